What follows belongs to an exercise in optimizing a design on an open flow for small area and a short achievable clock period; a production flow would make more cautious choices. RTL that was checked went through simulation tests only; none was proved equivalent to the original. The runs stand in the order in which they began. Some may have run side by side, so a run need not build on the results above it, and the first need not be the original design. The series may have gaps, and a smaller design here may also do less where the tests do not look. Only the layout flow was run in runs 2 to 4, 7, 11 to 15 and 26; the RTL was not checked for function there. Power figures rest on the tool's default switching activity, not on a simulated workload.

**design/flow/run.sh**
```bash
#!/bin/bash
# synth_recipe.tcl (not shown) runs the flow's synth.tcl, then flattens the netlist and writes it again
# the make line also repeats each setting of config.mk as NAME=value (left out here)
make -C /OpenROAD-flow-scripts/flow DESIGN_CONFIG=/design/flow/config.mk WORK_HOME=/design/flow/orfs CLKGATE_MAP_FILE= SYNTH_SCRIPT=/design/flow/synth_recipe.tcl finish
```
**design/flow/config.mk**
```make
export PLATFORM = sky130hd
export DESIGN_NAME = zre_mono
export DESIGN_NICKNAME = zre_mono
export VERILOG_FILES = /design/flow/design.v
export SDC_FILE = /design/flow/constraint.sdc
export NUM_CORES = 4
export LEC_CHECK = 0
export CAP_MARGIN = 20
export CORE_MARGIN = 2
export CORE_UTILIZATION = 40
export PLACE_DENSITY = 0.6
export SLEW_MARGIN = 20
```
**design/flow/constraint.sdc**
```tcl
create_clock -name core_clock -period 13.0 [get_ports {clk}]
set_input_delay 2.6000 -clock core_clock [delete_from_list [all_inputs] [get_ports {clk}]]
set_output_delay 2.6000 -clock core_clock [all_outputs]
set_load 0.01 [all_outputs]
```
**design/flow/design.v**
```verilog
module zre_mono (
    input  wire        clk,
    input  wire        rst,
    input  wire        start,
    input  wire [6:0]  black,
    input  wire        skip,
    input  wire [15:0] width,
    input  wire        pix_valid,
    input  wire [7:0]  pix_r,
    input  wire [7:0]  pix_g,
    input  wire [7:0]  pix_b,
    input  wire [7:0]  pix_a,
    input  wire        pix_last,
    output reg         dark_valid,
    output reg         dark,
    output reg         res_valid,
    output reg         res_err,
    output reg  [15:0] box_x,
    output reg  [15:0] box_y,
    output reg  [15:0] box_w,
    output reg  [15:0] box_h
);
    reg  [6:0]  cfg_p;        
    reg         cfg_err;      
    reg         cfg_skip;
    reg  [15:0] cfg_width;
    always @(posedge clk) begin
        if (start) begin
            cfg_p     <= (black == 7'd0) ? 7'd50 : black;
            cfg_err   <= (black > 7'd99);
            cfg_skip  <= skip;
            cfg_width <= width;
        end
    end
    reg        s1_valid;
    reg        s1_last;
    reg [7:0]  s1_r, s1_g, s1_b, s1_a;
    always @(posedge clk) begin
        if (rst) begin
            s1_valid <= 1'b0;
            s1_last  <= 1'b0;
        end else begin
            s1_valid <= pix_valid;
            s1_last  <= pix_valid & pix_last;
        end
        s1_r <= pix_r;
        s1_g <= pix_g;
        s1_b <= pix_b;
        s1_a <= pix_a;
    end
    wire [14:0] luma = 15'd30 * s1_r + 15'd59 * s1_g + 15'd11 * s1_b;
    wire [24:0] lhs  = luma * s1_a + 25'd76500 * (8'd255 - s1_a);
    wire [24:0] rhs  = 25'd65025 * cfg_p;
    wire        is_dark = !cfg_err && (lhs <= rhs);
    reg  [15:0] pos_x, pos_y;
    reg         found;
    reg  [15:0] min_x, max_x, min_y, max_y;
    reg         finish;
    always @(posedge clk) begin
        if (rst) begin
            finish <= 1'b0;
        end else begin
            finish <= s1_valid & s1_last;
        end
        if (start) begin
            pos_x <= 16'd0;
            pos_y <= 16'd0;
            found <= 1'b0;
            min_x <= 16'd0;
            max_x <= 16'd0;
            min_y <= 16'd0;
            max_y <= 16'd0;
        end else if (s1_valid) begin
            if (pos_x == cfg_width - 16'd1) begin
                pos_x <= 16'd0;
                pos_y <= pos_y + 16'd1;
            end else begin
                pos_x <= pos_x + 16'd1;
            end
            if (is_dark) begin
                found <= 1'b1;
                if (!found || pos_x < min_x) min_x <= pos_x;
                if (!found || pos_x > max_x) max_x <= pos_x;
                if (!found || pos_y < min_y) min_y <= pos_y;
                if (!found || pos_y > max_y) max_y <= pos_y;
            end
        end
    end
    always @(posedge clk) begin
        if (rst) begin
            dark_valid <= 1'b0;
            dark       <= 1'b0;
            res_valid  <= 1'b0;
            res_err    <= 1'b0;
            box_x      <= 16'd0;
            box_y      <= 16'd0;
            box_w      <= 16'd0;
            box_h      <= 16'd0;
        end else begin
            dark_valid <= s1_valid;
            if (s1_valid)
                dark <= is_dark;
            res_valid <= finish;
            if (finish) begin
                res_err <= cfg_err;
                if (cfg_err) begin
                    box_x <= 16'd0;
                    box_y <= 16'd0;
                    box_w <= 16'd0;
                    box_h <= 16'd0;
                end else if (cfg_skip) begin
                    box_x <= 16'd0;
                    box_y <= 16'd0;
                    box_w <= cfg_width;
                    box_h <= pos_y;
                end else if (found) begin
                    box_x <= min_x;
                    box_y <= min_y;
                    box_w <= max_x - min_x + 16'd1;
                    box_h <= max_y - min_y + 16'd1;
                end else begin
                    box_x <= 16'd0;
                    box_y <= 16'd0;
                    box_w <= 16'd0;
                    box_h <= 16'd0;
                end
            end
        end
    end
endmodule
```
==> flow_metrics.py, run 1 <==
metrics = {
    "sta": {
        "finalSetupViolCount": 0,
        "final.setup_skew_ps": 14.44,
        "finalHoldViolations": 0,
        "max_slew.worst_pin.slew_ps": 1098,
        "rsz0062_at_grt": "false",
        "clock.fmax_mhz": 81.28,
        "slew_violations": 0,
        "relSlewSlack": 0.2669,
        "fin_tns_setup_ps": 0,
        "fin_crit_ps": 12300,
        "period_share": 0.9464,
    },
    "worst_setup_path": {
        "cpMostUsedCell": "fa_1",
        "max_stage_delay_ps": 590,
        "cp_slowest_cell": "or4_1",
        "worstReg2RegStart": "s1_r[2]",
        "required_ps": 13500,
        "r2r_cells": 46,
        "r2r-end": "min_x[7]",
        "cp.arrival_ps": 12810,
        "path_class": "reg2reg",
        "worstSetupStartpoint": "s1_r[2]",
        "critPathCaptureType": "flip-flop",
        "cp_max_fo": 16,
        "start_kind": "flip-flop",
        "rrSetupSlack_ps": 700,
    },
    "floorplanning": {
        "die_h_um": 246.5,
        "dieArea_um2": 60780,
        "core_um2": 57920,
        "die_w_um": 246.5,
        "ioPinCount": 129,
        "start_util": 0.4063,
        "num_rows": 88,
    },
    "final_layout": {
        "final_util": 0.4605,
        "fin_area_um2": 26670,
        "drive_gt1_frac": 0.04043,
        "nets": 3314,
        "instances_no_fill": 3462,
        "synthToLayoutAreaGrowth_pct": 13.35,
    },
    "yosys": {
        "syn_area_per_cell_um2": 9.145,
        "yosysMostFrequentCell": "inv_1",
        "synth_cell_type_count": 84,
        "synth_common_cells": "439 x inv_1, 375 x ha_1, 205 x fa_1",
        "netlist_area_um2": 23530,
        "ys_warn_count": 1,
        "ys_seq_elements": 225,
        "synth-main-ff-cell": "dfxtp_1",
        "synthCells": 2573,
        "synth_area_leader_cell": "ha_1",
        "seq_area_frac_synth": 0.2021,
        "synthArstFlopShare": 0,
        "synth_edf_count": 25,
        "synth_area_leaders": "ha_1 20%, fa_1 17%, dfxtp_1 17%",
        "synth_top_area_share": 0.1994,
    },
    "clocking": {
        "htree_levels": 1,
        "clk_pin_slew_ps": 70,
        "cts_tree": "built",
        "clock_path_buffers": 3,
        "clkLatencyLatePin_ps": 590,
        "cts_buffers": 29,
        "clock_sinks": 225,
        "ctsHoldBuffers": 0,
        "cts-root-buf": "clkbuf_16",
    },
    "routing": {
        "dr.first_iter.drc_count": 768,
        "post_drt_wl_per_cell_um": 17.02,
        "drc": 0,
        "route.vias.total": 17740,
        "dr.pass1.iters": 6,
        "postRouteAntennaNets": 0,
        "routed_wl_um": 58910,
        "routed_via_density": 5.125,
    },
    "grt": {
        "grt_max_degree": 79,
        "grt-ovfl-total": 0,
        "antenna_found_initial": 1,
        "grt_pass1_vias": 18670,
        "grtUsageTotal": 0.1979,
        "grt_pass1_wl_um": 96430,
    },
    "status": {
        "status": "timing/DRC/antenna clean",
    },
    "placement": {
        "place.gp.congestion": 0.8812,
        "dp_hpwl_um": 47910,
        "placedCellCount": 3405,
        "place_area_um2": 25540,
        "port-buffer-count": 128,
    },
    "min_path": {
        "hold_depth": 2,
        "hold_end": "box_w[12]",
        "min_from": "box_w[12]",
        "hold_path.class": "reg2reg",
    },
    "run": {
        "max-cap-violations": 0,
    },
}
==> state kept, by name, summed over array words and instances, names as in the netlist, 7 cells and up <==
name and count:
min_x 16, min_y 16, box_y 16, max_x 16, pos_x 16, s1_g 8
s1_a 8, s1_r 8, cfg_p 7, pos_y 16, box_x 16, box_h 16
cfg_width 16, s1_b 8, box_w 16, max_y 16
==> critical path: cells and delay by family (launching register included) <==
family | cells | cell delay (ps)
adders and majority gates | 13 | 5600
DFF | 1 | 440
and+or+nand+nor | 8 | 1840
AOI/OAI and AO/OA | 14 | 2860
xor gates and xnor gates | 3 | 560
buffers and inverters | 7 | 650
muxes | 1 | 220
==> layout make-up <==
cell class,instances,area [um^2]
Antenna cell,1,2.502
Clock buffer,34,754.5
Clock inverter,20,282.8
Fill cell,5595,31240
Inverter,441,1655
Multi-Input combinational cell,1835,16870
Sequential cell,225,4755
Tap cell,765,957.2
Timing Repair Buffer,141,1391
==> through the flow <==
step | worst slack, ps | hold slack [ps]
after floorplan | 1542 | 436.7
after global placement | 649.7 | 464.3
after detailed placement | 298.9 | 461.5
after CTS | 246.7 | 475.0
after global routing | 8.246 | 504.3
final | 696.9 | 470.7
==> worst max-delay path by stage <==
stage	to	slack, ps
floorplan	min_x[10]	1540
global placement	min_y[0]	650
detailed placement	min_y[8]	300
CTS	min_y[8]	250
global route	min_x[11]	8
finish	min_x[7]	700
==> cell families (layout without fill, tap and decap cells) <==
family,after synthesis,in the layout,synth area share
adders and majority gates,580,580,0.3738
xor gates and xnor gates,122,122,0.04573
and+or+nand+nor,662,662,0.1505
muxes,71,71,0.03026
other,0,1,0
buffers and inverters,513,636,0.08364
AOI/OAI and AO/OA,400,400,0.1140
DFF,225,225,0.2021
==> what timing repair did <==
| action | in CTS | in global routing |
|---|---|---|
| setup buffers | 0 | 1 |
| setup endpoints to repair | 0 | 66 |
| resized for setup | 0 | 11 |
==> metal layers <==
metal  routed length, um  up-vias  global-route usage
li1                    -     8781                   -
met5                   0        -                   0
met2               29250      246              0.3529
met3                1771       87             0.02484
met4                1950        0             0.06308
met1               25940     8629              0.2469
==> cell usage in the layout, fill, tap and decap left out, types with 12 or more instances in the layout <==
cell	n
fa_1	205
nor3_1	26
xnor2_1	72
nand2_1	105
and2_1	79
mux2i_1	70
nor2b_1	46
o21a_1	12
nand4_1	24
o21bai_1	15
nand3_1	30
nor4_1	13
a21o_1	32
a31oi_1	15
and3_1	23
a211oi_1	18
inv_1	439
nand2b_1	116
o21ai_0	53
nor2_1	152
clkdlybuf4s50_1	126
clkbuf_16	29
ha_1	375
xor2_1	45
a21oi_1	125
dfxtp_1	200
a22oi_1	25
edfxtp_1	25
Power of run 1 is not shown: default switching activity piles up to over one toggle a cycle in this logic, so the estimate is an artifact.
==> run 2, diff against run 1 <==
==> design/flow/design.v (replaced) <==
module zre_mono (
    input  wire        clk,
    input  wire        rst,
    input  wire        start,
    input  wire [6:0]  black,
    input  wire        skip,
    input  wire [15:0] width,
    input  wire        pix_valid,
    input  wire [7:0]  pix_r,
    input  wire [7:0]  pix_g,
    input  wire [7:0]  pix_b,
    input  wire [7:0]  pix_a,
    input  wire        pix_last,
    output reg         dark_valid,
    output reg         dark,
    output reg         res_valid,
    output wire        res_err,
    output reg  [15:0] box_x,
    output reg  [15:0] box_y,
    output reg  [15:0] box_w,
    output reg  [15:0] box_h
);
    reg  [6:0]  cfg_p;
    reg         cfg_err;
    reg         cfg_skip;
    reg  [15:0] cfg_w;
    always @(posedge clk) begin
        if (start) begin
            cfg_p    <= (black == 7'd0) ? 7'd50 : black;
            cfg_err  <= (black > 7'd99);
            cfg_skip <= skip;
            cfg_w    <= width;
        end
    end
    wire [6:0] cfg_pn = ~cfg_p;
    assign res_err = cfg_err;
    reg        s0_v, s0_last;
    reg [7:0]  s0_r, s0_g, s0_b, s0_a;
    always @(posedge clk) begin
        s0_v    <= pix_valid & ~rst;
        s0_last <= pix_last;
        s0_r    <= pix_r;
        s0_g    <= pix_g;
        s0_b    <= pix_b;
        s0_a    <= pix_a;
    end
    wire [7:0] s0_rn = ~s0_r;
    wire [7:0] s0_gn = ~s0_g;
    wire [7:0] s0_bn = ~s0_b;
    reg        s1_v, s1_last, s1_ok;
    reg [6:0]  s1_a;
    reg [16:0] s1_d;
    wire [16:0] pp0 = s1_a[0] ? s1_d : 17'd0;
    wire [16:0] pp1 = s1_a[1] ? s1_d : 17'd0;
    wire [16:0] pp2 = s1_a[2] ? s1_d : 17'd0;
    wire [16:0] pp3 = s1_a[3] ? s1_d : 17'd0;
    wire [16:0] pp4 = s1_a[4] ? s1_d : 17'd0;
    wire [16:0] pp5 = s1_a[5] ? s1_d : 17'd0;
    wire [16:0] pp6 = s1_a[6] ? s1_d : 17'd0;
    wire d_1 = 1'b1 ^ s0_r[2];
    wire d_2 = 1'b1 & s0_r[2];
    wire d_3 = 1'b1 ^ s0_r[3] ^ s0_g[2];
    wire d_4 = (1'b1 & s0_r[3]) | (s0_g[2] & (1'b1 ^ s0_r[3]));
    wire d_5 = 1'b1 ^ s0_rn[0] ^ s0_r[4];
    wire d_6 = (1'b1 & s0_rn[0]) | (s0_r[4] & (1'b1 ^ s0_rn[0]));
    wire d_7 = s0_g[3] ^ s0_g[5];
    wire d_8 = s0_g[3] & s0_g[5];
    wire d_9 = s0_rn[1] ^ s0_r[5] ^ s0_gn[0];
    wire d_10 = (s0_rn[1] & s0_r[5]) | (s0_gn[0] & (s0_rn[1] ^ s0_r[5]));
    wire d_11 = s0_g[4] ^ s0_g[6] ^ s0_bn[3];
    wire d_12 = (s0_g[4] & s0_g[6]) | (s0_bn[3] & (s0_g[4] ^ s0_g[6]));
    wire d_13 = s0_rn[2] ^ s0_r[6] ^ s0_gn[1];
    wire d_14 = (s0_rn[2] & s0_r[6]) | (s0_gn[1] & (s0_rn[2] ^ s0_r[6]));
    wire d_15 = s0_g[5] ^ s0_g[7] ^ s0_bn[4];
    wire d_16 = (s0_g[5] & s0_g[7]) | (s0_bn[4] & (s0_g[5] ^ s0_g[7]));
    wire d_17 = s0_rn[3] ^ s0_r[7] ^ s0_gn[2];
    wire d_18 = (s0_rn[3] & s0_r[7]) | (s0_gn[2] & (s0_rn[3] ^ s0_r[7]));
    wire d_19 = 1'b1 ^ s0_r[0];
    wire d_20 = 1'b1 & s0_r[0];
    wire d_21 = 1'b1 ^ s0_r[1] ^ s0_g[0];
    wire d_22 = (1'b1 & s0_r[1]) | (s0_g[0] & (1'b1 ^ s0_r[1]));
    wire d_23 = s0_g[2] ^ s0_bn[1];
    wire d_24 = s0_g[2] & s0_bn[1];
    wire d_25 = d_1 ^ s0_g[1] ^ s0_g[3];
    wire d_26 = (d_1 & s0_g[1]) | (s0_g[3] & (d_1 ^ s0_g[1]));
    wire d_27 = s0_bn[0] ^ s0_bn[2] ^ s0_bn[3];
    wire d_28 = (s0_bn[0] & s0_bn[2]) | (s0_bn[3] & (s0_bn[0] ^ s0_bn[2]));
    wire d_29 = d_2 ^ d_3 ^ s0_g[4];
    wire d_30 = (d_2 & d_3) | (s0_g[4] & (d_2 ^ d_3));
    wire d_31 = s0_bn[1] ^ s0_bn[3] ^ s0_bn[4];
    wire d_32 = (s0_bn[1] & s0_bn[3]) | (s0_bn[4] & (s0_bn[1] ^ s0_bn[3]));
    wire d_33 = d_4 ^ d_5 ^ d_7;
    wire d_34 = (d_4 & d_5) | (d_7 & (d_4 ^ d_5));
    wire d_35 = s0_bn[2] ^ s0_bn[4] ^ s0_bn[5];
    wire d_36 = (s0_bn[2] & s0_bn[4]) | (s0_bn[5] & (s0_bn[2] ^ s0_bn[4]));
    wire d_37 = d_6 ^ d_8 ^ d_9;
    wire d_38 = (d_6 & d_8) | (d_9 & (d_6 ^ d_8));
    wire d_39 = d_11 ^ s0_bn[5] ^ s0_bn[6];
    wire d_40 = (d_11 & s0_bn[5]) | (s0_bn[6] & (d_11 ^ s0_bn[5]));
    wire d_41 = d_10 ^ d_12 ^ d_13;
    wire d_42 = (d_10 & d_12) | (d_13 & (d_10 ^ d_12));
    wire d_43 = d_15 ^ s0_bn[6] ^ s0_bn[7];
    wire d_44 = (d_15 & s0_bn[6]) | (s0_bn[7] & (d_15 ^ s0_bn[6]));
    wire d_45 = d_14 ^ d_16 ^ d_17;
    wire d_46 = (d_14 & d_16) | (d_17 & (d_14 ^ d_16));
    wire d_47 = s0_g[6] ^ s0_bn[5] ^ s0_bn[7];
    wire d_48 = (s0_g[6] & s0_bn[5]) | (s0_bn[7] & (s0_g[6] ^ s0_bn[5]));
    wire d_49 = d_18 ^ s0_rn[4] ^ s0_gn[3];
    wire d_50 = (d_18 & s0_rn[4]) | (s0_gn[3] & (d_18 ^ s0_rn[4]));
    wire d_51 = s0_g[7] ^ s0_bn[6];
    wire d_52 = s0_g[7] & s0_bn[6];
    wire d_53 = s0_rn[5] ^ s0_gn[4];
    wire d_54 = s0_rn[5] & s0_gn[4];
    wire d_55 = d_19 ^ s0_g[1];
    wire d_56 = d_19 & s0_g[1];
    wire d_57 = d_20 ^ d_21 ^ d_23;
    wire d_58 = (d_20 & d_21) | (d_23 & (d_20 ^ d_21));
    wire d_59 = d_22 ^ d_24 ^ d_25;
    wire d_60 = (d_22 & d_24) | (d_25 & (d_22 ^ d_24));
    wire d_61 = d_26 ^ d_28 ^ d_29;
    wire d_62 = (d_26 & d_28) | (d_29 & (d_26 ^ d_28));
    wire d_63 = d_30 ^ d_32 ^ d_33;
    wire d_64 = (d_30 & d_32) | (d_33 & (d_30 ^ d_32));
    wire d_65 = d_34 ^ d_36 ^ d_37;
    wire d_66 = (d_34 & d_36) | (d_37 & (d_34 ^ d_36));
    wire d_67 = d_38 ^ d_40 ^ d_41;
    wire d_68 = (d_38 & d_40) | (d_41 & (d_38 ^ d_40));
    wire d_69 = d_42 ^ d_44 ^ d_45;
    wire d_70 = (d_42 & d_44) | (d_45 & (d_42 ^ d_44));
    wire d_71 = d_46 ^ d_48 ^ d_49;
    wire d_72 = (d_46 & d_48) | (d_49 & (d_46 ^ d_48));
    wire d_73 = d_50 ^ d_52 ^ d_53;
    wire d_74 = (d_50 & d_52) | (d_53 & (d_50 ^ d_52));
    wire d_75 = d_54 ^ s0_rn[6];
    wire d_76 = d_54 & s0_rn[6];
    wire d_77 = 1'b1 ^ s0_g[0];
    wire d_78 = 1'b1 & s0_g[0];
    wire d_79 = d_55 ^ s0_bn[0] ^ s0_bn[1];
    wire d_80 = (d_55 & s0_bn[0]) | (s0_bn[1] & (d_55 ^ s0_bn[0]));
    wire d_81 = d_56 ^ d_57 ^ s0_bn[2];
    wire d_82 = (d_56 & d_57) | (s0_bn[2] & (d_56 ^ d_57));
    wire d_83 = d_58 ^ d_59 ^ d_27;
    wire d_84 = (d_58 & d_59) | (d_27 & (d_58 ^ d_59));
    wire d_85 = d_60 ^ d_61 ^ d_31;
    wire d_86 = (d_60 & d_61) | (d_31 & (d_60 ^ d_61));
    wire d_87 = d_62 ^ d_63 ^ d_35;
    wire d_88 = (d_62 & d_63) | (d_35 & (d_62 ^ d_63));
    wire d_89 = d_64 ^ d_65 ^ d_39;
    wire d_90 = (d_64 & d_65) | (d_39 & (d_64 ^ d_65));
    wire d_91 = d_66 ^ d_67 ^ d_43;
    wire d_92 = (d_66 & d_67) | (d_43 & (d_66 ^ d_67));
    wire d_93 = d_68 ^ d_69 ^ d_47;
    wire d_94 = (d_68 & d_69) | (d_47 & (d_68 ^ d_69));
    wire d_95 = d_70 ^ d_71 ^ d_51;
    wire d_96 = (d_70 & d_71) | (d_51 & (d_70 ^ d_71));
    wire d_97 = d_72 ^ d_73 ^ s0_bn[7];
    wire d_98 = (d_72 & d_73) | (s0_bn[7] & (d_72 ^ d_73));
    wire d_99 = d_74 ^ d_75 ^ s0_gn[5];
    wire d_100 = (d_74 & d_75) | (s0_gn[5] & (d_74 ^ d_75));
    wire d_101 = d_76 ^ s0_rn[7] ^ s0_gn[6];
    wire d_102 = (d_76 & s0_rn[7]) | (s0_gn[6] & (d_76 ^ s0_rn[7]));
    wire [16:0] d_r0 = {1'b0, 1'b1, 1'b1, d_102, d_100, d_98, d_96, d_94, d_92, d_90, d_88, d_86, d_84, d_82, d_80, d_78, d_77};
    wire [16:0] d_r1 = {1'b0, 1'b0, 1'b0, s0_gn[7], d_101, d_99, d_97, d_95, d_93, d_91, d_89, d_87, d_85, d_83, d_81, d_79, s0_bn[0]};
    wire [16:0] d_sum = d_r0 + d_r1;
    wire m_1 = 1'b1 ^ pp0[11];
    wire m_2 = 1'b1 & pp0[11];
    wire m_3 = 1'b1 ^ pp0[12] ^ pp1[11];
    wire m_4 = (1'b1 & pp0[12]) | (pp1[11] & (1'b1 ^ pp0[12]));
    wire m_5 = pp0[13] ^ pp1[12];
    wire m_6 = pp0[13] & pp1[12];
    wire m_7 = 1'b1 ^ pp0[14] ^ pp1[13];
    wire m_8 = (1'b1 & pp0[14]) | (pp1[13] & (1'b1 ^ pp0[14]));
    wire m_9 = pp0[15] ^ pp1[14];
    wire m_10 = pp0[15] & pp1[14];
    wire m_11 = 1'b1 ^ pp0[16] ^ pp1[15];
    wire m_12 = (1'b1 & pp0[16]) | (pp1[15] & (1'b1 ^ pp0[16]));
    wire m_13 = 1'b1 ^ pp0[4];
    wire m_14 = 1'b1 & pp0[4];
    wire m_15 = pp0[5] ^ pp1[4] ^ pp2[3];
    wire m_16 = (pp0[5] & pp1[4]) | (pp2[3] & (pp0[5] ^ pp1[4]));
    wire m_17 = 1'b1 ^ pp0[6] ^ pp1[5];
    wire m_18 = (1'b1 & pp0[6]) | (pp1[5] & (1'b1 ^ pp0[6]));
    wire m_19 = pp2[4] ^ pp3[3] ^ pp4[2];
    wire m_20 = (pp2[4] & pp3[3]) | (pp4[2] & (pp2[4] ^ pp3[3]));
    wire m_21 = 1'b1 ^ pp0[7] ^ pp1[6];
    wire m_22 = (1'b1 & pp0[7]) | (pp1[6] & (1'b1 ^ pp0[7]));
    wire m_23 = pp2[5] ^ pp3[4] ^ pp4[3];
    wire m_24 = (pp2[5] & pp3[4]) | (pp4[3] & (pp2[5] ^ pp3[4]));
    wire m_25 = pp5[2] ^ pp6[1];
    wire m_26 = pp5[2] & pp6[1];
    wire m_27 = pp0[8] ^ pp1[7] ^ pp2[6];
    wire m_28 = (pp0[8] & pp1[7]) | (pp2[6] & (pp0[8] ^ pp1[7]));
    wire m_29 = pp3[5] ^ pp4[4] ^ pp5[3];
    wire m_30 = (pp3[5] & pp4[4]) | (pp5[3] & (pp3[5] ^ pp4[4]));
    wire m_31 = pp6[2] ^ s1_d[1];
    wire m_32 = pp6[2] & s1_d[1];
    wire m_33 = pp0[9] ^ pp1[8] ^ pp2[7];
    wire m_34 = (pp0[9] & pp1[8]) | (pp2[7] & (pp0[9] ^ pp1[8]));
    wire m_35 = pp3[6] ^ pp4[5] ^ pp5[4];
    wire m_36 = (pp3[6] & pp4[5]) | (pp5[4] & (pp3[6] ^ pp4[5]));
    wire m_37 = pp6[3] ^ s1_d[2] ^ cfg_pn[0];
    wire m_38 = (pp6[3] & s1_d[2]) | (cfg_pn[0] & (pp6[3] ^ s1_d[2]));
    wire m_39 = pp0[10] ^ pp1[9] ^ pp2[8];
    wire m_40 = (pp0[10] & pp1[9]) | (pp2[8] & (pp0[10] ^ pp1[9]));
    wire m_41 = pp3[7] ^ pp4[6] ^ pp5[5];
    wire m_42 = (pp3[7] & pp4[6]) | (pp5[5] & (pp3[7] ^ pp4[6]));
    wire m_43 = pp6[4] ^ s1_d[3] ^ cfg_pn[1];
    wire m_44 = (pp6[4] & s1_d[3]) | (cfg_pn[1] & (pp6[4] ^ s1_d[3]));
    wire m_45 = m_1 ^ pp1[10] ^ pp2[9];
    wire m_46 = (m_1 & pp1[10]) | (pp2[9] & (m_1 ^ pp1[10]));
    wire m_47 = pp3[8] ^ pp4[7] ^ pp5[6];
    wire m_48 = (pp3[8] & pp4[7]) | (pp5[6] & (pp3[8] ^ pp4[7]));
    wire m_49 = pp6[5] ^ s1_d[4] ^ cfg_pn[2];
    wire m_50 = (pp6[5] & s1_d[4]) | (cfg_pn[2] & (pp6[5] ^ s1_d[4]));
    wire m_51 = m_2 ^ m_3 ^ pp2[10];
    wire m_52 = (m_2 & m_3) | (pp2[10] & (m_2 ^ m_3));
    wire m_53 = pp3[9] ^ pp4[8] ^ pp5[7];
    wire m_54 = (pp3[9] & pp4[8]) | (pp5[7] & (pp3[9] ^ pp4[8]));
    wire m_55 = pp6[6] ^ s1_d[5] ^ cfg_pn[3];
    wire m_56 = (pp6[6] & s1_d[5]) | (cfg_pn[3] & (pp6[6] ^ s1_d[5]));
    wire m_57 = m_4 ^ m_5 ^ pp2[11];
    wire m_58 = (m_4 & m_5) | (pp2[11] & (m_4 ^ m_5));
    wire m_59 = pp3[10] ^ pp4[9] ^ pp5[8];
    wire m_60 = (pp3[10] & pp4[9]) | (pp5[8] & (pp3[10] ^ pp4[9]));
    wire m_61 = pp6[7] ^ s1_d[6] ^ cfg_pn[4];
    wire m_62 = (pp6[7] & s1_d[6]) | (cfg_pn[4] & (pp6[7] ^ s1_d[6]));
    wire m_63 = m_6 ^ m_7 ^ pp2[12];
    wire m_64 = (m_6 & m_7) | (pp2[12] & (m_6 ^ m_7));
    wire m_65 = pp3[11] ^ pp4[10] ^ pp5[9];
    wire m_66 = (pp3[11] & pp4[10]) | (pp5[9] & (pp3[11] ^ pp4[10]));
    wire m_67 = pp6[8] ^ s1_d[7] ^ cfg_pn[5];
    wire m_68 = (pp6[8] & s1_d[7]) | (cfg_pn[5] & (pp6[8] ^ s1_d[7]));
    wire m_69 = m_8 ^ m_9 ^ pp2[13];
    wire m_70 = (m_8 & m_9) | (pp2[13] & (m_8 ^ m_9));
    wire m_71 = pp3[12] ^ pp4[11] ^ pp5[10];
    wire m_72 = (pp3[12] & pp4[11]) | (pp5[10] & (pp3[12] ^ pp4[11]));
    wire m_73 = pp6[9] ^ s1_d[8] ^ cfg_pn[6];
    wire m_74 = (pp6[9] & s1_d[8]) | (cfg_pn[6] & (pp6[9] ^ s1_d[8]));
    wire m_75 = m_10 ^ m_11 ^ pp2[14];
    wire m_76 = (m_10 & m_11) | (pp2[14] & (m_10 ^ m_11));
    wire m_77 = pp3[13] ^ pp4[12] ^ pp5[11];
    wire m_78 = (pp3[13] & pp4[12]) | (pp5[11] & (pp3[13] ^ pp4[12]));
    wire m_79 = pp6[10] ^ s1_d[9] ^ cfg_p[0];
    wire m_80 = (pp6[10] & s1_d[9]) | (cfg_p[0] & (pp6[10] ^ s1_d[9]));
    wire m_81 = m_12 ^ pp1[16] ^ pp2[15];
    wire m_82 = (m_12 & pp1[16]) | (pp2[15] & (m_12 ^ pp1[16]));
    wire m_83 = pp3[14] ^ pp4[13] ^ pp5[12];
    wire m_84 = (pp3[14] & pp4[13]) | (pp5[12] & (pp3[14] ^ pp4[13]));
    wire m_85 = pp6[11] ^ s1_d[10] ^ cfg_p[1];
    wire m_86 = (pp6[11] & s1_d[10]) | (cfg_p[1] & (pp6[11] ^ s1_d[10]));
    wire m_87 = 1'b1 ^ pp2[16] ^ pp3[15];
    wire m_88 = (1'b1 & pp2[16]) | (pp3[15] & (1'b1 ^ pp2[16]));
    wire m_89 = pp4[14] ^ pp5[13] ^ pp6[12];
    wire m_90 = (pp4[14] & pp5[13]) | (pp6[12] & (pp4[14] ^ pp5[13]));
    wire m_91 = s1_d[11] ^ cfg_p[2];
    wire m_92 = s1_d[11] & cfg_p[2];
    wire m_93 = pp3[16] ^ pp4[15] ^ pp5[14];
    wire m_94 = (pp3[16] & pp4[15]) | (pp5[14] & (pp3[16] ^ pp4[15]));
    wire m_95 = pp6[13] ^ s1_d[12];
    wire m_96 = pp6[13] & s1_d[12];
    wire m_97 = 1'b1 ^ pp4[16] ^ pp5[15];
    wire m_98 = (1'b1 & pp4[16]) | (pp5[15] & (1'b1 ^ pp4[16]));
    wire m_99 = 1'b1 ^ pp0[2];
    wire m_100 = 1'b1 & pp0[2];
    wire m_101 = pp0[3] ^ pp1[2] ^ pp2[1];
    wire m_102 = (pp0[3] & pp1[2]) | (pp2[1] & (pp0[3] ^ pp1[2]));
    wire m_103 = m_13 ^ pp1[3] ^ pp2[2];
    wire m_104 = (m_13 & pp1[3]) | (pp2[2] & (m_13 ^ pp1[3]));
    wire m_105 = pp3[1] ^ pp4[0];
    wire m_106 = pp3[1] & pp4[0];
    wire m_107 = m_14 ^ m_15 ^ pp3[2];
    wire m_108 = (m_14 & m_15) | (pp3[2] & (m_14 ^ m_15));
    wire m_109 = pp4[1] ^ pp5[0] ^ cfg_p[5];
    wire m_110 = (pp4[1] & pp5[0]) | (cfg_p[5] & (pp4[1] ^ pp5[0]));
    wire m_111 = m_16 ^ m_17 ^ m_19;
    wire m_112 = (m_16 & m_17) | (m_19 & (m_16 ^ m_17));
    wire m_113 = pp5[1] ^ pp6[0] ^ cfg_p[6];
    wire m_114 = (pp5[1] & pp6[0]) | (cfg_p[6] & (pp5[1] ^ pp6[0]));
    wire m_115 = m_18 ^ m_20 ^ m_21;
    wire m_116 = (m_18 & m_20) | (m_21 & (m_18 ^ m_20));
    wire m_117 = m_23 ^ m_25 ^ s1_d[0];
    wire m_118 = (m_23 & m_25) | (s1_d[0] & (m_23 ^ m_25));
    wire m_119 = m_22 ^ m_24 ^ m_26;
    wire m_120 = (m_22 & m_24) | (m_26 & (m_22 ^ m_24));
    wire m_121 = m_27 ^ m_29 ^ m_31;
    wire m_122 = (m_27 & m_29) | (m_31 & (m_27 ^ m_29));
    wire m_123 = m_28 ^ m_30 ^ m_32;
    wire m_124 = (m_28 & m_30) | (m_32 & (m_28 ^ m_30));
    wire m_125 = m_33 ^ m_35 ^ m_37;
    wire m_126 = (m_33 & m_35) | (m_37 & (m_33 ^ m_35));
    wire m_127 = m_34 ^ m_36 ^ m_38;
    wire m_128 = (m_34 & m_36) | (m_38 & (m_34 ^ m_36));
    wire m_129 = m_39 ^ m_41 ^ m_43;
    wire m_130 = (m_39 & m_41) | (m_43 & (m_39 ^ m_41));
    wire m_131 = m_40 ^ m_42 ^ m_44;
    wire m_132 = (m_40 & m_42) | (m_44 & (m_40 ^ m_42));
    wire m_133 = m_45 ^ m_47 ^ m_49;
    wire m_134 = (m_45 & m_47) | (m_49 & (m_45 ^ m_47));
    wire m_135 = m_46 ^ m_48 ^ m_50;
    wire m_136 = (m_46 & m_48) | (m_50 & (m_46 ^ m_48));
    wire m_137 = m_51 ^ m_53 ^ m_55;
    wire m_138 = (m_51 & m_53) | (m_55 & (m_51 ^ m_53));
    wire m_139 = m_52 ^ m_54 ^ m_56;
    wire m_140 = (m_52 & m_54) | (m_56 & (m_52 ^ m_54));
    wire m_141 = m_57 ^ m_59 ^ m_61;
    wire m_142 = (m_57 & m_59) | (m_61 & (m_57 ^ m_59));
    wire m_143 = m_58 ^ m_60 ^ m_62;
    wire m_144 = (m_58 & m_60) | (m_62 & (m_58 ^ m_60));
    wire m_145 = m_63 ^ m_65 ^ m_67;
    wire m_146 = (m_63 & m_65) | (m_67 & (m_63 ^ m_65));
    wire m_147 = m_64 ^ m_66 ^ m_68;
    wire m_148 = (m_64 & m_66) | (m_68 & (m_64 ^ m_66));
    wire m_149 = m_69 ^ m_71 ^ m_73;
    wire m_150 = (m_69 & m_71) | (m_73 & (m_69 ^ m_71));
    wire m_151 = m_70 ^ m_72 ^ m_74;
    wire m_152 = (m_70 & m_72) | (m_74 & (m_70 ^ m_72));
    wire m_153 = m_75 ^ m_77 ^ m_79;
    wire m_154 = (m_75 & m_77) | (m_79 & (m_75 ^ m_77));
    wire m_155 = m_76 ^ m_78 ^ m_80;
    wire m_156 = (m_76 & m_78) | (m_80 & (m_76 ^ m_78));
    wire m_157 = m_81 ^ m_83 ^ m_85;
    wire m_158 = (m_81 & m_83) | (m_85 & (m_81 ^ m_83));
    wire m_159 = m_82 ^ m_84 ^ m_86;
    wire m_160 = (m_82 & m_84) | (m_86 & (m_82 ^ m_84));
    wire m_161 = m_87 ^ m_89 ^ m_91;
    wire m_162 = (m_87 & m_89) | (m_91 & (m_87 ^ m_89));
    wire m_163 = m_88 ^ m_90 ^ m_92;
    wire m_164 = (m_88 & m_90) | (m_92 & (m_88 ^ m_90));
    wire m_165 = m_93 ^ m_95 ^ cfg_p[3];
    wire m_166 = (m_93 & m_95) | (cfg_p[3] & (m_93 ^ m_95));
    wire m_167 = m_94 ^ m_96 ^ m_97;
    wire m_168 = (m_94 & m_96) | (m_97 & (m_94 ^ m_96));
    wire m_169 = pp6[14] ^ s1_d[13] ^ cfg_p[4];
    wire m_170 = (pp6[14] & s1_d[13]) | (cfg_p[4] & (pp6[14] ^ s1_d[13]));
    wire m_171 = m_98 ^ pp5[16] ^ pp6[15];
    wire m_172 = (m_98 & pp5[16]) | (pp6[15] & (m_98 ^ pp5[16]));
    wire m_173 = s1_d[14] ^ cfg_p[5];
    wire m_174 = s1_d[14] & cfg_p[5];
    wire m_175 = 1'b1 ^ pp6[16] ^ s1_d[15];
    wire m_176 = (1'b1 & pp6[16]) | (s1_d[15] & (1'b1 ^ pp6[16]));
    wire m_177 = m_99 ^ pp1[1];
    wire m_178 = m_99 & pp1[1];
    wire m_179 = m_100 ^ m_101 ^ pp3[0];
    wire m_180 = (m_100 & m_101) | (pp3[0] & (m_100 ^ m_101));
    wire m_181 = m_102 ^ m_103 ^ m_105;
    wire m_182 = (m_102 & m_103) | (m_105 & (m_102 ^ m_103));
    wire m_183 = m_104 ^ m_106 ^ m_107;
    wire m_184 = (m_104 & m_106) | (m_107 & (m_104 ^ m_106));
    wire m_185 = m_108 ^ m_110 ^ m_111;
    wire m_186 = (m_108 & m_110) | (m_111 & (m_108 ^ m_110));
    wire m_187 = m_112 ^ m_114 ^ m_115;
    wire m_188 = (m_112 & m_114) | (m_115 & (m_112 ^ m_114));
    wire m_189 = m_116 ^ m_118 ^ m_119;
    wire m_190 = (m_116 & m_118) | (m_119 & (m_116 ^ m_118));
    wire m_191 = m_120 ^ m_122 ^ m_123;
    wire m_192 = (m_120 & m_122) | (m_123 & (m_120 ^ m_122));
    wire m_193 = m_124 ^ m_126 ^ m_127;
    wire m_194 = (m_124 & m_126) | (m_127 & (m_124 ^ m_126));
    wire m_195 = m_128 ^ m_130 ^ m_131;
    wire m_196 = (m_128 & m_130) | (m_131 & (m_128 ^ m_130));
    wire m_197 = m_132 ^ m_134 ^ m_135;
    wire m_198 = (m_132 & m_134) | (m_135 & (m_132 ^ m_134));
    wire m_199 = m_136 ^ m_138 ^ m_139;
    wire m_200 = (m_136 & m_138) | (m_139 & (m_136 ^ m_138));
    wire m_201 = m_140 ^ m_142 ^ m_143;
    wire m_202 = (m_140 & m_142) | (m_143 & (m_140 ^ m_142));
    wire m_203 = m_144 ^ m_146 ^ m_147;
    wire m_204 = (m_144 & m_146) | (m_147 & (m_144 ^ m_146));
    wire m_205 = m_148 ^ m_150 ^ m_151;
    wire m_206 = (m_148 & m_150) | (m_151 & (m_148 ^ m_150));
    wire m_207 = m_152 ^ m_154 ^ m_155;
    wire m_208 = (m_152 & m_154) | (m_155 & (m_152 ^ m_154));
    wire m_209 = m_156 ^ m_158 ^ m_159;
    wire m_210 = (m_156 & m_158) | (m_159 & (m_156 ^ m_158));
    wire m_211 = m_160 ^ m_162 ^ m_163;
    wire m_212 = (m_160 & m_162) | (m_163 & (m_160 ^ m_162));
    wire m_213 = m_164 ^ m_166 ^ m_167;
    wire m_214 = (m_164 & m_166) | (m_167 & (m_164 ^ m_166));
    wire m_215 = m_168 ^ m_170 ^ m_171;
    wire m_216 = (m_168 & m_170) | (m_171 & (m_168 ^ m_170));
    wire m_217 = m_172 ^ m_174 ^ m_175;
    wire m_218 = (m_172 & m_174) | (m_175 & (m_172 ^ m_174));
    wire m_219 = 1'b1 ^ m_176;
    wire m_220 = 1'b1 & m_176;
    wire m_221 = pp0[1] ^ pp1[0];
    wire m_222 = pp0[1] & pp1[0];
    wire m_223 = m_177 ^ pp2[0] ^ cfg_p[2];
    wire m_224 = (m_177 & pp2[0]) | (cfg_p[2] & (m_177 ^ pp2[0]));
    wire m_225 = m_178 ^ m_179 ^ cfg_p[3];
    wire m_226 = (m_178 & m_179) | (cfg_p[3] & (m_178 ^ m_179));
    wire m_227 = m_180 ^ m_181 ^ cfg_p[4];
    wire m_228 = (m_180 & m_181) | (cfg_p[4] & (m_180 ^ m_181));
    wire m_229 = m_182 ^ m_183 ^ m_109;
    wire m_230 = (m_182 & m_183) | (m_109 & (m_182 ^ m_183));
    wire m_231 = m_184 ^ m_185 ^ m_113;
    wire m_232 = (m_184 & m_185) | (m_113 & (m_184 ^ m_185));
    wire m_233 = m_186 ^ m_187 ^ m_117;
    wire m_234 = (m_186 & m_187) | (m_117 & (m_186 ^ m_187));
    wire m_235 = m_188 ^ m_189 ^ m_121;
    wire m_236 = (m_188 & m_189) | (m_121 & (m_188 ^ m_189));
    wire m_237 = m_190 ^ m_191 ^ m_125;
    wire m_238 = (m_190 & m_191) | (m_125 & (m_190 ^ m_191));
    wire m_239 = m_192 ^ m_193 ^ m_129;
    wire m_240 = (m_192 & m_193) | (m_129 & (m_192 ^ m_193));
    wire m_241 = m_194 ^ m_195 ^ m_133;
    wire m_242 = (m_194 & m_195) | (m_133 & (m_194 ^ m_195));
    wire m_243 = m_196 ^ m_197 ^ m_137;
    wire m_244 = (m_196 & m_197) | (m_137 & (m_196 ^ m_197));
    wire m_245 = m_198 ^ m_199 ^ m_141;
    wire m_246 = (m_198 & m_199) | (m_141 & (m_198 ^ m_199));
    wire m_247 = m_200 ^ m_201 ^ m_145;
    wire m_248 = (m_200 & m_201) | (m_145 & (m_200 ^ m_201));
    wire m_249 = m_202 ^ m_203 ^ m_149;
    wire m_250 = (m_202 & m_203) | (m_149 & (m_202 ^ m_203));
    wire m_251 = m_204 ^ m_205 ^ m_153;
    wire m_252 = (m_204 & m_205) | (m_153 & (m_204 ^ m_205));
    wire m_253 = m_206 ^ m_207 ^ m_157;
    wire m_254 = (m_206 & m_207) | (m_157 & (m_206 ^ m_207));
    wire m_255 = m_208 ^ m_209 ^ m_161;
    wire m_256 = (m_208 & m_209) | (m_161 & (m_208 ^ m_209));
    wire m_257 = m_210 ^ m_211 ^ m_165;
    wire m_258 = (m_210 & m_211) | (m_165 & (m_210 ^ m_211));
    wire m_259 = m_212 ^ m_213 ^ m_169;
    wire m_260 = (m_212 & m_213) | (m_169 & (m_212 ^ m_213));
    wire m_261 = m_214 ^ m_215 ^ m_173;
    wire m_262 = (m_214 & m_215) | (m_173 & (m_214 ^ m_215));
    wire m_263 = m_216 ^ m_217 ^ cfg_p[6];
    wire m_264 = (m_216 & m_217) | (cfg_p[6] & (m_216 ^ m_217));
    wire m_265 = m_218 ^ m_219 ^ s1_d[16];
    wire m_266 = (m_218 & m_219) | (s1_d[16] & (m_218 ^ m_219));
    wire [24:0] m_r0 = {m_266, m_264, m_262, m_260, m_258, m_256, m_254, m_252, m_250, m_248, m_246, m_244, m_242, m_240, m_238, m_236, m_234, m_232, m_230, m_228, m_226, m_224, m_222, m_221, pp0[0]};
    wire [24:0] m_r1 = {m_220, m_265, m_263, m_261, m_259, m_257, m_255, m_253, m_251, m_249, m_247, m_245, m_243, m_241, m_239, m_237, m_235, m_233, m_231, m_229, m_227, m_225, m_223, cfg_p[1], cfg_p[0]};
    wire [25:0] m_sum = {1'b0, m_r0} + {1'b0, m_r1};
    wire m_ge = m_sum[25];
    always @(posedge clk) begin
        s1_v    <= s0_v & ~rst;
        s1_last <= s0_last;
        s1_ok   <= s0_a[7];
        s1_a    <= s0_a[6:0];
        s1_d    <= d_sum;
    end
    reg s2_last;
    always @(posedge clk) begin
        dark_valid <= s1_v & ~rst;
        s2_last    <= s1_last;
        dark       <= m_ge & s1_ok & ~cfg_err;
    end
    reg  [15:0] x, yc;
    reg         found, rb, past, fin;
    wire        dk      = dark & ~cfg_skip;
    wire [15:0] x_inc   = x + 16'd1;
    wire        wrap    = (x_inc == cfg_w);
    wire        eq_min  = (x == box_x);
    wire        eq_mx   = (x == box_w);
    wire        upd_min = dk & (~found | ~rb);
    wire        upd_max = dk & (~found | past | eq_mx);
    always @(posedge clk) begin
        fin       <= dark_valid & s2_last & ~rst;
        res_valid <= fin & ~rst;
        if (start) begin
            x     <= 16'd0;
            yc    <= 16'd0;
            found <= 1'b0;
            rb    <= 1'b0;
            past  <= 1'b0;
            box_x <= 16'd0;
            box_y <= 16'd0;
            box_w <= 16'd0;
            box_h <= 16'd0;
        end else if (dark_valid) begin
            x     <= wrap ? 16'd0 : x_inc;
            rb    <= ~wrap & (rb | eq_min | upd_min);
            past  <= ~wrap & (past | eq_mx);
            found <= found | dk;
            if (upd_min) box_x <= x;
            if (upd_max) box_w <= x_inc;
            if (dk & ~found) begin
                box_y <= yc;
                box_h <= 16'd1;
                yc    <= wrap ? 16'd2 : 16'd1;
            end else begin
                if (dk) box_h <= yc;
                if (wrap) yc <= yc + 16'd1;
            end
        end else if (fin) begin
            if (cfg_skip & ~cfg_err) begin
                box_w <= cfg_w;
                box_h <= yc;
            end else if (found) begin
                box_w <= box_w - box_x;
            end
        end
    end
endmodule
==> run 2 against run 1 <==
Against the previous run:
- still clean
- largest cell class unchanged
- die area is 39% lower
- fmax grew to 2.7 times the previous value
- flip-flop and latch count is 35 lower
- clock skew is 0.74 ps lower
- critical endpoint is now dark
==> flow_metrics.py, run 2 <==
metrics = {
    "yosys": {
        "netlist_area_um2": 14240,
        "ys_warn_count": 1,
        "seq_area_frac_synth": 0.2846,
        "synth_cell_type_count": 73,
        "ys_seq_elements": 190,
        "synth_area_leader_cell": "dfxtp_1",
        "synth_edf_count": 25,
        "syn_area_per_cell_um2": 9.072,
        "synthCells": 1570,
        "synth_common_cells": "272 x inv_1, 187 x nand2_1, 165 x dfxtp_1",
        "synth_area_leaders": "dfxtp_1 23%, fa_1 21%, ha_1 7.2%",
        "synth_top_area_share": 0.2319,
        "synthArstFlopShare": 0,
        "yosysMostFrequentCell": "inv_1",
        "synth-main-ff-cell": "dfxtp_1",
    },
    "sta": {
        "max_slew.worst_pin.slew_ps": 1027,
        "fin_crit_ps": 4588,
        "relSlewSlack": 0.3154,
        "finalHoldViolations": 0,
        "period_share": 0.3530,
        "whs_ps": 319.8,
        "finalSetupViolCount": 0,
        "fin_tns_setup_ps": 0,
        "rsz0062_at_grt": "false",
        "final.setup_skew_ps": 13.70,
        "slew_violations": 0,
        "clock.fmax_mhz": 217.9,
    },
    "placement": {
        "port-buffer-count": 128,
        "dp_hpwl_um": 26950,
        "place.gp.congestion": 0.8662,
        "placedCellCount": 2091,
    },
    "min_path": {
        "min_from": "s0_a[5]",
        "hold_end": "s1_a[5]",
        "hold_depth": 0,
        "hold_path.class": "reg2reg",
    },
    "worst_setup_path": {
        "required_ps": 13340,
        "critPathTopFamily": "adder cells",
        "cp_num_buf_inv": 3,
        "r2r-end": "dark",
        "path_class": "reg2reg",
        "rrSetupSlack_ps": 8410,
        "worstReg2RegStart": "s1_a[0]",
        "start_kind": "flip-flop",
        "critPathCaptureType": "flip-flop",
        "r2r_cells": 17,
        "crit_chain": "nand2_1, ha_1, fa_1, fa_1, inv_1, fa_1, inv_1, fa_1, inv_1, ha_1, a21o_1, a21oi_1, nor2b_1, o211ai_1, a31oi_1, nor2_1, a21oi_1",
        "cp_slowest_cell": "dfxtp_1",
        "cp.arrival_ps": 4930,
        "cp_max_fo": 17,
        "max_stage_delay_ps": 770,
        "cpMostUsedCell": "fa_1",
    },
    "clocking": {
        "htree_levels": 4,
        "cts_setup_buffers": 0,
        "clk_pin_slew_ps": 70,
        "clock_path_buffers": 2,
        "clock_sinks": 190,
        "cts-root-buf": "clkbuf_16",
        "cts_resized": 0,
        "clkLatencyLatePin_ps": 460,
        "ctsHoldBuffers": 0,
        "cts_buffers": 17,
        "cts_tree": "built",
    },
    "floorplanning": {
        "num_rows": 69,
        "die_w_um": 192.7,
        "ioPinCount": 129,
        "die_h_um": 192.7,
        "start_util": 0.4034,
        "core_um2": 35310,
        "dieArea_um2": 37140,
    },
    "grt": {
        "grt-ovfl-total": 0,
        "grt_pass1_wl_um": 58370,
        "antenna_found_initial": 1,
        "grt_max_degree": 68,
        "grt_pass1_vias": 11170,
        "grtUsageTotal": 0.2017,
    },
    "final_layout": {
        "multi_input_area_um2": 8833,
        "nets": 1944,
        "seq_area_um2": 4055,
        "synthToLayoutAreaGrowth_pct": 15.28,
        "final_common_cell": "inv_1",
        "nFillCells": 3366,
        "final_util": 0.4650,
        "largest_register_ffs": 17,
        "top_register": "s1_d",
        "drive_gt1_frac": 0.03369,
        "n_antenna_cell": 0,
        "final_cell_mix": "272 x inv_1, 187 x nand2_1, 164 x dfxtp_1",
        "instances_no_fill": 2123,
    },
    "power": {
        "ir_drop_uv": 243.3,
        "power.switching_mw": 1.804,
        "seqPwrFrac": 0.186,
        "p_clk_frac": 0.140,
        "internal_power_mw": 2.125,
        "p_comb_frac": 0.673,
        "switching_share": 0.4592,
        "powerDensity_nw_per_um2": 239.3,
        "power_leakage_nw": 7.141,
    },
    "routing": {
        "route.vias.total": 10760,
        "routed_via_density": 5.068,
        "dr.pass1.iters": 5,
        "dr.first_iter.drc_count": 741,
        "post_drt_wl_per_cell_um": 16.51,
        "drc": 0,
        "postRouteAntennaNets": 0,
        "routed_wl_um": 35060,
    },
    "run": {
        "max-cap-violations": 0,
    },
    "status": {
        "status": "timing/DRC/antenna clean",
    },
}
==> run 2: changes by cell type in the layout (fill, tap and decap cells not counted), sizes merged, moves of 48 or more <==
cell / change
nand2b: -100
mux2i: -51
a21oi: -55
nor2: -62
inv: -168
ha: -293
and2: -48
fa: -53
nand2: +83
==> run 2: cell type report <==
cell class / instances / share of cell area
clock buffers: 19 / 0.02697
well taps: 461 / 0.03513
inverters: 272 / 0.06218
flip-flops and latches: 190 / 0.2470
clock inverters: 13 / 0.009753
multi-input cells: 1033 / 0.5379
repair buffers: 135 / 0.08107
==> run 2: through the flow <==
step	cell area [um^2]	power, mW	setup WS [ps]
6_report	16420	3.929	8412
5_1_grt	16420	4.487	8162
4_1_cts	16410	3.975	8379
3_5_place_dp	15810	3.405	8393
3_3_place_gp	15810	3.356	8408
2_1_floorplan	14240	2.723	8866
==> run 2: cell families (layout without fill, tap and decap cells) <==
group	Yosys count	in the layout	synth area share
AND/OR/NAND/NOR	484	484	0.1670
buffers and inverters	347	439	0.09566
XOR/XNOR	94	94	0.06079
flip-flops	190	190	0.2846
multiplexers	19	19	0.01335
AO/OA/AOI/OAI	202	202	0.09294
adder cells (fa/ha/maj)	234	234	0.2857
==> run 2: how the worst max path moves through the flow <==
stage               startpoint  endpoint  slack [ps]  cells after the start
global placement       s1_a[0]      dark        8410                     17
global route           s1_a[0]      dark        8160                     17
detailed placement     s1_a[0]      dark        8390                     17
CTS                    s1_a[0]      dark        8380                     17
floorplan              s1_a[0]      dark        8870                     18
finish                 s1_a[0]      dark        8410                     17
==> run 2: power groups by stage <==
stage / Clock, mW / Sequential [mW] / Combinational [mW]
after global routing: 0.588 / 0.740 / 3.16
after global placement: 0 / 0.745 / 2.61
after floorplan: 0 / 0.692 / 2.03
after detailed placement: 0 / 0.745 / 2.66
after CTS: 0.565 / 0.730 / 2.68
final: 0.550 / 0.733 / 2.65
==> run 2: routing by layer <==
metal	up-vias	global-route usage	share of wire
met5	-	0	0
met4	0	0.05813	0.017
met3	37	0.03655	0.048
met2	265	0.3269	0.46
met1	5241	0.2751	0.47
li1	5217	-	-
==> run 3, diff against run 2 <==
==> design/flow/design.v (replaced) <==
module zre_mono (
    input  wire        clk,
    input  wire        rst,
    input  wire        start,
    input  wire [6:0]  black,
    input  wire        skip,
    input  wire [15:0] width,
    input  wire        pix_valid,
    input  wire [7:0]  pix_r,
    input  wire [7:0]  pix_g,
    input  wire [7:0]  pix_b,
    input  wire [7:0]  pix_a,
    input  wire        pix_last,
    output reg         dark_valid,
    output reg         dark,
    output reg         res_valid,
    output wire        res_err,
    output reg  [15:0] box_x,
    output reg  [15:0] box_y,
    output reg  [15:0] box_w,
    output reg  [15:0] box_h
);
    reg  [6:0]  cfg_p;
    reg         cfg_err;
    reg         cfg_skip;
    reg  [15:0] cfg_w;
    always @(posedge clk) begin
        if (start) begin
            cfg_p    <= (black == 7'd0) ? 7'd50 : black;
            cfg_err  <= (black > 7'd99);
            cfg_skip <= skip;
            cfg_w    <= width;
        end
    end
    wire [6:0] cfg_pn = ~cfg_p;
    assign res_err = cfg_err;
    reg        s0_v, s0_last;
    reg [7:0]  s0_r, s0_g, s0_b, s0_a;
    always @(posedge clk) begin
        s0_v    <= pix_valid & ~rst;
        s0_last <= pix_last;
        s0_r    <= pix_r;
        s0_g    <= pix_g;
        s0_b    <= pix_b;
        s0_a    <= pix_a;
    end
    wire [7:0] s0_rn = ~s0_r;
    wire [7:0] s0_gn = ~s0_g;
    wire [7:0] s0_bn = ~s0_b;
    reg        s1_v, s1_last, s1_ok;
    reg [6:0]  s1_a;
    reg [16:0] s1_d;
    wire [16:0] pp0 = s1_a[0] ? s1_d : 17'd0;
    wire [16:0] pp1 = s1_a[1] ? s1_d : 17'd0;
    wire [16:0] pp2 = s1_a[2] ? s1_d : 17'd0;
    wire [16:0] pp3 = s1_a[3] ? s1_d : 17'd0;
    wire [16:0] pp4 = s1_a[4] ? s1_d : 17'd0;
    wire [16:0] pp5 = s1_a[5] ? s1_d : 17'd0;
    wire [16:0] pp6 = s1_a[6] ? s1_d : 17'd0;
    wire d_1, d_2;
    zre_ha u_d_1 (.a(s0_r[2]), .b(s0_g[1]), .s(d_1), .co(d_2));
    wire d_3, d_4;
    zre_fa u_d_3 (.a(s0_r[3]), .b(s0_g[2]), .c(s0_g[4]), .s(d_3), .co(d_4));
    wire d_5, d_6;
    zre_fa u_d_5 (.a(s0_rn[0]), .b(s0_r[4]), .c(s0_g[3]), .s(d_5), .co(d_6));
    wire d_7, d_8;
    zre_ha u_d_7 (.a(s0_g[5]), .b(s0_bn[2]), .s(d_7), .co(d_8));
    wire d_9, d_10;
    zre_fa u_d_9 (.a(s0_rn[1]), .b(s0_r[5]), .c(s0_gn[0]), .s(d_9), .co(d_10));
    wire d_11, d_12;
    zre_fa u_d_11 (.a(s0_g[4]), .b(s0_g[6]), .c(s0_bn[3]), .s(d_11), .co(d_12));
    wire d_13, d_14;
    zre_fa u_d_13 (.a(s0_rn[2]), .b(s0_r[6]), .c(s0_gn[1]), .s(d_13), .co(d_14));
    wire d_15, d_16;
    zre_fa u_d_15 (.a(s0_g[5]), .b(s0_g[7]), .c(s0_bn[4]), .s(d_15), .co(d_16));
    wire d_17, d_18;
    zre_fa u_d_17 (.a(s0_rn[3]), .b(s0_r[7]), .c(s0_gn[2]), .s(d_17), .co(d_18));
    wire d_19, d_20;
    zre_ha u_d_19 (.a(s0_r[0]), .b(s0_g[1]), .s(d_19), .co(d_20));
    wire d_21, d_22;
    zre_fa u_d_21 (.a(s0_r[1]), .b(s0_g[0]), .c(s0_g[2]), .s(d_21), .co(d_22));
    wire d_23, d_24;
    zre_ha u_d_23 (.a(s0_bn[1]), .b(s0_bn[2]), .s(d_23), .co(d_24));
    wire d_25, d_26;
    zre_fa u_d_25 (.a(d_1), .b(s0_g[3]), .c(s0_bn[0]), .s(d_25), .co(d_26));
    wire d_27, d_28;
    assign d_27 = ~(s0_bn[2] ^ s0_bn[3]);
    assign d_28 = s0_bn[2] | s0_bn[3];
    wire d_29, d_30;
    zre_fa u_d_29 (.a(d_2), .b(d_3), .c(s0_bn[1]), .s(d_29), .co(d_30));
    wire d_31, d_32;
    assign d_31 = ~(s0_bn[3] ^ s0_bn[4]);
    assign d_32 = s0_bn[3] | s0_bn[4];
    wire d_33, d_34;
    zre_fa u_d_33 (.a(d_4), .b(d_5), .c(d_7), .s(d_33), .co(d_34));
    wire d_35, d_36;
    assign d_35 = ~(s0_bn[4] ^ s0_bn[5]);
    assign d_36 = s0_bn[4] | s0_bn[5];
    wire d_37, d_38;
    zre_fa u_d_37 (.a(d_6), .b(d_8), .c(d_9), .s(d_37), .co(d_38));
    wire d_39, d_40;
    zre_fa u_d_39 (.a(d_11), .b(s0_bn[5]), .c(s0_bn[6]), .s(d_39), .co(d_40));
    wire d_41, d_42;
    zre_fa u_d_41 (.a(d_10), .b(d_12), .c(d_13), .s(d_41), .co(d_42));
    wire d_43, d_44;
    zre_fa u_d_43 (.a(d_15), .b(s0_bn[6]), .c(s0_bn[7]), .s(d_43), .co(d_44));
    wire d_45, d_46;
    zre_fa u_d_45 (.a(d_14), .b(d_16), .c(d_17), .s(d_45), .co(d_46));
    wire d_47, d_48;
    zre_fa u_d_47 (.a(s0_g[6]), .b(s0_bn[5]), .c(s0_bn[7]), .s(d_47), .co(d_48));
    wire d_49, d_50;
    zre_fa u_d_49 (.a(d_18), .b(s0_rn[4]), .c(s0_gn[3]), .s(d_49), .co(d_50));
    wire d_51, d_52;
    zre_ha u_d_51 (.a(s0_g[7]), .b(s0_bn[6]), .s(d_51), .co(d_52));
    wire d_53, d_54;
    zre_ha u_d_53 (.a(s0_rn[5]), .b(s0_gn[4]), .s(d_53), .co(d_54));
    wire d_55, d_56;
    zre_ha u_d_55 (.a(d_19), .b(s0_bn[0]), .s(d_55), .co(d_56));
    wire d_57, d_58;
    zre_fa u_d_57 (.a(d_20), .b(d_21), .c(d_23), .s(d_57), .co(d_58));
    wire d_59, d_60;
    zre_fa u_d_59 (.a(d_22), .b(d_24), .c(d_25), .s(d_59), .co(d_60));
    wire d_61, d_62;
    zre_fa u_d_61 (.a(d_26), .b(d_28), .c(d_29), .s(d_61), .co(d_62));
    wire d_63, d_64;
    zre_fa u_d_63 (.a(d_30), .b(d_32), .c(d_33), .s(d_63), .co(d_64));
    wire d_65, d_66;
    zre_fa u_d_65 (.a(d_34), .b(d_36), .c(d_37), .s(d_65), .co(d_66));
    wire d_67, d_68;
    zre_fa u_d_67 (.a(d_38), .b(d_40), .c(d_41), .s(d_67), .co(d_68));
    wire d_69, d_70;
    zre_fa u_d_69 (.a(d_42), .b(d_44), .c(d_45), .s(d_69), .co(d_70));
    wire d_71, d_72;
    zre_fa u_d_71 (.a(d_46), .b(d_48), .c(d_49), .s(d_71), .co(d_72));
    wire d_73, d_74;
    zre_fa u_d_73 (.a(d_50), .b(d_52), .c(d_53), .s(d_73), .co(d_74));
    wire d_75, d_76;
    zre_ha u_d_75 (.a(d_54), .b(s0_rn[6]), .s(d_75), .co(d_76));
    wire d_77, d_78;
    zre_ha u_d_77 (.a(s0_g[0]), .b(s0_bn[0]), .s(d_77), .co(d_78));
    wire d_79, d_80;
    assign d_79 = ~(d_55 ^ s0_bn[1]);
    assign d_80 = d_55 | s0_bn[1];
    wire d_81, d_82;
    assign d_81 = ~(d_56 ^ d_57);
    assign d_82 = d_56 | d_57;
    wire d_83, d_84;
    zre_fa u_d_83 (.a(d_58), .b(d_59), .c(d_27), .s(d_83), .co(d_84));
    wire d_85, d_86;
    zre_fa u_d_85 (.a(d_60), .b(d_61), .c(d_31), .s(d_85), .co(d_86));
    wire d_87, d_88;
    zre_fa u_d_87 (.a(d_62), .b(d_63), .c(d_35), .s(d_87), .co(d_88));
    wire d_89, d_90;
    zre_fa u_d_89 (.a(d_64), .b(d_65), .c(d_39), .s(d_89), .co(d_90));
    wire d_91, d_92;
    zre_fa u_d_91 (.a(d_66), .b(d_67), .c(d_43), .s(d_91), .co(d_92));
    wire d_93, d_94;
    zre_fa u_d_93 (.a(d_68), .b(d_69), .c(d_47), .s(d_93), .co(d_94));
    wire d_95, d_96;
    zre_fa u_d_95 (.a(d_70), .b(d_71), .c(d_51), .s(d_95), .co(d_96));
    wire d_97, d_98;
    zre_fa u_d_97 (.a(d_72), .b(d_73), .c(s0_bn[7]), .s(d_97), .co(d_98));
    wire d_99, d_100;
    zre_fa u_d_99 (.a(d_74), .b(d_75), .c(s0_gn[5]), .s(d_99), .co(d_100));
    wire d_101, d_102;
    zre_fa u_d_101 (.a(d_76), .b(s0_rn[7]), .c(s0_gn[6]), .s(d_101), .co(d_102));
    wire [16:0] d_r0 = {1'b0, 1'b1, 1'b1, d_102, d_100, d_98, d_96, d_94, d_92, d_90, d_88, d_86, d_84, d_82, d_80, d_78, d_77};
    wire [16:0] d_r1 = {1'b0, 1'b0, 1'b0, s0_gn[7], d_101, d_99, d_97, d_95, d_93, d_91, d_89, d_87, d_85, d_83, d_81, d_79, 1'b1};
    wire [16:0] d_sum = d_r0 + d_r1;
    wire m_1, m_2;
    zre_ha u_m_1 (.a(pp0[5]), .b(pp1[4]), .s(m_1), .co(m_2));
    wire m_3, m_4;
    zre_fa u_m_3 (.a(pp0[6]), .b(pp1[5]), .c(pp2[4]), .s(m_3), .co(m_4));
    wire m_5, m_6;
    zre_ha u_m_5 (.a(pp3[3]), .b(pp4[2]), .s(m_5), .co(m_6));
    wire m_7, m_8;
    zre_fa u_m_7 (.a(pp0[7]), .b(pp1[6]), .c(pp2[5]), .s(m_7), .co(m_8));
    wire m_9, m_10;
    zre_fa u_m_9 (.a(pp3[4]), .b(pp4[3]), .c(pp5[2]), .s(m_9), .co(m_10));
    wire m_11, m_12;
    zre_fa u_m_11 (.a(pp0[8]), .b(pp1[7]), .c(pp2[6]), .s(m_11), .co(m_12));
    wire m_13, m_14;
    zre_fa u_m_13 (.a(pp3[5]), .b(pp4[4]), .c(pp5[3]), .s(m_13), .co(m_14));
    wire m_15, m_16;
    zre_fa u_m_15 (.a(pp0[9]), .b(pp1[8]), .c(pp2[7]), .s(m_15), .co(m_16));
    wire m_17, m_18;
    zre_fa u_m_17 (.a(pp3[6]), .b(pp4[5]), .c(pp5[4]), .s(m_17), .co(m_18));
    wire m_19, m_20;
    zre_ha u_m_19 (.a(pp6[3]), .b(s1_d[2]), .s(m_19), .co(m_20));
    wire m_21, m_22;
    zre_fa u_m_21 (.a(pp0[10]), .b(pp1[9]), .c(pp2[8]), .s(m_21), .co(m_22));
    wire m_23, m_24;
    zre_fa u_m_23 (.a(pp3[7]), .b(pp4[6]), .c(pp5[5]), .s(m_23), .co(m_24));
    wire m_25, m_26;
    zre_fa u_m_25 (.a(pp6[4]), .b(s1_d[3]), .c(cfg_pn[1]), .s(m_25), .co(m_26));
    wire m_27, m_28;
    zre_fa u_m_27 (.a(pp0[11]), .b(pp1[10]), .c(pp2[9]), .s(m_27), .co(m_28));
    wire m_29, m_30;
    zre_fa u_m_29 (.a(pp3[8]), .b(pp4[7]), .c(pp5[6]), .s(m_29), .co(m_30));
    wire m_31, m_32;
    zre_fa u_m_31 (.a(pp6[5]), .b(s1_d[4]), .c(cfg_pn[2]), .s(m_31), .co(m_32));
    wire m_33, m_34;
    zre_fa u_m_33 (.a(pp0[12]), .b(pp1[11]), .c(pp2[10]), .s(m_33), .co(m_34));
    wire m_35, m_36;
    zre_fa u_m_35 (.a(pp3[9]), .b(pp4[8]), .c(pp5[7]), .s(m_35), .co(m_36));
    wire m_37, m_38;
    zre_fa u_m_37 (.a(pp6[6]), .b(s1_d[5]), .c(cfg_pn[3]), .s(m_37), .co(m_38));
    wire m_39, m_40;
    zre_fa u_m_39 (.a(pp0[13]), .b(pp1[12]), .c(pp2[11]), .s(m_39), .co(m_40));
    wire m_41, m_42;
    zre_fa u_m_41 (.a(pp3[10]), .b(pp4[9]), .c(pp5[8]), .s(m_41), .co(m_42));
    wire m_43, m_44;
    zre_fa u_m_43 (.a(pp6[7]), .b(s1_d[6]), .c(cfg_pn[4]), .s(m_43), .co(m_44));
    wire m_45, m_46;
    zre_fa u_m_45 (.a(pp0[14]), .b(pp1[13]), .c(pp2[12]), .s(m_45), .co(m_46));
    wire m_47, m_48;
    zre_fa u_m_47 (.a(pp3[11]), .b(pp4[10]), .c(pp5[9]), .s(m_47), .co(m_48));
    wire m_49, m_50;
    zre_fa u_m_49 (.a(pp6[8]), .b(s1_d[7]), .c(cfg_pn[5]), .s(m_49), .co(m_50));
    wire m_51, m_52;
    zre_fa u_m_51 (.a(pp0[15]), .b(pp1[14]), .c(pp2[13]), .s(m_51), .co(m_52));
    wire m_53, m_54;
    zre_fa u_m_53 (.a(pp3[12]), .b(pp4[11]), .c(pp5[10]), .s(m_53), .co(m_54));
    wire m_55, m_56;
    zre_fa u_m_55 (.a(pp6[9]), .b(s1_d[8]), .c(cfg_pn[6]), .s(m_55), .co(m_56));
    wire m_57, m_58;
    zre_fa u_m_57 (.a(pp0[16]), .b(pp1[15]), .c(pp2[14]), .s(m_57), .co(m_58));
    wire m_59, m_60;
    zre_fa u_m_59 (.a(pp3[13]), .b(pp4[12]), .c(pp5[11]), .s(m_59), .co(m_60));
    wire m_61, m_62;
    zre_fa u_m_61 (.a(pp6[10]), .b(s1_d[9]), .c(cfg_p[0]), .s(m_61), .co(m_62));
    wire m_63, m_64;
    zre_fa u_m_63 (.a(pp1[16]), .b(pp2[15]), .c(pp3[14]), .s(m_63), .co(m_64));
    wire m_65, m_66;
    zre_fa u_m_65 (.a(pp4[13]), .b(pp5[12]), .c(pp6[11]), .s(m_65), .co(m_66));
    wire m_67, m_68;
    zre_ha u_m_67 (.a(s1_d[10]), .b(cfg_p[1]), .s(m_67), .co(m_68));
    wire m_69, m_70;
    zre_fa u_m_69 (.a(pp2[16]), .b(pp3[15]), .c(pp4[14]), .s(m_69), .co(m_70));
    wire m_71, m_72;
    zre_fa u_m_71 (.a(pp5[13]), .b(pp6[12]), .c(s1_d[11]), .s(m_71), .co(m_72));
    wire m_73, m_74;
    zre_fa u_m_73 (.a(pp3[16]), .b(pp4[15]), .c(pp5[14]), .s(m_73), .co(m_74));
    wire m_75, m_76;
    zre_ha u_m_75 (.a(pp0[3]), .b(pp1[2]), .s(m_75), .co(m_76));
    wire m_77, m_78;
    zre_fa u_m_77 (.a(pp0[4]), .b(pp1[3]), .c(pp2[2]), .s(m_77), .co(m_78));
    wire m_79, m_80;
    zre_ha u_m_79 (.a(pp3[1]), .b(pp4[0]), .s(m_79), .co(m_80));
    wire m_81, m_82;
    zre_fa u_m_81 (.a(m_1), .b(pp2[3]), .c(pp3[2]), .s(m_81), .co(m_82));
    wire m_83, m_84;
    zre_fa u_m_83 (.a(pp4[1]), .b(pp5[0]), .c(cfg_p[5]), .s(m_83), .co(m_84));
    wire m_85, m_86;
    zre_fa u_m_85 (.a(m_2), .b(m_3), .c(m_5), .s(m_85), .co(m_86));
    wire m_87, m_88;
    zre_fa u_m_87 (.a(pp5[1]), .b(pp6[0]), .c(cfg_p[6]), .s(m_87), .co(m_88));
    wire m_89, m_90;
    zre_fa u_m_89 (.a(m_4), .b(m_6), .c(m_7), .s(m_89), .co(m_90));
    wire m_91, m_92;
    zre_fa u_m_91 (.a(m_9), .b(pp6[1]), .c(s1_d[0]), .s(m_91), .co(m_92));
    wire m_93, m_94;
    zre_fa u_m_93 (.a(m_8), .b(m_10), .c(m_11), .s(m_93), .co(m_94));
    wire m_95, m_96;
    zre_fa u_m_95 (.a(m_13), .b(pp6[2]), .c(s1_d[1]), .s(m_95), .co(m_96));
    wire m_97, m_98;
    zre_fa u_m_97 (.a(m_12), .b(m_14), .c(m_15), .s(m_97), .co(m_98));
    wire m_99, m_100;
    zre_fa u_m_99 (.a(m_17), .b(m_19), .c(cfg_pn[0]), .s(m_99), .co(m_100));
    wire m_101, m_102;
    zre_fa u_m_101 (.a(m_16), .b(m_18), .c(m_20), .s(m_101), .co(m_102));
    wire m_103, m_104;
    zre_fa u_m_103 (.a(m_21), .b(m_23), .c(m_25), .s(m_103), .co(m_104));
    wire m_105, m_106;
    zre_fa u_m_105 (.a(m_22), .b(m_24), .c(m_26), .s(m_105), .co(m_106));
    wire m_107, m_108;
    zre_fa u_m_107 (.a(m_27), .b(m_29), .c(m_31), .s(m_107), .co(m_108));
    wire m_109, m_110;
    zre_fa u_m_109 (.a(m_28), .b(m_30), .c(m_32), .s(m_109), .co(m_110));
    wire m_111, m_112;
    zre_fa u_m_111 (.a(m_33), .b(m_35), .c(m_37), .s(m_111), .co(m_112));
    wire m_113, m_114;
    zre_fa u_m_113 (.a(m_34), .b(m_36), .c(m_38), .s(m_113), .co(m_114));
    wire m_115, m_116;
    zre_fa u_m_115 (.a(m_39), .b(m_41), .c(m_43), .s(m_115), .co(m_116));
    wire m_117, m_118;
    zre_fa u_m_117 (.a(m_40), .b(m_42), .c(m_44), .s(m_117), .co(m_118));
    wire m_119, m_120;
    zre_fa u_m_119 (.a(m_45), .b(m_47), .c(m_49), .s(m_119), .co(m_120));
    wire m_121, m_122;
    zre_fa u_m_121 (.a(m_46), .b(m_48), .c(m_50), .s(m_121), .co(m_122));
    wire m_123, m_124;
    zre_fa u_m_123 (.a(m_51), .b(m_53), .c(m_55), .s(m_123), .co(m_124));
    wire m_125, m_126;
    zre_fa u_m_125 (.a(m_52), .b(m_54), .c(m_56), .s(m_125), .co(m_126));
    wire m_127, m_128;
    zre_fa u_m_127 (.a(m_57), .b(m_59), .c(m_61), .s(m_127), .co(m_128));
    wire m_129, m_130;
    zre_fa u_m_129 (.a(m_58), .b(m_60), .c(m_62), .s(m_129), .co(m_130));
    wire m_131, m_132;
    zre_fa u_m_131 (.a(m_63), .b(m_65), .c(m_67), .s(m_131), .co(m_132));
    wire m_133, m_134;
    zre_fa u_m_133 (.a(m_64), .b(m_66), .c(m_68), .s(m_133), .co(m_134));
    wire m_135, m_136;
    zre_fa u_m_135 (.a(m_69), .b(m_71), .c(cfg_p[2]), .s(m_135), .co(m_136));
    wire m_137, m_138;
    zre_fa u_m_137 (.a(m_70), .b(m_72), .c(m_73), .s(m_137), .co(m_138));
    wire m_139, m_140;
    zre_fa u_m_139 (.a(pp6[13]), .b(s1_d[12]), .c(cfg_p[3]), .s(m_139), .co(m_140));
    wire m_141, m_142;
    zre_fa u_m_141 (.a(m_74), .b(pp4[16]), .c(pp5[15]), .s(m_141), .co(m_142));
    wire m_143, m_144;
    zre_fa u_m_143 (.a(pp6[14]), .b(s1_d[13]), .c(cfg_p[4]), .s(m_143), .co(m_144));
    wire m_145, m_146;
    zre_fa u_m_145 (.a(pp5[16]), .b(pp6[15]), .c(s1_d[14]), .s(m_145), .co(m_146));
    wire m_147, m_148;
    zre_ha u_m_147 (.a(pp0[2]), .b(pp1[1]), .s(m_147), .co(m_148));
    wire m_149, m_150;
    zre_fa u_m_149 (.a(m_75), .b(pp2[1]), .c(pp3[0]), .s(m_149), .co(m_150));
    wire m_151, m_152;
    zre_fa u_m_151 (.a(m_76), .b(m_77), .c(m_79), .s(m_151), .co(m_152));
    wire m_153, m_154;
    zre_fa u_m_153 (.a(m_78), .b(m_80), .c(m_81), .s(m_153), .co(m_154));
    wire m_155, m_156;
    zre_fa u_m_155 (.a(m_82), .b(m_84), .c(m_85), .s(m_155), .co(m_156));
    wire m_157, m_158;
    zre_fa u_m_157 (.a(m_86), .b(m_88), .c(m_89), .s(m_157), .co(m_158));
    wire m_159, m_160;
    zre_fa u_m_159 (.a(m_90), .b(m_92), .c(m_93), .s(m_159), .co(m_160));
    wire m_161, m_162;
    zre_fa u_m_161 (.a(m_94), .b(m_96), .c(m_97), .s(m_161), .co(m_162));
    wire m_163, m_164;
    zre_fa u_m_163 (.a(m_98), .b(m_100), .c(m_101), .s(m_163), .co(m_164));
    wire m_165, m_166;
    zre_fa u_m_165 (.a(m_102), .b(m_104), .c(m_105), .s(m_165), .co(m_166));
    wire m_167, m_168;
    zre_fa u_m_167 (.a(m_106), .b(m_108), .c(m_109), .s(m_167), .co(m_168));
    wire m_169, m_170;
    zre_fa u_m_169 (.a(m_110), .b(m_112), .c(m_113), .s(m_169), .co(m_170));
    wire m_171, m_172;
    zre_fa u_m_171 (.a(m_114), .b(m_116), .c(m_117), .s(m_171), .co(m_172));
    wire m_173, m_174;
    zre_fa u_m_173 (.a(m_118), .b(m_120), .c(m_121), .s(m_173), .co(m_174));
    wire m_175, m_176;
    zre_fa u_m_175 (.a(m_122), .b(m_124), .c(m_125), .s(m_175), .co(m_176));
    wire m_177, m_178;
    zre_fa u_m_177 (.a(m_126), .b(m_128), .c(m_129), .s(m_177), .co(m_178));
    wire m_179, m_180;
    zre_fa u_m_179 (.a(m_130), .b(m_132), .c(m_133), .s(m_179), .co(m_180));
    wire m_181, m_182;
    zre_fa u_m_181 (.a(m_134), .b(m_136), .c(m_137), .s(m_181), .co(m_182));
    wire m_183, m_184;
    zre_fa u_m_183 (.a(m_138), .b(m_140), .c(m_141), .s(m_183), .co(m_184));
    wire m_185, m_186;
    zre_fa u_m_185 (.a(m_142), .b(m_144), .c(m_145), .s(m_185), .co(m_186));
    wire m_187, m_188;
    zre_fa u_m_187 (.a(m_146), .b(pp6[16]), .c(s1_d[15]), .s(m_187), .co(m_188));
    wire m_189, m_190;
    zre_ha u_m_189 (.a(pp0[1]), .b(pp1[0]), .s(m_189), .co(m_190));
    wire m_191, m_192;
    zre_fa u_m_191 (.a(m_147), .b(pp2[0]), .c(cfg_p[2]), .s(m_191), .co(m_192));
    wire m_193, m_194;
    zre_fa u_m_193 (.a(m_148), .b(m_149), .c(cfg_p[3]), .s(m_193), .co(m_194));
    wire m_195, m_196;
    zre_fa u_m_195 (.a(m_150), .b(m_151), .c(cfg_p[4]), .s(m_195), .co(m_196));
    wire m_197, m_198;
    zre_fa u_m_197 (.a(m_152), .b(m_153), .c(m_83), .s(m_197), .co(m_198));
    wire m_199, m_200;
    zre_fa u_m_199 (.a(m_154), .b(m_155), .c(m_87), .s(m_199), .co(m_200));
    wire m_201, m_202;
    zre_fa u_m_201 (.a(m_156), .b(m_157), .c(m_91), .s(m_201), .co(m_202));
    wire m_203, m_204;
    zre_fa u_m_203 (.a(m_158), .b(m_159), .c(m_95), .s(m_203), .co(m_204));
    wire m_205, m_206;
    zre_fa u_m_205 (.a(m_160), .b(m_161), .c(m_99), .s(m_205), .co(m_206));
    wire m_207, m_208;
    zre_fa u_m_207 (.a(m_162), .b(m_163), .c(m_103), .s(m_207), .co(m_208));
    wire m_209, m_210;
    zre_fa u_m_209 (.a(m_164), .b(m_165), .c(m_107), .s(m_209), .co(m_210));
    wire m_211, m_212;
    zre_fa u_m_211 (.a(m_166), .b(m_167), .c(m_111), .s(m_211), .co(m_212));
    wire m_213, m_214;
    zre_fa u_m_213 (.a(m_168), .b(m_169), .c(m_115), .s(m_213), .co(m_214));
    wire m_215, m_216;
    zre_fa u_m_215 (.a(m_170), .b(m_171), .c(m_119), .s(m_215), .co(m_216));
    wire m_217, m_218;
    zre_fa u_m_217 (.a(m_172), .b(m_173), .c(m_123), .s(m_217), .co(m_218));
    wire m_219, m_220;
    zre_fa u_m_219 (.a(m_174), .b(m_175), .c(m_127), .s(m_219), .co(m_220));
    wire m_221, m_222;
    zre_fa u_m_221 (.a(m_176), .b(m_177), .c(m_131), .s(m_221), .co(m_222));
    wire m_223, m_224;
    zre_fa u_m_223 (.a(m_178), .b(m_179), .c(m_135), .s(m_223), .co(m_224));
    wire m_225, m_226;
    zre_fa u_m_225 (.a(m_180), .b(m_181), .c(m_139), .s(m_225), .co(m_226));
    wire m_227, m_228;
    zre_fa u_m_227 (.a(m_182), .b(m_183), .c(m_143), .s(m_227), .co(m_228));
    wire m_229, m_230;
    zre_fa u_m_229 (.a(m_184), .b(m_185), .c(cfg_p[5]), .s(m_229), .co(m_230));
    wire m_231, m_232;
    zre_fa u_m_231 (.a(m_186), .b(m_187), .c(cfg_p[6]), .s(m_231), .co(m_232));
    wire m_233, m_234;
    zre_ha u_m_233 (.a(m_188), .b(s1_d[16]), .s(m_233), .co(m_234));
    wire [24:0] m_r0 = {m_234, m_232, m_230, m_228, m_226, m_224, m_222, m_220, m_218, m_216, m_214, m_212, m_210, m_208, m_206, m_204, m_202, m_200, m_198, m_196, m_194, m_192, m_190, m_189, pp0[0]};
    wire [24:0] m_r1 = {1'b0, m_233, m_231, m_229, m_227, m_225, m_223, m_221, m_219, m_217, m_215, m_213, m_211, m_209, m_207, m_205, m_203, m_201, m_199, m_197, m_195, m_193, m_191, cfg_p[1], cfg_p[0]};
    zre_cmp u_cmp (.r0(m_r0), .r1(m_r1), .c25(1'b0), .ge(m_ge));
    always @(posedge clk) begin
        s1_v    <= s0_v & ~rst;
        s1_last <= s0_last;
        s1_ok   <= s0_a[7];
        s1_a    <= s0_a[6:0];
        s1_d    <= d_sum;
    end
    reg s2_last;
    always @(posedge clk) begin
        dark_valid <= s1_v & ~rst;
        s2_last    <= s1_last;
        dark       <= m_ge & s1_ok & ~cfg_err;
    end
    reg  [15:0] x, yc;
    reg         found, rb, past, cy;
    reg  [3:0]  fin;
    wire        dk      = dark & ~cfg_skip;
    wire [15:0] x_inc   = x + 16'd1;
    wire        wrap    = (x_inc == cfg_w);
    wire        eq_min  = (x == box_x);
    wire        eq_mx   = (x == box_w);
    wire        upd_min = dk & (~found | ~rb);
    wire        upd_max = dk & (~found | past | eq_mx);
    wire        whole   = cfg_skip & ~cfg_err;
    wire [15:0] sub_s, sub_co;
    wire [15:0] sub_ci = {sub_co[14:12], cy, sub_co[10:8], cy, sub_co[6:4], cy, sub_co[2:0], 1'b1};
    genvar gi;
    generate
        for (gi = 0; gi < 16; gi = gi + 1) begin : g_sub
            zre_fa u_fa (.a(box_w[gi]), .b(~box_x[gi]), .c(sub_ci[gi]), .s(sub_s[gi]), .co(sub_co[gi]));
        end
    endgenerate
    always @(posedge clk) begin
        fin       <= {fin[2:0], dark_valid & s2_last} & {4{~rst}};
        res_valid <= fin[3] & ~rst;
        if (start) begin
            x     <= 16'd0;
            yc    <= 16'd0;
            found <= 1'b0;
            rb    <= 1'b0;
            past  <= 1'b0;
            box_x <= 16'd0;
            box_y <= 16'd0;
            box_w <= 16'd0;
            box_h <= 16'd0;
        end else if (dark_valid) begin
            x     <= wrap ? 16'd0 : x_inc;
            rb    <= ~wrap & (rb | eq_min | upd_min);
            past  <= ~wrap & (past | eq_mx);
            found <= found | dk;
            if (upd_min) box_x <= x;
            if (upd_max) box_w <= x_inc;
            if (dk & ~found) begin
                box_y <= yc;
                box_h <= 16'd1;
                yc    <= wrap ? 16'd2 : 16'd1;
            end else begin
                if (dk) box_h <= yc;
                if (wrap) yc <= yc + 16'd1;
            end
        end else begin
            if (fin[0]) begin
                if (whole) begin
                    box_w <= cfg_w;
                    box_h <= yc;
                end else begin
                    box_w[3:0] <= sub_s[3:0];
                end
            end
            if (fin[1] & ~whole) box_w[7:4]   <= sub_s[7:4];
            if (fin[2] & ~whole) box_w[11:8]  <= sub_s[11:8];
            if (fin[3] & ~whole) box_w[15:12] <= sub_s[15:12];
        end
        if (fin[0]) cy <= sub_co[3];
        if (fin[1]) cy <= sub_co[7];
        if (fin[2]) cy <= sub_co[11];
    end
endmodule
module zre_fa (
    input  wire a,
    input  wire b,
    input  wire c,
    output wire s,
    output wire co
);
    assign s  = a ^ b ^ c;
    assign co = (a & b) | (a & c) | (b & c);
endmodule
module zre_ha (
    input  wire a,
    input  wire b,
    output wire s,
    output wire co
);
    assign s  = a ^ b;
    assign co = a & b;
endmodule
module zre_cmp (
    input  wire [24:0] r0,
    input  wire [24:0] r1,
    input  wire        c25,
    output wire        ge
);
    wire s0 = r0[0] ^ r1[0];
    wire c0 = r0[0] & r1[0];
    wire s1 = r0[1] ^ r1[1];
    wire c1 = r0[1] & r1[1];
    wire s2 = ~(r0[2] ^ r1[2]);
    wire c2 = r0[2] | r1[2];
    wire s3 = r0[3] ^ r1[3];
    wire c3 = r0[3] & r1[3];
    wire s4 = ~(r0[4] ^ r1[4]);
    wire c4 = r0[4] | r1[4];
    wire s5 = r0[5] ^ r1[5];
    wire c5 = r0[5] & r1[5];
    wire s6 = ~(r0[6] ^ r1[6]);
    wire c6 = r0[6] | r1[6];
    wire s7 = ~(r0[7] ^ r1[7]);
    wire c7 = r0[7] | r1[7];
    wire s8 = r0[8] ^ r1[8];
    wire c8 = r0[8] & r1[8];
    wire s9 = r0[9] ^ r1[9];
    wire c9 = r0[9] & r1[9];
    wire s10 = r0[10] ^ r1[10];
    wire c10 = r0[10] & r1[10];
    wire s11 = ~(r0[11] ^ r1[11]);
    wire c11 = r0[11] | r1[11];
    wire s12 = ~(r0[12] ^ r1[12]);
    wire c12 = r0[12] | r1[12];
    wire s13 = r0[13] ^ r1[13];
    wire c13 = r0[13] & r1[13];
    wire s14 = ~(r0[14] ^ r1[14]);
    wire c14 = r0[14] | r1[14];
    wire s15 = r0[15] ^ r1[15];
    wire c15 = r0[15] & r1[15];
    wire s16 = ~(r0[16] ^ r1[16]);
    wire c16 = r0[16] | r1[16];
    wire s17 = r0[17] ^ r1[17];
    wire c17 = r0[17] & r1[17];
    wire s18 = ~(r0[18] ^ r1[18]);
    wire c18 = r0[18] | r1[18];
    wire s19 = r0[19] ^ r1[19];
    wire c19 = r0[19] & r1[19];
    wire s20 = ~(r0[20] ^ r1[20]);
    wire c20 = r0[20] | r1[20];
    wire s21 = r0[21] ^ r1[21];
    wire c21 = r0[21] & r1[21];
    wire s22 = ~(r0[22] ^ r1[22]);
    wire c22 = r0[22] | r1[22];
    wire s23 = ~(r0[23] ^ r1[23]);
    wire c23 = r0[23] | r1[23];
    wire s24 = r0[24] ^ r1[24];
    wire c24 = r0[24] & r1[24];
    wire g1 = s1 & c0;
    wire p1 = s1 | c0;
    wire g2 = s2 & c1;
    wire p2 = s2 | c1;
    wire g3 = s3 & c2;
    wire p3 = s3 | c2;
    wire g4 = s4 & c3;
    wire p4 = s4 | c3;
    wire g5 = s5 & c4;
    wire p5 = s5 | c4;
    wire g6 = s6 & c5;
    wire p6 = s6 | c5;
    wire g7 = s7 & c6;
    wire p7 = s7 | c6;
    wire g8 = s8 & c7;
    wire p8 = s8 | c7;
    wire g9 = s9 & c8;
    wire p9 = s9 | c8;
    wire g10 = s10 & c9;
    wire p10 = s10 | c9;
    wire g11 = s11 & c10;
    wire p11 = s11 | c10;
    wire g12 = s12 & c11;
    wire p12 = s12 | c11;
    wire g13 = s13 & c12;
    wire p13 = s13 | c12;
    wire g14 = s14 & c13;
    wire p14 = s14 | c13;
    wire g15 = s15 & c14;
    wire p15 = s15 | c14;
    wire g16 = s16 & c15;
    wire p16 = s16 | c15;
    wire g17 = s17 & c16;
    wire p17 = s17 | c16;
    wire g18 = s18 & c17;
    wire p18 = s18 | c17;
    wire g19 = s19 & c18;
    wire p19 = s19 | c18;
    wire g20 = s20 & c19;
    wire p20 = s20 | c19;
    wire g21 = s21 & c20;
    wire p21 = s21 | c20;
    wire g22 = s22 & c21;
    wire p22 = s22 | c21;
    wire g23 = s23 & c22;
    wire p23 = s23 | c22;
    wire g24 = s24 & c23;
    wire p24 = s24 | c23;
    wire G1 = g24 | (p24 & g23);
    wire P1 = p24 & p23;
    wire G2 = G1 | (P1 & g22);
    wire P2 = P1 & p22;
    wire G3 = g21 | (p21 & g20);
    wire P3 = p21 & p20;
    wire G4 = G3 | (P3 & g19);
    wire P4 = P3 & p19;
    wire G5 = G2 | (P2 & G4);
    wire P5 = P2 & P4;
    wire G6 = g18 | (p18 & g17);
    wire P6 = p18 & p17;
    wire G7 = G6 | (P6 & g16);
    wire P7 = P6 & p16;
    wire G8 = g15 | (p15 & g14);
    wire P8 = p15 & p14;
    wire G9 = G8 | (P8 & g13);
    wire P9 = P8 & p13;
    wire G10 = G7 | (P7 & G9);
    wire P10 = P7 & P9;
    wire G11 = G5 | (P5 & G10);
    wire P11 = P5 & P10;
    wire G12 = g12 | (p12 & g11);
    wire P12 = p12 & p11;
    wire G13 = G12 | (P12 & g10);
    wire P13 = P12 & p10;
    wire G14 = g9 | (p9 & g8);
    wire P14 = p9 & p8;
    wire G15 = G14 | (P14 & g7);
    wire P15 = P14 & p7;
    wire G16 = G13 | (P13 & G15);
    wire P16 = P13 & P15;
    wire G17 = g6 | (p6 & g5);
    wire P17 = p6 & p5;
    wire G18 = G17 | (P17 & g4);
    wire P18 = P17 & p4;
    wire G19 = g3 | (p3 & g2);
    wire P19 = p3 & p2;
    wire G20 = G19 | (P19 & g1);
    wire G21 = G18 | (P18 & G20);
    wire G22 = G16 | (P16 & G21);
    wire G23 = G11 | (P11 & G22);
    assign ge = G23 ^ c24 ^ c25;
endmodule
==> design/flow/flow/run.sh (new file) <==
#!/bin/bash
# Standard ORFS flow; ports buffered with buf_1 and setup repair aimed at a
# slack margin of 0 ns. Each step's output goes to its own log file here.
set -e
bash standard.sh synth > synth.log 2>&1
bash standard.sh "BUFFER_PORTS_ARGS=-buffer_cell sky130_fd_sc_hd__buf_1" SETUP_SLACK_MARGIN=0 finish > layout.log 2>&1
==> design/flow/standard.sh (new file) <==
#!/bin/bash
# synth_recipe.tcl (not shown) runs the flow's synth.tcl, then flattens the netlist and writes it again
# the make line also repeats each setting of config.mk as NAME=value (left out here)
make -C /OpenROAD-flow-scripts/flow DESIGN_CONFIG=/design/flow/config.mk WORK_HOME=/design/flow/orfs CLKGATE_MAP_FILE= SYNTH_SCRIPT=/design/flow/synth_recipe.tcl "${@:-finish}"
--- a/design/flow/config.mk
+++ b/design/flow/config.mk
@@ -11,2 +11,4 @@
 export PLACE_DENSITY = 0.6
 export SLEW_MARGIN = 20
+export SYNTH_HIERARCHICAL = 1
+export SYNTH_MINIMUM_KEEP_SIZE = 0
removed: design/flow/run.sh
==> run 3 against run 2 <==
Against the previous run:
- register-to-register slack lost 330 ps
- area after synthesis shrank 4.2%
- critical path type unchanged
- setup slack worse by 330 ps
- design area down 8.7%
- die area shrank 4.2%
- via count shrank 11%
- critical path depth shrank 1
- flip-flop and latch count is 4 higher
- clock skew about the same
- fmax is 6.8% lower
- hold slack better by 9.0 ps
==> flow_metrics.py, run 3 <==
metrics = {
    "worst_setup_path": {
        "path_class": "reg2reg",
        "cp_max_fo": 17,
        "cp.arrival_ps": 5320,
        "r2r_cells": 16,
        "critPathCaptureType": "flip-flop",
        "r2r-end": "dark",
        "worstReg2RegStart": "s1_a[5]",
        "start_kind": "flip-flop",
        "rrSetupSlack_ps": 8080,
        "required_ps": 13400,
    },
    "yosys": {
        "ys_warn_count": 8,
        "synth_cell_type_count": 76,
        "synth-adder-area-share": 0.2980,
        "syn_area_per_cell_um2": 10.19,
        "synth_xor_area_frac": 0.05816,
        "synth-compound-area-share": 0.07403,
        "yosys.area_share.simple": 0.1853,
        "netlist_area_um2": 13640,
        "synthArstFlopShare": 0,
        "synth_area_leader_cell": "dfxtp_1",
        "synth_common_cells": "168 x dfxtp_1, 162 x fa_1, 129 x nand2_1",
        "yosysMostFrequentCell": "dfxtp_1",
        "seq_area_frac_synth": 0.3038,
        "synth_edf_count": 26,
        "synth_top_area_share": 0.2466,
        "synth-main-ff-cell": "dfxtp_1",
        "synth.mux.area_fraction": 0.03046,
        "synth_area_leaders": "dfxtp_1 25%, fa_1 24%, and2_1 5.8%",
        "ys_seq_elements": 194,
        "synthCells": 1339,
        "synth_comb_area_leader": "adder cells",
    },
    "floorplanning": {
        "num_rows": 67,
        "dieArea_um2": 35590,
        "die_h_um": 188.7,
        "ioPinCount": 129,
        "core_um2": 33530,
        "start_util": 0.4068,
        "die_w_um": 188.7,
    },
    "routing": {
        "route.vias.total": 9623,
        "drc": 0,
        "dr.pass1.iters": 5,
        "dr.first_iter.drc_count": 560,
        "postRouteAntennaNets": 0,
        "routed_via_density": 5.081,
        "post_drt_wl_per_cell_um": 17.57,
        "routed_wl_um": 33270,
    },
    "placement": {
        "dp_hpwl_um": 25650,
        "port-buffer-count": 128,
        "place.gp.congestion": 0.8670,
    },
    "clocking": {
        "clock_path_buffers": 2,
        "cts_tree": "built",
        "cts_resized": 0,
        "cts-root-buf": "clkbuf_16",
        "clock_sinks": 194,
        "clkLatencyLatePin_ps": 460,
        "clk_pin_slew_ps": 80,
        "ctsHoldBuffers": 0,
        "htree_levels": 4,
        "cts_setup_buffers": 0,
        "cts_buffers": 17,
    },
    "final_layout": {
        "final_cell_mix": "167 x dfxtp_1, 162 x fa_1, 129 x nand2_1",
        "n_antenna_cell": 0,
        "largest_register_ffs": 17,
        "final_common_cell": "dfxtp_1",
        "synthToLayoutAreaGrowth_pct": 9.917,
        "top_register": "s1_d",
        "final_util": 0.4471,
        "nets": 1718,
        "drive_gt1_frac": 0.04219,
    },
    "min_path": {
        "hold_end": "s1_last",
        "min_from": "s0_last",
        "hold_path.class": "reg2reg",
        "hold_depth": 0,
    },
    "grt": {
        "antenna_found_initial": 1,
        "grt_max_degree": 77,
        "busiest_layer": "met2",
        "grt_pass1_vias": 9871,
        "grt-ovfl-total": 0,
        "grtUsageTotal": 0.1957,
        "grt_use_met2": 0.2965,
        "grt_use_met3": 0.04507,
        "met1_usage": 0.2771,
        "grt_pass1_wl_um": 54280,
    },
    "sta": {
        "final.setup_skew_ps": 13.74,
        "clock.fmax_mhz": 203.2,
        "finalSetupViolCount": 0,
        "fin_tns_setup_ps": 0,
        "max_slew.worst_pin.slew_ps": 930.1,
        "finalHoldViolations": 0,
        "rsz0062_at_grt": "false",
        "period_share": 0.3786,
        "relSlewSlack": 0.3776,
        "slew_violations": 0,
        "fin_crit_ps": 4921,
    },
    "status": {
        "status": "timing/DRC/antenna clean",
    },
    "run": {
        "max-cap-violations": 0,
    },
}
[run 3: cell types whose count changed in the layout (fill, tap and decap cells not counted), moves of 12 or more]
cell,previous run,this run
ha_1,82,62
mux2i_1,19,37
a22oi_1,14,2
buf_1,0,127
inv_1,272,100
nand2_1,187,129
clkdlybuf4s50_1,127,0
nor3_1,42,12
and2_1,31,127
nor2_1,88,64
[run 3: worst max path at each step]
stage | cells after the start | start | slack [ps] | end
floorplan | 17 | s1_a[3] | 8720 | dark
global placement | 16 | s1_a[6] | 8330 | dark
detailed placement | 16 | s1_a[5] | 8150 | dark
CTS | 16 | s1_a[5] | 8090 | dark
global route | 16 | s1_a[5] | 7750 | dark
finish | 16 | s1_a[5] | 8080 | dark
[run 3: through the flow]
step	cell area, um^2	hold WS (ps)	setup WS [ps]	instances
6_report	14990	328.9	8079	1894
5_1_grt	14990	345.8	7754	1894
4_1_cts	14990	329.1	8088	1894
3_5_place_dp	14420	312.1	8148	1862
3_3_place_gp	14420	313.2	8329	1862
2_1_floorplan	13640	309.6	8715	1340
[run 3: Yosys stat by module, one instance, submodules excluded]
module	cell area, um^2	cells inside	copies in the design
zre_mono	9325	1038	1
zre_fa	20.02	1	161
zre_ha	12.51	1	18
zre_cmp	865.8	122	1
[run 3: layer usage]
metal  wire [um]  vias to the layer above  part of all wire
met2       14540                      236              0.44
met5           0                        -                 0
li1            -                     4607                 -
met1       15930                     4735              0.48
met4         712                        0             0.021
met3        2087                       45             0.063
[run 3: cell type report]
class	instances	area (um^2)
clock buffers	19	432.9
clock inverters	13	135.1
fillers	3261	18540
inverters	101	381.6
multi-input cells	988	8830
flip-flops and latches	194	4145
well taps	448	560.5
repair buffers	131	506.7
[run 3: kinds of logic (layout without fill, tap and decap cells)]
logic type,Yosys count,in the layout
mux,41,41
xor+xnor,89,89
other cells,2,3
simple gates,469,469
compound gates,158,158
fa+ha+maj,228,228
flops,194,194
buf+inv,158,264
[run 3: critical path, cell delays in order (launching register included)]
cell,delay (ps)
dfxtp_1,750
and2_1,240
fa_1,430
fa_1,420
fa_1,530
fa_1,520
inv_1,50
ha_1,290
nor2b_1,150
a2111oi_0,570
nand4_1,180
nor2_1,190
o311a_1,220
nor4_2,60
xnor2_1,140
nand2_1,70
nor2_1,70
Power of run 3 is not shown: the default activity estimate is doubtful for this run.
==> run 4, diff against run 3 <==
==> design/flow/flow/run.sh (replaced) <==
#!/bin/bash
# Standard ORFS flow; ports buffered with buf_1 and setup repair aimed at a
# slack margin of 9.3 ns. Each step's output goes to its own log file here.
set -e
bash standard.sh synth > synth.log 2>&1
bash standard.sh "BUFFER_PORTS_ARGS=-buffer_cell sky130_fd_sc_hd__buf_1" SETUP_SLACK_MARGIN=9.3 finish > layout.log 2>&1
==> run 4 against run 3 <==
Against the previous run:
- setup slack improved by 660 ps
- hold slack about the same
- flip-flop and latch count unchanged
- first-iteration DRC count increased by 24%
- clock skew decreased by 1.7 ps
- cell count increased by 2.0%
==> flow_metrics.py, run 4 <==
metrics = {
    "final_layout": {
        "n_antenna_cell": 0,
        "instances_no_fill": 1932,
        "fin_area_um2": 15900,
        "top_register": "s1_d",
        "final_common_cell": "fa_1",
        "nets": 1756,
        "nFillCells": 3192,
        "largest_register_ffs": 17,
        "synthToLayoutAreaGrowth_pct": 16.59,
        "final_cell_mix": "131 x fa_1, 129 x nand2_1, 125 x and2_1",
        "drive_gt1_frac": 0.1503,
    },
    "floorplanning": {
        "ioPinCount": 129,
        "dieArea_um2": 35590,
        "die_w_um": 188.7,
        "die_h_um": 188.7,
        "core_um2": 33530,
        "num_rows": 67,
        "start_util": 0.4068,
    },
    "worst_setup_path": {
        "critPathTopFamily": "adder cells",
        "cp_num_buf_inv": 1,
        "cp_slowest_cell": "fa_1",
        "required_ps": 13350,
        "path_class": "reg2reg",
        "max_stage_delay_ps": 560,
        "cp.arrival_ps": 4600,
        "cpMostUsedCell": "fa_1",
        "cp_max_fo": 4,
        "critPathCaptureType": "flip-flop",
        "start_kind": "flip-flop",
        "crit_chain": "buf_12, and2_1, fa_1, fa_1, fa_1, fa_1, ha_1, nor2b_1, or3_1, o21ai_0, a21oi_1, o311a_1, nor4_2, xnor2_1, nand2_1, nor2_1",
    },
    "grt": {
        "grt_pass1_vias": 10240,
        "antenna_found_initial": 2,
        "grt-ovfl-total": 0,
        "grt_pass1_wl_um": 57320,
        "grtUsageTotal": 0.2078,
        "grt_max_degree": 79,
    },
    "routing": {
        "routed_via_density": 5.154,
        "dr.first_iter.drc_count": 695,
        "postRouteAntennaNets": 0,
        "post_drt_wl_per_cell_um": 18.84,
        "routed_wl_um": 36410,
        "met3_length_um": 2803,
        "dr.pass1.iters": 5,
        "drc": 0,
        "route.vias.total": 9958,
        "dr_wl_met2_um": 16320,
        "dr.max_layer_used": "met5",
        "wl_met1_um": 16700,
    },
    "yosys": {
        "synth-main-ff-cell": "dfxtp_1",
        "syn_area_per_cell_um2": 10.19,
        "yosysMostFrequentCell": "dfxtp_1",
        "synth_edf_count": 26,
        "synthCells": 1339,
        "synth_common_cells": "168 x dfxtp_1, 162 x fa_1, 129 x nand2_1",
        "ys_seq_elements": 194,
        "ys_warn_count": 8,
        "synth_area_leaders": "dfxtp_1 25%, fa_1 24%, and2_1 5.8%",
        "seq_area_frac_synth": 0.3038,
        "synth_top_area_share": 0.2466,
        "netlist_area_um2": 13640,
        "synthArstFlopShare": 0,
        "synth_area_leader_cell": "dfxtp_1",
        "synth_cell_type_count": 76,
    },
    "placement": {
        "place.gp.congestion": 0.8626,
        "port-buffer-count": 128,
        "place_area_um2": 14560,
        "placedCellCount": 1864,
        "dp_hpwl_um": 25700,
    },
    "clocking": {
        "clock_path_buffers": 2,
        "cts_buffers": 17,
        "clkLatencyLatePin_ps": 450,
        "clk_pin_slew_ps": 70,
        "htree_levels": 4,
        "clock_sinks": 194,
        "cts-root-buf": "clkbuf_16",
        "cts_tree": "built",
    },
    "sta": {
        "rsz0062_at_grt": "true",
        "fin_tns_setup_ps": 0,
        "final.setup_skew_ps": 11.99,
        "whs_ps": 328.6,
        "slew_violations": 0,
        "clock.fmax_mhz": 234.9,
        "finalSetupViolCount": 0,
        "fin_crit_ps": 4258,
        "period_share": 0.3275,
        "finalHoldViolations": 0,
        "max_slew.worst_pin.slew_ps": 883.1,
        "relSlewSlack": 0.4067,
    },
    "min_path": {
        "hold_path.class": "reg2reg",
    },
    "status": {
        "status": "timing/DRC/antenna clean",
    },
    "run": {
        "max-cap-violations": 0,
    },
}
[run 4: repair_timing]
item	4_1_cts	5_1_grt
pin swaps	25	29
hold buffers	0	0
setup buffers	20	13
cloned	2	1
setup endpoints to repair	48	39
gates resized for setup	91	48
[run 4: kinds of logic (layout without fill, tap and decap cells)]
family | Yosys count | count (layout) | share of synthesized area
DFF | 194 | 194 | 0.3038
other | 2 | 3 | 0.0005506
xor gates and xnor gates | 89 | 89 | 0.05816
muxes | 41 | 41 | 0.03046
buffers and inverters | 158 | 302 | 0.04972
and+or+nand+nor | 469 | 469 | 0.1853
AOI/OAI and AO/OA | 158 | 158 | 0.07403
adders and majority gates | 228 | 228 | 0.2980
[run 4: layout make-up]
class	count	area, um^2	share of cell area
Multi-Input combinational cell	988	9180	0.5773
Sequential cell	194	4233	0.2662
Timing Repair Buffer	169	970.9	0.06106
Tap cell	448	560.5	0.03525
Clock buffer	18	429.2	0.02699
Inverter	101	381.6	0.02400
Clock inverter	14	146.4	0.009206
[run 4: per-layer routing]
layer  GRT usage  vias to the layer above
met3     0.05774                       39
met4     0.04898                        2
met5           0                        -
met1      0.2898                     4931
li1            -                     4677
met2      0.3206                      309
[run 4: worst paths after layout]
kind            from       to  slack, ps  depth (start not counted)
min reg2reg  s1_last  s2_last        330                          0
max reg2reg  s1_a[0]     dark       8740                         16
min          s1_last  s2_last        330                          0
max          s1_a[0]     dark       8740                         16
[run 4: worst reg2reg max path: stages, from the launching register on]
cell and delay [ps]:
dfxtp_4 360, buf_12 140, and2_1 180, fa_1 560
fa_1 440, fa_1 520, fa_1 420, ha_1 290
nor2b_1 150, or3_1 300, o21ai_0 80, a21oi_1 60
o311a_1 130, nor4_2 300, xnor2_1 110, nand2_1 70
nor2_1 40
[run 4: per-module statistics from Yosys, one instance, submodules excluded]
module	cell area, um^2	flip-flops and latches	copies in the design
zre_cmp	865.8	0	1
zre_fa	20.02	0	161
zre_ha	12.51	0	18
zre_mono	9325	194	1
[run 4: through the flow]
step / worst slack (ps) / util
after floorplan: 8973 / -
after global placement: 8439 / 0.4341
after detailed placement: 8391 / 0.4342
after CTS: 8776 / 0.4653
after global routing: 8550 / 0.4742
final: 8742 / 0.4742
Power of run 4 is not shown: the default activity estimate is doubtful for this run.
==> run 5, diff against run 4 <==
--- a/design/flow/design.v
+++ b/design/flow/design.v
@@ -51,11 +51,12 @@
     reg [6:0]  s1_a;
     reg [16:0] s1_d;
-    wire [16:0] pp0 = s1_a[0] ? s1_d : 17'd0;
-    wire [16:0] pp1 = s1_a[1] ? s1_d : 17'd0;
-    wire [16:0] pp2 = s1_a[2] ? s1_d : 17'd0;
-    wire [16:0] pp3 = s1_a[3] ? s1_d : 17'd0;
-    wire [16:0] pp4 = s1_a[4] ? s1_d : 17'd0;
-    wire [16:0] pp5 = s1_a[5] ? s1_d : 17'd0;
-    wire [16:0] pp6 = s1_a[6] ? s1_d : 17'd0;
+    wire [16:0] s1_dn = ~s1_d;
+    wire [16:0] ppn0  = ~(s1_d & {17{s1_a[0]}});
+    wire [16:0] ppn1  = ~(s1_d & {17{s1_a[1]}});
+    wire [16:0] ppn2  = ~(s1_d & {17{s1_a[2]}});
+    wire [16:0] ppn3  = ~(s1_d & {17{s1_a[3]}});
+    wire [16:0] ppn4  = ~(s1_d & {17{s1_a[4]}});
+    wire [16:0] ppn5  = ~(s1_d & {17{s1_a[5]}});
+    wire [16:0] ppn6  = ~(s1_d & {17{s1_a[6]}});
     wire d_1, d_2;
     zre_ha u_d_1 (.a(s0_r[2]), .b(s0_g[1]), .s(d_1), .co(d_2));
@@ -85,16 +86,16 @@
     zre_fa u_d_25 (.a(d_1), .b(s0_g[3]), .c(s0_bn[0]), .s(d_25), .co(d_26));
     wire d_27, d_28;
-    assign d_27 = ~(s0_bn[2] ^ s0_bn[3]);
-    assign d_28 = s0_bn[2] | s0_bn[3];
+    zre_xnor2 u_d_27 (.a(s0_bn[2]), .b(s0_bn[3]), .y(d_27));
+    zre_or2 u_d_28 (.a(s0_bn[2]), .b(s0_bn[3]), .y(d_28));
     wire d_29, d_30;
     zre_fa u_d_29 (.a(d_2), .b(d_3), .c(s0_bn[1]), .s(d_29), .co(d_30));
     wire d_31, d_32;
-    assign d_31 = ~(s0_bn[3] ^ s0_bn[4]);
-    assign d_32 = s0_bn[3] | s0_bn[4];
+    zre_xnor2 u_d_31 (.a(s0_bn[3]), .b(s0_bn[4]), .y(d_31));
+    zre_or2 u_d_32 (.a(s0_bn[3]), .b(s0_bn[4]), .y(d_32));
     wire d_33, d_34;
     zre_fa u_d_33 (.a(d_4), .b(d_5), .c(d_7), .s(d_33), .co(d_34));
     wire d_35, d_36;
-    assign d_35 = ~(s0_bn[4] ^ s0_bn[5]);
-    assign d_36 = s0_bn[4] | s0_bn[5];
+    zre_xnor2 u_d_35 (.a(s0_bn[4]), .b(s0_bn[5]), .y(d_35));
+    zre_or2 u_d_36 (.a(s0_bn[4]), .b(s0_bn[5]), .y(d_36));
     wire d_37, d_38;
     zre_fa u_d_37 (.a(d_6), .b(d_8), .c(d_9), .s(d_37), .co(d_38));
@@ -140,9 +141,9 @@
     zre_ha u_d_77 (.a(s0_g[0]), .b(s0_bn[0]), .s(d_77), .co(d_78));
     wire d_79, d_80;
-    assign d_79 = ~(d_55 ^ s0_bn[1]);
-    assign d_80 = d_55 | s0_bn[1];
+    zre_xnor2 u_d_79 (.a(d_55), .b(s0_bn[1]), .y(d_79));
+    zre_or2 u_d_80 (.a(d_55), .b(s0_bn[1]), .y(d_80));
     wire d_81, d_82;
-    assign d_81 = ~(d_56 ^ d_57);
-    assign d_82 = d_56 | d_57;
+    zre_xnor2 u_d_81 (.a(d_56), .b(d_57), .y(d_81));
+    zre_or2 u_d_82 (.a(d_56), .b(d_57), .y(d_82));
     wire d_83, d_84;
     zre_fa u_d_83 (.a(d_58), .b(d_59), .c(d_27), .s(d_83), .co(d_84));
@@ -165,107 +166,268 @@
     wire d_101, d_102;
     zre_fa u_d_101 (.a(d_76), .b(s0_rn[7]), .c(s0_gn[6]), .s(d_101), .co(d_102));
-    wire [16:0] d_r0 = {1'b0, 1'b1, 1'b1, d_102, d_100, d_98, d_96, d_94, d_92, d_90, d_88, d_86, d_84, d_82, d_80, d_78, d_77};
-    wire [16:0] d_r1 = {1'b0, 1'b0, 1'b0, s0_gn[7], d_101, d_99, d_97, d_95, d_93, d_91, d_89, d_87, d_85, d_83, d_81, d_79, 1'b1};
-    wire [16:0] d_sum = d_r0 + d_r1;
+    wire d_103, d_104;
+    zre_inv u_d_103 (.a(d_77), .y(d_103));
+    assign d_104 = d_77;
+    wire d_105, d_106;
+    zre_ha u_d_105 (.a(d_78), .b(d_79), .s(d_105), .co(d_106));
+    wire d_107, d_108;
+    zre_ha u_d_107 (.a(d_80), .b(d_81), .s(d_107), .co(d_108));
+    wire d_109, d_110;
+    zre_ha u_d_109 (.a(d_82), .b(d_83), .s(d_109), .co(d_110));
+    wire d_111, d_112;
+    zre_ha u_d_111 (.a(d_84), .b(d_85), .s(d_111), .co(d_112));
+    wire d_113, d_114;
+    zre_ha u_d_113 (.a(d_86), .b(d_87), .s(d_113), .co(d_114));
+    wire d_115, d_116;
+    zre_ha u_d_115 (.a(d_88), .b(d_89), .s(d_115), .co(d_116));
+    wire d_117, d_118;
+    zre_ha u_d_117 (.a(d_90), .b(d_91), .s(d_117), .co(d_118));
+    wire d_119, d_120;
+    zre_ha u_d_119 (.a(d_92), .b(d_93), .s(d_119), .co(d_120));
+    wire d_121, d_122;
+    zre_ha u_d_121 (.a(d_94), .b(d_95), .s(d_121), .co(d_122));
+    wire d_123, d_124;
+    zre_ha u_d_123 (.a(d_96), .b(d_97), .s(d_123), .co(d_124));
+    wire d_125, d_126;
+    zre_ha u_d_125 (.a(d_98), .b(d_99), .s(d_125), .co(d_126));
+    wire d_127, d_128;
+    zre_ha u_d_127 (.a(d_100), .b(d_101), .s(d_127), .co(d_128));
+    wire d_129, d_130;
+    zre_ha u_d_129 (.a(d_102), .b(s0_gn[7]), .s(d_129), .co(d_130));
+    wire d_131;
+    zre_a21oi u_d_131 (.a1(d_105), .a2(d_104), .b(d_106), .y(d_131));
+    wire d_132;
+    zre_a21oi u_d_132 (.a1(d_109), .a2(d_108), .b(d_110), .y(d_132));
+    wire d_133;
+    zre_nand2 u_d_133 (.a(d_109), .b(d_107), .y(d_133));
+    wire d_134;
+    zre_a21oi u_d_134 (.a1(d_113), .a2(d_112), .b(d_114), .y(d_134));
+    wire d_135;
+    zre_nand2 u_d_135 (.a(d_113), .b(d_111), .y(d_135));
+    wire d_136;
+    zre_a21oi u_d_136 (.a1(d_117), .a2(d_116), .b(d_118), .y(d_136));
+    wire d_137;
+    zre_nand2 u_d_137 (.a(d_117), .b(d_115), .y(d_137));
+    wire d_138;
+    zre_a21oi u_d_138 (.a1(d_121), .a2(d_120), .b(d_122), .y(d_138));
+    wire d_139;
+    zre_nand2 u_d_139 (.a(d_121), .b(d_119), .y(d_139));
+    wire d_140;
+    zre_a21oi u_d_140 (.a1(d_125), .a2(d_124), .b(d_126), .y(d_140));
+    wire d_141;
+    zre_nand2 u_d_141 (.a(d_125), .b(d_123), .y(d_141));
+    wire d_142;
+    zre_a21oi u_d_142 (.a1(d_129), .a2(d_128), .b(d_130), .y(d_142));
+    wire d_143;
+    zre_nand2 u_d_143 (.a(d_129), .b(d_127), .y(d_143));
+    wire d_144;
+    zre_inv u_d_144 (.a(d_131), .y(d_144));
+    wire d_145;
+    zre_a21oi u_d_145 (.a1(d_107), .a2(d_144), .b(d_108), .y(d_145));
+    wire d_146;
+    zre_o21ai u_d_146 (.a1(d_133), .a2(d_131), .b(d_132), .y(d_146));
+    wire d_147;
+    zre_inv u_d_147 (.a(d_134), .y(d_147));
+    wire d_148;
+    zre_a21oi u_d_148 (.a1(d_115), .a2(d_147), .b(d_116), .y(d_148));
+    wire d_149;
+    zre_inv u_d_149 (.a(d_135), .y(d_149));
+    wire d_150;
+    zre_nand2 u_d_150 (.a(d_115), .b(d_149), .y(d_150));
+    wire d_151;
+    zre_o21ai u_d_151 (.a1(d_137), .a2(d_134), .b(d_136), .y(d_151));
+    wire d_152;
+    zre_nor2 u_d_152 (.a(d_137), .b(d_135), .y(d_152));
+    wire d_153;
+    zre_inv u_d_153 (.a(d_138), .y(d_153));
+    wire d_154;
+    zre_a21oi u_d_154 (.a1(d_123), .a2(d_153), .b(d_124), .y(d_154));
+    wire d_155;
+    zre_inv u_d_155 (.a(d_139), .y(d_155));
+    wire d_156;
+    zre_nand2 u_d_156 (.a(d_123), .b(d_155), .y(d_156));
+    wire d_157;
+    zre_o21ai u_d_157 (.a1(d_141), .a2(d_138), .b(d_140), .y(d_157));
+    wire d_158;
+    zre_nor2 u_d_158 (.a(d_141), .b(d_139), .y(d_158));
+    wire d_159;
+    zre_a21oi u_d_159 (.a1(d_111), .a2(d_146), .b(d_112), .y(d_159));
+    wire d_160;
+    zre_inv u_d_160 (.a(d_146), .y(d_160));
+    wire d_161;
+    zre_o21ai u_d_161 (.a1(d_135), .a2(d_160), .b(d_134), .y(d_161));
+    wire d_162;
+    zre_inv u_d_162 (.a(d_146), .y(d_162));
+    wire d_163;
+    zre_o21ai u_d_163 (.a1(d_150), .a2(d_162), .b(d_148), .y(d_163));
+    wire d_164;
+    zre_a21oi u_d_164 (.a1(d_152), .a2(d_146), .b(d_151), .y(d_164));
+    wire d_165;
+    zre_a21oi u_d_165 (.a1(d_127), .a2(d_157), .b(d_128), .y(d_165));
+    wire d_166;
+    zre_nand2 u_d_166 (.a(d_127), .b(d_158), .y(d_166));
+    wire d_167;
+    zre_inv u_d_167 (.a(d_157), .y(d_167));
+    wire d_168;
+    zre_o21ai u_d_168 (.a1(d_143), .a2(d_167), .b(d_142), .y(d_168));
+    wire d_169;
+    zre_inv u_d_169 (.a(d_158), .y(d_169));
+    wire d_170;
+    zre_nor2 u_d_170 (.a(d_143), .b(d_169), .y(d_170));
+    wire d_171;
+    zre_inv u_d_171 (.a(d_164), .y(d_171));
+    wire d_172;
+    zre_a21oi u_d_172 (.a1(d_119), .a2(d_171), .b(d_120), .y(d_172));
+    wire d_173;
+    zre_o21ai u_d_173 (.a1(d_139), .a2(d_164), .b(d_138), .y(d_173));
+    wire d_174;
+    zre_o21ai u_d_174 (.a1(d_156), .a2(d_164), .b(d_154), .y(d_174));
+    wire d_175;
+    zre_inv u_d_175 (.a(d_164), .y(d_175));
+    wire d_176;
+    zre_a21oi u_d_176 (.a1(d_158), .a2(d_175), .b(d_157), .y(d_176));
+    wire d_177;
+    zre_o21ai u_d_177 (.a1(d_166), .a2(d_164), .b(d_165), .y(d_177));
+    wire d_178;
+    zre_inv u_d_178 (.a(d_164), .y(d_178));
+    wire d_179;
+    zre_a21oi u_d_179 (.a1(d_170), .a2(d_178), .b(d_168), .y(d_179));
+    wire d_180;
+    zre_xor2 u_d_180 (.a(d_105), .b(d_104), .y(d_180));
+    wire d_181;
+    zre_xnor2 u_d_181 (.a(d_107), .b(d_131), .y(d_181));
+    wire d_182;
+    zre_xnor2 u_d_182 (.a(d_109), .b(d_145), .y(d_182));
+    wire d_183;
+    zre_xor2 u_d_183 (.a(d_111), .b(d_146), .y(d_183));
+    wire d_184;
+    zre_xnor2 u_d_184 (.a(d_113), .b(d_159), .y(d_184));
+    wire d_185;
+    zre_xor2 u_d_185 (.a(d_115), .b(d_161), .y(d_185));
+    wire d_186;
+    zre_xor2 u_d_186 (.a(d_117), .b(d_163), .y(d_186));
+    wire d_187;
+    zre_xnor2 u_d_187 (.a(d_119), .b(d_164), .y(d_187));
+    wire d_188;
+    zre_xnor2 u_d_188 (.a(d_121), .b(d_172), .y(d_188));
+    wire d_189;
+    zre_xor2 u_d_189 (.a(d_123), .b(d_173), .y(d_189));
+    wire d_190;
+    zre_xor2 u_d_190 (.a(d_125), .b(d_174), .y(d_190));
+    wire d_191;
+    zre_xnor2 u_d_191 (.a(d_127), .b(d_176), .y(d_191));
+    wire d_192;
+    zre_xor2 u_d_192 (.a(d_129), .b(d_177), .y(d_192));
+    wire d_193;
+    zre_inv u_d_193 (.a(d_179), .y(d_193));
+    wire d_194;
+    zre_xor2 u_d_194 (.a(1'b1), .b(d_193), .y(d_194));
+    wire d_195;
+    zre_and2 u_d_195 (.a(1'b1), .b(d_193), .y(d_195));
+    wire d_196;
+    zre_xor2 u_d_196 (.a(1'b1), .b(d_195), .y(d_196));
+    wire d_197;
+    zre_and2 u_d_197 (.a(1'b1), .b(d_195), .y(d_197));
+    wire [16:0] d_sum = {d_197, d_196, d_194, d_192, d_191, d_190, d_189, d_188, d_187, d_186, d_185, d_184, d_183, d_182, d_181, d_180, d_103};
     wire m_1, m_2;
-    zre_ha u_m_1 (.a(pp0[5]), .b(pp1[4]), .s(m_1), .co(m_2));
+    zre_ha u_m_1 (.a(ppn0[5]), .b(ppn1[4]), .s(m_1), .co(m_2));
     wire m_3, m_4;
-    zre_fa u_m_3 (.a(pp0[6]), .b(pp1[5]), .c(pp2[4]), .s(m_3), .co(m_4));
+    zre_fa u_m_3 (.a(ppn0[6]), .b(ppn1[5]), .c(ppn2[4]), .s(m_3), .co(m_4));
     wire m_5, m_6;
-    zre_ha u_m_5 (.a(pp3[3]), .b(pp4[2]), .s(m_5), .co(m_6));
+    zre_ha u_m_5 (.a(ppn3[3]), .b(ppn4[2]), .s(m_5), .co(m_6));
     wire m_7, m_8;
-    zre_fa u_m_7 (.a(pp0[7]), .b(pp1[6]), .c(pp2[5]), .s(m_7), .co(m_8));
+    zre_fa u_m_7 (.a(ppn0[7]), .b(ppn1[6]), .c(ppn2[5]), .s(m_7), .co(m_8));
     wire m_9, m_10;
-    zre_fa u_m_9 (.a(pp3[4]), .b(pp4[3]), .c(pp5[2]), .s(m_9), .co(m_10));
+    zre_fa u_m_9 (.a(ppn3[4]), .b(ppn4[3]), .c(ppn5[2]), .s(m_9), .co(m_10));
     wire m_11, m_12;
-    zre_fa u_m_11 (.a(pp0[8]), .b(pp1[7]), .c(pp2[6]), .s(m_11), .co(m_12));
+    zre_fa u_m_11 (.a(ppn0[8]), .b(ppn1[7]), .c(ppn2[6]), .s(m_11), .co(m_12));
     wire m_13, m_14;
-    zre_fa u_m_13 (.a(pp3[5]), .b(pp4[4]), .c(pp5[3]), .s(m_13), .co(m_14));
+    zre_fa u_m_13 (.a(ppn3[5]), .b(ppn4[4]), .c(ppn5[3]), .s(m_13), .co(m_14));
     wire m_15, m_16;
-    zre_fa u_m_15 (.a(pp0[9]), .b(pp1[8]), .c(pp2[7]), .s(m_15), .co(m_16));
+    zre_fa u_m_15 (.a(ppn0[9]), .b(ppn1[8]), .c(ppn2[7]), .s(m_15), .co(m_16));
     wire m_17, m_18;
-    zre_fa u_m_17 (.a(pp3[6]), .b(pp4[5]), .c(pp5[4]), .s(m_17), .co(m_18));
+    zre_fa u_m_17 (.a(ppn3[6]), .b(ppn4[5]), .c(ppn5[4]), .s(m_17), .co(m_18));
     wire m_19, m_20;
-    zre_ha u_m_19 (.a(pp6[3]), .b(s1_d[2]), .s(m_19), .co(m_20));
+    zre_ha u_m_19 (.a(ppn6[3]), .b(s1_dn[2]), .s(m_19), .co(m_20));
     wire m_21, m_22;
-    zre_fa u_m_21 (.a(pp0[10]), .b(pp1[9]), .c(pp2[8]), .s(m_21), .co(m_22));
+    zre_fa u_m_21 (.a(ppn0[10]), .b(ppn1[9]), .c(ppn2[8]), .s(m_21), .co(m_22));
     wire m_23, m_24;
-    zre_fa u_m_23 (.a(pp3[7]), .b(pp4[6]), .c(pp5[5]), .s(m_23), .co(m_24));
+    zre_fa u_m_23 (.a(ppn3[7]), .b(ppn4[6]), .c(ppn5[5]), .s(m_23), .co(m_24));
     wire m_25, m_26;
-    zre_fa u_m_25 (.a(pp6[4]), .b(s1_d[3]), .c(cfg_pn[1]), .s(m_25), .co(m_26));
+    zre_fa u_m_25 (.a(ppn6[4]), .b(s1_dn[3]), .c(cfg_p[1]), .s(m_25), .co(m_26));
     wire m_27, m_28;
-    zre_fa u_m_27 (.a(pp0[11]), .b(pp1[10]), .c(pp2[9]), .s(m_27), .co(m_28));
+    zre_fa u_m_27 (.a(ppn0[11]), .b(ppn1[10]), .c(ppn2[9]), .s(m_27), .co(m_28));
     wire m_29, m_30;
-    zre_fa u_m_29 (.a(pp3[8]), .b(pp4[7]), .c(pp5[6]), .s(m_29), .co(m_30));
+    zre_fa u_m_29 (.a(ppn3[8]), .b(ppn4[7]), .c(ppn5[6]), .s(m_29), .co(m_30));
     wire m_31, m_32;
-    zre_fa u_m_31 (.a(pp6[5]), .b(s1_d[4]), .c(cfg_pn[2]), .s(m_31), .co(m_32));
+    zre_fa u_m_31 (.a(ppn6[5]), .b(s1_dn[4]), .c(cfg_p[2]), .s(m_31), .co(m_32));
     wire m_33, m_34;
-    zre_fa u_m_33 (.a(pp0[12]), .b(pp1[11]), .c(pp2[10]), .s(m_33), .co(m_34));
+    zre_fa u_m_33 (.a(ppn0[12]), .b(ppn1[11]), .c(ppn2[10]), .s(m_33), .co(m_34));
     wire m_35, m_36;
-    zre_fa u_m_35 (.a(pp3[9]), .b(pp4[8]), .c(pp5[7]), .s(m_35), .co(m_36));
+    zre_fa u_m_35 (.a(ppn3[9]), .b(ppn4[8]), .c(ppn5[7]), .s(m_35), .co(m_36));
     wire m_37, m_38;
-    zre_fa u_m_37 (.a(pp6[6]), .b(s1_d[5]), .c(cfg_pn[3]), .s(m_37), .co(m_38));
+    zre_fa u_m_37 (.a(ppn6[6]), .b(s1_dn[5]), .c(cfg_p[3]), .s(m_37), .co(m_38));
     wire m_39, m_40;
-    zre_fa u_m_39 (.a(pp0[13]), .b(pp1[12]), .c(pp2[11]), .s(m_39), .co(m_40));
+    zre_fa u_m_39 (.a(ppn0[13]), .b(ppn1[12]), .c(ppn2[11]), .s(m_39), .co(m_40));
     wire m_41, m_42;
-    zre_fa u_m_41 (.a(pp3[10]), .b(pp4[9]), .c(pp5[8]), .s(m_41), .co(m_42));
+    zre_fa u_m_41 (.a(ppn3[10]), .b(ppn4[9]), .c(ppn5[8]), .s(m_41), .co(m_42));
     wire m_43, m_44;
-    zre_fa u_m_43 (.a(pp6[7]), .b(s1_d[6]), .c(cfg_pn[4]), .s(m_43), .co(m_44));
+    zre_fa u_m_43 (.a(ppn6[7]), .b(s1_dn[6]), .c(cfg_p[4]), .s(m_43), .co(m_44));
     wire m_45, m_46;
-    zre_fa u_m_45 (.a(pp0[14]), .b(pp1[13]), .c(pp2[12]), .s(m_45), .co(m_46));
+    zre_fa u_m_45 (.a(ppn0[14]), .b(ppn1[13]), .c(ppn2[12]), .s(m_45), .co(m_46));
     wire m_47, m_48;
-    zre_fa u_m_47 (.a(pp3[11]), .b(pp4[10]), .c(pp5[9]), .s(m_47), .co(m_48));
+    zre_fa u_m_47 (.a(ppn3[11]), .b(ppn4[10]), .c(ppn5[9]), .s(m_47), .co(m_48));
     wire m_49, m_50;
-    zre_fa u_m_49 (.a(pp6[8]), .b(s1_d[7]), .c(cfg_pn[5]), .s(m_49), .co(m_50));
+    zre_fa u_m_49 (.a(ppn6[8]), .b(s1_dn[7]), .c(cfg_p[5]), .s(m_49), .co(m_50));
     wire m_51, m_52;
-    zre_fa u_m_51 (.a(pp0[15]), .b(pp1[14]), .c(pp2[13]), .s(m_51), .co(m_52));
+    zre_fa u_m_51 (.a(ppn0[15]), .b(ppn1[14]), .c(ppn2[13]), .s(m_51), .co(m_52));
     wire m_53, m_54;
-    zre_fa u_m_53 (.a(pp3[12]), .b(pp4[11]), .c(pp5[10]), .s(m_53), .co(m_54));
+    zre_fa u_m_53 (.a(ppn3[12]), .b(ppn4[11]), .c(ppn5[10]), .s(m_53), .co(m_54));
     wire m_55, m_56;
-    zre_fa u_m_55 (.a(pp6[9]), .b(s1_d[8]), .c(cfg_pn[6]), .s(m_55), .co(m_56));
+    zre_fa u_m_55 (.a(ppn6[9]), .b(s1_dn[8]), .c(cfg_p[6]), .s(m_55), .co(m_56));
     wire m_57, m_58;
-    zre_fa u_m_57 (.a(pp0[16]), .b(pp1[15]), .c(pp2[14]), .s(m_57), .co(m_58));
+    zre_fa u_m_57 (.a(ppn0[16]), .b(ppn1[15]), .c(ppn2[14]), .s(m_57), .co(m_58));
     wire m_59, m_60;
-    zre_fa u_m_59 (.a(pp3[13]), .b(pp4[12]), .c(pp5[11]), .s(m_59), .co(m_60));
+    zre_fa u_m_59 (.a(ppn3[13]), .b(ppn4[12]), .c(ppn5[11]), .s(m_59), .co(m_60));
     wire m_61, m_62;
-    zre_fa u_m_61 (.a(pp6[10]), .b(s1_d[9]), .c(cfg_p[0]), .s(m_61), .co(m_62));
+    zre_fa u_m_61 (.a(ppn6[10]), .b(s1_dn[9]), .c(cfg_pn[0]), .s(m_61), .co(m_62));
     wire m_63, m_64;
-    zre_fa u_m_63 (.a(pp1[16]), .b(pp2[15]), .c(pp3[14]), .s(m_63), .co(m_64));
+    zre_fa u_m_63 (.a(ppn1[16]), .b(ppn2[15]), .c(ppn3[14]), .s(m_63), .co(m_64));
     wire m_65, m_66;
-    zre_fa u_m_65 (.a(pp4[13]), .b(pp5[12]), .c(pp6[11]), .s(m_65), .co(m_66));
+    zre_fa u_m_65 (.a(ppn4[13]), .b(ppn5[12]), .c(ppn6[11]), .s(m_65), .co(m_66));
     wire m_67, m_68;
-    zre_ha u_m_67 (.a(s1_d[10]), .b(cfg_p[1]), .s(m_67), .co(m_68));
+    zre_ha u_m_67 (.a(s1_dn[10]), .b(cfg_pn[1]), .s(m_67), .co(m_68));
     wire m_69, m_70;
-    zre_fa u_m_69 (.a(pp2[16]), .b(pp3[15]), .c(pp4[14]), .s(m_69), .co(m_70));
+    zre_fa u_m_69 (.a(ppn2[16]), .b(ppn3[15]), .c(ppn4[14]), .s(m_69), .co(m_70));
     wire m_71, m_72;
-    zre_fa u_m_71 (.a(pp5[13]), .b(pp6[12]), .c(s1_d[11]), .s(m_71), .co(m_72));
+    zre_fa u_m_71 (.a(ppn5[13]), .b(ppn6[12]), .c(s1_dn[11]), .s(m_71), .co(m_72));
     wire m_73, m_74;
-    zre_fa u_m_73 (.a(pp3[16]), .b(pp4[15]), .c(pp5[14]), .s(m_73), .co(m_74));
+    zre_fa u_m_73 (.a(ppn3[16]), .b(ppn4[15]), .c(ppn5[14]), .s(m_73), .co(m_74));
     wire m_75, m_76;
-    zre_ha u_m_75 (.a(pp0[3]), .b(pp1[2]), .s(m_75), .co(m_76));
+    zre_ha u_m_75 (.a(ppn0[3]), .b(ppn1[2]), .s(m_75), .co(m_76));
     wire m_77, m_78;
-    zre_fa u_m_77 (.a(pp0[4]), .b(pp1[3]), .c(pp2[2]), .s(m_77), .co(m_78));
+    zre_fa u_m_77 (.a(ppn0[4]), .b(ppn1[3]), .c(ppn2[2]), .s(m_77), .co(m_78));
     wire m_79, m_80;
-    zre_ha u_m_79 (.a(pp3[1]), .b(pp4[0]), .s(m_79), .co(m_80));
+    zre_ha u_m_79 (.a(ppn3[1]), .b(ppn4[0]), .s(m_79), .co(m_80));
     wire m_81, m_82;
-    zre_fa u_m_81 (.a(m_1), .b(pp2[3]), .c(pp3[2]), .s(m_81), .co(m_82));
+    zre_fa u_m_81 (.a(m_1), .b(ppn2[3]), .c(ppn3[2]), .s(m_81), .co(m_82));
     wire m_83, m_84;
-    zre_fa u_m_83 (.a(pp4[1]), .b(pp5[0]), .c(cfg_p[5]), .s(m_83), .co(m_84));
+    zre_fa u_m_83 (.a(ppn4[1]), .b(ppn5[0]), .c(cfg_pn[5]), .s(m_83), .co(m_84));
     wire m_85, m_86;
     zre_fa u_m_85 (.a(m_2), .b(m_3), .c(m_5), .s(m_85), .co(m_86));
     wire m_87, m_88;
-    zre_fa u_m_87 (.a(pp5[1]), .b(pp6[0]), .c(cfg_p[6]), .s(m_87), .co(m_88));
+    zre_fa u_m_87 (.a(ppn5[1]), .b(ppn6[0]), .c(cfg_pn[6]), .s(m_87), .co(m_88));
     wire m_89, m_90;
     zre_fa u_m_89 (.a(m_4), .b(m_6), .c(m_7), .s(m_89), .co(m_90));
     wire m_91, m_92;
-    zre_fa u_m_91 (.a(m_9), .b(pp6[1]), .c(s1_d[0]), .s(m_91), .co(m_92));
+    zre_fa u_m_91 (.a(m_9), .b(ppn6[1]), .c(s1_dn[0]), .s(m_91), .co(m_92));
     wire m_93, m_94;
     zre_fa u_m_93 (.a(m_8), .b(m_10), .c(m_11), .s(m_93), .co(m_94));
     wire m_95, m_96;
-    zre_fa u_m_95 (.a(m_13), .b(pp6[2]), .c(s1_d[1]), .s(m_95), .co(m_96));
+    zre_fa u_m_95 (.a(m_13), .b(ppn6[2]), .c(s1_dn[1]), .s(m_95), .co(m_96));
     wire m_97, m_98;
     zre_fa u_m_97 (.a(m_12), .b(m_14), .c(m_15), .s(m_97), .co(m_98));
     wire m_99, m_100;
-    zre_fa u_m_99 (.a(m_17), .b(m_19), .c(cfg_pn[0]), .s(m_99), .co(m_100));
+    zre_fa u_m_99 (.a(m_17), .b(m_19), .c(cfg_p[0]), .s(m_99), .co(m_100));
     wire m_101, m_102;
     zre_fa u_m_101 (.a(m_16), .b(m_18), .c(m_20), .s(m_101), .co(m_102));
@@ -303,19 +465,19 @@
     zre_fa u_m_133 (.a(m_64), .b(m_66), .c(m_68), .s(m_133), .co(m_134));
     wire m_135, m_136;
-    zre_fa u_m_135 (.a(m_69), .b(m_71), .c(cfg_p[2]), .s(m_135), .co(m_136));
+    zre_fa u_m_135 (.a(m_69), .b(m_71), .c(cfg_pn[2]), .s(m_135), .co(m_136));
     wire m_137, m_138;
     zre_fa u_m_137 (.a(m_70), .b(m_72), .c(m_73), .s(m_137), .co(m_138));
     wire m_139, m_140;
-    zre_fa u_m_139 (.a(pp6[13]), .b(s1_d[12]), .c(cfg_p[3]), .s(m_139), .co(m_140));
+    zre_fa u_m_139 (.a(ppn6[13]), .b(s1_dn[12]), .c(cfg_pn[3]), .s(m_139), .co(m_140));
     wire m_141, m_142;
-    zre_fa u_m_141 (.a(m_74), .b(pp4[16]), .c(pp5[15]), .s(m_141), .co(m_142));
+    zre_fa u_m_141 (.a(m_74), .b(ppn4[16]), .c(ppn5[15]), .s(m_141), .co(m_142));
     wire m_143, m_144;
-    zre_fa u_m_143 (.a(pp6[14]), .b(s1_d[13]), .c(cfg_p[4]), .s(m_143), .co(m_144));
+    zre_fa u_m_143 (.a(ppn6[14]), .b(s1_dn[13]), .c(cfg_pn[4]), .s(m_143), .co(m_144));
     wire m_145, m_146;
-    zre_fa u_m_145 (.a(pp5[16]), .b(pp6[15]), .c(s1_d[14]), .s(m_145), .co(m_146));
+    zre_fa u_m_145 (.a(ppn5[16]), .b(ppn6[15]), .c(s1_dn[14]), .s(m_145), .co(m_146));
     wire m_147, m_148;
-    zre_ha u_m_147 (.a(pp0[2]), .b(pp1[1]), .s(m_147), .co(m_148));
+    zre_ha u_m_147 (.a(ppn0[2]), .b(ppn1[1]), .s(m_147), .co(m_148));
     wire m_149, m_150;
-    zre_fa u_m_149 (.a(m_75), .b(pp2[1]), .c(pp3[0]), .s(m_149), .co(m_150));
+    zre_fa u_m_149 (.a(m_75), .b(ppn2[1]), .c(ppn3[0]), .s(m_149), .co(m_150));
     wire m_151, m_152;
     zre_fa u_m_151 (.a(m_76), .b(m_77), .c(m_79), .s(m_151), .co(m_152));
@@ -355,13 +517,13 @@
     zre_fa u_m_185 (.a(m_142), .b(m_144), .c(m_145), .s(m_185), .co(m_186));
     wire m_187, m_188;
-    zre_fa u_m_187 (.a(m_146), .b(pp6[16]), .c(s1_d[15]), .s(m_187), .co(m_188));
+    zre_fa u_m_187 (.a(m_146), .b(ppn6[16]), .c(s1_dn[15]), .s(m_187), .co(m_188));
     wire m_189, m_190;
-    zre_ha u_m_189 (.a(pp0[1]), .b(pp1[0]), .s(m_189), .co(m_190));
+    zre_ha u_m_189 (.a(ppn0[1]), .b(ppn1[0]), .s(m_189), .co(m_190));
     wire m_191, m_192;
-    zre_fa u_m_191 (.a(m_147), .b(pp2[0]), .c(cfg_p[2]), .s(m_191), .co(m_192));
+    zre_fa u_m_191 (.a(m_147), .b(ppn2[0]), .c(cfg_pn[2]), .s(m_191), .co(m_192));
     wire m_193, m_194;
-    zre_fa u_m_193 (.a(m_148), .b(m_149), .c(cfg_p[3]), .s(m_193), .co(m_194));
+    zre_fa u_m_193 (.a(m_148), .b(m_149), .c(cfg_pn[3]), .s(m_193), .co(m_194));
     wire m_195, m_196;
-    zre_fa u_m_195 (.a(m_150), .b(m_151), .c(cfg_p[4]), .s(m_195), .co(m_196));
+    zre_fa u_m_195 (.a(m_150), .b(m_151), .c(cfg_pn[4]), .s(m_195), .co(m_196));
     wire m_197, m_198;
     zre_fa u_m_197 (.a(m_152), .b(m_153), .c(m_83), .s(m_197), .co(m_198));
@@ -397,12 +559,315 @@
     zre_fa u_m_227 (.a(m_182), .b(m_183), .c(m_143), .s(m_227), .co(m_228));
     wire m_229, m_230;
-    zre_fa u_m_229 (.a(m_184), .b(m_185), .c(cfg_p[5]), .s(m_229), .co(m_230));
+    zre_fa u_m_229 (.a(m_184), .b(m_185), .c(cfg_pn[5]), .s(m_229), .co(m_230));
     wire m_231, m_232;
-    zre_fa u_m_231 (.a(m_186), .b(m_187), .c(cfg_p[6]), .s(m_231), .co(m_232));
+    zre_fa u_m_231 (.a(m_186), .b(m_187), .c(cfg_pn[6]), .s(m_231), .co(m_232));
     wire m_233, m_234;
-    zre_ha u_m_233 (.a(m_188), .b(s1_d[16]), .s(m_233), .co(m_234));
-    wire [24:0] m_r0 = {m_234, m_232, m_230, m_228, m_226, m_224, m_222, m_220, m_218, m_216, m_214, m_212, m_210, m_208, m_206, m_204, m_202, m_200, m_198, m_196, m_194, m_192, m_190, m_189, pp0[0]};
-    wire [24:0] m_r1 = {1'b0, m_233, m_231, m_229, m_227, m_225, m_223, m_221, m_219, m_217, m_215, m_213, m_211, m_209, m_207, m_205, m_203, m_201, m_199, m_197, m_195, m_193, m_191, cfg_p[1], cfg_p[0]};
-    zre_cmp u_cmp (.r0(m_r0), .r1(m_r1), .c25(1'b0), .ge(m_ge));
+    zre_ha u_m_233 (.a(m_188), .b(s1_dn[16]), .s(m_233), .co(m_234));
+    wire m_235;
+    zre_xnor2 u_m_235 (.a(ppn0[0]), .b(cfg_pn[0]), .y(m_235));
+    wire m_236;
+    zre_or2 u_m_236 (.a(ppn0[0]), .b(cfg_pn[0]), .y(m_236));
+    wire m_237;
+    zre_xnor2 u_m_237 (.a(m_189), .b(cfg_pn[1]), .y(m_237));
+    wire m_238;
+    zre_or2 u_m_238 (.a(m_189), .b(cfg_pn[1]), .y(m_238));
+    wire m_239, m_240;
+    zre_ha u_m_239 (.a(m_190), .b(m_191), .s(m_239), .co(m_240));
+    wire m_241;
+    zre_xnor2 u_m_241 (.a(m_192), .b(m_193), .y(m_241));
+    wire m_242;
+    zre_or2 u_m_242 (.a(m_192), .b(m_193), .y(m_242));
+    wire m_243, m_244;
+    zre_ha u_m_243 (.a(m_194), .b(m_195), .s(m_243), .co(m_244));
+    wire m_245;
+    zre_xnor2 u_m_245 (.a(m_196), .b(m_197), .y(m_245));
+    wire m_246;
+    zre_or2 u_m_246 (.a(m_196), .b(m_197), .y(m_246));
+    wire m_247, m_248;
+    zre_ha u_m_247 (.a(m_198), .b(m_199), .s(m_247), .co(m_248));
+    wire m_249;
+    zre_xnor2 u_m_249 (.a(m_200), .b(m_201), .y(m_249));
+    wire m_250;
+    zre_or2 u_m_250 (.a(m_200), .b(m_201), .y(m_250));
+    wire m_251;
+    zre_xnor2 u_m_251 (.a(m_202), .b(m_203), .y(m_251));
+    wire m_252;
+    zre_or2 u_m_252 (.a(m_202), .b(m_203), .y(m_252));
+    wire m_253, m_254;
+    zre_ha u_m_253 (.a(m_204), .b(m_205), .s(m_253), .co(m_254));
+    wire m_255, m_256;
+    zre_ha u_m_255 (.a(m_206), .b(m_207), .s(m_255), .co(m_256));
+    wire m_257;
+    zre_xnor2 u_m_257 (.a(m_208), .b(m_209), .y(m_257));
+    wire m_258;
+    zre_or2 u_m_258 (.a(m_208), .b(m_209), .y(m_258));
+    wire m_259, m_260;
+    zre_ha u_m_259 (.a(m_210), .b(m_211), .s(m_259), .co(m_260));
+    wire m_261;
+    zre_xnor2 u_m_261 (.a(m_212), .b(m_213), .y(m_261));
+    wire m_262;
+    zre_or2 u_m_262 (.a(m_212), .b(m_213), .y(m_262));
+    wire m_263, m_264;
+    zre_ha u_m_263 (.a(m_214), .b(m_215), .s(m_263), .co(m_264));
+    wire m_265;
+    zre_xnor2 u_m_265 (.a(m_216), .b(m_217), .y(m_265));
+    wire m_266;
+    zre_or2 u_m_266 (.a(m_216), .b(m_217), .y(m_266));
+    wire m_267, m_268;
+    zre_ha u_m_267 (.a(m_218), .b(m_219), .s(m_267), .co(m_268));
+    wire m_269, m_270;
+    zre_ha u_m_269 (.a(m_220), .b(m_221), .s(m_269), .co(m_270));
+    wire m_271;
+    zre_xnor2 u_m_271 (.a(m_222), .b(m_223), .y(m_271));
+    wire m_272;
+    zre_or2 u_m_272 (.a(m_222), .b(m_223), .y(m_272));
+    wire m_273;
+    zre_xnor2 u_m_273 (.a(m_224), .b(m_225), .y(m_273));
+    wire m_274;
+    zre_or2 u_m_274 (.a(m_224), .b(m_225), .y(m_274));
+    wire m_275, m_276;
+    zre_ha u_m_275 (.a(m_226), .b(m_227), .s(m_275), .co(m_276));
+    wire m_277;
+    zre_xnor2 u_m_277 (.a(m_228), .b(m_229), .y(m_277));
+    wire m_278;
+    zre_or2 u_m_278 (.a(m_228), .b(m_229), .y(m_278));
+    wire m_279, m_280;
+    zre_ha u_m_279 (.a(m_230), .b(m_231), .s(m_279), .co(m_280));
+    wire m_281;
+    zre_xnor2 u_m_281 (.a(m_232), .b(m_233), .y(m_281));
+    wire m_282;
+    zre_or2 u_m_282 (.a(m_232), .b(m_233), .y(m_282));
+    wire m_283, m_284;
+    zre_ha u_m_283 (.a(m_234), .b(1'b0), .s(m_283), .co(m_284));
+    wire m_285;
+    zre_xnor2 u_m_285 (.a(1'b0), .b(1'b0), .y(m_285));
+    wire m_286;
+    zre_or2 u_m_286 (.a(1'b0), .b(1'b0), .y(m_286));
+    wire m_287;
+    zre_nand2 u_m_287 (.a(m_237), .b(m_236), .y(m_287));
+    wire m_288;
+    zre_nor2 u_m_288 (.a(m_237), .b(m_236), .y(m_288));
+    wire m_289;
+    zre_nand2 u_m_289 (.a(m_239), .b(m_238), .y(m_289));
+    wire m_290;
+    zre_nor2 u_m_290 (.a(m_239), .b(m_238), .y(m_290));
+    wire m_291;
+    zre_nand2 u_m_291 (.a(m_241), .b(m_240), .y(m_291));
+    wire m_292;
+    zre_nor2 u_m_292 (.a(m_241), .b(m_240), .y(m_292));
+    wire m_293;
+    zre_nand2 u_m_293 (.a(m_243), .b(m_242), .y(m_293));
+    wire m_294;
+    zre_nor2 u_m_294 (.a(m_243), .b(m_242), .y(m_294));
+    wire m_295;
+    zre_nand2 u_m_295 (.a(m_245), .b(m_244), .y(m_295));
+    wire m_296;
+    zre_nor2 u_m_296 (.a(m_245), .b(m_244), .y(m_296));
+    wire m_297;
+    zre_nand2 u_m_297 (.a(m_247), .b(m_246), .y(m_297));
+    wire m_298;
+    zre_nor2 u_m_298 (.a(m_247), .b(m_246), .y(m_298));
+    wire m_299;
+    zre_nand2 u_m_299 (.a(m_249), .b(m_248), .y(m_299));
+    wire m_300;
+    zre_nor2 u_m_300 (.a(m_249), .b(m_248), .y(m_300));
+    wire m_301;
+    zre_nand2 u_m_301 (.a(m_251), .b(m_250), .y(m_301));
+    wire m_302;
+    zre_nor2 u_m_302 (.a(m_251), .b(m_250), .y(m_302));
+    wire m_303;
+    zre_nand2 u_m_303 (.a(m_253), .b(m_252), .y(m_303));
+    wire m_304;
+    zre_nor2 u_m_304 (.a(m_253), .b(m_252), .y(m_304));
+    wire m_305;
+    zre_nand2 u_m_305 (.a(m_255), .b(m_254), .y(m_305));
+    wire m_306;
+    zre_nor2 u_m_306 (.a(m_255), .b(m_254), .y(m_306));
+    wire m_307;
+    zre_nand2 u_m_307 (.a(m_257), .b(m_256), .y(m_307));
+    wire m_308;
+    zre_nor2 u_m_308 (.a(m_257), .b(m_256), .y(m_308));
+    wire m_309;
+    zre_nand2 u_m_309 (.a(m_259), .b(m_258), .y(m_309));
+    wire m_310;
+    zre_nor2 u_m_310 (.a(m_259), .b(m_258), .y(m_310));
+    wire m_311;
+    zre_nand2 u_m_311 (.a(m_261), .b(m_260), .y(m_311));
+    wire m_312;
+    zre_nor2 u_m_312 (.a(m_261), .b(m_260), .y(m_312));
+    wire m_313;
+    zre_nand2 u_m_313 (.a(m_263), .b(m_262), .y(m_313));
+    wire m_314;
+    zre_nor2 u_m_314 (.a(m_263), .b(m_262), .y(m_314));
+    wire m_315;
+    zre_nand2 u_m_315 (.a(m_265), .b(m_264), .y(m_315));
+    wire m_316;
+    zre_nor2 u_m_316 (.a(m_265), .b(m_264), .y(m_316));
+    wire m_317;
+    zre_nand2 u_m_317 (.a(m_267), .b(m_266), .y(m_317));
+    wire m_318;
+    zre_nor2 u_m_318 (.a(m_267), .b(m_266), .y(m_318));
+    wire m_319;
+    zre_nand2 u_m_319 (.a(m_269), .b(m_268), .y(m_319));
+    wire m_320;
+    zre_nor2 u_m_320 (.a(m_269), .b(m_268), .y(m_320));
+    wire m_321;
+    zre_nand2 u_m_321 (.a(m_271), .b(m_270), .y(m_321));
+    wire m_322;
+    zre_nor2 u_m_322 (.a(m_271), .b(m_270), .y(m_322));
+    wire m_323;
+    zre_nand2 u_m_323 (.a(m_273), .b(m_272), .y(m_323));
+    wire m_324;
+    zre_nor2 u_m_324 (.a(m_273), .b(m_272), .y(m_324));
+    wire m_325;
+    zre_nand2 u_m_325 (.a(m_275), .b(m_274), .y(m_325));
+    wire m_326;
+    zre_nor2 u_m_326 (.a(m_275), .b(m_274), .y(m_326));
+    wire m_327;
+    zre_nand2 u_m_327 (.a(m_277), .b(m_276), .y(m_327));
+    wire m_328;
+    zre_nor2 u_m_328 (.a(m_277), .b(m_276), .y(m_328));
+    wire m_329;
+    zre_nand2 u_m_329 (.a(m_279), .b(m_278), .y(m_329));
+    wire m_330;
+    zre_nor2 u_m_330 (.a(m_279), .b(m_278), .y(m_330));
+    wire m_331;
+    zre_nand2 u_m_331 (.a(m_281), .b(m_280), .y(m_331));
+    wire m_332;
+    zre_nor2 u_m_332 (.a(m_281), .b(m_280), .y(m_332));
+    wire m_333;
+    zre_nand2 u_m_333 (.a(m_283), .b(m_282), .y(m_333));
+    wire m_334;
+    zre_nor2 u_m_334 (.a(m_283), .b(m_282), .y(m_334));
+    wire m_335;
+    zre_nand2 u_m_335 (.a(m_285), .b(m_284), .y(m_335));
+    wire m_336;
+    zre_nor2 u_m_336 (.a(m_285), .b(m_284), .y(m_336));
+    wire m_337;
+    zre_o21ai u_m_337 (.a1(m_336), .a2(m_333), .b(m_335), .y(m_337));
+    wire m_338;
+    zre_nor2 u_m_338 (.a(m_336), .b(m_334), .y(m_338));
+    wire m_339;
+    zre_o21ai u_m_339 (.a1(m_332), .a2(m_329), .b(m_331), .y(m_339));
+    wire m_340;
+    zre_nor2 u_m_340 (.a(m_332), .b(m_330), .y(m_340));
+    wire m_341;
+    zre_a21oi u_m_341 (.a1(m_338), .a2(m_339), .b(m_337), .y(m_341));
+    wire m_342;
+    zre_nand2 u_m_342 (.a(m_338), .b(m_340), .y(m_342));
+    wire m_343;
+    zre_o21ai u_m_343 (.a1(m_328), .a2(m_325), .b(m_327), .y(m_343));
+    wire m_344;
+    zre_nor2 u_m_344 (.a(m_328), .b(m_326), .y(m_344));
+    wire m_345;
+    zre_inv u_m_345 (.a(m_323), .y(m_345));
+    wire m_346;
+    zre_a21oi u_m_346 (.a1(m_344), .a2(m_345), .b(m_343), .y(m_346));
+    wire m_347;
+    zre_inv u_m_347 (.a(m_324), .y(m_347));
+    wire m_348;
+    zre_nand2 u_m_348 (.a(m_344), .b(m_347), .y(m_348));
+    wire m_349;
+    zre_o21ai u_m_349 (.a1(m_342), .a2(m_346), .b(m_341), .y(m_349));
+    wire m_350;
+    zre_nor2 u_m_350 (.a(m_342), .b(m_348), .y(m_350));
+    wire m_351;
+    zre_o21ai u_m_351 (.a1(m_322), .a2(m_319), .b(m_321), .y(m_351));
+    wire m_352;
+    zre_nor2 u_m_352 (.a(m_322), .b(m_320), .y(m_352));
+    wire m_353;
+    zre_inv u_m_353 (.a(m_317), .y(m_353));
+    wire m_354;
+    zre_a21oi u_m_354 (.a1(m_352), .a2(m_353), .b(m_351), .y(m_354));
+    wire m_355;
+    zre_inv u_m_355 (.a(m_318), .y(m_355));
+    wire m_356;
+    zre_nand2 u_m_356 (.a(m_352), .b(m_355), .y(m_356));
+    wire m_357;
+    zre_o21ai u_m_357 (.a1(m_316), .a2(m_313), .b(m_315), .y(m_357));
+    wire m_358;
+    zre_nor2 u_m_358 (.a(m_316), .b(m_314), .y(m_358));
+    wire m_359;
+    zre_inv u_m_359 (.a(m_311), .y(m_359));
+    wire m_360;
+    zre_a21oi u_m_360 (.a1(m_358), .a2(m_359), .b(m_357), .y(m_360));
+    wire m_361;
+    zre_inv u_m_361 (.a(m_312), .y(m_361));
+    wire m_362;
+    zre_nand2 u_m_362 (.a(m_358), .b(m_361), .y(m_362));
+    wire m_363;
+    zre_o21ai u_m_363 (.a1(m_356), .a2(m_360), .b(m_354), .y(m_363));
+    wire m_364;
+    zre_nor2 u_m_364 (.a(m_356), .b(m_362), .y(m_364));
+    wire m_365;
+    zre_a21oi u_m_365 (.a1(m_350), .a2(m_363), .b(m_349), .y(m_365));
+    wire m_366;
+    zre_nand2 u_m_366 (.a(m_350), .b(m_364), .y(m_366));
+    wire m_367;
+    zre_o21ai u_m_367 (.a1(m_310), .a2(m_307), .b(m_309), .y(m_367));
+    wire m_368;
+    zre_nor2 u_m_368 (.a(m_310), .b(m_308), .y(m_368));
+    wire m_369;
+    zre_inv u_m_369 (.a(m_305), .y(m_369));
+    wire m_370;
+    zre_a21oi u_m_370 (.a1(m_368), .a2(m_369), .b(m_367), .y(m_370));
+    wire m_371;
+    zre_inv u_m_371 (.a(m_306), .y(m_371));
+    wire m_372;
+    zre_nand2 u_m_372 (.a(m_368), .b(m_371), .y(m_372));
+    wire m_373;
+    zre_o21ai u_m_373 (.a1(m_304), .a2(m_301), .b(m_303), .y(m_373));
+    wire m_374;
+    zre_nor2 u_m_374 (.a(m_304), .b(m_302), .y(m_374));
+    wire m_375;
+    zre_inv u_m_375 (.a(m_299), .y(m_375));
+    wire m_376;
+    zre_a21oi u_m_376 (.a1(m_374), .a2(m_375), .b(m_373), .y(m_376));
+    wire m_377;
+    zre_inv u_m_377 (.a(m_300), .y(m_377));
+    wire m_378;
+    zre_nand2 u_m_378 (.a(m_374), .b(m_377), .y(m_378));
+    wire m_379;
+    zre_o21ai u_m_379 (.a1(m_372), .a2(m_376), .b(m_370), .y(m_379));
+    wire m_380;
+    zre_nor2 u_m_380 (.a(m_372), .b(m_378), .y(m_380));
+    wire m_381;
+    zre_o21ai u_m_381 (.a1(m_298), .a2(m_295), .b(m_297), .y(m_381));
+    wire m_382;
+    zre_nor2 u_m_382 (.a(m_298), .b(m_296), .y(m_382));
+    wire m_383;
+    zre_inv u_m_383 (.a(m_293), .y(m_383));
+    wire m_384;
+    zre_a21oi u_m_384 (.a1(m_382), .a2(m_383), .b(m_381), .y(m_384));
+    wire m_385;
+    zre_inv u_m_385 (.a(m_294), .y(m_385));
+    wire m_386;
+    zre_nand2 u_m_386 (.a(m_382), .b(m_385), .y(m_386));
+    wire m_387;
+    zre_o21ai u_m_387 (.a1(m_292), .a2(m_289), .b(m_291), .y(m_387));
+    wire m_388;
+    zre_nor2 u_m_388 (.a(m_292), .b(m_290), .y(m_388));
+    wire m_389;
+    zre_inv u_m_389 (.a(m_287), .y(m_389));
+    wire m_390;
+    zre_a21oi u_m_390 (.a1(m_388), .a2(m_389), .b(m_387), .y(m_390));
+    wire m_391;
+    zre_inv u_m_391 (.a(m_288), .y(m_391));
+    wire m_392;
+    zre_nand2 u_m_392 (.a(m_388), .b(m_391), .y(m_392));
+    wire m_393;
+    zre_o21ai u_m_393 (.a1(m_386), .a2(m_390), .b(m_384), .y(m_393));
+    wire m_394;
+    zre_nor2 u_m_394 (.a(m_386), .b(m_392), .y(m_394));
+    wire m_395;
+    zre_a21oi u_m_395 (.a1(m_380), .a2(m_393), .b(m_379), .y(m_395));
+    wire m_396;
+    zre_nand2 u_m_396 (.a(m_380), .b(m_394), .y(m_396));
+    wire m_397;
+    zre_o21ai u_m_397 (.a1(m_366), .a2(m_395), .b(m_365), .y(m_397));
+    wire m_398;
+    zre_nor2 u_m_398 (.a(m_366), .b(m_396), .y(m_398));
+    wire m_top = m_286;
+    wire m_ge = ~(m_397 ^ m_top);
     always @(posedge clk) begin
         s1_v    <= s0_v & ~rst;
@@ -502,150 +967,66 @@
     assign co = a & b;
 endmodule
-module zre_cmp (
-    input  wire [24:0] r0,
-    input  wire [24:0] r1,
-    input  wire        c25,
-    output wire        ge
-);
-    wire s0 = r0[0] ^ r1[0];
-    wire c0 = r0[0] & r1[0];
-    wire s1 = r0[1] ^ r1[1];
-    wire c1 = r0[1] & r1[1];
-    wire s2 = ~(r0[2] ^ r1[2]);
-    wire c2 = r0[2] | r1[2];
-    wire s3 = r0[3] ^ r1[3];
-    wire c3 = r0[3] & r1[3];
-    wire s4 = ~(r0[4] ^ r1[4]);
-    wire c4 = r0[4] | r1[4];
-    wire s5 = r0[5] ^ r1[5];
-    wire c5 = r0[5] & r1[5];
-    wire s6 = ~(r0[6] ^ r1[6]);
-    wire c6 = r0[6] | r1[6];
-    wire s7 = ~(r0[7] ^ r1[7]);
-    wire c7 = r0[7] | r1[7];
-    wire s8 = r0[8] ^ r1[8];
-    wire c8 = r0[8] & r1[8];
-    wire s9 = r0[9] ^ r1[9];
-    wire c9 = r0[9] & r1[9];
-    wire s10 = r0[10] ^ r1[10];
-    wire c10 = r0[10] & r1[10];
-    wire s11 = ~(r0[11] ^ r1[11]);
-    wire c11 = r0[11] | r1[11];
-    wire s12 = ~(r0[12] ^ r1[12]);
-    wire c12 = r0[12] | r1[12];
-    wire s13 = r0[13] ^ r1[13];
-    wire c13 = r0[13] & r1[13];
-    wire s14 = ~(r0[14] ^ r1[14]);
-    wire c14 = r0[14] | r1[14];
-    wire s15 = r0[15] ^ r1[15];
-    wire c15 = r0[15] & r1[15];
-    wire s16 = ~(r0[16] ^ r1[16]);
-    wire c16 = r0[16] | r1[16];
-    wire s17 = r0[17] ^ r1[17];
-    wire c17 = r0[17] & r1[17];
-    wire s18 = ~(r0[18] ^ r1[18]);
-    wire c18 = r0[18] | r1[18];
-    wire s19 = r0[19] ^ r1[19];
-    wire c19 = r0[19] & r1[19];
-    wire s20 = ~(r0[20] ^ r1[20]);
-    wire c20 = r0[20] | r1[20];
-    wire s21 = r0[21] ^ r1[21];
-    wire c21 = r0[21] & r1[21];
-    wire s22 = ~(r0[22] ^ r1[22]);
-    wire c22 = r0[22] | r1[22];
-    wire s23 = ~(r0[23] ^ r1[23]);
-    wire c23 = r0[23] | r1[23];
-    wire s24 = r0[24] ^ r1[24];
-    wire c24 = r0[24] & r1[24];
-    wire g1 = s1 & c0;
-    wire p1 = s1 | c0;
-    wire g2 = s2 & c1;
-    wire p2 = s2 | c1;
-    wire g3 = s3 & c2;
-    wire p3 = s3 | c2;
-    wire g4 = s4 & c3;
-    wire p4 = s4 | c3;
-    wire g5 = s5 & c4;
-    wire p5 = s5 | c4;
-    wire g6 = s6 & c5;
-    wire p6 = s6 | c5;
-    wire g7 = s7 & c6;
-    wire p7 = s7 | c6;
-    wire g8 = s8 & c7;
-    wire p8 = s8 | c7;
-    wire g9 = s9 & c8;
-    wire p9 = s9 | c8;
-    wire g10 = s10 & c9;
-    wire p10 = s10 | c9;
-    wire g11 = s11 & c10;
-    wire p11 = s11 | c10;
-    wire g12 = s12 & c11;
-    wire p12 = s12 | c11;
-    wire g13 = s13 & c12;
-    wire p13 = s13 | c12;
-    wire g14 = s14 & c13;
-    wire p14 = s14 | c13;
-    wire g15 = s15 & c14;
-    wire p15 = s15 | c14;
-    wire g16 = s16 & c15;
-    wire p16 = s16 | c15;
-    wire g17 = s17 & c16;
-    wire p17 = s17 | c16;
-    wire g18 = s18 & c17;
-    wire p18 = s18 | c17;
-    wire g19 = s19 & c18;
-    wire p19 = s19 | c18;
-    wire g20 = s20 & c19;
-    wire p20 = s20 | c19;
-    wire g21 = s21 & c20;
-    wire p21 = s21 | c20;
-    wire g22 = s22 & c21;
-    wire p22 = s22 | c21;
-    wire g23 = s23 & c22;
-    wire p23 = s23 | c22;
-    wire g24 = s24 & c23;
-    wire p24 = s24 | c23;
-    wire G1 = g24 | (p24 & g23);
-    wire P1 = p24 & p23;
-    wire G2 = G1 | (P1 & g22);
-    wire P2 = P1 & p22;
-    wire G3 = g21 | (p21 & g20);
-    wire P3 = p21 & p20;
-    wire G4 = G3 | (P3 & g19);
-    wire P4 = P3 & p19;
-    wire G5 = G2 | (P2 & G4);
-    wire P5 = P2 & P4;
-    wire G6 = g18 | (p18 & g17);
-    wire P6 = p18 & p17;
-    wire G7 = G6 | (P6 & g16);
-    wire P7 = P6 & p16;
-    wire G8 = g15 | (p15 & g14);
-    wire P8 = p15 & p14;
-    wire G9 = G8 | (P8 & g13);
-    wire P9 = P8 & p13;
-    wire G10 = G7 | (P7 & G9);
-    wire P10 = P7 & P9;
-    wire G11 = G5 | (P5 & G10);
-    wire P11 = P5 & P10;
-    wire G12 = g12 | (p12 & g11);
-    wire P12 = p12 & p11;
-    wire G13 = G12 | (P12 & g10);
-    wire P13 = P12 & p10;
-    wire G14 = g9 | (p9 & g8);
-    wire P14 = p9 & p8;
-    wire G15 = G14 | (P14 & g7);
-    wire P15 = P14 & p7;
-    wire G16 = G13 | (P13 & G15);
-    wire P16 = P13 & P15;
-    wire G17 = g6 | (p6 & g5);
-    wire P17 = p6 & p5;
-    wire G18 = G17 | (P17 & g4);
-    wire P18 = P17 & p4;
-    wire G19 = g3 | (p3 & g2);
-    wire P19 = p3 & p2;
-    wire G20 = G19 | (P19 & g1);
-    wire G21 = G18 | (P18 & G20);
-    wire G22 = G16 | (P16 & G21);
-    wire G23 = G11 | (P11 & G22);
-    assign ge = G23 ^ c24 ^ c25;
+module zre_a21oi (
+    input  wire a1,
+    input  wire a2,
+    input  wire b,
+    output wire y
+);
+    assign y = ~((a1 & a2) | b);
+endmodule
+module zre_and2 (
+    input  wire a,
+    input  wire b,
+    output wire y
+);
+    assign y = a & b;
+endmodule
+module zre_inv (
+    input  wire a,
+    output wire y
+);
+    assign y = ~a;
+endmodule
+module zre_nand2 (
+    input  wire a,
+    input  wire b,
+    output wire y
+);
+    assign y = ~(a & b);
+endmodule
+module zre_nor2 (
+    input  wire a,
+    input  wire b,
+    output wire y
+);
+    assign y = ~(a | b);
+endmodule
+module zre_o21ai (
+    input  wire a1,
+    input  wire a2,
+    input  wire b,
+    output wire y
+);
+    assign y = ~((a1 | a2) & b);
+endmodule
+module zre_or2 (
+    input  wire a,
+    input  wire b,
+    output wire y
+);
+    assign y = a | b;
+endmodule
+module zre_xnor2 (
+    input  wire a,
+    input  wire b,
+    output wire y
+);
+    assign y = ~(a ^ b);
+endmodule
+module zre_xor2 (
+    input  wire a,
+    input  wire b,
+    output wire y
+);
+    assign y = a ^ b;
 endmodule
==> design/flow/flow/run.sh (replaced) <==
#!/bin/bash
# Standard ORFS flow (standard.sh): synthesis unchanged, then the
# layout with the ports buffered by buf_1 cells and setup repair aimed at a
# slack margin of 0 ns. Each step's output goes to its own log file here.
set -e
bash standard.sh synth > synth.log 2>&1
bash standard.sh "BUFFER_PORTS_ARGS=-buffer_cell sky130_fd_sc_hd__buf_1" SETUP_SLACK_MARGIN=0  finish > layout.log 2>&1
==> run 5 against run 4 <==
Against the previous run:
- routed wire length is 9.7% lower
- non-clock buffer count decreased by 37
- synthesized cell count increased by 9.5%
- utilization shrank 2.7 points
- die area up 0.16%
- design area is 5.5% lower
- flip-flop and latch count unchanged
- highest routed layer unchanged
==> flow_metrics.py, run 5 <==
metrics = {
    "routing": {
        "postRouteAntennaNets": 0,
        "drc": 0,
        "routed_wl_um": 32860,
        "route.vias.total": 10150,
        "post_drt_wl_per_cell_um": 16.42,
        "dr.pass1.iters": 5,
        "routed_via_density": 5.067,
        "dr.first_iter.drc_count": 699,
    },
    "floorplanning": {
        "die_w_um": 188.8,
        "start_util": 0.4064,
        "core_um2": 33620,
        "num_rows": 67,
        "ioPinCount": 129,
        "dieArea_um2": 35650,
        "die_h_um": 188.8,
    },
    "grt": {
        "grt_pass1_vias": 10290,
        "grt-ovfl-total": 0,
        "grt_pass1_wl_um": 54480,
        "grtUsageTotal": 0.1938,
        "grt_max_degree": 63,
        "antenna_found_initial": 1,
    },
    "worst_setup_path": {
        "required_ps": 13370,
        "r2r_cells": 14,
        "rrSetupSlack_ps": 8600,
        "cp.arrival_ps": 4780,
        "path_class": "reg2reg",
        "worstSetupStartpoint": "s1_a[0]",
        "start_kind": "flip-flop",
        "cp_max_fo": 17,
        "worstReg2RegStart": "s1_a[0]",
        "r2r-end": "dark",
        "crit_path_end": "dark",
        "critPathCaptureType": "flip-flop",
    },
    "run": {
        "max-cap-violations": 0,
    },
    "yosys": {
        "ys_seq_elements": 194,
        "synth_area_leader_cell": "dfxtp_1",
        "synthCells": 1466,
        "synth_top_area_share": 0.2462,
        "ys_warn_count": 7,
        "synth_cell_type_count": 66,
        "netlist_area_um2": 13660,
        "synthArstFlopShare": 0,
        "synth_edf_count": 26,
        "synth_common_cells": "287 x nand2_1, 168 x dfxtp_1, 161 x fa_1",
        "synth_area_leaders": "dfxtp_1 25%, fa_1 24%, nand2_1 7.9%",
        "syn_area_per_cell_um2": 9.319,
        "synth-main-ff-cell": "dfxtp_1",
        "seq_area_frac_synth": 0.3033,
        "yosysMostFrequentCell": "nand2_1",
    },
    "status": {
        "status": "timing/DRC/antenna clean",
    },
    "clocking": {
        "htree_levels": 4,
        "cts_tree": "built",
        "clock_sinks": 194,
        "clock_path_buffers": 2,
        "cts-root-buf": "clkbuf_16",
        "cts_setup_buffers": 0,
        "cts_buffers": 17,
        "ctsHoldBuffers": 0,
        "clk_pin_slew_ps": 80,
        "cts_resized": 0,
        "clkLatencyLatePin_ps": 450,
    },
    "final_layout": {
        "top_register": "s1_d",
        "final_common_cell": "nand2_1",
        "synthToLayoutAreaGrowth_pct": 10.01,
        "n_antenna_cell": 0,
        "final_cell_mix": "287 x nand2_1, 168 x dfxtp_1, 161 x fa_1",
        "nets": 1808,
        "largest_register_ffs": 17,
        "drive_gt1_frac": 0.05341,
        "nFillCells": 3232,
    },
    "min_path": {
        "hold_depth": 0,
        "hold_path.class": "reg2reg",
    },
    "placement": {
        "pre_cts_ws_ps": 8325,
        "place.gp.congestion": 0.8477,
        "port-buffer-count": 128,
        "dp_hpwl_um": 24980,
    },
    "sta": {
        "period_share": 0.3388,
        "fin_crit_ps": 4404,
        "clock.fmax_mhz": 227.1,
        "relSlewSlack": 0.3509,
        "worst_slack_ps": 8596,
        "slew_violations": 0,
        "final.setup_skew_ps": 9.134,
        "rsz0062_at_grt": "false",
        "fin_tns_setup_ps": 0,
        "max_slew.worst_pin.slew_ps": 973.7,
        "finalHoldViolations": 0,
        "finalSetupViolCount": 0,
    },
}
[run 5: worst min-delay path by stage]
stage                       start       to
final                     s0_a[0]  s1_a[0]
after global routing      s0_last  s1_last
after CTS                 s0_a[4]  s1_a[4]
after detailed placement  s1_last  s2_last
after global placement    s0_a[1]  s1_a[1]
after floorplan           s0_a[0]  s1_a[0]
[run 5: worst max-delay path: stages, from the launching register on]
cell and delay (ps):
dfxtp_1 810, nand2_1 200, fa_1 600, fa_1 440, fa_1 520, fa_1 420, ha_1 300, nor2_1 130
nor2_1 80, a21oi_2 130, o21ai_1 100, a21oi_2 170, o21ai_1 100, xor2_1 150, nor3b_1 170
[run 5: through the flow]
stage	hold slack, ps	std cells	util	instance area [um^2]
after floorplan	309.6	1474	-	13690
after global placement	312.5	1970	0.4287	14410
after detailed placement	312.8	1970	0.4289	14420
after CTS	334.0	2002	0.4471	15030
after global routing	343.4	2002	0.4471	15030
final	332.5	2002	0.4471	15030
[run 5: per-module statistics from Yosys (local to each module, per instance)]
module     flip-flops and latches  cell area [um^2]  copies in the design
zre_xnor2                       0             8.758                    24
zre_ha                          0             12.51                    43
zre_nand2                       0             3.754                    42
zre_fa                          0             20.02                   161
zre_mono                      194              8732                     1
zre_a21oi                       0             8.758                    26
zre_and2                        0             6.256                     2
zre_xor2                        0             8.758                     9
zre_inv                         0             3.754                    27
zre_nor2                        0             3.754                    39
zre_o21ai                       0             5.005                    23
zre_or2                         0             6.256                    19
[run 5: routing by layer]
metal	wire length [um]	global-route usage	share of wire	vias up
met5	12	0	0.00037	-
met4	728	0.05649	0.022	2
met3	1778	0.03222	0.054	49
met2	14860	0.3059	0.45	299
met1	15480	0.2742	0.47	4906
li1	-	-	-	4889
[run 5: cell families (layout without fill, tap and decap cells)]
logic type,Yosys count,count (layout),share of synthesized area
mux,35,35,0.02574
fa+ha+maj,207,207,0.2779
other cells,2,10,0.0005497
xor+xnor,101,101,0.06686
compound gates,185,185,0.08407
flops,194,194,0.3033
buf+inv,189,269,0.05522
simple gates,553,553,0.1864
[run 5: cell type report]
cell class,count,area (um^2),area share
clock buffers,17,425.4,0.02831
clock inverters,15,186.4,0.01240
inverters,105,394.1,0.02622
multi-input cells,1091,8805,0.5858
flip-flops and latches,194,4144,0.2757
well taps,448,560.5,0.03730
repair buffers,132,514.2,0.03422
Power of run 5 is not shown: the default activity estimate is doubtful for this run.
==> run 6, diff against run 5 <==
==> design/flow/flow/run.sh (replaced) <==
#!/bin/bash
# Standard ORFS flow (standard.sh): synthesis unchanged, then the
# layout with the ports buffered by buf_1 cells and setup repair aimed at a
# slack margin of 9.0 ns. Each step's output goes to its own log file here.
set -e
bash standard.sh synth > synth.log 2>&1
bash standard.sh "BUFFER_PORTS_ARGS=-buffer_cell sky130_fd_sc_hd__buf_1" SETUP_SLACK_MARGIN=9.0  finish > layout.log 2>&1
==> run 6 against run 5 <==
Against the previous run:
- area after synthesis unchanged
- critical path depth is 2 higher
- synthesized cell count did not move
- clock skew grew 3.0 ps
- first-iteration DRC count shrank 0.43%
- routed wire length grew 1.5%
- setup slack better by 480 ps
- fmax increased by 12%
- non-clock buffer count is 14 higher
- via count increased by 1.3%
- count of clock-buffer cells in the layout grew 1
- critical endpoint unchanged
==> flow_metrics.py, run 6 <==
metrics = {
    "grt": {
        "antenna_found_initial": 1,
        "grt-ovfl-total": 0,
        "met1_usage": 0.2684,
        "grt_pass1_wl_um": 55230,
        "busiest_layer": "met2",
        "grt_use_met2": 0.3084,
        "grt_max_degree": 65,
        "grt_use_met3": 0.03502,
        "grt_pass1_vias": 10640,
        "grtUsageTotal": 0.1952,
    },
    "routing": {
        "postRouteAntennaNets": 0,
        "routed_wl_um": 33340,
        "routed_via_density": 5.095,
        "dr.first_iter.drc_count": 696,
        "drc": 0,
        "dr.pass1.iters": 7,
        "route.vias.total": 10270,
        "post_drt_wl_per_cell_um": 16.54,
    },
    "sta": {
        "whs_ps": 326.7,
        "relSlewSlack": 0.3521,
        "period_share": 0.3016,
        "slew_violations": 0,
        "fin_crit_ps": 3921,
        "max_slew.worst_pin.slew_ps": 971.9,
        "finalHoldViolations": 0,
        "rsz0062_at_grt": "true",
        "finalSetupViolCount": 0,
        "final.setup_skew_ps": 12.13,
        "fin_tns_setup_ps": 0,
        "clock.fmax_mhz": 255.1,
    },
    "worst_setup_path": {
        "cp_max_fo": 6,
        "cp.arrival_ps": 4300,
        "start_kind": "flip-flop",
        "required_ps": 13380,
        "critPathCaptureType": "flip-flop",
        "path_class": "reg2reg",
    },
    "min_path": {
        "hold_path.class": "reg2reg",
    },
    "yosys": {
        "synth_common_cells": "287 x nand2_1, 168 x dfxtp_1, 161 x fa_1",
        "synth_edf_count": 26,
        "netlist_area_um2": 13660,
        "syn_area_per_cell_um2": 9.319,
        "seq_area_frac_synth": 0.3033,
        "synthCells": 1466,
        "synthArstFlopShare": 0,
        "synth_cell_type_count": 66,
        "synth-main-ff-cell": "dfxtp_1",
        "synth_area_leader_cell": "dfxtp_1",
        "synth_top_area_share": 0.2462,
        "ys_warn_count": 7,
        "ys_seq_elements": 194,
        "yosysMostFrequentCell": "nand2_1",
        "synth_area_leaders": "dfxtp_1 25%, fa_1 24%, nand2_1 7.9%",
    },
    "floorplanning": {
        "start_util": 0.4064,
        "die_h_um": 188.8,
        "num_rows": 67,
        "dieArea_um2": 35650,
        "core_um2": 33620,
        "die_w_um": 188.8,
        "ioPinCount": 129,
    },
    "final_layout": {
        "synthToLayoutAreaGrowth_pct": 12.13,
        "drive_gt1_frac": 0.08673,
        "largest_register_ffs": 17,
        "nets": 1822,
        "top_register": "s1_d",
        "final_cell_mix": "287 x nand2_1, 161 x fa_1, 144 x dfxtp_1",
        "instances_no_fill": 2016,
        "final_util": 0.4557,
        "nFillCells": 3174,
        "final_common_cell": "nand2_1",
        "seq_area_um2": 4202,
        "multi_input_area_um2": 8911,
        "n_antenna_cell": 0,
    },
    "clocking": {
        "clkLatencyLatePin_ps": 450,
        "clock_path_buffers": 2,
        "cts_buffers": 17,
        "clock_sinks": 194,
        "ctsHoldBuffers": 0,
        "cts-root-buf": "clkbuf_16",
        "htree_levels": 4,
        "clk_pin_slew_ps": 80,
        "cts_tree": "built",
    },
    "status": {
        "status": "timing/DRC/antenna clean",
    },
    "placement": {
        "dp_hpwl_um": 25150,
        "port-buffer-count": 128,
        "place.gp.congestion": 0.8882,
        "placedCellCount": 1971,
    },
    "run": {
        "max-cap-violations": 0,
    },
}
==> run 6: cells by family after synthesis <==
| family | after synthesis | synth area share |
|---|---|---|
| mux | 35 | 0.02574 |
| compound gates | 185 | 0.08407 |
| other cells | 2 | 0.0005497 |
| buf+inv | 189 | 0.05522 |
| simple gates | 553 | 0.1864 |
| flops | 194 | 0.3033 |
| fa+ha+maj | 207 | 0.2779 |
| xor+xnor | 101 | 0.06686 |
==> run 6: path summary, 6_finish.rpt <==
path | from | end | slack, ps | cells after the start
setup / recovery | s1_a[0] | dark | 9080 | 16
hold / removal | s0_a[2] | s1_a[2] | 330 | 0
setup reg to reg | s1_a[0] | dark | 9080 | 16
hold reg to reg | s0_a[2] | s1_a[2] | 330 | 0
==> run 6: area by class of cell <==
| type | instances | area share |
|---|---|---|
| Timing Repair Buffer | 146 | 0.04256 |
| Multi-Input combinational cell | 1091 | 0.5817 |
| Clock buffer | 18 | 0.02867 |
| Inverter | 105 | 0.02573 |
| Clock inverter | 14 | 0.01046 |
| Tap cell | 448 | 0.03659 |
| Sequential cell | 194 | 0.2743 |
==> run 6: repair_timing <==
item,in CTS,in global routing
gates resized for setup,10,52
cloned,0,0
pin swaps,0,2
endpoints found under the setup margin,6,23
setup buffers,0,13
==> run 6: metal layers <==
layer  vias up  wire length [um]  share of wire
met3        50              1692          0.051
li1       4921                 -              -
met2       276             15110           0.45
met5         -                17        0.00051
met4         2               840          0.025
met1      5023             15680           0.47
==> run 6: worst max-delay path, stage by stage, from the launching register on <==
cell and delay, ps:
dfxtp_4 390, buf_12 130, buf_4 100, nand2_1 60, fa_1 460, fa_1 460, fa_1 590, fa_1 430
ha_1 300, nor2_1 120, nor2_2 60, a21oi_2 140, o21ai_2 90, a21oi_2 110, o21ai_1 80, xor2_1 140
nor3b_1 170
==> run 6: Yosys stat by module, one instance, submodules excluded, excerpt <==
module | times used | cell area [um^2] | flip-flops and latches | cells inside
zre_inv | 27 | 3.754 | 0 | 1
zre_nand2 | 42 | 3.754 | 0 | 1
zre_o21ai | 23 | 5.005 | 0 | 1
zre_and2 | 2 | 6.256 | 0 | 1
zre_xnor2 | 24 | 8.758 | 0 | 1
zre_ha | 43 | 12.51 | 0 | 1
zre_a21oi | 26 | 8.758 | 0 | 1
==> run 6: metrics by stage <==
step	setup WS [ps]	instance area (um^2)
finish	9079	15320
global placement	8489	14420
global route	8876	15320
floorplan	9010	13700
detailed placement	8396	14420
CTS	8878	15040
Power of run 6 is not shown: the default activity estimate is doubtful for this run.
==> run 7, diff against run 6 <==
--- a/design/flow/design.v
+++ b/design/flow/design.v
@@ -51,12 +51,4 @@
     reg [6:0]  s1_a;
     reg [16:0] s1_d;
-    wire [16:0] s1_dn = ~s1_d;
-    wire [16:0] ppn0  = ~(s1_d & {17{s1_a[0]}});
-    wire [16:0] ppn1  = ~(s1_d & {17{s1_a[1]}});
-    wire [16:0] ppn2  = ~(s1_d & {17{s1_a[2]}});
-    wire [16:0] ppn3  = ~(s1_d & {17{s1_a[3]}});
-    wire [16:0] ppn4  = ~(s1_d & {17{s1_a[4]}});
-    wire [16:0] ppn5  = ~(s1_d & {17{s1_a[5]}});
-    wire [16:0] ppn6  = ~(s1_d & {17{s1_a[6]}});
     wire d_1, d_2;
     zre_ha u_d_1 (.a(s0_r[2]), .b(s0_g[1]), .s(d_1), .co(d_2));
@@ -330,4 +322,148 @@
     zre_and2 u_d_197 (.a(1'b1), .b(d_195), .y(d_197));
     wire [16:0] d_sum = {d_197, d_196, d_194, d_192, d_191, d_190, d_189, d_188, d_187, d_186, d_185, d_184, d_183, d_182, d_181, d_180, d_103};
+    wire [16:0] s1_dn;
+    wire [16:0] ppn0;
+    wire [16:0] ppn1;
+    wire [16:0] ppn2;
+    wire [16:0] ppn3;
+    wire [16:0] ppn4;
+    wire [16:0] ppn5;
+    wire [16:0] ppn6;
+    zre_inv u_dn0 (.a(s1_d[0]), .y(s1_dn[0]));
+    zre_nand2 u_pp0_0 (.a(s1_d[0]), .b(s1_a[0]), .y(ppn0[0]));
+    zre_nand2 u_pp1_0 (.a(s1_d[0]), .b(s1_a[1]), .y(ppn1[0]));
+    zre_nand2 u_pp2_0 (.a(s1_d[0]), .b(s1_a[2]), .y(ppn2[0]));
+    zre_nand2 u_pp3_0 (.a(s1_d[0]), .b(s1_a[3]), .y(ppn3[0]));
+    zre_nand2 u_pp4_0 (.a(s1_d[0]), .b(s1_a[4]), .y(ppn4[0]));
+    zre_nand2 u_pp5_0 (.a(s1_d[0]), .b(s1_a[5]), .y(ppn5[0]));
+    zre_nand2 u_pp6_0 (.a(s1_d[0]), .b(s1_a[6]), .y(ppn6[0]));
+    zre_inv u_dn1 (.a(s1_d[1]), .y(s1_dn[1]));
+    zre_nand2 u_pp0_1 (.a(s1_d[1]), .b(s1_a[0]), .y(ppn0[1]));
+    zre_nand2 u_pp1_1 (.a(s1_d[1]), .b(s1_a[1]), .y(ppn1[1]));
+    zre_nand2 u_pp2_1 (.a(s1_d[1]), .b(s1_a[2]), .y(ppn2[1]));
+    zre_nand2 u_pp3_1 (.a(s1_d[1]), .b(s1_a[3]), .y(ppn3[1]));
+    zre_nand2 u_pp4_1 (.a(s1_d[1]), .b(s1_a[4]), .y(ppn4[1]));
+    zre_nand2 u_pp5_1 (.a(s1_d[1]), .b(s1_a[5]), .y(ppn5[1]));
+    zre_nand2 u_pp6_1 (.a(s1_d[1]), .b(s1_a[6]), .y(ppn6[1]));
+    zre_inv u_dn2 (.a(s1_d[2]), .y(s1_dn[2]));
+    zre_nand2 u_pp0_2 (.a(s1_d[2]), .b(s1_a[0]), .y(ppn0[2]));
+    zre_nand2 u_pp1_2 (.a(s1_d[2]), .b(s1_a[1]), .y(ppn1[2]));
+    zre_nand2 u_pp2_2 (.a(s1_d[2]), .b(s1_a[2]), .y(ppn2[2]));
+    zre_nand2 u_pp3_2 (.a(s1_d[2]), .b(s1_a[3]), .y(ppn3[2]));
+    zre_nand2 u_pp4_2 (.a(s1_d[2]), .b(s1_a[4]), .y(ppn4[2]));
+    zre_nand2 u_pp5_2 (.a(s1_d[2]), .b(s1_a[5]), .y(ppn5[2]));
+    zre_nand2 u_pp6_2 (.a(s1_d[2]), .b(s1_a[6]), .y(ppn6[2]));
+    zre_inv u_dn3 (.a(s1_d[3]), .y(s1_dn[3]));
+    zre_nand2 u_pp0_3 (.a(s1_d[3]), .b(s1_a[0]), .y(ppn0[3]));
+    zre_nand2 u_pp1_3 (.a(s1_d[3]), .b(s1_a[1]), .y(ppn1[3]));
+    zre_nand2 u_pp2_3 (.a(s1_d[3]), .b(s1_a[2]), .y(ppn2[3]));
+    zre_nand2 u_pp3_3 (.a(s1_d[3]), .b(s1_a[3]), .y(ppn3[3]));
+    zre_nand2 u_pp4_3 (.a(s1_d[3]), .b(s1_a[4]), .y(ppn4[3]));
+    zre_nand2 u_pp5_3 (.a(s1_d[3]), .b(s1_a[5]), .y(ppn5[3]));
+    zre_nand2 u_pp6_3 (.a(s1_d[3]), .b(s1_a[6]), .y(ppn6[3]));
+    zre_inv u_dn4 (.a(s1_d[4]), .y(s1_dn[4]));
+    zre_nand2 u_pp0_4 (.a(s1_d[4]), .b(s1_a[0]), .y(ppn0[4]));
+    zre_nand2 u_pp1_4 (.a(s1_d[4]), .b(s1_a[1]), .y(ppn1[4]));
+    zre_nand2 u_pp2_4 (.a(s1_d[4]), .b(s1_a[2]), .y(ppn2[4]));
+    zre_nand2 u_pp3_4 (.a(s1_d[4]), .b(s1_a[3]), .y(ppn3[4]));
+    zre_nand2 u_pp4_4 (.a(s1_d[4]), .b(s1_a[4]), .y(ppn4[4]));
+    zre_nand2 u_pp5_4 (.a(s1_d[4]), .b(s1_a[5]), .y(ppn5[4]));
+    zre_nand2 u_pp6_4 (.a(s1_d[4]), .b(s1_a[6]), .y(ppn6[4]));
+    zre_inv u_dn5 (.a(s1_d[5]), .y(s1_dn[5]));
+    zre_nand2 u_pp0_5 (.a(s1_d[5]), .b(s1_a[0]), .y(ppn0[5]));
+    zre_nand2 u_pp1_5 (.a(s1_d[5]), .b(s1_a[1]), .y(ppn1[5]));
+    zre_nand2 u_pp2_5 (.a(s1_d[5]), .b(s1_a[2]), .y(ppn2[5]));
+    zre_nand2 u_pp3_5 (.a(s1_d[5]), .b(s1_a[3]), .y(ppn3[5]));
+    zre_nand2 u_pp4_5 (.a(s1_d[5]), .b(s1_a[4]), .y(ppn4[5]));
+    zre_nand2 u_pp5_5 (.a(s1_d[5]), .b(s1_a[5]), .y(ppn5[5]));
+    zre_nand2 u_pp6_5 (.a(s1_d[5]), .b(s1_a[6]), .y(ppn6[5]));
+    zre_inv u_dn6 (.a(s1_d[6]), .y(s1_dn[6]));
+    zre_nand2 u_pp0_6 (.a(s1_d[6]), .b(s1_a[0]), .y(ppn0[6]));
+    zre_nand2 u_pp1_6 (.a(s1_d[6]), .b(s1_a[1]), .y(ppn1[6]));
+    zre_nand2 u_pp2_6 (.a(s1_d[6]), .b(s1_a[2]), .y(ppn2[6]));
+    zre_nand2 u_pp3_6 (.a(s1_d[6]), .b(s1_a[3]), .y(ppn3[6]));
+    zre_nand2 u_pp4_6 (.a(s1_d[6]), .b(s1_a[4]), .y(ppn4[6]));
+    zre_nand2 u_pp5_6 (.a(s1_d[6]), .b(s1_a[5]), .y(ppn5[6]));
+    zre_nand2 u_pp6_6 (.a(s1_d[6]), .b(s1_a[6]), .y(ppn6[6]));
+    zre_inv u_dn7 (.a(s1_d[7]), .y(s1_dn[7]));
+    zre_nand2 u_pp0_7 (.a(s1_d[7]), .b(s1_a[0]), .y(ppn0[7]));
+    zre_nand2 u_pp1_7 (.a(s1_d[7]), .b(s1_a[1]), .y(ppn1[7]));
+    zre_nand2 u_pp2_7 (.a(s1_d[7]), .b(s1_a[2]), .y(ppn2[7]));
+    zre_nand2 u_pp3_7 (.a(s1_d[7]), .b(s1_a[3]), .y(ppn3[7]));
+    zre_nand2 u_pp4_7 (.a(s1_d[7]), .b(s1_a[4]), .y(ppn4[7]));
+    zre_nand2 u_pp5_7 (.a(s1_d[7]), .b(s1_a[5]), .y(ppn5[7]));
+    zre_nand2 u_pp6_7 (.a(s1_d[7]), .b(s1_a[6]), .y(ppn6[7]));
+    zre_inv u_dn8 (.a(s1_d[8]), .y(s1_dn[8]));
+    zre_nand2 u_pp0_8 (.a(s1_d[8]), .b(s1_a[0]), .y(ppn0[8]));
+    zre_nand2 u_pp1_8 (.a(s1_d[8]), .b(s1_a[1]), .y(ppn1[8]));
+    zre_nand2 u_pp2_8 (.a(s1_d[8]), .b(s1_a[2]), .y(ppn2[8]));
+    zre_nand2 u_pp3_8 (.a(s1_d[8]), .b(s1_a[3]), .y(ppn3[8]));
+    zre_nand2 u_pp4_8 (.a(s1_d[8]), .b(s1_a[4]), .y(ppn4[8]));
+    zre_nand2 u_pp5_8 (.a(s1_d[8]), .b(s1_a[5]), .y(ppn5[8]));
+    zre_nand2 u_pp6_8 (.a(s1_d[8]), .b(s1_a[6]), .y(ppn6[8]));
+    zre_inv u_dn9 (.a(s1_d[9]), .y(s1_dn[9]));
+    zre_nand2 u_pp0_9 (.a(s1_d[9]), .b(s1_a[0]), .y(ppn0[9]));
+    zre_nand2 u_pp1_9 (.a(s1_d[9]), .b(s1_a[1]), .y(ppn1[9]));
+    zre_nand2 u_pp2_9 (.a(s1_d[9]), .b(s1_a[2]), .y(ppn2[9]));
+    zre_nand2 u_pp3_9 (.a(s1_d[9]), .b(s1_a[3]), .y(ppn3[9]));
+    zre_nand2 u_pp4_9 (.a(s1_d[9]), .b(s1_a[4]), .y(ppn4[9]));
+    zre_nand2 u_pp5_9 (.a(s1_d[9]), .b(s1_a[5]), .y(ppn5[9]));
+    zre_nand2 u_pp6_9 (.a(s1_d[9]), .b(s1_a[6]), .y(ppn6[9]));
+    zre_inv u_dn10 (.a(s1_d[10]), .y(s1_dn[10]));
+    zre_nand2 u_pp0_10 (.a(s1_d[10]), .b(s1_a[0]), .y(ppn0[10]));
+    zre_nand2 u_pp1_10 (.a(s1_d[10]), .b(s1_a[1]), .y(ppn1[10]));
+    zre_nand2 u_pp2_10 (.a(s1_d[10]), .b(s1_a[2]), .y(ppn2[10]));
+    zre_nand2 u_pp3_10 (.a(s1_d[10]), .b(s1_a[3]), .y(ppn3[10]));
+    zre_nand2 u_pp4_10 (.a(s1_d[10]), .b(s1_a[4]), .y(ppn4[10]));
+    zre_nand2 u_pp5_10 (.a(s1_d[10]), .b(s1_a[5]), .y(ppn5[10]));
+    zre_nand2 u_pp6_10 (.a(s1_d[10]), .b(s1_a[6]), .y(ppn6[10]));
+    zre_inv u_dn11 (.a(s1_d[11]), .y(s1_dn[11]));
+    zre_nand2 u_pp0_11 (.a(s1_d[11]), .b(s1_a[0]), .y(ppn0[11]));
+    zre_nand2 u_pp1_11 (.a(s1_d[11]), .b(s1_a[1]), .y(ppn1[11]));
+    zre_nand2 u_pp2_11 (.a(s1_d[11]), .b(s1_a[2]), .y(ppn2[11]));
+    zre_nand2 u_pp3_11 (.a(s1_d[11]), .b(s1_a[3]), .y(ppn3[11]));
+    zre_nand2 u_pp4_11 (.a(s1_d[11]), .b(s1_a[4]), .y(ppn4[11]));
+    zre_nand2 u_pp5_11 (.a(s1_d[11]), .b(s1_a[5]), .y(ppn5[11]));
+    zre_nand2 u_pp6_11 (.a(s1_d[11]), .b(s1_a[6]), .y(ppn6[11]));
+    zre_inv u_dn12 (.a(s1_d[12]), .y(s1_dn[12]));
+    zre_nand2 u_pp0_12 (.a(s1_d[12]), .b(s1_a[0]), .y(ppn0[12]));
+    zre_nand2 u_pp1_12 (.a(s1_d[12]), .b(s1_a[1]), .y(ppn1[12]));
+    zre_nand2 u_pp2_12 (.a(s1_d[12]), .b(s1_a[2]), .y(ppn2[12]));
+    zre_nand2 u_pp3_12 (.a(s1_d[12]), .b(s1_a[3]), .y(ppn3[12]));
+    zre_nand2 u_pp4_12 (.a(s1_d[12]), .b(s1_a[4]), .y(ppn4[12]));
+    zre_nand2 u_pp5_12 (.a(s1_d[12]), .b(s1_a[5]), .y(ppn5[12]));
+    zre_nand2 u_pp6_12 (.a(s1_d[12]), .b(s1_a[6]), .y(ppn6[12]));
+    zre_inv u_dn13 (.a(s1_d[13]), .y(s1_dn[13]));
+    zre_nand2 u_pp0_13 (.a(s1_d[13]), .b(s1_a[0]), .y(ppn0[13]));
+    zre_nand2 u_pp1_13 (.a(s1_d[13]), .b(s1_a[1]), .y(ppn1[13]));
+    zre_nand2 u_pp2_13 (.a(s1_d[13]), .b(s1_a[2]), .y(ppn2[13]));
+    zre_nand2 u_pp3_13 (.a(s1_d[13]), .b(s1_a[3]), .y(ppn3[13]));
+    zre_nand2 u_pp4_13 (.a(s1_d[13]), .b(s1_a[4]), .y(ppn4[13]));
+    zre_nand2 u_pp5_13 (.a(s1_d[13]), .b(s1_a[5]), .y(ppn5[13]));
+    zre_nand2 u_pp6_13 (.a(s1_d[13]), .b(s1_a[6]), .y(ppn6[13]));
+    zre_inv u_dn14 (.a(s1_d[14]), .y(s1_dn[14]));
+    zre_nand2 u_pp0_14 (.a(s1_d[14]), .b(s1_a[0]), .y(ppn0[14]));
+    zre_nand2 u_pp1_14 (.a(s1_d[14]), .b(s1_a[1]), .y(ppn1[14]));
+    zre_nand2 u_pp2_14 (.a(s1_d[14]), .b(s1_a[2]), .y(ppn2[14]));
+    zre_nand2 u_pp3_14 (.a(s1_d[14]), .b(s1_a[3]), .y(ppn3[14]));
+    zre_nand2 u_pp4_14 (.a(s1_d[14]), .b(s1_a[4]), .y(ppn4[14]));
+    zre_nand2 u_pp5_14 (.a(s1_d[14]), .b(s1_a[5]), .y(ppn5[14]));
+    zre_nand2 u_pp6_14 (.a(s1_d[14]), .b(s1_a[6]), .y(ppn6[14]));
+    zre_inv u_dn15 (.a(s1_d[15]), .y(s1_dn[15]));
+    zre_nand2 u_pp0_15 (.a(s1_d[15]), .b(s1_a[0]), .y(ppn0[15]));
+    zre_nand2 u_pp1_15 (.a(s1_d[15]), .b(s1_a[1]), .y(ppn1[15]));
+    zre_nand2 u_pp2_15 (.a(s1_d[15]), .b(s1_a[2]), .y(ppn2[15]));
+    zre_nand2 u_pp3_15 (.a(s1_d[15]), .b(s1_a[3]), .y(ppn3[15]));
+    zre_nand2 u_pp4_15 (.a(s1_d[15]), .b(s1_a[4]), .y(ppn4[15]));
+    zre_nand2 u_pp5_15 (.a(s1_d[15]), .b(s1_a[5]), .y(ppn5[15]));
+    zre_nand2 u_pp6_15 (.a(s1_d[15]), .b(s1_a[6]), .y(ppn6[15]));
+    zre_inv u_dn16 (.a(s1_d[16]), .y(s1_dn[16]));
+    zre_nand2 u_pp0_16 (.a(s1_d[16]), .b(s1_a[0]), .y(ppn0[16]));
+    zre_nand2 u_pp1_16 (.a(s1_d[16]), .b(s1_a[1]), .y(ppn1[16]));
+    zre_nand2 u_pp2_16 (.a(s1_d[16]), .b(s1_a[2]), .y(ppn2[16]));
+    zre_nand2 u_pp3_16 (.a(s1_d[16]), .b(s1_a[3]), .y(ppn3[16]));
+    zre_nand2 u_pp4_16 (.a(s1_d[16]), .b(s1_a[4]), .y(ppn4[16]));
+    zre_nand2 u_pp5_16 (.a(s1_d[16]), .b(s1_a[5]), .y(ppn5[16]));
+    zre_nand2 u_pp6_16 (.a(s1_d[16]), .b(s1_a[6]), .y(ppn6[16]));
     wire m_1, m_2;
     zre_ha u_m_1 (.a(ppn0[5]), .b(ppn1[4]), .s(m_1), .co(m_2));
@@ -877,20 +1013,24 @@
         s1_d    <= d_sum;
     end
-    reg s2_last;
+    reg t_v, t_dk, t_last;
     always @(posedge clk) begin
         dark_valid <= s1_v & ~rst;
-        s2_last    <= s1_last;
         dark       <= m_ge & s1_ok & ~cfg_err;
+        t_v        <= s1_v & ~rst;
+        t_dk       <= m_ge & s1_ok & ~cfg_err & ~cfg_skip;
+        t_last     <= s1_last;
     end
     reg  [15:0] x, yc;
-    reg         found, rb, past, cy;
+    reg         st_r, found, rb, past, cy;
     reg  [3:0]  fin;
-    wire        dk      = dark & ~cfg_skip;
     wire [15:0] x_inc   = x + 16'd1;
-    wire        wrap    = (x_inc == cfg_w);
+    wire [15:0] w_t     = x ^ cfg_w;
+    wire [15:0] w_u     = x & ~cfg_w;
+    wire [15:0] w_ok    = ~({1'b0, w_t[15:1]} ^ w_u);
+    wire        wrap    = w_t[0] & (&w_ok);
     wire        eq_min  = (x == box_x);
     wire        eq_mx   = (x == box_w);
-    wire        upd_min = dk & (~found | ~rb);
-    wire        upd_max = dk & (~found | past | eq_mx);
+    wire        upd_min = t_dk & (~found | ~rb);
+    wire        upd_max = t_dk & (~found | past | eq_mx);
     wire        whole   = cfg_skip & ~cfg_err;
     wire [15:0] sub_s, sub_co;
@@ -903,7 +1043,8 @@
     endgenerate
     always @(posedge clk) begin
-        fin       <= {fin[2:0], dark_valid & s2_last} & {4{~rst}};
+        st_r      <= start;
+        fin       <= {fin[2:0], t_v & t_last} & {4{~rst}};
         res_valid <= fin[3] & ~rst;
-        if (start) begin
+        if (st_r) begin
             x     <= 16'd0;
             yc    <= 16'd0;
@@ -915,17 +1056,17 @@
             box_w <= 16'd0;
             box_h <= 16'd0;
-        end else if (dark_valid) begin
+        end else if (t_v) begin
             x     <= wrap ? 16'd0 : x_inc;
             rb    <= ~wrap & (rb | eq_min | upd_min);
             past  <= ~wrap & (past | eq_mx);
-            found <= found | dk;
+            found <= found | t_dk;
             if (upd_min) box_x <= x;
             if (upd_max) box_w <= x_inc;
-            if (dk & ~found) begin
+            if (t_dk & ~found) begin
                 box_y <= yc;
                 box_h <= 16'd1;
                 yc    <= wrap ? 16'd2 : 16'd1;
             end else begin
-                if (dk) box_h <= yc;
+                if (t_dk) box_h <= yc;
                 if (wrap) yc <= yc + 16'd1;
             end
==> design/flow/flow/run.sh (replaced) <==
#!/bin/bash
# Standard ORFS flow (standard.sh): synthesis unchanged, then the
# layout with the ports buffered by buf_1 cells and setup repair aimed at a
# slack margin of 9.2 ns. Each step's output goes to its own log file here.
set -e
bash standard.sh synth > synth.log 2>&1
bash standard.sh "BUFFER_PORTS_ARGS=-buffer_cell sky130_fd_sc_hd__buf_1" SETUP_SLACK_MARGIN=9.2  finish > layout.log 2>&1
==> run 7 against run 6 <==
Against the previous run:
- non-clock buffer count is 37 higher
- hold slack hardly changed
- global-route usage is 1.2 points higher
- largest cell class unchanged
- highest routed layer is now met4
- die area is 1.6% lower
- via count is 2.5% higher
- critical path depth stayed put
==> flow_metrics.py, run 7 <==
metrics = {
    "status": {
        "status": "timing/DRC/antenna clean",
    },
    "grt": {
        "grt_use_met2": 0.3383,
        "met1_usage": 0.2785,
        "busiest_layer": "met2",
        "grtUsageTotal": 0.2075,
        "grt-ovfl-total": 0,
        "grt_pass1_wl_um": 57440,
        "grt_use_met3": 0.03921,
        "grt_pass1_vias": 10870,
        "antenna_found_initial": 0,
        "grt_max_degree": 92,
    },
    "yosys": {
        "netlist_area_um2": 13440,
        "ys_warn_count": 7,
        "synth-main-ff-cell": "dfxtp_1",
        "seq_area_frac_synth": 0.3113,
        "ys_seq_elements": 196,
        "synth_common_cells": "288 x nand2_1, 170 x dfxtp_1, 161 x fa_1",
        "synth_top_area_share": 0.2532,
        "synth_area_leaders": "dfxtp_1 25%, fa_1 24%, nand2_1 8.0%",
        "synth_area_leader_cell": "dfxtp_1",
        "synthCells": 1424,
        "synthArstFlopShare": 0,
        "synth_cell_type_count": 61,
        "syn_area_per_cell_um2": 9.438,
        "synth_edf_count": 26,
        "yosysMostFrequentCell": "nand2_1",
    },
    "worst_setup_path": {
        "required_ps": 13390,
        "path_class": "reg2reg",
        "worstSetupStartpoint": "s1_a[1]",
        "critPathCaptureType": "flip-flop",
        "cp.arrival_ps": 4390,
        "worstReg2RegStart": "s1_a[1]",
        "cp_max_fo": 5,
        "start_kind": "flip-flop",
    },
    "sta": {
        "rsz0062_at_grt": "true",
        "finalSetupViolCount": 0,
        "slew_violations": 0,
        "fin_crit_ps": 4001,
        "worst_slack_ps": 8999,
        "fin_tns_setup_ps": 0,
        "clock.fmax_mhz": 250.0,
        "period_share": 0.3078,
        "final.setup_skew_ps": 19.80,
        "finalHoldViolations": 0,
        "relSlewSlack": 0.3317,
        "max_slew.worst_pin.slew_ps": 993.2,
    },
    "floorplanning": {
        "core_um2": 33280,
        "start_util": 0.4038,
        "dieArea_um2": 35080,
        "ioPinCount": 129,
        "die_h_um": 187.3,
        "num_rows": 67,
        "die_w_um": 187.3,
    },
    "final_layout": {
        "final_common_cell": "nand2_1",
        "n_antenna_cell": 0,
        "final_cell_mix": "285 x nand2_1, 136 x dfxtp_1, 126 x buf_1",
        "final_util": 0.4773,
        "nFillCells": 3139,
        "synthToLayoutAreaGrowth_pct": 18.20,
        "drive_gt1_frac": 0.1574,
        "top_register": "s1_d",
        "fin_area_um2": 15890,
        "largest_register_ffs": 17,
        "nets": 1858,
    },
    "run": {
        "max-cap-violations": 0,
    },
    "clocking": {
        "clk_pin_slew_ps": 70,
        "ctsHoldBuffers": 0,
        "cts-root-buf": "clkbuf_16",
        "htree_levels": 4,
        "clkLatencyLatePin_ps": 460,
        "cts_tree": "built",
        "cts_buffers": 17,
        "clock_sinks": 196,
        "clock_path_buffers": 2,
    },
    "placement": {
        "port-buffer-count": 128,
        "dp_hpwl_um": 25430,
        "pre_cts_ws_ps": 8591,
        "place_area_um2": 14320,
        "place.gp.congestion": 0.8777,
    },
    "routing": {
        "drc": 0,
        "dr.first_iter.drc_count": 807,
        "dr.pass1.iters": 5,
        "post_drt_wl_per_cell_um": 16.99,
        "postRouteAntennaNets": 0,
        "routed_via_density": 5.173,
        "routed_wl_um": 34580,
        "route.vias.total": 10530,
    },
    "min_path": {
        "min_from": "s0_a[4]",
        "hold_path.class": "reg2reg",
    },
}
-- run 7: worst max-delay path: stages (launching register included) --
cell	delay (ps)
dfxtp_4	380
buf_4	130
nand2_1	70
fa_1	530
fa_1	420
fa_1	520
fa_1	460
or2_1	270
nor2_2	150
nor2_2	60
a21oi_2	150
o21ai_2	90
a21oi_4	190
o21ai_2	90
xnor2_1	120
and3_1	190
nor2b_1	120
-- run 7: final cells by class --
type | count | area [um^2] | area share
Inverter | 113 | 424.2 | 0.02670
Tap cell | 448 | 560.5 | 0.03529
Clock buffer | 19 | 464.2 | 0.02922
Timing Repair Buffer | 183 | 1040 | 0.06545
Multi-Input combinational cell | 1064 | 8995 | 0.5662
Clock inverter | 13 | 135.1 | 0.008507
Sequential cell | 196 | 4267 | 0.2686
-- run 7: path summary, 6_finish.rpt --
check | end | slack [ps] | cells past startpoint
hold / removal | s1_a[4] | 330 | 0
hold reg to reg | s1_a[4] | 330 | 0
setup / recovery | t_dk | 9000 | 16
setup reg to reg | t_dk | 9000 | 16
-- run 7: metal layers --
layer	wire length, um	vias up
met1	15770	5218
met2	16280	284
met5	0	-
li1	-	4973
met4	779	0
met3	1759	57
-- run 7: kinds of logic after synthesis --
group           count (synthesis)  share of synthesized area
xor+xnor                       96                    0.06256
compound gates                213                    0.09887
other cells                     2                  0.0005588
simple gates                  515                     0.1742
buf+inv                       172                    0.04962
fa+ha+maj                     222                     0.2966
flops                         196                     0.3113
mux                             8                   0.006238
-- run 7: repair_timing --
action / in CTS / in global routing
endpoints found under the setup margin: 6 / 11
setup buffers: 40 / 8
resized for setup: 110 / 38
cloned: 2 / 0
pin swaps: 59 / 24
-- run 7: Yosys stat by module (local to each module, per instance) --
module | flops+latches | cell area [um^2] | copies in the design | cells inside
zre_inv | 0 | 3.754 | 44 | 1
zre_nor2 | 0 | 3.754 | 39 | 1
zre_mono | 196 | 7999 | 1 | 873
zre_or2 | 0 | 6.256 | 19 | 1
zre_nand2 | 0 | 3.754 | 161 | 1
zre_xor2 | 0 | 8.758 | 9 | 1
zre_o21ai | 0 | 5.005 | 23 | 1
zre_a21oi | 0 | 8.758 | 26 | 1
zre_and2 | 0 | 6.256 | 2 | 1
zre_fa | 0 | 20.02 | 161 | 1
zre_xnor2 | 0 | 8.758 | 24 | 1
zre_ha | 0 | 12.51 | 43 | 1
-- run 7: metrics by stage --
step,instances,hold slack [ps]
after global routing,2036,328.1
after detailed placement,1954,312.1
after CTS,2028,327.1
after floorplan,1432,308.9
final,2036,326.5
after global placement,1953,312.4
Power of run 7 is not shown: the default activity estimate is doubtful for this run.
==> run 8: too many edits to list; what changed since run 7 <==
design/flow/design.v: 1173 -> 1256 lines; modules unchanged: 11
  zre_mono: edited, 1090 -> 1155 lines, shown in part
  zre_a22o: new, 9 lines
  zre_a22oi: new, 9 lines
==> module zre_mono, changes in run 8, first 42 of 1312 lines <==
@@ -49,5 +49,6 @@
     wire [7:0] s0_bn = ~s0_b;
     reg        s1_v, s1_last, s1_ok;
-    reg [6:0]  s1_a;
+    reg [3:0]  s1_one, s1_two;
+    reg [2:0]  s1_neg;
     reg [16:0] s1_d;
     wire d_1, d_2;
@@ -314,701 +315,765 @@
     zre_inv u_d_193 (.a(d_179), .y(d_193));
     wire d_194;
-    zre_xor2 u_d_194 (.a(1'b1), .b(d_193), .y(d_194));
+    zre_inv u_d_194 (.a(d_193), .y(d_194));
     wire d_195;
-    zre_and2 u_d_195 (.a(1'b1), .b(d_193), .y(d_195));
+    zre_inv u_d_195 (.a(d_193), .y(d_195));
     wire d_196;
-    zre_xor2 u_d_196 (.a(1'b1), .b(d_195), .y(d_196));
+    zre_inv u_d_196 (.a(d_193), .y(d_196));
     wire d_197;
-    zre_and2 u_d_197 (.a(1'b1), .b(d_195), .y(d_197));
-    wire [16:0] d_sum = {d_197, d_196, d_194, d_192, d_191, d_190, d_189, d_188, d_187, d_186, d_185, d_184, d_183, d_182, d_181, d_180, d_103};
-    wire [16:0] s1_dn;
-    wire [16:0] ppn0;
-    wire [16:0] ppn1;
-    wire [16:0] ppn2;
-    wire [16:0] ppn3;
-    wire [16:0] ppn4;
-    wire [16:0] ppn5;
-    wire [16:0] ppn6;
-    zre_inv u_dn0 (.a(s1_d[0]), .y(s1_dn[0]));
-    zre_nand2 u_pp0_0 (.a(s1_d[0]), .b(s1_a[0]), .y(ppn0[0]));
-    zre_nand2 u_pp1_0 (.a(s1_d[0]), .b(s1_a[1]), .y(ppn1[0]));
-    zre_nand2 u_pp2_0 (.a(s1_d[0]), .b(s1_a[2]), .y(ppn2[0]));
-    zre_nand2 u_pp3_0 (.a(s1_d[0]), .b(s1_a[3]), .y(ppn3[0]));
-    zre_nand2 u_pp4_0 (.a(s1_d[0]), .b(s1_a[4]), .y(ppn4[0]));
-    zre_nand2 u_pp5_0 (.a(s1_d[0]), .b(s1_a[5]), .y(ppn5[0]));
-    zre_nand2 u_pp6_0 (.a(s1_d[0]), .b(s1_a[6]), .y(ppn6[0]));
-    zre_inv u_dn1 (.a(s1_d[1]), .y(s1_dn[1]));
-    zre_nand2 u_pp0_1 (.a(s1_d[1]), .b(s1_a[0]), .y(ppn0[1]));
-    zre_nand2 u_pp1_1 (.a(s1_d[1]), .b(s1_a[1]), .y(ppn1[1]));
-    zre_nand2 u_pp2_1 (.a(s1_d[1]), .b(s1_a[2]), .y(ppn2[1]));
==> module zre_a22o as of run 8 <==
module zre_a22o (
    input  wire a1,
    input  wire a2,
    input  wire b1,
    input  wire b2,
    output wire y
);
    assign y = (a1 & a2) | (b1 & b2);
endmodule
==> module zre_a22oi as of run 8 <==
module zre_a22oi (
    input  wire a1,
    input  wire a2,
    input  wire b1,
    input  wire b2,
    output wire y
);
    assign y = ~((a1 & a2) | (b1 & b2));
endmodule
==> design/flow/flow/run.sh (replaced) <==
#!/bin/bash
# Standard ORFS flow (standard.sh): synthesis unchanged, then the
# layout with the ports buffered by buf_1 cells and setup repair aimed at a
# slack margin of 9.5 ns. Each step's output goes to its own log file here.
set -e
bash standard.sh synth > synth.log 2>&1
bash standard.sh "BUFFER_PORTS_ARGS=-buffer_cell sky130_fd_sc_hd__buf_1" SETUP_SLACK_MARGIN=9.5  finish > layout.log 2>&1
==> run 8 against run 7 <==
Against the previous run:
- critical endpoint is now dark_valid
- design area up 5.0%
- utilization increased by 2.1 points
- flip-flop and latch count is 4 higher
- setup slack gained 370 ps
- critical path depth fell by 14
- first-iteration DRC count decreased by 15%
- hold slack improved by 2.1 ps
- count of clock-buffer cells in the layout grew 5
- non-clock buffer count increased by 29
- area after synthesis increased by 0.78%
- critical path type is now reg2out
- die area grew 0.77%
- routed wire length is 1.4% higher
==> flow_metrics.py, run 8 <==
metrics = {
    "sta": {
        "max_slew.worst_pin.slew_ps": 983.9,
        "relSlewSlack": 0.3441,
        "finalSetupViolCount": 0,
        "final.setup_skew_ps": 13.64,
        "rsz0062_at_grt": "true",
        "fin_crit_ps": 3634,
        "fin_tns_setup_ps": 0,
        "finalHoldViolations": 0,
        "slew_violations": 0,
        "period_share": 0.2795,
        "clock.fmax_mhz": 275.2,
    },
    "worst_setup_path": {
        "critPathCaptureType": "output pin",
        "max_stage_delay_ps": 350,
        "path_class": "reg2out",
        "cp.arrival_ps": 1030,
        "required_ps": 10400,
        "crit_cells": 2,
        "cp_max_fo": 2,
        "start_kind": "flip-flop",
        "cp_slowest_cell": "dfxtp_4",
        "r2r_cells": 16,
        "crit_chain": "buf_12, buf_6",
        "rrSetupSlack_ps": 9430,
        "critPathTopFamily": "flip-flops",
        "cp_num_buf_inv": 2,
    },
    "clocking": {
        "cts_buffers": 17,
        "ctsHoldBuffers": 0,
        "cts-root-buf": "clkbuf_16",
        "clock_path_buffers": 2,
        "htree_levels": 4,
        "clk_pin_slew_ps": 70,
        "cts_tree": "built",
        "clkLatencyLatePin_ps": 450,
        "clock_sinks": 200,
    },
    "routing": {
        "drc": 0,
        "routed_via_density": 5.236,
        "post_drt_wl_per_cell_um": 17.42,
        "postRouteAntennaNets": 0,
        "dr.pass1.iters": 5,
        "route.vias.total": 10540,
        "dr.first_iter.drc_count": 688,
        "routed_wl_um": 35070,
    },
    "final_layout": {
        "nFillCells": 3083,
        "n_antenna_cell": 0,
        "drive_gt1_frac": 0.2696,
        "final_common_cell": "nand2_1",
        "final_cell_mix": "178 x nand2_1, 108 x fa_1, 101 x inv_1",
        "top_register": "s1_d",
        "multi_input_area_um2": 8925,
        "synthToLayoutAreaGrowth_pct": 23.16,
        "seq_area_um2": 4484,
        "largest_register_ffs": 17,
        "nets": 1801,
    },
    "yosys": {
        "synthCells": 1385,
        "synth_common_cells": "180 x nand2_1, 174 x dfxtp_1, 119 x fa_1",
        "yosysMostFrequentCell": "nand2_1",
        "ys_warn_count": 7,
        "synth_cell_type_count": 58,
        "synth-main-ff-cell": "dfxtp_1",
        "ys_seq_elements": 200,
        "synth_area_leaders": "dfxtp_1 26%, fa_1 18%, xnor2_1 6.7%",
        "synth_area_leader_cell": "dfxtp_1",
        "netlist_area_um2": 13540,
        "seq_area_frac_synth": 0.3148,
        "synth_edf_count": 26,
        "synth_top_area_share": 0.2572,
        "syn_area_per_cell_um2": 9.779,
        "synthArstFlopShare": 0,
    },
    "power": {
        "powerDensity_nw_per_um2": 258.5,
        "ir_drop_uv": 204.0,
        "power_leakage_nw": 6.575,
        "power.total_mw": 4.313,
    },
    "floorplanning": {
        "ioPinCount": 129,
        "die_w_um": 188.0,
        "die_h_um": 188.0,
        "core_um2": 33450,
        "start_util": 0.4049,
        "dieArea_um2": 35350,
        "num_rows": 67,
    },
    "grt": {
        "antenna_found_initial": 0,
        "grt-ovfl-total": 0,
        "grt_max_degree": 92,
        "grtUsageTotal": 0.2019,
        "grt_pass1_wl_um": 56690,
        "grt_pass1_vias": 10820,
    },
    "placement": {
        "dp_hpwl_um": 24550,
        "place.gp.congestion": 0.8550,
        "port-buffer-count": 128,
    },
    "run": {
        "max-cap-violations": 0,
    },
    "min_path": {
        "hold_path.class": "reg2reg",
        "hold_depth": 0,
    },
    "status": {
        "status": "timing/DRC/antenna clean",
    },
}
run 8: metrics by stage:
step / instances / cell area [um^2] / hold slack [ps] / utilization / worst slack (ps)
global placement: 1904 / 14380 / 312.1 / 0.4300 / 9235
finish: 2013 / 16680 / 328.6 / 0.4987 / 9366
floorplan: 1385 / 13560 / 309.6 / - / 9516
global route: 2013 / 16680 / 335.6 / 0.4987 / 9303
detailed placement: 1904 / 14390 / 314.6 / 0.4301 / 9194
CTS: 1996 / 16380 / 330.1 / 0.4897 / 9339
run 8: power breakdown:
part	total [mW]	switching, mW	internal [mW]
clock network	0.523	0.237	0.286
registers	0.815	0.129	0.686
logic	2.97	1.60	1.37
run 8: final timing paths:
kind                   start          to
setup / recovery  dark_valid  dark_valid
hold / removal       s1_last      t_last
setup reg to reg   s1_two[1]        t_dk
hold reg to reg      s1_last      t_last
run 8: routing by layer:
| metal | part of all wire | global-route usage | wire, um |
|---|---|---|---|
| met2 | 0.47 | 0.3232 | 16320 |
| met3 | 0.047 | 0.03612 | 1660 |
| met5 | 0 | 0 | 0 |
| met4 | 0.020 | 0.06360 | 685 |
| met1 | 0.47 | 0.2773 | 16410 |
run 8: cell families after synthesis:
family                   count (synthesis)  synth area share
AO/OA/AOI/OAI                          284            0.1596
buffers and inverters                  172           0.04951
multiplexers                            18           0.01339
XOR/XNOR                               145           0.09376
AND/OR/NAND/NOR                        378            0.1299
other                                    1         0.0002769
adder cells (fa/ha/maj)                187            0.2387
flip-flops                             200            0.3148
run 8: cell type report:
| cell class | count | area share |
|---|---|---|
| sequential | 200 | 0.2688 |
| clock buffer | 24 | 0.03150 |
| timing repair buffer | 212 | 0.1034 |
| tap | 448 | 0.03360 |
| multi-input combinational | 1013 | 0.5350 |
| inverter | 109 | 0.02453 |
| clock inverter | 7 | 0.003150 |
run 8: per-module statistics from Yosys (local to each module, per instance), excerpt:
module	cell area [um^2]	cells inside	times used
zre_a22oi	12.51	1	48
zre_mono	8225	892	1
zre_fa	20.02	1	119
zre_ha	12.51	1	49
zre_a22o	8.758	1	16
zre_a21oi	8.758	1	26
zre_o21ai	5.005	1	22
zre_xnor2	8.758	1	74
zre_nor2	3.754	1	37
zre_or2	6.256	1	14
run 8: repair_timing:
action,CTS,global route
pin swaps,25,18
endpoints found under the setup margin,78,81
setup buffers,59,17
cloned,2,0
resized for setup,296,36
==> run 9, diff against run 8 <==
==> design/flow/flow/run.sh (replaced) <==
#!/bin/bash
# Standard ORFS flow (standard.sh): synthesis unchanged, then the
# layout with the ports buffered by buf_1 cells, the combinational cells
# set to their smallest size before global placement (flow/downsize.tcl),
# and setup repair aimed at a slack margin of 9.2 ns.
# Each step's output goes to its own log file here.
set -e
bash standard.sh synth > synth.log 2>&1
bash standard.sh "BUFFER_PORTS_ARGS=-buffer_cell sky130_fd_sc_hd__buf_1" \
    "PRE_GLOBAL_PLACE_TCL=$(pwd)/flow/downsize.tcl" \
    SETUP_SLACK_MARGIN=9.2  finish > layout.log 2>&1
==> design/flow/flow/downsize.tcl (new file) <==
# Before global placement: put the combinational cells that synthesis sized
# up without placement information back to their smallest drive strength.
# The repair steps that follow size them up again where timing needs it.
set db [ord::get_db]
set block [ord::get_db_block]
set n 0
foreach inst [$block getInsts] {
  set m [[$inst getMaster] getName]
  if {![regexp {^(sky130_fd_sc_hd__[a-z0-9]+)_([2-9]|1[0-9])$} $m -> base sz]} { continue }
  if {[regexp {buf|dly|df|dl|clk|conb|tap|fill|decap|ha$|fa$} $base]} { continue }
  foreach cand {0 1} {
    set new ${base}_$cand
    if {[$db findMaster $new] ne "NULL"} {
      replace_cell [$inst getName] $new
      incr n
      break
    }
  }
}
puts "downsize: $n cells set to their smallest size"
==> run 9 against run 8 <==
Against the previous run:
- via count decreased by 3.1%
- largest cell class unchanged
- highest routed layer unchanged
- fmax shrank 2.5%
- flip-flop and latch count unchanged
- largest power group unchanged
==> flow_metrics.py, run 9 <==
metrics = {
    "status": {
        "status": "timing/DRC/antenna clean",
    },
    "sta": {
        "period_share": 0.2866,
        "finalHoldViolations": 0,
        "slew_violations": 0,
        "relSlewSlack": 0.3347,
        "fin_tns_setup_ps": 0,
        "max_slew.worst_pin.slew_ps": 997.9,
        "clock.fmax_mhz": 268.4,
        "rsz0062_at_grt": "false",
        "fin_crit_ps": 3726,
        "worst_slack_ps": 9274,
        "final.setup_skew_ps": 15.62,
        "finalSetupViolCount": 0,
    },
    "floorplanning": {
        "num_rows": 67,
        "ioPinCount": 129,
        "dieArea_um2": 35350,
        "core_um2": 33450,
        "die_w_um": 188.0,
        "start_util": 0.4049,
        "die_h_um": 188.0,
    },
    "clocking": {
        "clk_pin_slew_ps": 80,
        "clkLatencyLatePin_ps": 450,
        "ctsHoldBuffers": 0,
        "cts_tree": "built",
        "clock_sinks": 200,
        "htree_levels": 4,
        "clock_path_buffers": 2,
        "cts-root-buf": "clkbuf_16",
        "cts_buffers": 17,
    },
    "worst_setup_path": {
        "required_ps": 10400,
        "path_class": "reg2out",
        "cp.arrival_ps": 1130,
        "r2r_cells": 14,
        "cp_max_fo": 11,
        "critPathCaptureType": "output pin",
        "start_kind": "flip-flop",
    },
    "yosys": {
        "netlist_area_um2": 13540,
        "syn_area_per_cell_um2": 9.779,
        "ys_seq_elements": 200,
        "seq_area_frac_synth": 0.3148,
        "synth_area_leader_cell": "dfxtp_1",
        "synth_area_leaders": "dfxtp_1 26%, fa_1 18%, xnor2_1 6.7%",
        "synth_top_area_share": 0.2572,
        "synthArstFlopShare": 0,
        "synth-main-ff-cell": "dfxtp_1",
        "synthCells": 1385,
        "yosysMostFrequentCell": "nand2_1",
        "ys_warn_count": 7,
        "synth_common_cells": "180 x nand2_1, 174 x dfxtp_1, 119 x fa_1",
        "synth_cell_type_count": 58,
        "synth_edf_count": 26,
    },
    "power": {
        "power.total_mw": 3.830,
        "power_leakage_nw": 5.747,
        "powerDensity_nw_per_um2": 257.3,
        "ir_drop_uv": 200.5,
    },
    "final_layout": {
        "top_register": "s1_d",
        "n_antenna_cell": 0,
        "drive_gt1_frac": 0.05937,
        "largest_register_ffs": 17,
        "synthToLayoutAreaGrowth_pct": 9.894,
        "final_common_cell": "nand2_1",
        "instances_no_fill": 1947,
        "nets": 1734,
        "final_cell_mix": "180 x nand2_1, 144 x dfxtp_1, 126 x buf_1",
    },
    "run": {
        "max-cap-violations": 0,
    },
    "placement": {
        "placedCellCount": 1905,
        "pre_cts_ws_ps": 8835,
        "dp_hpwl_um": 24300,
        "place.gp.congestion": 0.8557,
        "port-buffer-count": 128,
    },
    "grt": {
        "grt_max_degree": 92,
        "grt_pass1_wl_um": 53740,
        "grtUsageTotal": 0.1905,
        "antenna_found_initial": 0,
        "grt-ovfl-total": 0,
        "grt_pass1_vias": 10120,
    },
    "min_path": {
        "hold_depth": 0,
        "hold_path.class": "reg2reg",
    },
    "routing": {
        "route.vias.total": 10210,
        "postRouteAntennaNets": 0,
        "routed_wl_um": 33020,
        "dr.pass1.iters": 6,
        "dr.first_iter.drc_count": 774,
        "routed_via_density": 5.244,
        "post_drt_wl_per_cell_um": 16.96,
        "drc": 0,
    },
}
run 9: changes by cell type in the layout (fill, tap and decap cells not counted), sizes merged:
cell,previous run,this run
clkbuf,26,19
buf,208,142
clkinv,4,6
inv,112,117
run 9: logic make-up after synthesis:
family / count (synthesis) / synth area share
adder cells (fa/ha/maj): 187 / 0.2387
AO/OA/AOI/OAI: 284 / 0.1596
XOR/XNOR: 145 / 0.09376
flip-flops: 200 / 0.3148
AND/OR/NAND/NOR: 378 / 0.1299
buffers and inverters: 172 / 0.04951
multiplexers: 18 / 0.01339
other: 1 / 0.0002769
run 9: power by group:
part	internal (mW)	total (mW)	leakage (nW)	switching [mW]
clock network	0.267	0.547	0.298	0.280
logic	1.13	2.49	3.76	1.36
registers	0.683	0.794	1.69	0.112
total	2.08	3.83	5.75	1.75
run 9: area by class of cell:
cell class                 count  area [um^2]
clock buffer                  18        439.2
fill                        3249        18560
multi-input combinational   1013         8303
tap                          448        560.5
clock inverter                14        170.2
inverter                     109        409.1
sequential                   200         4329
timing repair buffer         145        673.1
run 9: per-module statistics from Yosys, one instance, submodules excluded, a selection:
module	flip-flops and latches	cell area [um^2]
zre_mono	200	8225
zre_fa	0	20.02
zre_ha	0	12.51
zre_xor2	0	8.758
zre_xnor2	0	8.758
zre_and2	0	6.256
zre_or2	0	6.256
zre_o21ai	0	5.005
zre_nor2	0	3.754
zre_nand2	0	3.754
run 9: path summary, 6_finish.rpt:
| path | to | slack (ps) | from |
|---|---|---|---|
| worst max-delay path | dark_valid | 9270 | dark_valid |
| worst min-delay path | s1_last | 340 | s0_last |
| worst max register to register | t_dk | 9400 | s1_one[0] |
| worst min register to register | s1_last | 340 | s0_last |
run 9: repair_timing:
action	in CTS	in global routing
endpoints found under the hold margin	0	0
gates resized for setup	14	34
cloned	2	0
pin swaps	0	3
setup endpoints to repair	12	12
setup buffers	1	7
run 9: critical path, stage by stage, from the launching register on:
cell,delay [ps]
dfxtp_4,400
buf_12,140
buf_2,140
run 9: metrics by stage:
stage / hold WS, ps / cell area, um^2 / util
3_3_place_gp: 312.2 / 14030 / 0.4196
2_1_floorplan: 309.6 / 13540 / -
4_1_cts: 344.1 / 14750 / 0.4410
3_5_place_dp: 324.2 / 14040 / 0.4197
6_report: 340.9 / 14880 / 0.4450
5_1_grt: 346.0 / 14880 / 0.4450
run 9: layer usage:
metal	share of wire	global-route usage
met1	0.49	0.2718
met2	0.46	0.3056
met3	0.040	0.02340
met4	0.012	0.05027
met5	0	0
==> run 10, diff against run 9 <==
==> design/flow/flow/run.sh (replaced) <==
#!/bin/bash
# Standard ORFS flow (standard.sh): synthesis unchanged, then the
# layout with the ports buffered by buf_1 cells and setup repair aimed at a
# slack margin of 9.2 ns. Each step's output goes to its own log file here.
set -e
bash standard.sh synth > synth.log 2>&1
bash standard.sh "BUFFER_PORTS_ARGS=-buffer_cell sky130_fd_sc_hd__buf_1" SETUP_SLACK_MARGIN=9.2  finish > layout.log 2>&1
removed: design/flow/flow/downsize.tcl
==> run 10 against run 9 <==
Against the previous run:
- design area increased by 3.9%
- sequential power increased by 3.0%
- highest routed layer unchanged
- fmax fell by 0.70%
- cell count is 1.0% higher
==> flow_metrics.py, run 10 <==
metrics = {
    "final_layout": {
        "top_register": "s1_d",
        "nFillCells": 3185,
        "n_antenna_cell": 0,
        "fin_area_um2": 15470,
        "drive_gt1_frac": 0.1323,
        "seq_area_um2": 4330,
        "final_cell_mix": "180 x nand2_1, 145 x dfxtp_1, 126 x buf_1",
        "multi_input_area_um2": 8732,
        "synthToLayoutAreaGrowth_pct": 14.21,
        "final_util": 0.4625,
        "largest_register_ffs": 17,
        "final_common_cell": "nand2_1",
        "nets": 1754,
    },
    "worst_setup_path": {
        "cp_num_buf_inv": 2,
        "path_class": "reg2out",
        "max_stage_delay_ps": 390,
        "cp_slowest_cell": "dfxtp_4",
        "required_ps": 10400,
        "cp.arrival_ps": 1150,
        "start_kind": "flip-flop",
        "critPathTopFamily": "flip-flops",
        "crit_chain": "buf_12, buf_2",
        "cp_max_fo": 17,
        "critPathCaptureType": "output pin",
    },
    "clocking": {
        "clkLatencyLatePin_ps": 450,
        "clock_sinks": 200,
        "clk_pin_slew_ps": 80,
        "ctsHoldBuffers": 0,
        "clock_path_buffers": 2,
        "cts_buffers": 17,
        "cts_tree": "built",
        "cts-root-buf": "clkbuf_16",
        "htree_levels": 4,
    },
    "yosys": {
        "ys_warn_count": 7,
        "synth_top_area_share": 0.2572,
        "ys_seq_elements": 200,
        "synthArstFlopShare": 0,
        "synth_area_leaders": "dfxtp_1 26%, fa_1 18%, xnor2_1 6.7%",
        "netlist_area_um2": 13540,
        "seq_area_frac_synth": 0.3148,
        "yosysMostFrequentCell": "nand2_1",
        "synth_cell_type_count": 58,
        "synth_area_leader_cell": "dfxtp_1",
        "synth_common_cells": "180 x nand2_1, 174 x dfxtp_1, 119 x fa_1",
        "synth_edf_count": 26,
        "synth-main-ff-cell": "dfxtp_1",
        "syn_area_per_cell_um2": 9.779,
        "synthCells": 1385,
    },
    "floorplanning": {
        "start_util": 0.4049,
        "die_h_um": 188.0,
        "dieArea_um2": 35350,
        "num_rows": 67,
        "die_w_um": 188.0,
        "ioPinCount": 129,
        "core_um2": 33450,
    },
    "sta": {
        "rsz0062_at_grt": "true",
        "max_slew.worst_pin.slew_ps": 978.2,
        "clock.fmax_mhz": 266.5,
        "final.setup_skew_ps": 17.37,
        "fin_tns_setup_ps": 0,
        "finalHoldViolations": 0,
        "whs_ps": 334.9,
        "period_share": 0.2886,
        "fin_crit_ps": 3752,
        "finalSetupViolCount": 0,
        "relSlewSlack": 0.3478,
        "slew_violations": 0,
    },
    "power": {
        "powerDensity_nw_per_um2": 268.7,
        "power.total_mw": 4.156,
        "ir_drop_uv": 205.0,
        "power_leakage_nw": 5.899,
    },
    "grt": {
        "grt_pass1_wl_um": 54140,
        "antenna_found_initial": 0,
        "grtUsageTotal": 0.1904,
        "grt-ovfl-total": 0,
        "grt_max_degree": 92,
        "grt_use_met3": 0.02620,
        "met1_usage": 0.2744,
        "grt_use_met2": 0.3013,
        "busiest_layer": "met2",
        "grt_pass1_vias": 10250,
    },
    "routing": {
        "drc": 0,
        "post_drt_wl_per_cell_um": 16.70,
        "routed_wl_um": 32850,
        "route.vias.total": 10250,
        "dr.first_iter.drc_count": 795,
        "routed_via_density": 5.213,
        "postRouteAntennaNets": 0,
        "dr.pass1.iters": 7,
    },
    "placement": {
        "port-buffer-count": 128,
        "place.gp.congestion": 0.8463,
        "dp_hpwl_um": 24210,
        "place_area_um2": 14380,
    },
    "run": {
        "max-cap-violations": 0,
    },
    "status": {
        "status": "timing/DRC/antenna clean",
    },
    "min_path": {
        "hold_path.class": "reg2reg",
    },
}
## run 10: path summary, 6_finish.rpt
kind	start	end	slack, ps	cells after the start
min	s1_last	t_last	330	0
max	dark_valid	dark_valid	9250	2
max reg2reg	s1_one[2]	dark	9360	16
min reg2reg	s1_last	t_last	330	0
## run 10: power breakdown
group	total [mW]	switching (mW)	leakage [nW]	internal, mW
Clock	0.536	0.274	0.296	0.262
Sequential	0.818	0.135	1.69	0.684
Combinational	2.80	1.53	3.92	1.27
Total	4.16	1.94	5.90	2.22
## run 10: cell type report
type,count,share of cell area
Sequential cell,200,0.2799
Timing Repair Buffer,165,0.05403
Multi-Input combinational cell,1013,0.5645
Inverter,109,0.02645
Clock buffer,17,0.02750
Clock inverter,15,0.01132
Tap cell,448,0.03624
## run 10: Yosys stat by module, one instance, submodules excluded
| module | area [um^2] | cells inside |
|---|---|---|
| zre_o21ai | 5.005 | 1 |
| zre_xor2 | 8.758 | 1 |
| zre_nand2 | 3.754 | 1 |
| zre_a22o | 8.758 | 1 |
| zre_fa | 20.02 | 1 |
| zre_and2 | 6.256 | 1 |
| zre_or2 | 6.256 | 1 |
| zre_a21oi | 8.758 | 1 |
| zre_nor2 | 3.754 | 1 |
| zre_a22oi | 12.51 | 1 |
| zre_mono | 8225 | 892 |
| zre_xnor2 | 8.758 | 1 |
| zre_ha | 12.51 | 1 |
| zre_inv | 3.754 | 1 |
## run 10: worst reg2reg max path, stage by stage, from the launching register on
cell and delay (ps):
dfxtp_4 380, buf_4 180, buf_4 140, a22oi_2 190, xnor2_2 180, fa_2 500
fa_1 560, fa_2 480, ha_4 180, nor2_1 120, nor2_2 70, a21oi_2 150
o21ai_2 70, a21oi_2 110, o21ai_1 70, nand2_1 110, nor2_1 50
## run 10: repair_timing
item,4_1_cts,5_1_grt
gates cloned,2,0
resized for setup,15,51
pin swaps,0,11
setup endpoints to repair,3,11
endpoints found under the hold margin,0,0
setup buffers,0,28
## run 10: stage by stage
| step | setup WS (ps) | cells |
|---|---|---|
| after global placement | 8950 | 1905 |
| after floorplan | 9310 | 1385 |
| after detailed placement | 8900 | 1905 |
| final | 9248 | 1967 |
| after global routing | 9187 | 1967 |
| after CTS | 9211 | 1939 |
## run 10: layer usage
| metal | share of wire | up-vias |
|---|---|---|
| met5 | 0 | - |
| met4 | 0.015 | 0 |
| met2 | 0.46 | 220 |
| met1 | 0.49 | 5018 |
| met3 | 0.041 | 33 |
| li1 | - | 4982 |
## run 10: cells by family after synthesis
kind of cell,count (synthesis),share of synthesized area
xor+xnor,145,0.09376
fa+ha+maj,187,0.2387
flops,200,0.3148
simple gates,378,0.1299
other cells,1,0.0002769
buf+inv,172,0.04951
mux,18,0.01339
compound gates,284,0.1596
==> run 11, diff against run 10 <==
--- a/design/flow/design.v
+++ b/design/flow/design.v
@@ -15,5 +15,5 @@
     output reg         dark,
     output reg         res_valid,
-    output wire        res_err,
+    output reg         res_err,
     output reg  [15:0] box_x,
     output reg  [15:0] box_y,
@@ -34,5 +34,4 @@
     end
     wire [6:0] cfg_pn = ~cfg_p;
-    assign res_err = cfg_err;
     reg        s0_v, s0_last;
     reg [7:0]  s0_r, s0_g, s0_b, s0_a;
@@ -1078,11 +1077,15 @@
         s1_d    <= d_sum;
     end
-    reg t_v, t_dk, t_last;
+    reg s2_last;
     always @(posedge clk) begin
         dark_valid <= s1_v & ~rst;
         dark       <= m_ge & s1_ok & ~cfg_err;
-        t_v        <= s1_v & ~rst;
-        t_dk       <= m_ge & s1_ok & ~cfg_err & ~cfg_skip;
-        t_last     <= s1_last;
+        s2_last    <= s1_last;
+    end
+    reg t_v, t_dk, t_last;
+    always @(posedge clk) begin
+        t_v    <= dark_valid & ~rst;
+        t_dk   <= dark & ~cfg_skip;
+        t_last <= s2_last;
     end
     reg  [15:0] x, yc;
@@ -1109,4 +1112,5 @@
     always @(posedge clk) begin
         st_r      <= start;
+        res_err   <= cfg_err;
         fin       <= {fin[2:0], t_v & t_last} & {4{~rst}};
         res_valid <= fin[3] & ~rst;
==> design/flow/flow/run.sh (replaced) <==
#!/bin/bash
# Standard ORFS flow (standard.sh): synthesis unchanged, then the
# layout with the ports buffered by buf_1 cells, the combinational cells
# set to their smallest size before global placement (flow/downsize.tcl),
# and setup repair aimed at a slack margin of 9.2 ns.
# Each step's output goes to its own log file here.
set -e
bash standard.sh synth > synth.log 2>&1
bash standard.sh "BUFFER_PORTS_ARGS=-buffer_cell sky130_fd_sc_hd__buf_1" \
    "PRE_GLOBAL_PLACE_TCL=$(pwd)/flow/downsize.tcl" \
    SETUP_SLACK_MARGIN=9.2  finish > layout.log 2>&1
==> design/flow/flow/downsize.tcl (new file) <==
# Before global placement: put the combinational cells that synthesis sized
# up without placement information back to their smallest drive strength.
# The repair steps that follow size them up again where timing needs it.
set db [ord::get_db]
set block [ord::get_db_block]
set n 0
foreach inst [$block getInsts] {
  set m [[$inst getMaster] getName]
  if {![regexp {^(sky130_fd_sc_hd__[a-z0-9]+)_([2-9]|1[0-9])$} $m -> base sz]} { continue }
  if {[regexp {buf|dly|df|dl|clk|conb|tap|fill|decap|ha$|fa$} $base]} { continue }
  foreach cand {0 1} {
    set new ${base}_$cand
    if {[$db findMaster $new] ne "NULL"} {
      replace_cell [$inst getName] $new
      incr n
      break
    }
  }
}
puts "downsize: $n cells set to their smallest size"
==> run 11 against run 10 <==
Against the previous run:
- clock power increased by about 40%
- die area grew 0.59%
- non-clock buffer count shrank 27
- critical path depth shrank 1
- routed wire length shrank 1.2%
- sequential share of layout area increased by 0.87 points
- cell count decreased by 0.51%
- hold slack worse by 12 ps
- first-iteration DRC count shrank 2.9%
- sequential power shrank 2%
- critical path type unchanged
- setup slack improved by 15 ps
==> flow_metrics.py, run 11 <==
metrics = {
    "routing": {
        "routed_via_density": 5.191,
        "dr.pass1.iters": 5,
        "postRouteAntennaNets": 0,
        "drc": 0,
        "route.vias.total": 10160,
        "dr.first_iter.drc_count": 772,
        "routed_wl_um": 32470,
        "post_drt_wl_per_cell_um": 16.59,
    },
    "final_layout": {
        "drive_gt1_frac": 0.06229,
        "top_register": "s1_d",
        "largest_register_ffs": 17,
        "nFillCells": 3265,
        "fin_area_um2": 15160,
        "nets": 1739,
        "synthToLayoutAreaGrowth_pct": 11.24,
        "n_antenna_cell": 0,
        "final_cell_mix": "182 x nand2_1, 146 x dfxtp_1, 128 x buf_1",
        "final_common_cell": "nand2_1",
    },
    "worst_setup_path": {
        "worstSetupStartpoint": "box_w[11]",
        "cp_num_buf_inv": 1,
        "cp.arrival_ps": 1140,
        "path_class": "reg2out",
        "required_ps": 10400,
        "critPathCaptureType": "output pin",
        "critPathTopFamily": "flip-flops",
        "max_stage_delay_ps": 430,
        "start_kind": "flip-flop",
        "crit_chain": "buf_1",
        "cp_max_fo": 4,
        "worstReg2RegStart": "s0_r[0]",
        "cp_slowest_cell": "dfxtp_1",
    },
    "clocking": {
        "ctsHoldBuffers": 0,
        "clk_pin_slew_ps": 60,
        "cts_buffers": 24,
        "cts_tree": "built",
        "htree_levels": 1,
        "clock_path_buffers": 3,
        "cts-root-buf": "clkbuf_16",
        "clkLatencyLatePin_ps": 520,
        "clock_sinks": 203,
    },
    "floorplanning": {
        "die_h_um": 188.6,
        "die_w_um": 188.6,
        "num_rows": 67,
        "core_um2": 33530,
        "start_util": 0.4063,
        "dieArea_um2": 35560,
        "ioPinCount": 129,
    },
    "sta": {
        "max_slew.worst_pin.slew_ps": 1094,
        "relSlewSlack": 0.2707,
        "finalSetupViolCount": 0,
        "rsz0062_at_grt": "true",
        "finalHoldViolations": 0,
        "fin_tns_setup_ps": 0,
        "final.setup_skew_ps": 24.16,
        "period_share": 0.2874,
        "clock.fmax_mhz": 267.6,
        "slew_violations": 0,
        "fin_crit_ps": 3737,
    },
    "placement": {
        "place_area_um2": 14130,
        "dp_hpwl_um": 24230,
        "place.gp.congestion": 0.8488,
        "port-buffer-count": 128,
    },
    "yosys": {
        "ys_warn_count": 7,
        "netlist_area_um2": 13630,
        "synth-main-ff-cell": "dfxtp_1",
        "synth_area_leaders": "dfxtp_1 26%, fa_1 17%, xnor2_1 6.3%",
        "synth_top_area_share": 0.2601,
        "synth_common_cells": "182 x nand2_1, 177 x dfxtp_1, 119 x fa_1",
        "ys_seq_elements": 203,
        "seq_area_frac_synth": 0.3174,
        "syn_area_per_cell_um2": 9.810,
        "yosysMostFrequentCell": "nand2_1",
        "synthCells": 1389,
        "synth_cell_type_count": 55,
        "synthArstFlopShare": 0,
        "synth_area_leader_cell": "dfxtp_1",
        "synth_edf_count": 26,
    },
    "min_path": {
        "min_from": "s2_last",
        "hold_path.class": "reg2reg",
    },
    "grt": {
        "grt_pass1_wl_um": 53000,
        "grt_pass1_vias": 9896,
        "grt_max_degree": 90,
        "grt-ovfl-total": 0,
        "antenna_found_initial": 0,
        "grtUsageTotal": 0.1833,
    },
    "power": {
        "ir_drop_uv": 168.0,
        "powerDensity_nw_per_um2": 265.5,
        "power_leakage_nw": 5.898,
    },
    "status": {
        "status": "timing/DRC/antenna clean",
    },
    "run": {
        "max-cap-violations": 0,
    },
}
## run 11: cell count changes after synthesis, moves of 5 or more
cell / previous run / this run
a21oi_1: 85 / 78
inv_1: 108 / 100
nor3_1: 7 / 14
or3_1: 15 / 10
xnor2_1: 103 / 98
xor2_1: 42 / 48
## run 11: cells by family after synthesis
group	count (synthesis)	share of synthesized area
AO/OA/AOI/OAI	272	0.1531
XOR/XNOR	146	0.09385
adder cells (fa/ha/maj)	187	0.2373
buffers and inverters	164	0.04665
flip-flops	203	0.3174
multiplexers	21	0.01552
other	1	0.0002752
AND/OR/NAND/NOR	395	0.1360
## run 11: worst paths after layout
kind | depth (start not counted) | slack (ps) | endpoint
max | 1 | 9260 | box_w[11]
min reg2reg | 0 | 320 | t_last
min | 0 | 320 | t_last
max reg2reg | 13 | 9370 | s1_d[9]
## run 11: timing repair
action | in CTS | in global routing
resized for setup | 8 | 32
endpoints found under the hold margin | 0 | 0
setup endpoints to repair | 9 | 17
pin swaps | 0 | 2
setup buffers | 2 | 1
## run 11: where the power goes
part	switching [mW]	total (mW)	internal, mW
logic	1.34	2.47	1.13
registers	0.111	0.802	0.690
clock network	0.273	0.752	0.479
total	1.72	4.02	2.30
## run 11: cell type report
type	count	area, um^2	area share
multi-input combinational	1022	8366	0.5519
timing repair buffer	138	555.5	0.03665
clock buffer	32	734.5	0.04846
sequential	203	4375	0.2887
clock inverter	12	182.7	0.01205
tap	448	560.5	0.03698
inverter	102	382.9	0.02526
## run 11: per-stage QoR
stage,utilization,hold WS [ps],setup WS [ps],cells,total power [mW]
global route,0.4520,330.5,9184,1957,4.483
CTS,0.4496,325.6,9197,1956,4.042
global placement,0.4212,314.5,8936,1910,3.169
detailed placement,0.4215,312.1,8863,1910,3.255
finish,0.4520,322.8,9263,1957,4.024
floorplan,-,309.6,9371,1389,2.958
## run 11: routing by layer
layer	routed length, um	track usage
met4	577	0.04147
met5	0	0
met3	1662	0.02310
met1	15870	0.2697
met2	14360	0.2878
## run 11: worst register-to-register path, stage by stage, from the launching register on
cell	delay, ps
dfxtp_1	340
inv_1	70
fa_1	500
fa_1	540
fa_1	440
fa_1	560
ha_4	220
a21oi_2	180
o21ai_1	110
a21oi_2	100
buf_4	150
inv_1	40
a21oi_1	150
xnor2_1	150
## run 11: Yosys stat by module (local to each module, per instance), a selection
module,cells,area [um^2],flops+latches
zre_mono,896,8307,203
zre_a21oi,1,8.758,0
zre_nand2,1,3.754,0
zre_nor2,1,3.754,0
zre_fa,1,20.02,0
zre_ha,1,12.51,0
zre_a22oi,1,12.51,0
zre_and2,1,6.256,0
zre_inv,1,3.754,0
zre_xor2,1,8.758,0
zre_or2,1,6.256,0
zre_o21ai,1,5.005,0
==> run 12, diff against run 11 <==
--- a/design/flow/config.mk
+++ b/design/flow/config.mk
@@ -9,4 +9,5 @@
 export CORE_MARGIN = 2
 export CORE_UTILIZATION = 40
+export CTS_BUF_LIST = sky130_fd_sc_hd__clkbuf_4 sky130_fd_sc_hd__clkbuf_8
 export PLACE_DENSITY = 0.6
 export SLEW_MARGIN = 20
==> run 12 against run 11 <==
Against the previous run:
- clock power down about 10%
- hold slack better by 3.7 ps
- via count up 1.3%
- combinational power about the same
- register-to-register slack about the same
- routed wire length up 1.6%
- critical endpoint is now box_x[1]
==> flow_metrics.py, run 12 <==
metrics = {
    "status": {
        "status": "timing/DRC/antenna clean",
    },
    "grt": {
        "grt_pass1_wl_um": 53900,
        "antenna_found_initial": 0,
        "grt-ovfl-total": 0,
        "grt_pass1_vias": 10130,
        "grtUsageTotal": 0.1887,
        "grt_max_degree": 90,
    },
    "floorplanning": {
        "dieArea_um2": 35560,
        "num_rows": 67,
        "die_w_um": 188.6,
        "core_um2": 33530,
        "die_h_um": 188.6,
        "ioPinCount": 129,
        "start_util": 0.4063,
    },
    "sta": {
        "max_slew.worst_pin.slew_ps": 1088,
        "finalSetupViolCount": 0,
        "rsz0062_at_grt": "true",
        "clock.fmax_mhz": 267.3,
        "period_share": 0.2877,
        "slew_violations": 0,
        "fin_tns_setup_ps": 0,
        "relSlewSlack": 0.2748,
        "finalHoldViolations": 0,
        "worst_slack_ps": 9259,
        "final.setup_skew_ps": 17.08,
        "fin_crit_ps": 3741,
    },
    "yosys": {
        "ys_warn_count": 7,
        "synth_cell_type_count": 55,
        "syn_area_per_cell_um2": 9.810,
        "synthArstFlopShare": 0,
        "synth_area_leader_cell": "dfxtp_1",
        "netlist_area_um2": 13630,
        "synth_top_area_share": 0.2601,
        "yosysMostFrequentCell": "nand2_1",
        "synthCells": 1389,
        "ys_seq_elements": 203,
        "synth_common_cells": "182 x nand2_1, 177 x dfxtp_1, 119 x fa_1",
        "synth-main-ff-cell": "dfxtp_1",
        "synth_area_leaders": "dfxtp_1 26%, fa_1 17%, xnor2_1 6.3%",
        "synth_edf_count": 26,
        "seq_area_frac_synth": 0.3174,
    },
    "worst_setup_path": {
        "required_ps": 10400,
        "rrSetupSlack_ps": 9380,
        "worstSetupStartpoint": "box_x[1]",
        "crit_cells": 1,
        "critPathCaptureType": "output pin",
        "critPathTopFamily": "flip-flops",
        "worstReg2RegStart": "s0_r[0]",
        "max_stage_delay_ps": 410,
        "crit_chain": "buf_1",
        "path_class": "reg2out",
        "start_kind": "flip-flop",
        "cp.arrival_ps": 1140,
        "cp_slowest_cell": "dfxtp_1",
        "cp_num_buf_inv": 1,
        "r2r_cells": 13,
        "cp_max_fo": 4,
        "crit_path_end": "box_x[1]",
        "r2r-end": "s1_d[9]",
    },
    "final_layout": {
        "nets": 1753,
        "synthToLayoutAreaGrowth_pct": 10.85,
        "top_register": "s1_d",
        "final_cell_mix": "182 x nand2_1, 134 x dfxtp_1, 128 x buf_1",
        "fin_area_um2": 15100,
        "drive_gt1_frac": 0.08664,
        "n_antenna_cell": 0,
        "largest_register_ffs": 17,
        "final_common_cell": "nand2_1",
    },
    "clocking": {
        "clock_sinks": 203,
        "cts_buffers": 38,
        "clkLatencyLatePin_ps": 570,
        "clock_path_buffers": 3,
        "clk_pin_slew_ps": 60,
        "htree_levels": 2,
        "cts-root-buf": "clkbuf_8",
        "cts_tree": "built",
    },
    "power": {
        "ir_drop_uv": 171.2,
        "powerDensity_nw_per_um2": 261.4,
        "switching_share": 0.4383,
        "power.switching_mw": 1.731,
        "seqPwrFrac": 0.203,
        "power_leakage_nw": 5.897,
        "p_clk_frac": 0.171,
        "p_comb_frac": 0.626,
        "internal_power_mw": 2.218,
    },
    "placement": {
        "place_area_um2": 14130,
        "place.gp.congestion": 0.8488,
        "pre_cts_ws_ps": 8863,
        "port-buffer-count": 128,
        "dp_hpwl_um": 24230,
    },
    "routing": {
        "postRouteAntennaNets": 0,
        "route.vias.total": 10290,
        "drc": 0,
        "dr.first_iter.drc_count": 713,
        "routed_wl_um": 32990,
        "post_drt_wl_per_cell_um": 16.64,
        "dr.pass1.iters": 5,
        "routed_via_density": 5.188,
    },
    "min_path": {
        "hold_path.class": "reg2reg",
    },
    "run": {
        "max-cap-violations": 0,
    },
}
==> run 12: through the flow <==
step	util	std cells	hold WS (ps)	power (mW)
2_1_floorplan	-	1389	309.6	2.958
3_3_place_gp	0.4212	1910	314.5	3.169
3_5_place_dp	0.4215	1910	312.1	3.255
4_1_cts	0.4479	1982	325.5	3.968
5_1_grt	0.4504	1983	330.5	4.411
6_report	0.4504	1983	326.5	3.948
==> run 12: layout make-up <==
type	count	area, um^2
well taps	448	560.5
inverters	102	382.9
clock inverters	7	72.57
repair buffers	138	555.5
clock buffers	63	767.0
flip-flops and latches	203	4400
fillers	3277	18430
multi-input cells	1022	8366
==> run 12: metal layers <==
| layer | global-route usage | part of all wire | wire, um |
|---|---|---|---|
| met1 | 0.2698 | 0.48 | 15750 |
| met2 | 0.2903 | 0.44 | 14650 |
| met3 | 0.03390 | 0.057 | 1896 |
| met4 | 0.05829 | 0.021 | 694 |
| met5 | 0 | 0 | 0 |
==> run 12: cells by family (layout without fill, tap and decap cells) <==
kind of cell / Yosys count / count (layout) / share of synthesized area
AND/OR/NAND/NOR: 395 / 395 / 0.1360
adder cells (fa/ha/maj): 187 / 187 / 0.2373
other: 1 / 1 / 0.0002752
XOR/XNOR: 146 / 146 / 0.09385
buffers and inverters: 164 / 310 / 0.04665
multiplexers: 21 / 21 / 0.01552
flip-flops: 203 / 203 / 0.3174
AO/OA/AOI/OAI: 272 / 272 / 0.1531
==> run 12: how the worst min path moves through the flow <==
stage / startpoint / depth (start not counted) / endpoint
2_1_floorplan: s0_last / 0 / s1_last
3_3_place_gp: s1_last / 0 / s2_last
3_5_place_dp: s1_last / 0 / s2_last
4_1_cts: s1_last / 0 / s2_last
5_1_grt: s1_last / 0 / s2_last
6_report: s1_last / 0 / s2_last
==> run 12: power groups by stage <==
| stage | combinational, mW | sequential, mW | clock (mW) |
|---|---|---|---|
| after floorplan | 2.17 | 0.790 | 0 |
| after global placement | 2.36 | 0.810 | 0 |
| after detailed placement | 2.45 | 0.808 | 0 |
| after CTS | 2.48 | 0.796 | 0.694 |
| after global routing | 2.88 | 0.811 | 0.722 |
| final | 2.47 | 0.802 | 0.674 |
==> run 12: Yosys stat by module, one instance, submodules excluded, a selection <==
| module | cells inside | area [um^2] |
|---|---|---|
| zre_mono | 896 | 8307 |
| zre_ha | 1 | 12.51 |
| zre_a21oi | 1 | 8.758 |
| zre_xor2 | 1 | 8.758 |
| zre_xnor2 | 1 | 8.758 |
| zre_or2 | 1 | 6.256 |
| zre_o21ai | 1 | 5.005 |
| zre_nand2 | 1 | 3.754 |
| zre_inv | 1 | 3.754 |
| zre_nor2 | 1 | 3.754 |
==> run 12: repair_timing <==
item | in CTS | in global routing
pin swaps | 0 | 1
hold buffers | 0 | 0
setup buffers | 2 | 1
setup endpoints to repair | 25 | 13
resized for setup | 25 | 31
==> run 13, diff against run 12 <==
--- a/design/flow/design.v
+++ b/design/flow/design.v
@@ -1083,8 +1083,8 @@
         s2_last    <= s1_last;
     end
-    reg t_v, t_dk, t_last;
+    reg t_v, t_in, t_last;
     always @(posedge clk) begin
         t_v    <= dark_valid & ~rst;
-        t_dk   <= dark & ~cfg_skip;
+        t_in   <= (dark | cfg_skip) & ~cfg_err;
         t_last <= s2_last;
     end
@@ -1099,7 +1099,7 @@
     wire        eq_min  = (x == box_x);
     wire        eq_mx   = (x == box_w);
-    wire        upd_min = t_dk & (~found | ~rb);
-    wire        upd_max = t_dk & (~found | past | eq_mx);
-    wire        whole   = cfg_skip & ~cfg_err;
+    wire        first   = t_v & t_in & ~found;
+    wire        upd_min = t_v & t_in & (~found | ~rb);
+    wire        upd_max = t_v & t_in & (~found | past | eq_mx);
     wire [15:0] sub_s, sub_co;
     wire [15:0] sub_ci = {sub_co[14:12], cy, sub_co[10:8], cy, sub_co[6:4], cy, sub_co[2:0], 1'b1};
@@ -1115,41 +1115,37 @@
         fin       <= {fin[2:0], t_v & t_last} & {4{~rst}};
         res_valid <= fin[3] & ~rst;
+        if (rst) begin
+            x <= 16'd0;
+        end else if (t_v) begin
+            x <= wrap ? 16'd0 : x_inc;
+        end
+        if (rst | fin[0]) begin
+            yc <= 16'd0;
+        end else if (first) begin
+            yc <= wrap ? 16'd2 : 16'd1;
+        end else if (t_v & wrap) begin
+            yc <= yc + 16'd1;
+        end
         if (st_r) begin
-            x     <= 16'd0;
-            yc    <= 16'd0;
             found <= 1'b0;
             rb    <= 1'b0;
             past  <= 1'b0;
-            box_x <= 16'd0;
-            box_y <= 16'd0;
-            box_w <= 16'd0;
-            box_h <= 16'd0;
         end else if (t_v) begin
-            x     <= wrap ? 16'd0 : x_inc;
             rb    <= ~wrap & (rb | eq_min | upd_min);
             past  <= ~wrap & (past | eq_mx);
-            found <= found | t_dk;
-            if (upd_min) box_x <= x;
-            if (upd_max) box_w <= x_inc;
-            if (t_dk & ~found) begin
-                box_y <= yc;
-                box_h <= 16'd1;
-                yc    <= wrap ? 16'd2 : 16'd1;
-            end else begin
-                if (t_dk) box_h <= yc;
-                if (wrap) yc <= yc + 16'd1;
-            end
+            found <= found | t_in;
+        end
+        if (st_r | upd_min) box_x <= x;
+        if (st_r | first)   box_y <= yc;
+        if (st_r | (t_v & t_in)) box_h <= first ? 16'd1 : yc;
+        if (st_r) begin
+            box_w <= 16'd0;
+        end else if (upd_max) begin
+            box_w <= x_inc;
         end else begin
-            if (fin[0]) begin
-                if (whole) begin
-                    box_w <= cfg_w;
-                    box_h <= yc;
-                end else begin
-                    box_w[3:0] <= sub_s[3:0];
-                end
-            end
-            if (fin[1] & ~whole) box_w[7:4]   <= sub_s[7:4];
-            if (fin[2] & ~whole) box_w[11:8]  <= sub_s[11:8];
-            if (fin[3] & ~whole) box_w[15:12] <= sub_s[15:12];
+            if (fin[0]) box_w[3:0]   <= sub_s[3:0];
+            if (fin[1]) box_w[7:4]   <= sub_s[7:4];
+            if (fin[2]) box_w[11:8]  <= sub_s[11:8];
+            if (fin[3]) box_w[15:12] <= sub_s[15:12];
         end
         if (fin[0]) cy <= sub_co[3];
--- a/design/flow/flow/run.sh
+++ b/design/flow/flow/run.sh
@@ -9,3 +9,3 @@
 bash standard.sh "BUFFER_PORTS_ARGS=-buffer_cell sky130_fd_sc_hd__buf_1" \
     "PRE_GLOBAL_PLACE_TCL=$(pwd)/flow/downsize.tcl" \
-    SETUP_SLACK_MARGIN=9.2  finish > layout.log 2>&1
+    SETUP_SLACK_MARGIN=9.2 "CTS_ARGS=-sink_clustering_enable -repair_clock_nets -dont_use_dummy_load" finish > layout.log 2>&1
--- a/design/flow/config.mk
+++ b/design/flow/config.mk
@@ -9,5 +9,4 @@
 export CORE_MARGIN = 2
 export CORE_UTILIZATION = 40
-export CTS_BUF_LIST = sky130_fd_sc_hd__clkbuf_4 sky130_fd_sc_hd__clkbuf_8
 export PLACE_DENSITY = 0.6
 export SLEW_MARGIN = 20
==> run 13 against run 12 <==
Against the previous run:
- sequential power up 4.5%
- clock power down 21%
- area after synthesis down 3.4%
- first-iteration DRC count down 29%
- fmax about the same
- still clean
- routed wire length down 12%
- critical endpoint is now box_x[15]
- largest cell class unchanged
- global-route usage down 1.7 points
==> flow_metrics.py, run 13 <==
metrics = {
    "floorplanning": {
        "core_um2": 32450,
        "num_rows": 66,
        "start_util": 0.4057,
        "dieArea_um2": 34380,
        "die_h_um": 185.4,
        "ioPinCount": 129,
        "die_w_um": 185.4,
    },
    "clocking": {
        "clock_path_buffers": 3,
        "clk_pin_slew_ps": 50,
        "htree_levels": 1,
        "clock_sinks": 203,
        "cts-root-buf": "clkbuf_16",
        "cts_buffers": 23,
        "cts_tree": "built",
        "ctsHoldBuffers": 0,
        "clkLatencyLatePin_ps": 500,
    },
    "power": {
        "switching_share": 0.4343,
        "power.total_mw": 3.814,
        "p_comb_frac": 0.641,
        "power_leakage_nw": 5.654,
        "seqPwrFrac": 0.220,
        "power.switching_mw": 1.657,
        "p_clk_frac": 0.139,
        "ir_drop_uv": 174.1,
        "internal_power_mw": 2.158,
        "powerDensity_nw_per_um2": 264.5,
    },
    "worst_setup_path": {
        "max_stage_delay_ps": 470,
        "cp_max_fo": 3,
        "critPathCaptureType": "output pin",
        "crit_chain": "buf_1",
        "cp_num_buf_inv": 1,
        "path_class": "reg2out",
        "start_kind": "flip-flop",
        "required_ps": 10400,
        "cp_slowest_cell": "edfxtp_1",
        "critPathTopFamily": "flip-flops",
        "cp.arrival_ps": 1140,
    },
    "final_layout": {
        "drive_gt1_frac": 0.04421,
        "synthToLayoutAreaGrowth_pct": 9.531,
        "final_util": 0.4444,
        "final_common_cell": "buf_1",
        "top_register": "s1_d",
        "final_cell_mix": "127 x buf_1, 119 x fa_1, 114 x dfxtp_1",
        "nets": 1562,
        "largest_register_ffs": 17,
        "instances_no_fill": 1755,
    },
    "yosys": {
        "synth_top_area_share": 0.1961,
        "synth-adder-area-share": 0.2456,
        "yosysMostFrequentCell": "dfxtp_1",
        "synth_edf_count": 74,
        "synth-main-ff-cell": "dfxtp_1",
        "yosys.area_share.simple": 0.1125,
        "netlist_area_um2": 13170,
        "ys_warn_count": 7,
        "syn_area_per_cell_um2": 11.03,
        "synth_cell_type_count": 51,
        "synth-compound-area-share": 0.1217,
        "ys_seq_elements": 203,
        "synth_comb_area_leader": "adder cells",
        "synth_area_leader_cell": "dfxtp_1",
        "synthCells": 1194,
        "synth_area_leaders": "dfxtp_1 20%, fa_1 18%, edfxtp_1 17%",
        "synth.mux.area_fraction": 0.01635,
        "seq_area_frac_synth": 0.3649,
        "synthArstFlopShare": 0,
        "synth_xor_area_frac": 0.09446,
        "synth_common_cells": "129 x dfxtp_1, 119 x fa_1, 108 x inv_1",
    },
    "grt": {
        "grt_max_degree": 42,
        "antenna_found_initial": 1,
        "grtUsageTotal": 0.1713,
        "grt-ovfl-total": 0,
        "grt_pass1_wl_um": 46600,
        "grt_pass1_vias": 8978,
    },
    "sta": {
        "finalSetupViolCount": 0,
        "worst_slack_ps": 9256,
        "finalHoldViolations": 0,
        "slew_violations": 0,
        "period_share": 0.2880,
        "clock.fmax_mhz": 267.1,
        "max_slew.worst_pin.slew_ps": 798.4,
        "relSlewSlack": 0.4677,
        "rsz0062_at_grt": "true",
        "final.setup_skew_ps": 17.08,
        "fin_tns_setup_ps": 0,
        "fin_crit_ps": 3744,
    },
    "routing": {
        "post_drt_wl_per_cell_um": 16.63,
        "routed_wl_um": 29180,
        "postRouteAntennaNets": 0,
        "dr.first_iter.drc_count": 507,
        "dr.pass1.iters": 5,
        "route.vias.total": 8977,
        "drc": 0,
        "routed_via_density": 5.115,
    },
    "min_path": {
        "hold_path.class": "reg2reg",
    },
    "placement": {
        "placedCellCount": 1730,
        "place.gp.congestion": 0.8247,
        "pre_cts_ws_ps": 8480,
        "dp_hpwl_um": 21850,
        "port-buffer-count": 128,
    },
    "run": {
        "max-cap-violations": 0,
    },
    "status": {
        "status": "timing/DRC/antenna clean",
    },
}
-- run 13: Yosys stat by module, one instance, submodules excluded, a selection --
| module | cells | area [um^2] |
|---|---|---|
| zre_a21oi | 1 | 8.758 |
| zre_a22o | 1 | 8.758 |
| zre_ha | 1 | 12.51 |
| zre_a22oi | 1 | 12.51 |
| zre_xor2 | 1 | 8.758 |
| zre_nand2 | 1 | 3.754 |
| zre_fa | 1 | 20.02 |
| zre_and2 | 1 | 6.256 |
| zre_xnor2 | 1 | 8.758 |
| zre_nor2 | 1 | 3.754 |
| zre_or2 | 1 | 6.256 |
| zre_o21ai | 1 | 5.005 |
| zre_mono | 701 | 7848 |
-- run 13: cells by family (layout without fill, tap and decap cells) --
group / after synthesis / in the layout
adders and majority gates: 187 / 187
AOI/OAI and AO/OA: 193 / 193
buffers and inverters: 151 / 269
muxes: 21 / 21
other: 1 / 2
DFF: 203 / 203
and+or+nand+nor: 296 / 296
xor gates and xnor gates: 142 / 142
-- run 13: per-stage QoR --
stage	area [um^2]	hold slack, ps
after global routing	14420	335.0
after floorplan	13170	309.6
after CTS	14340	327.9
after global placement	13750	315.2
after detailed placement	13750	315.1
final	14420	327.6
-- run 13: power by group through the flow --
stage / combinational (mW) / sequential (mW) / clock (mW)
global route: 2.87 / 0.849 / 0.572
detailed placement: 2.41 / 0.848 / 0
floorplan: 2.18 / 0.829 / 0
global placement: 2.36 / 0.846 / 0
CTS: 2.44 / 0.835 / 0.550
finish: 2.45 / 0.838 / 0.531
-- run 13: layout make-up --
cell class	count	area, um^2
diodes	1	2.502
clock buffers	23	575.6
fillers	3103	18030
inverters	108	405.4
multi-input cells	840	7491
flip-flops and latches	203	4833
well taps	442	553.0
repair buffers	138	560.5
-- run 13: worst paths after layout --
kind	slack, ps	depth (start not counted)	end	start
max	9260	1	box_x[15]	box_x[15]
min	330	0	s1_ok	s0_a[7]
max reg2reg	9360	14	dark	s1_one[2]
min reg2reg	330	0	s1_ok	s0_a[7]
-- run 13: what timing repair did --
item                       4_1_cts  5_1_grt
gates resized for setup          5       24
pin swaps                        0        2
setup endpoints to repair       12       12
setup buffers                    1        0
-- run 13: metal layers --
layer / global-route usage / share of wire / up-vias
met1: 0.2327 / 0.46 / 4366
li1: - / - / 4325
met2: 0.2822 / 0.47 / 241
met3: 0.02792 / 0.055 / 45
met5: 0 / 0 / -
met4: 0.04825 / 0.024 / 0
==> run 14, diff against run 13 <==
--- a/design/flow/flow/run.sh
+++ b/design/flow/flow/run.sh
@@ -9,3 +9,3 @@
 bash standard.sh "BUFFER_PORTS_ARGS=-buffer_cell sky130_fd_sc_hd__buf_1" \
     "PRE_GLOBAL_PLACE_TCL=$(pwd)/flow/downsize.tcl" \
-    SETUP_SLACK_MARGIN=9.2 "CTS_ARGS=-sink_clustering_enable -repair_clock_nets -dont_use_dummy_load" finish > layout.log 2>&1
+    SETUP_SLACK_MARGIN=9.2  finish > layout.log 2>&1
==> run 14 against run 13 <==
Against the previous run:
- utilization rose by 0.81 points
- clock power rose by about 30%
- clock skew fell by 8.5 ps
- flip-flop and latch count did not move
- sequential share of layout area fell by 0.60 points
- critical path depth did not move
- via count rose by 0.69%
- area after synthesis did not move
- hold slack improved by 1.4 ps
- combinational power barely moved
- global-route usage rose by 0.098 points
- critical path type unchanged
==> flow_metrics.py, run 14 <==
metrics = {
    "placement": {
        "place.gp.congestion": 0.8247,
        "placedCellCount": 1730,
        "dp_hpwl_um": 21850,
        "pre_cts_ws_ps": 8480,
        "place_area_um2": 13750,
        "port-buffer-count": 128,
    },
    "worst_setup_path": {
        "max_stage_delay_ps": 440,
        "critPathTopFamily": "flip-flops",
        "r2r_cells": 14,
        "required_ps": 10400,
        "r2r-end": "dark",
        "cp_slowest_cell": "dfxtp_1",
        "path_class": "reg2out",
        "cp_num_buf_inv": 1,
        "worstReg2RegStart": "s1_one[2]",
        "start_kind": "flip-flop",
        "rrSetupSlack_ps": 9380,
        "cp_max_fo": 4,
        "cp.arrival_ps": 1130,
        "critPathCaptureType": "output pin",
        "crit_chain": "buf_1",
    },
    "routing": {
        "postRouteAntennaNets": 0,
        "routed_wl_um": 29270,
        "dr.first_iter.drc_count": 546,
        "post_drt_wl_per_cell_um": 16.48,
        "routed_via_density": 5.090,
        "route.vias.total": 9039,
        "drc": 0,
        "dr.pass1.iters": 5,
    },
    "final_layout": {
        "largest_register_ffs": 17,
        "seq_area_um2": 4833,
        "instances_no_fill": 1776,
        "final_common_cell": "buf_1",
        "synthToLayoutAreaGrowth_pct": 11.54,
        "nets": 1565,
        "fin_area_um2": 14690,
        "final_cell_mix": "127 x buf_1, 119 x fa_1, 114 x dfxtp_1",
        "nFillCells": 3072,
        "final_util": 0.4525,
        "top_register": "s1_d",
        "drive_gt1_frac": 0.05701,
        "multi_input_area_um2": 7491,
    },
    "yosys": {
        "synthCells": 1194,
        "synth-main-ff-cell": "dfxtp_1",
        "ys_seq_elements": 203,
        "ys_warn_count": 7,
        "seq_area_frac_synth": 0.3649,
        "synth_top_area_share": 0.1961,
        "yosys.area_share.simple": 0.1125,
        "synth.mux.area_fraction": 0.01635,
        "synth_area_leaders": "dfxtp_1 20%, fa_1 18%, edfxtp_1 17%",
        "synth_edf_count": 74,
        "yosysMostFrequentCell": "dfxtp_1",
        "synth-compound-area-share": 0.1217,
        "synth_comb_area_leader": "adder cells",
        "synthArstFlopShare": 0,
        "synth_common_cells": "129 x dfxtp_1, 119 x fa_1, 108 x inv_1",
        "synth_cell_type_count": 51,
        "synth-adder-area-share": 0.2456,
        "netlist_area_um2": 13170,
        "synth_area_leader_cell": "dfxtp_1",
        "synth_xor_area_frac": 0.09446,
        "syn_area_per_cell_um2": 11.03,
    },
    "clocking": {
        "cts_tree": "built",
        "cts-root-buf": "clkbuf_16",
        "clk_pin_slew_ps": 60,
        "clock_sinks": 203,
        "ctsHoldBuffers": 0,
        "clkLatencyLatePin_ps": 500,
        "clock_path_buffers": 3,
        "cts_buffers": 23,
        "htree_levels": 1,
    },
    "sta": {
        "worst_slack_ps": 9266,
        "slew_violations": 0,
        "fin_crit_ps": 3734,
        "final.setup_skew_ps": 8.595,
        "whs_ps": 328.9,
        "finalSetupViolCount": 0,
        "clock.fmax_mhz": 267.8,
        "period_share": 0.2872,
        "rsz0062_at_grt": "true",
        "max_slew.worst_pin.slew_ps": 790.9,
        "relSlewSlack": 0.4727,
        "fin_tns_setup_ps": 0,
        "finalHoldViolations": 0,
    },
    "grt": {
        "antenna_found_initial": 1,
        "grt_use_met2": 0.2827,
        "grt_pass1_vias": 8992,
        "grt_use_met3": 0.02851,
        "grt_pass1_wl_um": 46890,
        "busiest_layer": "met2",
        "grtUsageTotal": 0.1723,
        "grt-ovfl-total": 0,
        "met1_usage": 0.2348,
        "grt_max_degree": 42,
    },
    "power": {
        "powerDensity_nw_per_um2": 270.9,
        "power.total_mw": 3.978,
        "power_leakage_nw": 5.780,
        "ir_drop_uv": 174.4,
    },
    "floorplanning": {
        "ioPinCount": 129,
        "die_w_um": 185.4,
        "num_rows": 66,
        "core_um2": 32450,
        "start_util": 0.4057,
        "die_h_um": 185.4,
        "dieArea_um2": 34380,
    },
    "status": {
        "status": "timing/DRC/antenna clean",
    },
    "min_path": {
        "hold_depth": 0,
        "min_from": "s0_last",
        "hold_end": "s1_last",
        "hold_path.class": "reg2reg",
    },
    "run": {
        "max-cap-violations": 0,
    },
}
run 14: cell counts after synthesis:
Identical to the previous run, type by type.
run 14: modules after synthesis, one instance, submodules excluded, a selection:
module	cell area [um^2]	cells inside
zre_a21oi	8.758	1
zre_inv	3.754	1
zre_xnor2	8.758	1
zre_nor2	3.754	1
zre_a22o	8.758	1
zre_ha	12.51	1
zre_o21ai	5.005	1
zre_xor2	8.758	1
zre_or2	6.256	1
zre_mono	7848	701
zre_fa	20.02	1
run 14: worst max path at each step:
stage,cells past startpoint,start,to,slack (ps)
after floorplan,5,rst,yc[11],9310
after global placement,6,rst,yc[10],8540
after detailed placement,6,rst,yc[8],8480
after CTS,14,s1_one[2],dark,9060
after global routing,14,s1_d[13],dark,9160
final,1,box_w[8],box_w[8],9270
run 14: worst reg2reg max path, stage by stage, from the launching register on:
cell and delay [ps]:
dfxtp_2 560, a22oi_1 170, xnor2_1 170, fa_1 440
fa_1 580, fa_1 420, ha_1 310, nor2_1 130
nor2_1 70, a21oi_1 140, o21ai_1 120, a21oi_1 200
o21ai_1 100, nand2_1 70, nor2_1 30
run 14: what timing repair did:
| action | in CTS | in global routing |
|---|---|---|
| endpoints found under the hold margin | 0 | 0 |
| setup endpoints to repair | 12 | 14 |
| setup buffers | 1 | 3 |
| gates resized for setup | 5 | 24 |
| pin swaps | 0 | 2 |
| cloned | 0 | 0 |
run 14: kinds of logic after synthesis:
kind of cell / after synthesis
XOR/XNOR: 142
AND/OR/NAND/NOR: 296
adder cells (fa/ha/maj): 187
AO/OA/AOI/OAI: 193
other: 1
buffers and inverters: 151
flip-flops: 203
multiplexers: 21
run 14: report_power, final:
| group | switching, mW | internal [mW] |
|---|---|---|
| Combinational | 1.32 | 1.13 |
| Clock | 0.258 | 0.434 |
| Sequential | 0.118 | 0.720 |
run 14: layout make-up:
type / count / share of cell area
Inverter: 108 / 0.02761
Clock buffer: 28 / 0.04124
Multi-Input combinational cell: 840 / 0.5101
Sequential cell: 203 / 0.3291
Tap cell: 442 / 0.03766
Clock inverter: 13 / 0.01440
Timing Repair Buffer: 141 / 0.03970
Antenna cell: 1 / 0.0001704
run 14: metal layers:
metal	wire length [um]	share of wire
met5	0	0
met4	691	0.024
met3	1656	0.057
met2	13640	0.47
met1	13280	0.45
==> run 15, diff against run 14 <==
--- a/design/flow/flow/run.sh
+++ b/design/flow/flow/run.sh
@@ -9,3 +9,3 @@
 bash standard.sh "BUFFER_PORTS_ARGS=-buffer_cell sky130_fd_sc_hd__buf_1" \
     "PRE_GLOBAL_PLACE_TCL=$(pwd)/flow/downsize.tcl" \
-    SETUP_SLACK_MARGIN=9.2  finish > layout.log 2>&1
+    SETUP_SLACK_MARGIN=9.2 "CTS_ARGS=-sink_clustering_enable -repair_clock_nets -dont_use_dummy_load -buf_list {sky130_fd_sc_hd__clkbuf_4 sky130_fd_sc_hd__clkbuf_8 sky130_fd_sc_hd__clkbuf_16} -sink_clustering_buffer sky130_fd_sc_hd__clkbuf_4" finish > layout.log 2>&1
==> run 15 against run 14 <==
Against the previous run:
- hold slack worse by 5.6 ps
- global-route usage is 0.24 points higher
- sequential power hardly changed
- via count is 0.72% higher
- routed wire length is 0.83% higher
- count of clock-buffer cells in the layout is 26 higher
- cell count is 0.68% higher
- fmax hardly changed
- critical endpoint is now box_w[11]
- largest cell class unchanged
- highest routed layer unchanged
==> flow_metrics.py, run 15 <==
metrics = {
    "status": {
        "status": "timing/DRC/antenna clean",
    },
    "floorplanning": {
        "dieArea_um2": 34380,
        "ioPinCount": 129,
        "core_um2": 32450,
        "num_rows": 66,
        "start_util": 0.4057,
        "die_h_um": 185.4,
        "die_w_um": 185.4,
    },
    "worst_setup_path": {
        "worstReg2RegStart": "s1_one[2]",
        "cp_max_fo": 4,
        "max_stage_delay_ps": 450,
        "crit_path_end": "box_w[11]",
        "cp_num_buf_inv": 1,
        "worstSetupStartpoint": "box_w[11]",
        "crit_chain": "buf_1",
        "r2r_cells": 14,
        "rrSetupSlack_ps": 9350,
        "r2r-end": "dark",
        "cp.arrival_ps": 1130,
        "required_ps": 10400,
        "critPathTopFamily": "flip-flops",
        "crit_cells": 1,
        "critPathCaptureType": "output pin",
        "path_class": "reg2out",
        "cp_slowest_cell": "dfxtp_1",
        "start_kind": "flip-flop",
    },
    "clocking": {
        "clock_path_buffers": 3,
        "htree_levels": 2,
        "ctsHoldBuffers": 0,
        "cts_buffers": 54,
        "clkLatencyLatePin_ps": 480,
        "cts_tree": "built",
        "cts-root-buf": "clkbuf_16",
        "clock_sinks": 203,
        "clk_pin_slew_ps": 60,
    },
    "final_layout": {
        "final_cell_mix": "127 x buf_1, 118 x fa_1, 117 x dfxtp_1",
        "drive_gt1_frac": 0.06989,
        "top_register": "s1_d",
        "largest_register_ffs": 17,
        "nets": 1595,
        "synthToLayoutAreaGrowth_pct": 9.170,
        "final_util": 0.4429,
        "final_common_cell": "buf_1",
    },
    "yosys": {
        "ys_warn_count": 7,
        "ys_seq_elements": 203,
        "synth_cell_type_count": 51,
        "synthArstFlopShare": 0,
        "synth-main-ff-cell": "dfxtp_1",
        "synthCells": 1194,
        "seq_area_frac_synth": 0.3649,
        "synth_edf_count": 74,
        "synth_top_area_share": 0.1961,
        "synth_area_leader_cell": "dfxtp_1",
        "netlist_area_um2": 13170,
        "synth_area_leaders": "dfxtp_1 20%, fa_1 18%, edfxtp_1 17%",
        "syn_area_per_cell_um2": 11.03,
        "synth_common_cells": "129 x dfxtp_1, 119 x fa_1, 108 x inv_1",
        "yosysMostFrequentCell": "dfxtp_1",
    },
    "sta": {
        "clock.fmax_mhz": 268.0,
        "period_share": 0.2870,
        "finalSetupViolCount": 0,
        "fin_tns_setup_ps": 0,
        "whs_ps": 323.4,
        "fin_crit_ps": 3731,
        "final.setup_skew_ps": 45.44,
        "finalHoldViolations": 0,
        "rsz0062_at_grt": "true",
        "max_slew.worst_pin.slew_ps": 802.1,
        "slew_violations": 0,
        "relSlewSlack": 0.4652,
    },
    "routing": {
        "post_drt_wl_per_cell_um": 16.51,
        "dr.pass1.iters": 5,
        "dr.first_iter.drc_count": 494,
        "postRouteAntennaNets": 0,
        "drc": 0,
        "routed_via_density": 5.092,
        "route.vias.total": 9104,
        "routed_wl_um": 29520,
    },
    "power": {
        "ir_drop_uv": 173.4,
        "powerDensity_nw_per_um2": 263.8,
        "power_leakage_nw": 5.667,
    },
    "placement": {
        "place.gp.congestion": 0.8247,
        "dp_hpwl_um": 21850,
        "port-buffer-count": 128,
    },
    "run": {
        "max-cap-violations": 0,
    },
    "grt": {
        "grt_pass1_vias": 9262,
        "antenna_found_initial": 1,
        "grtUsageTotal": 0.1746,
        "grt-ovfl-total": 0,
        "grt_max_degree": 42,
        "grt_pass1_wl_um": 46980,
    },
    "min_path": {
        "hold_path.class": "reg2reg",
        "hold_depth": 0,
    },
}
[run 15: worst min path at each step]
stage | endpoint | startpoint
2_1_floorplan | s1_last | s0_last
3_3_place_gp | s1_ok | s0_a[7]
3_5_place_dp | s1_ok | s0_a[7]
4_1_cts | s1_last | s0_last
5_1_grt | s1_last | s0_last
6_report | s1_ok | s0_a[7]
[run 15: per-module statistics from Yosys (local to each module, per instance), a selection]
module / area [um^2] / cells
zre_and2: 6.256 / 1
zre_fa: 20.02 / 1
zre_o21ai: 5.005 / 1
zre_nand2: 3.754 / 1
zre_xnor2: 8.758 / 1
zre_xor2: 8.758 / 1
zre_or2: 6.256 / 1
[run 15: report_power, final]
group	internal, mW	switching [mW]
registers	0.719	0.117
logic	1.15	1.34
clock network	0.240	0.229
[run 15: final cells by class]
type	instances	area, um^2
multi-input cells	840	7520
flip-flops and latches	203	4825
clock buffers	54	493.0
well taps	442	553.0
repair buffers	140	575.6
diodes	1	2.502
fillers	3128	18080
inverters	108	405.4
[run 15: kinds of logic after synthesis]
logic type      Yosys count  synth area share
fa+ha+maj               187            0.2456
other cells               1         0.0002848
simple gates            296            0.1125
xor+xnor                142           0.09446
flops                   203            0.3649
mux                      21           0.01634
buf+inv                 151           0.04419
compound gates          193            0.1217
[run 15: per-stage QoR]
step / power [mW] / area [um^2] / worst slack, ps / std cells
finish: 3.792 / 14370 / 9269 / 1788
global route: 4.274 / 14370 / 9158 / 1788
CTS: 3.773 / 14260 / 9087 / 1785
detailed placement: 3.263 / 13750 / 8480 / 1730
global placement: 3.208 / 13750 / 8535 / 1730
floorplan: 3.008 / 13170 / 9313 / 1194
[run 15: repair_timing]
item,4_1_cts,5_1_grt
setup buffers,1,2
cloned,0,0
endpoints found under the setup margin,12,12
pin swaps,0,4
resized for setup,5,25
[run 15: layer usage]
layer  vias up  global-route usage  part of all wire
li1       4398                   -                 -
met1      4390              0.2287              0.45
met2       265              0.2821              0.47
met3        51             0.03932             0.060
met4         0             0.06508             0.025
met5         -                   0                 0
==> run 16, diff against run 15 <==
--- a/design/flow/design.v
+++ b/design/flow/design.v
@@ -1090,5 +1090,5 @@
     end
     reg  [15:0] x, yc;
-    reg         st_r, found, rb, past, cy;
+    reg         st_r, rst_r, found, rb, past, cy;
     reg  [3:0]  fin;
     wire [15:0] x_inc   = x + 16'd1;
@@ -1112,13 +1112,14 @@
     always @(posedge clk) begin
         st_r      <= start;
+        rst_r     <= rst;
         res_err   <= cfg_err;
         fin       <= {fin[2:0], t_v & t_last} & {4{~rst}};
         res_valid <= fin[3] & ~rst;
-        if (rst) begin
+        if (rst_r) begin
             x <= 16'd0;
         end else if (t_v) begin
             x <= wrap ? 16'd0 : x_inc;
         end
-        if (rst | fin[0]) begin
+        if (rst_r | fin[0]) begin
             yc <= 16'd0;
         end else if (first) begin
--- a/design/flow/flow/run.sh
+++ b/design/flow/flow/run.sh
@@ -9,3 +9,3 @@
 bash standard.sh "BUFFER_PORTS_ARGS=-buffer_cell sky130_fd_sc_hd__buf_1" \
     "PRE_GLOBAL_PLACE_TCL=$(pwd)/flow/downsize.tcl" \
-    SETUP_SLACK_MARGIN=9.2 "CTS_ARGS=-sink_clustering_enable -repair_clock_nets -dont_use_dummy_load -buf_list {sky130_fd_sc_hd__clkbuf_4 sky130_fd_sc_hd__clkbuf_8 sky130_fd_sc_hd__clkbuf_16} -sink_clustering_buffer sky130_fd_sc_hd__clkbuf_4" finish > layout.log 2>&1
+    SETUP_SLACK_MARGIN=9.2 "CTS_ARGS=-sink_clustering_enable -repair_clock_nets -dont_use_dummy_load -buf_list {sky130_fd_sc_hd__clkbuf_8 sky130_fd_sc_hd__clkbuf_16} -sink_clustering_buffer sky130_fd_sc_hd__clkbuf_8 -sink_clustering_size 20 -sink_clustering_max_diameter 70" finish > layout.log 2>&1
==> run 16 against run 15 <==
Against the previous run:
- still clean
- critical path depth unchanged
- sequential power shrank 1%
- flip-flop and latch count increased by 1
- non-clock buffer count fell by 6
- synthesized cell count decreased by 0.17%
- total power down 4.0%
- sequential share of layout area increased by 1.1 points
- routed wire length down 4.2%
- via count is 4.2% lower
- register-to-register slack lost 30 ps
- count of clock-buffer cells in the layout shrank 35
- die area is 0.29% lower
==> flow_metrics.py, run 16 <==
metrics = {
    "floorplanning": {
        "start_util": 0.4045,
        "num_rows": 66,
        "die_h_um": 185.2,
        "ioPinCount": 129,
        "core_um2": 32450,
        "dieArea_um2": 34280,
        "die_w_um": 185.2,
    },
    "sta": {
        "relSlewSlack": 0.2425,
        "whs_ps": 319.3,
        "rsz0062_at_grt": "true",
        "finalSetupViolCount": 0,
        "clock.fmax_mhz": 268.6,
        "final.setup_skew_ps": 61.66,
        "fin_tns_setup_ps": 0,
        "finalHoldViolations": 0,
        "fin_crit_ps": 3724,
        "period_share": 0.2864,
        "worst_slack_ps": 9276,
        "max_slew.worst_pin.slew_ps": 1126,
        "slew_violations": 0,
    },
    "worst_setup_path": {
        "crit_chain": "buf_1",
        "cp.arrival_ps": 1120,
        "cp_slowest_cell": "dfxtp_1",
        "required_ps": 10400,
        "start_kind": "flip-flop",
        "cp_num_buf_inv": 1,
        "critPathTopFamily": "flip-flops",
        "cp_max_fo": 4,
        "max_stage_delay_ps": 450,
        "critPathCaptureType": "output pin",
        "path_class": "reg2out",
    },
    "yosys": {
        "synthCells": 1192,
        "synth_common_cells": "130 x dfxtp_1, 119 x fa_1, 102 x inv_1",
        "synth-main-ff-cell": "dfxtp_1",
        "netlist_area_um2": 13130,
        "synth_area_leaders": "dfxtp_1 20%, fa_1 18%, edfxtp_1 17%",
        "synthArstFlopShare": 0,
        "synth_top_area_share": 0.1982,
        "yosysMostFrequentCell": "dfxtp_1",
        "ys_seq_elements": 204,
        "synth_edf_count": 74,
        "synth_cell_type_count": 50,
        "seq_area_frac_synth": 0.3675,
        "synth_area_leader_cell": "dfxtp_1",
        "ys_warn_count": 7,
        "syn_area_per_cell_um2": 11.01,
    },
    "final_layout": {
        "largest_register_ffs": 17,
        "top_register": "s1_d",
        "final_cell_mix": "127 x buf_1, 119 x fa_1, 101 x inv_1",
        "synthToLayoutAreaGrowth_pct": 7.472,
        "n_antenna_cell": 0,
        "nets": 1551,
        "drive_gt1_frac": 0.05150,
        "final_util": 0.4347,
        "final_common_cell": "buf_1",
    },
    "power": {
        "internal_power_mw": 2.007,
        "power_leakage_nw": 5.478,
        "power.switching_mw": 1.633,
        "p_comb_frac": 0.675,
        "ir_drop_uv": 160.0,
        "p_clk_frac": 0.097,
        "switching_share": 0.4486,
        "seqPwrFrac": 0.228,
        "powerDensity_nw_per_um2": 258.0,
    },
    "grt": {
        "grt_pass1_vias": 8587,
        "grt_pass1_wl_um": 45850,
        "grtUsageTotal": 0.1687,
        "antenna_found_initial": 1,
        "grt_max_degree": 34,
        "grt-ovfl-total": 0,
    },
    "min_path": {
        "hold_path.class": "reg2reg",
    },
    "placement": {
        "place.gp.congestion": 0.8218,
        "dp_hpwl_um": 21960,
        "port-buffer-count": 128,
        "pre_cts_ws_ps": 8947,
    },
    "clocking": {
        "clkLatencyLatePin_ps": 500,
        "clock_path_buffers": 3,
        "cts-root-buf": "clkbuf_16",
        "cts_tree": "built",
        "clk_pin_slew_ps": 120,
        "htree_levels": 1,
        "cts_buffers": 19,
        "clock_sinks": 204,
        "ctsHoldBuffers": 0,
    },
    "routing": {
        "postRouteAntennaNets": 0,
        "dr.first_iter.drc_count": 476,
        "route.vias.total": 8724,
        "drc": 0,
        "dr.pass1.iters": 5,
        "routed_wl_um": 28270,
        "post_drt_wl_per_cell_um": 16.22,
        "routed_via_density": 5.005,
    },
    "run": {
        "max-cap-violations": 0,
    },
    "status": {
        "status": "timing/DRC/antenna clean",
    },
}
==> run 16: cell types whose count changed in the layout (fill, tap and decap cells not counted), sizes merged, moves of 4 or more <==
| cell | delta |
|---|---|
| clkbuf | -35 |
| nor2 | -14 |
| and2 | +7 |
| o21ai | +7 |
| a21oi | +6 |
| buf | -6 |
| inv | -6 |
| or4 | -6 |
| a211oi | -5 |
| mux2 | -4 |
| nand3 | +4 |
==> run 16: layer usage <==
metal  up-vias  track usage  share of wire
met5         -            0        0.00046
met3        34      0.02497          0.051
met1      4176       0.2413           0.47
li1       4285            -              -
met2       227       0.2721           0.46
met4         2      0.03460          0.018
==> run 16: path summary, 6_finish.rpt <==
check	endpoint	cells after the start	startpoint	slack [ps]
worst max-delay path	box_w[6]	1	box_w[6]	9280
worst min-delay path	s1_neg[2]	0	s0_a[5]	320
worst max register to register	s1_d[9]	13	s0_r[0]	9320
worst min register to register	s1_neg[2]	0	s0_a[5]	320
==> run 16: cells by family after synthesis <==
group / Yosys count / synth area share
and+or+nand+nor: 301 / 0.1163
buffers and inverters: 147 / 0.04270
xor gates and xnor gates: 139 / 0.09274
DFF: 204 / 0.3675
muxes: 17 / 0.01296
AOI/OAI and AO/OA: 196 / 0.1212
adders and majority gates: 187 / 0.2463
other: 1 / 0.0002857
==> run 16: power groups by stage <==
stage,sequential [mW],clock [mW],combinational (mW)
finish,0.829,0.353,2.46
CTS,0.826,0.369,2.44
global placement,0.840,0,2.36
floorplan,0.828,0,2.16
detailed placement,0.840,0,2.41
global route,0.842,0.393,2.86
==> run 16: area by class of cell <==
type	count	area [um^2]
Sequential cell	204	4886
Timing Repair Buffer	134	530.5
Inverter	103	386.6
Multi-Input combinational cell	841	7457
Clock buffer	19	295.3
Tap cell	442	553.0
Fill cell	3081	18350
==> run 16: modules after synthesis, one instance, submodules excluded <==
module,times used,flops+latches
zre_nor2,37,0
zre_a22o,16,0
zre_fa,119,0
zre_inv,31,0
zre_a22oi,48,0
zre_ha,49,0
zre_o21ai,22,0
zre_or2,14,0
zre_nand2,48,0
zre_and2,2,0
zre_mono,1,204
zre_xor2,7,0
zre_xnor2,74,0
zre_a21oi,26,0
==> run 16: metrics by stage <==
| stage | power (mW) | cell area [um^2] | cells |
|---|---|---|---|
| 3_5_place_dp | 3.253 | 13680 | 1723 |
| 4_1_cts | 3.633 | 14000 | 1743 |
| 6_report | 3.640 | 14110 | 1743 |
| 3_3_place_gp | 3.196 | 13680 | 1723 |
| 5_1_grt | 4.093 | 14110 | 1743 |
| 2_1_floorplan | 2.986 | 13130 | 1192 |
==> run 16: what timing repair did <==
item                                    CTS  global route
gates cloned                              0             0
resized for setup                         6            44
pin swaps                                 0             1
endpoints found under the setup margin   10            16
setup buffers                             1             0
==> run 17, diff against run 16 <==
==> design/flow/flow/run.sh (replaced) <==
#!/bin/bash
# Standard ORFS flow (standard.sh): synthesis unchanged, then the
# layout with the ports buffered by buf_1 cells, the combinational cells
# set to their smallest size before global placement (flow/downsize.tcl),
# and setup repair aimed at a slack margin of 9.2 ns.
# Each step's output goes to its own log file here.
set -e
bash standard.sh synth > synth.log 2>&1
bash standard.sh "BUFFER_PORTS_ARGS=-buffer_cell sky130_fd_sc_hd__buf_1" \
    "PRE_GLOBAL_PLACE_TCL=$(pwd)/flow/downsize.tcl" \
    SETUP_SLACK_MARGIN=9.2 "CTS_ARGS=-sink_clustering_enable -repair_clock_nets -dont_use_dummy_load -buf_list {sky130_fd_sc_hd__clkbuf_8 sky130_fd_sc_hd__clkbuf_16} -sink_clustering_buffer sky130_fd_sc_hd__clkbuf_8 -sink_clustering_size 16 -sink_clustering_max_diameter 60" finish > layout.log 2>&1
==> run 17 against run 16 <==
Against the previous run:
- flip-flop and latch count did not move
- sequential power barely moved
- critical path depth did not move
- critical path type unchanged
- largest cell class unchanged
==> flow_metrics.py, run 17 <==
metrics = {
    "routing": {
        "route.vias.total": 8702,
        "postRouteAntennaNets": 0,
        "dr.first_iter.drc_count": 539,
        "dr.pass1.iters": 4,
        "drc": 0,
        "routed_via_density": 4.990,
        "routed_wl_um": 28210,
        "wl_met1_um": 13320,
        "met3_length_um": 1380,
        "post_drt_wl_per_cell_um": 16.17,
        "dr.max_layer_used": "met5",
        "dr_wl_met2_um": 12920,
    },
    "sta": {
        "finalHoldViolations": 0,
        "max_slew.worst_pin.slew_ps": 1133,
        "finalSetupViolCount": 0,
        "slew_violations": 0,
        "fin_crit_ps": 3712,
        "period_share": 0.2855,
        "relSlewSlack": 0.2378,
        "fin_tns_setup_ps": 0,
        "rsz0062_at_grt": "true",
        "clock.fmax_mhz": 269.4,
        "final.setup_skew_ps": 46.87,
    },
    "clocking": {
        "clk_pin_slew_ps": 100,
        "ctsHoldBuffers": 0,
        "cts_tree": "built",
        "cts-root-buf": "clkbuf_16",
        "clock_sinks": 204,
        "cts_buffers": 20,
        "htree_levels": 1,
        "clock_path_buffers": 3,
        "clkLatencyLatePin_ps": 490,
    },
    "final_layout": {
        "nets": 1552,
        "drive_gt1_frac": 0.04685,
        "fin_area_um2": 14100,
        "n_antenna_cell": 0,
        "largest_register_ffs": 17,
        "final_common_cell": "buf_1",
        "synthToLayoutAreaGrowth_pct": 7.425,
        "top_register": "s1_d",
        "final_cell_mix": "127 x buf_1, 119 x fa_1, 105 x dfxtp_1",
    },
    "min_path": {
        "hold_path.class": "reg2reg",
        "min_from": "s0_a[7]",
        "hold_end": "s1_ok",
        "hold_depth": 0,
    },
    "grt": {
        "grt-ovfl-total": 0,
        "antenna_found_initial": 1,
        "grtUsageTotal": 0.1683,
        "grt_pass1_vias": 8601,
        "grt_pass1_wl_um": 45770,
        "grt_max_degree": 34,
    },
    "worst_setup_path": {
        "critPathTopFamily": "flip-flops",
        "critPathCaptureType": "output pin",
        "r2r-end": "s1_d[12]",
        "cp_max_fo": 4,
        "crit_chain": "buf_1",
        "r2r_cells": 13,
        "max_stage_delay_ps": 450,
        "worstReg2RegStart": "s0_r[0]",
        "required_ps": 10400,
        "start_kind": "flip-flop",
        "rrSetupSlack_ps": 9320,
        "path_class": "reg2out",
        "cp.arrival_ps": 1110,
        "cp_num_buf_inv": 1,
        "cp_slowest_cell": "dfxtp_1",
    },
    "yosys": {
        "synth-main-ff-cell": "dfxtp_1",
        "synth_top_area_share": 0.1982,
        "synthArstFlopShare": 0,
        "netlist_area_um2": 13130,
        "synth_cell_type_count": 50,
        "synth_area_leader_cell": "dfxtp_1",
        "synth_common_cells": "130 x dfxtp_1, 119 x fa_1, 102 x inv_1",
        "ys_seq_elements": 204,
        "synth_area_leaders": "dfxtp_1 20%, fa_1 18%, edfxtp_1 17%",
        "seq_area_frac_synth": 0.3675,
        "syn_area_per_cell_um2": 11.01,
        "yosysMostFrequentCell": "dfxtp_1",
        "synthCells": 1192,
        "ys_warn_count": 7,
        "synth_edf_count": 74,
    },
    "placement": {
        "dp_hpwl_um": 21960,
        "place.gp.congestion": 0.8218,
        "place_area_um2": 13680,
        "port-buffer-count": 128,
    },
    "power": {
        "powerDensity_nw_per_um2": 257.6,
        "power_leakage_nw": 5.478,
        "ir_drop_uv": 159.2,
    },
    "floorplanning": {
        "num_rows": 66,
        "start_util": 0.4045,
        "core_um2": 32450,
        "dieArea_um2": 34280,
        "die_h_um": 185.2,
        "die_w_um": 185.2,
        "ioPinCount": 129,
    },
    "status": {
        "status": "timing/DRC/antenna clean",
    },
    "run": {
        "max-cap-violations": 0,
    },
}
run 17: per-layer routing:
metal	vias to the layer above	GRT usage
met4	2	0.03683
met3	35	0.02615
met1	4175	0.2412
li1	4279	-
met5	-	0
met2	211	0.2688
run 17: logic make-up (layout without fill, tap and decap cells):
logic type                 count (synthesis)  count (layout)  share of synthesized area
and+or+nand+nor                          301             301                     0.1163
DFF                                      204             204                     0.3675
AOI/OAI and AO/OA                        196             196                     0.1212
adders and majority gates                187             187                     0.2463
buffers and inverters                    147             257                    0.04270
xor gates and xnor gates                 139             139                    0.09274
muxes                                     17              17                    0.01296
other                                      1               1                  0.0002857
run 17: worst max path at each step:
stage / start / end / slack [ps] / cells after the start
2_1_floorplan: s1_one[0] / dark / 9370 / 14
3_3_place_gp: s1_neg[1] / dark / 8970 / 13
3_5_place_dp: s1_neg[1] / dark / 8950 / 13
4_1_cts: s1_one[0] / dark / 9170 / 14
5_1_grt: s0_r[0] / s1_d[12] / 9160 / 13
6_report: box_w[4] / box_w[4] / 9290 / 1
run 17: cell type report:
| type | instances | area, um^2 |
|---|---|---|
| clock buffer | 20 | 309.0 |
| fill | 3085 | 18350 |
| inverter | 103 | 386.6 |
| multi-input combinational | 841 | 7453 |
| sequential | 204 | 4873 |
| tap | 442 | 553.0 |
| timing repair buffer | 134 | 526.8 |
run 17: power by group:
part           switching (mW)  leakage (nW)  total, mW  internal, mW
logic                    1.31          3.49       2.44          1.13
registers               0.109          1.83      0.829         0.720
clock network           0.202         0.159      0.360         0.159
run 17: repair_timing:
item                                    CTS  global route
gates resized for setup                   6            34
setup buffers                             1             0
endpoints found under the hold margin     0             0
endpoints found under the setup margin   10            12
run 17: modules after synthesis (local to each module, per instance), a selection:
module | cells | flip-flops and latches
zre_fa | 1 | 0
zre_o21ai | 1 | 0
zre_mono | 699 | 204
zre_inv | 1 | 0
zre_xnor2 | 1 | 0
zre_or2 | 1 | 0
zre_ha | 1 | 0
zre_and2 | 1 | 0
zre_a22oi | 1 | 0
zre_nand2 | 1 | 0
zre_a22o | 1 | 0
zre_xor2 | 1 | 0
zre_a21oi | 1 | 0
run 17: per-stage QoR:
step,instances,hold WS [ps],total power [mW],setup slack (ps),util
6_report,1744,334.9,3.633,9288,0.4345
5_1_grt,1744,336.4,4.092,9155,0.4345
4_1_cts,1744,333.7,3.639,9171,0.4317
3_5_place_dp,1723,317.8,3.253,8947,0.4217
3_3_place_gp,1723,313.5,3.196,8973,0.4216
2_1_floorplan,1192,309.6,2.986,9372,-
==> run 18, diff against run 17 <==
--- a/design/flow/config.mk
+++ b/design/flow/config.mk
@@ -8,6 +8,6 @@
 export CAP_MARGIN = 20
 export CORE_MARGIN = 2
-export CORE_UTILIZATION = 40
-export PLACE_DENSITY = 0.6
+export CORE_UTILIZATION = 55
+export PLACE_DENSITY = 0.7
 export SLEW_MARGIN = 20
 export SYNTH_HIERARCHICAL = 1
==> run 18 against run 17 <==
Against the previous run:
- routed wire length shrank 3.0%
- synthesized cell count is the same
- cell count shrank 6.7%
- still clean
- via count grew 2.7%
- area after synthesis is the same
- flip-flop and latch count is the same
- sequential share of layout area grew 0.16 points
- largest power group unchanged
- fmax shrank 0.46%
- utilization grew 16 points
- hold slack is essentially flat
==> flow_metrics.py, run 18 <==
metrics = {
    "power": {
        "ir_drop_uv": 267.5,
        "p_clk_frac": 0.099,
        "power_leakage_nw": 5.504,
        "internal_power_mw": 2.034,
        "powerDensity_nw_per_um2": 263.1,
        "p_comb_frac": 0.672,
        "seqPwrFrac": 0.228,
        "power.switching_mw": 1.648,
        "switching_share": 0.4476,
    },
    "floorplanning": {
        "die_h_um": 158.5,
        "core_um2": 23470,
        "ioPinCount": 129,
        "die_w_um": 158.5,
        "dieArea_um2": 25120,
        "start_util": 0.5593,
        "num_rows": 56,
    },
    "yosys": {
        "synthCells": 1192,
        "yosysMostFrequentCell": "dfxtp_1",
        "synth-main-ff-cell": "dfxtp_1",
        "ys_seq_elements": 204,
        "syn_area_per_cell_um2": 11.01,
        "netlist_area_um2": 13130,
        "synth_area_leaders": "dfxtp_1 20%, fa_1 18%, edfxtp_1 17%",
        "synth_common_cells": "130 x dfxtp_1, 119 x fa_1, 102 x inv_1",
        "synth_top_area_share": 0.1982,
        "seq_area_frac_synth": 0.3675,
        "ys_warn_count": 7,
        "synth_area_leader_cell": "dfxtp_1",
        "synth_cell_type_count": 50,
        "synth_edf_count": 74,
        "synthArstFlopShare": 0,
    },
    "grt": {
        "grt_pass1_vias": 8694,
        "grtUsageTotal": 0.2246,
        "grt-ovfl-total": 0,
        "grt_max_degree": 34,
        "grt_pass1_wl_um": 44610,
        "antenna_found_initial": 0,
    },
    "worst_setup_path": {
        "critPathTopFamily": "flip-flops",
        "crit_path_end": "box_w[3]",
        "rrSetupSlack_ps": 9360,
        "r2r-end": "dark",
        "cp_num_buf_inv": 1,
        "critPathCaptureType": "output pin",
        "cp_max_fo": 4,
        "worstReg2RegStart": "s1_neg[2]",
        "start_kind": "flip-flop",
        "crit_cells": 1,
        "cp.arrival_ps": 1130,
        "crit_chain": "buf_1",
        "worstSetupStartpoint": "box_w[3]",
        "r2r_cells": 13,
        "cp_slowest_cell": "dfxtp_1",
        "required_ps": 10400,
        "path_class": "reg2out",
        "max_stage_delay_ps": 450,
    },
    "final_layout": {
        "final_common_cell": "buf_1",
        "instances_no_fill": 1628,
        "synthToLayoutAreaGrowth_pct": 6.633,
        "drive_gt1_frac": 0.05122,
        "nFillCells": 2044,
        "top_register": "s1_d",
        "final_cell_mix": "128 x buf_1, 118 x fa_1, 106 x dfxtp_1",
        "largest_register_ffs": 17,
        "nets": 1558,
    },
    "sta": {
        "clock.fmax_mhz": 268.2,
        "rsz0062_at_grt": "true",
        "final.setup_skew_ps": 67.79,
        "max_slew.worst_pin.slew_ps": 969.1,
        "slew_violations": 0,
        "worst_slack_ps": 9271,
        "relSlewSlack": 0.3496,
        "fin_crit_ps": 3729,
        "fin_tns_setup_ps": 0,
        "finalSetupViolCount": 0,
        "finalHoldViolations": 0,
        "period_share": 0.2868,
    },
    "clocking": {
        "cts-root-buf": "clkbuf_16",
        "clock_path_buffers": 3,
        "cts_tree": "built",
        "htree_levels": 1,
        "clkLatencyLatePin_ps": 490,
        "cts_buffers": 21,
        "clock_sinks": 204,
        "clk_pin_slew_ps": 90,
    },
    "placement": {
        "port-buffer-count": 128,
        "placedCellCount": 1600,
        "dp_hpwl_um": 20560,
        "place.gp.congestion": 0.8746,
        "pre_cts_ws_ps": 8885,
    },
    "routing": {
        "route.vias.total": 8940,
        "postRouteAntennaNets": 0,
        "routed_via_density": 5.491,
        "dr.first_iter.drc_count": 578,
        "dr.pass1.iters": 5,
        "routed_wl_um": 27360,
        "post_drt_wl_per_cell_um": 16.80,
        "drc": 0,
    },
    "run": {
        "max-cap-violations": 0,
    },
    "min_path": {
        "hold_path.class": "reg2reg",
    },
    "status": {
        "status": "timing/DRC/antenna clean",
    },
}
[run 18: cell counts after synthesis]
No cell type changed its count.
[run 18: what timing repair did]
item / CTS / global route
pin swaps: 0 / 4
cloned: 0 / 0
setup endpoints to repair: 9 / 10
setup buffers: 3 / 2
gates resized for setup: 7 / 30
hold buffers: 0 / 0
[run 18: kinds of logic (layout without fill, tap and decap cells)]
logic type                 count (synthesis)  after routing  synth area share
and+or+nand+nor                          301            301            0.1163
DFF                                      204            204            0.3675
AOI/OAI and AO/OA                        196            196            0.1212
adders and majority gates                187            187            0.2463
buffers and inverters                    147            263           0.04270
xor gates and xnor gates                 139            139           0.09274
muxes                                     17             17           0.01296
other                                      1              2         0.0002857
[run 18: how the worst min path moves through the flow]
stage | startpoint | to | slack, ps | cells past startpoint
floorplan | s0_last | s1_last | 310 | 0
global placement | s2_last | t_last | 310 | 0
detailed placement | s0_last | s1_last | 310 | 0
CTS | s0_last | s1_last | 330 | 0
global route | s0_last | s1_last | 340 | 0
finish | s0_last | s1_last | 340 | 0
[run 18: area by class of cell]
class | instances | area (um^2) | area share
Sequential cell | 204 | 4860 | 0.3472
Clock buffer | 21 | 322.8 | 0.02306
Inverter | 103 | 386.6 | 0.02762
Tap cell | 319 | 399.1 | 0.02851
Multi-Input combinational cell | 841 | 7467 | 0.5334
Antenna cell | 1 | 2.502 | 0.0001788
Timing Repair Buffer | 139 | 560.5 | 0.04004
[run 18: power by group through the flow]
stage | combinational (mW) | clock [mW] | sequential, mW
floorplan | 2.16 | 0 | 0.828
global route | 2.90 | 0.405 | 0.851
detailed placement | 2.41 | 0 | 0.847
global placement | 2.32 | 0 | 0.846
CTS | 2.45 | 0.381 | 0.833
finish | 2.48 | 0.366 | 0.841
[run 18: metal layers]
| layer | part of all wire | GRT usage | vias up | wire [um] |
|---|---|---|---|---|
| li1 | - | - | 4310 | - |
| met1 | 0.46 | 0.3339 | 4271 | 12710 |
| met2 | 0.45 | 0.3455 | 317 | 12210 |
| met3 | 0.066 | 0.03103 | 42 | 1794 |
| met4 | 0.024 | 0.06349 | 0 | 644 |
| met5 | 0 | 0 | - | 0 |
[run 18: through the flow]
step	util	hold WS, ps	total power [mW]	area [um^2]
global placement	0.5763	310.5	3.162	13530
CTS	0.5916	332.5	3.659	13890
global route	0.5963	338.7	4.158	14000
finish	0.5964	335.4	3.682	14000
detailed placement	0.5764	313.6	3.252	13530
floorplan	-	309.6	2.986	13130
[run 18: per-module statistics from Yosys, one instance, submodules excluded, a selection]
module     flip-flops and latches  cell area, um^2  cells inside
zre_and2                        0            6.256             1
zre_a22oi                       0            12.51             1
zre_xor2                        0            8.758             1
zre_nand2                       0            3.754             1
zre_xnor2                       0            8.758             1
zre_inv                         0            3.754             1
zre_a21oi                       0            8.758             1
==> run 19, diff against run 18 <==
==> design/flow/flow/run.sh (replaced) <==
#!/bin/bash
# Standard ORFS flow (standard.sh): synthesis unchanged, then the
# layout with the ports buffered by buf_1 cells, the combinational cells
# set to their smallest size before global placement (flow/downsize.tcl),
# and setup repair aimed at a slack margin of 9.1 ns.
# Each step's output goes to its own log file here.
set -e
bash standard.sh synth > synth.log 2>&1
bash standard.sh "BUFFER_PORTS_ARGS=-buffer_cell sky130_fd_sc_hd__buf_1" \
    "PRE_GLOBAL_PLACE_TCL=$(pwd)/flow/downsize.tcl" \
    SETUP_SLACK_MARGIN=9.1 "CTS_ARGS=-sink_clustering_enable -repair_clock_nets -dont_use_dummy_load -buf_list {sky130_fd_sc_hd__clkbuf_8 sky130_fd_sc_hd__clkbuf_16} -sink_clustering_buffer sky130_fd_sc_hd__clkbuf_8 -sink_clustering_size 16 -sink_clustering_max_diameter 60" finish > layout.log 2>&1
--- a/design/flow/config.mk
+++ b/design/flow/config.mk
@@ -8,6 +8,6 @@
 export CAP_MARGIN = 20
 export CORE_MARGIN = 2
-export CORE_UTILIZATION = 55
-export PLACE_DENSITY = 0.7
+export CORE_UTILIZATION = 40
+export PLACE_DENSITY = 0.6
 export SLEW_MARGIN = 20
 export SYNTH_HIERARCHICAL = 1
==> run 19 against run 18 <==
Against the previous run:
- synthesized cell count is the same
- routed wire length grew 2.3%
- still clean
- first-iteration DRC count shrank 7.3%
- critical path depth is the same
- critical endpoint is now box_w[8]
==> flow_metrics.py, run 19 <==
metrics = {
    "sta": {
        "final.setup_skew_ps": 47.82,
        "fin_tns_setup_ps": 0,
        "period_share": 0.2870,
        "slew_violations": 0,
        "finalSetupViolCount": 0,
        "finalHoldViolations": 0,
        "clock.fmax_mhz": 268.0,
        "relSlewSlack": 0.2803,
        "rsz0062_at_grt": "true",
        "fin_crit_ps": 3731,
        "max_slew.worst_pin.slew_ps": 1070,
        "worst_slack_ps": 9269,
    },
    "final_layout": {
        "nets": 1552,
        "n_antenna_cell": 0,
        "final_common_cell": "buf_1",
        "largest_register_ffs": 17,
        "drive_gt1_frac": 0.03226,
        "final_cell_mix": "127 x buf_1, 119 x fa_1, 118 x dfxtp_1",
        "top_register": "s1_d",
        "synthToLayoutAreaGrowth_pct": 6.901,
    },
    "yosys": {
        "seq_area_frac_synth": 0.3675,
        "synth_area_leader_cell": "dfxtp_1",
        "ys_seq_elements": 204,
        "yosysMostFrequentCell": "dfxtp_1",
        "syn_area_per_cell_um2": 11.01,
        "synth_cell_type_count": 50,
        "ys_warn_count": 7,
        "synth_edf_count": 74,
        "synth_top_area_share": 0.1982,
        "synth_area_leaders": "dfxtp_1 20%, fa_1 18%, edfxtp_1 17%",
        "synthArstFlopShare": 0,
        "synth_common_cells": "130 x dfxtp_1, 119 x fa_1, 102 x inv_1",
        "netlist_area_um2": 13130,
        "synthCells": 1192,
        "synth-main-ff-cell": "dfxtp_1",
    },
    "grt": {
        "grt_max_degree": 34,
        "grtUsageTotal": 0.1683,
        "antenna_found_initial": 1,
        "grt_pass1_vias": 8602,
        "grt_pass1_wl_um": 45770,
        "grt-ovfl-total": 0,
    },
    "clocking": {
        "cts_buffers": 20,
        "clkLatencyLatePin_ps": 490,
        "clock_sinks": 204,
        "clock_path_buffers": 3,
        "clk_pin_slew_ps": 100,
        "cts-root-buf": "clkbuf_16",
        "htree_levels": 1,
        "cts_tree": "built",
    },
    "routing": {
        "post_drt_wl_per_cell_um": 16.05,
        "dr.pass1.iters": 5,
        "dr.first_iter.drc_count": 536,
        "drc": 0,
        "routed_wl_um": 27990,
        "routed_via_density": 4.978,
        "route.vias.total": 8681,
        "postRouteAntennaNets": 0,
    },
    "floorplanning": {
        "core_um2": 32450,
        "start_util": 0.4045,
        "die_w_um": 185.2,
        "num_rows": 66,
        "dieArea_um2": 34280,
        "ioPinCount": 129,
        "die_h_um": 185.2,
    },
    "placement": {
        "port-buffer-count": 128,
        "place.gp.congestion": 0.8218,
        "dp_hpwl_um": 21960,
        "pre_cts_ws_ps": 8947,
    },
    "worst_setup_path": {
        "required_ps": 10400,
        "crit_chain": "buf_1",
        "critPathTopFamily": "flip-flops",
        "cp_num_buf_inv": 1,
        "cp.arrival_ps": 1130,
        "cp_max_fo": 4,
        "path_class": "reg2out",
        "start_kind": "flip-flop",
        "critPathCaptureType": "output pin",
        "cp_slowest_cell": "dfxtp_1",
        "max_stage_delay_ps": 460,
    },
    "min_path": {
        "hold_path.class": "reg2reg",
    },
    "power": {
        "power.total_mw": 3.598,
        "power_leakage_nw": 5.477,
        "ir_drop_uv": 159.1,
        "powerDensity_nw_per_um2": 256.4,
    },
    "run": {
        "max-cap-violations": 0,
    },
    "status": {
        "status": "timing/DRC/antenna clean",
    },
}
[run 19: cell counts after synthesis]
Identical to the previous run, type by type.
[run 19: what timing repair did]
action                                  CTS  global route
setup buffers                             0             1
gates resized for setup                   4            12
hold buffers                              0             0
endpoints found under the setup margin    9             6
[run 19: path summary, 6_finish.rpt]
kind	cells past startpoint	startpoint	end	slack, ps
max reg2reg	12	s0_r[0]	s1_d[12]	9310
min reg2reg	0	s0_a[7]	s1_ok	330
max	1	box_w[8]	box_w[8]	9270
min	0	s0_a[7]	s1_ok	330
[run 19: cell type report]
| cell class | count | area (um^2) |
|---|---|---|
| tap | 442 | 553.0 |
| inverter | 103 | 386.6 |
| fill | 3096 | 18420 |
| timing repair buffer | 134 | 526.8 |
| clock buffer | 20 | 309.0 |
| sequential | 204 | 4842 |
| multi-input combinational | 841 | 7416 |
[run 19: worst register-to-register path: cells and delay by family, from the launching register on]
kind / cells / cell delay, ps
xor+xnor: 1 / 100
flops: 1 / 340
compound gates: 4 / 700
fa+ha+maj: 5 / 2280
buf+inv: 2 / 140
[run 19: layer usage]
metal / routed length [um] / global-route usage / vias up / part of all wire
li1: - / - / 4279 / -
met1: 13240 / 0.2412 / 4153 / 0.47
met2: 12750 / 0.2688 / 214 / 0.46
met3: 1429 / 0.02615 / 33 / 0.051
met4: 550 / 0.03683 / 2 / 0.020
met5: 13 / 0 / - / 0.00046
[run 19: power by group]
group	switching, mW	total [mW]	internal (mW)
Clock	0.201	0.360	0.158
Combinational	1.30	2.41	1.11
Sequential	0.109	0.827	0.718
Total	1.61	3.60	1.99
[run 19: cells by family after synthesis]
| family | after synthesis | share of synthesized area |
|---|---|---|
| XOR/XNOR | 139 | 0.09274 |
| multiplexers | 17 | 0.01296 |
| flip-flops | 204 | 0.3675 |
| AO/OA/AOI/OAI | 196 | 0.1212 |
| adder cells (fa/ha/maj) | 187 | 0.2463 |
| AND/OR/NAND/NOR | 301 | 0.1163 |
| buffers and inverters | 147 | 0.04270 |
| other | 1 | 0.0002857 |
[run 19: metrics by stage]
step	cell area (um^2)	std cells	hold slack, ps	util
after detailed placement	13680	1723	317.8	0.4217
after global placement	13680	1723	313.5	0.4216
final	14030	1744	331.8	0.4324
after CTS	14000	1743	333.7	0.4314
after global routing	14030	1744	336.4	0.4324
after floorplan	13130	1192	309.6	-
[run 19: modules after synthesis, one instance, submodules excluded]
module / cells / flops+latches / times used
zre_inv: 1 / 0 / 31
zre_ha: 1 / 0 / 49
zre_mono: 699 / 204 / 1
zre_o21ai: 1 / 0 / 22
zre_or2: 1 / 0 / 14
zre_xor2: 1 / 0 / 7
zre_nand2: 1 / 0 / 48
zre_a22oi: 1 / 0 / 48
zre_and2: 1 / 0 / 2
zre_fa: 1 / 0 / 119
zre_a22o: 1 / 0 / 16
zre_xnor2: 1 / 0 / 74
zre_nor2: 1 / 0 / 37
zre_a21oi: 1 / 0 / 26
==> run 20, diff against run 19 <==
==> design/flow/flow/run.sh (replaced) <==
#!/bin/bash
# Standard ORFS flow (standard.sh): synthesis unchanged, then the
# layout with the ports buffered by buf_1 cells, the combinational cells
# set to their smallest size before global placement (flow/downsize.tcl),
# and setup repair aimed at a slack margin of 9.3 ns.
# Each step's output goes to its own log file here.
set -e
bash standard.sh synth > synth.log 2>&1
bash standard.sh "BUFFER_PORTS_ARGS=-buffer_cell sky130_fd_sc_hd__buf_1" \
    "PRE_GLOBAL_PLACE_TCL=$(pwd)/flow/downsize.tcl" \
    SETUP_SLACK_MARGIN=9.3 "CTS_ARGS=-sink_clustering_enable -repair_clock_nets -dont_use_dummy_load -buf_list {sky130_fd_sc_hd__clkbuf_8 sky130_fd_sc_hd__clkbuf_16} -sink_clustering_buffer sky130_fd_sc_hd__clkbuf_8 -sink_clustering_size 16 -sink_clustering_max_diameter 60" finish > layout.log 2>&1
==> run 20 against run 19 <==
Against the previous run:
- area after synthesis is the same
- cell count grew 1.1%
- count of clock-buffer cells in the layout is the same
- setup slack gained 63 ps
- combinational power grew 7%
- hold slack gained 1.3 ps
- critical path depth is the same
- clock skew is essentially flat
- register-to-register slack gained 60 ps
- synthesized cell count is the same
- critical path type unchanged
- highest routed layer unchanged
==> flow_metrics.py, run 20 <==
metrics = {
    "yosys": {
        "netlist_area_um2": 13130,
        "synth_edf_count": 74,
        "synthArstFlopShare": 0,
        "seq_area_frac_synth": 0.3675,
        "yosysMostFrequentCell": "dfxtp_1",
        "ys_seq_elements": 204,
        "ys_warn_count": 7,
        "synth_top_area_share": 0.1982,
        "synth_common_cells": "130 x dfxtp_1, 119 x fa_1, 102 x inv_1",
        "synth_cell_type_count": 50,
        "synth_area_leader_cell": "dfxtp_1",
        "syn_area_per_cell_um2": 11.01,
        "synthCells": 1192,
        "synth-main-ff-cell": "dfxtp_1",
        "synth_area_leaders": "dfxtp_1 20%, fa_1 18%, edfxtp_1 17%",
    },
    "placement": {
        "dp_hpwl_um": 21960,
        "place.gp.congestion": 0.8218,
        "port-buffer-count": 128,
    },
    "clocking": {
        "cts_tree": "built",
        "clk_pin_slew_ps": 100,
        "clock_path_buffers": 3,
        "clock_sinks": 204,
        "htree_levels": 1,
        "cts-root-buf": "clkbuf_16",
        "clkLatencyLatePin_ps": 490,
        "ctsHoldBuffers": 0,
        "cts_buffers": 20,
    },
    "sta": {
        "rsz0062_at_grt": "true",
        "clock.fmax_mhz": 272.6,
        "finalSetupViolCount": 0,
        "final.setup_skew_ps": 47.60,
        "max_slew.worst_pin.slew_ps": 1063,
        "period_share": 0.2822,
        "fin_crit_ps": 3669,
        "finalHoldViolations": 0,
        "fin_tns_setup_ps": 0,
        "slew_violations": 0,
        "relSlewSlack": 0.2847,
    },
    "grt": {
        "grtUsageTotal": 0.1687,
        "grt-ovfl-total": 0,
        "grt_pass1_wl_um": 45890,
        "grt_pass1_vias": 8630,
        "grt_max_degree": 34,
        "antenna_found_initial": 1,
    },
    "floorplanning": {
        "core_um2": 32450,
        "die_w_um": 185.2,
        "num_rows": 66,
        "start_util": 0.4045,
        "die_h_um": 185.2,
        "dieArea_um2": 34280,
        "ioPinCount": 129,
    },
    "run": {
        "max-cap-violations": 0,
    },
    "routing": {
        "routed_wl_um": 28600,
        "dr.first_iter.drc_count": 532,
        "drc": 0,
        "postRouteAntennaNets": 0,
        "dr.pass1.iters": 5,
        "routed_via_density": 5.000,
        "route.vias.total": 8820,
        "post_drt_wl_per_cell_um": 16.21,
    },
    "worst_setup_path": {
        "start_kind": "flip-flop",
        "critPathTopFamily": "flip-flops",
        "max_stage_delay_ps": 430,
        "cp_max_fo": 3,
        "cp.arrival_ps": 1070,
        "cp_num_buf_inv": 1,
        "critPathCaptureType": "output pin",
        "crit_chain": "clkbuf_2",
        "required_ps": 10400,
        "path_class": "reg2out",
        "cp_slowest_cell": "edfxtp_1",
    },
    "final_layout": {
        "synthToLayoutAreaGrowth_pct": 9.960,
        "n_antenna_cell": 0,
        "top_register": "s1_d",
        "final_util": 0.4448,
        "final_cell_mix": "116 x fa_1, 116 x buf_1, 100 x inv_1",
        "largest_register_ffs": 17,
        "nets": 1572,
        "drive_gt1_frac": 0.1036,
    },
    "power": {
        "powerDensity_nw_per_um2": 262.0,
        "power_leakage_nw": 5.659,
        "power.total_mw": 3.782,
        "ir_drop_uv": 167.9,
    },
    "min_path": {
        "hold_path.class": "reg2reg",
    },
    "status": {
        "status": "timing/DRC/antenna clean",
    },
}
-- run 20: cell types whose count changed in the layout (fill, tap and decap cells not counted), moves of 11 or more --
cell,previous run,this run
dfxtp_1,118,81
dfxtp_2,11,37
buf_4,6,24
clkbuf_2,1,12
buf_1,127,116
dfxtp_4,1,12
-- run 20: routing by layer --
| metal | part of all wire | GRT usage | routed length, um |
|---|---|---|---|
| met5 | 0.00045 | 0 | 13 |
| met4 | 0.020 | 0.03683 | 567 |
| met3 | 0.050 | 0.02615 | 1427 |
| met2 | 0.46 | 0.2698 | 13200 |
| met1 | 0.47 | 0.2415 | 13390 |
-- run 20: worst paths after layout --
check                               start         to  slack (ps)  cells after the start
worst max-delay path            box_x[13]  box_x[13]        9330                      1
worst min-delay path              s0_a[7]      s1_ok         330                      0
worst max register to register    s0_g[1]   s1_d[12]        9370                     13
worst min register to register    s0_a[7]      s1_ok         330                      0
-- run 20: cell families (layout without fill, tap and decap cells) --
logic type	after synthesis	in the layout	synth area share
other	1	1	0.0002857
multiplexers	17	17	0.01296
AND/OR/NAND/NOR	301	301	0.1163
adder cells (fa/ha/maj)	187	187	0.2463
flip-flops	204	204	0.3675
XOR/XNOR	139	139	0.09274
buffers and inverters	147	277	0.04270
AO/OA/AOI/OAI	196	196	0.1212
-- run 20: layout make-up --
| class | count | area [um^2] |
|---|---|---|
| Timing Repair Buffer | 154 | 706.9 |
| Fill cell | 3053 | 18020 |
| Sequential cell | 204 | 4916 |
| Inverter | 103 | 386.6 |
| Multi-Input combinational cell | 841 | 7564 |
| Clock buffer | 20 | 309.0 |
| Tap cell | 442 | 553.0 |
-- run 20: report_power, final --
group          internal (mW)  total (mW)  switching [mW]
combinational           1.21        2.59            1.38
clock                  0.159       0.360           0.202
sequential             0.723       0.833           0.110
total                   2.09        3.78            1.69
-- run 20: Yosys stat by module, one instance, submodules excluded, excerpt --
module	flops+latches	times used
zre_and2	0	2
zre_o21ai	0	22
zre_nand2	0	48
zre_a22oi	0	48
zre_a22o	0	16
zre_nor2	0	37
zre_mono	204	1
zre_xnor2	0	74
zre_xor2	0	7
zre_or2	0	14
zre_a21oi	0	26
-- run 20: what timing repair did --
| action | in CTS | in global routing |
|---|---|---|
| pin swaps | 0 | 15 |
| setup buffers | 7 | 14 |
| hold endpoints to repair | 0 | 0 |
| gates resized for setup | 28 | 76 |
| setup endpoints to repair | 32 | 30 |
-- run 20: through the flow --
step	cells	hold WS (ps)	cell area, um^2	setup WS (ps)
floorplan	1192	309.6	13130	9372
global placement	1723	313.5	13680	8973
detailed placement	1723	317.8	13680	8947
CTS	1750	333.7	14090	9277
global route	1764	336.4	14440	9241
finish	1764	333.1	14440	9332
==> run 21, diff against run 20 <==
--- a/design/flow/design.v
+++ b/design/flow/design.v
@@ -599,469 +599,467 @@
     zre_and2 u_m_126 (.a(s1_two[3]), .b(s1_d[16]), .y(m_126));
     wire m_127, m_128;
-    zre_ha u_m_127 (.a(m_10), .b(m_42), .s(m_127), .co(m_128));
+    zre_ha u_m_127 (.a(m_6), .b(m_38), .s(m_127), .co(m_128));
     wire m_129, m_130;
-    zre_ha u_m_129 (.a(m_12), .b(m_44), .s(m_129), .co(m_130));
+    zre_fa u_m_129 (.a(m_10), .b(m_42), .c(m_74), .s(m_129), .co(m_130));
     wire m_131, m_132;
-    zre_fa u_m_131 (.a(m_14), .b(m_46), .c(m_78), .s(m_131), .co(m_132));
+    zre_ha u_m_131 (.a(m_12), .b(m_44), .s(m_131), .co(m_132));
     wire m_133, m_134;
-    zre_fa u_m_133 (.a(m_16), .b(m_48), .c(m_80), .s(m_133), .co(m_134));
+    zre_fa u_m_133 (.a(m_14), .b(m_46), .c(m_78), .s(m_133), .co(m_134));
     wire m_135, m_136;
-    zre_fa u_m_135 (.a(m_18), .b(m_50), .c(m_82), .s(m_135), .co(m_136));
+    zre_ha u_m_135 (.a(m_109), .b(cfg_p[6]), .s(m_135), .co(m_136));
     wire m_137, m_138;
-    zre_fa u_m_137 (.a(m_20), .b(m_52), .c(m_84), .s(m_137), .co(m_138));
+    zre_fa u_m_137 (.a(m_16), .b(m_48), .c(m_80), .s(m_137), .co(m_138));
     wire m_139, m_140;
-    zre_ha u_m_139 (.a(m_112), .b(s1_d[2]), .s(m_139), .co(m_140));
+    zre_xnor2 u_m_139 (.a(m_110), .b(s1_d[0]), .y(m_139));
+    zre_or2 u_m_140 (.a(m_110), .b(s1_d[0]), .y(m_140));
     wire m_141, m_142;
-    zre_fa u_m_141 (.a(m_22), .b(m_54), .c(m_86), .s(m_141), .co(m_142));
+    zre_fa u_m_141 (.a(m_18), .b(m_50), .c(m_82), .s(m_141), .co(m_142));
     wire m_143, m_144;
-    zre_fa u_m_143 (.a(m_113), .b(s1_d[3]), .c(cfg_pn[1]), .s(m_143), .co(m_144));
+    zre_ha u_m_143 (.a(m_111), .b(s1_d[1]), .s(m_143), .co(m_144));
     wire m_145, m_146;
-    zre_fa u_m_145 (.a(m_24), .b(m_56), .c(m_88), .s(m_145), .co(m_146));
+    zre_fa u_m_145 (.a(m_20), .b(m_52), .c(m_84), .s(m_145), .co(m_146));
     wire m_147, m_148;
-    zre_fa u_m_147 (.a(m_114), .b(s1_d[4]), .c(cfg_pn[2]), .s(m_147), .co(m_148));
+    zre_fa u_m_147 (.a(m_112), .b(s1_d[2]), .c(cfg_pn[0]), .s(m_147), .co(m_148));
     wire m_149, m_150;
-    zre_fa u_m_149 (.a(m_26), .b(m_58), .c(m_90), .s(m_149), .co(m_150));
+    zre_fa u_m_149 (.a(m_22), .b(m_54), .c(m_86), .s(m_149), .co(m_150));
     wire m_151, m_152;
-    zre_fa u_m_151 (.a(m_115), .b(s1_d[5]), .c(cfg_pn[3]), .s(m_151), .co(m_152));
+    zre_fa u_m_151 (.a(m_113), .b(s1_d[3]), .c(cfg_pn[1]), .s(m_151), .co(m_152));
     wire m_153, m_154;
-    zre_fa u_m_153 (.a(m_28), .b(m_60), .c(m_92), .s(m_153), .co(m_154));
+    zre_fa u_m_153 (.a(m_24), .b(m_56), .c(m_88), .s(m_153), .co(m_154));
     wire m_155, m_156;
-    zre_fa u_m_155 (.a(m_116), .b(s1_d[6]), .c(cfg_pn[4]), .s(m_155), .co(m_156));
+    zre_fa u_m_155 (.a(m_114), .b(s1_d[4]), .c(cfg_pn[2]), .s(m_155), .co(m_156));
     wire m_157, m_158;
-    zre_fa u_m_157 (.a(m_30), .b(m_62), .c(m_94), .s(m_157), .co(m_158));
+    zre_fa u_m_157 (.a(m_26), .b(m_58), .c(m_90), .s(m_157), .co(m_158));
     wire m_159, m_160;
-    zre_fa u_m_159 (.a(m_117), .b(s1_d[7]), .c(cfg_pn[5]), .s(m_159), .co(m_160));
+    zre_fa u_m_159 (.a(m_115), .b(s1_d[5]), .c(cfg_pn[3]), .s(m_159), .co(m_160));
     wire m_161, m_162;
-    zre_fa u_m_161 (.a(m_32), .b(m_64), .c(m_96), .s(m_161), .co(m_162));
+    zre_fa u_m_161 (.a(m_28), .b(m_60), .c(m_92), .s(m_161), .co(m_162));
     wire m_163, m_164;
-    zre_fa u_m_163 (.a(m_118), .b(s1_d[8]), .c(cfg_pn[6]), .s(m_163), .co(m_164));
+    zre_fa u_m_163 (.a(m_116), .b(s1_d[6]), .c(cfg_pn[4]), .s(m_163), .co(m_164));
     wire m_165, m_166;
-    zre_fa u_m_165 (.a(m_34), .b(m_66), .c(m_98), .s(m_165), .co(m_166));
+    zre_fa u_m_165 (.a(m_30), .b(m_62), .c(m_94), .s(m_165), .co(m_166));
     wire m_167, m_168;
-    zre_fa u_m_167 (.a(m_119), .b(s1_d[9]), .c(cfg_p[0]), .s(m_167), .co(m_168));
+    zre_fa u_m_167 (.a(m_117), .b(s1_d[7]), .c(cfg_pn[5]), .s(m_167), .co(m_168));
     wire m_169, m_170;
-    zre_fa u_m_169 (.a(m_36), .b(m_68), .c(m_100), .s(m_169), .co(m_170));
+    zre_fa u_m_169 (.a(m_32), .b(m_64), .c(m_96), .s(m_169), .co(m_170));
     wire m_171, m_172;
-    zre_fa u_m_171 (.a(m_120), .b(s1_d[10]), .c(cfg_p[1]), .s(m_171), .co(m_172));
+    zre_fa u_m_171 (.a(m_118), .b(s1_d[8]), .c(cfg_pn[6]), .s(m_171), .co(m_172));
     wire m_173, m_174;
-    zre_fa u_m_173 (.a(s1_negn[0]), .b(m_70), .c(m_102), .s(m_173), .co(m_174));
+    zre_fa u_m_173 (.a(m_34), .b(m_66), .c(m_98), .s(m_173), .co(m_174));
     wire m_175, m_176;
-    zre_fa u_m_175 (.a(m_121), .b(s1_d[11]), .c(cfg_p[2]), .s(m_175), .co(m_176));
+    zre_fa u_m_175 (.a(m_119), .b(s1_d[9]), .c(cfg_p[0]), .s(m_175), .co(m_176));
     wire m_177, m_178;
-    zre_fa u_m_177 (.a(m_72), .b(m_104), .c(m_122), .s(m_177), .co(m_178));
+    zre_fa u_m_177 (.a(m_36), .b(m_68), .c(m_100), .s(m_177), .co(m_178));
     wire m_179, m_180;
-    zre_ha u_m_179 (.a(s1_d[12]), .b(cfg_p[3]), .s(m_179), .co(m_180));
+    zre_fa u_m_179 (.a(m_120), .b(s1_d[10]), .c(cfg_p[1]), .s(m_179), .co(m_180));
     wire m_181, m_182;
-    zre_fa u_m_181 (.a(s1_negn[1]), .b(m_106), .c(m_123), .s(m_181), .co(m_182));
+    zre_fa u_m_181 (.a(s1_negn[0]), .b(m_70), .c(m_102), .s(m_181), .co(m_182));
     wire m_183, m_184;
-    zre_ha u_m_183 (.a(s1_d[13]), .b(cfg_p[4]), .s(m_183), .co(m_184));
+    zre_fa u_m_183 (.a(m_121), .b(s1_d[11]), .c(cfg_p[2]), .s(m_183), .co(m_184));
     wire m_185, m_186;
-    zre_fa u_m_185 (.a(m_108), .b(m_124), .c(s1_d[14]), .s(m_185), .co(m_186));
+    zre_fa u_m_185 (.a(m_72), .b(m_104), .c(m_122), .s(m_185), .co(m_186));
     wire m_187, m_188;
-    zre_ha u_m_187 (.a(s1_negn[2]), .b(m_125), .s(m_187), .co(m_188));
+    zre_ha u_m_187 (.a(s1_d[12]), .b(cfg_p[3]), .s(m_187), .co(m_188));
     wire m_189, m_190;
-    zre_ha u_m_189 (.a(m_6), .b(m_38), .s(m_189), .co(m_190));
+    zre_fa u_m_189 (.a(s1_negn[1]), .b(m_106), .c(m_123), .s(m_189), .co(m_190));
     wire m_191, m_192;
-    zre_ha u_m_191 (.a(m_8), .b(m_40), .s(m_191), .co(m_192));
+    zre_ha u_m_191 (.a(s1_d[13]), .b(cfg_p[4]), .s(m_191), .co(m_192));
     wire m_193, m_194;
-    zre_fa u_m_193 (.a(m_127), .b(m_74), .c(s1_neg[2]), .s(m_193), .co(m_194));
+    zre_fa u_m_193 (.a(m_108), .b(m_124), .c(s1_d[14]), .s(m_193), .co(m_194));
     wire m_195, m_196;
-    zre_fa u_m_195 (.a(m_128), .b(m_129), .c(m_76), .s(m_195), .co(m_196));
+    zre_ha u_m_195 (.a(s1_negn[2]), .b(m_125), .s(m_195), .co(m_196));
     wire m_197, m_198;
-    zre_fa u_m_197 (.a(m_130), .b(m_131), .c(m_109), .s(m_197), .co(m_198));
+    zre_ha u_m_197 (.a(m_127), .b(s1_neg[1]), .s(m_197), .co(m_198));
     wire m_199, m_200;
-    zre_fa u_m_199 (.a(m_132), .b(m_133), .c(m_110), .s(m_199), .co(m_200));
+    zre_fa u_m_199 (.a(m_128), .b(m_8), .c(m_40), .s(m_199), .co(m_200));
     wire m_201, m_202;
-    zre_fa u_m_201 (.a(m_134), .b(m_135), .c(m_111), .s(m_201), .co(m_202));
+    zre_fa u_m_201 (.a(m_129), .b(s1_neg[2]), .c(cfg_p[4]), .s(m_201), .co(m_202));
     wire m_203, m_204;
-    zre_fa u_m_203 (.a(m_136), .b(m_137), .c(m_139), .s(m_203), .co(m_204));
+    zre_fa u_m_203 (.a(m_130), .b(m_131), .c(m_76), .s(m_203), .co(m_204));
     wire m_205, m_206;
-    zre_fa u_m_205 (.a(m_138), .b(m_140), .c(m_141), .s(m_205), .co(m_206));
+    zre_fa u_m_205 (.a(m_132), .b(m_133), .c(m_135), .s(m_205), .co(m_206));
     wire m_207, m_208;
-    zre_fa u_m_207 (.a(m_142), .b(m_144), .c(m_145), .s(m_207), .co(m_208));
+    zre_fa u_m_207 (.a(m_134), .b(m_136), .c(m_137), .s(m_207), .co(m_208));
     wire m_209, m_210;
-    zre_fa u_m_209 (.a(m_146), .b(m_148), .c(m_149), .s(m_209), .co(m_210));
+    zre_fa u_m_209 (.a(m_138), .b(m_140), .c(m_141), .s(m_209), .co(m_210));
     wire m_211, m_212;
-    zre_fa u_m_211 (.a(m_150), .b(m_152), .c(m_153), .s(m_211), .co(m_212));
+    zre_fa u_m_211 (.a(m_142), .b(m_144), .c(m_145), .s(m_211), .co(m_212));
     wire m_213, m_214;
-    zre_fa u_m_213 (.a(m_154), .b(m_156), .c(m_157), .s(m_213), .co(m_214));
+    zre_fa u_m_213 (.a(m_146), .b(m_148), .c(m_149), .s(m_213), .co(m_214));
     wire m_215, m_216;
-    zre_fa u_m_215 (.a(m_158), .b(m_160), .c(m_161), .s(m_215), .co(m_216));
+    zre_fa u_m_215 (.a(m_150), .b(m_152), .c(m_153), .s(m_215), .co(m_216));
     wire m_217, m_218;
-    zre_fa u_m_217 (.a(m_162), .b(m_164), .c(m_165), .s(m_217), .co(m_218));
+    zre_fa u_m_217 (.a(m_154), .b(m_156), .c(m_157), .s(m_217), .co(m_218));
     wire m_219, m_220;
-    zre_fa u_m_219 (.a(m_166), .b(m_168), .c(m_169), .s(m_219), .co(m_220));
+    zre_fa u_m_219 (.a(m_158), .b(m_160), .c(m_161), .s(m_219), .co(m_220));
     wire m_221, m_222;
-    zre_fa u_m_221 (.a(m_170), .b(m_172), .c(m_173), .s(m_221), .co(m_222));
+    zre_fa u_m_221 (.a(m_162), .b(m_164), .c(m_165), .s(m_221), .co(m_222));
     wire m_223, m_224;
-    zre_fa u_m_223 (.a(m_174), .b(m_176), .c(m_177), .s(m_223), .co(m_224));
+    zre_fa u_m_223 (.a(m_166), .b(m_168), .c(m_169), .s(m_223), .co(m_224));
     wire m_225, m_226;
-    zre_fa u_m_225 (.a(m_178), .b(m_180), .c(m_181), .s(m_225), .co(m_226));
+    zre_fa u_m_225 (.a(m_170), .b(m_172), .c(m_173), .s(m_225), .co(m_226));
     wire m_227, m_228;
-    zre_fa u_m_227 (.a(m_182), .b(m_184), .c(m_185), .s(m_227), .co(m_228));
+    zre_fa u_m_227 (.a(m_174), .b(m_176), .c(m_177), .s(m_227), .co(m_228));
     wire m_229, m_230;
-    zre_fa u_m_229 (.a(m_186), .b(m_187), .c(s1_d[15]), .s(m_229), .co(m_230));
+    zre_fa u_m_229 (.a(m_178), .b(m_180), .c(m_181), .s(m_229), .co(m_230));
     wire m_231, m_232;
-    zre_ha u_m_231 (.a(m_188), .b(m_126), .s(m_231), .co(m_232));
+    zre_fa u_m_231 (.a(m_182), .b(m_184), .c(m_185), .s(m_231), .co(m_232));
     wire m_233, m_234;
-    zre_ha u_m_233 (.a(m_2), .b(s1_neg[0]), .s(m_233), .co(m_234));
+    zre_fa u_m_233 (.a(m_186), .b(m_188), .c(m_189), .s(m_233), .co(m_234));
     wire m_235, m_236;
-    zre_ha u_m_235 (.a(m_4), .b(cfg_p[1]), .s(m_235), .co(m_236));
+    zre_fa u_m_235 (.a(m_190), .b(m_192), .c(m_193), .s(m_235), .co(m_236));
     wire m_237, m_238;
-    zre_fa u_m_237 (.a(m_189), .b(s1_neg[1]), .c(cfg_p[2]), .s(m_237), .co(m_238));
+    zre_fa u_m_237 (.a(m_194), .b(m_195), .c(s1_d[15]), .s(m_237), .co(m_238));
     wire m_239, m_240;
-    zre_fa u_m_239 (.a(m_190), .b(m_191), .c(cfg_p[3]), .s(m_239), .co(m_240));
+    zre_ha u_m_239 (.a(m_196), .b(m_126), .s(m_239), .co(m_240));
     wire m_241, m_242;
-    zre_fa u_m_241 (.a(m_192), .b(m_193), .c(cfg_p[4]), .s(m_241), .co(m_242));
+    zre_ha u_m_241 (.a(m_2), .b(s1_neg[0]), .s(m_241), .co(m_242));
     wire m_243, m_244;
-    zre_fa u_m_243 (.a(m_194), .b(m_195), .c(cfg_p[5]), .s(m_243), .co(m_244));
+    zre_ha u_m_243 (.a(m_4), .b(cfg_p[1]), .s(m_243), .co(m_244));
     wire m_245, m_246;
-    zre_fa u_m_245 (.a(m_196), .b(m_197), .c(cfg_p[6]), .s(m_245), .co(m_246));
+    zre_xnor2 u_m_245 (.a(m_197), .b(cfg_p[2]), .y(m_245));
+    zre_or2 u_m_246 (.a(m_197), .b(cfg_p[2]), .y(m_246));
     wire m_247, m_248;
-    zre_fa u_m_247 (.a(m_198), .b(m_199), .c(s1_d[0]), .s(m_247), .co(m_248));
+    zre_fa u_m_247 (.a(m_198), .b(m_199), .c(cfg_p[3]), .s(m_247), .co(m_248));
     wire m_249, m_250;
-    zre_fa u_m_249 (.a(m_200), .b(m_201), .c(s1_d[1]), .s(m_249), .co(m_250));
+    zre_xnor2 u_m_249 (.a(m_200), .b(m_201), .y(m_249));
+    zre_or2 u_m_250 (.a(m_200), .b(m_201), .y(m_250));
     wire m_251, m_252;
-    zre_fa u_m_251 (.a(m_202), .b(m_203), .c(cfg_pn[0]), .s(m_251), .co(m_252));
+    zre_fa u_m_251 (.a(m_202), .b(m_203), .c(cfg_p[5]), .s(m_251), .co(m_252));
     wire m_253, m_254;
-    zre_fa u_m_253 (.a(m_204), .b(m_205), .c(m_143), .s(m_253), .co(m_254));
+    zre_xnor2 u_m_253 (.a(m_204), .b(m_205), .y(m_253));
+    zre_or2 u_m_254 (.a(m_204), .b(m_205), .y(m_254));
     wire m_255, m_256;
-    zre_fa u_m_255 (.a(m_206), .b(m_207), .c(m_147), .s(m_255), .co(m_256));
+    zre_fa u_m_255 (.a(m_206), .b(m_207), .c(m_139), .s(m_255), .co(m_256));
     wire m_257, m_258;
-    zre_fa u_m_257 (.a(m_208), .b(m_209), .c(m_151), .s(m_257), .co(m_258));
+    zre_fa u_m_257 (.a(m_208), .b(m_209), .c(m_143), .s(m_257), .co(m_258));
     wire m_259, m_260;
-    zre_fa u_m_259 (.a(m_210), .b(m_211), .c(m_155), .s(m_259), .co(m_260));
+    zre_fa u_m_259 (.a(m_210), .b(m_211), .c(m_147), .s(m_259), .co(m_260));
     wire m_261, m_262;
-    zre_fa u_m_261 (.a(m_212), .b(m_213), .c(m_159), .s(m_261), .co(m_262));
+    zre_fa u_m_261 (.a(m_212), .b(m_213), .c(m_151), .s(m_261), .co(m_262));
     wire m_263, m_264;
-    zre_fa u_m_263 (.a(m_214), .b(m_215), .c(m_163), .s(m_263), .co(m_264));
+    zre_fa u_m_263 (.a(m_214), .b(m_215), .c(m_155), .s(m_263), .co(m_264));
     wire m_265, m_266;
-    zre_fa u_m_265 (.a(m_216), .b(m_217), .c(m_167), .s(m_265), .co(m_266));
+    zre_fa u_m_265 (.a(m_216), .b(m_217), .c(m_159), .s(m_265), .co(m_266));
     wire m_267, m_268;
-    zre_fa u_m_267 (.a(m_218), .b(m_219), .c(m_171), .s(m_267), .co(m_268));
+    zre_fa u_m_267 (.a(m_218), .b(m_219), .c(m_163), .s(m_267), .co(m_268));
     wire m_269, m_270;
-    zre_fa u_m_269 (.a(m_220), .b(m_221), .c(m_175), .s(m_269), .co(m_270));
+    zre_fa u_m_269 (.a(m_220), .b(m_221), .c(m_167), .s(m_269), .co(m_270));
     wire m_271, m_272;
-    zre_fa u_m_271 (.a(m_222), .b(m_223), .c(m_179), .s(m_271), .co(m_272));
+    zre_fa u_m_271 (.a(m_222), .b(m_223), .c(m_171), .s(m_271), .co(m_272));
     wire m_273, m_274;
-    zre_fa u_m_273 (.a(m_224), .b(m_225), .c(m_183), .s(m_273), .co(m_274));
+    zre_fa u_m_273 (.a(m_224), .b(m_225), .c(m_175), .s(m_273), .co(m_274));
     wire m_275, m_276;
-    zre_fa u_m_275 (.a(m_226), .b(m_227), .c(cfg_p[5]), .s(m_275), .co(m_276));
+    zre_fa u_m_275 (.a(m_226), .b(m_227), .c(m_179), .s(m_275), .co(m_276));
     wire m_277, m_278;
-    zre_fa u_m_277 (.a(m_228), .b(m_229), .c(cfg_p[6]), .s(m_277), .co(m_278));
+    zre_fa u_m_277 (.a(m_228), .b(m_229), .c(m_183), .s(m_277), .co(m_278));
     wire m_279, m_280;
-    zre_fa u_m_279 (.a(m_230), .b(m_231), .c(s1_d[16]), .s(m_279), .co(m_280));
+    zre_fa u_m_279 (.a(m_230), .b(m_231), .c(m_187), .s(m_279), .co(m_280));
     wire m_281, m_282;
-    zre_ha u_m_281 (.a(m_233), .b(cfg_p[0]), .s(m_281), .co(m_282));
+    zre_fa u_m_281 (.a(m_232), .b(m_233), .c(m_191), .s(m_281), .co(m_282));
     wire m_283, m_284;
-    zre_ha u_m_283 (.a(m_234), .b(m_235), .s(m_283), .co(m_284));
-    wire m_285;
-    zre_xnor2 u_m_285 (.a(m_236), .b(m_237), .y(m_285));
-    wire m_286;
-    zre_or2 u_m_286 (.a(m_236), .b(m_237), .y(m_286));
+    zre_fa u_m_283 (.a(m_234), .b(m_235), .c(cfg_p[5]), .s(m_283), .co(m_284));
+    wire m_285, m_286;
+    zre_fa u_m_285 (.a(m_236), .b(m_237), .c(cfg_p[6]), .s(m_285), .co(m_286));
     wire m_287, m_288;
-    zre_ha u_m_287 (.a(m_238), .b(m_239), .s(m_287), .co(m_288));
+    zre_fa u_m_287 (.a(m_238), .b(m_239), .c(s1_d[16]), .s(m_287), .co(m_288));
     wire m_289;
-    zre_xnor2 u_m_289 (.a(m_240), .b(m_241), .y(m_289));
+    zre_xnor2 u_m_289 (.a(m_262), .b(m_263), .y(m_289));
     wire m_290;
-    zre_or2 u_m_290 (.a(m_240), .b(m_241), .y(m_290));
-    wire m_291, m_292;
-    zre_ha u_m_291 (.a(m_242), .b(m_243), .s(m_291), .co(m_292));
-    wire m_293;
-    zre_xnor2 u_m_293 (.a(m_244), .b(m_245), .y(m_293));
-    wire m_294;
-    zre_or2 u_m_294 (.a(m_244), .b(m_245), .y(m_294));
+    zre_or2 u_m_290 (.a(m_262), .b(m_263), .y(m_290));
+    wire m_291;
+    zre_xnor2 u_m_291 (.a(m_264), .b(m_265), .y(m_291));
+    wire m_292;
+    zre_or2 u_m_292 (.a(m_264), .b(m_265), .y(m_292));
+    wire m_293, m_294;
+    zre_ha u_m_293 (.a(m_266), .b(m_267), .s(m_293), .co(m_294));
     wire m_295;
-    zre_xnor2 u_m_295 (.a(m_246), .b(m_247), .y(m_295));
+    zre_xnor2 u_m_295 (.a(m_268), .b(m_269), .y(m_295));
     wire m_296;
-    zre_or2 u_m_296 (.a(m_246), .b(m_247), .y(m_296));
+    zre_or2 u_m_296 (.a(m_268), .b(m_269), .y(m_296));
     wire m_297, m_298;
-    zre_ha u_m_297 (.a(m_248), .b(m_249), .s(m_297), .co(m_298));
-    wire m_299, m_300;
-    zre_ha u_m_299 (.a(m_250), .b(m_251), .s(m_299), .co(m_300));
+    zre_ha u_m_297 (.a(m_270), .b(m_271), .s(m_297), .co(m_298));
+    wire m_299;
+    zre_xnor2 u_m_299 (.a(m_272), .b(m_273), .y(m_299));
+    wire m_300;
+    zre_or2 u_m_300 (.a(m_272), .b(m_273), .y(m_300));
     wire m_301, m_302;
-    zre_ha u_m_301 (.a(m_252), .b(m_253), .s(m_301), .co(m_302));
-    wire m_303;
-    zre_xnor2 u_m_303 (.a(m_254), .b(m_255), .y(m_303));
-    wire m_304;
-    zre_or2 u_m_304 (.a(m_254), .b(m_255), .y(m_304));
-    wire m_305;
-    zre_xnor2 u_m_305 (.a(m_256), .b(m_257), .y(m_305));
-    wire m_306;
-    zre_or2 u_m_306 (.a(m_256), .b(m_257), .y(m_306));
+    zre_ha u_m_301 (.a(m_274), .b(m_275), .s(m_301), .co(m_302));
+    wire m_303, m_304;
+    zre_ha u_m_303 (.a(m_276), .b(m_277), .s(m_303), .co(m_304));
+    wire m_305, m_306;
+    zre_ha u_m_305 (.a(m_278), .b(m_279), .s(m_305), .co(m_306));
     wire m_307, m_308;
-    zre_ha u_m_307 (.a(m_258), .b(m_259), .s(m_307), .co(m_308));
-    wire m_309;
-    zre_xnor2 u_m_309 (.a(m_260), .b(m_261), .y(m_309));
-    wire m_310;
-    zre_or2 u_m_310 (.a(m_260), .b(m_261), .y(m_310));
+    zre_ha u_m_307 (.a(m_280), .b(m_281), .s(m_307), .co(m_308));
+    wire m_309, m_310;
+    zre_ha u_m_309 (.a(m_282), .b(m_283), .s(m_309), .co(m_310));
     wire m_311, m_312;
-    zre_ha u_m_311 (.a(m_262), .b(m_263), .s(m_311), .co(m_312));
+    zre_ha u_m_311 (.a(m_284), .b(m_285), .s(m_311), .co(m_312));
     wire m_313;
-    zre_xnor2 u_m_313 (.a(m_264), .b(m_265), .y(m_313));
+    zre_xnor2 u_m_313 (.a(m_286), .b(m_287), .y(m_313));
     wire m_314;
-    zre_or2 u_m_314 (.a(m_264), .b(m_265), .y(m_314));
+    zre_or2 u_m_314 (.a(m_286), .b(m_287), .y(m_314));
     wire m_315, m_316;
-    zre_ha u_m_315 (.a(m_266), .b(m_267), .s(m_315), .co(m_316));
-    wire m_317, m_318;
-    zre_ha u_m_317 (.a(m_268), .b(m_269), .s(m_317), .co(m_318));
-    wire m_319, m_320;
-    zre_ha u_m_319 (.a(m_270), .b(m_271), .s(m_319), .co(m_320));
-    wire m_321, m_322;
-    zre_ha u_m_321 (.a(m_272), .b(m_273), .s(m_321), .co(m_322));
-    wire m_323, m_324;
-    zre_ha u_m_323 (.a(m_274), .b(m_275), .s(m_323), .co(m_324));
-    wire m_325, m_326;
-    zre_ha u_m_325 (.a(m_276), .b(m_277), .s(m_325), .co(m_326));
+    zre_ha u_m_315 (.a(m_288), .b(m_240), .s(m_315), .co(m_316));
+    wire m_317;
+    zre_nand2 u_m_317 (.a(m_241), .b(cfg_p[0]), .y(m_317));
+    wire m_318;
+    zre_nor2 u_m_318 (.a(m_241), .b(cfg_p[0]), .y(m_318));
+    wire m_319;
+    zre_nand2 u_m_319 (.a(m_242), .b(m_243), .y(m_319));
+    wire m_320;
+    zre_nor2 u_m_320 (.a(m_242), .b(m_243), .y(m_320));
+    wire m_321;
+    zre_nand2 u_m_321 (.a(m_244), .b(m_245), .y(m_321));
+    wire m_322;
+    zre_nor2 u_m_322 (.a(m_244), .b(m_245), .y(m_322));
+    wire m_323;
+    zre_nand2 u_m_323 (.a(m_246), .b(m_247), .y(m_323));
+    wire m_324;
+    zre_nor2 u_m_324 (.a(m_246), .b(m_247), .y(m_324));
+    wire m_325;
+    zre_nand2 u_m_325 (.a(m_248), .b(m_249), .y(m_325));
+    wire m_326;
+    zre_nor2 u_m_326 (.a(m_248), .b(m_249), .y(m_326));
     wire m_327;
-    zre_xnor2 u_m_327 (.a(m_278), .b(m_279), .y(m_327));
+    zre_nand2 u_m_327 (.a(m_250), .b(m_251), .y(m_327));
     wire m_328;
-    zre_or2 u_m_328 (.a(m_278), .b(m_279), .y(m_328));
-    wire m_329, m_330;
-    zre_ha u_m_329 (.a(m_280), .b(m_232), .s(m_329), .co(m_330));
+    zre_nor2 u_m_328 (.a(m_250), .b(m_251), .y(m_328));
+    wire m_329;
+    zre_nand2 u_m_329 (.a(m_252), .b(m_253), .y(m_329));
+    wire m_330;
+    zre_nor2 u_m_330 (.a(m_252), .b(m_253), .y(m_330));
     wire m_331;
-    zre_nand2 u_m_331 (.a(m_283), .b(m_282), .y(m_331));
+    zre_nand2 u_m_331 (.a(m_254), .b(m_255), .y(m_331));
     wire m_332;
-    zre_nor2 u_m_332 (.a(m_283), .b(m_282), .y(m_332));
+    zre_nor2 u_m_332 (.a(m_254), .b(m_255), .y(m_332));
     wire m_333;
-    zre_nand2 u_m_333 (.a(m_285), .b(m_284), .y(m_333));
+    zre_nand2 u_m_333 (.a(m_256), .b(m_257), .y(m_333));
     wire m_334;
-    zre_nor2 u_m_334 (.a(m_285), .b(m_284), .y(m_334));
+    zre_nor2 u_m_334 (.a(m_256), .b(m_257), .y(m_334));
     wire m_335;
-    zre_nand2 u_m_335 (.a(m_287), .b(m_286), .y(m_335));
+    zre_nand2 u_m_335 (.a(m_258), .b(m_259), .y(m_335));
     wire m_336;
-    zre_nor2 u_m_336 (.a(m_287), .b(m_286), .y(m_336));
+    zre_nor2 u_m_336 (.a(m_258), .b(m_259), .y(m_336));
     wire m_337;
-    zre_nand2 u_m_337 (.a(m_289), .b(m_288), .y(m_337));
+    zre_nand2 u_m_337 (.a(m_260), .b(m_261), .y(m_337));
     wire m_338;
-    zre_nor2 u_m_338 (.a(m_289), .b(m_288), .y(m_338));
+    zre_nor2 u_m_338 (.a(m_260), .b(m_261), .y(m_338));
     wire m_339;
-    zre_nand2 u_m_339 (.a(m_291), .b(m_290), .y(m_339));
+    zre_inv u_m_339 (.a(m_289), .y(m_339));
     wire m_340;
-    zre_nor2 u_m_340 (.a(m_291), .b(m_290), .y(m_340));
+    zre_inv u_m_340 (.a(m_289), .y(m_340));
     wire m_341;
-    zre_nand2 u_m_341 (.a(m_293), .b(m_292), .y(m_341));
+    zre_inv u_m_341 (.a(m_289), .y(m_341));
     wire m_342;
-    zre_nor2 u_m_342 (.a(m_293), .b(m_292), .y(m_342));
+    zre_inv u_m_342 (.a(m_289), .y(m_342));
     wire m_343;
-    zre_nand2 u_m_343 (.a(m_295), .b(m_294), .y(m_343));
+    zre_inv u_m_343 (.a(m_289), .y(m_343));
     wire m_344;
-    zre_nor2 u_m_344 (.a(m_295), .b(m_294), .y(m_344));
+    zre_inv u_m_344 (.a(m_289), .y(m_344));
     wire m_345;
-    zre_nand2 u_m_345 (.a(m_297), .b(m_296), .y(m_345));
+    zre_inv u_m_345 (.a(m_289), .y(m_345));
     wire m_346;
-    zre_nor2 u_m_346 (.a(m_297), .b(m_296), .y(m_346));
+    zre_inv u_m_346 (.a(m_289), .y(m_346));
     wire m_347;
-    zre_nand2 u_m_347 (.a(m_299), .b(m_298), .y(m_347));
+    zre_nand2 u_m_347 (.a(m_291), .b(m_290), .y(m_347));
     wire m_348;
-    zre_nor2 u_m_348 (.a(m_299), .b(m_298), .y(m_348));
+    zre_nor2 u_m_348 (.a(m_291), .b(m_290), .y(m_348));
     wire m_349;
-    zre_nand2 u_m_349 (.a(m_301), .b(m_300), .y(m_349));
+    zre_nand2 u_m_349 (.a(m_293), .b(m_292), .y(m_349));
     wire m_350;
-    zre_nor2 u_m_350 (.a(m_301), .b(m_300), .y(m_350));
+    zre_nor2 u_m_350 (.a(m_293), .b(m_292), .y(m_350));
     wire m_351;
-    zre_nand2 u_m_351 (.a(m_303), .b(m_302), .y(m_351));
+    zre_nand2 u_m_351 (.a(m_295), .b(m_294), .y(m_351));
     wire m_352;
-    zre_nor2 u_m_352 (.a(m_303), .b(m_302), .y(m_352));
+    zre_nor2 u_m_352 (.a(m_295), .b(m_294), .y(m_352));
     wire m_353;
-    zre_nand2 u_m_353 (.a(m_305), .b(m_304), .y(m_353));
+    zre_nand2 u_m_353 (.a(m_297), .b(m_296), .y(m_353));
     wire m_354;
-    zre_nor2 u_m_354 (.a(m_305), .b(m_304), .y(m_354));
+    zre_nor2 u_m_354 (.a(m_297), .b(m_296), .y(m_354));
     wire m_355;
-    zre_nand2 u_m_355 (.a(m_307), .b(m_306), .y(m_355));
+    zre_nand2 u_m_355 (.a(m_299), .b(m_298), .y(m_355));
     wire m_356;
-    zre_nor2 u_m_356 (.a(m_307), .b(m_306), .y(m_356));
+    zre_nor2 u_m_356 (.a(m_299), .b(m_298), .y(m_356));
     wire m_357;
-    zre_nand2 u_m_357 (.a(m_309), .b(m_308), .y(m_357));
+    zre_nand2 u_m_357 (.a(m_301), .b(m_300), .y(m_357));
     wire m_358;
-    zre_nor2 u_m_358 (.a(m_309), .b(m_308), .y(m_358));
+    zre_nor2 u_m_358 (.a(m_301), .b(m_300), .y(m_358));
     wire m_359;
-    zre_nand2 u_m_359 (.a(m_311), .b(m_310), .y(m_359));
+    zre_nand2 u_m_359 (.a(m_303), .b(m_302), .y(m_359));
     wire m_360;
-    zre_nor2 u_m_360 (.a(m_311), .b(m_310), .y(m_360));
+    zre_nor2 u_m_360 (.a(m_303), .b(m_302), .y(m_360));
     wire m_361;
-    zre_nand2 u_m_361 (.a(m_313), .b(m_312), .y(m_361));
+    zre_nand2 u_m_361 (.a(m_305), .b(m_304), .y(m_361));
     wire m_362;
-    zre_nor2 u_m_362 (.a(m_313), .b(m_312), .y(m_362));
+    zre_nor2 u_m_362 (.a(m_305), .b(m_304), .y(m_362));
     wire m_363;
-    zre_nand2 u_m_363 (.a(m_315), .b(m_314), .y(m_363));
+    zre_nand2 u_m_363 (.a(m_307), .b(m_306), .y(m_363));
     wire m_364;
-    zre_nor2 u_m_364 (.a(m_315), .b(m_314), .y(m_364));
+    zre_nor2 u_m_364 (.a(m_307), .b(m_306), .y(m_364));
     wire m_365;
-    zre_nand2 u_m_365 (.a(m_317), .b(m_316), .y(m_365));
+    zre_nand2 u_m_365 (.a(m_309), .b(m_308), .y(m_365));
     wire m_366;
-    zre_nor2 u_m_366 (.a(m_317), .b(m_316), .y(m_366));
+    zre_nor2 u_m_366 (.a(m_309), .b(m_308), .y(m_366));
     wire m_367;
-    zre_nand2 u_m_367 (.a(m_319), .b(m_318), .y(m_367));
+    zre_nand2 u_m_367 (.a(m_311), .b(m_310), .y(m_367));
     wire m_368;
-    zre_nor2 u_m_368 (.a(m_319), .b(m_318), .y(m_368));
+    zre_nor2 u_m_368 (.a(m_311), .b(m_310), .y(m_368));
     wire m_369;
-    zre_nand2 u_m_369 (.a(m_321), .b(m_320), .y(m_369));
+    zre_nand2 u_m_369 (.a(m_313), .b(m_312), .y(m_369));
     wire m_370;
-    zre_nor2 u_m_370 (.a(m_321), .b(m_320), .y(m_370));
+    zre_nor2 u_m_370 (.a(m_313), .b(m_312), .y(m_370));
     wire m_371;
-    zre_nand2 u_m_371 (.a(m_323), .b(m_322), .y(m_371));
+    zre_nand2 u_m_371 (.a(m_315), .b(m_314), .y(m_371));
     wire m_372;
-    zre_nor2 u_m_372 (.a(m_323), .b(m_322), .y(m_372));
+    zre_nor2 u_m_372 (.a(m_315), .b(m_314), .y(m_372));
     wire m_373;
-    zre_nand2 u_m_373 (.a(m_325), .b(m_324), .y(m_373));
+    zre_inv u_m_373 (.a(m_316), .y(m_373));
     wire m_374;
-    zre_nor2 u_m_374 (.a(m_325), .b(m_324), .y(m_374));
+    zre_inv u_m_374 (.a(m_316), .y(m_374));
     wire m_375;
-    zre_nand2 u_m_375 (.a(m_327), .b(m_326), .y(m_375));
+    zre_inv u_m_375 (.a(m_316), .y(m_375));
     wire m_376;
-    zre_nor2 u_m_376 (.a(m_327), .b(m_326), .y(m_376));
+    zre_inv u_m_376 (.a(m_316), .y(m_376));
     wire m_377;
-    zre_nand2 u_m_377 (.a(m_329), .b(m_328), .y(m_377));
+    zre_inv u_m_377 (.a(m_316), .y(m_377));
     wire m_378;
-    zre_nor2 u_m_378 (.a(m_329), .b(m_328), .y(m_378));
+    zre_inv u_m_378 (.a(m_316), .y(m_378));
     wire m_379;
-    zre_inv u_m_379 (.a(m_330), .y(m_379));
+    zre_inv u_m_379 (.a(m_316), .y(m_379));
     wire m_380;
-    zre_inv u_m_380 (.a(m_330), .y(m_380));
+    zre_inv u_m_380 (.a(m_316), .y(m_380));
     wire m_381;
-    zre_inv u_m_381 (.a(m_330), .y(m_381));
+    zre_nand2 u_m_381 (.a(m_371), .b(m_373), .y(m_381));
     wire m_382;
-    zre_inv u_m_382 (.a(m_330), .y(m_382));
+    zre_inv u_m_382 (.a(m_372), .y(m_382));
     wire m_383;
-    zre_inv u_m_383 (.a(m_330), .y(m_383));
+    zre_inv u_m_383 (.a(m_372), .y(m_383));
     wire m_384;
-    zre_inv u_m_384 (.a(m_330), .y(m_384));
+    zre_inv u_m_384 (.a(m_372), .y(m_384));
     wire m_385;
-    zre_inv u_m_385 (.a(m_330), .y(m_385));
+    zre_inv u_m_385 (.a(m_372), .y(m_385));
     wire m_386;
-    zre_inv u_m_386 (.a(m_330), .y(m_386));
+    zre_o21ai u_m_386 (.a1(m_370), .a2(m_367), .b(m_369), .y(m_386));
     wire m_387;
-    zre_nand2 u_m_387 (.a(m_377), .b(m_379), .y(m_387));
+    zre_nor2 u_m_387 (.a(m_370), .b(m_368), .y(m_387));
     wire m_388;
-    zre_inv u_m_388 (.a(m_378), .y(m_388));
+    zre_a21oi u_m_388 (.a1(m_383), .a2(m_386), .b(m_381), .y(m_388));
     wire m_389;
-    zre_inv u_m_389 (.a(m_378), .y(m_389));
+    zre_nand2 u_m_389 (.a(m_383), .b(m_387), .y(m_389));
     wire m_390;
-    zre_inv u_m_390 (.a(m_378), .y(m_390));
+    zre_o21ai u_m_390 (.a1(m_366), .a2(m_363), .b(m_365), .y(m_390));
     wire m_391;
-    zre_inv u_m_391 (.a(m_378), .y(m_391));
+    zre_nor2 u_m_391 (.a(m_366), .b(m_364), .y(m_391));
     wire m_392;
-    zre_o21ai u_m_392 (.a1(m_376), .a2(m_373), .b(m_375), .y(m_392));
+    zre_inv u_m_392 (.a(m_361), .y(m_392));
     wire m_393;
-    zre_nor2 u_m_393 (.a(m_376), .b(m_374), .y(m_393));
+    zre_a21oi u_m_393 (.a1(m_391), .a2(m_392), .b(m_390), .y(m_393));
     wire m_394;
-    zre_a21oi u_m_394 (.a1(m_389), .a2(m_392), .b(m_387), .y(m_394));
+    zre_inv u_m_394 (.a(m_362), .y(m_394));
     wire m_395;
-    zre_nand2 u_m_395 (.a(m_389), .b(m_393), .y(m_395));
+    zre_nand2 u_m_395 (.a(m_391), .b(m_394), .y(m_395));
     wire m_396;
-    zre_o21ai u_m_396 (.a1(m_372), .a2(m_369), .b(m_371), .y(m_396));
+    zre_o21ai u_m_396 (.a1(m_389), .a2(m_393), .b(m_388), .y(m_396));
     wire m_397;
-    zre_nor2 u_m_397 (.a(m_372), .b(m_370), .y(m_397));
+    zre_nor2 u_m_397 (.a(m_389), .b(m_395), .y(m_397));
     wire m_398;
-    zre_inv u_m_398 (.a(m_367), .y(m_398));
+    zre_o21ai u_m_398 (.a1(m_360), .a2(m_357), .b(m_359), .y(m_398));
     wire m_399;
-    zre_a21oi u_m_399 (.a1(m_397), .a2(m_398), .b(m_396), .y(m_399));
+    zre_nor2 u_m_399 (.a(m_360), .b(m_358), .y(m_399));
     wire m_400;
-    zre_inv u_m_400 (.a(m_368), .y(m_400));
+    zre_inv u_m_400 (.a(m_355), .y(m_400));
     wire m_401;
-    zre_nand2 u_m_401 (.a(m_397), .b(m_400), .y(m_401));
+    zre_a21oi u_m_401 (.a1(m_399), .a2(m_400), .b(m_398), .y(m_401));
     wire m_402;
-    zre_o21ai u_m_402 (.a1(m_395), .a2(m_399), .b(m_394), .y(m_402));
+    zre_inv u_m_402 (.a(m_356), .y(m_402));
     wire m_403;
-    zre_nor2 u_m_403 (.a(m_395), .b(m_401), .y(m_403));
+    zre_nand2 u_m_403 (.a(m_399), .b(m_402), .y(m_403));
     wire m_404;
-    zre_o21ai u_m_404 (.a1(m_366), .a2(m_363), .b(m_365), .y(m_404));
+    zre_o21ai u_m_404 (.a1(m_354), .a2(m_351), .b(m_353), .y(m_404));
     wire m_405;
-    zre_nor2 u_m_405 (.a(m_366), .b(m_364), .y(m_405));
+    zre_nor2 u_m_405 (.a(m_354), .b(m_352), .y(m_405));
     wire m_406;
-    zre_inv u_m_406 (.a(m_361), .y(m_406));
+    zre_inv u_m_406 (.a(m_349), .y(m_406));
     wire m_407;
     zre_a21oi u_m_407 (.a1(m_405), .a2(m_406), .b(m_404), .y(m_407));
     wire m_408;
-    zre_inv u_m_408 (.a(m_362), .y(m_408));
+    zre_inv u_m_408 (.a(m_350), .y(m_408));
     wire m_409;
     zre_nand2 u_m_409 (.a(m_405), .b(m_408), .y(m_409));
     wire m_410;
-    zre_o21ai u_m_410 (.a1(m_360), .a2(m_357), .b(m_359), .y(m_410));
+    zre_o21ai u_m_410 (.a1(m_403), .a2(m_407), .b(m_401), .y(m_410));
     wire m_411;
-    zre_nor2 u_m_411 (.a(m_360), .b(m_358), .y(m_411));
+    zre_nor2 u_m_411 (.a(m_403), .b(m_409), .y(m_411));
     wire m_412;
-    zre_inv u_m_412 (.a(m_355), .y(m_412));
+    zre_a21oi u_m_412 (.a1(m_397), .a2(m_410), .b(m_396), .y(m_412));
     wire m_413;
-    zre_a21oi u_m_413 (.a1(m_411), .a2(m_412), .b(m_410), .y(m_413));
+    zre_nand2 u_m_413 (.a(m_397), .b(m_411), .y(m_413));
     wire m_414;
-    zre_inv u_m_414 (.a(m_356), .y(m_414));
+    zre_inv u_m_414 (.a(m_347), .y(m_414));
     wire m_415;
-    zre_nand2 u_m_415 (.a(m_411), .b(m_414), .y(m_415));
+    zre_nor2 u_m_415 (.a(m_348), .b(m_344), .y(m_415));
     wire m_416;
-    zre_o21ai u_m_416 (.a1(m_409), .a2(m_413), .b(m_407), .y(m_416));
+    zre_o21ai u_m_416 (.a1(m_338), .a2(m_335), .b(m_337), .y(m_416));
     wire m_417;
-    zre_nor2 u_m_417 (.a(m_409), .b(m_415), .y(m_417));
+    zre_nor2 u_m_417 (.a(m_338), .b(m_336), .y(m_417));
     wire m_418;
-    zre_a21oi u_m_418 (.a1(m_403), .a2(m_416), .b(m_402), .y(m_418));
+    zre_a21oi u_m_418 (.a1(m_415), .a2(m_416), .b(m_414), .y(m_418));
     wire m_419;
-    zre_nand2 u_m_419 (.a(m_403), .b(m_417), .y(m_419));
+    zre_nand2 u_m_419 (.a(m_415), .b(m_417), .y(m_419));
     wire m_420;
-    zre_o21ai u_m_420 (.a1(m_354), .a2(m_351), .b(m_353), .y(m_420));
+    zre_o21ai u_m_420 (.a1(m_334), .a2(m_331), .b(m_333), .y(m_420));
     wire m_421;
-    zre_nor2 u_m_421 (.a(m_354), .b(m_352), .y(m_421));
+    zre_nor2 u_m_421 (.a(m_334), .b(m_332), .y(m_421));
     wire m_422;
-    zre_inv u_m_422 (.a(m_349), .y(m_422));
+    zre_inv u_m_422 (.a(m_329), .y(m_422));
     wire m_423;
     zre_a21oi u_m_423 (.a1(m_421), .a2(m_422), .b(m_420), .y(m_423));
     wire m_424;
-    zre_inv u_m_424 (.a(m_350), .y(m_424));
+    zre_inv u_m_424 (.a(m_330), .y(m_424));
     wire m_425;
     zre_nand2 u_m_425 (.a(m_421), .b(m_424), .y(m_425));
     wire m_426;
-    zre_o21ai u_m_426 (.a1(m_348), .a2(m_345), .b(m_347), .y(m_426));
+    zre_o21ai u_m_426 (.a1(m_419), .a2(m_423), .b(m_418), .y(m_426));
     wire m_427;
-    zre_nor2 u_m_427 (.a(m_348), .b(m_346), .y(m_427));
+    zre_nor2 u_m_427 (.a(m_419), .b(m_425), .y(m_427));
     wire m_428;
-    zre_inv u_m_428 (.a(m_343), .y(m_428));
+    zre_o21ai u_m_428 (.a1(m_328), .a2(m_325), .b(m_327), .y(m_428));
     wire m_429;
-    zre_a21oi u_m_429 (.a1(m_427), .a2(m_428), .b(m_426), .y(m_429));
+    zre_nor2 u_m_429 (.a(m_328), .b(m_326), .y(m_429));
     wire m_430;
-    zre_inv u_m_430 (.a(m_344), .y(m_430));
+    zre_inv u_m_430 (.a(m_323), .y(m_430));
     wire m_431;
-    zre_nand2 u_m_431 (.a(m_427), .b(m_430), .y(m_431));
+    zre_a21oi u_m_431 (.a1(m_429), .a2(m_430), .b(m_428), .y(m_431));
     wire m_432;
-    zre_o21ai u_m_432 (.a1(m_425), .a2(m_429), .b(m_423), .y(m_432));
+    zre_inv u_m_432 (.a(m_324), .y(m_432));
     wire m_433;
-    zre_nor2 u_m_433 (.a(m_425), .b(m_431), .y(m_433));
+    zre_nand2 u_m_433 (.a(m_429), .b(m_432), .y(m_433));
     wire m_434;
-    zre_o21ai u_m_434 (.a1(m_342), .a2(m_339), .b(m_341), .y(m_434));
+    zre_o21ai u_m_434 (.a1(m_322), .a2(m_319), .b(m_321), .y(m_434));
     wire m_435;
-    zre_nor2 u_m_435 (.a(m_342), .b(m_340), .y(m_435));
+    zre_nor2 u_m_435 (.a(m_322), .b(m_320), .y(m_435));
     wire m_436;
-    zre_inv u_m_436 (.a(m_337), .y(m_436));
+    zre_inv u_m_436 (.a(m_317), .y(m_436));
     wire m_437;
     zre_a21oi u_m_437 (.a1(m_435), .a2(m_436), .b(m_434), .y(m_437));
     wire m_438;
-    zre_inv u_m_438 (.a(m_338), .y(m_438));
+    zre_inv u_m_438 (.a(m_318), .y(m_438));
     wire m_439;
     zre_nand2 u_m_439 (.a(m_435), .b(m_438), .y(m_439));
     wire m_440;
-    zre_o21ai u_m_440 (.a1(m_336), .a2(m_333), .b(m_335), .y(m_440));
+    zre_o21ai u_m_440 (.a1(m_433), .a2(m_437), .b(m_431), .y(m_440));
     wire m_441;
-    zre_nor2 u_m_441 (.a(m_336), .b(m_334), .y(m_441));
+    zre_nor2 u_m_441 (.a(m_433), .b(m_439), .y(m_441));
     wire m_442;
-    zre_inv u_m_442 (.a(m_331), .y(m_442));
+    zre_a21oi u_m_442 (.a1(m_427), .a2(m_440), .b(m_426), .y(m_442));
     wire m_443;
-    zre_a21oi u_m_443 (.a1(m_441), .a2(m_442), .b(m_440), .y(m_443));
+    zre_nand2 u_m_443 (.a(m_427), .b(m_441), .y(m_443));
     wire m_444;
-    zre_inv u_m_444 (.a(m_332), .y(m_444));
+    zre_o21ai u_m_444 (.a1(m_413), .a2(m_442), .b(m_412), .y(m_444));
     wire m_445;
-    zre_nand2 u_m_445 (.a(m_441), .b(m_444), .y(m_445));
-    wire m_446;
-    zre_o21ai u_m_446 (.a1(m_439), .a2(m_443), .b(m_437), .y(m_446));
-    wire m_447;
-    zre_nor2 u_m_447 (.a(m_439), .b(m_445), .y(m_447));
-    wire m_448;
-    zre_a21oi u_m_448 (.a1(m_433), .a2(m_446), .b(m_432), .y(m_448));
-    wire m_449;
-    zre_nand2 u_m_449 (.a(m_433), .b(m_447), .y(m_449));
-    wire m_450;
-    zre_o21ai u_m_450 (.a1(m_419), .a2(m_448), .b(m_418), .y(m_450));
-    wire m_451;
-    zre_nor2 u_m_451 (.a(m_419), .b(m_449), .y(m_451));
+    zre_nor2 u_m_445 (.a(m_413), .b(m_443), .y(m_445));
     wire m_top = 1'b0;
-    wire m_ge = (m_450 ^ m_top);
+    wire m_ge = (m_444 ^ m_top);
     wire [2:0] s1_negn = ~s1_neg;
     always @(posedge clk) begin
==> design/flow/flow/run.sh (replaced) <==
#!/bin/bash
# Standard ORFS flow (standard.sh): synthesis unchanged, then the
# layout with the ports buffered by buf_1 cells, the combinational cells
# set to their smallest size before global placement (flow/downsize.tcl),
# and setup repair aimed at a slack margin of 9.0 ns.
# Each step's output goes to its own log file here.
set -e
bash standard.sh synth > synth.log 2>&1
bash standard.sh "BUFFER_PORTS_ARGS=-buffer_cell sky130_fd_sc_hd__buf_1" \
    "PRE_GLOBAL_PLACE_TCL=$(pwd)/flow/downsize.tcl" \
    SETUP_SLACK_MARGIN=9.0 "CTS_ARGS=-sink_clustering_enable -repair_clock_nets -dont_use_dummy_load -buf_list {sky130_fd_sc_hd__clkbuf_8 sky130_fd_sc_hd__clkbuf_16} -sink_clustering_buffer sky130_fd_sc_hd__clkbuf_8 -sink_clustering_size 16 -sink_clustering_max_diameter 60" finish > layout.log 2>&1
==> run 21 against run 20 <==
Against the previous run:
- critical endpoint is now s1_d[9]
- sequential share of layout area grew 0.92 points
- total power down 9.0%
- routed wire length shrank 4.3%
- synthesized cell count fell by 2.5%
- still clean
- critical path type is now reg2reg
- first-iteration DRC count is 1.1% lower
- utilization down 0.89 points
- largest cell class unchanged
==> flow_metrics.py, run 21 <==
metrics = {
    "worst_setup_path": {
        "path_class": "reg2reg",
        "cp_slowest_cell": "fa_1",
        "required_ps": 13420,
        "start_kind": "flip-flop",
        "critPathTopFamily": "adder cells",
        "critPathCaptureType": "flip-flop",
        "r2r-end": "s1_d[9]",
        "crit_cells": 11,
        "rrSetupSlack_ps": 9250,
        "cpMostUsedCell": "fa_1",
        "worstReg2RegStart": "s0_g[2]",
        "crit_chain": "fa_1, fa_1, fa_1, fa_1, ha_1, a21oi_1, o21ai_1, a21oi_2, inv_1, a21oi_1, xnor2_1",
        "crit_path_end": "s1_d[9]",
        "worstSetupStartpoint": "s0_g[2]",
        "max_stage_delay_ps": 580,
        "cp_max_fo": 7,
        "r2r_cells": 11,
        "cp.arrival_ps": 4170,
        "cp_num_buf_inv": 1,
    },
    "placement": {
        "place.gp.congestion": 0.8747,
        "dp_hpwl_um": 20970,
        "place_area_um2": 13480,
        "pre_cts_ws_ps": 8973,
        "port-buffer-count": 128,
        "placedCellCount": 1659,
    },
    "final_layout": {
        "synthToLayoutAreaGrowth_pct": 6.670,
        "final_cell_mix": "127 x buf_1, 122 x xnor2_1, 121 x dfxtp_1",
        "instances_no_fill": 1681,
        "nFillCells": 3030,
        "top_register": "s1_d",
        "largest_register_ffs": 17,
        "n_antenna_cell": 0,
        "fin_area_um2": 13830,
        "drive_gt1_frac": 0.03206,
        "final_common_cell": "buf_1",
        "nets": 1522,
    },
    "clocking": {
        "cts_tree": "built",
        "clock_path_buffers": 3,
        "clk_pin_slew_ps": 90,
        "cts-root-buf": "clkbuf_16",
        "clock_sinks": 204,
        "cts_buffers": 22,
        "htree_levels": 1,
        "clkLatencyLatePin_ps": 480,
    },
    "sta": {
        "fin_crit_ps": 3751,
        "clock.fmax_mhz": 266.6,
        "slew_violations": 0,
        "finalSetupViolCount": 0,
        "max_slew.worst_pin.slew_ps": 934.5,
        "period_share": 0.2885,
        "fin_tns_setup_ps": 0,
        "relSlewSlack": 0.3761,
        "worst_slack_ps": 9249,
        "finalHoldViolations": 0,
        "rsz0062_at_grt": "true",
        "final.setup_skew_ps": 54.75,
    },
    "floorplanning": {
        "ioPinCount": 129,
        "dieArea_um2": 33860,
        "core_um2": 31720,
        "start_util": 0.4087,
        "die_h_um": 184.0,
        "num_rows": 65,
        "die_w_um": 184.0,
    },
    "grt": {
        "grt_pass1_wl_um": 44820,
        "grt-ovfl-total": 0,
        "grt_max_degree": 31,
        "antenna_found_initial": 0,
        "grtUsageTotal": 0.1657,
        "grt_pass1_vias": 8610,
    },
    "routing": {
        "drc": 0,
        "routed_wl_um": 27360,
        "postRouteAntennaNets": 0,
        "post_drt_wl_per_cell_um": 16.27,
        "routed_via_density": 5.105,
        "dr.pass1.iters": 5,
        "dr.first_iter.drc_count": 526,
        "route.vias.total": 8581,
    },
    "yosys": {
        "synth_cell_type_count": 50,
        "synth_common_cells": "130 x dfxtp_1, 122 x xnor2_1, 119 x fa_1",
        "netlist_area_um2": 12960,
        "synthArstFlopShare": 0,
        "syn_area_per_cell_um2": 11.16,
        "synth_area_leader_cell": "dfxtp_1",
        "ys_warn_count": 7,
        "seq_area_frac_synth": 0.3722,
        "yosysMostFrequentCell": "dfxtp_1",
        "synth-main-ff-cell": "dfxtp_1",
        "synth_edf_count": 74,
        "synth_top_area_share": 0.2008,
        "ys_seq_elements": 204,
        "synth_area_leaders": "dfxtp_1 20%, fa_1 18%, edfxtp_1 17%",
        "synthCells": 1162,
    },
    "power": {
        "powerDensity_nw_per_um2": 249.0,
        "power_leakage_nw": 5.362,
        "ir_drop_uv": 190.8,
    },
    "run": {
        "max-cap-violations": 0,
    },
    "status": {
        "status": "timing/DRC/antenna clean",
    },
    "min_path": {
        "hold_path.class": "reg2reg",
    },
}
run 21: cell types whose count changed in the layout (fill, tap and decap cells not counted), moves of 11 or more:
| cell | change |
|---|---|
| or4_1 | -11 |
| xnor2_1 | +30 |
| nor2b_1 | -16 |
| buf_1 | +11 |
| nor2_1 | +36 |
| dfxtp_1 | +40 |
| clkbuf_2 | -11 |
| buf_4 | -18 |
| dfxtp_4 | -12 |
| dfxtp_2 | -28 |
run 21: repair_timing:
action,CTS,global route
setup buffers,0,0
hold buffers,0,0
pin swaps,0,0
resized for setup,3,7
endpoints found under the setup margin,1,9
run 21: final cells by class:
| cell class | instances | area [um^2] | share of cell area |
|---|---|---|---|
| Tap cell | 402 | 503.0 | 0.03638 |
| Inverter | 101 | 379.1 | 0.02742 |
| Sequential cell | 204 | 4836 | 0.3497 |
| Multi-Input combinational cell | 818 | 7246 | 0.5240 |
| Clock buffer | 22 | 336.6 | 0.02434 |
| Timing Repair Buffer | 134 | 526.8 | 0.03810 |
run 21: stage by stage:
stage | hold WS, ps | total power, mW | utilization
after global placement | 309.5 | 3.023 | 0.4249
final | 327.8 | 3.443 | 0.4359
after floorplan | 309.6 | 2.808 | -
after global routing | 342.5 | 3.868 | 0.4359
after CTS | 333.9 | 3.469 | 0.4356
after detailed placement | 312.1 | 3.081 | 0.4249
run 21: logic make-up (layout without fill, tap and decap cells):
family          after synthesis  after routing  synth area share
buf+inv                     140            257           0.04170
fa+ha+maj                   180            180            0.2427
simple gates                292            292            0.1122
xor+xnor                    155            155            0.1047
other cells                   1              1         0.0002893
flops                       204            204            0.3722
mux                          19             19           0.01477
compound gates              171            171            0.1115
run 21: per-module statistics from Yosys, one instance, submodules excluded, a selection:
module	flip-flops and latches	cell area, um^2	times used	cells inside
zre_a21oi	0	8.758	26	1
zre_and2	0	6.256	2	1
zre_fa	0	20.02	119	1
zre_inv	0	3.754	31	1
zre_mono	204	7727	1	675
zre_nand2	0	3.754	48	1
zre_nor2	0	3.754	38	1
zre_xnor2	0	8.758	74	1
zre_xor2	0	8.758	7	1
run 21: how the worst min path moves through the flow:
stage | endpoint | startpoint | cells past startpoint
2_1_floorplan | s1_last | s0_last | 0
3_3_place_gp | s1_last | s0_last | 0
3_5_place_dp | s2_last | s1_last | 0
4_1_cts | s1_ok | s0_a[7] | 0
5_1_grt | s1_last | s0_last | 0
6_report | s1_ok | s0_a[7] | 0
run 21: metal layers:
layer  wire, um  track usage  part of all wire
met1      12850       0.2308              0.47
met2      12290       0.2660              0.45
met3       1462      0.02932             0.053
met4        758      0.04576             0.028
met5          0            0                 0
run 21: power breakdown:
part / internal, mW / switching, mW / total (mW) / leakage (nW)
sequential: 0.718 / 0.108 / 0.826 / 1.82
clock: 0.171 / 0.203 / 0.374 / 0.174
combinational: 1.02 / 1.22 / 2.24 / 3.36
total: 1.91 / 1.53 / 3.44 / 5.36
==> run 22, diff against run 21 <==
==> design/flow/flow/run.sh (replaced) <==
#!/bin/bash
# Standard ORFS flow (standard.sh): synthesis unchanged, then the
# layout with the ports buffered by buf_1 cells, the combinational cells
# set to their smallest size before global placement (flow/downsize.tcl),
# and setup repair aimed at a slack margin of 9.2 ns.
# Each step's output goes to its own log file here.
set -e
bash standard.sh synth > synth.log 2>&1
bash standard.sh "BUFFER_PORTS_ARGS=-buffer_cell sky130_fd_sc_hd__buf_1" \
    "PRE_GLOBAL_PLACE_TCL=$(pwd)/flow/downsize.tcl" \
    SETUP_SLACK_MARGIN=9.2 "CTS_ARGS=-sink_clustering_enable -repair_clock_nets -dont_use_dummy_load -buf_list {sky130_fd_sc_hd__clkbuf_8 sky130_fd_sc_hd__clkbuf_16} -sink_clustering_buffer sky130_fd_sc_hd__clkbuf_8 -sink_clustering_size 16 -sink_clustering_max_diameter 60" finish > layout.log 2>&1
==> run 22 against run 21 <==
Against the previous run:
- largest cell class unchanged
- still clean
- count of clock-buffer cells in the layout stayed put
- highest routed layer unchanged
- hold slack hardly changed
- global-route usage barely moved
- critical path type is now reg2out
==> flow_metrics.py, run 22 <==
metrics = {
    "status": {
        "status": "timing/DRC/antenna clean",
    },
    "floorplanning": {
        "core_um2": 31720,
        "num_rows": 65,
        "start_util": 0.4087,
        "die_h_um": 184.0,
        "ioPinCount": 129,
        "die_w_um": 184.0,
        "dieArea_um2": 33860,
    },
    "yosys": {
        "yosysMostFrequentCell": "dfxtp_1",
        "synth_xor_area_frac": 0.1047,
        "syn_area_per_cell_um2": 11.16,
        "yosys.area_share.simple": 0.1122,
        "synth-main-ff-cell": "dfxtp_1",
        "synth-adder-area-share": 0.2427,
        "synthArstFlopShare": 0,
        "synth_cell_type_count": 50,
        "seq_area_frac_synth": 0.3722,
        "synth-compound-area-share": 0.1115,
        "synth_edf_count": 74,
        "synth.mux.area_fraction": 0.01477,
        "netlist_area_um2": 12960,
        "synth_area_leader_cell": "dfxtp_1",
        "synth_common_cells": "130 x dfxtp_1, 122 x xnor2_1, 119 x fa_1",
        "synth_comb_area_leader": "adder cells",
        "ys_warn_count": 7,
        "synth_top_area_share": 0.2008,
        "synth_area_leaders": "dfxtp_1 20%, fa_1 18%, edfxtp_1 17%",
        "synthCells": 1162,
        "ys_seq_elements": 204,
    },
    "min_path": {
        "hold_path.class": "reg2reg",
    },
    "clocking": {
        "ctsHoldBuffers": 0,
        "clock_sinks": 204,
        "cts_tree": "built",
        "clock_path_buffers": 3,
        "cts-root-buf": "clkbuf_16",
        "htree_levels": 1,
        "clk_pin_slew_ps": 80,
        "cts_buffers": 22,
        "clkLatencyLatePin_ps": 480,
    },
    "routing": {
        "route.vias.total": 8551,
        "postRouteAntennaNets": 0,
        "post_drt_wl_per_cell_um": 16.24,
        "routed_via_density": 5.081,
        "dr.first_iter.drc_count": 515,
        "drc": 0,
        "routed_wl_um": 27330,
        "dr.pass1.iters": 5,
    },
    "sta": {
        "finalHoldViolations": 0,
        "fin_tns_setup_ps": 0,
        "clock.fmax_mhz": 268.0,
        "max_slew.worst_pin.slew_ps": 920.6,
        "period_share": 0.2870,
        "worst_slack_ps": 9269,
        "finalSetupViolCount": 0,
        "final.setup_skew_ps": 54.78,
        "relSlewSlack": 0.3855,
        "whs_ps": 327.8,
        "fin_crit_ps": 3731,
        "rsz0062_at_grt": "true",
        "slew_violations": 0,
    },
    "final_layout": {
        "drive_gt1_frac": 0.05152,
        "final_cell_mix": "126 x buf_1, 122 x xnor2_1, 119 x fa_1",
        "final_common_cell": "buf_1",
        "synthToLayoutAreaGrowth_pct": 7.288,
        "top_register": "s1_d",
        "nets": 1524,
        "n_antenna_cell": 0,
        "largest_register_ffs": 17,
        "nFillCells": 3015,
    },
    "worst_setup_path": {
        "critPathCaptureType": "output pin",
        "cp.arrival_ps": 1130,
        "cp_max_fo": 3,
        "max_stage_delay_ps": 490,
        "cp_num_buf_inv": 1,
        "cp_slowest_cell": "edfxtp_1",
        "path_class": "reg2out",
        "crit_chain": "buf_1",
        "required_ps": 10400,
        "start_kind": "flip-flop",
        "critPathTopFamily": "flip-flops",
    },
    "grt": {
        "grt_max_degree": 31,
        "grt-ovfl-total": 0,
        "grt_pass1_wl_um": 44900,
        "grtUsageTotal": 0.1660,
        "antenna_found_initial": 0,
        "grt_pass1_vias": 8621,
    },
    "placement": {
        "dp_hpwl_um": 20970,
        "port-buffer-count": 128,
        "place.gp.congestion": 0.8747,
        "pre_cts_ws_ps": 8973,
    },
    "power": {
        "powerDensity_nw_per_um2": 249.4,
        "ir_drop_uv": 190.5,
        "power.total_mw": 3.468,
        "power_leakage_nw": 5.379,
    },
    "run": {
        "max-cap-violations": 0,
    },
}
## run 22: final timing paths
check | cells after the start | end | from | slack, ps
max reg2reg | 11 | s1_d[13] | s0_r[3] | 9400
max | 1 | box_x[15] | box_x[15] | 9270
min | 0 | s1_ok | s0_a[7] | 330
min reg2reg | 0 | s1_ok | s0_a[7] | 330
## run 22: through the flow
step | area, um^2 | util | std cells
floorplan | 12960 | - | 1162
global placement | 13480 | 0.4249 | 1659
detailed placement | 13480 | 0.4249 | 1659
CTS | 13830 | 0.4359 | 1682
global route | 13910 | 0.4385 | 1683
finish | 13910 | 0.4385 | 1683
## run 22: area by class of cell
cell class	instances	area, um^2	share of cell area
tap	402	503.0	0.03617
multi-input combinational	818	7268	0.5226
timing repair buffer	136	543.0	0.03905
inverter	101	379.1	0.02726
clock buffer	22	336.6	0.02420
sequential	204	4877	0.3507
## run 22: timing repair
item,in CTS,in global routing
endpoints found under the setup margin,9,13
setup buffers,1,1
pin swaps,0,1
gates resized for setup,4,37
## run 22: routing by layer
| metal | vias up | GRT usage | part of all wire |
|---|---|---|---|
| li1 | 4157 | - | - |
| met1 | 4090 | 0.2312 | 0.46 |
| met2 | 258 | 0.2666 | 0.45 |
| met3 | 46 | 0.02932 | 0.059 |
| met4 | 0 | 0.04576 | 0.027 |
| met5 | - | 0 | 0 |
## run 22: per-module statistics from Yosys (local to each module, per instance)
module / cell area (um^2) / flip-flops and latches / cells / times used
zre_mono: 7727 / 204 / 675 / 1
zre_fa: 20.02 / 0 / 1 / 119
zre_a22oi: 12.51 / 0 / 1 / 48
zre_ha: 12.51 / 0 / 1 / 42
zre_a21oi: 8.758 / 0 / 1 / 26
zre_a22o: 8.758 / 0 / 1 / 16
zre_xnor2: 8.758 / 0 / 1 / 74
zre_xor2: 8.758 / 0 / 1 / 7
zre_and2: 6.256 / 0 / 1 / 2
zre_or2: 6.256 / 0 / 1 / 14
zre_o21ai: 5.005 / 0 / 1 / 22
zre_inv: 3.754 / 0 / 1 / 31
zre_nand2: 3.754 / 0 / 1 / 48
zre_nor2: 3.754 / 0 / 1 / 38
## run 22: report_power, final
group          switching [mW]  internal (mW)  leakage, nW
combinational            1.23           1.04         3.38
clock                   0.203          0.171        0.174
sequential              0.107          0.721         1.83
total                    1.54           1.93         5.38
## run 22: logic make-up (layout without fill, tap and decap cells)
group | after synthesis | count (layout)
AND/OR/NAND/NOR | 292 | 292
flip-flops | 204 | 204
XOR/XNOR | 155 | 155
AO/OA/AOI/OAI | 171 | 171
multiplexers | 19 | 19
adder cells (fa/ha/maj) | 180 | 180
buffers and inverters | 140 | 259
other | 1 | 1
==> run 23, diff against run 22 <==
--- a/design/flow/config.mk
+++ b/design/flow/config.mk
@@ -9,5 +9,5 @@
 export CORE_MARGIN = 2
 export CORE_UTILIZATION = 40
-export PLACE_DENSITY = 0.6
+export PLACE_DENSITY = 0.5
 export SLEW_MARGIN = 20
 export SYNTH_HIERARCHICAL = 1
==> run 23 against run 22 <==
Against the previous run:
- still clean
- global-route usage increased by 1.1 points
- hold slack improved by 7.0 ps
- combinational power about the same
- design area about the same
- area after synthesis unchanged
- via count fell by 1.0%
- synthesized cell count is the same
- critical path depth stayed put
- first-iteration DRC count grew 4.3%
- sequential power up 2%
- clock skew grew 3.7 ps
- fmax is 0.24% lower
- critical endpoint is now box_x[4]
- largest power group unchanged
- highest routed layer unchanged
==> flow_metrics.py, run 23 <==
metrics = {
    "status": {
        "status": "timing/DRC/antenna clean",
    },
    "worst_setup_path": {
        "critPathTopFamily": "flip-flops",
        "cp_max_fo": 3,
        "crit_chain": "buf_1",
        "cp.arrival_ps": 1140,
        "path_class": "reg2out",
        "cp_slowest_cell": "edfxtp_1",
        "cp_num_buf_inv": 1,
        "critPathCaptureType": "output pin",
        "required_ps": 10400,
        "start_kind": "flip-flop",
        "max_stage_delay_ps": 500,
    },
    "power": {
        "power_leakage_nw": 5.391,
        "power.total_mw": 3.463,
        "ir_drop_uv": 149.1,
        "powerDensity_nw_per_um2": 249.2,
    },
    "routing": {
        "dr.pass1.iters": 5,
        "drc": 0,
        "routed_via_density": 5.024,
        "route.vias.total": 8465,
        "post_drt_wl_per_cell_um": 17.11,
        "postRouteAntennaNets": 0,
        "routed_wl_um": 28840,
        "dr.first_iter.drc_count": 537,
    },
    "final_layout": {
        "largest_register_ffs": 17,
        "top_register": "s1_d",
        "final_cell_mix": "126 x buf_1, 122 x xnor2_1, 119 x fa_1",
        "instances_no_fill": 1685,
        "drive_gt1_frac": 0.05222,
        "nets": 1526,
        "nFillCells": 3078,
        "final_common_cell": "buf_1",
        "synthToLayoutAreaGrowth_pct": 7.201,
        "n_antenna_cell": 0,
    },
    "grt": {
        "grt-ovfl-total": 0,
        "grt_max_degree": 31,
        "grtUsageTotal": 0.1769,
        "antenna_found_initial": 0,
        "grt_pass1_wl_um": 47190,
        "grt_pass1_vias": 8597,
    },
    "clocking": {
        "htree_levels": 1,
        "cts_buffers": 21,
        "clock_path_buffers": 3,
        "cts-root-buf": "clkbuf_16",
        "clk_pin_slew_ps": 80,
        "ctsHoldBuffers": 0,
        "clock_sinks": 204,
        "clkLatencyLatePin_ps": 490,
        "cts_tree": "built",
    },
    "placement": {
        "place.gp.congestion": 0.8124,
        "pre_cts_ws_ps": 8958,
        "dp_hpwl_um": 22040,
        "placedCellCount": 1660,
        "port-buffer-count": 128,
    },
    "floorplanning": {
        "num_rows": 65,
        "start_util": 0.4087,
        "die_w_um": 184.0,
        "core_um2": 31720,
        "die_h_um": 184.0,
        "dieArea_um2": 33860,
        "ioPinCount": 129,
    },
    "sta": {
        "fin_crit_ps": 3740,
        "clock.fmax_mhz": 267.4,
        "fin_tns_setup_ps": 0,
        "rsz0062_at_grt": "true",
        "finalSetupViolCount": 0,
        "relSlewSlack": 0.3829,
        "max_slew.worst_pin.slew_ps": 924.5,
        "finalHoldViolations": 0,
        "whs_ps": 334.8,
        "period_share": 0.2877,
        "slew_violations": 0,
        "final.setup_skew_ps": 58.49,
        "worst_slack_ps": 9260,
    },
    "yosys": {
        "synth_top_area_share": 0.2008,
        "synthCells": 1162,
        "synth_edf_count": 74,
        "synth-compound-area-share": 0.1115,
        "synth_area_leader_cell": "dfxtp_1",
        "syn_area_per_cell_um2": 11.16,
        "synth_xor_area_frac": 0.1047,
        "synth_area_leaders": "dfxtp_1 20%, fa_1 18%, edfxtp_1 17%",
        "ys_seq_elements": 204,
        "yosysMostFrequentCell": "dfxtp_1",
        "synth-main-ff-cell": "dfxtp_1",
        "synth-adder-area-share": 0.2427,
        "synthArstFlopShare": 0,
        "yosys.area_share.simple": 0.1122,
        "synth_cell_type_count": 50,
        "seq_area_frac_synth": 0.3722,
        "ys_warn_count": 7,
        "synth.mux.area_fraction": 0.01477,
        "synth_common_cells": "130 x dfxtp_1, 122 x xnor2_1, 119 x fa_1",
        "synth_comb_area_leader": "adder cells",
        "netlist_area_um2": 12960,
    },
    "run": {
        "max-cap-violations": 0,
    },
    "min_path": {
        "hold_path.class": "reg2reg",
    },
}
==> run 23: cell counts after synthesis <==
Identical to the previous run, type by type.
==> run 23: worst paths after layout <==
path / startpoint / endpoint / slack [ps] / cells after the start
worst min register to register: s0_a[7] / s1_ok / 330 / 0
worst max-delay path: box_x[4] / box_x[4] / 9260 / 1
worst max register to register: s1_d[16] / dark / 9340 / 14
worst min-delay path: s0_a[7] / s1_ok / 330 / 0
==> run 23: metrics by stage <==
stage / util / instance area [um^2]
after floorplan: - / 12960
after global placement: 0.4251 / 13480
after detailed placement: 0.4251 / 13480
after CTS: 0.4357 / 13820
after global routing: 0.4381 / 13900
final: 0.4381 / 13900
==> run 23: logic make-up (layout without fill, tap and decap cells) <==
family,Yosys count,in the layout
AOI/OAI and AO/OA,171,171
adders and majority gates,180,180
and+or+nand+nor,292,292
xor gates and xnor gates,155,155
muxes,19,19
buffers and inverters,140,261
other,1,1
DFF,204,204
==> run 23: cell type report <==
class,count,area [um^2],share of cell area
flip-flops and latches,204,4861,0.3498
well taps,402,503.0,0.03620
multi-input cells,818,7264,0.5228
repair buffers,139,565.5,0.04070
inverters,101,379.1,0.02728
clock buffers,21,322.8,0.02323
==> run 23: per-layer routing <==
| layer | GRT usage | up-vias | wire (um) | share of wire |
|---|---|---|---|---|
| li1 | - | 4151 | - | - |
| met1 | 0.2592 | 4084 | 14340 | 0.50 |
| met2 | 0.2737 | 182 | 12490 | 0.43 |
| met3 | 0.02813 | 48 | 1405 | 0.049 |
| met4 | 0.04288 | 0 | 603 | 0.021 |
| met5 | 0 | - | 0 | 0 |
==> run 23: power by group <==
part / internal [mW] / switching (mW)
clock network: 0.165 / 0.202
registers: 0.721 / 0.125
logic: 1.03 / 1.22
==> run 23: per-module statistics from Yosys (local to each module, per instance), excerpt <==
module	cell area (um^2)	flip-flops and latches
zre_a22oi	12.51	0
zre_xnor2	8.758	0
zre_o21ai	5.005	0
zre_nand2	3.754	0
zre_inv	3.754	0
zre_nor2	3.754	0
==> run 23: timing repair <==
item                                    in CTS  in global routing
resized for setup                            4                 30
endpoints found under the setup margin      11                 20
endpoints found under the hold margin        0                  0
pin swaps                                    0                  1
setup buffers                                1                  3
==> run 24, diff against run 23 <==
--- a/design/flow/config.mk
+++ b/design/flow/config.mk
@@ -9,5 +9,5 @@
 export CORE_MARGIN = 2
 export CORE_UTILIZATION = 40
-export PLACE_DENSITY = 0.5
+export PLACE_DENSITY = 0.75
 export SLEW_MARGIN = 20
 export SYNTH_HIERARCHICAL = 1
==> run 24 against run 23 <==
Against the previous run:
- still clean on timing, DRC and antenna
- design area increased by 0.41%
- sequential share of layout area decreased by 0.14 points
- fmax is 0.32% lower
- combinational power rose by 3%
- sequential power down 0.5%
- utilization increased by 0.18 points
- global-route usage is 1.1 points lower
- setup slack got worse by 12 ps
- total power is 1.8% higher
- critical path type unchanged
- critical endpoint is now box_x[14]
- highest routed layer unchanged
==> flow_metrics.py, run 24 <==
metrics = {
    "power": {
        "p_comb_frac": 0.656,
        "ir_drop_uv": 202.5,
        "power_leakage_nw": 5.391,
        "seqPwrFrac": 0.238,
        "powerDensity_nw_per_um2": 252.8,
        "p_clk_frac": 0.106,
        "internal_power_mw": 1.956,
        "power.total_mw": 3.527,
        "switching_share": 0.4455,
        "power.switching_mw": 1.571,
    },
    "final_layout": {
        "synthToLayoutAreaGrowth_pct": 7.645,
        "final_cell_mix": "125 x buf_1, 122 x xnor2_1, 117 x fa_1",
        "final_common_cell": "buf_1",
        "nets": 1526,
        "fin_area_um2": 13950,
        "multi_input_area_um2": 7311,
        "final_util": 0.4399,
        "seq_area_um2": 4862,
        "instances_no_fill": 1686,
        "top_register": "s1_d",
        "largest_register_ffs": 17,
        "nFillCells": 2927,
        "drive_gt1_frac": 0.05300,
    },
    "routing": {
        "routed_wl_um": 28140,
        "dr.pass1.iters": 5,
        "post_drt_wl_per_cell_um": 16.69,
        "dr.first_iter.drc_count": 484,
        "postRouteAntennaNets": 0,
        "routed_via_density": 5.192,
        "route.vias.total": 8753,
        "drc": 0,
    },
    "run": {
        "max-cap-violations": 0,
    },
    "worst_setup_path": {
        "path_class": "reg2out",
        "max_stage_delay_ps": 490,
        "critPathTopFamily": "flip-flops",
        "critPathCaptureType": "output pin",
        "rrSetupSlack_ps": 9310,
        "r2r-end": "s1_d[9]",
        "cp_max_fo": 3,
        "crit_chain": "buf_1",
        "worstReg2RegStart": "s0_r[0]",
        "required_ps": 10400,
        "cp_slowest_cell": "edfxtp_1",
        "start_kind": "flip-flop",
        "cp_num_buf_inv": 1,
        "cp.arrival_ps": 1150,
        "r2r_cells": 13,
    },
    "yosys": {
        "synth_area_leaders": "dfxtp_1 20%, fa_1 18%, edfxtp_1 17%",
        "ys_warn_count": 7,
        "synthArstFlopShare": 0,
        "seq_area_frac_synth": 0.3722,
        "ys_seq_elements": 204,
        "synthCells": 1162,
        "yosysMostFrequentCell": "dfxtp_1",
        "synth_top_area_share": 0.2008,
        "synth_common_cells": "130 x dfxtp_1, 122 x xnor2_1, 119 x fa_1",
        "synth_edf_count": 74,
        "synth_area_leader_cell": "dfxtp_1",
        "synth_cell_type_count": 50,
        "syn_area_per_cell_um2": 11.16,
        "netlist_area_um2": 12960,
        "synth-main-ff-cell": "dfxtp_1",
    },
    "clocking": {
        "cts_buffers": 22,
        "cts_tree": "built",
        "clk_pin_slew_ps": 90,
        "cts-root-buf": "clkbuf_16",
        "clock_sinks": 204,
        "clock_path_buffers": 3,
        "htree_levels": 1,
        "clkLatencyLatePin_ps": 490,
    },
    "placement": {
        "placedCellCount": 1657,
        "pre_cts_ws_ps": 8941,
        "dp_hpwl_um": 21240,
        "place_area_um2": 13460,
        "place.gp.congestion": 0.8972,
        "port-buffer-count": 128,
    },
    "grt": {
        "grt_pass1_vias": 8893,
        "grtUsageTotal": 0.1663,
        "grt-ovfl-total": 0,
        "grt_pass1_wl_um": 45060,
        "antenna_found_initial": 1,
        "grt_max_degree": 27,
    },
    "sta": {
        "whs_ps": 327.2,
        "worst_slack_ps": 9248,
        "period_share": 0.2886,
        "finalSetupViolCount": 0,
        "finalHoldViolations": 0,
        "max_slew.worst_pin.slew_ps": 914.6,
        "clock.fmax_mhz": 266.5,
        "fin_tns_setup_ps": 0,
        "fin_crit_ps": 3752,
        "slew_violations": 0,
        "relSlewSlack": 0.3894,
        "final.setup_skew_ps": 61.49,
        "rsz0062_at_grt": "true",
    },
    "floorplanning": {
        "core_um2": 31720,
        "ioPinCount": 129,
        "start_util": 0.4087,
        "dieArea_um2": 33860,
        "die_h_um": 184.0,
        "die_w_um": 184.0,
        "num_rows": 65,
    },
    "min_path": {
        "hold_depth": 0,
        "min_from": "s0_a[7]",
        "hold_end": "s1_ok",
        "hold_path.class": "reg2reg",
    },
    "status": {
        "status": "timing/DRC/antenna clean",
    },
}
## run 24: cell counts after synthesis
Identical to the previous run, type by type.
## run 24: cells by family (layout without fill, tap and decap cells)
logic type | count (synthesis) | after routing | synth area share
other | 1 | 2 | 0.0002893
DFF | 204 | 204 | 0.3722
adders and majority gates | 180 | 180 | 0.2427
and+or+nand+nor | 292 | 292 | 0.1122
buffers and inverters | 140 | 261 | 0.04170
muxes | 19 | 19 | 0.01477
AOI/OAI and AO/OA | 171 | 171 | 0.1115
xor gates and xnor gates | 155 | 155 | 0.1047
## run 24: worst max-delay path by stage
stage,endpoint,cells after the start,start
3_3_place_gp,s1_d[16],12,s0_r[0]
3_5_place_dp,dark,13,s1_neg[0]
6_report,box_x[14],1,box_x[14]
2_1_floorplan,dark,14,s1_one[0]
4_1_cts,dark,14,s1_one[2]
5_1_grt,dark,14,s1_d[16]
## run 24: per-layer routing
metal | global-route usage | vias to the layer above | routed length, um | share of wire
li1 | - | 4150 | - | -
met1 | 0.2126 | 4202 | 11710 | 0.42
met2 | 0.2791 | 339 | 13370 | 0.48
met3 | 0.03071 | 62 | 2128 | 0.076
met4 | 0.06528 | 0 | 926 | 0.033
met5 | 0 | - | 0 | 0
## run 24: per-module statistics from Yosys, one instance, submodules excluded, a selection
module / flops+latches / area [um^2]
zre_a21oi: 0 / 8.758
zre_inv: 0 / 3.754
zre_o21ai: 0 / 5.005
zre_or2: 0 / 6.256
zre_a22oi: 0 / 12.51
zre_xnor2: 0 / 8.758
zre_mono: 204 / 7727
zre_xor2: 0 / 8.758
zre_and2: 0 / 6.256
zre_nor2: 0 / 3.754
zre_ha: 0 / 12.51
zre_nand2: 0 / 3.754
## run 24: repair_timing
action,in CTS,in global routing
gates resized for setup,9,30
setup endpoints to repair,9,13
hold endpoints to repair,0,0
setup buffers,3,3
hold buffers,0,0
pin swaps,0,3
## run 24: worst reg2reg max path, cell delays in order, from the launching register on
cell	delay, ps
dfxtp_1	330
inv_1	60
fa_1	500
fa_1	540
fa_1	430
fa_1	560
ha_4	230
a21oi_4	150
o21ai_1	100
a21oi_2	260
buf_4	170
inv_1	30
a21oi_1	140
xnor2_1	130
## run 24: final cells by class
type | instances | area share
Multi-Input combinational cell | 818 | 0.5239
Clock buffer | 22 | 0.02412
Antenna cell | 1 | 0.0001793
Timing Repair Buffer | 138 | 0.04008
Tap cell | 402 | 0.03605
Sequential cell | 204 | 0.3485
Inverter | 101 | 0.02717
## run 24: power groups by stage
stage                     Combinational (mW)  Clock, mW  Sequential (mW)
after floorplan                         1.98          0            0.828
after global placement                  2.13          0            0.846
after detailed placement                2.22          0            0.848
after CTS                               2.27      0.387            0.834
after global routing                    2.67      0.409            0.847
final                                   2.31      0.373            0.841
==> run 25, diff against run 24 <==
==> design/flow/flow/run.sh (replaced) <==
#!/bin/bash
# Standard ORFS flow (standard.sh): synthesis unchanged, then the
# layout with the ports buffered by buf_1 cells, the combinational cells
# set to their smallest size before global placement (flow/downsize.tcl),
# and setup repair aimed at a slack margin of 9.2 ns.
# Each step's output goes to its own log file here.
set -e
bash standard.sh synth > synth.log 2>&1
bash standard.sh "BUFFER_PORTS_ARGS=-buffer_cell sky130_fd_sc_hd__buf_1" \
    "PRE_GLOBAL_PLACE_TCL=$(pwd)/flow/downsize.tcl" \
    SETUP_SLACK_MARGIN=9.2 "CTS_ARGS=-sink_clustering_enable -repair_clock_nets -dont_use_dummy_load -buf_list {sky130_fd_sc_hd__clkbuf_16} -sink_clustering_buffer sky130_fd_sc_hd__clkbuf_16 -sink_clustering_size 30 -sink_clustering_max_diameter 120" finish > layout.log 2>&1
--- a/design/flow/config.mk
+++ b/design/flow/config.mk
@@ -9,5 +9,5 @@
 export CORE_MARGIN = 2
 export CORE_UTILIZATION = 40
-export PLACE_DENSITY = 0.75
+export PLACE_DENSITY = 0.6
 export SLEW_MARGIN = 20
 export SYNTH_HIERARCHICAL = 1
==> run 25 against run 24 <==
Against the previous run:
- routed wire length decreased by 2.5%
- largest power group unchanged
- synthesized cell count unchanged
- clock skew decreased by 25 ps
==> flow_metrics.py, run 25 <==
metrics = {
    "worst_setup_path": {
        "worstReg2RegStart": "s0_g[2]",
        "required_ps": 10400,
        "rrSetupSlack_ps": 9390,
        "crit_cells": 1,
        "cp_slowest_cell": "edfxtp_1",
        "cp.arrival_ps": 1150,
        "cp_max_fo": 3,
        "r2r-end": "s1_d[13]",
        "r2r_cells": 11,
        "start_kind": "flip-flop",
        "critPathCaptureType": "output pin",
        "path_class": "reg2out",
        "crit_chain": "buf_1",
        "max_stage_delay_ps": 490,
        "critPathTopFamily": "flip-flops",
        "cp_num_buf_inv": 1,
    },
    "min_path": {
        "hold_path.class": "reg2reg",
        "hold_end": "s2_last",
        "min_from": "s1_last",
        "hold_depth": 0,
    },
    "sta": {
        "finalSetupViolCount": 0,
        "fin_tns_setup_ps": 0,
        "period_share": 0.2881,
        "finalHoldViolations": 0,
        "fin_crit_ps": 3745,
        "relSlewSlack": 0.3807,
        "clock.fmax_mhz": 267.0,
        "slew_violations": 0,
        "max_slew.worst_pin.slew_ps": 927.7,
        "final.setup_skew_ps": 36.39,
        "rsz0062_at_grt": "true",
    },
    "floorplanning": {
        "die_h_um": 184.0,
        "core_um2": 31720,
        "ioPinCount": 129,
        "start_util": 0.4087,
        "die_w_um": 184.0,
        "num_rows": 65,
        "dieArea_um2": 33860,
    },
    "yosys": {
        "synth.mux.area_fraction": 0.01477,
        "synth_cell_type_count": 50,
        "seq_area_frac_synth": 0.3722,
        "ys_warn_count": 7,
        "synth_top_area_share": 0.2008,
        "synth-adder-area-share": 0.2427,
        "synth_area_leader_cell": "dfxtp_1",
        "yosys.area_share.simple": 0.1122,
        "yosysMostFrequentCell": "dfxtp_1",
        "synth_area_leaders": "dfxtp_1 20%, fa_1 18%, edfxtp_1 17%",
        "netlist_area_um2": 12960,
        "synth_common_cells": "130 x dfxtp_1, 122 x xnor2_1, 119 x fa_1",
        "synth-main-ff-cell": "dfxtp_1",
        "ys_seq_elements": 204,
        "synth_comb_area_leader": "adder cells",
        "synth-compound-area-share": 0.1115,
        "synth_xor_area_frac": 0.1047,
        "synthArstFlopShare": 0,
        "synth_edf_count": 74,
        "syn_area_per_cell_um2": 11.16,
        "synthCells": 1162,
    },
    "final_layout": {
        "synthToLayoutAreaGrowth_pct": 6.593,
        "drive_gt1_frac": 0.03861,
        "largest_register_ffs": 17,
        "instances_no_fill": 1671,
        "final_cell_mix": "126 x buf_1, 122 x xnor2_1, 118 x fa_1",
        "top_register": "s1_d",
        "n_antenna_cell": 0,
        "nets": 1512,
        "final_common_cell": "buf_1",
    },
    "routing": {
        "routed_via_density": 5.063,
        "postRouteAntennaNets": 0,
        "post_drt_wl_per_cell_um": 16.42,
        "routed_wl_um": 27450,
        "route.vias.total": 8460,
        "dr.first_iter.drc_count": 507,
        "drc": 0,
        "dr.pass1.iters": 5,
    },
    "placement": {
        "placedCellCount": 1659,
        "place.gp.congestion": 0.8747,
        "port-buffer-count": 128,
        "dp_hpwl_um": 20970,
    },
    "power": {
        "switching_share": 0.4472,
        "power.switching_mw": 1.543,
        "p_clk_frac": 0.097,
        "power_leakage_nw": 5.328,
        "seqPwrFrac": 0.239,
        "ir_drop_uv": 189.7,
        "internal_power_mw": 1.908,
        "powerDensity_nw_per_um2": 249.8,
        "power.total_mw": 3.451,
        "p_comb_frac": 0.663,
    },
    "grt": {
        "grtUsageTotal": 0.1650,
        "grt-ovfl-total": 0,
        "antenna_found_initial": 0,
        "grt_pass1_wl_um": 44690,
        "grt_max_degree": 31,
        "grt_pass1_vias": 8518,
    },
    "clocking": {
        "cts_tree": "built",
        "cts_buffers": 10,
        "cts-root-buf": "clkbuf_16",
        "ctsHoldBuffers": 0,
        "htree_levels": 1,
        "clock_sinks": 204,
        "clk_pin_slew_ps": 110,
        "clock_path_buffers": 3,
        "clkLatencyLatePin_ps": 480,
    },
    "status": {
        "status": "timing/DRC/antenna clean",
    },
    "run": {
        "max-cap-violations": 0,
    },
}
## run 25: cell counts after synthesis
Identical to the previous run, type by type.
## run 25: logic make-up (layout without fill, tap and decap cells)
family                     after synthesis  count (layout)
buffers and inverters                  140             247
xor gates and xnor gates               155             155
DFF                                    204             204
other                                    1               1
and+or+nand+nor                        292             292
adders and majority gates              180             180
AOI/OAI and AO/OA                      171             171
muxes                                   19              19
## run 25: metrics by stage
| stage | cell area [um^2] | worst slack [ps] | util | hold slack, ps |
|---|---|---|---|---|
| 2_1_floorplan | 12960 | 9389 | - | 309.6 |
| 3_3_place_gp | 13480 | 8988 | 0.4249 | 309.5 |
| 3_5_place_dp | 13480 | 8973 | 0.4249 | 312.1 |
| 4_1_cts | 13740 | 9204 | 0.4333 | 340.0 |
| 5_1_grt | 13820 | 9158 | 0.4356 | 347.1 |
| 6_report | 13820 | 9255 | 0.4356 | 340.1 |
## run 25: final cells by class
| cell class | count | area (um^2) |
|---|---|---|
| fillers | 3009 | 17900 |
| multi-input cells | 818 | 7291 |
| flip-flops and latches | 204 | 4851 |
| repair buffers | 136 | 543.0 |
| well taps | 402 | 503.0 |
| inverters | 101 | 379.1 |
| clock buffers | 10 | 250.2 |
## run 25: what timing repair did
item / in CTS / in global routing
pin swaps: 0 / 1
setup buffers: 1 / 1
setup endpoints to repair: 10 / 14
resized for setup: 5 / 25
## run 25: layer usage
layer / part of all wire / vias to the layer above / global-route usage / routed length [um]
li1: - / 4119 / - / -
met1: 0.47 / 4094 / 0.2319 / 12770
met5: 0 / - / 0 / 0
met3: 0.053 / 33 / 0.02555 / 1458
met2: 0.46 / 214 / 0.2697 / 12700
met4: 0.019 / 0 / 0.03584 / 519
## run 25: modules after synthesis (local to each module, per instance), a selection
module | area, um^2 | copies in the design | cells
zre_xor2 | 8.758 | 7 | 1
zre_fa | 20.02 | 119 | 1
zre_and2 | 6.256 | 2 | 1
zre_a21oi | 8.758 | 26 | 1
zre_ha | 12.51 | 42 | 1
zre_xnor2 | 8.758 | 74 | 1
zre_a22oi | 12.51 | 48 | 1
zre_o21ai | 5.005 | 22 | 1
zre_or2 | 6.256 | 14 | 1
zre_nand2 | 3.754 | 48 | 1
## run 25: power groups by stage
stage / sequential [mW] / clock, mW / combinational [mW]
2_1_floorplan: 0.828 / 0 / 1.98
3_3_place_gp: 0.838 / 0 / 2.19
3_5_place_dp: 0.838 / 0 / 2.24
4_1_cts: 0.824 / 0.350 / 2.26
5_1_grt: 0.838 / 0.368 / 2.66
6_report: 0.826 / 0.335 / 2.29
## run 25: how the worst max path moves through the flow
stage	from	endpoint	slack [ps]
after floorplan	s1_one[0]	dark	9390
after global placement	s1_neg[2]	dark	8990
after detailed placement	s1_neg[2]	dark	8970
after CTS	box_w[12]	box_w[12]	9200
after global routing	s1_one[1]	dark	9160
final	box_x[12]	box_x[12]	9250
==> run 26, diff against run 25 <==
--- a/design/flow/design.v
+++ b/design/flow/design.v
@@ -1108,4 +1108,16 @@
         end
     endgenerate
+    wire [15:0] bx_d, by_d, bh_d;
+    wire        bx_ld = st_r | upd_min;
+    wire        by_ld = st_r | first;
+    wire        bh_ld = st_r | (t_v & t_in);
+    wire [15:0] bh_in = first ? 16'd1 : yc;
+    generate
+        for (gi = 0; gi < 16; gi = gi + 1) begin : g_hold
+            zre_mux2 u_bx (.a(box_x[gi]), .b(x[gi]),     .s(bx_ld), .y(bx_d[gi]));
+            zre_mux2 u_by (.a(box_y[gi]), .b(yc[gi]),    .s(by_ld), .y(by_d[gi]));
+            zre_mux2 u_bh (.a(box_h[gi]), .b(bh_in[gi]), .s(bh_ld), .y(bh_d[gi]));
+        end
+    endgenerate
     always @(posedge clk) begin
         st_r      <= start;
@@ -1135,7 +1147,7 @@
             found <= found | t_in;
         end
-        if (st_r | upd_min) box_x <= x;
-        if (st_r | first)   box_y <= yc;
-        if (st_r | (t_v & t_in)) box_h <= first ? 16'd1 : yc;
+        box_x <= bx_d;
+        box_y <= by_d;
+        box_h <= bh_d;
         if (st_r) begin
             box_w <= 16'd0;
@@ -1211,4 +1223,12 @@
     assign y = ~a;
 endmodule
+module zre_mux2 (
+    input  wire a,
+    input  wire b,
+    input  wire s,
+    output wire y
+);
+    assign y = s ? b : a;
+endmodule
 module zre_nand2 (
     input  wire a,
--- a/design/flow/flow/run.sh
+++ b/design/flow/flow/run.sh
@@ -9,3 +9,3 @@
 bash standard.sh "BUFFER_PORTS_ARGS=-buffer_cell sky130_fd_sc_hd__buf_1" \
     "PRE_GLOBAL_PLACE_TCL=$(pwd)/flow/downsize.tcl" \
-    SETUP_SLACK_MARGIN=9.2 "CTS_ARGS=-sink_clustering_enable -repair_clock_nets -dont_use_dummy_load -buf_list {sky130_fd_sc_hd__clkbuf_16} -sink_clustering_buffer sky130_fd_sc_hd__clkbuf_16 -sink_clustering_size 30 -sink_clustering_max_diameter 120" finish > layout.log 2>&1
+    SETUP_SLACK_MARGIN=9.2 "CTS_ARGS=-sink_clustering_enable -repair_clock_nets -dont_use_dummy_load -buf_list {sky130_fd_sc_hd__clkbuf_8 sky130_fd_sc_hd__clkbuf_16} -sink_clustering_buffer sky130_fd_sc_hd__clkbuf_8 -sink_clustering_size 16 -sink_clustering_max_diameter 60" finish > layout.log 2>&1
==> run 26 against run 25 <==
Against the previous run:
- still clean on timing, DRC and antenna
- via count up 4.7%
- total power up 0.10%
- sequential share of layout area down 3.7 points
- clock skew up 38 ps
- global-route usage up 0.68 points
- flip-flop and latch count unchanged
- critical endpoint is now box_x[4]
- largest cell class unchanged
==> flow_metrics.py, run 26 <==
metrics = {
    "status": {
        "status": "timing/DRC/antenna clean",
    },
    "yosys": {
        "synth_common_cells": "178 x dfxtp_1, 119 x fa_1, 116 x xnor2_1",
        "synth_area_leader_cell": "dfxtp_1",
        "yosysMostFrequentCell": "dfxtp_1",
        "ys_seq_elements": 204,
        "synth_top_area_share": 0.2695,
        "synthCells": 1212,
        "seq_area_frac_synth": 0.3286,
        "synth_edf_count": 26,
        "ys_warn_count": 7,
        "netlist_area_um2": 13220,
        "synthArstFlopShare": 0,
        "syn_area_per_cell_um2": 10.91,
        "synth_area_leaders": "dfxtp_1 27%, fa_1 18%, xnor2_1 7.7%",
        "synth-main-ff-cell": "dfxtp_1",
        "synth_cell_type_count": 52,
    },
    "final_layout": {
        "drive_gt1_frac": 0.05255,
        "final_cell_mix": "145 x dfxtp_1, 127 x buf_1, 119 x fa_1",
        "final_util": 0.4312,
        "synthToLayoutAreaGrowth_pct": 6.123,
        "nFillCells": 3177,
        "top_register": "s1_d",
        "nets": 1575,
        "n_antenna_cell": 0,
        "fin_area_um2": 14030,
        "final_common_cell": "dfxtp_1",
        "largest_register_ffs": 17,
    },
    "sta": {
        "rsz0062_at_grt": "true",
        "finalSetupViolCount": 0,
        "final.setup_skew_ps": 74.04,
        "max_slew.worst_pin.slew_ps": 987.1,
        "fin_tns_setup_ps": 0,
        "clock.fmax_mhz": 268.2,
        "slew_violations": 0,
        "fin_crit_ps": 3728,
        "finalHoldViolations": 0,
        "period_share": 0.2868,
        "whs_ps": 341.6,
        "relSlewSlack": 0.3420,
    },
    "routing": {
        "drc": 0,
        "wl_met1_um": 13840,
        "dr_wl_met2_um": 13200,
        "met3_length_um": 1526,
        "post_drt_wl_per_cell_um": 16.33,
        "dr.pass1.iters": 5,
        "routed_wl_um": 28970,
        "route.vias.total": 8858,
        "postRouteAntennaNets": 0,
        "routed_via_density": 4.993,
        "dr.first_iter.drc_count": 611,
        "dr.max_layer_used": "met4",
    },
    "clocking": {
        "cts_buffers": 22,
        "ctsHoldBuffers": 0,
        "clk_pin_slew_ps": 90,
        "clock_path_buffers": 3,
        "htree_levels": 1,
        "clkLatencyLatePin_ps": 500,
        "clock_sinks": 204,
        "cts-root-buf": "clkbuf_16",
        "cts_tree": "built",
    },
    "power": {
        "ir_drop_uv": 196.5,
        "power_leakage_nw": 5.472,
        "powerDensity_nw_per_um2": 246.2,
    },
    "worst_setup_path": {
        "max_stage_delay_ps": 440,
        "start_kind": "flip-flop",
        "critPathCaptureType": "output pin",
        "worstReg2RegStart": "s0_r[0]",
        "worstSetupStartpoint": "box_x[4]",
        "cp.arrival_ps": 1130,
        "critPathTopFamily": "flip-flops",
        "required_ps": 10400,
        "cp_num_buf_inv": 1,
        "cp_max_fo": 4,
        "cp_slowest_cell": "dfxtp_1",
        "crit_chain": "buf_1",
        "path_class": "reg2out",
    },
    "min_path": {
        "min_from": "s2_last",
        "hold_path.class": "reg2reg",
    },
    "grt": {
        "antenna_found_initial": 0,
        "grt_pass1_vias": 8774,
        "grt-ovfl-total": 0,
        "grt_max_degree": 30,
        "grt_pass1_wl_um": 47270,
        "grtUsageTotal": 0.1718,
    },
    "placement": {
        "place.gp.congestion": 0.8117,
        "dp_hpwl_um": 22160,
        "place_area_um2": 13590,
        "port-buffer-count": 128,
    },
    "floorplanning": {
        "dieArea_um2": 34520,
        "num_rows": 66,
        "core_um2": 32540,
        "start_util": 0.4064,
        "die_w_um": 185.8,
        "ioPinCount": 129,
        "die_h_um": 185.8,
    },
    "run": {
        "max-cap-violations": 0,
    },
}
==> run 26: cell types whose count changed in the layout (fill, tap and decap cells not counted), moves of 7 or more <==
cell / delta
dfxtp_2: +10
nand2_1: +7
o31ai_1: +7
clkbuf_16: -7
dfxtp_1: +32
mux2_1: +48
edfxtp_1: -48
nand3_1: +13
nor2_1: -12
clkbuf_8: +19
==> run 26: path summary, 6_finish.rpt <==
check,end,cells after the start,slack (ps)
setup / recovery,box_x[4],1,9270
hold reg to reg,t_last,0,340
setup reg to reg,s1_d[12],13,9420
hold / removal,t_last,0,340
==> run 26: cell type report <==
cell class	count	area [um^2]	area share
flip-flops and latches	204	4405	0.3140
multi-input cells	868	7815	0.5570
repair buffers	135	534.3	0.03808
clock buffers	22	336.6	0.02399
well taps	442	553.0	0.03941
inverters	103	386.6	0.02755
==> run 26: stage by stage <==
step / setup slack (ps) / power [mW] / std cells
floorplan: 9389 / 2.775 / 1212
CTS: 9192 / 3.461 / 1774
global route: 9176 / 3.866 / 1774
finish: 9272 / 3.455 / 1774
global placement: 8991 / 2.986 / 1751
detailed placement: 8991 / 3.051 / 1751
==> run 26: cells by family after synthesis <==
family,after synthesis,share of synthesized area
compound gates,182,0.1148
xor+xnor,147,0.09738
fa+ha+maj,180,0.2379
simple gates,292,0.1118
other cells,1,0.0002836
buf+inv,140,0.04107
flops,204,0.3286
mux,66,0.06823
==> run 26: power breakdown <==
part / switching, mW / internal (mW) / total (mW) / leakage [nW]
sequential: 0.111 / 0.693 / 0.804 / 1.72
combinational: 1.23 / 1.04 / 2.27 / 3.58
clock: 0.210 / 0.171 / 0.382 / 0.174
total: 1.55 / 1.91 / 3.45 / 5.47
==> run 26: metal layers <==
| layer | vias up | GRT usage |
|---|---|---|
| li1 | 4334 | - |
| met1 | 4276 | 0.2506 |
| met2 | 223 | 0.2726 |
| met3 | 25 | 0.02504 |
| met4 | 0 | 0.03181 |
| met5 | - | 0 |
==> run 26: what timing repair did <==
| action | CTS | global route |
|---|---|---|
| pin swaps | 0 | 1 |
| hold endpoints to repair | 0 | 0 |
| cloned | 0 | 0 |
| setup buffers | 1 | 0 |
| setup endpoints to repair | 10 | 16 |
| gates resized for setup | 7 | 40 |
==> run 26: Yosys stat by module (local to each module, per instance), a selection <==
module | flops+latches | cell area (um^2) | times used | cells
zre_fa | 0 | 20.02 | 119 | 1
zre_and2 | 0 | 6.256 | 2 | 1
zre_mux2 | 0 | 15.01 | 48 | 1
zre_inv | 0 | 3.754 | 31 | 1
zre_a21oi | 0 | 8.758 | 26 | 1
zre_xor2 | 0 | 8.758 | 7 | 1
zre_a22oi | 0 | 12.51 | 48 | 1
zre_mono | 204 | 7266 | 1 | 677
zre_or2 | 0 | 6.256 | 14 | 1
zre_a22o | 0 | 8.758 | 16 | 1
zre_xnor2 | 0 | 8.758 | 74 | 1
zre_o21ai | 0 | 5.005 | 22 | 1
zre_ha | 0 | 12.51 | 42 | 1
zre_nor2 | 0 | 3.754 | 38 | 1
==> run 27, diff against run 26 <==
--- a/design/flow/design.v
+++ b/design/flow/design.v
@@ -1108,16 +1108,4 @@
         end
     endgenerate
-    wire [15:0] bx_d, by_d, bh_d;
-    wire        bx_ld = st_r | upd_min;
-    wire        by_ld = st_r | first;
-    wire        bh_ld = st_r | (t_v & t_in);
-    wire [15:0] bh_in = first ? 16'd1 : yc;
-    generate
-        for (gi = 0; gi < 16; gi = gi + 1) begin : g_hold
-            zre_mux2 u_bx (.a(box_x[gi]), .b(x[gi]),     .s(bx_ld), .y(bx_d[gi]));
-            zre_mux2 u_by (.a(box_y[gi]), .b(yc[gi]),    .s(by_ld), .y(by_d[gi]));
-            zre_mux2 u_bh (.a(box_h[gi]), .b(bh_in[gi]), .s(bh_ld), .y(bh_d[gi]));
-        end
-    endgenerate
     always @(posedge clk) begin
         st_r      <= start;
@@ -1147,7 +1135,7 @@
             found <= found | t_in;
         end
-        box_x <= bx_d;
-        box_y <= by_d;
-        box_h <= bh_d;
+        if (st_r | upd_min) box_x <= x;
+        if (st_r | first)   box_y <= yc;
+        if (st_r | (t_v & t_in)) box_h <= first ? 16'd1 : yc;
         if (st_r) begin
             box_w <= 16'd0;
@@ -1223,12 +1211,4 @@
     assign y = ~a;
 endmodule
-module zre_mux2 (
-    input  wire a,
-    input  wire b,
-    input  wire s,
-    output wire y
-);
-    assign y = s ? b : a;
-endmodule
 module zre_nand2 (
     input  wire a,
--- a/design/flow/config.mk
+++ b/design/flow/config.mk
@@ -13,2 +13,3 @@
 export SYNTH_HIERARCHICAL = 1
 export SYNTH_MINIMUM_KEEP_SIZE = 0
+export TNS_END_PERCENT = 10
==> run 27 against run 26 <==
Against the previous run:
- still clean
- count of clock-buffer cells in the layout stayed put
- fmax is 0.37% lower
- combinational power hardly changed
- register-to-register slack worse by 30 ps
- total power hardly changed
- first-iteration DRC count is 14% lower
- largest cell class unchanged
- largest power group unchanged
- highest routed layer unchanged
==> flow_metrics.py, run 27 <==
metrics = {
    "yosys": {
        "synth_top_area_share": 0.2008,
        "synth_cell_type_count": 50,
        "ys_warn_count": 7,
        "synth-adder-area-share": 0.2427,
        "yosys.area_share.simple": 0.1122,
        "yosysMostFrequentCell": "dfxtp_1",
        "synthCells": 1162,
        "synth.mux.area_fraction": 0.01477,
        "syn_area_per_cell_um2": 11.16,
        "synth_area_leader_cell": "dfxtp_1",
        "seq_area_frac_synth": 0.3722,
        "netlist_area_um2": 12960,
        "synth-compound-area-share": 0.1115,
        "ys_seq_elements": 204,
        "synth-main-ff-cell": "dfxtp_1",
        "synth_comb_area_leader": "adder cells",
        "synth_area_leaders": "dfxtp_1 20%, fa_1 18%, edfxtp_1 17%",
        "synth_common_cells": "130 x dfxtp_1, 122 x xnor2_1, 119 x fa_1",
        "synthArstFlopShare": 0,
        "synth_xor_area_frac": 0.1047,
        "synth_edf_count": 74,
    },
    "clocking": {
        "cts-root-buf": "clkbuf_16",
        "cts_tree": "built",
        "htree_levels": 1,
        "cts_buffers": 22,
        "clkLatencyLatePin_ps": 480,
        "ctsHoldBuffers": 0,
        "clk_pin_slew_ps": 70,
        "clock_path_buffers": 3,
        "clock_sinks": 204,
    },
    "floorplanning": {
        "ioPinCount": 129,
        "die_h_um": 184.0,
        "core_um2": 31720,
        "num_rows": 65,
        "start_util": 0.4087,
        "die_w_um": 184.0,
        "dieArea_um2": 33860,
    },
    "placement": {
        "port-buffer-count": 128,
        "dp_hpwl_um": 20970,
        "place.gp.congestion": 0.8747,
        "place_area_um2": 13480,
    },
    "power": {
        "power_leakage_nw": 5.373,
        "powerDensity_nw_per_um2": 248.9,
        "ir_drop_uv": 190.2,
    },
    "final_layout": {
        "top_register": "s1_d",
        "final_cell_mix": "126 x buf_1, 122 x xnor2_1, 119 x fa_1",
        "multi_input_area_um2": 7257,
        "final_common_cell": "buf_1",
        "seq_area_um2": 4873,
        "fin_area_um2": 13880,
        "n_antenna_cell": 0,
        "nets": 1523,
        "final_util": 0.4378,
        "nFillCells": 3022,
        "largest_register_ffs": 17,
        "drive_gt1_frac": 0.04609,
        "synthToLayoutAreaGrowth_pct": 7.114,
    },
    "grt": {
        "antenna_found_initial": 0,
        "grt_max_degree": 31,
        "grt_pass1_vias": 8616,
        "grtUsageTotal": 0.1659,
        "grt-ovfl-total": 0,
        "grt_pass1_wl_um": 44870,
    },
    "worst_setup_path": {
        "cp.arrival_ps": 1140,
        "max_stage_delay_ps": 480,
        "crit_chain": "buf_1",
        "path_class": "reg2out",
        "rrSetupSlack_ps": 9390,
        "cp_max_fo": 4,
        "critPathCaptureType": "output pin",
        "start_kind": "flip-flop",
        "cp_num_buf_inv": 1,
        "required_ps": 10400,
        "cp_slowest_cell": "dfxtp_1",
        "critPathTopFamily": "flip-flops",
    },
    "routing": {
        "routed_wl_um": 27340,
        "dr.pass1.iters": 5,
        "post_drt_wl_per_cell_um": 16.26,
        "route.vias.total": 8571,
        "routed_via_density": 5.096,
        "dr.first_iter.drc_count": 524,
        "postRouteAntennaNets": 0,
        "drc": 0,
    },
    "sta": {
        "fin_crit_ps": 3742,
        "final.setup_skew_ps": 54.89,
        "rsz0062_at_grt": "true",
        "finalHoldViolations": 0,
        "period_share": 0.2879,
        "max_slew.worst_pin.slew_ps": 923.9,
        "relSlewSlack": 0.3832,
        "clock.fmax_mhz": 267.2,
        "fin_tns_setup_ps": 0,
        "finalSetupViolCount": 0,
        "slew_violations": 0,
    },
    "min_path": {
        "hold_path.class": "reg2reg",
    },
    "run": {
        "max-cap-violations": 0,
    },
    "status": {
        "status": "timing/DRC/antenna clean",
    },
}
[run 27: worst paths after layout]
kind	from	to	cells past startpoint
worst min-delay path	s0_a[7]	s1_ok	0
worst max register to register	s0_r[3]	s1_d[13]	11
worst min register to register	s0_a[7]	s1_ok	0
worst max-delay path	box_w[13]	box_w[13]	1
[run 27: area by class of cell]
type,count,area share
sequential,204,0.3510
inverter,101,0.02730
tap,402,0.03623
multi-input combinational,818,0.5227
timing repair buffer,135,0.03857
clock buffer,22,0.02424
[run 27: worst reg2reg max path: stages (launching register included)]
cell and delay (ps):
dfxtp_1 360, inv_1 80, fa_1 440, fa_1 570
fa_1 440, fa_1 480, ha_1 330, a21oi_1 250
o21ai_1 140, a21oi_1 140, o21ai_1 90, xor2_1 160
[run 27: modules after synthesis, one instance, submodules excluded, a selection]
module | cell area (um^2) | flip-flops and latches | cells | times used
zre_ha | 12.51 | 0 | 1 | 42
zre_xnor2 | 8.758 | 0 | 1 | 74
zre_o21ai | 5.005 | 0 | 1 | 22
zre_xor2 | 8.758 | 0 | 1 | 7
zre_and2 | 6.256 | 0 | 1 | 2
zre_mono | 7727 | 204 | 675 | 1
zre_a22oi | 12.51 | 0 | 1 | 48
zre_nand2 | 3.754 | 0 | 1 | 48
[run 27: repair_timing]
item                                   in CTS  in global routing
resized for setup                           4                 32
setup buffers                               0                  1
setup endpoints to repair                   9                 13
pin swaps                                   0                  1
endpoints found under the hold margin       0                  0
[run 27: cell families after synthesis]
| family | Yosys count |
|---|---|
| other cells | 1 |
| xor+xnor | 155 |
| flops | 204 |
| fa+ha+maj | 180 |
| compound gates | 171 |
| simple gates | 292 |
| mux | 19 |
| buf+inv | 140 |
[run 27: metrics by stage]
step	power [mW]	instances	setup slack (ps)	hold slack, ps
4_1_cts	3.472	1681	9163	333.9
2_1_floorplan	2.808	1162	9389	309.6
3_3_place_gp	3.023	1659	8988	309.5
3_5_place_dp	3.081	1659	8973	312.1
5_1_grt	3.884	1682	9185	342.5
6_report	3.456	1682	9258	327.8
[run 27: layer usage]
layer  up-vias  track usage  wire length (um)
li1       4152            -                 -
met1      4121       0.2312             12820
met2       252       0.2661             12280
met3        46      0.02932              1503
met4         0      0.04576               743
met5         -            0                 0
[run 27: report_power, final]
group | total, mW | switching, mW | internal (mW)
sequential | 0.828 | 0.108 | 0.721
clock | 0.375 | 0.204 | 0.171
combinational | 2.25 | 1.22 | 1.03
total | 3.46 | 1.54 | 1.92
==> run 28, diff against run 27 <==
--- a/design/flow/config.mk
+++ b/design/flow/config.mk
@@ -13,3 +13,3 @@
 export SYNTH_HIERARCHICAL = 1
 export SYNTH_MINIMUM_KEEP_SIZE = 0
-export TNS_END_PERCENT = 10
+export TNS_END_PERCENT = 40
==> run 28 against run 27 <==
Against the previous run:
- still clean
- register-to-register slack is essentially flat
- count of clock-buffer cells in the layout is the same
- clock power is essentially flat
- sequential power is essentially flat
- first-iteration DRC count shrank 1.5%
- critical path depth is the same
- combinational power is essentially flat
- die area is the same
- fmax is essentially flat
- synthesized cell count is the same
- largest cell class unchanged
==> flow_metrics.py, run 28 <==
metrics = {
    "status": {
        "status": "timing/DRC/antenna clean",
    },
    "yosys": {
        "synth_area_leader_cell": "dfxtp_1",
        "yosysMostFrequentCell": "dfxtp_1",
        "ys_warn_count": 7,
        "synth_top_area_share": 0.2008,
        "synth_cell_type_count": 50,
        "synth_area_leaders": "dfxtp_1 20%, fa_1 18%, edfxtp_1 17%",
        "ys_seq_elements": 204,
        "synth-main-ff-cell": "dfxtp_1",
        "synth_common_cells": "130 x dfxtp_1, 122 x xnor2_1, 119 x fa_1",
        "netlist_area_um2": 12960,
        "synth_edf_count": 74,
        "synthCells": 1162,
        "seq_area_frac_synth": 0.3722,
        "syn_area_per_cell_um2": 11.16,
        "synthArstFlopShare": 0,
    },
    "worst_setup_path": {
        "cp_max_fo": 4,
        "r2r_cells": 11,
        "crit_cells": 1,
        "required_ps": 10400,
        "crit_chain": "buf_1",
        "start_kind": "flip-flop",
        "cp.arrival_ps": 1140,
        "worstReg2RegStart": "s0_r[3]",
        "r2r-end": "s1_d[13]",
        "critPathTopFamily": "flip-flops",
        "critPathCaptureType": "output pin",
        "max_stage_delay_ps": 480,
        "cp_num_buf_inv": 1,
        "cp_slowest_cell": "dfxtp_1",
        "rrSetupSlack_ps": 9400,
        "path_class": "reg2out",
    },
    "placement": {
        "place_area_um2": 13480,
        "port-buffer-count": 128,
        "placedCellCount": 1659,
        "place.gp.congestion": 0.8747,
        "pre_cts_ws_ps": 8973,
        "dp_hpwl_um": 20970,
    },
    "clocking": {
        "cts-root-buf": "clkbuf_16",
        "cts_buffers": 22,
        "clock_sinks": 204,
        "clk_pin_slew_ps": 70,
        "cts_tree": "built",
        "htree_levels": 1,
        "clock_path_buffers": 3,
        "clkLatencyLatePin_ps": 480,
    },
    "final_layout": {
        "drive_gt1_frac": 0.04840,
        "n_antenna_cell": 0,
        "instances_no_fill": 1683,
        "final_util": 0.4383,
        "largest_register_ffs": 17,
        "fin_area_um2": 13900,
        "final_common_cell": "buf_1",
        "synthToLayoutAreaGrowth_pct": 7.249,
        "nets": 1524,
        "final_cell_mix": "127 x buf_1, 122 x xnor2_1, 119 x fa_1",
        "top_register": "s1_d",
    },
    "routing": {
        "dr.first_iter.drc_count": 516,
        "postRouteAntennaNets": 0,
        "dr.pass1.iters": 5,
        "routed_wl_um": 27340,
        "post_drt_wl_per_cell_um": 16.24,
        "routed_via_density": 5.077,
        "drc": 0,
        "route.vias.total": 8544,
    },
    "sta": {
        "finalSetupViolCount": 0,
        "clock.fmax_mhz": 267.3,
        "rsz0062_at_grt": "true",
        "whs_ps": 327.8,
        "worst_slack_ps": 9259,
        "final.setup_skew_ps": 54.79,
        "period_share": 0.2878,
        "slew_violations": 0,
        "max_slew.worst_pin.slew_ps": 937.2,
        "finalHoldViolations": 0,
        "relSlewSlack": 0.3743,
        "fin_crit_ps": 3741,
        "fin_tns_setup_ps": 0,
    },
    "grt": {
        "grt-ovfl-total": 0,
        "grt_max_degree": 31,
        "grt_pass1_wl_um": 44900,
        "grt_pass1_vias": 8621,
        "grtUsageTotal": 0.1660,
        "antenna_found_initial": 0,
    },
    "floorplanning": {
        "start_util": 0.4087,
        "die_w_um": 184.0,
        "die_h_um": 184.0,
        "dieArea_um2": 33860,
        "num_rows": 65,
        "core_um2": 31720,
        "ioPinCount": 129,
    },
    "power": {
        "powerDensity_nw_per_um2": 249.5,
        "power.total_mw": 3.468,
        "ir_drop_uv": 190.5,
        "power_leakage_nw": 5.374,
    },
    "min_path": {
        "hold_path.class": "reg2reg",
        "hold_depth": 0,
        "min_from": "s0_a[7]",
        "hold_end": "s1_ok",
    },
    "run": {
        "max-cap-violations": 0,
    },
}
==> run 28: power by group <==
group / switching, mW / leakage (nW) / total, mW / internal (mW)
combinational: 1.23 / 3.37 / 2.27 / 1.04
sequential: 0.107 / 1.83 / 0.828 / 0.721
clock: 0.203 / 0.174 / 0.374 / 0.171
total: 1.54 / 5.37 / 3.47 / 1.93
==> run 28: layout make-up <==
type	instances	area (um^2)
flip-flops and latches	204	4873
clock buffers	22	336.6
repair buffers	136	541.8
well taps	402	503.0
multi-input cells	818	7268
inverters	101	379.1
fillers	3018	17820
==> run 28: cell families after synthesis <==
logic type                 count (synthesis)  share of synthesized area
buffers and inverters                    140                    0.04170
AOI/OAI and AO/OA                        171                     0.1115
DFF                                      204                     0.3722
other                                      1                  0.0002893
adders and majority gates                180                     0.2427
muxes                                     19                    0.01477
xor gates and xnor gates                 155                     0.1047
and+or+nand+nor                          292                     0.1122
==> run 28: per-layer routing <==
layer  vias to the layer above  share of wire  track usage
li1                       4153              -            -
met1                      4111           0.47       0.2312
met4                         0          0.027      0.04576
met3                        46          0.052      0.02932
met2                       234           0.45       0.2666
met5                         -              0            0
==> run 28: per-module statistics from Yosys (local to each module, per instance), excerpt <==
module / area (um^2) / times used / flops+latches / cells
zre_mono: 7727 / 1 / 204 / 675
zre_xor2: 8.758 / 7 / 0 / 1
zre_or2: 6.256 / 14 / 0 / 1
zre_a22oi: 12.51 / 48 / 0 / 1
zre_fa: 20.02 / 119 / 0 / 1
zre_ha: 12.51 / 42 / 0 / 1
zre_xnor2: 8.758 / 74 / 0 / 1
zre_inv: 3.754 / 31 / 0 / 1
zre_and2: 6.256 / 2 / 0 / 1
zre_a22o: 8.758 / 16 / 0 / 1
==> run 28: what timing repair did <==
action,CTS,global route
hold buffers,0,0
pin swaps,0,1
setup endpoints to repair,9,13
setup buffers,1,1
resized for setup,4,33
==> run 28: worst reg2reg max path, delay by kind of cell (launching register included) <==
family                     cells  cell delay, ps
AOI/OAI and AO/OA              4             620
xor gates and xnor gates       1             160
adders and majority gates      5            2260
buffers and inverters          1              80
DFF                            1             360
==> run 28: worst max path at each step <==
stage / startpoint / endpoint / slack [ps]
3_5_place_dp: s1_neg[2] / dark / 8970
4_1_cts: s1_one[0] / dark / 9160
5_1_grt: box_w[12] / box_w[12] / 9180
6_report: box_w[13] / box_w[13] / 9260
3_3_place_gp: s1_neg[2] / dark / 8990
2_1_floorplan: s1_one[0] / dark / 9390
==> run 29, diff against run 28 <==
--- a/design/flow/flow/run.sh
+++ b/design/flow/flow/run.sh
@@ -3,4 +3,5 @@
 # layout with the ports buffered by buf_1 cells, the combinational cells
 # set to their smallest size before global placement (flow/downsize.tcl),
+# the output ports driven by buf_2 cells (flow/outbuf.tcl),
 # and setup repair aimed at a slack margin of 9.2 ns.
 # Each step's output goes to its own log file here.
@@ -9,3 +10,4 @@
 bash standard.sh "BUFFER_PORTS_ARGS=-buffer_cell sky130_fd_sc_hd__buf_1" \
     "PRE_GLOBAL_PLACE_TCL=$(pwd)/flow/downsize.tcl" \
+    "PRE_DETAIL_PLACE_TCL=$(pwd)/flow/outbuf.tcl" \
     SETUP_SLACK_MARGIN=9.2 "CTS_ARGS=-sink_clustering_enable -repair_clock_nets -dont_use_dummy_load -buf_list {sky130_fd_sc_hd__clkbuf_8 sky130_fd_sc_hd__clkbuf_16} -sink_clustering_buffer sky130_fd_sc_hd__clkbuf_8 -sink_clustering_size 16 -sink_clustering_max_diameter 60" finish > layout.log 2>&1
==> design/flow/flow/outbuf.tcl (new file) <==
# Before detailed placement: drive the output ports with buf_2 instead of
# the buf_1 the port buffering put there.
set n 0
foreach inst [[ord::get_db_block] getInsts] {
  if {[string match "output*" [$inst getName]] && [[$inst getMaster] getName] eq "sky130_fd_sc_hd__buf_1"} {
    replace_cell [$inst getName] sky130_fd_sc_hd__buf_2
    incr n
  }
}
puts "outbuf: $n output buffers set to buf_2"
--- a/design/flow/config.mk
+++ b/design/flow/config.mk
@@ -13,3 +13,2 @@
 export SYNTH_HIERARCHICAL = 1
 export SYNTH_MINIMUM_KEEP_SIZE = 0
-export TNS_END_PERCENT = 40
==> run 29 against run 28 <==
Against the previous run:
- global-route usage barely moved
- utilization increased by 0.19 points
- design area up 0.44%
- first-iteration DRC count shrank 5.0%
- via count about the same
- flip-flop and latch count is the same
- count of clock-buffer cells in the layout fell by 1
- clock power decreased by 2%
- fmax fell by 0.30%
- critical endpoint is now box_x[9]
==> flow_metrics.py, run 29 <==
metrics = {
    "final_layout": {
        "instances_no_fill": 1680,
        "final_common_cell": "xnor2_1",
        "nets": 1521,
        "largest_register_ffs": 17,
        "top_register": "s1_d",
        "synthToLayoutAreaGrowth_pct": 7.722,
        "n_antenna_cell": 0,
        "drive_gt1_frac": 0.09859,
        "final_cell_mix": "122 x xnor2_1, 119 x fa_1, 108 x dfxtp_1",
        "nFillCells": 3036,
    },
    "routing": {
        "dr.first_iter.drc_count": 490,
        "post_drt_wl_per_cell_um": 16.39,
        "routed_wl_um": 27530,
        "postRouteAntennaNets": 0,
        "dr.pass1.iters": 5,
        "drc": 0,
        "route.vias.total": 8539,
        "routed_via_density": 5.083,
    },
    "power": {
        "internal_power_mw": 1.924,
        "seqPwrFrac": 0.238,
        "power_leakage_nw": 5.603,
        "p_comb_frac": 0.656,
        "power.switching_mw": 1.557,
        "switching_share": 0.4473,
        "ir_drop_uv": 179.8,
        "p_clk_frac": 0.106,
        "powerDensity_nw_per_um2": 249.2,
    },
    "sta": {
        "finalHoldViolations": 0,
        "fin_tns_setup_ps": 0,
        "fin_crit_ps": 3753,
        "relSlewSlack": 0.3684,
        "max_slew.worst_pin.slew_ps": 946.0,
        "period_share": 0.2887,
        "final.setup_skew_ps": 52.94,
        "clock.fmax_mhz": 266.5,
        "slew_violations": 0,
        "rsz0062_at_grt": "true",
        "finalSetupViolCount": 0,
    },
    "worst_setup_path": {
        "r2r_cells": 11,
        "critPathCaptureType": "output pin",
        "worstSetupStartpoint": "box_x[9]",
        "crit_cells": 1,
        "cp_max_fo": 3,
        "worstReg2RegStart": "s0_r[3]",
        "rrSetupSlack_ps": 9390,
        "path_class": "reg2out",
        "required_ps": 10400,
        "crit_chain": "buf_2",
        "critPathTopFamily": "flip-flops",
        "crit_path_end": "box_x[9]",
        "r2r-end": "s1_d[9]",
        "cp.arrival_ps": 1150,
        "cp_slowest_cell": "edfxtp_1",
        "start_kind": "flip-flop",
        "max_stage_delay_ps": 490,
        "cp_num_buf_inv": 1,
    },
    "floorplanning": {
        "die_h_um": 184.0,
        "start_util": 0.4087,
        "core_um2": 31720,
        "ioPinCount": 129,
        "die_w_um": 184.0,
        "num_rows": 65,
        "dieArea_um2": 33860,
    },
    "grt": {
        "grt_pass1_wl_um": 44940,
        "grt_max_degree": 31,
        "grtUsageTotal": 0.1657,
        "grt_pass1_vias": 8607,
        "grt-ovfl-total": 0,
        "antenna_found_initial": 0,
    },
    "yosys": {
        "synth_area_leaders": "dfxtp_1 20%, fa_1 18%, edfxtp_1 17%",
        "synth_common_cells": "130 x dfxtp_1, 122 x xnor2_1, 119 x fa_1",
        "ys_warn_count": 7,
        "synthArstFlopShare": 0,
        "synth-main-ff-cell": "dfxtp_1",
        "synth_area_leader_cell": "dfxtp_1",
        "synth_cell_type_count": 50,
        "syn_area_per_cell_um2": 11.16,
        "yosysMostFrequentCell": "dfxtp_1",
        "seq_area_frac_synth": 0.3722,
        "synth_top_area_share": 0.2008,
        "synthCells": 1162,
        "netlist_area_um2": 12960,
        "synth_edf_count": 74,
        "ys_seq_elements": 204,
    },
    "clocking": {
        "clkLatencyLatePin_ps": 480,
        "clk_pin_slew_ps": 100,
        "cts_setup_buffers": 0,
        "clock_path_buffers": 3,
        "cts_tree": "built",
        "cts_resized": 4,
        "clock_sinks": 204,
        "cts_buffers": 21,
        "ctsHoldBuffers": 0,
        "cts-root-buf": "clkbuf_16",
        "htree_levels": 1,
    },
    "status": {
        "status": "timing/DRC/antenna clean",
    },
    "placement": {
        "dp_hpwl_um": 21110,
        "port-buffer-count": 128,
        "place.gp.congestion": 0.8747,
        "placedCellCount": 1659,
    },
    "run": {
        "max-cap-violations": 0,
    },
    "min_path": {
        "hold_path.class": "reg2reg",
        "min_from": "s0_a[7]",
    },
}
## run 29: metal layers
metal	vias to the layer above	wire length [um]	part of all wire	GRT usage
met1	4115	12760	0.46	0.2307
met5	-	0	0	0
li1	4138	-	-	-
met4	0	607	0.022	0.04288
met3	33	1611	0.059	0.02595
met2	253	12550	0.46	0.2700
## run 29: logic make-up after synthesis
group                      share of synthesized area
other                                      0.0002893
muxes                                        0.01477
AOI/OAI and AO/OA                             0.1115
adders and majority gates                     0.2427
xor gates and xnor gates                      0.1047
buffers and inverters                        0.04170
and+or+nand+nor                               0.1122
DFF                                           0.3722
## run 29: Yosys stat by module, one instance, submodules excluded, a selection
module / cell area, um^2 / flops+latches / cells / times used
zre_or2: 6.256 / 0 / 1 / 14
zre_o21ai: 5.005 / 0 / 1 / 22
zre_a22oi: 12.51 / 0 / 1 / 48
zre_ha: 12.51 / 0 / 1 / 42
zre_mono: 7727 / 204 / 675 / 1
zre_nand2: 3.754 / 0 / 1 / 48
zre_a22o: 8.758 / 0 / 1 / 16
zre_nor2: 3.754 / 0 / 1 / 38
zre_a21oi: 8.758 / 0 / 1 / 26
## run 29: per-stage QoR
stage	worst slack (ps)	hold slack (ps)	util	instance area [um^2]	power, mW
final	9247	327.8	0.4402	13960	3.480
after floorplan	9389	309.6	-	12960	2.808
after CTS	9151	333.9	0.4379	13890	3.472
after detailed placement	8966	312.1	0.4275	13560	3.090
after global placement	8988	309.5	0.4249	13480	3.023
after global routing	9179	347.0	0.4402	13960	3.879
## run 29: worst min-delay path by stage
stage | end | slack, ps | cells past startpoint
6_report | s1_ok | 330 | 0
5_1_grt | s2_last | 350 | 0
4_1_cts | s1_ok | 330 | 0
3_5_place_dp | s1_last | 310 | 0
3_3_place_gp | s1_last | 310 | 0
2_1_floorplan | s1_last | 310 | 0
## run 29: power groups by stage
stage | Sequential [mW] | Combinational (mW) | Clock (mW)
floorplan | 0.828 | 1.98 | 0
global placement | 0.838 | 2.19 | 0
detailed placement | 0.838 | 2.25 | 0
CTS | 0.824 | 2.26 | 0.387
global route | 0.840 | 2.63 | 0.409
finish | 0.829 | 2.28 | 0.367
## run 29: final cells by class
class                   count  area (um^2)  share of cell area
well taps                 402        503.0             0.03602
repair buffers            134        611.8             0.04382
inverters                 101        379.1             0.02715
flip-flops and latches    204         4870              0.3487
multi-input cells         818         7277              0.5211
clock buffers              21        322.8             0.02312
==> run 30, diff against run 29 <==
==> design/flow/flow/run.sh (replaced) <==
#!/bin/bash
# Standard ORFS flow (standard.sh): synthesis unchanged, then the
# layout with the ports buffered by buf_1 cells, the combinational cells
# set to their smallest size before global placement (flow/downsize.tcl),
# and setup repair aimed at a slack margin of 9.2 ns.
# Each step's output goes to its own log file here.
set -e
bash standard.sh synth > synth.log 2>&1
bash standard.sh "BUFFER_PORTS_ARGS=-buffer_cell sky130_fd_sc_hd__buf_1" \
    "PRE_GLOBAL_PLACE_TCL=$(pwd)/flow/downsize.tcl" \
    SETUP_SLACK_MARGIN=9.2 "CTS_ARGS=-sink_clustering_enable -repair_clock_nets -dont_use_dummy_load -buf_list {sky130_fd_sc_hd__clkbuf_16} -sink_clustering_buffer sky130_fd_sc_hd__clkbuf_16 -sink_clustering_size 16 -sink_clustering_max_diameter 60" finish > layout.log 2>&1
removed: design/flow/flow/outbuf.tcl
==> run 30 against run 29 <==
Against the previous run:
- count of clock-buffer cells in the layout rose by 1
- via count increased by 0.27%
- critical endpoint is now box_x[15]
- critical path type unchanged
- clock skew is 17 ps lower
- critical path depth is the same
==> flow_metrics.py, run 30 <==
metrics = {
    "status": {
        "status": "timing/DRC/antenna clean",
    },
    "floorplanning": {
        "ioPinCount": 129,
        "num_rows": 65,
        "dieArea_um2": 33860,
        "die_w_um": 184.0,
        "core_um2": 31720,
        "start_util": 0.4087,
        "die_h_um": 184.0,
    },
    "routing": {
        "routed_via_density": 5.087,
        "dr.first_iter.drc_count": 486,
        "route.vias.total": 8562,
        "drc": 0,
        "post_drt_wl_per_cell_um": 16.39,
        "postRouteAntennaNets": 0,
        "routed_wl_um": 27580,
        "dr.pass1.iters": 5,
    },
    "sta": {
        "slew_violations": 0,
        "fin_tns_setup_ps": 0,
        "relSlewSlack": 0.3908,
        "final.setup_skew_ps": 36.28,
        "finalSetupViolCount": 0,
        "whs_ps": 326.8,
        "rsz0062_at_grt": "true",
        "finalHoldViolations": 0,
        "fin_crit_ps": 3750,
        "period_share": 0.2885,
        "clock.fmax_mhz": 266.7,
        "max_slew.worst_pin.slew_ps": 912.6,
    },
    "power": {
        "p_comb_frac": 0.628,
        "internal_power_mw": 2.061,
        "power.switching_mw": 1.559,
        "p_clk_frac": 0.143,
        "switching_share": 0.4307,
        "power_leakage_nw": 5.479,
        "ir_drop_uv": 186.3,
        "powerDensity_nw_per_um2": 256.2,
        "power.total_mw": 3.620,
        "seqPwrFrac": 0.229,
    },
    "worst_setup_path": {
        "path_class": "reg2out",
        "critPathCaptureType": "output pin",
        "start_kind": "flip-flop",
        "required_ps": 10400,
        "max_stage_delay_ps": 480,
        "crit_path_end": "box_x[15]",
        "crit_chain": "buf_1",
        "worstReg2RegStart": "s0_r[3]",
        "r2r_cells": 11,
        "crit_cells": 1,
        "cp_max_fo": 3,
        "cp.arrival_ps": 1150,
        "worstSetupStartpoint": "box_x[15]",
        "critPathTopFamily": "flip-flops",
        "cp_num_buf_inv": 1,
        "cp_slowest_cell": "edfxtp_1",
        "r2r-end": "s1_d[13]",
        "rrSetupSlack_ps": 9400,
    },
    "grt": {
        "grt_pass1_vias": 8648,
        "antenna_found_initial": 0,
        "grt-ovfl-total": 0,
        "grt_max_degree": 31,
        "grt_pass1_wl_um": 45180,
        "grtUsageTotal": 0.1672,
    },
    "yosys": {
        "syn_area_per_cell_um2": 11.16,
        "synth_area_leader_cell": "dfxtp_1",
        "synth_area_leaders": "dfxtp_1 20%, fa_1 18%, edfxtp_1 17%",
        "synth_top_area_share": 0.2008,
        "yosysMostFrequentCell": "dfxtp_1",
        "synthCells": 1162,
        "synth_edf_count": 74,
        "synth_cell_type_count": 50,
        "ys_seq_elements": 204,
        "ys_warn_count": 7,
        "netlist_area_um2": 12960,
        "seq_area_frac_synth": 0.3722,
        "synthArstFlopShare": 0,
        "synth-main-ff-cell": "dfxtp_1",
        "synth_common_cells": "130 x dfxtp_1, 122 x xnor2_1, 119 x fa_1",
    },
    "final_layout": {
        "n_antenna_cell": 0,
        "final_common_cell": "buf_1",
        "drive_gt1_frac": 0.05074,
        "nFillCells": 2996,
        "synthToLayoutAreaGrowth_pct": 8.997,
        "nets": 1524,
        "final_cell_mix": "125 x buf_1, 122 x xnor2_1, 119 x fa_1",
        "top_register": "s1_d",
        "largest_register_ffs": 17,
    },
    "clocking": {
        "cts-root-buf": "clkbuf_16",
        "clock_path_buffers": 3,
        "cts_tree": "built",
        "clk_pin_slew_ps": 60,
        "clkLatencyLatePin_ps": 500,
        "cts_buffers": 22,
        "clock_sinks": 204,
        "htree_levels": 1,
        "ctsHoldBuffers": 0,
    },
    "min_path": {
        "hold_path.class": "reg2reg",
    },
    "run": {
        "max-cap-violations": 0,
    },
    "placement": {
        "place.gp.congestion": 0.8747,
        "port-buffer-count": 128,
        "dp_hpwl_um": 20970,
    },
}
## run 30: cell counts after synthesis
Identical to the previous run, type by type.
## run 30: layout make-up
cell class / instances / area [um^2] / share of cell area
clock buffer: 22 / 550.5 / 0.03897
sequential: 204 / 4871 / 0.3448
multi-input combinational: 818 / 7281 / 0.5153
tap: 402 / 503.0 / 0.03560
inverter: 101 / 379.1 / 0.02683
timing repair buffer: 136 / 544.3 / 0.03852
## run 30: metal layers
metal	routed length, um	part of all wire	GRT usage	up-vias
li1	-	-	-	4149
met1	12710	0.46	0.2319	4135
met2	12540	0.45	0.2697	238
met3	1688	0.061	0.02991	40
met4	636	0.023	0.04480	0
met5	0	0	0	-
## run 30: kinds of logic (layout without fill, tap and decap cells)
logic type               after synthesis  count (layout)  share of synthesized area
multiplexers                          19              19                    0.01477
AND/OR/NAND/NOR                      292             292                     0.1122
AO/OA/AOI/OAI                        171             171                     0.1115
buffers and inverters                140             259                    0.04170
adder cells (fa/ha/maj)              180             180                     0.2427
XOR/XNOR                             155             155                     0.1047
flip-flops                           204             204                     0.3722
other                                  1               1                  0.0002893
## run 30: worst min path at each step
stage / start / to / slack, ps / depth (start not counted)
after global placement: s0_last / s1_last / 310 / 0
final: s0_a[7] / s1_ok / 330 / 0
after CTS: s1_last / s2_last / 330 / 0
after global routing: s0_last / s1_last / 330 / 0
after floorplan: s0_last / s1_last / 310 / 0
after detailed placement: s1_last / s2_last / 310 / 0
## run 30: worst reg2reg max path: stages, from the launching register on
cell	delay, ps
dfxtp_1	360
inv_1	80
fa_1	440
fa_1	570
fa_1	440
fa_1	480
ha_1	330
a21oi_1	250
o21ai_1	140
a21oi_1	140
o21ai_1	90
xor2_1	160
## run 30: power by group through the flow
stage	registers, mW	clock network, mW	logic, mW
after floorplan	0.828	0	1.98
after global placement	0.838	0	2.19
after detailed placement	0.838	0	2.24
after CTS	0.825	0.537	2.26
after global routing	0.841	0.561	2.65
final	0.830	0.518	2.27
## run 30: metrics by stage
step                      cell area (um^2)  instances  setup WS, ps    util
final                                14130       1683          9250  0.4454
after global routing                 14130       1683          9160  0.4454
after CTS                            14040       1682          9175  0.4427
after detailed placement             13480       1659          8973  0.4249
after global placement               13480       1659          8988  0.4249
after floorplan                      12960       1162          9389       -
## run 30: timing repair
action,in CTS,in global routing
pin swaps,0,1
setup endpoints to repair,10,13
resized for setup,5,34
setup buffers,1,1
## run 30: Yosys stat by module (local to each module, per instance), a selection
| module | copies in the design | cell area [um^2] |
|---|---|---|
| zre_a21oi | 26 | 8.758 |
| zre_inv | 31 | 3.754 |
| zre_a22oi | 48 | 12.51 |
| zre_mono | 1 | 7727 |
| zre_a22o | 16 | 8.758 |
| zre_xnor2 | 74 | 8.758 |
| zre_o21ai | 22 | 5.005 |
| zre_nor2 | 38 | 3.754 |

## separate check: timing with driven ports
The results above use ideal ports. As a check the final layouts listed here were re-extracted and re-timed, cells and wires unchanged. Step 1 assumes that a clkbuf_16 drives the clock port and a buf_2 every other input. Step 2 adds t to the input delays and takes it off the output delays; t is the mean of the earliest and latest rising clock arrival at the registers after step 1. Input paths then give back, and output paths get back, about the clock's delay inside the block. Three values: no drivers, after step 1, after step 2; two values: the first two.
run | shift t [ns] | setup WS [ns] | worst setup path at the end
run 1 | 0.645 | 0.697 / 0.697 / 0.697 | register to register
run 2 | 0.502 | 8.412 / 8.412 / 8.412 | register to register
run 3 | 0.499 | 8.079 / 8.079 / 8.079 | register to register
run 4 | 0.497 | 8.742 / 8.742 / 8.742 | register to register
run 5 | 0.493 | 8.596 / 8.596 / 8.284 | input to register
run 6 | 0.494 | 9.079 / 9.078 / 8.696 | input to register
run 7 | 0.506 | 8.999 / 8.999 / 8.999 | register to register
run 8 | 0.492 | 9.366 / 9.315 / 9.432 | register to register
run 9 | 0.492 | 9.274 / 9.221 / 9.403 | register to register
run 10 | 0.489 | 9.248 / 9.195 / 9.364 | register to register
run 11 | 0.568 | 9.263 / 9.208 / 9.365 | register to register
run 12 | 0.607 | 9.259 / 9.213 / 9.377 | register to register
run 13 | 0.543 | 9.256 / 9.205 / 8.942 | input to register
run 14 | 0.550 | 9.266 / 9.215 / 8.948 | input to register
run 15 | 0.519 | 9.269 / 9.217 / 8.961 | input to register
run 16 | 0.514 | 9.276 / 9.226 / 9.320 | register to register
run 17 | 0.514 | 9.288 / 9.238 / 9.321 | register to register
run 18 | 0.508 | 9.271 / 9.220 / 9.359 | register to register
run 19 | 0.514 | 9.269 / 9.219 / 9.306 | register to register
run 20 | 0.514 | 9.332 / 9.281 / 9.371 | register to register
run 21 | 0.502 | 9.249 / 9.209 / 9.249 | register to register
run 22 | 0.502 | 9.269 / 9.219 / 9.375 | input to register
run 23 | 0.518 | 9.260 / 9.207 / 9.344 | register to register
run 24 | 0.509 | 9.248 / 9.201 / 9.313 | register to register
run 25 | 0.507 | 9.255 / 9.208 / 9.385 | register to register
run 26 | 0.520 | 9.272 / 9.220 / 9.414 | input to register
run 27 | 0.502 | 9.258 / 9.209 / 9.379 | input to register
run 28 | 0.502 | 9.259 / 9.209 / 9.377 | input to register
run 29 | 0.502 | 9.247 / 9.198 / 9.373 | input to register
run 30 | 0.534 | 9.250 / 9.201 / 9.388 | input to register
After both steps setup and hold are still met in every run listed. For run 6, which loses most, drivers alone change the setup slack by -0.001 ns; drivers and shift together by -0.383 ns.
